Source: an optimization exercise on an open RTL-to-GDS flow (aim: small area, a short achievable clock period and few clock cycles). Production flows keep margins and buffers that such runs may drop.
Where RTL was checked, it was by simulation tests only, not by an equivalence proof against the original.
Order is by start time. A run may have started before the one above it ended, and the first run may already hold edits.
Some runs may be left out. An edit can pass the tests and still lose a function that they never use.
For runs 3 to 7 and 10 to 13, only the layout was checked, not whether the RTL still works.

===== run.sh =====
#!/bin/bash
# synth_recipe.tcl (not shown) runs the flow's synth.tcl, then flattens the netlist and writes it again
# the make line also repeats each setting of config.mk as NAME=value (left out here)
make -C /OpenROAD-flow-scripts/flow DESIGN_CONFIG=/design/flow/config.mk WORK_HOME=/design/flow/orfs CLKGATE_MAP_FILE= SYNTH_SCRIPT=/design/flow/synth_recipe.tcl finish

===== config.mk =====
export PLATFORM = sky130hd
export DESIGN_NAME = lemon_xfer
export DESIGN_NICKNAME = lemon_xfer
export VERILOG_FILES = /design/flow/design.v
export SDC_FILE = /design/flow/constraint.sdc
export NUM_CORES = 4
export LEC_CHECK = 0
export CAP_MARGIN = 20
export CORE_MARGIN = 2
export CORE_UTILIZATION = 40
export SLEW_MARGIN = 20

===== constraint.sdc =====
create_clock -name core_clock -period 17.5 [get_ports {clk}]
set_input_delay 3.5000 -clock core_clock [delete_from_list [all_inputs] [get_ports {clk}]]
set_output_delay 3.5000 -clock core_clock [all_outputs]
set_load 0.01 [all_outputs]

===== design.v =====
module lemon_xfer (
    input  wire        clk,
    input  wire        rst,
    input  wire        start,
    input  wire [31:0] cfg_in_addr,
    input  wire [31:0] cfg_out_addr,
    input  wire [15:0] cfg_in_width,
    input  wire [15:0] cfg_out_width,
    input  wire [15:0] cfg_out_height,
    input  wire [2:0]  cfg_in_fmt,
    input  wire [2:0]  cfg_out_fmt,
    input  wire [1:0]  cfg_scaling,
    input  wire        cfg_flip,
    input  wire        cfg_in_linear,
    input  wire        cfg_dont_swizzle,
    output wire        busy,
    output wire        done,
    output wire        error,
    output reg         mem_req,
    output reg         mem_we,
    output reg  [31:0] mem_addr,
    output reg  [31:0] mem_wdata,
    output reg  [3:0]  mem_be,
    input  wire        mem_ack,
    input  wire [31:0] mem_rdata
);
    localparam FMT_RGBA8  = 3'd0;
    localparam FMT_RGB8   = 3'd1;
    localparam FMT_RGB565 = 3'd2;
    localparam FMT_RGB5A1 = 3'd3;
    localparam FMT_RGBA4  = 3'd4;
    localparam S_IDLE  = 3'd0;
    localparam S_CHECK = 3'd1;
    localparam S_READ  = 3'd2;
    localparam S_WRITE = 3'd3;
    localparam S_DONE  = 3'd4;
    localparam S_ERR   = 3'd5;
    reg [2:0] state;
    reg [31:0] in_addr, out_addr;
    reg [15:0] in_width, out_width, out_height;
    reg [2:0]  in_fmt, out_fmt;
    reg [1:0]  scaling;
    reg        flip, in_linear, dont_swizzle;
    reg [15:0] x, y;
    reg [1:0]  k;
    reg [9:0]  acc_r, acc_g, acc_b, acc_a;
    assign busy  = (state == S_CHECK) || (state == S_READ) || (state == S_WRITE);
    assign done  = (state == S_DONE);
    assign error = (state == S_ERR);
    function [2:0] bpp_of(input [2:0] f);
        case (f)
            FMT_RGBA8: bpp_of = 3'd4;
            FMT_RGB8:  bpp_of = 3'd3;
            default:   bpp_of = 3'd2;
        endcase
    endfunction
    function [5:0] interleave(input [2:0] xi, input [2:0] yi);
        interleave = {yi[2], xi[2], yi[1], xi[1], yi[0], xi[0]};
    endfunction
    function [31:0] tiled_index(input [31:0] xi, input [31:0] yi, input [15:0] w);
        tiled_index = {26'd0, interleave(xi[2:0], yi[2:0])}
                    + ({xi[31:3], 3'b000} << 3)
                    + {yi[31:3], 3'b000} * {16'd0, w};
    endfunction
    function [31:0] linear_index(input [31:0] xi, input [31:0] yi, input [15:0] w);
        linear_index = xi + yi * {16'd0, w};
    endfunction
    wire        hs = (scaling == 2'd1) || (scaling == 2'd2);
    wire        vs = (scaling == 2'd2);
    wire [15:0] ow = hs ? {1'b0, out_width[15:1]}  : out_width;
    wire [15:0] oh = vs ? {1'b0, out_height[15:1]} : out_height;
    wire [2:0]  bpp_in  = bpp_of(in_fmt);
    wire [2:0]  bpp_out = bpp_of(out_fmt);
    wire [1:0]  last_k  = (scaling == 2'd0) ? 2'd0 : (scaling == 2'd1) ? 2'd1 : 2'd3;
    wire        src_tiled = !in_linear;
    wire        dst_tiled = in_linear ^ dont_swizzle;
    wire cfg_bad = (cfg_scaling == 2'd3)
                || (cfg_in_linear && cfg_scaling != 2'd0)
                || (cfg_in_fmt  > FMT_RGBA4)
                || (cfg_out_fmt > FMT_RGBA4);
    reg  bad;
    wire [31:0] ix = hs ? {15'd0, x, 1'b0} : {16'd0, x};
    wire [31:0] iy = vs ? {15'd0, y, 1'b0} : {16'd0, y};
    wire [15:0] oy = flip ? (oh - y - 16'd1) : y;
    wire [31:0] src_index = src_tiled ? tiled_index(ix, iy, in_width)
                                      : linear_index(ix, iy, in_width);
    wire [31:0] dst_index = dst_tiled ? tiled_index({16'd0, x}, {16'd0, oy}, ow)
                                      : linear_index({16'd0, x}, {16'd0, oy}, ow);
    wire [31:0] src_addr = in_addr  + src_index * bpp_in + k * bpp_in;
    wire [31:0] dst_addr = out_addr + dst_index * bpp_out;
    function [7:0] w5(input [4:0] v); w5 = {v, v[4:2]}; endfunction
    function [7:0] w6(input [5:0] v); w6 = {v, v[5:4]}; endfunction
    function [7:0] w4(input [3:0] v); w4 = {v, v};      endfunction
    reg [7:0] dec_r, dec_g, dec_b, dec_a;
    always @(*) begin
        case (in_fmt)
            FMT_RGBA8: begin
                dec_r = mem_rdata[31:24]; dec_g = mem_rdata[23:16];
                dec_b = mem_rdata[15:8];  dec_a = mem_rdata[7:0];
            end
            FMT_RGB8: begin
                dec_r = mem_rdata[23:16]; dec_g = mem_rdata[15:8];
                dec_b = mem_rdata[7:0];   dec_a = 8'hFF;
            end
            FMT_RGB565: begin
                dec_r = w5(mem_rdata[15:11]); dec_g = w6(mem_rdata[10:5]);
                dec_b = w5(mem_rdata[4:0]);   dec_a = 8'hFF;
            end
            FMT_RGB5A1: begin
                dec_r = w5(mem_rdata[15:11]); dec_g = w5(mem_rdata[10:6]);
                dec_b = w5(mem_rdata[5:1]);   dec_a = {8{mem_rdata[0]}};
            end
            FMT_RGBA4: begin
                dec_r = w4(mem_rdata[15:12]); dec_g = w4(mem_rdata[11:8]);
                dec_b = w4(mem_rdata[7:4]);   dec_a = w4(mem_rdata[3:0]);
            end
            default: begin
                dec_r = 8'd0; dec_g = 8'd0; dec_b = 8'd0; dec_a = 8'd0;
            end
        endcase
    end
    wire [9:0] avg_r = (scaling == 2'd0) ? acc_r : (scaling == 2'd1) ? (acc_r >> 1) : (acc_r >> 2);
    wire [9:0] avg_g = (scaling == 2'd0) ? acc_g : (scaling == 2'd1) ? (acc_g >> 1) : (acc_g >> 2);
    wire [9:0] avg_b = (scaling == 2'd0) ? acc_b : (scaling == 2'd1) ? (acc_b >> 1) : (acc_b >> 2);
    wire [9:0] avg_a = (scaling == 2'd0) ? acc_a : (scaling == 2'd1) ? (acc_a >> 1) : (acc_a >> 2);
    wire [7:0] cr = avg_r[7:0], cg = avg_g[7:0], cb = avg_b[7:0], ca = avg_a[7:0];
    reg [31:0] enc_data;
    reg [3:0]  enc_be;
    always @(*) begin
        case (out_fmt)
            FMT_RGBA8:  begin enc_data = {cr, cg, cb, ca};                                   enc_be = 4'b1111; end
            FMT_RGB8:   begin enc_data = {8'd0, cr, cg, cb};                                 enc_be = 4'b0111; end
            FMT_RGB565: begin enc_data = {16'd0, cr[7:3], cg[7:2], cb[7:3]};                 enc_be = 4'b0011; end
            FMT_RGB5A1: begin enc_data = {16'd0, cr[7:3], cg[7:3], cb[7:3], ca[7]};          enc_be = 4'b0011; end
            default:    begin enc_data = {16'd0, cr[7:4], cg[7:4], cb[7:4], ca[7:4]};        enc_be = 4'b0011; end
        endcase
    end
    always @(*) begin
        mem_req   = 1'b0;
        mem_we    = 1'b0;
        mem_addr  = src_addr;
        mem_wdata = enc_data;
        mem_be    = enc_be;
        if (state == S_READ) begin
            mem_req  = 1'b1;
        end else if (state == S_WRITE) begin
            mem_req  = 1'b1;
            mem_we   = 1'b1;
            mem_addr = dst_addr;
        end
    end
    wire last_x = (x == ow - 16'd1);
    wire last_y = (y == oh - 16'd1);
    always @(posedge clk) begin
        if (rst) begin
            state <= S_IDLE;
        end else begin
            case (state)
                S_IDLE, S_DONE, S_ERR: begin
                    if (start) begin
                        in_addr      <= cfg_in_addr;
                        out_addr     <= cfg_out_addr;
                        in_width     <= cfg_in_width;
                        out_width    <= cfg_out_width;
                        out_height   <= cfg_out_height;
                        in_fmt       <= cfg_in_fmt;
                        out_fmt      <= cfg_out_fmt;
                        scaling      <= cfg_scaling;
                        flip         <= cfg_flip;
                        in_linear    <= cfg_in_linear;
                        dont_swizzle <= cfg_dont_swizzle;
                        bad          <= cfg_bad;
                        state        <= S_CHECK;
                    end else begin
                        state <= S_IDLE;
                    end
                end
                S_CHECK: begin
                    x     <= 16'd0;
                    y     <= 16'd0;
                    k     <= 2'd0;
                    acc_r <= 10'd0;
                    acc_g <= 10'd0;
                    acc_b <= 10'd0;
                    acc_a <= 10'd0;
                    if (bad)
                        state <= S_ERR;
                    else if (ow == 16'd0 || oh == 16'd0)
                        state <= S_DONE;
                    else
                        state <= S_READ;
                end
                S_READ: begin
                    if (mem_ack) begin
                        acc_r <= acc_r + {2'd0, dec_r};
                        acc_g <= acc_g + {2'd0, dec_g};
                        acc_b <= acc_b + {2'd0, dec_b};
                        acc_a <= acc_a + {2'd0, dec_a};
                        if (k == last_k) begin
                            k     <= 2'd0;
                            state <= S_WRITE;
                        end else begin
                            k <= k + 2'd1;
                        end
                    end
                end
                S_WRITE: begin
                    if (mem_ack) begin
                        acc_r <= 10'd0;
                        acc_g <= 10'd0;
                        acc_b <= 10'd0;
                        acc_a <= 10'd0;
                        if (last_x) begin
                            x <= 16'd0;
                            if (last_y) begin
                                state <= S_DONE;
                            end else begin
                                y     <= y + 16'd1;
                                state <= S_READ;
                            end
                        end else begin
                            x     <= x + 16'd1;
                            state <= S_READ;
                        end
                    end
                end
                default: state <= S_IDLE;
            endcase
        end
    end
endmodule

==> results of run 1 <==
-- worst register-to-register path, stage by stage, from the launching register on --
cell	delay, ns
edfxtp_1	0.42
inv_1	0.10
ha_2	0.64
mux2_2	0.56
inv_1	0.16
buf_4	0.27
ha_1	0.31
o2111ai_1	0.40
nor3_1	0.26
a21oi_1	0.06
nand2_1	0.09
o21ai_0	0.08
a2111oi_0	0.56
o2111ai_1	0.32
buf_4	0.26
o21ai_0	0.16
and2_1	0.69
-- final cells by class --
type | instances | area [um^2]
clock buffer | 33 | 762
clock inverter | 23 | 249
fill | 12700 | 71000
inverter | 1231 | 4620
multi-input combinational | 4341 | 41400
sequential | 201 | 6010
tap | 1742 | 2180
timing repair buffer | 367 | 3360
-- layer usage --
| metal | vias up | track usage (%) | wire, um | share of wire [%] |
|---|---|---|---|---|
| met1 | 20800 | 36.2 | 73900 | 46 |
| met3 | 187 | 5.10 | 13700 | 8.5 |
| met2 | 1443 | 37.3 | 70300 | 43 |
| met4 | 2 | 5.16 | 3980 | 2.5 |
| li1 | 19400 | - | - | - |
| met5 | - | 0 | 20 | 0.012 |
-- placed cells by master (no fill, tap or decap), types with 25 or more instances in the layout --
| cell type | instances |
|---|---|
| inv_1 | 1218 |
| fa_1 | 840 |
| nand2_1 | 577 |
| ha_1 | 546 |
| nor2_1 | 440 |
| a21oi_1 | 253 |
| clkdlybuf4s50_1 | 227 |
| xnor2_1 | 222 |
| edfxtp_1 | 198 |
| and2_1 | 176 |
| o21ai_0 | 169 |
| buf_4 | 131 |
| a21o_1 | 109 |
| xor2_1 | 86 |
| mux2i_1 | 77 |
| nor2b_1 | 72 |
| nor3_1 | 68 |
| nand2b_1 | 62 |
| nand3_1 | 58 |
| and3_1 | 46 |
| o21bai_1 | 37 |
| o21a_1 | 33 |
| mux2_2 | 30 |
| clkbuf_16 | 30 |
| a22oi_1 | 26 |
| a211oi_1 | 26 |
| o21ai_1 | 25 |
-- stage by stage --
stage	instance area (um^2)	utilization, %
2_1_floorplan	52300	-
3_3_place_gp	57100	44.0
3_5_place_dp	57100	44.0
4_1_cts	58100	44.8
5_1_grt	58600	45.2
6_report	58600	45.2
-- state kept, by name (all words and copies together) (netlist names), 2 cells and up --
| register | count |
|---|---|
| x | 16 |
| in_addr | 32 |
| k | 2 |
| acc_a | 10 |
| in_width | 16 |
| out_fmt | 3 |
| acc_b | 10 |
| y | 16 |
| in_fmt | 3 |
| out_addr | 32 |
| scaling | 2 |
| state | 3 |
| acc_r | 10 |
| out_width | 16 |
| out_height | 16 |
| acc_g | 10 |
-- kinds of logic (layout without fill, tap and decap cells) --
logic type	after synthesis	after routing	synth area share [%]
flops	201	201	11.5
buf+inv	1412	1654	10.2
xor+xnor	315	315	5.33
fa+ha+maj	1399	1399	45.5
compound gates	895	895	10.8
other cells	1	2	0.00717
simple gates	1612	1612	14.3
mux	118	118	2.45
-- how the worst max path moves through the flow --
stage	start	to	slack (ns)	depth (start not counted)
detailed placement	scaling[0]$_DFFE_PP_	mem_addr[31]	0.11	62
finish	scaling[1]$_DFFE_PP_	mem_addr[31]	0.47	63
global placement	scaling[0]$_DFFE_PP_	mem_addr[31]	0.26	62
global route	scaling[1]$_DFFE_PP_	mem_addr[31]	-0.03	62
floorplan	scaling[0]$_DFFE_PP_	mem_addr[31]	0.54	59
CTS	scaling[1]$_DFFE_PP_	mem_addr[31]	0.08	61
-- timing repair --
item | CTS | global route
endpoints found under the setup margin | 8 | 11
setup buffers | 2 | 15
pin swaps | 2 | 24
hold buffers | 0 | 0
endpoints found under the hold margin | 0 | 0
resized for setup | 17 | 88
==> key figures, run 1 <==
Run status
  – Status: no timing/DRC/antenna violations

Layout
  – Area grow syn2layout: 12.0%
  – Layout cell share with drive strength beyond 1: 5.63%
  – Ant. Diodes: 0
  – Nets: 7730
  – Final Instance Count excl. Fillers: 7938

Timing
  – Final-report hold violation count: 0
  – Final Cycle Share: 97.3%
  – PnR worst setup slack: 0.474 ns
  – Slew Limit Fails: 0
  – Max Freq: 58.7 MHz
  – Clock skew: 0.0326 ns
  – Final setup viols: 0
  – Worst Hold Slack: 0.627 ns
  – Setup tns final: 0 ns
  – Fin crit period: 17.03 ns
  – Worst-Margin Slew: 1.28 ns
  – Max_slew headroom: 12.4%

Clock tree
  – CTS clk-pin slew, worst paths: 0.06 ns
  – CTS tree: built
  – H-Tree Depth: 1
  – Clock Latency Late Sink: 0.67 ns
  – Root Buffer Master: clkbuf_16
  – Num CTS Buffers: 30
  – Clock sinks: 201
  – CTS max path bufs: 3

Floorplan
  – Rows: 132
  – Die area: 134000 um^2
  – Starting Density: 40.3%
  – CORE AREA: 130000 um^2
  – Die width: 366 um
  – I/O Pins: 232
  – Die Span Y: 366 um

Route
  – 1st-pass router iterations: 6
  – Final ANT Viol Nets: 0
  – WL final: 162 mm
  – Vias: 41800
  – # DRC: 0
  – WL/cell: 20.4 um
  – Vias per cell: 5.27
  – Drt initial violations: 3419

Job
  – MaxCap Viol Count: 0

Synthesis
  – Top post-synthesis cells by area: fa_1 (32%), ha_1 (13%), edfxtp_1 (11%)
  – Yosys cell types: 93
  – Sequential area share after synthesis: 11.5%
  – Synthesized area: 52300 um^2
  – Avg Synthesized Cell Area: 8.79 um^2
  – Share of flip-flops with an asynchronous set or reset: 0%
  – Cell with the most instances after synthesis: inv_1
  – Synth Warn #: 1
  – Number of synthesized flops with an enable pin: 198
  – Cells after Synth: 5953
  – Register bit count reported by yosys: 201
  – Synth top area share: 32.2%
  – Synth area leader: fa_1
  – Synth top cells by count: inv_1 (1219), fa_1 (842), nand2_1 (579), ha_1 (557), nor2_1 (444)
  – Most used DFF post-synth: edfxtp_1

Worst setup path
  – Worst setup SP type: register
  – R2R depth: 16
  – WP data required: 14.00 ns
  – CP Capture Type: output port
  – Worst Path Arrival: 13.53 ns
  – Cell family with most CP delay: adder cells
  – Worst r2r dst: y[7]$_SDFFCE_PN0P_
  – Crit path max-delay cell type: fa_2
  – Cell mode on critical path: inv_1
  – Crit path max fanout: 9
  – Worst R2R Setup Slack: 11.76 ns
  – FF-to-FF Start: scaling[1]$_DFFE_PP_
  – Critical path buffers and inverters: 13
  – Max stage delay on crit path: 0.56 ns
  – Setup Crit Path Kind: register to output port

Hold path
  – Hold endpoint: state[2]$_SDFFE_PP0P_
  – Hold depth: 2
  – Worst hold path class: register to register
  – HP Start: state[0]$_SDFFE_PP0P_

Placement
  – HPWL Detailed: 137 mm
  – Port buffer count: 229
  – GP Congestion: 0.941
  – Pre-CTS setup slack: 0.110 ns
  – Placed Cells: 7864

GRT
  – Global-route wire length before repair: 253 mm
  – Initial antenna violation count: 3
  – Largest net degree at the start of global routing: 66
  – Vias in the first global route: 42300
  – Grt ovf: 0
  – GRT Util Overall: 24.6%
Testbench counts, summed over its fixed seeds: cycles 146,348.
Power of run 1 is not shown: default switching activity piles up to over one toggle a cycle in this logic, so the estimate is an artifact.
==> run 2: changes to the inputs <==
==> design.v (replaced) <==
module lemon_xfer (
    input  wire        clk,
    input  wire        rst,
    input  wire        start,
    input  wire [31:0] cfg_in_addr,
    input  wire [31:0] cfg_out_addr,
    input  wire [15:0] cfg_in_width,
    input  wire [15:0] cfg_out_width,
    input  wire [15:0] cfg_out_height,
    input  wire [2:0]  cfg_in_fmt,
    input  wire [2:0]  cfg_out_fmt,
    input  wire [1:0]  cfg_scaling,
    input  wire        cfg_flip,
    input  wire        cfg_in_linear,
    input  wire        cfg_dont_swizzle,
    output wire        busy,
    output wire        done,
    output wire        error,
    output wire        mem_req,
    output wire        mem_we,
    output wire [31:0] mem_addr,
    output wire [31:0] mem_wdata,
    output reg  [3:0]  mem_be,
    input  wire        mem_ack,
    input  wire [31:0] mem_rdata
);
    localparam S_IDLE = 3'd0;
    localparam S_SET1 = 3'd1;
    localparam S_SET2 = 3'd2;
    localparam S_PRE  = 3'd3;
    localparam S_RD   = 3'd4;
    localparam S_WR   = 3'd5;
    localparam S_DONE = 3'd6;
    localparam S_ERR  = 3'd7;
    reg [2:0] state;
    reg [2:0]  ifmt, ofmt;
    reg        hs, vs, stiled, dtiled, flip, bad;
    reg [15:0] ow;
    reg [31:0] sp, srow, dp, drow;
    reg [23:0] sbig, dbig;        
    reg [15:0] xrem, yrem;        
    reg [2:0]  xlo;               
    reg [2:0]  ylo;               
    reg [2:0]  oylo;              
    reg        dir;               
    reg [1:0]  k;                 
    reg        px;                
    reg [9:0]  acc_r, acc_g, acc_b, acc_a;
    reg [31:0] wdat;
    assign busy  = (state != S_IDLE) && (state != S_DONE) && (state != S_ERR);
    assign done  = (state == S_DONE);
    assign error = (state == S_ERR);
    wire bi2 = ifmt[2] | ifmt[1];       
    wire bi3 = (ifmt == 3'd1);
    wire bo2 = ofmt[2] | ofmt[1];
    wire bo3 = (ofmt == 3'd1);
    wire n1  = !hs;
    wire n4  = vs;
    wire dual = bi2 & n1 & bo2;
    wire [1:0] last_k = bi2 ? {1'b0, n4} : (n1 ? 2'd0 : n4 ? 2'd3 : 2'd1);
    wire pair = bo2 & (xrem != 16'd1);
    wire [2:0] xcur = xlo + {2'd0, px};
    wire [1:0] jsel = hs ? xcur[1:0] : xcur[2:1];
    reg  [5:0] jidx;                    
    always @(*) begin
        case (jsel)
            2'd0: jidx = 6'd4;
            2'd1: jidx = 6'd12;
            2'd2: jidx = 6'd4;
            default: jidx = 6'd44;
        endcase
        jidx = jidx - (vs ? 6'd4 : 6'd2);
    end
    wire [7:0] jb2 = {1'b0, jidx, 1'b0};
    wire [7:0] jb3 = {2'b0, jidx} + {1'b0, jidx, 1'b0};
    wire [7:0] jb4 = {jidx, 2'b0};
    wire [7:0] sjump = bi2 ? jb2 : bi3 ? jb3 : jb4;
    wire [2:0] rb = bi2 ? ((n1 & !dual) ? 3'd2 : 3'd4) : bi3 ? 3'd3 : 3'd4;
    wire last_beat  = (k == last_k);
    wire run_end    = stiled & last_beat & (hs | dual | xcur[0]);
    wire pix_last   = dual ? 1'b1 : (px == pair);           
    wire row_last_r = last_beat & pix_last & (xrem == (pair ? 16'd2 : 16'd1));
    wire [7:0] sstep = {5'd0, rb} + (run_end ? sjump : 8'd0);
    reg [7:0] sil;
    always @(*) begin
        if (vs) case (ylo[1:0])
            2'd0: sil = 8'd8; 2'd1: sil = 8'd24; default: sil = 8'd8;
        endcase
        else case (ylo)
            3'd0, 3'd2, 3'd4, 3'd6: sil = 8'd2;
            3'd1, 3'd5: sil = 8'd6;
            default: sil = 8'd22;
        endcase
    end
    wire [7:0] silb = bi2 ? {sil[6:0], 1'b0} : bi3 ? (sil + {sil[6:0], 1'b0}) : {sil[5:0], 2'b0};
    wire swrap = !stiled | (vs ? (ylo[1:0] == 2'd3) : (ylo == 3'd7));
    wire [31:0] srd = swrap ? {{8{sbig[23]}}, sbig} : {24'd0, silb};
    wire [31:0] srow_nx = srow + srd;
    reg [5:0] dj;
    always @(*) begin
        case (xcur[2:1])
            2'd0: dj = 6'd2; 2'd1: dj = 6'd10; 2'd2: dj = 6'd2; default: dj = 6'd42;
        endcase
    end
    wire [7:0] djb = bo2 ? {1'b0, dj, 1'b0} : bo3 ? ({2'b0, dj} + {1'b0, dj, 1'b0}) : {dj, 2'b0};
    wire [2:0] wb = bo2 ? (pair ? 3'd4 : 3'd2) : bo3 ? 3'd3 : 3'd4;
    wire w_runend = dtiled & (pair | xcur[0]);
    wire [7:0] dstep = {5'd0, wb} + (w_runend ? djb : 8'd0);
    wire row_last_w = (xrem == (pair ? 16'd2 : 16'd1));
    wire [2:0] oyj = dir ? (oylo - 3'd1) : oylo;
    reg [7:0] dil;
    always @(*) begin
        case (oyj)
            3'd0, 3'd2, 3'd4, 3'd6: dil = 8'd2;
            3'd1, 3'd5: dil = 8'd6;
            default: dil = 8'd22;
        endcase
    end
    wire [7:0] dilb = bo2 ? {dil[6:0], 1'b0} : bo3 ? (dil + {dil[6:0], 1'b0}) : {dil[5:0], 2'b0};
    wire dwrap = !dtiled | (oyj == 3'd7);
    wire [31:0] dfwd = dwrap ? {{8{dbig[23]}}, dbig} : {24'd0, dilb};
    wire [31:0] drow_nx = drow + (dir ? ~dfwd : dfwd) + {31'd0, dir};
    function [31:0] dec16(input [2:0] f, input [15:0] p);
        case (f)
            3'd2:    dec16 = {p[15:11], p[15:13], p[10:5], p[10:9], p[4:0], p[4:2], 8'hFF};
            3'd3:    dec16 = {p[15:11], p[15:13], p[10:6], p[10:8], p[5:1], p[5:3], {8{p[0]}}};
            default: dec16 = {p[15:12], p[15:12], p[11:8], p[11:8], p[7:4], p[7:4], p[3:0], p[3:0]};
        endcase
    endfunction
    wire [31:0] d_lo = dec16(ifmt, mem_rdata[15:0]);
    wire [31:0] d_hi = dec16(ifmt, mem_rdata[31:16]);
    wire [31:0] d_w  = ifmt[0] ? {mem_rdata[23:0], 8'hFF} : mem_rdata;
    wire [31:0] s0   = bi2 ? d_lo : d_w;
    wire        two  = bi2 & !n1;
    wire [8:0]  s_r = {1'b0, s0[31:24]} + (two ? {1'b0, d_hi[31:24]} : 9'd0);
    wire [8:0]  s_g = {1'b0, s0[23:16]} + (two ? {1'b0, d_hi[23:16]} : 9'd0);
    wire [8:0]  s_b = {1'b0, s0[15:8]}  + (two ? {1'b0, d_hi[15:8]}  : 9'd0);
    wire [8:0]  s_a = {1'b0, s0[7:0]}   + (two ? {1'b0, d_hi[7:0]}   : 9'd0);
    wire [9:0]  t_r = (k == 2'd0 ? 10'd0 : acc_r) + {1'b0, s_r};
    wire [9:0]  t_g = (k == 2'd0 ? 10'd0 : acc_g) + {1'b0, s_g};
    wire [9:0]  t_b = (k == 2'd0 ? 10'd0 : acc_b) + {1'b0, s_b};
    wire [9:0]  t_a = (k == 2'd0 ? 10'd0 : acc_a) + {1'b0, s_a};
    wire [7:0]  cr = n1 ? t_r[7:0] : n4 ? t_r[9:2] : t_r[8:1];
    wire [7:0]  cg = n1 ? t_g[7:0] : n4 ? t_g[9:2] : t_g[8:1];
    wire [7:0]  cb = n1 ? t_b[7:0] : n4 ? t_b[9:2] : t_b[8:1];
    wire [7:0]  ca = n1 ? t_a[7:0] : n4 ? t_a[9:2] : t_a[8:1];
    function [15:0] enc16(input [2:0] f, input [31:0] c);
        case (f)
            3'd2:    enc16 = {c[31:27], c[23:18], c[15:11]};
            3'd3:    enc16 = {c[31:27], c[23:19], c[15:11], c[7]};
            default: enc16 = {c[31:28], c[23:20], c[15:12], c[7:4]};
        endcase
    endfunction
    wire [31:0] cpix = {cr, cg, cb, ca};
    wire [15:0] e_lo = enc16(ofmt, cpix);
    wire [15:0] e_hi = enc16(ofmt, d_hi);
    wire [31:0] e_w  = ofmt[0] ? {8'd0, cr, cg, cb} : cpix;
    assign mem_req   = (state == S_RD) || (state == S_WR);
    assign mem_we    = (state == S_WR);
    assign mem_addr  = (state == S_WR) ? dp : sp;
    assign mem_wdata = wdat;
    always @(*) begin
        if (bo2)      mem_be = pair ? 4'b1111 : 4'b0011;
        else if (bo3) mem_be = 4'b0111;
        else          mem_be = 4'b1111;
    end
    wire cfg_bad = (cfg_scaling == 2'd3)
                || (cfg_in_linear && cfg_scaling != 2'd0)
                || (cfg_in_fmt  > 3'd4)
                || (cfg_out_fmt > 3'd4);
    wire c_hs = (cfg_scaling == 2'd1) || (cfg_scaling == 2'd2);
    wire c_vs = (cfg_scaling == 2'd2);
    wire [23:0] sb8 = {5'd0, sbig[15:0], 3'd0} - (vs ? 24'd40 : 24'd42);
    wire [23:0] db8 = {5'd0, dbig[15:0], 3'd0} - 24'd42;
    wire [23:0] sbm = bi2 ? {sbig[22:0], 1'b0} : bi3 ? (sbig + {sbig[22:0], 1'b0}) : {sbig[21:0], 2'b0};
    wire [23:0] dbm = bo2 ? {dbig[22:0], 1'b0} : bo3 ? (dbig + {dbig[22:0], 1'b0}) : {dbig[21:0], 2'b0};
    always @(posedge clk) begin
        if (rst) begin
            state <= S_IDLE;
        end else begin
            case (state)
                S_IDLE, S_DONE, S_ERR: begin
                    if (start) begin
                        sp     <= cfg_in_addr;
                        srow   <= cfg_in_addr;
                        dp     <= cfg_out_addr;
                        drow   <= cfg_out_addr;
                        ifmt   <= cfg_in_fmt;
                        ofmt   <= cfg_out_fmt;
                        hs     <= c_hs;
                        vs     <= c_vs;
                        stiled <= !cfg_in_linear;
                        dtiled <= cfg_in_linear ^ cfg_dont_swizzle;
                        flip   <= cfg_flip;
                        bad    <= cfg_bad;
                        sbig   <= {8'd0, cfg_in_width};
                        dbig   <= {8'd0, c_hs ? {1'b0, cfg_out_width[15:1]} : cfg_out_width};
                        ow     <= c_hs ? {1'b0, cfg_out_width[15:1]} : cfg_out_width;
                        yrem   <= c_vs ? {1'b0, cfg_out_height[15:1]} : cfg_out_height;
                        state  <= S_SET1;
                    end else begin
                        state <= S_IDLE;
                    end
                end
                S_SET1: begin
                    if (stiled) sbig <= sb8;
                    if (dtiled) dbig <= db8;
                    xrem  <= yrem - 16'd1;
                    xlo   <= 3'd0;
                    ylo   <= 3'd0;
                    oylo  <= 3'd0;
                    dir   <= 1'b0;
                    k     <= 2'd0;
                    px    <= 1'b0;
                    if (bad)
                        state <= S_ERR;
                    else if (ow == 16'd0 || yrem == 16'd0)
                        state <= S_DONE;
                    else
                        state <= S_SET2;
                end
                S_SET2: begin
                    sbig <= sbm;
                    dbig <= dbm;
                    if (flip) begin
                        state <= S_PRE;
                    end else begin
                        xrem  <= ow;
                        state <= S_RD;
                    end
                end
                S_PRE: begin
                    if (xrem == 16'd0) begin
                        dp    <= drow;
                        dir   <= 1'b1;
                        xrem  <= ow;
                        state <= S_RD;
                    end else begin
                        drow <= drow_nx;
                        oylo <= oylo + 3'd1;
                        xrem <= xrem - 16'd1;
                    end
                end
                S_RD: begin
                    if (mem_ack) begin
                        acc_r <= t_r; acc_g <= t_g; acc_b <= t_b; acc_a <= t_a;
                        if (last_beat) begin
                            k <= 2'd0;
                            if (bo2) begin
                                if (dual)
                                    wdat <= {e_hi, e_lo};
                                else if (px)
                                    wdat[31:16] <= e_lo;
                                else
                                    wdat[15:0] <= e_lo;
                            end else begin
                                wdat <= e_w;
                            end
                            if (pix_last) begin
                                px    <= 1'b0;
                                state <= S_WR;
                            end else begin
                                px <= 1'b1;
                            end
                        end else begin
                            k <= k + 2'd1;
                        end
                        if (row_last_r) begin
                            sp   <= srow_nx;
                            srow <= srow_nx;
                            ylo  <= ylo + 3'd1;
                        end else begin
                            sp <= sp + {24'd0, sstep};
                        end
                    end
                end
                S_WR: begin
                    if (mem_ack) begin
                        if (row_last_w) begin
                            dp   <= drow_nx;
                            drow <= drow_nx;
                            oylo <= dir ? oylo - 3'd1 : oylo + 3'd1;
                            xrem <= ow;
                            xlo  <= 3'd0;
                            yrem <= yrem - 16'd1;
                            state <= (yrem == 16'd1) ? S_DONE : S_RD;
                        end else begin
                            dp   <= dp + {24'd0, dstep};
                            xrem <= xrem - (pair ? 16'd2 : 16'd1);
                            xlo  <= xlo + (pair ? 3'd2 : 3'd1);
                            state <= S_RD;
                        end
                    end
                end
                default: state <= S_IDLE;
            endcase
        end
    end
endmodule
==> key figures, run 2 <==
Run status
  – Status: no timing/DRC/antenna violations (unchanged)

Worst setup path
  – CP Depth: 16 (was 63)
  – Crit path max fanout: 6 (was 9)
  – Worst R2R Setup Slack: 11.09 ns (was 11.76 ns)
  – CP Capture Type: register (was output port)
  – Crit-path cells: clkdlybuf4s50_1 > or3_1 > o21ai_0 > nor2_1 > fa_1 > ha_1 > a21o_1 > a21oi_1 > o21bai_1 > a2111oi_0 > nor3_1 > xor2_1 > a221o_1 > a222oi_1 > nor2_1 > a221o_1
  – WP data required: 17.85 ns (was 14.00 ns)
  – Beginning of the critical path: mem_rdata[16] (was scaling[1]$_DFFE_PP_)
  – Cell family with most CP delay: compound AO/OA/AOI/OAI gates (was adder cells)
  – Worst setup SP type: primary input (was register)
  – FF-to-FF Start: ifmt[1]$_DFFE_PP_ (was scaling[1]$_DFFE_PP_)
  – Setup Crit Path Kind: primary input to register (was register to output port)
  – Worst r2r dst: sp[29]$_DFFE_PP_ (was y[7]$_SDFFCE_PN0P_)
  – Worst Path Arrival: 8.00 ns (was 13.53 ns)
  – Crit path max-delay cell type: clkdlybuf4s50_1 (was fa_2)
  – Critical path buffers and inverters: 1 (was 13)
  – R2R depth: 23 (was 16)
  – Max stage delay on crit path: 0.59 ns (was 0.56 ns)

Timing
  – Worst-Margin Slew: 1.04 ns (was 1.28 ns)
  – RSZ-0062 raised after global routing: false
  – Fin crit period: 7.66 ns (was 17.03 ns)
  – Worst Hold Slack: 0.580 ns (was 0.627 ns)
  – Max Freq: 131 MHz (was 58.7 MHz)
  – Final setup viols: 0 (unchanged)
  – Max_slew headroom: 30.6% (was 12.4%)
  – Clock skew: 0.0262 ns (was 0.0326 ns)
  – Final Cycle Share: 43.7% (was 97.3%)
  – Final-report hold violation count: 0 (unchanged)
  – Slew Limit Fails: 0 (unchanged)
  – Setup tns final: 0 ns (unchanged)

Floorplan
  – Die area: 76500 um^2 (was 134000 um^2)
  – Die width: 277 um (was 366 um)
  – Starting Density: 40.6% (was 40.3%)
  – I/O Pins: 232 (unchanged)
  – Die Span Y: 277 um (was 366 um)
  – CORE AREA: 73200 um^2 (was 130000 um^2)
  – Rows: 99 (was 132)

Synthesis
  – Register bit count reported by yosys: 324 (was 201)
  – Yosys cell types: 84 (was 93)
  – Cell with the most instances after synthesis: nand2_1 (was inv_1)
  – Synth top cells by count: nand2_1 (484), edfxtp_1 (321), nor2_1 (310), o21ai_0 (286), a21oi_1 (279) (was inv_1 (1219), fa_1 (842), nand2_1 (579), ha_1 (557), nor2_1 (444))
  – Synth top area share: 32.4% (was 32.2%)
  – Share of flip-flops with an asynchronous set or reset: 0% (unchanged)
  – Number of synthesized flops with an enable pin: 321 (was 198)
  – Synth area leader: edfxtp_1 (was fa_1)
  – Top post-synthesis cells by area: edfxtp_1 (32%), ha_1 (9.2%), nand2_1 (6.1%) (was fa_1 (32%), ha_1 (13%), edfxtp_1 (11%))
  – Avg Synthesized Cell Area: 8.51 um^2 (was 8.79 um^2)
  – Synth Warn #: 1 (unchanged)
  – Synthesized area: 29700 um^2 (was 52300 um^2)
  – Most used DFF post-synth: edfxtp_1 (unchanged)
  – Sequential area share after synthesis: 32.6% (was 11.5%)
  – Cells after Synth: 3493 (was 5953)

GRT
  – Vias in the first global route: 26000 (was 42300)
  – Global-route wire length before repair: 155 mm (was 253 mm)
  – Initial antenna violation count: 5 (was 3)
  – Largest net degree at the start of global routing: 77 (was 66)
  – Met3 Track Usage GR: 4.68% (was 5.10%)
  – GRT met2 Usage: 41.3% (was 37.3%)
  – Met1 usage: 35.4% (was 36.2%)
  – Grt ovf: 0 (unchanged)
  – Busiest grt layer: met2 (unchanged)
  – GRT Util Overall: 25.8% (was 24.6%)

Placement
  – Port buffer count: 229 (unchanged)
  – HPWL Detailed: 75.6 mm (was 137 mm)
  – GP Congestion: 0.917 (was 0.941)
  – Placed Cells: 4553 (was 7864)

Clock tree
  – Post-cts resize count: 0 (was 17)
  – H-Tree Depth: 2 (was 1)
  – CTS clk-pin slew, worst paths: 0.06 ns (about the same)
  – Num CTS Buffers: 43 (was 30)
  – Clock sinks: 324 (was 201)
  – Root Buffer Master: clkbuf_16 (unchanged)
  – CTS tree: built (unchanged)
  – Clock Latency Late Sink: 0.61 ns (was 0.67 ns)
  – CTS max path bufs: 3 (unchanged)
  – Post-CTS setup buffer count: 0 (was 2)
  – Hold Buf Count CTS: 0 (unchanged)

Hold path
  – Worst hold path class: register to register (unchanged)
  – Hold endpoint: k[0]$_SDFFCE_PN0P_ (was state[2]$_SDFFE_PP0P_)
  – Hold depth: 1 (was 2)
  – HP Start: k[0]$_SDFFCE_PN0P_ (was state[0]$_SDFFE_PP0P_)

Layout
  – Most common cell after layout, fill and taps aside: nand2_1 (was inv_1)
  – Nets: 4062 (was 7730)
  – Layout cell share with drive strength beyond 1: 5.12% (was 5.63%)
  – Area grow syn2layout: 15.8% (was 12.0%)
  – Final core utilization: 47.0% (was 45.2%)
  – Final Instance Count excl. Fillers: 4632 (was 7938)
  – Fill cell count: 7106 (was 12700)
  – Commonest non-fill, non-tap cells in the layout: nand2_1 (483), edfxtp_1 (321), nor2_1 (297), o21ai_0 (286), a21oi_1 (279) (was inv_1 (1218), fa_1 (840), nand2_1 (577), ha_1 (546), nor2_1 (440))

Route
  – Drt initial violations: 2689 (was 3419)
  – Vias per cell: 5.88 (was 5.27)
  – 1st-pass router iterations: 8 (was 6)
  – WL final: 102 mm (was 162 mm)
  – # DRC: 0 (unchanged)
  – WL/cell: 21.9 um (was 20.4 um)
  – Final ANT Viol Nets: 0 (unchanged)
  – Vias: 27200 (was 41800)

Job
  – MaxCap Viol Count: 0 (unchanged)
run 2: cell count changes after synthesis, sizes merged, moves of 25 or more:
cell | previous run | this run
nor2 | 445 | 310
ha | 557 | 218
xnor2 | 225 | 166
nand2 | 580 | 484
and2 | 176 | 22
fa | 842 | 46
a211oi | 29 | 54
edfxtp | 198 | 321
a21o | 109 | 69
o21ai | 209 | 289
inv | 1221 | 171
run 2: kinds of logic (layout without fill, tap and decap cells):
| kind of cell | count (synthesis) | count (layout) | share of synthesized area (%) |
|---|---|---|---|
| and+or+nand+nor | 1168 | 1168 | 17.5 |
| AOI/OAI and AO/OA | 1020 | 1020 | 21.7 |
| xor gates and xnor gates | 252 | 252 | 7.42 |
| buffers and inverters | 352 | 530 | 4.48 |
| other | 1 | 3 | 0.0126 |
| adders and majority gates | 264 | 264 | 12.3 |
| muxes | 112 | 112 | 3.92 |
| DFF | 324 | 324 | 32.6 |
run 2: worst max path at each step:
stage	end	slack (ns)
after detailed placement	wdat[18]$_DFFE_PP_	9.24
after global routing	wdat[18]$_DFFE_PP_	9.57
after CTS	wdat[18]$_DFFE_PP_	9.88
after global placement	wdat[18]$_DFFE_PP_	9.32
final	wdat[18]$_DFFE_PP_	9.84
after floorplan	wdat[0]$_DFFE_PP_	9.34
run 2: stage by stage:
stage,cell area [um^2],setup WS [ns]
2_1_floorplan,29700,9.34
3_3_place_gp,33000,9.32
3_5_place_dp,33000,9.24
4_1_cts,34400,9.88
5_1_grt,34400,9.57
6_report,34400,9.84
run 2: cell type report:
type                       instances  area [um^2]  area share [%]
clock inverter                    29          344           0.999
antenna                            1         2.50         0.00727
sequential                       324         9700            28.2
timing repair buffer             278         2660            7.72
inverter                         174          653            1.90
tap                              959         1200            3.48
clock buffer                      49         1100            3.19
multi-input combinational       2818        18800            54.5
run 2: metal layers:
| metal | share of wire, % | vias up |
|---|---|---|
| met4 | 2.8 | 6 |
| met3 | 7.8 | 156 |
| met1 | 44 | 13100 |
| li1 | - | 13000 |
| met2 | 45 | 981 |
| met5 | 0.036 | - |
Testbench counts for the RTL of run 2, summed over its fixed seeds: cycles 105,796.
Power of run 2 is not shown: the default activity estimate is doubtful for this run.
==> run 3: changes to the inputs <==
==> design.v (replaced) <==
module lemon_xfer (
    input  wire        clk,
    input  wire        rst,
    input  wire        start,
    input  wire [31:0] cfg_in_addr,
    input  wire [31:0] cfg_out_addr,
    input  wire [15:0] cfg_in_width,
    input  wire [15:0] cfg_out_width,
    input  wire [15:0] cfg_out_height,
    input  wire [2:0]  cfg_in_fmt,
    input  wire [2:0]  cfg_out_fmt,
    input  wire [1:0]  cfg_scaling,
    input  wire        cfg_flip,
    input  wire        cfg_in_linear,
    input  wire        cfg_dont_swizzle,
    output wire        busy,
    output wire        done,
    output wire        error,
    output reg         mem_req,
    output reg         mem_we,
    output reg  [31:0] mem_addr,
    output reg  [31:0] mem_wdata,
    output reg  [3:0]  mem_be,
    input  wire        mem_ack,
    input  wire [31:0] mem_rdata
);
    localparam S_IDLE = 3'd0;
    localparam S_SET1 = 3'd1;
    localparam S_SET2 = 3'd2;
    localparam S_SET3 = 3'd3;
    localparam S_PRE  = 3'd4;
    localparam S_RUN  = 3'd5;
    localparam S_DONE = 3'd6;
    localparam S_ERR  = 3'd7;
    reg [2:0] state;
    reg [2:0]  ifmt, ofmt;
    reg [1:0]  scal;
    reg        stiled, dtiled, flip, bad;
    reg [15:0] ow;
    reg [31:0] sp, srow, dp, drow;
    reg [21:0] sbig, dbig;        
    reg [15:0] xrem, yrem;        
    reg [2:0]  xlo;               
    reg [2:0]  ylo;               
    reg [2:0]  oylo;              
    reg        dir;               
    reg [1:0]  k;                 
    reg        px;                
    reg        rdone;             
    reg [31:0] rdat;
    reg        rv;
    reg        t_k0, t_lastb, t_px, t_gend, t_rowend, t_pair, t_jmp, t_last;
    reg [1:0]  t_jsel;
    reg [9:0]  acc_r, acc_g, acc_b, acc_a;
    reg        wpend;
    reg        w_rowend, w_pair, w_jmp, w_last;
    reg [1:0]  w_jsel;
    assign busy  = (state != S_IDLE) && (state != S_DONE) && (state != S_ERR);
    assign done  = (state == S_DONE);
    assign error = (state == S_ERR);
    wire hs  = scal[0] | scal[1];
    wire vs  = scal[1];
    wire bi2 = ifmt[2] | ifmt[1];       
    wire bi3 = (ifmt == 3'd1);
    wire bo2 = ofmt[2] | ofmt[1];
    wire bo3 = (ofmt == 3'd1);
    wire n1  = !hs;
    wire n4  = vs;
    wire dual = bi2 & n1 & bo2;
    wire [1:0] last_k = bi2 ? {1'b0, n4} : (n1 ? 2'd0 : n4 ? 2'd3 : 2'd1);
    wire pair = bo2 & (xrem != 16'd1);
    wire [2:0] xcur = xlo + {2'd0, px};
    wire [1:0] jsel = hs ? xcur[1:0] : xcur[2:1];
    reg  [5:0] jidx;                    
    always @(*) begin
        case ({vs, jsel})
            3'b000, 3'b010: jidx = 6'd2;
            3'b001:         jidx = 6'd10;
            3'b011:         jidx = 6'd42;
            3'b100, 3'b110: jidx = 6'd0;
            3'b101:         jidx = 6'd8;
            default:        jidx = 6'd40;
        endcase
    end
    wire [7:0] jb3 = {2'b0, jidx} + {1'b0, jidx, 1'b0};
    wire [7:0] sjump = bi2 ? {1'b0, jidx, 1'b0} : bi3 ? jb3 : {jidx, 2'b0};
    wire [2:0] rb = bi2 ? ((n1 & !dual) ? 3'd2 : 3'd4) : bi3 ? 3'd3 : 3'd4;
    wire last_beat  = (k == last_k);
    wire run_end    = stiled & last_beat & (hs | dual | xcur[0]);
    wire pix_last   = dual ? 1'b1 : (px == pair);           
    wire grp_rowend = (xrem == (pair ? 16'd2 : 16'd1));
    wire row_last_r = last_beat & pix_last & grp_rowend;
    wire [7:0] sstep = {5'd0, rb} + (run_end ? sjump : 8'd0);
    wire [2:0] xgl = xlo + {2'd0, pair};
    wire g_jmp = dtiled & xgl[0];
    reg [7:0] silb;
    always @(*) begin
        case ({vs, vs ? {1'b0, ylo[1:0]} : ylo})
            4'b0000, 4'b0010, 4'b0100, 4'b0110: silb = 8'd2;
            4'b0001, 4'b0101:                   silb = 8'd6;
            4'b0011:                            silb = 8'd22;
            4'b1000, 4'b1010:                   silb = 8'd8;
            default:                            silb = 8'd24;
        endcase
        silb = bi2 ? {silb[6:0], 1'b0} : bi3 ? (silb + {silb[6:0], 1'b0}) : {silb[5:0], 2'b0};
    end
    wire swrap = !stiled | (vs ? (ylo[1:0] == 2'd3) : (ylo == 3'd7));
    wire [31:0] srd = swrap ? {{10{sbig[21]}}, sbig} : {24'd0, silb};
    reg [5:0] dj;
    always @(*) begin
        case (w_jsel)
            2'd0, 2'd2: dj = 6'd2; 2'd1: dj = 6'd10; default: dj = 6'd42;
        endcase
    end
    wire [7:0] djb = bo2 ? {1'b0, dj, 1'b0} : bo3 ? ({2'b0, dj} + {1'b0, dj, 1'b0}) : {dj, 2'b0};
    wire [2:0] wb = bo2 ? (w_pair ? 3'd4 : 3'd2) : bo3 ? 3'd3 : 3'd4;
    wire [7:0] dstep = {5'd0, wb} + (w_jmp ? djb : 8'd0);
    wire [2:0] oyj = dir ? (oylo - 3'd1) : oylo;
    reg [7:0] dilb;
    always @(*) begin
        case (oyj)
            3'd0, 3'd2, 3'd4, 3'd6: dilb = 8'd2;
            3'd1, 3'd5: dilb = 8'd6;
            default: dilb = 8'd22;
        endcase
        dilb = bo2 ? {dilb[6:0], 1'b0} : bo3 ? (dilb + {dilb[6:0], 1'b0}) : {dilb[5:0], 2'b0};
    end
    wire dwrap = !dtiled | (oyj == 3'd7);
    wire [31:0] dfwd = dwrap ? {{10{dbig[21]}}, dbig} : {24'd0, dilb};
    wire        r_dst = mem_we | (state == S_PRE);
    wire [31:0] r_a   = r_dst ? drow : srow;
    wire [31:0] r_b   = r_dst ? (dir ? ~dfwd : dfwd) : srd;
    wire [31:0] row_nx = r_a + r_b + {31'd0, r_dst & dir};
    wire [31:0] ptr_nx = mem_addr + {24'd0, mem_we ? dstep : sstep};
    function [31:0] dec16(input [2:0] f, input [15:0] p);
        case (f)
            3'd2:    dec16 = {p[15:11], p[15:13], p[10:5], p[10:9], p[4:0], p[4:2], 8'hFF};
            3'd3:    dec16 = {p[15:11], p[15:13], p[10:6], p[10:8], p[5:1], p[5:3], {8{p[0]}}};
            default: dec16 = {p[15:12], p[15:12], p[11:8], p[11:8], p[7:4], p[7:4], p[3:0], p[3:0]};
        endcase
    endfunction
    wire [31:0] d_lo = dec16(ifmt, rdat[15:0]);
    wire [31:0] d_hi = dec16(ifmt, rdat[31:16]);
    wire [31:0] d_w  = ifmt[0] ? {rdat[23:0], 8'hFF} : rdat;
    wire [31:0] s0   = bi2 ? d_lo : d_w;
    wire        two  = bi2 & !n1;
    wire [8:0]  s_r = {1'b0, s0[31:24]} + (two ? {1'b0, d_hi[31:24]} : 9'd0);
    wire [8:0]  s_g = {1'b0, s0[23:16]} + (two ? {1'b0, d_hi[23:16]} : 9'd0);
    wire [8:0]  s_b = {1'b0, s0[15:8]}  + (two ? {1'b0, d_hi[15:8]}  : 9'd0);
    wire [8:0]  s_a = {1'b0, s0[7:0]}   + (two ? {1'b0, d_hi[7:0]}   : 9'd0);
    wire [9:0]  t_r = (t_k0 ? 10'd0 : acc_r) + {1'b0, s_r};
    wire [9:0]  t_g = (t_k0 ? 10'd0 : acc_g) + {1'b0, s_g};
    wire [9:0]  t_b = (t_k0 ? 10'd0 : acc_b) + {1'b0, s_b};
    wire [9:0]  t_a = (t_k0 ? 10'd0 : acc_a) + {1'b0, s_a};
    wire [7:0]  cr = n1 ? t_r[7:0] : n4 ? t_r[9:2] : t_r[8:1];
    wire [7:0]  cg = n1 ? t_g[7:0] : n4 ? t_g[9:2] : t_g[8:1];
    wire [7:0]  cb = n1 ? t_b[7:0] : n4 ? t_b[9:2] : t_b[8:1];
    wire [7:0]  ca = n1 ? t_a[7:0] : n4 ? t_a[9:2] : t_a[8:1];
    function [15:0] enc16(input [2:0] f, input [31:0] c);
        case (f)
            3'd2:    enc16 = {c[31:27], c[23:18], c[15:11]};
            3'd3:    enc16 = {c[31:27], c[23:19], c[15:11], c[7]};
            default: enc16 = {c[31:28], c[23:20], c[15:12], c[7:4]};
        endcase
    endfunction
    wire [31:0] cpix = {cr, cg, cb, ca};
    wire [15:0] e_lo = enc16(ofmt, cpix);
    wire [15:0] e_hi = enc16(ofmt, d_hi);
    wire [31:0] e_w  = ofmt[0] ? {8'd0, cr, cg, cb} : cpix;
    wire run    = (state == S_RUN);
    wire rd_ack = run & mem_req & !mem_we & mem_ack;
    wire wr_ack = run & mem_req &  mem_we & mem_ack;
    wire p_stall = t_lastb & wpend & !wr_ack;
    wire p_go    = rv & !p_stall;                       
    wire p_wfin  = p_go & t_lastb & t_gend;             
    wire wpend_nx = (wpend & !wr_ack) | p_wfin;
    wire rdone_nx = rdone | (rd_ack & row_last_r & (yrem == 16'd1));
    wire wlast_ack = wr_ack & w_last;
    wire [31:0] sp_nx = rd_ack ? (row_last_r ? row_nx : ptr_nx) : sp;
    wire [31:0] dp_nx = wr_ack ? (w_rowend ? row_nx : ptr_nx) : dp;
    wire cfg_bad = (cfg_scaling == 2'd3)
                || (cfg_in_linear && cfg_scaling != 2'd0)
                || (cfg_in_fmt  > 3'd4)
                || (cfg_out_fmt > 3'd4);
    wire [15:0] ow_h = hs ? {1'b0, ow[15:1]} : ow;
    wire [21:0] sb8  = {3'd0, sbig[15:0], 3'd0} - (vs ? 22'd40 : 22'd42);
    wire [21:0] db8  = {3'd0, ow_h, 3'd0} - 22'd42;
    wire        m_d  = (state == S_SET3);
    wire [21:0] m_in = m_d ? dbig : sbig;
    wire        m2   = m_d ? bo2 : bi2;
    wire        m3   = m_d ? bo3 : bi3;
    wire [21:0] m_out = m2 ? {m_in[20:0], 1'b0} : m3 ? (m_in + {m_in[20:0], 1'b0}) : {m_in[19:0], 2'b0};
    always @(posedge clk) begin
        if (rst) begin
            state   <= S_IDLE;
            mem_req <= 1'b0;
            mem_we  <= 1'b0;
        end else begin
            case (state)
                S_IDLE, S_DONE, S_ERR: begin
                    if (start) begin
                        sp     <= cfg_in_addr;
                        srow   <= cfg_in_addr;
                        mem_addr <= cfg_in_addr;
                        dp     <= cfg_out_addr;
                        drow   <= cfg_out_addr;
                        ifmt   <= cfg_in_fmt;
                        ofmt   <= cfg_out_fmt;
                        scal   <= cfg_scaling;
                        stiled <= !cfg_in_linear;
                        dtiled <= cfg_in_linear ^ cfg_dont_swizzle;
                        flip   <= cfg_flip;
                        bad    <= cfg_bad;
                        sbig   <= {6'd0, cfg_in_width};
                        ow     <= cfg_out_width;
                        yrem   <= cfg_out_height;
                        state  <= S_SET1;
                    end else begin
                        state <= S_IDLE;
                    end
                end
                S_SET1: begin
                    ow    <= ow_h;
                    yrem  <= vs ? {1'b0, yrem[15:1]} : yrem;
                    sbig  <= stiled ? sb8 : sbig;
                    dbig  <= dtiled ? db8 : {6'd0, ow_h};
                    xlo   <= 3'd0;
                    ylo   <= 3'd0;
                    oylo  <= 3'd0;
                    dir   <= 1'b0;
                    k     <= 2'd0;
                    px    <= 1'b0;
                    rv    <= 1'b0;
                    wpend <= 1'b0;
                    rdone <= 1'b0;
                    state <= bad ? S_ERR : S_SET2;
                end
                S_SET2: begin
                    sbig  <= m_out;
                    xrem  <= yrem - 16'd1;
                    state <= (ow == 16'd0 || yrem == 16'd0) ? S_DONE : S_SET3;
                end
                S_SET3: begin
                    dbig <= m_out;
                    if (flip) begin
                        state <= S_PRE;
                    end else begin
                        xrem    <= ow;
                        mem_req <= 1'b1;
                        state   <= S_RUN;
                    end
                end
                S_PRE: begin
                    if (xrem == 16'd0) begin
                        dp      <= drow;
                        dir     <= 1'b1;
                        xrem    <= ow;
                        mem_req <= 1'b1;
                        state   <= S_RUN;
                    end else begin
                        drow <= row_nx;
                        oylo <= oylo + 3'd1;
                        xrem <= xrem - 16'd1;
                    end
                end
                S_RUN: begin
                    if (rd_ack) begin
                        t_k0     <= (k == 2'd0);
                        t_lastb  <= last_beat;
                        t_px     <= px;
                        t_gend   <= pix_last;
                        t_rowend <= grp_rowend;
                        t_pair   <= pair;
                        t_jmp    <= g_jmp;
                        t_jsel   <= xgl[2:1];
                        t_last   <= grp_rowend & (yrem == 16'd1);
                        if (last_beat) begin
                            k <= 2'd0;
                            if (pix_last) begin
                                px <= 1'b0;
                                if (grp_rowend) begin
                                    xrem <= ow;
                                    xlo  <= 3'd0;
                                    yrem <= yrem - 16'd1;
                                    ylo  <= ylo + 3'd1;
                                    srow <= row_nx;
                                end else begin
                                    xrem <= xrem - (pair ? 16'd2 : 16'd1);
                                    xlo  <= xlo + (pair ? 3'd2 : 3'd1);
                                end
                            end else begin
                                px <= 1'b1;
                            end
                        end else begin
                            k <= k + 2'd1;
                        end
                    end
                    sp    <= sp_nx;
                    rdone <= rdone_nx;
                    if (rd_ack) begin
                        rdat <= mem_rdata;
                        rv   <= 1'b1;
                    end else if (p_go) begin
                        rv   <= 1'b0;
                    end
                    if (p_go) begin
                        acc_r <= t_r; acc_g <= t_g; acc_b <= t_b; acc_a <= t_a;
                        if (t_lastb) begin
                            if (bo2) begin
                                if (dual)
                                    mem_wdata <= {e_hi, e_lo};
                                else if (t_px)
                                    mem_wdata[31:16] <= e_lo;
                                else
                                    mem_wdata[15:0] <= e_lo;
                            end else begin
                                mem_wdata <= e_w;
                            end
                        end
                        if (p_wfin) begin
                            w_rowend <= t_rowend;
                            w_pair   <= t_pair;
                            w_jmp    <= t_jmp;
                            w_jsel   <= t_jsel;
                            w_last   <= t_last;
                            mem_be   <= bo2 ? (t_pair ? 4'b1111 : 4'b0011) : bo3 ? 4'b0111 : 4'b1111;
                        end
                    end
                    wpend <= wpend_nx;
                    if (wr_ack && w_rowend) begin
                        drow <= row_nx;
                        oylo <= dir ? oylo - 3'd1 : oylo + 3'd1;
                    end
                    dp <= dp_nx;
                    if (wlast_ack) begin
                        mem_req <= 1'b0;
                        mem_we  <= 1'b0;
                        state   <= S_DONE;
                    end else if (wpend_nx) begin
                        mem_req  <= 1'b1;
                        mem_we   <= 1'b1;
                        mem_addr <= dp_nx;
                    end else begin
                        mem_req  <= !rdone_nx;
                        mem_we   <= 1'b0;
                        mem_addr <= sp_nx;
                    end
                end
                default: state <= S_IDLE;
            endcase
        end
    end
endmodule
==> key figures, run 3 <==
Layout
  – Sequential cell area: 12200 um^2 (was 9700 um^2)
  – Most common cell after layout, fill and taps aside: nand2_1 (unchanged)
  – Fill cell count: 7552 (was 7106)
  – Ant. Diodes: 0 (was 1)
  – Nets: 3994 (was 4062)
  – Area grow syn2layout: 15.6% (was 15.8%)
  – Layout cell share with drive strength beyond 1: 6.48% (was 5.12%)
  – Post-route cell area: 35900 um^2 (was 34400 um^2)
  – Multi-input logic area: 17500 um^2 (was 18800 um^2)
  – Commonest non-fill, non-tap cells in the layout: nand2_1 (563), edfxtp_1 (402), a21oi_1 (321), o21ai_0 (286), nor2_1 (284) (was nand2_1 (483), edfxtp_1 (321), nor2_1 (297), o21ai_0 (286), a21oi_1 (279))

GRT
  – Global-route wire length before repair: 162 mm (was 155 mm)
  – Largest net degree at the start of global routing: 66 (was 77)
  – GRT Util Overall: 26.7% (was 25.8%)
  – Grt ovf: 0 (unchanged)
  – Vias in the first global route: 26300 (was 26000)
  – Initial antenna violation count: 1 (was 5)

Synthesis
  – Synth Warn #: 1 (unchanged)
  – Register bit count reported by yosys: 407 (was 324)
  – Sequential area share after synthesis: 39.2% (was 32.6%)
  – Synthesized area: 31100 um^2 (was 29700 um^2)
  – Top post-synthesis cells by area: edfxtp_1 (39%), nand2_1 (6.8%), a21oi_1 (5.2%) (was edfxtp_1 (32%), ha_1 (9.2%), nand2_1 (6.1%))
  – Avg Synthesized Cell Area: 8.79 um^2 (was 8.51 um^2)
  – Synth top area share: 38.9% (was 32.4%)
  – Synth top cells by count: nand2_1 (563), edfxtp_1 (402), a21oi_1 (322), nor2_1 (293), o21ai_0 (286) (was nand2_1 (484), edfxtp_1 (321), nor2_1 (310), o21ai_0 (286), a21oi_1 (279))
  – Number of synthesized flops with an enable pin: 402 (was 321)
  – Cells after Synth: 3532 (was 3493)
  – Share of flip-flops with an asynchronous set or reset: 0% (unchanged)
  – Cell with the most instances after synthesis: nand2_1 (unchanged)
  – Most used DFF post-synth: edfxtp_1 (unchanged)
  – Synth area leader: edfxtp_1 (unchanged)
  – Yosys cell types: 110 (was 84)

Route
  – # DRC: 0 (unchanged)
  – WL final: 108 mm (was 102 mm)
  – Final ANT Viol Nets: 0 (unchanged)
  – 1st-pass router iterations: 6 (was 8)
  – WL/cell: 22.8 um (was 21.9 um)
  – Vias: 27800 (was 27200)
  – Vias per cell: 5.85 (was 5.88)
  – Drt initial violations: 2684 (was 2689)

Job
  – MaxCap Viol Count: 0 (unchanged)

Timing
  – Worst Hold Slack: 0.400 ns (was 0.580 ns)
  – Final setup viols: 0 (unchanged)
  – Worst-Margin Slew: 1.14 ns (was 1.04 ns)
  – Final Cycle Share: 40.6% (was 43.7%)
  – RSZ-0062 raised after global routing: false (unchanged)
  – Fin crit period: 7.11 ns (was 7.66 ns)
  – Setup tns final: 0 ns (unchanged)
  – Clock skew: 0.0491 ns (was 0.0262 ns)
  – Max_slew headroom: 22.9% (was 30.6%)
  – Final-report hold violation count: 0 (unchanged)
  – Slew Limit Fails: 0 (unchanged)
  – Max Freq: 141 MHz (was 131 MHz)

Worst setup path
  – WP data required: 17.90 ns (was 17.85 ns)
  – Worst setup SP type: register (was primary input)
  – Crit path max fanout: 57 (was 6)
  – Worst Path Arrival: 7.51 ns (was 8.00 ns)
  – Setup Crit Path Kind: register to register (was primary input to register)
  – CP Capture Type: register (unchanged)

Clock tree
  – CTS tree: built (unchanged)
  – H-Tree Depth: 2 (unchanged)
  – CTS max path bufs: 3 (unchanged)
  – Hold Buf Count CTS: 0 (unchanged)
  – Post-CTS setup buffer count: 0 (unchanged)
  – Clock Latency Late Sink: 0.65 ns (was 0.61 ns)
  – Root Buffer Master: clkbuf_16 (unchanged)
  – CTS clk-pin slew, worst paths: 0.06 ns (about the same)
  – Clock sinks: 407 (was 324)
  – Num CTS Buffers: 49 (was 43)
  – Post-cts resize count: 0 (unchanged)

Placement
  – HPWL Detailed: 77.5 mm (was 75.6 mm)
  – Port buffer count: 229 (unchanged)
  – GP Congestion: 0.928 (was 0.917)
  – Placement Cell Area: 34300 um^2 (was 33000 um^2)

Run status
  – Status: no timing/DRC/antenna violations (unchanged)

Floorplan
  – Starting Density: 40.2% (was 40.6%)
  – I/O Pins: 232 (unchanged)
  – Rows: 102 (was 99)
  – Die width: 283 um (was 277 um)
  – Die Span Y: 283 um (was 277 um)
  – CORE AREA: 77200 um^2 (was 73200 um^2)
  – Die area: 79900 um^2 (was 76500 um^2)

Hold path
  – Worst hold path class: register to register (unchanged)
-- run 3: cell types whose count changed after synthesis, sizes merged, moves of 11 or more --
| cell | change |
|---|---|
| mux2i | +11 |
| a21o | -19 |
| xnor2 | -46 |
| a222oi | -17 |
| a21oi | +46 |
| ha | -95 |
| xor2 | -32 |
| nand2 | +79 |
| o22ai | +16 |
| nor2 | -15 |
| buf | +20 |
| nor2b | -19 |
| edfxtp | +81 |
-- run 3: worst max-delay path, cell delays in order, from the launching register on --
cell	delay (ns)
edfxtp_1	0.33
buf_4	0.49
clkinv_1	0.69
o21ai_0	0.39
a21oi_1	0.15
a21oi_4	0.29
o311a_1	0.31
nand2_1	0.09
nor3b_1	0.20
ha_1	0.20
inv_1	0.05
fa_1	0.41
nor3_2	0.24
xor2_1	0.10
o21ai_1	0.26
ha_1	0.29
a211o_1	0.18
nor3_1	0.05
o21a_1	0.20
nor4b_2	0.80
nor3b_1	0.33
xnor2_1	0.24
or2_2	0.17
a21oi_1	0.06
a211o_1	0.32
-- run 3: final timing paths --
kind	depth (start not counted)	slack, ns	start	end
max reg2reg	24	10.39	scal[1]$_DFFE_PP_	mem_addr[31]$_DFFE_PP_
max	24	10.39	scal[1]$_DFFE_PP_	mem_addr[31]$_DFFE_PP_
min	0	0.40	t_last$_DFFE_PP_	w_last$_DFFE_PP_
min reg2reg	0	0.40	t_last$_DFFE_PP_	w_last$_DFFE_PP_
-- run 3: area by class of cell --
type	instances	area share, %
repair buffers	291	7.68
flip-flops and latches	407	33.9
clock inverters	30	0.822
multi-input cells	2744	48.6
clock buffers	60	3.53
well taps	1040	3.62
inverters	174	1.82
-- run 3: stage by stage --
stage,std cells,worst slack [ns],utilization (%)
floorplan,3533,9.90,-
finish,4746,10.39,46.5
global placement,4655,10.22,44.5
CTS,4746,10.55,46.5
global route,4746,9.98,46.5
detailed placement,4656,10.45,44.5
-- run 3: cell families after synthesis --
kind of cell,Yosys count,share of synthesized area (%)
buf+inv,382,5.12
other cells,1,0.0121
fa+ha+maj,168,7.86
simple gates,1227,17.8
compound gates,1050,21.0
xor+xnor,174,4.91
flops,407,39.2
mux,123,4.16
-- run 3: layer usage --
layer	up-vias	wire length [um]	GRT usage, %
met1	13400	44100	34.2
met3	212	6850	3.13
met4	2	4710	11.2
met2	1097	52500	45.7
li1	13000	-	-
met5	-	14	0
Power of run 3 is not shown: the default activity estimate is doubtful for this run.
==> run 4: changes to the inputs <==
==> design.v (replaced) <==
module lemon_xfer (
    input  wire        clk,
    input  wire        rst,
    input  wire        start,
    input  wire [31:0] cfg_in_addr,
    input  wire [31:0] cfg_out_addr,
    input  wire [15:0] cfg_in_width,
    input  wire [15:0] cfg_out_width,
    input  wire [15:0] cfg_out_height,
    input  wire [2:0]  cfg_in_fmt,
    input  wire [2:0]  cfg_out_fmt,
    input  wire [1:0]  cfg_scaling,
    input  wire        cfg_flip,
    input  wire        cfg_in_linear,
    input  wire        cfg_dont_swizzle,
    output reg         busy,
    output reg         done,
    output reg         error,
    output reg         mem_req,
    output reg         mem_we,
    output reg  [31:0] mem_addr,
    output reg  [31:0] mem_wdata,
    output reg  [3:0]  mem_be,
    input  wire        mem_ack,
    input  wire [31:0] mem_rdata
);
    localparam S_SET1 = 3'd1;
    localparam S_SET2 = 3'd2;
    localparam S_PRE  = 3'd3;
    localparam S_PRE2 = 3'd4;
    localparam S_PRE3 = 3'd5;
    localparam S_RUN  = 3'd6;
    reg [2:0] state;
    reg [2:0]  ifmt, ofmt;
    reg [1:0]  scal;
    reg        slin, dswz, flip;
    reg [15:0] ow;
    reg [17:0] S, D;              
    reg [31:0] sp, sbase, dp, dbase;
    reg [15:0] xrem, yrem;        
    reg [2:0]  xlo;               
    reg [2:0]  ylo;               
    reg [2:0]  oylo;              
    reg [1:0]  k;                 
    reg        px;                
    reg        rdone;             
    reg [7:0]  r_step;
    reg        r_rowend, r_last;
    reg [7:0]  s_il, d_il;
    reg        s_wrap, d_wrap;
    reg [31:0] rdat;
    reg        rv;
    reg        t_k0, t_lastb, t_px, t_gend, t_rowend, t_pair, t_last;
    reg [7:0]  t_dstep;
    reg [9:0]  acc_r, acc_g, acc_b, acc_a;
    reg        wpend;
    reg        w_rowend, w_last;
    reg [7:0]  w_dstep;
    wire hs  = scal[0] | scal[1];
    wire vs  = scal[1];
    wire stiled = !slin;
    wire dtiled = slin ^ dswz;
    wire dir = flip;                    
    wire bi2 = ifmt[2] | ifmt[1];       
    wire bi3 = (ifmt == 3'd1);
    wire bo2 = ofmt[2] | ofmt[1];
    wire bo3 = (ofmt == 3'd1);
    wire n1  = !hs;
    wire n4  = vs;
    wire dual = bi2 & n1 & bo2;
    wire [1:0] last_k = bi2 ? {1'b0, n4} : (n1 ? 2'd0 : n4 ? 2'd3 : 2'd1);
    wire [2:0] ystep = vs ? 3'd2 : 3'd1;
    function [7:0] mulb(input [5:0] v, input b2, input b3);
        mulb = b2 ? {1'b0, v, 1'b0} : b3 ? ({2'b0, v} + {1'b0, v, 1'b0}) : {v, 2'b0};
    endfunction
    function [5:0] ilv(input [2:0] j);
        ilv = {j[2], 1'b0, j[1], 1'b0, j[0], 1'b0};
    endfunction
    function [23:0] beat(input [1:0] kk, input pp, input [2:0] xl, input [15:0] xr,
                         input [15:0] yr);
        reg pair, lastb, gend, growend, rowend, last, run_end, gjmp;
        reg [2:0] xc, xg;
        reg [1:0] js;
        reg [5:0] ji, dj;
        reg [7:0] st, ds;
        begin
            pair    = bo2 & (xr != 16'd1);
            lastb   = (kk == last_k);
            gend    = dual | (pp == pair);
            growend = (xr == (pair ? 16'd2 : 16'd1));
            rowend  = lastb & gend & growend;
            last    = growend & (yr == 16'd1);
            xc      = xl + {2'd0, pp};
            js      = hs ? xc[1:0] : xc[2:1];
            case ({vs, js})
                3'b000, 3'b010: ji = 6'd2;
                3'b001:         ji = 6'd10;
                3'b011:         ji = 6'd42;
                3'b100, 3'b110: ji = 6'd0;
                3'b101:         ji = 6'd8;
                default:        ji = 6'd40;
            endcase
            run_end = stiled & lastb & (hs | dual | xc[0]);
            st = (bi2 ? ((n1 & !dual) ? 8'd2 : 8'd4) : bi3 ? 8'd3 : 8'd4)
               + (run_end ? mulb(ji, bi2, bi3) : 8'd0);
            xg   = xl + {2'd0, pair};
            gjmp = dtiled & xg[0];
            case (xg[2:1])
                2'd0, 2'd2: dj = 6'd2; 2'd1: dj = 6'd10; default: dj = 6'd42;
            endcase
            ds = (bo2 ? (pair ? 8'd4 : 8'd2) : bo3 ? 8'd3 : 8'd4)
               + (gjmp ? mulb(dj, bo2, bo3) : 8'd0);
            beat = {st, ds, (kk == 2'd0), lastb, gend, growend, pair, rowend, last & rowend, last};
        end
    endfunction
    wire [23:0] bc = beat(k, px, xlo, xrem, yrem);
    wire [23:0] b0 = beat(2'd0, 1'b0, 3'd0, ow, yrem);
    wire c_k0 = bc[7], c_lastb = bc[6], c_gend = bc[5], c_growend = bc[4], c_pair = bc[3];
    wire [7:0] c_dstep = bc[15:8];
    wire c_glast = bc[0];
    wire [1:0]  k_n    = c_lastb ? 2'd0 : k + 2'd1;
    wire        px_n   = c_lastb ? !c_gend : px;
    wire        grp_n  = c_lastb & c_gend;
    wire [15:0] xrem_n = !grp_n ? xrem : c_growend ? ow : xrem - (c_pair ? 16'd2 : 16'd1);
    wire [2:0]  xlo_n  = !grp_n ? xlo  : c_growend ? 3'd0 : xlo + (c_pair ? 3'd2 : 3'd1);
    wire [15:0] yrem_n = (grp_n & c_growend) ? yrem - 16'd1 : yrem;
    wire [23:0] bn = beat(k_n, px_n, xlo_n, xrem_n, yrem_n);
    wire        rdst  = mem_we | (state != S_RUN);
    wire [31:0] r_a   = rdst ? dbase : sbase;
    wire [20:0] r_big = rdst ? (dtiled ? {D, 3'd0} : {3'd0, D}) : (stiled ? {S, 3'd0} : {3'd0, S});
    wire        r_w   = rdst ? d_wrap : s_wrap;
    wire [20:0] r_x   = r_w ? r_big : {13'd0, rdst ? d_il : s_il};
    wire        r_neg = rdst & dir & (state != S_PRE) & (state != S_PRE2);
    wire [31:0] r_b   = r_neg ? ~{11'd0, r_x} : {11'd0, r_x};
    wire [31:0] row_nx = r_a + r_b + {31'd0, r_neg};
    wire [31:0] ptr_nx = mem_addr + {24'd0, mem_we ? w_dstep : r_step};
    function [8:0] rowc(input [2:0] j, input b2, input b3, input tiled, input back);
        reg [5:0] v;
        begin
            v = back ? 6'd42 - ilv(j) : ilv(j);
            rowc = {!tiled | (back ? (j == 3'd7) : (j == 3'd0)), mulb(v, b2, b3)};
        end
    endfunction
    function [31:0] dec16(input [2:0] f, input [15:0] p);
        case (f)
            3'd2:    dec16 = {p[15:11], p[15:13], p[10:5], p[10:9], p[4:0], p[4:2], 8'hFF};
            3'd3:    dec16 = {p[15:11], p[15:13], p[10:6], p[10:8], p[5:1], p[5:3], {8{p[0]}}};
            default: dec16 = {p[15:12], p[15:12], p[11:8], p[11:8], p[7:4], p[7:4], p[3:0], p[3:0]};
        endcase
    endfunction
    wire [31:0] d_lo = dec16(ifmt, rdat[15:0]);
    wire [31:0] d_hi = dec16(ifmt, rdat[31:16]);
    wire [31:0] d_w  = ifmt[0] ? {rdat[23:0], 8'hFF} : rdat;
    wire [31:0] s0   = bi2 ? d_lo : d_w;
    wire        two  = bi2 & !n1;
    wire [31:0] h    = two ? d_hi : 32'd0;
    wire [9:0]  t_r = (t_k0 ? 10'd0 : acc_r) + s0[31:24] + h[31:24];
    wire [9:0]  t_g = (t_k0 ? 10'd0 : acc_g) + s0[23:16] + h[23:16];
    wire [9:0]  t_b = (t_k0 ? 10'd0 : acc_b) + s0[15:8]  + h[15:8];
    wire [9:0]  t_a = (t_k0 ? 10'd0 : acc_a) + s0[7:0]   + h[7:0];
    wire [7:0]  cr = n1 ? t_r[7:0] : n4 ? t_r[9:2] : t_r[8:1];
    wire [7:0]  cg = n1 ? t_g[7:0] : n4 ? t_g[9:2] : t_g[8:1];
    wire [7:0]  cb = n1 ? t_b[7:0] : n4 ? t_b[9:2] : t_b[8:1];
    wire [7:0]  ca = n1 ? t_a[7:0] : n4 ? t_a[9:2] : t_a[8:1];
    function [15:0] enc16(input [2:0] f, input [31:0] c);
        case (f)
            3'd2:    enc16 = {c[31:27], c[23:18], c[15:11]};
            3'd3:    enc16 = {c[31:27], c[23:19], c[15:11], c[7]};
            default: enc16 = {c[31:28], c[23:20], c[15:12], c[7:4]};
        endcase
    endfunction
    wire [31:0] cpix = {cr, cg, cb, ca};
    wire [15:0] e_lo = enc16(ofmt, cpix);
    wire [15:0] e_hi = enc16(ofmt, d_hi);
    wire [31:0] e_w  = ofmt[0] ? {8'd0, cr, cg, cb} : cpix;
    wire run    = (state == S_RUN);
    wire rd_ack = run & mem_req & !mem_we & mem_ack;
    wire wr_ack = run & mem_req &  mem_we & mem_ack;
    wire p_go   = rv & !(t_lastb & wpend);              
    wire p_wfin = p_go & t_lastb & t_gend;              
    wire bad = (scal == 2'd3) || (slin && scal != 2'd0) || (ifmt > 3'd4) || (ofmt > 3'd4);
    wire        m_d   = (state == S_SET2);
    wire [15:0] m_in  = m_d ? ow : S[15:0];
    wire        m2    = m_d ? bo2 : bi2;
    wire        m3    = m_d ? bo3 : bi3;
    wire [17:0] m_out = m2 ? {1'b0, m_in, 1'b0} : m3 ? ({2'b0, m_in} + {1'b0, m_in, 1'b0}) : {m_in, 2'b0};
    wire [15:0] ohm1  = yrem - 16'd1;
    wire [8:0] s_rc0 = rowc(ystep, bi2, bi3, stiled, 1'b0);
    wire [8:0] s_rcn = rowc(ylo + ystep + ystep, bi2, bi3, stiled, 1'b0);
    wire [2:0] oy_n  = dir ? oylo - 3'd1 : oylo + 3'd1;
    wire [8:0] d_rcn = rowc(dir ? oy_n - 3'd1 : oy_n + 3'd1, bo2, bo3, dtiled, dir);
    wire [8:0] d_rc0 = rowc(3'd1, bo2, bo3, dtiled, 1'b0);
    wire [8:0] d_rcb = rowc(oylo - 3'd1, bo2, bo3, dtiled, 1'b1);
    always @(posedge clk) begin
        if (rst) begin
            state   <= 3'd0;
            busy    <= 1'b0;
            done    <= 1'b0;
            error   <= 1'b0;
            mem_req <= 1'b0;
            mem_we  <= 1'b0;
        end else if (!busy) begin
            sp       <= cfg_in_addr;
            sbase    <= cfg_in_addr;
            mem_addr <= cfg_in_addr;
            dp       <= cfg_out_addr;
            dbase    <= cfg_out_addr;
            ifmt     <= cfg_in_fmt;
            ofmt     <= cfg_out_fmt;
            scal     <= cfg_scaling;
            slin     <= cfg_in_linear;
            dswz     <= cfg_dont_swizzle;
            flip     <= cfg_flip;
            S        <= {2'd0, cfg_in_width};
            ow       <= cfg_out_width;
            yrem     <= cfg_out_height;
            done     <= 1'b0;
            error    <= 1'b0;
            busy     <= start;
            state    <= S_SET1;
        end else begin
            case (state)
                S_SET1: begin
                    ow    <= hs ? {1'b0, ow[15:1]} : ow;
                    yrem  <= vs ? {1'b0, yrem[15:1]} : yrem;
                    S     <= m_out;
                    xlo   <= 3'd0;
                    ylo   <= 3'd0;
                    oylo  <= 3'd0;
                    k     <= 2'd0;
                    px    <= 1'b0;
                    rv    <= 1'b0;
                    wpend <= 1'b0;
                    rdone <= 1'b0;
                    {s_wrap, s_il} <= s_rc0;
                    {d_wrap, d_il} <= d_rc0;
                    if (bad) begin
                        busy  <= 1'b0;
                        error <= 1'b1;
                    end
                    state <= S_SET2;
                end
                S_SET2: begin
                    D    <= m_out;
                    xrem <= !flip ? ow : dtiled ? {3'd0, ohm1[15:3]} : ohm1;
                    if (ow == 16'd0 || yrem == 16'd0) begin
                        busy <= 1'b0;
                        done <= 1'b1;
                    end
                    if (flip) d_wrap <= 1'b1;
                    state <= flip ? S_PRE : S_RUN;
                end
                S_PRE: begin
                    d_wrap <= 1'b1;
                    if (xrem == 16'd0) begin
                        state <= S_PRE2;
                        d_wrap <= !dtiled;
                        d_il   <= mulb(6'd42, bo2, bo3);
                    end else begin
                        dbase <= row_nx;
                        xrem  <= xrem - 16'd1;
                    end
                end
                S_PRE2: begin
                    if (dtiled) dbase <= row_nx;
                    oylo <= ohm1[2:0];
                    d_wrap <= 1'b0;
                    d_il   <= mulb(6'd42 - ilv(ohm1[2:0]), bo2, bo3);
                    state <= S_PRE3;
                end
                S_PRE3: begin
                    dp <= dtiled ? row_nx : dbase;
                    xrem <= ow;
                    {d_wrap, d_il} <= d_rcb;
                    state <= S_RUN;
                end
                default: ;
            endcase
            if (state == S_SET2 || state == S_PRE3 || state == S_PRE || state == S_PRE2) begin
                r_step   <= b0[23:16];
                r_rowend <= b0[2];
                r_last   <= b0[1];
            end
            if (state == S_SET2 && !flip && ow != 16'd0 && yrem != 16'd0 || state == S_PRE3) begin
                mem_req <= 1'b1;
                mem_we  <= 1'b0;
            end
            if (run) begin
                if (rd_ack) begin
                    k    <= k_n;
                    px   <= px_n;
                    xrem <= xrem_n;
                    xlo  <= xlo_n;
                    yrem <= yrem_n;
                    r_step   <= bn[23:16];
                    r_rowend <= bn[2];
                    r_last   <= bn[1];
                    if (r_rowend) begin
                        ylo <= ylo + ystep;
                        {s_wrap, s_il} <= s_rcn;
                        if (s_wrap) sbase <= row_nx;
                        sp <= row_nx;
                    end else begin
                        sp <= ptr_nx;
                    end
                    if (r_last) rdone <= 1'b1;
                end
                if (!mem_we) begin
                    rdat     <= mem_rdata;
                    t_k0     <= c_k0;
                    t_lastb  <= c_lastb;
                    t_px     <= px;
                    t_gend   <= c_gend;
                    t_rowend <= c_growend;
                    t_pair   <= c_pair;
                    t_last   <= c_glast;
                    t_dstep  <= c_dstep;
                end
                rv <= rd_ack | (rv & !p_go);
                if (p_go) begin
                    acc_r <= t_r; acc_g <= t_g; acc_b <= t_b; acc_a <= t_a;
                    if (t_lastb) begin
                        if (bo2) begin
                            if (dual)
                                mem_wdata <= {e_hi, e_lo};
                            else if (t_px)
                                mem_wdata[31:16] <= e_lo;
                            else
                                mem_wdata[15:0] <= e_lo;
                        end else begin
                            mem_wdata <= e_w;
                        end
                    end
                    if (p_wfin) begin
                        w_rowend <= t_rowend;
                        w_last   <= t_last;
                        w_dstep  <= t_dstep;
                        mem_be   <= bo2 ? (t_pair ? 4'b1111 : 4'b0011) : bo3 ? 4'b0111 : 4'b1111;
                    end
                end
                if (wr_ack) begin
                    if (w_rowend) begin
                        oylo <= oy_n;
                        {d_wrap, d_il} <= d_rcn;
                        if (d_wrap) dbase <= row_nx;
                        dp <= row_nx;
                    end else begin
                        dp <= ptr_nx;
                    end
                end
                if (mem_we) begin
                    wpend <= !mem_ack;
                    if (mem_ack) begin
                        mem_addr <= sp;
                        mem_we   <= 1'b0;
                        mem_req  <= !rdone;
                        if (w_last) begin
                            mem_req <= 1'b0;
                            busy <= 1'b0;
                            done <= 1'b1;
                        end
                    end
                end else begin
                    wpend <= p_wfin;
                    if (p_wfin) begin
                        mem_addr <= dp;
                        mem_we   <= 1'b1;
                        mem_req  <= 1'b1;
                    end else begin
                        if (rd_ack) mem_addr <= r_rowend ? row_nx : ptr_nx;
                        mem_req <= !(rdone | (rd_ack & r_last));
                    end
                end
            end
        end
    end
endmodule
==> key figures, run 4 <==
Run status
  – Status: no timing/DRC/antenna violations (unchanged)

Worst setup path
  – Crit path max-delay cell type: dfxtp_1 (was nor4b_2)
  – Cell family with most CP delay: compound AO/OA/AOI/OAI gates (unchanged)
  – FF-to-FF Start: state[1]$_SDFFE_PN0P_ (was scal[1]$_DFFE_PP_)
  – Max stage delay on crit path: 0.86 ns (was 0.80 ns)
  – Worst setup SP type: register (unchanged)
  – CP Capture Type: register (unchanged)
  – R2R depth: 16 (was 24)
  – Worst Path Arrival: 6.91 ns (was 7.51 ns)
  – Worst r2r dst: dp[30]$_DFFE_PN_ (was mem_addr[31]$_DFFE_PP_)
  – WP data required: 17.89 ns (was 17.90 ns)
  – Crit-path cells: and3b_1 > a21oi_1 > nand2_1 > inv_1 > xnor2_1 > inv_1 > fa_1 > nor2b_1 > o31a_1 > o211ai_1 > a2111oi_0 > nor3_1 > o31ai_1 > nor2_1 > xnor2_1 > a221o_1 (was buf_4 > clkinv_1 > o21ai_0 > a21oi_1 > a21oi_4 > o311a_1 > nand2_1 > nor3b_1 > ha_1 > inv_1 > fa_1 > nor3_2 > xor2_1 > o21ai_1 > ha_1 > a211o_1 > nor3_1 > o21a_1 > nor4b_2 > nor3b_1 > xnor2_1 > or2_2 > a21oi_1 > a211o_1)
  – Beginning of the critical path: state[1]$_SDFFE_PN0P_ (was scal[1]$_DFFE_PP_)
  – Critical path buffers and inverters: 2 (was 3)
  – Setup Crit Path Kind: register to register (unchanged)
  – Crit path max fanout: 24 (was 57)
  – Worst R2R Setup Slack: 10.98 ns (was 10.39 ns)

Floorplan
  – Die width: 293 um (was 283 um)
  – Rows: 105 (was 102)
  – I/O Pins: 232 (unchanged)
  – CORE AREA: 82400 um^2 (was 77200 um^2)
  – Die area: 85800 um^2 (was 79900 um^2)
  – Starting Density: 40.5% (was 40.2%)
  – Die Span Y: 293 um (was 283 um)

GRT
  – Grt ovf: 0 (unchanged)
  – Initial antenna violation count: 3 (was 1)
  – Vias in the first global route: 28500 (was 26300)
  – GRT Util Overall: 27.5% (was 26.7%)
  – Largest net degree at the start of global routing: 138 (was 66)
  – Global-route wire length before repair: 181 mm (was 162 mm)

Timing
  – Fin crit period: 6.52 ns (was 7.11 ns)
  – Final-report hold violation count: 0 (unchanged)
  – Max Freq: 153 MHz (was 141 MHz)
  – RSZ-0062 raised after global routing: false (unchanged)
  – Final Cycle Share: 37.3% (was 40.6%)
  – Worst Hold Slack: 0.421 ns (was 0.400 ns)
  – Setup tns final: 0 ns (unchanged)
  – Max_slew headroom: 22.4% (was 22.9%)
  – Worst-Margin Slew: 1.16 ns (was 1.14 ns)
  – Clock skew: 0.0485 ns (was 0.0491 ns)
  – Final setup viols: 0 (unchanged)
  – Slew Limit Fails: 0 (unchanged)

Route
  – Drt initial violations: 3487 (was 2684)
  – WL final: 121 mm (was 108 mm)
  – # DRC: 0 (unchanged)
  – WL/cell: 24.5 um (was 22.8 um)
  – Vias: 30500 (was 27800)
  – Vias per cell: 6.17 (was 5.85)
  – 1st-pass router iterations: 7 (was 6)
  – Final ANT Viol Nets: 0 (unchanged)

Hold path
  – Hold depth: 0 (unchanged)
  – HP Start: t_dstep[2]$_DFFE_PP_ (was t_last$_DFFE_PP_)
  – Hold endpoint: w_dstep[2]$_DFFE_PP_ (was w_last$_DFFE_PP_)
  – Worst hold path class: register to register (unchanged)

Layout
  – Ant. Diodes: 0 (unchanged)
  – Nets: 4159 (was 3994)
  – Post-route cell area: 38500 um^2 (was 35900 um^2)
  – Final core utilization: 46.8% (was 46.5%)
  – Layout cell share with drive strength beyond 1: 7.69% (was 6.48%)
  – Commonest non-fill, non-tap cells in the layout: nand2_1 (550), edfxtp_1 (429), nor2_1 (302), a21oi_1 (258), o21ai_0 (230) (was nand2_1 (563), edfxtp_1 (402), a21oi_1 (321), o21ai_0 (286), nor2_1 (284))
  – Most common cell after layout, fill and taps aside: nand2_1 (unchanged)
  – Area grow syn2layout: 15.5% (was 15.6%)

Synthesis
  – Synthesized area: 33400 um^2 (was 31100 um^2)
  – Cells after Synth: 3723 (was 3532)
  – Most used DFF post-synth: edfxtp_1 (unchanged)
  – Synth area leader: edfxtp_1 (unchanged)
  – Share of flip-flops with an asynchronous set or reset: 0% (unchanged)
  – Cell with the most instances after synthesis: nand2_1 (unchanged)
  – Yosys cell types: 104 (was 110)
  – Number of synthesized flops with an enable pin: 429 (was 402)
  – Synth top area share: 38.6% (was 38.9%)
  – Synth top cells by count: nand2_1 (550), edfxtp_1 (429), nor2_1 (306), a21oi_1 (261), o21ai_0 (231) (was nand2_1 (563), edfxtp_1 (402), a21oi_1 (322), nor2_1 (293), o21ai_0 (286))
  – Synth Warn #: 1 (unchanged)
  – Avg Synthesized Cell Area: 8.97 um^2 (was 8.79 um^2)
  – Top post-synthesis cells by area: edfxtp_1 (39%), nand2_1 (6.2%), ha_1 (4.3%) (was edfxtp_1 (39%), nand2_1 (6.8%), a21oi_1 (5.2%))
  – Register bit count reported by yosys: 437 (was 407)
  – Sequential area share after synthesis: 39.1% (was 39.2%)

Job
  – MaxCap Viol Count: 0 (unchanged)

Clock tree
  – Clock Latency Late Sink: 0.64 ns (was 0.65 ns)
  – Hold Buf Count CTS: 0 (unchanged)
  – Root Buffer Master: clkbuf_16 (unchanged)
  – H-Tree Depth: 2 (unchanged)
  – Clock sinks: 437 (was 407)
  – CTS max path bufs: 3 (unchanged)
  – CTS tree: built (unchanged)
  – Num CTS Buffers: 54 (was 49)
  – Post-CTS setup buffer count: 0 (unchanged)
  – CTS clk-pin slew, worst paths: 0.06 ns (about the same)
  – Post-cts resize count: 0 (unchanged)

Placement
  – HPWL Detailed: 88.0 mm (was 77.5 mm)
  – Placement Cell Area: 36700 um^2 (was 34300 um^2)
  – GP Congestion: 0.939 (was 0.928)
  – Port buffer count: 229 (unchanged)
run 4: cell types whose count changed after synthesis, sizes merged, moves of 17 or more:
cell    delta
a21oi     -64
a221oi    +17
a22oi     -19
a31oi     +43
clkbuf    +29
edfxtp    +27
mux2      +49
nand3     +28
nor2b     +24
o21ai     -57
o221ai    +21
o22ai     +20
xnor2     -17
run 4: stage by stage:
step	setup WS (ns)	cells
2_1_floorplan	6.95	3724
3_3_place_gp	10.43	4852
3_5_place_dp	10.38	4852
4_1_cts	11.04	4946
5_1_grt	10.52	4946
6_report	10.98	4946
run 4: layer usage:
metal / share of wire, % / vias to the layer above / GRT usage (%)
li1: - / 14000 / -
met3: 9.1 / 247 / 3.85
met5: 0.022 / - / 0
met2: 44 / 1573 / 42.5
met1: 42 / 14700 / 38.9
met4: 4.0 / 4 / 10.4
run 4: worst max path at each step:
stage / slack [ns] / cells after the start / to
6_report: 10.98 / 16 / dp[30]$_DFFE_PN_
2_1_floorplan: 6.95 / 6 / mem_wdata[0]$_DFFE_PP_
5_1_grt: 10.52 / 16 / dp[30]$_DFFE_PN_
3_5_place_dp: 10.38 / 7 / mem_wdata[1]$_DFFE_PP_
3_3_place_gp: 10.43 / 7 / mem_wdata[1]$_DFFE_PP_
4_1_cts: 11.04 / 7 / mem_wdata[7]$_DFFE_PP_
run 4: area by class of cell:
type / instances / area, um^2
multi-input combinational: 2875 / 18900
tap: 1070 / 1340
clock buffer: 59 / 1370
clock inverter: 35 / 432
fill: 7949 / 43800
timing repair buffer: 298 / 2820
sequential: 437 / 13000
inverter: 172 / 648
run 4: logic make-up (layout without fill, tap and decap cells):
| family | count (synthesis) | in the layout | synth area share [%] |
|---|---|---|---|
| xor gates and xnor gates | 147 | 147 | 3.86 |
| other | 2 | 3 | 0.0225 |
| AOI/OAI and AO/OA | 1094 | 1094 | 21.6 |
| muxes | 181 | 181 | 5.78 |
| DFF | 437 | 437 | 39.1 |
| and+or+nand+nor | 1287 | 1287 | 17.7 |
| buffers and inverters | 412 | 564 | 4.82 |
| adders and majority gates | 163 | 163 | 7.14 |
Power of run 4 is not shown: the default activity estimate is doubtful for this run.
==> run 5: changes to the inputs <==
--- a/config.mk
+++ b/config.mk
@@ -5,7 +5,7 @@
 export SDC_FILE = /design/flow/constraint.sdc
 export NUM_CORES = 4
 export LEC_CHECK = 0
-export CAP_MARGIN = 20
+export CAP_MARGIN = 80
 export CORE_MARGIN = 2
 export CORE_UTILIZATION = 40
-export SLEW_MARGIN = 20
+export SLEW_MARGIN = 80
==> key figures, run 5 <==
Floorplan
  – I/O Pins: 232 (unchanged)
  – CORE AREA: 82400 um^2 (unchanged)
  – Die Span Y: 293 um (unchanged)
  – Die width: 293 um (unchanged)
  – Starting Density: 40.5% (unchanged)
  – Die area: 85800 um^2 (unchanged)
  – Rows: 105 (unchanged)

Layout
  – Final Instance Count excl. Fillers: 5231 (was 4946)
  – Area grow syn2layout: 33.7% (was 15.5%)
  – Multi-input logic area: 22000 um^2 (was 18900 um^2)
  – Final core utilization: 54.2% (was 46.8%)
  – Fill cell count: 7210 (was 7949)
  – Nets: 4437 (was 4159)
  – Commonest non-fill, non-tap cells in the layout: nand2_1 (527), edfxtp_1 (429), nor2_1 (269), clkdlybuf4s50_1 (251), a21oi_1 (215) (was nand2_1 (550), edfxtp_1 (429), nor2_1 (302), a21oi_1 (258), o21ai_0 (230))
  – Layout cell share with drive strength beyond 1: 21.8% (was 7.69%)
  – Most common cell after layout, fill and taps aside: nand2_1 (unchanged)
  – Sequential cell area: 13100 um^2 (was 13000 um^2)

Clock tree
  – Post-cts resize count: 0 (unchanged)
  – Hold Buf Count CTS: 0 (unchanged)
  – CTS max path bufs: 3 (unchanged)
  – CTS tree: built (unchanged)
  – Clock sinks: 437 (unchanged)
  – Num CTS Buffers: 53 (was 54)
  – Root Buffer Master: clkbuf_16 (unchanged)
  – Clock Latency Late Sink: 0.64 ns (about the same)
  – H-Tree Depth: 2 (unchanged)
  – CTS clk-pin slew, worst paths: 0.07 ns (was 0.06 ns)
  – Post-CTS setup buffer count: 0 (unchanged)

Route
  – Drt initial violations: 3411 (was 3487)
  – WL final: 126 mm (was 121 mm)
  – Final ANT Viol Nets: 0 (unchanged)
  – Vias per cell: 6.11 (was 6.17)
  – Vias: 32000 (was 30500)
  – WL/cell: 24.1 um (was 24.5 um)
  – 1st-pass router iterations: 9 (was 7)
  – # DRC: 0 (unchanged)

Worst setup path
  – Worst R2R Setup Slack: 10.96 ns (was 10.98 ns)
  – Worst setup SP type: register (unchanged)
  – WP data required: 17.89 ns (about the same)
  – Setup Crit Path Kind: register to register (unchanged)
  – Worst Path Arrival: 6.93 ns (was 6.91 ns)
  – Crit path max fanout: 21 (was 24)
  – R2R depth: 26 (was 16)
  – Worst r2r dst: dp[30]$_DFFE_PN_ (unchanged)
  – FF-to-FF Start: state[0]$_SDFFE_PP0P_ (was state[1]$_SDFFE_PN0P_)
  – CP Capture Type: register (unchanged)

Synthesis
  – Synth top area share: 38.6% (unchanged)
  – Top post-synthesis cells by area: edfxtp_1 (39%), nand2_1 (6.2%), ha_1 (4.3%) (unchanged)
  – Most used DFF post-synth: edfxtp_1 (unchanged)
  – Cells after Synth: 3723 (unchanged)
  – Synth Warn #: 1 (unchanged)
  – Yosys cell types: 104 (unchanged)
  – Share of flip-flops with an asynchronous set or reset: 0% (unchanged)
  – Number of synthesized flops with an enable pin: 429 (unchanged)
  – Register bit count reported by yosys: 437 (unchanged)
  – Synthesized area: 33400 um^2 (unchanged)
  – Synth area leader: edfxtp_1 (unchanged)
  – Synth top cells by count: nand2_1 (550), edfxtp_1 (429), nor2_1 (306), a21oi_1 (261), o21ai_0 (231) (unchanged)
  – Sequential area share after synthesis: 39.1% (unchanged)
  – Avg Synthesized Cell Area: 8.97 um^2 (unchanged)
  – Cell with the most instances after synthesis: nand2_1 (unchanged)

Timing
  – PnR worst setup slack: 10.96 ns (was 10.98 ns)
  – Final setup viols: 0 (unchanged)
  – Setup tns final: 0 ns (unchanged)
  – Fin crit period: 6.54 ns (was 6.52 ns)
  – Final-report hold violation count: 0 (unchanged)
  – Clock skew: 0.0463 ns (was 0.0485 ns)
  – Slew Limit Fails: 0 (unchanged)
  – Final Cycle Share: 37.3% (about the same)
  – RSZ-0062 raised after global routing: false (unchanged)
  – Max Freq: 153 MHz (about the same)

Placement
  – Port buffer count: 229 (unchanged)
  – GP Congestion: 0.939 (unchanged)
  – Placed Cells: 5099 (was 4852)
  – HPWL Detailed: 95.5 mm (was 88.0 mm)
  – Pre-CTS setup slack: 10.93 ns (was 10.38 ns)

GRT
  – GRT Util Overall: 28.3% (was 27.5%)
  – Initial antenna violation count: 3 (unchanged)
  – Largest net degree at the start of global routing: 44 (was 138)
  – Vias in the first global route: 29900 (was 28500)
  – Global-route wire length before repair: 187 mm (was 181 mm)
  – Grt ovf: 0 (unchanged)

Hold path
  – Worst hold path class: register to register (unchanged)
  – HP Start: t_dstep[6]$_DFFE_PP_ (was t_dstep[2]$_DFFE_PP_)
  – Hold depth: 0 (unchanged)
  – Hold endpoint: w_dstep[6]$_DFFE_PP_ (was w_dstep[2]$_DFFE_PP_)

Run status
  – Status: no timing/DRC/antenna violations (unchanged)

Job
  – MaxCap Viol Count: 0 (unchanged)
[run 5: cell types whose count changed in the layout (fill, tap and decap cells not counted), moves of 29 or more]
cell     before  now
buf_4        68   39
buf_8         0   33
a21oi_2       1   33
o21ai_0     230  173
buf_1         0   56
nor2_1      302  269
a21oi_1     258  215
o21ai_1       7   37
xnor2_2       1   45
buf_2         0   83
xnor2_1     102   47
[run 5: cell type report]
type / count / share of cell area (%)
Multi-Input combinational cell: 2875 / 49.2
Sequential cell: 437 / 29.3
Timing Repair Buffer: 577 / 12.6
Clock buffer: 61 / 3.09
Tap cell: 1070 / 3.00
Inverter: 172 / 1.57
Clock inverter: 38 / 1.31
Antenna cell: 1 / 0.00560
[run 5: metrics by stage]
| stage | hold slack (ns) | cell area [um^2] |
|---|---|---|
| after floorplan | 0.400 | 33400 |
| after global placement | 0.404 | 36700 |
| after detailed placement | 0.407 | 41400 |
| after CTS | 0.421 | 43400 |
| after global routing | 0.438 | 44600 |
| final | 0.419 | 44700 |
[run 5: logic make-up (layout without fill, tap and decap cells)]
group           after synthesis  in the layout  share of synthesized area (%)
compound gates             1094           1094                           21.6
mux                         181            181                           5.78
other cells                   2              4                         0.0225
xor+xnor                    147            147                           3.86
flops                       437            437                           39.1
simple gates               1287           1287                           17.7
buf+inv                     412            848                           4.82
fa+ha+maj                   163            163                           7.14
[run 5: critical path, stage by stage, from the launching register on]
cell             delay, ns
dfxtp_4               0.43
nand4bb_4             0.27
nand2_1               0.21
a21boi_4              0.20
buf_2                 0.21
buf_2                 0.22
buf_4                 0.17
a221oi_1              0.05
a31o_2                0.27
xnor2_1               0.21
inv_1                 0.09
fa_1                  0.45
nor2b_1               0.19
o31a_2                0.24
o211ai_1              0.14
buf_1                 0.16
clkdlybuf4s25_1       0.29
clkdlybuf4s50_1       0.48
a2111oi_4             0.30
clkdlybuf4s50_1       0.54
nor3_2                0.06
buf_1                 0.13
buf_1                 0.13
o31ai_4               0.27
nor2_1                0.11
xnor2_1               0.16
a221o_1               0.32
[run 5: metal layers]
layer / GRT usage [%] / wire, um
met1: 39.8 / 53100
met4: 10.2 / 4910
met5: 0 / 11
met2: 44.7 / 57500
met3: 3.80 / 10400
[run 5: how the worst max path moves through the flow]
stage	start	endpoint	slack, ns
after detailed placement	state[0]$_SDFFE_PP0P_	dp[30]$_DFFE_PN_	10.93
after global placement	rst	mem_wdata[1]$_DFFE_PP_	10.43
after floorplan	rst	mem_wdata[0]$_DFFE_PP_	6.95
after CTS	state[0]$_SDFFE_PP0P_	dp[30]$_DFFE_PN_	10.94
after global routing	state[2]$_SDFFE_PN0P_	dp[30]$_DFFE_PN_	10.60
final	state[0]$_SDFFE_PP0P_	dp[30]$_DFFE_PN_	10.96
Power of run 5 is not shown: the default activity estimate is doubtful for this run.
==> run 6: changes to the inputs <==
==> flow/run.sh (new file) <==
#!/bin/bash
# Layout flow: the standard flow (standard.sh) with two changes to how the layout
# is made: ports are buffered with buf_2 cells instead of the resizer's default
# delay buffer, and the resizer's timing repair aims for more setup slack.
# The clock period and constraints are the standard flow's own (constraint.sdc).
set -euo pipefail
bash standard.sh \
  "BUFFER_PORTS_ARGS=-buffer_cell sky130_fd_sc_hd__buf_2" \
  SETUP_SLACK_MARGIN=13 \
  finish > flow_make.log 2>&1
==> standard.sh (new file) <==
#!/bin/bash
# synth_recipe.tcl (not shown) runs the flow's synth.tcl, then flattens the netlist and writes it again
# the make line also repeats each setting of config.mk as NAME=value (left out here)
make -C /OpenROAD-flow-scripts/flow DESIGN_CONFIG=/design/flow/config.mk WORK_HOME=/design/flow/orfs CLKGATE_MAP_FILE= SYNTH_SCRIPT=/design/flow/synth_recipe.tcl "${@:-finish}"
--- a/config.mk
+++ b/config.mk
@@ -5,7 +5,7 @@
 export SDC_FILE = /design/flow/constraint.sdc
 export NUM_CORES = 4
 export LEC_CHECK = 0
-export CAP_MARGIN = 80
+export CAP_MARGIN = 20
 export CORE_MARGIN = 2
 export CORE_UTILIZATION = 40
-export SLEW_MARGIN = 80
+export SLEW_MARGIN = 20
removed: run.sh
==> key figures, run 6 <==
Clock tree
  – CTS max path bufs: 3 (unchanged)
  – Root Buffer Master: clkbuf_16 (unchanged)
  – CTS clk-pin slew, worst paths: 0.06 ns (was 0.07 ns)
  – Hold Buf Count CTS: 0 (unchanged)
  – Clock Latency Late Sink: 0.67 ns (was 0.64 ns)
  – Num CTS Buffers: 54 (was 53)
  – CTS tree: built (unchanged)
  – H-Tree Depth: 2 (unchanged)
  – Clock sinks: 437 (unchanged)

Timing
  – Worst Hold Slack: 0.421 ns (was 0.419 ns)
  – Final Cycle Share: 27.7% (was 37.3%)
  – Final setup viols: 0 (unchanged)
  – Max Freq: 206 MHz (was 153 MHz)
  – Fin crit period: 4.85 ns (was 6.54 ns)
  – Slew Limit Fails: 0 (unchanged)
  – Max_slew headroom: 31.1%
  – Final-report hold violation count: 0 (unchanged)
  – Clock skew: 0.0452 ns (was 0.0463 ns)
  – Setup tns final: 0 ns (unchanged)
  – RSZ-0062 raised after global routing: true (was false)
  – Worst-Margin Slew: 1.03 ns

Route
  – WL/cell: 26.0 um (was 24.1 um)
  – Vias: 32600 (was 32000)
  – 1st-pass router iterations: 9 (unchanged)
  – Drt initial violations: 3732 (was 3411)
  – # DRC: 0 (unchanged)
  – Vias per cell: 6.23 (was 6.11)
  – WL final: 136 mm (was 126 mm)
  – Final ANT Viol Nets: 0 (unchanged)

Synthesis
  – Register bit count reported by yosys: 437 (unchanged)
  – Yosys cell types: 104 (unchanged)
  – Number of synthesized flops with an enable pin: 429 (unchanged)
  – Combinational family with the most area after synthesis: compound AO/OA/AOI/OAI gates (unchanged)
  – Synth area leader: edfxtp_1 (unchanged)
  – Most used DFF post-synth: edfxtp_1 (unchanged)
  – Simple-Gate Fraction of Synth Area: 17.7% (unchanged)
  – Sequential area share after synthesis: 39.1% (unchanged)
  – Synthesized area: 33400 um^2 (unchanged)
  – Top post-synthesis cells by area: edfxtp_1 (39%), nand2_1 (6.2%), ha_1 (4.3%) (unchanged)
  – Avg Synthesized Cell Area: 8.97 um^2 (unchanged)
  – Share of synthesized cell area in full adder, half adder and majority cells: 7.14% (unchanged)
  – Post-synthesis mux area share: 5.78% (unchanged)
  – Cell with the most instances after synthesis: nand2_1 (unchanged)
  – Synth top area share: 38.6% (unchanged)
  – Compound-cell area share of the yosys netlist: 21.6% (unchanged)
  – Cells after Synth: 3723 (unchanged)
  – Share of flip-flops with an asynchronous set or reset: 0% (unchanged)
  – Synth Warn #: 1 (unchanged)
  – XOR/XNOR share of the synthesized area: 3.86% (unchanged)
  – Synth top cells by count: nand2_1 (550), edfxtp_1 (429), nor2_1 (306), a21oi_1 (261), o21ai_0 (231) (unchanged)

Floorplan
  – Die area: 85800 um^2 (unchanged)
  – Starting Density: 40.5% (unchanged)
  – I/O Pins: 232 (unchanged)
  – CORE AREA: 82400 um^2 (unchanged)
  – Die width: 293 um (unchanged)
  – Rows: 105 (unchanged)
  – Die Span Y: 293 um (unchanged)

Hold path
  – Hold endpoint: w_dstep[0]$_DFFE_PP_ (was w_dstep[6]$_DFFE_PP_)
  – HP Start: t_dstep[0]$_SDFFCE_PP0P_ (was t_dstep[6]$_DFFE_PP_)
  – Hold depth: 0 (unchanged)
  – Worst hold path class: register to register (unchanged)

Layout
  – Layout cell share with drive strength beyond 1: 26.8% (was 21.8%)
  – Most common cell after layout, fill and taps aside: nand2_1 (unchanged)
  – Area grow syn2layout: 28.5% (was 33.7%)
  – Nets: 4444 (was 4437)
  – Post-route cell area: 42900 um^2 (was 44700 um^2)
  – Final core utilization: 52.1% (was 54.2%)
  – Commonest non-fill, non-tap cells in the layout: nand2_1 (501), edfxtp_1 (429), nor2_1 (278), buf_4 (246), a21oi_1 (222) (was nand2_1 (527), edfxtp_1 (429), nor2_1 (269), clkdlybuf4s50_1 (251), a21oi_1 (215))

GRT
  – Initial antenna violation count: 4 (was 3)
  – Global-route wire length before repair: 195 mm (was 187 mm)
  – Largest net degree at the start of global routing: 170 (was 44)
  – GRT Util Overall: 30.1% (was 28.3%)
  – Vias in the first global route: 30000 (was 29900)
  – Grt ovf: 0 (unchanged)

Job
  – MaxCap Viol Count: 0 (unchanged)

Worst setup path
  – R2R depth: 18 (was 26)
  – FF-to-FF Start: ifmt[1]$_DFFE_PP_ (was state[0]$_SDFFE_PP0P_)
  – Worst setup SP type: register (unchanged)
  – Crit path max fanout: 2 (was 21)
  – Cell family with most CP delay: flip-flops (was buffers and inverters)
  – Crit-path cells: buf_2
  – Max stage delay on crit path: 0.50 ns (was 0.54 ns)
  – Critical path buffers and inverters: 1 (was 10)
  – Crit path max-delay cell type: edfxtp_1 (was clkdlybuf4s50_1)
  – Worst Path Arrival: 1.35 ns (was 6.93 ns)
  – Worst r2r dst: mem_wdata[20]$_DFFE_PP_ (was dp[30]$_DFFE_PN_)
  – WP data required: 14.00 ns (was 17.89 ns)
  – Setup Crit Path Kind: register to output port (was register to register)
  – CP Capture Type: output port (was register)
  – Worst R2R Setup Slack: 12.94 ns (was 10.96 ns)

Placement
  – GP Congestion: 0.969 (was 0.939)
  – HPWL Detailed: 89.0 mm (was 95.5 mm)
  – Port buffer count: 229 (unchanged)
  – Placement Cell Area: 36000 um^2 (was 41400 um^2)

Run status
  – Status: no timing/DRC/antenna violations (unchanged)
## run 6: cell count changes in the layout (fill, tap and decap cells not counted), sizes merged, moves of 4 or more
cell	before	now
bufinv	15	11
bufbuf	0	10
clkdlybuf4s15	9	0
clkdlybuf4s18	20	0
clkdlybuf4s50	251	0
clkinvlp	3	7
clkdlybuf4s25	7	0
buf	270	556
clkbuf	80	75
## run 6: cells by family (layout without fill, tap and decap cells)
| logic type | count (synthesis) | in the layout |
|---|---|---|
| buffers and inverters | 412 | 847 |
| AND/OR/NAND/NOR | 1287 | 1292 |
| adder cells (fa/ha/maj) | 163 | 163 |
| AO/OA/AOI/OAI | 1094 | 1096 |
| multiplexers | 181 | 181 |
| XOR/XNOR | 147 | 147 |
| other | 2 | 6 |
| flip-flops | 437 | 437 |
## run 6: worst reg2reg max path, cell delays in order, from the launching register on
cell and delay [ns]:
edfxtp_1 0.45, buf_12 0.18, buf_4 0.13, buf_6 0.10, mux4_2 0.49, mux2i_4 0.25, fa_1 0.46, inv_2 0.08
ha_4 0.21, nor2b_4 0.13, o21ai_2 0.16, a21boi_2 0.08, o31a_1 0.33, o22ai_2 0.15, mux2i_1 0.14, a221o_2 0.38
buf_6 0.14, a211oi_4 0.29, o21ai_0 0.13
## run 6: area by class of cell
class | count | area, um^2
inverter | 172 | 677
tap | 1070 | 1340
sequential | 437 | 13100
timing repair buffer | 576 | 4960
clock buffer | 65 | 1390
fill | 7472 | 39500
multi-input combinational | 2882 | 21000
clock inverter | 34 | 508
antenna | 3 | 7.51
## run 6: worst max-delay path by stage
stage / slack, ns / endpoint / cells after the start / from
floorplan: 10.67 / mem_wdata[0]$_DFFE_PP_ / 6 / rst
global placement: 11.39 / mem_wdata[2]$_DFFE_PP_ / 7 / rst
detailed placement: 11.30 / mem_wdata[4]$_DFFE_PP_ / 7 / rst
CTS: 12.64 / mem_addr[9] / 1 / mem_addr[9]$_DFFE_PP_
global route: 12.67 / mem_addr[9] / 1 / mem_addr[9]$_DFFE_PP_
finish: 12.65 / mem_addr[9] / 1 / mem_addr[9]$_DFFE_PP_
## run 6: per-stage QoR
| stage | worst slack [ns] | cells |
|---|---|---|
| after floorplan | 10.67 | 3724 |
| final | 12.65 | 5239 |
| after global placement | 11.39 | 4847 |
| after CTS | 12.64 | 5102 |
| after global routing | 12.67 | 5237 |
| after detailed placement | 11.30 | 4847 |
## run 6: layer usage
metal / vias to the layer above / routed length (um) / share of wire, % / global-route usage (%)
met5: - / 91 / 0.067 / 0.794
met4: 2 / 6240 / 4.6 / 11.7
met3: 346 / 14300 / 10 / 5.81
met2: 1837 / 59500 / 44 / 45.9
met1: 15900 / 56300 / 41 / 41.9
li1: 14600 / - / - / -
## run 6: timing repair
item | 4_1_cts | 5_1_grt
pin swaps | 42 | 135
setup buffers | 133 | 124
resized for setup | 231 | 275
endpoints found under the setup margin | 677 | 400
gates cloned | 23 | 10
Power of run 6 is not shown: the default activity estimate is doubtful for this run.
==> run 7: changes to the inputs <==
==> design.v (replaced) <==
module lemon_xfer (
    input  wire        clk,
    input  wire        rst,
    input  wire        start,
    input  wire [31:0] cfg_in_addr,
    input  wire [31:0] cfg_out_addr,
    input  wire [15:0] cfg_in_width,
    input  wire [15:0] cfg_out_width,
    input  wire [15:0] cfg_out_height,
    input  wire [2:0]  cfg_in_fmt,
    input  wire [2:0]  cfg_out_fmt,
    input  wire [1:0]  cfg_scaling,
    input  wire        cfg_flip,
    input  wire        cfg_in_linear,
    input  wire        cfg_dont_swizzle,
    output reg         busy,
    output reg         done,
    output reg         error,
    output reg         mem_req,
    output reg         mem_we,
    output reg  [31:0] mem_addr,
    output reg  [31:0] mem_wdata,
    output reg  [3:0]  mem_be,
    input  wire        mem_ack,
    input  wire [31:0] mem_rdata
);
    reg st1, st2, stp, stp2, stp3, run;
    reg [2:0]  ifmt, ofmt;
    reg [1:0]  scal;
    reg        slin, dswz, flip;
    reg [15:0] ow;
    reg [17:0] S, D;              
    reg [31:0] sp, sbase, dp, dbase;
    reg [15:0] xrem, yrem;        
    reg [2:0]  xlo;               
    reg [2:0]  ylo;               
    reg [2:0]  oylo;              
    reg [1:0]  k;                 
    reg        px;                
    reg        rdone;             
    reg [7:0]  r_step;
    reg        r_rowend, r_last, r_swrap;
    reg [7:0]  s_il, d_il;
    reg        s_wrap, d_wrap;
    reg        rd_on, wr_on;
    reg [31:0] rdat;
    reg        rv;
    reg        t_k0, t_lastb, t_px, t_gend, t_rowend, t_pair, t_last;
    reg [7:0]  t_dstep;
    reg [9:0]  acc_r, acc_g, acc_b, acc_a;
    reg        w_rowend, w_last, w_dwrap;
    reg [7:0]  w_dstep;
    wire hs  = scal[0] | scal[1];
    wire vs  = scal[1];
    wire stiled = !slin;
    wire dtiled = slin ^ dswz;
    wire dir = flip;                    
    wire bi2 = ifmt[2] | ifmt[1];       
    wire bi3 = (ifmt == 3'd1);
    wire bo2 = ofmt[2] | ofmt[1];
    wire bo3 = (ofmt == 3'd1);
    wire n1  = !hs;
    wire n4  = vs;
    wire dual = bi2 & n1 & bo2;
    wire [1:0] last_k = bi2 ? {1'b0, n4} : (n1 ? 2'd0 : n4 ? 2'd3 : 2'd1);
    wire [2:0] ystep = vs ? 3'd2 : 3'd1;
    function [7:0] mulb(input [5:0] v, input b2, input b3);
        mulb = b2 ? {1'b0, v, 1'b0} : b3 ? ({2'b0, v} + {1'b0, v, 1'b0}) : {v, 2'b0};
    endfunction
    function [5:0] ilv(input [2:0] j);
        ilv = {j[2], 1'b0, j[1], 1'b0, j[0], 1'b0};
    endfunction
    function [23:0] beat(input [1:0] kk, input pp, input [2:0] xl, input [15:0] xr,
                         input [15:0] yr);
        reg pair, lastb, gend, growend, rowend, last, run_end, gjmp;
        reg [2:0] xc, xg;
        reg [1:0] js;
        reg [5:0] ji, dj;
        reg [7:0] st, ds;
        begin
            pair    = bo2 & (xr != 16'd1);
            lastb   = (kk == last_k);
            gend    = dual | (pp == pair);
            growend = (xr == (pair ? 16'd2 : 16'd1));
            rowend  = lastb & gend & growend;
            last    = growend & (yr == 16'd1);
            xc      = xl + {2'd0, pp};
            js      = hs ? xc[1:0] : xc[2:1];
            case ({vs, js})
                3'b000, 3'b010: ji = 6'd2;
                3'b001:         ji = 6'd10;
                3'b011:         ji = 6'd42;
                3'b100, 3'b110: ji = 6'd0;
                3'b101:         ji = 6'd8;
                default:        ji = 6'd40;
            endcase
            run_end = stiled & lastb & (hs | dual | xc[0]);
            st = (bi2 ? ((n1 & !dual) ? 8'd2 : 8'd4) : bi3 ? 8'd3 : 8'd4)
               + (run_end ? mulb(ji, bi2, bi3) : 8'd0);
            xg   = xl + {2'd0, pair};
            gjmp = dtiled & xg[0];
            case (xg[2:1])
                2'd0, 2'd2: dj = 6'd2; 2'd1: dj = 6'd10; default: dj = 6'd42;
            endcase
            ds = (bo2 ? (pair ? 8'd4 : 8'd2) : bo3 ? 8'd3 : 8'd4)
               + (gjmp ? mulb(dj, bo2, bo3) : 8'd0);
            beat = {st, ds, (kk == 2'd0), lastb, gend, growend, pair, rowend, last & rowend, last};
        end
    endfunction
    wire [23:0] bc = beat(k, px, xlo, xrem, yrem);
    wire [23:0] b0 = beat(2'd0, 1'b0, 3'd0, ow, yrem);
    wire c_k0 = bc[7], c_lastb = bc[6], c_gend = bc[5], c_growend = bc[4], c_pair = bc[3];
    wire [7:0] c_dstep = bc[15:8];
    wire c_glast = bc[0];
    wire [1:0]  k_n    = c_lastb ? 2'd0 : k + 2'd1;
    wire        px_n   = c_lastb ? !c_gend : px;
    wire        grp_n  = c_lastb & c_gend;
    wire [15:0] xrem_n = !grp_n ? xrem : c_growend ? ow : xrem - (c_pair ? 16'd2 : 16'd1);
    wire [2:0]  xlo_n  = !grp_n ? xlo  : c_growend ? 3'd0 : xlo + (c_pair ? 3'd2 : 3'd1);
    wire [15:0] yrem_n = (grp_n & c_growend) ? yrem - 16'd1 : yrem;
    wire [23:0] bn = beat(k_n, px_n, xlo_n, xrem_n, yrem_n);
    wire        rdst  = mem_we | !run;
    wire [31:0] r_a   = rdst ? dbase : sbase;
    wire [20:0] r_big = rdst ? (dtiled ? {D, 3'd0} : {3'd0, D}) : (stiled ? {S, 3'd0} : {3'd0, S});
    wire        r_w   = rdst ? d_wrap : s_wrap;
    wire [20:0] r_x   = r_w ? r_big : {13'd0, rdst ? d_il : s_il};
    wire        r_neg = rdst & dir & !stp & !stp2;
    wire [31:0] r_b   = r_neg ? ~{11'd0, r_x} : {11'd0, r_x};
    wire [31:0] row_nx = r_a + r_b + {31'd0, r_neg};
    wire [31:0] ptr_nx = mem_addr + {24'd0, mem_we ? w_dstep : r_step};
    function [8:0] rowc(input [2:0] j, input b2, input b3, input tiled, input back);
        reg [5:0] v;
        begin
            v = back ? 6'd42 - ilv(j) : ilv(j);
            rowc = {!tiled | (back ? (j == 3'd7) : (j == 3'd0)), mulb(v, b2, b3)};
        end
    endfunction
    function [31:0] dec16(input [2:0] f, input [15:0] p);
        case (f)
            3'd2:    dec16 = {p[15:11], p[15:13], p[10:5], p[10:9], p[4:0], p[4:2], 8'hFF};
            3'd3:    dec16 = {p[15:11], p[15:13], p[10:6], p[10:8], p[5:1], p[5:3], {8{p[0]}}};
            default: dec16 = {p[15:12], p[15:12], p[11:8], p[11:8], p[7:4], p[7:4], p[3:0], p[3:0]};
        endcase
    endfunction
    wire [31:0] d_lo = dec16(ifmt, rdat[15:0]);
    wire [31:0] d_hi = dec16(ifmt, rdat[31:16]);
    wire [31:0] d_w  = ifmt[0] ? {rdat[23:0], 8'hFF} : rdat;
    wire [31:0] s0   = bi2 ? d_lo : d_w;
    wire        two  = bi2 & !n1;
    wire [31:0] h    = two ? d_hi : 32'd0;
    wire [9:0]  t_r = (t_k0 ? 10'd0 : acc_r) + s0[31:24] + h[31:24];
    wire [9:0]  t_g = (t_k0 ? 10'd0 : acc_g) + s0[23:16] + h[23:16];
    wire [9:0]  t_b = (t_k0 ? 10'd0 : acc_b) + s0[15:8]  + h[15:8];
    wire [9:0]  t_a = (t_k0 ? 10'd0 : acc_a) + s0[7:0]   + h[7:0];
    wire [7:0]  cr = n1 ? t_r[7:0] : n4 ? t_r[9:2] : t_r[8:1];
    wire [7:0]  cg = n1 ? t_g[7:0] : n4 ? t_g[9:2] : t_g[8:1];
    wire [7:0]  cb = n1 ? t_b[7:0] : n4 ? t_b[9:2] : t_b[8:1];
    wire [7:0]  ca = n1 ? t_a[7:0] : n4 ? t_a[9:2] : t_a[8:1];
    function [15:0] enc16(input [2:0] f, input [31:0] c);
        case (f)
            3'd2:    enc16 = {c[31:27], c[23:18], c[15:11]};
            3'd3:    enc16 = {c[31:27], c[23:19], c[15:11], c[7]};
            default: enc16 = {c[31:28], c[23:20], c[15:12], c[7:4]};
        endcase
    endfunction
    wire [31:0] cpix = {cr, cg, cb, ca};
    wire [15:0] e_lo = enc16(ofmt, cpix);
    wire [15:0] e_hi = enc16(ofmt, d_hi);
    wire [31:0] e_w  = ofmt[0] ? {8'd0, cr, cg, cb} : cpix;
    wire rd_ack = rd_on & mem_ack;
    wire wr_ack = wr_on & mem_ack;
    wire p_go   = rv & !(t_lastb & mem_we);             
    wire p_wfin = p_go & t_lastb & t_gend;              
    wire last_rd = rdone | (rd_ack & r_last);
    wire nx_we  = mem_we ? !mem_ack : p_wfin;
    wire nx_req = nx_we | (mem_we ? !rdone : !last_rd);
    wire fin    = wr_ack & w_last;
    wire bad = (scal == 2'd3) || (slin && scal != 2'd0) || (ifmt > 3'd4) || (ofmt > 3'd4);
    wire [15:0] m_in  = st2 ? ow : S[15:0];
    wire        m2    = st2 ? bo2 : bi2;
    wire        m3    = st2 ? bo3 : bi3;
    wire [17:0] m_out = m2 ? {1'b0, m_in, 1'b0} : m3 ? ({2'b0, m_in} + {1'b0, m_in, 1'b0}) : {m_in, 2'b0};
    wire [15:0] ohm1  = yrem - 16'd1;
    wire        empty = (ow == 16'd0) || (yrem == 16'd0);
    wire [8:0] s_rc0 = rowc(ystep, bi2, bi3, stiled, 1'b0);
    wire [8:0] s_rcn = rowc(ylo + ystep + ystep, bi2, bi3, stiled, 1'b0);
    wire [2:0] oy_n  = dir ? oylo - 3'd1 : oylo + 3'd1;
    wire [8:0] d_rcn = rowc(dir ? oy_n - 3'd1 : oy_n + 3'd1, bo2, bo3, dtiled, dir);
    wire [8:0] d_rc0 = rowc(3'd1, bo2, bo3, dtiled, 1'b0);
    wire [8:0] d_rcb = rowc(oylo - 3'd1, bo2, bo3, dtiled, 1'b1);
    wire       go_run = st2 & !flip & !empty | stp3;
    always @(posedge clk) begin
        if (rst) begin
            busy    <= 1'b0;
            done    <= 1'b0;
            error   <= 1'b0;
            mem_req <= 1'b0;
            mem_we  <= 1'b0;
            rd_on   <= 1'b0;
            wr_on   <= 1'b0;
            st1 <= 1'b0; st2 <= 1'b0; stp <= 1'b0; stp2 <= 1'b0; stp3 <= 1'b0; run <= 1'b0;
        end else if (!busy) begin
            done  <= 1'b0;
            error <= 1'b0;
            busy  <= start;
            st1   <= start;
        end else begin
            st1  <= 1'b0;
            st2  <= st1 & !bad;
            stp  <= st2 & flip & !empty | stp & (xrem != 16'd0);
            stp2 <= stp & (xrem == 16'd0);
            stp3 <= stp2;
            if (st1 & bad) begin
                busy  <= 1'b0;
                error <= 1'b1;
            end
            if (st2 & empty) begin
                busy <= 1'b0;
                done <= 1'b1;
            end
            if (go_run) begin
                run     <= 1'b1;
                mem_req <= 1'b1;
                rd_on   <= 1'b1;
            end
            if (run) begin
                mem_we  <= nx_we;
                mem_req <= nx_req & !fin;
                rd_on   <= !nx_we & nx_req & !fin;
                wr_on   <= nx_we & !fin;
                if (fin) begin
                    run  <= 1'b0;
                    busy <= 1'b0;
                    done <= 1'b1;
                end
            end
        end
    end
    always @(posedge clk) begin
        if (!busy) begin
            ifmt <= cfg_in_fmt;
            ofmt <= cfg_out_fmt;
            scal <= cfg_scaling;
            slin <= cfg_in_linear;
            dswz <= cfg_dont_swizzle;
            flip <= cfg_flip;
        end
        if (!busy)
            S <= {2'd0, cfg_in_width};
        else if (st1)
            S <= m_out;
        if (st2)
            D <= m_out;
        if (!busy)
            ow <= cfg_out_width;
        else if (st1)
            ow <= hs ? {1'b0, ow[15:1]} : ow;
    end
    always @(posedge clk) begin
        if (!busy)
            sp <= cfg_in_addr;
        else if (rd_ack)
            sp <= r_rowend ? row_nx : ptr_nx;
        if (!busy)
            sbase <= cfg_in_addr;
        else if (rd_ack & r_swrap)
            sbase <= row_nx;
        if (!busy)
            dp <= cfg_out_addr;
        else if (stp3 | wr_ack)
            dp <= (stp3 | w_rowend) ? row_nx : ptr_nx;
        if (!busy)
            dbase <= cfg_out_addr;
        else if (stp & (xrem != 16'd0) | stp2 | wr_ack & w_dwrap)
            dbase <= row_nx;
        if (st1)
            mem_addr <= sp;
        else if (mem_we ? wr_ack : (p_wfin | rd_ack))
            mem_addr <= mem_we ? sp : p_wfin ? dp : r_rowend ? row_nx : ptr_nx;
    end
    always @(posedge clk) begin
        if (st1) begin
            yrem  <= vs ? {1'b0, yrem[15:1]} : yrem;
            xlo   <= 3'd0;
            ylo   <= 3'd0;
            k     <= 2'd0;
            px    <= 1'b0;
            rdone <= 1'b0;
            {s_wrap, s_il} <= s_rc0;
        end else if (!busy) begin
            yrem <= cfg_out_height;
        end
        if (st2)
            xrem <= !flip ? ow : dtiled ? {3'd0, ohm1[15:3]} : ohm1;
        else if (stp)
            xrem <= xrem - 16'd1;
        else if (stp3)
            xrem <= ow;
        else if (rd_ack)
            xrem <= xrem_n;
        if (go_run) begin
            r_step   <= b0[23:16];
            r_rowend <= b0[2];
            r_last   <= b0[1];
            r_swrap  <= b0[2] & s_wrap;
        end else if (rd_ack) begin
            k    <= k_n;
            px   <= px_n;
            xlo  <= xlo_n;
            yrem <= yrem_n;
            r_step   <= bn[23:16];
            r_rowend <= bn[2];
            r_last   <= bn[1];
            r_swrap  <= bn[2] & (r_rowend ? s_rcn[8] : s_wrap);
            if (r_rowend) begin
                ylo <= ylo + ystep;
                {s_wrap, s_il} <= s_rcn;
            end
            if (r_last) rdone <= 1'b1;
        end
        if (!mem_we) begin
            rdat     <= mem_rdata;
            t_k0     <= c_k0;
            t_lastb  <= c_lastb;
            t_px     <= px;
            t_gend   <= c_gend;
            t_rowend <= c_growend;
            t_pair   <= c_pair;
            t_last   <= c_glast;
            t_dstep  <= c_dstep;
        end
        if (st1)
            rv <= 1'b0;
        else
            rv <= rd_ack | (rv & !p_go);
    end
    always @(posedge clk) begin
        if (p_go) begin
            acc_r <= t_r; acc_g <= t_g; acc_b <= t_b; acc_a <= t_a;
            if (t_lastb) begin
                if (bo2) begin
                    if (dual)
                        mem_wdata <= {e_hi, e_lo};
                    else if (t_px)
                        mem_wdata[31:16] <= e_lo;
                    else
                        mem_wdata[15:0] <= e_lo;
                end else begin
                    mem_wdata <= e_w;
                end
            end
        end
        if (p_wfin) begin
            w_rowend <= t_rowend;
            w_last   <= t_last;
            w_dstep  <= t_dstep;
            mem_be   <= bo2 ? (t_pair ? 4'b1111 : 4'b0011) : bo3 ? 4'b0111 : 4'b1111;
        end
    end
    always @(posedge clk) begin
        if (st1) begin
            oylo <= 3'd0;
            {d_wrap, d_il} <= d_rc0;
        end else if (st2 & flip | stp & (xrem != 16'd0)) begin
            d_wrap <= 1'b1;
        end else if (stp) begin
            d_wrap <= 1'b0;
            d_il   <= dtiled ? mulb(6'd42, bo2, bo3) : 8'd0;
        end else if (stp2) begin
            oylo   <= ohm1[2:0];
            d_wrap <= 1'b0;
            d_il   <= dtiled ? mulb(6'd42 - ilv(ohm1[2:0]), bo2, bo3) : 8'd0;
        end else if (stp3) begin
            {d_wrap, d_il} <= d_rcb;
        end else if (wr_ack & w_rowend) begin
            oylo <= oy_n;
            {d_wrap, d_il} <= d_rcn;
        end
        if (p_wfin)
            w_dwrap <= t_rowend & d_wrap;
        else if (wr_ack & w_rowend)
            w_dwrap <= 1'b0;
    end
endmodule
==> key figures, run 7 <==
Synthesis
  – Synth Warn #: 1 (unchanged)
  – Avg Synthesized Cell Area: 8.98 um^2 (was 8.97 um^2)
  – Yosys cell types: 94 (was 104)
  – Number of synthesized flops with an enable pin: 388 (was 429)
  – Share of flip-flops with an asynchronous set or reset: 0% (unchanged)
  – Cells after Synth: 3573 (was 3723)
  – Synth area leader: edfxtp_1 (unchanged)
  – Synth top area share: 36.3% (was 38.6%)
  – Sequential area share after synthesis: 39.7% (was 39.1%)
  – Cell with the most instances after synthesis: nand2_1 (unchanged)
  – Register bit count reported by yosys: 442 (was 437)
  – Top post-synthesis cells by area: edfxtp_1 (36%), nand2_1 (6.1%), ha_1 (4.5%) (was edfxtp_1 (39%), nand2_1 (6.2%), ha_1 (4.3%))
  – Most used DFF post-synth: edfxtp_1 (unchanged)
  – Synthesized area: 32100 um^2 (was 33400 um^2)
  – Synth top cells by count: nand2_1 (522), edfxtp_1 (388), nor2_1 (256), o21ai_0 (253), a21oi_1 (241) (was nand2_1 (550), edfxtp_1 (429), nor2_1 (306), a21oi_1 (261), o21ai_0 (231))

Route
  – Final ANT Viol Nets: 0 (unchanged)
  – Drt initial violations: 3270 (was 3732)
  – Vias: 29500 (was 32600)
  – Vias per cell: 5.97 (was 6.23)
  – 1st-pass router iterations: 6 (was 9)
  – WL final: 119 mm (was 136 mm)
  – WL/cell: 24.2 um (was 26.0 um)
  – # DRC: 0 (unchanged)

Worst setup path
  – Crit path max fanout: 4 (was 2)
  – Setup Crit Path Kind: register to output port (unchanged)
  – Cell family with most CP delay: flip-flops (unchanged)
  – Worst setup SP type: register (unchanged)
  – Worst Path Arrival: 1.32 ns (was 1.35 ns)
  – R2R depth: 20 (was 18)
  – Critical path buffers and inverters: 1 (unchanged)
  – CP Capture Type: output port (unchanged)
  – CP Depth: 1 (unchanged)
  – WP data required: 14.00 ns (about the same)
  – Crit-path cells: buf_2 (unchanged)
  – Crit path max-delay cell type: edfxtp_1 (unchanged)
  – Worst R2R Setup Slack: 12.79 ns (was 12.94 ns)
  – Max stage delay on crit path: 0.51 ns (was 0.50 ns)

Clock tree
  – Clock Latency Late Sink: 0.62 ns (was 0.67 ns)
  – Root Buffer Master: clkbuf_16 (unchanged)
  – Num CTS Buffers: 53 (was 54)
  – Clock sinks: 442 (was 437)
  – CTS tree: built (unchanged)
  – CTS max path bufs: 3 (unchanged)
  – CTS clk-pin slew, worst paths: 0.06 ns (about the same)
  – H-Tree Depth: 2 (unchanged)

Timing
  – Max_slew headroom: 25.4% (was 31.1%)
  – RSZ-0062 raised after global routing: true (unchanged)
  – Worst Hold Slack: 0.421 ns (about the same)
  – Clock skew: 0.0155 ns (was 0.0452 ns)
  – Slew Limit Fails: 0 (unchanged)
  – Fin crit period: 4.82 ns (was 4.85 ns)
  – Final setup viols: 0 (unchanged)
  – Setup tns final: 0 ns (unchanged)
  – Final Cycle Share: 27.6% (was 27.7%)
  – Max Freq: 207 MHz (was 206 MHz)
  – Final-report hold violation count: 0 (unchanged)
  – Worst-Margin Slew: 1.11 ns (was 1.03 ns)

Floorplan
  – Starting Density: 40.5% (about the same)
  – I/O Pins: 232 (unchanged)
  – Rows: 103 (was 105)
  – Die area: 82500 um^2 (was 85800 um^2)
  – Die width: 287 um (was 293 um)
  – CORE AREA: 79300 um^2 (was 82400 um^2)
  – Die Span Y: 287 um (was 293 um)

GRT
  – GRT Util Overall: 27.3% (was 30.1%)
  – GRT met2 Usage: 43.3% (was 45.9%)
  – Busiest grt layer: met2 (unchanged)
  – Largest net degree at the start of global routing: 87 (was 170)
  – Met1 usage: 37.9% (was 41.9%)
  – Met3 Track Usage GR: 4.44% (was 5.81%)
  – Vias in the first global route: 27200 (was 30000)
  – Initial antenna violation count: 3 (was 4)
  – Global-route wire length before repair: 172 mm (was 195 mm)
  – Grt ovf: 0 (unchanged)

Hold path
  – Worst hold path class: register to register (unchanged)
  – Hold depth: 0 (unchanged)

Placement
  – HPWL Detailed: 80.3 mm (was 89.0 mm)
  – GP Congestion: 0.945 (was 0.969)
  – Port buffer count: 229 (unchanged)

Layout
  – Layout cell share with drive strength beyond 1: 22.0% (was 26.8%)
  – Area grow syn2layout: 21.7% (was 28.5%)
  – Nets: 4161 (was 4444)
  – Most common cell after layout, fill and taps aside: nand2_1 (unchanged)
  – Commonest non-fill, non-tap cells in the layout: nand2_1 (515), edfxtp_1 (388), nor2_1 (243), o21ai_0 (221), buf_2 (216) (was nand2_1 (501), edfxtp_1 (429), nor2_1 (278), buf_4 (246), a21oi_1 (222))

Job
  – MaxCap Viol Count: 0 (unchanged)

Run status
  – Status: no timing/DRC/antenna violations (unchanged)
==> run 7: cell types whose count changed after synthesis, sizes merged, moves of 18 or more <==
| cell | change |
|---|---|
| a211oi | +20 |
| a21oi | -19 |
| a221oi | -22 |
| a31oi | -34 |
| dfxtp | +46 |
| edfxtp | -41 |
| inv | +34 |
| mux2i | +18 |
| nand2 | -28 |
| nor2 | -53 |
| o21ai | +18 |
| o221ai | -23 |
| o22ai | -24 |
| xnor2 | +22 |
==> run 7: routing by layer <==
metal | vias up | routed length (um)
li1 | 13500 | -
met1 | 14200 | 49700
met2 | 1564 | 54000
met3 | 250 | 11400
met4 | 0 | 4340
met5 | - | 0
==> run 7: final timing paths <==
kind,start,endpoint
worst max-delay path,mem_addr[10]$_DFFE_PP_,mem_addr[10]
worst max register to register,ifmt[1]$_DFFE_PN_,mem_wdata[3]$_DFFE_PP_
worst min register to register,t_dstep[6]$_DFFE_PN_,w_dstep[6]$_DFFE_PP_
worst min-delay path,t_dstep[6]$_DFFE_PN_,w_dstep[6]$_DFFE_PP_
==> run 7: area by class of cell <==
class | count | area, um^2
Sequential cell | 442 | 12800
Antenna cell | 3 | 7.51
Fill cell | 7377 | 40200
Clock buffer | 71 | 1500
Inverter | 203 | 773
Clock inverter | 29 | 293
Timing Repair Buffer | 448 | 3460
Tap cell | 1050 | 1310
Multi-Input combinational cell | 2693 | 18900
==> run 7: logic make-up (layout without fill, tap and decap cells) <==
kind of cell,Yosys count,in the layout,synth area share [%]
buf+inv,443,751,5.33
fa+ha+maj,161,161,7.35
flops,442,442,39.7
simple gates,1189,1193,17.0
compound gates,961,961,19.2
mux,196,196,6.50
other cells,2,6,0.0234
xor+xnor,179,179,4.88
==> run 7: what timing repair did <==
action,CTS,global route
gates cloned,12,9
endpoints found under the setup margin,285,257
hold endpoints to repair,0,0
hold buffers,0,0
pin swaps,33,70
resized for setup,145,187
setup buffers,75,72
==> run 7: through the flow <==
| step | utilization [%] | instances | setup slack (ns) | instance area, um^2 |
|---|---|---|---|---|
| after global placement | 43.2 | 4668 | 11.46 | 34200 |
| after floorplan | - | 3574 | 12.88 | 32300 |
| after global routing | 49.3 | 4936 | 12.62 | 39000 |
| after CTS | 47.3 | 4855 | 12.68 | 37500 |
| final | 49.3 | 4939 | 12.68 | 39000 |
| after detailed placement | 43.2 | 4668 | 11.33 | 34200 |
Power of run 7 is not shown: the default activity estimate is doubtful for this run.
==> run 8: changes to the inputs <==
--- a/design.v
+++ b/design.v
@@ -115,7 +115,8 @@
     wire [1:0]  k_n    = c_lastb ? 2'd0 : k + 2'd1;
     wire        px_n   = c_lastb ? !c_gend : px;
     wire        grp_n  = c_lastb & c_gend;
-    wire [15:0] xrem_n = !grp_n ? xrem : c_growend ? ow : xrem - (c_pair ? 16'd2 : 16'd1);
+    wire [15:0] xrem_d = xrem - (stp ? (dtiled ? 16'd8 : 16'd1) : (c_pair ? 16'd2 : 16'd1));
+    wire [15:0] xrem_n = !grp_n ? xrem : c_growend ? ow : xrem_d;
     wire [2:0]  xlo_n  = !grp_n ? xlo  : c_growend ? 3'd0 : xlo + (c_pair ? 3'd2 : 3'd1);
     wire [15:0] yrem_n = (grp_n & c_growend) ? yrem - 16'd1 : yrem;
     wire [23:0] bn = beat(k_n, px_n, xlo_n, xrem_n, yrem_n);
@@ -180,7 +181,8 @@
     wire        m2    = st2 ? bo2 : bi2;
     wire        m3    = st2 ? bo3 : bi3;
     wire [17:0] m_out = m2 ? {1'b0, m_in, 1'b0} : m3 ? ({2'b0, m_in} + {1'b0, m_in, 1'b0}) : {m_in, 2'b0};
-    wire [15:0] ohm1  = yrem - 16'd1;
+    wire [2:0]  ohm1  = yrem[2:0] - 3'd1;
+    wire        pre_more = dtiled ? (xrem[15:4] != 12'd0 || xrem[3] && xrem[2:0] != 3'd0) : (xrem[15:1] != 15'd0);
     wire        empty = (ow == 16'd0) || (yrem == 16'd0);
     wire [8:0] s_rc0 = rowc(ystep, bi2, bi3, stiled, 1'b0);
     wire [8:0] s_rcn = rowc(ylo + ystep + ystep, bi2, bi3, stiled, 1'b0);
@@ -207,8 +209,8 @@
         end else begin
             st1  <= 1'b0;
             st2  <= st1 & !bad;
-            stp  <= st2 & flip & !empty | stp & (xrem != 16'd0);
-            stp2 <= stp & (xrem == 16'd0);
+            stp  <= st2 & flip & !empty | stp & pre_more;
+            stp2 <= stp & !pre_more;
             stp3 <= stp2;
             if (st1 & bad) begin
                 busy  <= 1'b0;
@@ -252,9 +254,7 @@
         if (st2)
             D <= m_out;
         if (!busy)
-            ow <= cfg_out_width;
-        else if (st1)
-            ow <= hs ? {1'b0, ow[15:1]} : ow;
+            ow <= (cfg_scaling == 2'd1 || cfg_scaling == 2'd2) ? {1'b0, cfg_out_width[15:1]} : cfg_out_width;
     end
     always @(posedge clk) begin
         if (!busy)
@@ -271,7 +271,7 @@
             dp <= (stp3 | w_rowend) ? row_nx : ptr_nx;
         if (!busy)
             dbase <= cfg_out_addr;
-        else if (stp & (xrem != 16'd0) | stp2 | wr_ack & w_dwrap)
+        else if (stp & pre_more | stp2 | wr_ack & w_dwrap)
             dbase <= row_nx;
         if (st1)
             mem_addr <= sp;
@@ -280,7 +280,6 @@
     end
     always @(posedge clk) begin
         if (st1) begin
-            yrem  <= vs ? {1'b0, yrem[15:1]} : yrem;
             xlo   <= 3'd0;
             ylo   <= 3'd0;
             k     <= 2'd0;
@@ -288,12 +287,12 @@
             rdone <= 1'b0;
             {s_wrap, s_il} <= s_rc0;
         end else if (!busy) begin
-            yrem <= cfg_out_height;
+            yrem <= (cfg_scaling == 2'd2) ? {1'b0, cfg_out_height[15:1]} : cfg_out_height;
         end
         if (st2)
-            xrem <= !flip ? ow : dtiled ? {3'd0, ohm1[15:3]} : ohm1;
+            xrem <= flip ? yrem : ow;
         else if (stp)
-            xrem <= xrem - 16'd1;
+            xrem <= xrem_d;
         else if (stp3)
             xrem <= ow;
         else if (rd_ack)
@@ -361,15 +360,15 @@
         if (st1) begin
             oylo <= 3'd0;
             {d_wrap, d_il} <= d_rc0;
-        end else if (st2 & flip | stp & (xrem != 16'd0)) begin
+        end else if (st2 & flip | stp & pre_more) begin
             d_wrap <= 1'b1;
         end else if (stp) begin
             d_wrap <= 1'b0;
             d_il   <= dtiled ? mulb(6'd42, bo2, bo3) : 8'd0;
         end else if (stp2) begin
-            oylo   <= ohm1[2:0];
+            oylo   <= ohm1;
             d_wrap <= 1'b0;
-            d_il   <= dtiled ? mulb(6'd42 - ilv(ohm1[2:0]), bo2, bo3) : 8'd0;
+            d_il   <= dtiled ? mulb(6'd42 - ilv(ohm1), bo2, bo3) : 8'd0;
         end else if (stp3) begin
             {d_wrap, d_il} <= d_rcb;
         end else if (wr_ack & w_rowend) begin
--- a/flow/run.sh
+++ b/flow/run.sh
@@ -6,5 +6,5 @@
 set -euo pipefail
 bash standard.sh \
   "BUFFER_PORTS_ARGS=-buffer_cell sky130_fd_sc_hd__buf_2" \
-  SETUP_SLACK_MARGIN=13 \
+  SETUP_SLACK_MARGIN=12.5 \
   finish > flow_make.log 2>&1
--- a/config.mk
+++ b/config.mk
@@ -7,5 +7,5 @@
 export LEC_CHECK = 0
 export CAP_MARGIN = 20
 export CORE_MARGIN = 2
-export CORE_UTILIZATION = 40
+export CORE_UTILIZATION = 60
 export SLEW_MARGIN = 20
==> key figures, run 8 <==
Floorplan
  – Die Span Y: 230 um (was 287 um)
  – CORE AREA: 50400 um^2 (was 79300 um^2)
  – Starting Density: 60.9% (was 40.5%)
  – Die width: 230 um (was 287 um)
  – I/O Pins: 232 (unchanged)
  – Die area: 53000 um^2 (was 82500 um^2)
  – Rows: 82 (was 103)

Timing
  – Final-report hold violation count: 0 (unchanged)
  – RSZ-0062 raised after global routing: true (unchanged)
  – Max_slew headroom: 30.9% (was 25.4%)
  – Fin crit period: 4.91 ns (was 4.82 ns)
  – Clock skew: 0.0206 ns (was 0.0155 ns)
  – Final setup viols: 0 (unchanged)
  – Setup tns final: 0 ns (unchanged)
  – Max Freq: 204 MHz (was 207 MHz)
  – PnR worst setup slack: 12.59 ns (was 12.68 ns)
  – Worst-Margin Slew: 1.04 ns (was 1.11 ns)
  – Slew Limit Fails: 0 (unchanged)
  – Final Cycle Share: 28.1% (was 27.6%)

Hold path
  – Hold depth: 0 (unchanged)
  – Hold endpoint: w_dstep[2]$_DFFE_PP_ (was w_dstep[6]$_DFFE_PP_)
  – HP Start: t_dstep[2]$_DFFE_PN_ (was t_dstep[6]$_DFFE_PN_)
  – Worst hold path class: register to register (unchanged)

Route
  – Final ANT Viol Nets: 0 (unchanged)
  – Vias: 28100 (was 29500)
  – WL/cell: 25.1 um (was 24.2 um)
  – 1st-pass router iterations: 8 (was 6)
  – Vias per cell: 6.59 (was 5.97)
  – # DRC: 0 (unchanged)
  – Drt initial violations: 3437 (was 3270)
  – WL final: 107 mm (was 119 mm)

Synthesis
  – Cells after Synth: 3374 (was 3573)
  – Synth Warn #: 1 (unchanged)
  – Synth area leader: edfxtp_1 (unchanged)
  – Register bit count reported by yosys: 442 (unchanged)
  – Number of synthesized flops with an enable pin: 388 (unchanged)
  – Synth top area share: 38.0% (was 36.3%)
  – Sequential area share after synthesis: 41.5% (was 39.7%)
  – Avg Synthesized Cell Area: 9.10 um^2 (was 8.98 um^2)
  – Synthesized area: 30700 um^2 (was 32100 um^2)
  – Top post-synthesis cells by area: edfxtp_1 (38%), nand2_1 (5.7%), ha_1 (4.7%) (was edfxtp_1 (36%), nand2_1 (6.1%), ha_1 (4.5%))
  – Share of flip-flops with an asynchronous set or reset: 0% (unchanged)
  – Synth top cells by count: nand2_1 (466), edfxtp_1 (388), nor2_1 (283), a21oi_1 (255), o21ai_0 (237) (was nand2_1 (522), edfxtp_1 (388), nor2_1 (256), o21ai_0 (253), a21oi_1 (241))
  – Yosys cell types: 82 (was 94)
  – Cell with the most instances after synthesis: nand2_1 (unchanged)
  – Most used DFF post-synth: edfxtp_1 (unchanged)

Layout
  – Area grow syn2layout: 14.3% (was 21.7%)
  – Layout cell share with drive strength beyond 1: 17.1% (was 22.0%)
  – Nets: 3872 (was 4161)
  – Commonest non-fill, non-tap cells in the layout: nand2_1 (463), edfxtp_1 (388), nor2_1 (277), a21oi_1 (252), buf_2 (230) (was nand2_1 (515), edfxtp_1 (388), nor2_1 (243), o21ai_0 (221), buf_2 (216))
  – Final core utilization: 69.7% (was 49.3%)
  – Most common cell after layout, fill and taps aside: nand2_1 (unchanged)

Worst setup path
  – Worst setup SP type: register (unchanged)
  – R2R depth: 18 (was 20)
  – Crit path max fanout: 22 (was 4)
  – Worst Path Arrival: 5.25 ns (was 1.32 ns)
  – Crit-path cells: buf_12 > and3b_1 > a21oi_2 > buf_6 > mux4_2 > xnor2_4 > ha_4 > and3_1 > a2111oi_4 > o31a_1 > o21a_1 > o31ai_1 > o41ai_2 > buf_4 > mux2i_1 > o2111ai_2 > mux2i_1 > a21oi_1 (was buf_2)
  – Worst R2R Setup Slack: 12.59 ns (was 12.79 ns)
  – Critical path buffers and inverters: 3 (was 1)
  – FF-to-FF Start: mem_we$_SDFFE_PP0P_ (was ifmt[1]$_DFFE_PN_)
  – WP data required: 17.84 ns (was 14.00 ns)
  – Cell mode on critical path: mux2i_1
  – Crit path max-delay cell type: a2111oi_4 (was edfxtp_1)
  – Cell family with most CP delay: compound AO/OA/AOI/OAI gates (was flip-flops)
  – Setup Crit Path Kind: register to register (was register to output port)
  – Worst r2r dst: mem_addr[30]$_DFFE_PP_ (was mem_wdata[3]$_DFFE_PP_)
  – Max stage delay on crit path: 0.41 ns (was 0.51 ns)
  – CP Capture Type: register (was output port)

Clock tree
  – CTS max path bufs: 3 (unchanged)
  – Hold Buf Count CTS: 0 (unchanged)
  – CTS clk-pin slew, worst paths: 0.07 ns (was 0.06 ns)
  – Clock sinks: 442 (unchanged)
  – H-Tree Depth: 2 (unchanged)
  – Root Buffer Master: clkbuf_16 (unchanged)
  – Num CTS Buffers: 50 (was 53)
  – CTS tree: built (unchanged)
  – Clock Latency Late Sink: 0.62 ns (about the same)

Job
  – MaxCap Viol Count: 0 (unchanged)

GRT
  – Vias in the first global route: 27100 (was 27200)
  – Initial antenna violation count: 1 (was 3)
  – GRT Util Overall: 39.1% (was 27.3%)
  – Largest net degree at the start of global routing: 113 (was 87)
  – Global-route wire length before repair: 159 mm (was 172 mm)
  – Grt ovf: 0 (unchanged)

Placement
  – GP Congestion: 0.981 (was 0.945)
  – Port buffer count: 229 (unchanged)
  – Pre-CTS setup slack: 11.60 ns (was 11.33 ns)
  – HPWL Detailed: 74.8 mm (was 80.3 mm)

Run status
  – Status: no timing/DRC/antenna violations (unchanged)
[run 8: changes by cell type in the layout (fill, tap and decap cells not counted), moves of 13 or more]
cell | previous run | this run
nand2_1 | 515 | 463
buf_6 | 25 | 7
a311oi_1 | 7 | 21
mux2i_1 | 117 | 82
inv_1 | 192 | 179
buf_4 | 173 | 83
a21oi_1 | 214 | 252
buf_2 | 216 | 230
nor2_1 | 243 | 277
a21oi_2 | 25 | 3
o211ai_1 | 40 | 23
nand3_1 | 72 | 51
[run 8: layer usage]
metal  track usage (%)  part of all wire, %  up-vias  wire length [um]
met5                 0                    0        -                 0
met2              63.4                   46     1838             49300
met1              49.4                   37    13300             39600
met4              21.9                  7.1        0              7670
li1                  -                    -    12500                 -
met3              7.07                   10      431             10700
[run 8: timing repair]
item	in CTS	in global routing
hold endpoints to repair	0	0
endpoints found under the setup margin	88	86
gates cloned	0	8
setup buffers	16	28
resized for setup	56	86
pin swaps	8	29
[run 8: how the worst max path moves through the flow]
stage | from | endpoint | depth (start not counted)
finish | mem_we$_SDFFE_PP0P_ | mem_addr[30]$_DFFE_PP_ | 18
CTS | ifmt[0]$_DFFE_PN_ | mem_wdata[23]$_DFFE_PP_ | 16
floorplan | xrem[4]$_DFFE_PP_ | r_last$_DFFE_PP_ | 18
detailed placement | ifmt[1]$_DFFE_PN_ | mem_wdata[20]$_DFFE_PP_ | 21
global route | slin$_DFFE_PN_ | mem_addr[30]$_DFFE_PP_ | 19
global placement | ifmt[1]$_DFFE_PN_ | mem_wdata[20]$_DFFE_PP_ | 21
[run 8: cell type report]
class,instances,area (um^2)
Sequential cell,442,12700
Timing Repair Buffer,336,2200
Clock buffer,63,1310
Antenna cell,2,5.00
Tap cell,672,841
Clock inverter,29,279
Fill cell,3944,15300
Multi-Input combinational cell,2535,17000
Inverter,188,717
[run 8: cell families after synthesis]
family / Yosys count / share of synthesized area [%]
other cells: 2 / 0.0245
flops: 442 / 41.5
simple gates: 1150 / 17.1
fa+ha+maj: 160 / 7.62
mux: 170 / 6.11
buf+inv: 398 / 4.90
compound gates: 897 / 18.3
xor+xnor: 155 / 4.42
[run 8: through the flow]
step	cells	instance area [um^2]	hold WS, ns
global route	4266	35100	0.437
detailed placement	4121	32300	0.408
global placement	4121	32300	0.402
CTS	4229	34300	0.421
floorplan	3375	30700	0.400
finish	4267	35100	0.421
[run 8: worst reg2reg max path: cells and delay by family, from the launching register on]
family / cells / cell delay, ns
AOI/OAI and AO/OA: 8 / 1.85
xor gates and xnor gates: 1 / 0.23
adders and majority gates: 1 / 0.24
buffers and inverters: 3 / 0.58
DFF: 1 / 0.38
muxes: 3 / 0.84
and+or+nand+nor: 2 / 0.51
Testbench counts for the RTL of run 8, summed over its fixed seeds: cycles 105,671.
Power of run 8 is not shown: the default activity estimate is doubtful for this run.
==> run 9: changes to the inputs <==
--- a/config.mk
+++ b/config.mk
@@ -7,5 +7,5 @@
 export LEC_CHECK = 0
 export CAP_MARGIN = 20
 export CORE_MARGIN = 2
-export CORE_UTILIZATION = 60
+export CORE_UTILIZATION = 40
 export SLEW_MARGIN = 20
==> key figures, run 9 <==
GRT
  – Initial antenna violation count: 3 (was 1)
  – Largest net degree at the start of global routing: 174 (was 113)
  – Grt ovf: 0 (unchanged)
  – Busiest grt layer: met2 (unchanged)
  – Vias in the first global route: 25100 (was 27100)
  – Met1 usage: 35.9% (was 49.4%)
  – GRT met2 Usage: 42.4% (was 63.4%)
  – Met3 Track Usage GR: 4.32% (was 7.07%)
  – GRT Util Overall: 26.6% (was 39.1%)
  – Global-route wire length before repair: 158 mm (was 159 mm)

Synthesis
  – Most used DFF post-synth: edfxtp_1 (unchanged)
  – Register bit count reported by yosys: 442 (unchanged)
  – Synth top area share: 38.0% (unchanged)
  – Share of synthesized cell area in full adder, half adder and majority cells: 7.62% (unchanged)
  – XOR/XNOR share of the synthesized area: 4.42% (unchanged)
  – Synthesized area: 30700 um^2 (unchanged)
  – Sequential area share after synthesis: 41.5% (unchanged)
  – Post-synthesis mux area share: 6.11% (unchanged)
  – Share of flip-flops with an asynchronous set or reset: 0% (unchanged)
  – Combinational family with the most area after synthesis: compound AO/OA/AOI/OAI gates (unchanged)
  – Synth top cells by count: nand2_1 (466), edfxtp_1 (388), nor2_1 (283), a21oi_1 (255), o21ai_0 (237) (unchanged)
  – Synth Warn #: 1 (unchanged)
  – Cell with the most instances after synthesis: nand2_1 (unchanged)
  – Simple-Gate Fraction of Synth Area: 17.1% (unchanged)
  – Number of synthesized flops with an enable pin: 388 (unchanged)
  – Compound-cell area share of the yosys netlist: 18.3% (unchanged)
  – Top post-synthesis cells by area: edfxtp_1 (38%), nand2_1 (5.7%), ha_1 (4.7%) (unchanged)
  – Synth area leader: edfxtp_1 (unchanged)
  – Cells after Synth: 3374 (unchanged)
  – Yosys cell types: 82 (unchanged)
  – Avg Synthesized Cell Area: 9.10 um^2 (unchanged)

Worst setup path
  – Cell mode on critical path: or2_2 (was mux2i_1)
  – CP Capture Type: register (unchanged)
  – Worst R2R Setup Slack: 12.58 ns (was 12.59 ns)
  – Crit path max-delay cell type: or4_4 (was a2111oi_4)
  – WP data required: 17.94 ns (was 17.84 ns)
  – Crit-path cells: or3_4 > or4_4 > o21ai_4 > or2_2 > and2_1 > ha_1 > inv_1 > fa_2 > o21a_2 > or2_2 > or4_1 > o22ai_1 > a21oi_1 > nor4_2 > o2111ai_2 > o32ai_2 (was buf_12 > and3b_1 > a21oi_2 > buf_6 > mux4_2 > xnor2_4 > ha_4 > and3_1 > a2111oi_4 > o31a_1 > o21a_1 > o31ai_1 > o41ai_2 > buf_4 > mux2i_1 > o2111ai_2 > mux2i_1 > a21oi_1)
  – Crit path max fanout: 7 (was 22)
  – Max stage delay on crit path: 0.61 ns (was 0.41 ns)
  – Setup Crit Path Kind: register to register (unchanged)
  – Worst setup SP type: register (unchanged)
  – Worst Path Arrival: 5.36 ns (was 5.25 ns)

Placement
  – Port buffer count: 229 (unchanged)
  – GP Congestion: 0.958 (was 0.981)
  – Placed Cells: 4473 (was 4121)
  – HPWL Detailed: 77.2 mm (was 74.8 mm)
  – Placement Cell Area: 32800 um^2 (was 32300 um^2)

Job
  – MaxCap Viol Count: 0 (unchanged)

Route
  – WL/cell: 23.7 um (was 25.1 um)
  – Final ANT Viol Nets: 0 (unchanged)
  – Drt initial violations: 3154 (was 3437)
  – Vias per cell: 5.87 (was 6.59)
  – 1st-pass router iterations: 8 (unchanged)
  – # DRC: 0 (unchanged)
  – Vias: 27100 (was 28100)
  – WL final: 110 mm (was 107 mm)

Clock tree
  – Clock Latency Late Sink: 0.61 ns (was 0.62 ns)
  – Num CTS Buffers: 51 (was 50)
  – CTS tree: built (unchanged)
  – Root Buffer Master: clkbuf_16 (unchanged)
  – Clock sinks: 442 (unchanged)
  – CTS max path bufs: 3 (unchanged)
  – CTS clk-pin slew, worst paths: 0.06 ns (was 0.07 ns)
  – H-Tree Depth: 2 (unchanged)

Floorplan
  – Die area: 79000 um^2 (was 53000 um^2)
  – Die width: 281 um (was 230 um)
  – CORE AREA: 75900 um^2 (was 50400 um^2)
  – I/O Pins: 232 (unchanged)
  – Die Span Y: 281 um (was 230 um)
  – Starting Density: 40.4% (was 60.9%)
  – Rows: 101 (was 82)

Timing
  – Final-report hold violation count: 0 (unchanged)
  – Fin crit period: 4.92 ns (was 4.91 ns)
  – Setup tns final: 0 ns (unchanged)
  – Final Cycle Share: 28.1% (about the same)
  – Slew Limit Fails: 0 (unchanged)
  – Final setup viols: 0 (unchanged)
  – Clock skew: 0.0166 ns (was 0.0206 ns)
  – Worst-Margin Slew: 1.14 ns (was 1.04 ns)
  – Max_slew headroom: 23.0% (was 30.9%)
  – RSZ-0062 raised after global routing: true (unchanged)
  – Max Freq: 203 MHz (was 204 MHz)

Layout
  – Post-route cell area: 35600 um^2 (was 35100 um^2)
  – Final Instance Count excl. Fillers: 4625 (was 4267)
  – Area grow syn2layout: 16.0% (was 14.3%)
  – Most common cell after layout, fill and taps aside: nand2_1 (unchanged)
  – Nets: 3873 (was 3872)
  – Commonest non-fill, non-tap cells in the layout: nand2_1 (462), edfxtp_1 (388), nor2_1 (271), a21oi_1 (252), buf_2 (231) (was nand2_1 (463), edfxtp_1 (388), nor2_1 (277), a21oi_1 (252), buf_2 (230))
  – Final core utilization: 46.9% (was 69.7%)
  – Layout cell share with drive strength beyond 1: 17.1% (about the same)

Hold path
  – Worst hold path class: register to register (unchanged)

Run status
  – Status: no timing/DRC/antenna violations (unchanged)
==> run 9: cell families after synthesis <==
family                     Yosys count
DFF                                442
AOI/OAI and AO/OA                  897
and+or+nand+nor                   1150
adders and majority gates          160
other                                2
xor gates and xnor gates           155
buffers and inverters              398
muxes                              170
==> run 9: area by class of cell <==
cell class,instances,area [um^2]
clock inverter,21,230
clock buffer,72,1440
sequential,442,12700
fill,7282,40300
timing repair buffer,334,2250
antenna,1,2.50
inverter,188,718
multi-input combinational,2537,16900
tap,1030,1290
==> run 9: critical path: cells and delay by family (launching register included) <==
| kind | cells | cell delay, ns |
|---|---|---|
| AOI/OAI and AO/OA | 6 | 1.32 |
| adders and majority gates | 2 | 0.54 |
| buffers and inverters | 1 | 0.06 |
| DFF | 1 | 0.41 |
| and+or+nand+nor | 7 | 2.42 |
==> run 9: per-layer routing <==
layer	vias to the layer above	wire length, um	part of all wire (%)
met4	4	4610	4.2
met5	-	26	0.024
met1	13100	46300	42
li1	12500	-	-
met3	226	8850	8.1
met2	1285	49800	45
==> run 9: timing repair <==
| action | 4_1_cts | 5_1_grt |
|---|---|---|
| setup endpoints to repair | 90 | 106 |
| gates resized for setup | 61 | 80 |
| setup buffers | 18 | 26 |
| gates cloned | 2 | 12 |
| hold buffers | 0 | 0 |
| pin swaps | 10 | 19 |
==> run 9: path summary, 6_finish.rpt <==
path,depth (start not counted),startpoint,endpoint
setup reg to reg,16,xrem[5]$_DFFE_PP_,r_last$_DFFE_PP_
setup / recovery,16,xrem[5]$_DFFE_PP_,r_last$_DFFE_PP_
hold reg to reg,0,t_dstep[4]$_DFFE_PN_,w_dstep[4]$_DFFE_PP_
hold / removal,0,t_dstep[4]$_DFFE_PN_,w_dstep[4]$_DFFE_PP_
==> run 9: metrics by stage <==
| stage | setup WS [ns] | hold slack (ns) |
|---|---|---|
| 3_3_place_gp | 11.74 | 0.403 |
| 6_report | 12.58 | 0.417 |
| 2_1_floorplan | 12.49 | 0.400 |
| 5_1_grt | 12.43 | 0.429 |
| 3_5_place_dp | 11.77 | 0.405 |
| 4_1_cts | 12.48 | 0.417 |
Power of run 9 is not shown: the default activity estimate is doubtful for this run.
==> run 10: changes to the inputs <==
--- a/design.v
+++ b/design.v
@@ -70,20 +70,20 @@
     function [5:0] ilv(input [2:0] j);
         ilv = {j[2], 1'b0, j[1], 1'b0, j[0], 1'b0};
     endfunction
-    function [23:0] beat(input [1:0] kk, input pp, input [2:0] xl, input [15:0] xr,
-                         input [15:0] yr);
+    function [23:0] beat(input [1:0] kk, input pp, input [2:0] xl, input e1, input e2,
+                         input y1);
         reg pair, lastb, gend, growend, rowend, last, run_end, gjmp;
         reg [2:0] xc, xg;
         reg [1:0] js;
         reg [5:0] ji, dj;
         reg [7:0] st, ds;
         begin
-            pair    = bo2 & (xr != 16'd1);
+            pair    = bo2 & !e1;
             lastb   = (kk == last_k);
             gend    = dual | (pp == pair);
-            growend = (xr == (pair ? 16'd2 : 16'd1));
+            growend = pair ? e2 : e1;
             rowend  = lastb & gend & growend;
-            last    = growend & (yr == 16'd1);
+            last    = growend & y1;
             xc      = xl + {2'd0, pp};
             js      = hs ? xc[1:0] : xc[2:1];
             case ({vs, js})
@@ -107,22 +107,29 @@
             beat = {st, ds, (kk == 2'd0), lastb, gend, growend, pair, rowend, last & rowend, last};
         end
     endfunction
-    wire [23:0] bc = beat(k, px, xlo, xrem, yrem);
-    wire [23:0] b0 = beat(2'd0, 1'b0, 3'd0, ow, yrem);
+    wire x_1 = (xrem == 16'd1), x_2 = (xrem == 16'd2), x_3 = (xrem == 16'd3), x_4 = (xrem == 16'd4);
+    wire o_1 = (ow == 16'd1), o_2 = (ow == 16'd2);
+    wire y_1 = (yrem == 16'd1), y_2 = (yrem == 16'd2);
+    wire [23:0] bc = beat(k, px, xlo, x_1, x_2, y_1);
+    wire [23:0] b0 = beat(2'd0, 1'b0, 3'd0, o_1, o_2, y_1);
     wire c_k0 = bc[7], c_lastb = bc[6], c_gend = bc[5], c_growend = bc[4], c_pair = bc[3];
     wire [7:0] c_dstep = bc[15:8];
     wire c_glast = bc[0];
     wire [1:0]  k_n    = c_lastb ? 2'd0 : k + 2'd1;
     wire        px_n   = c_lastb ? !c_gend : px;
     wire        grp_n  = c_lastb & c_gend;
-    wire [15:0] xrem_d = xrem - (stp ? (dtiled ? 16'd8 : 16'd1) : (c_pair ? 16'd2 : 16'd1));
+    wire        x_gt8 = (xrem[15:4] != 12'd0) || xrem[3] && (xrem[2:0] != 3'd0);
+    wire [15:0] xrem_d = xrem - (stp ? (x_gt8 ? 16'd8 : 16'd1) : (c_pair ? 16'd2 : 16'd1));
     wire [15:0] xrem_n = !grp_n ? xrem : c_growend ? ow : xrem_d;
     wire [2:0]  xlo_n  = !grp_n ? xlo  : c_growend ? 3'd0 : xlo + (c_pair ? 3'd2 : 3'd1);
     wire [15:0] yrem_n = (grp_n & c_growend) ? yrem - 16'd1 : yrem;
-    wire [23:0] bn = beat(k_n, px_n, xlo_n, xrem_n, yrem_n);
+    wire e1_n = !grp_n ? x_1 : c_growend ? o_1 : (c_pair ? x_3 : x_2);
+    wire e2_n = !grp_n ? x_2 : c_growend ? o_2 : (c_pair ? x_4 : x_3);
+    wire y1_n = (grp_n & c_growend) ? y_2 : y_1;
+    wire [23:0] bn = beat(k_n, px_n, xlo_n, e1_n, e2_n, y1_n);
     wire        rdst  = mem_we | !run;
     wire [31:0] r_a   = rdst ? dbase : sbase;
-    wire [20:0] r_big = rdst ? (dtiled ? {D, 3'd0} : {3'd0, D}) : (stiled ? {S, 3'd0} : {3'd0, S});
+    wire [20:0] r_big = rdst ? ((dtiled | stp & x_gt8) ? {D, 3'd0} : {3'd0, D}) : (stiled ? {S, 3'd0} : {3'd0, S});
     wire        r_w   = rdst ? d_wrap : s_wrap;
     wire [20:0] r_x   = r_w ? r_big : {13'd0, rdst ? d_il : s_il};
     wire        r_neg = rdst & dir & !stp & !stp2;
@@ -182,7 +189,7 @@
     wire        m3    = st2 ? bo3 : bi3;
     wire [17:0] m_out = m2 ? {1'b0, m_in, 1'b0} : m3 ? ({2'b0, m_in} + {1'b0, m_in, 1'b0}) : {m_in, 2'b0};
     wire [2:0]  ohm1  = yrem[2:0] - 3'd1;
-    wire        pre_more = dtiled ? (xrem[15:4] != 12'd0 || xrem[3] && xrem[2:0] != 3'd0) : (xrem[15:1] != 15'd0);
+    wire        pre_more = x_gt8 | !dtiled & (xrem[15:1] != 15'd0);
     wire        empty = (ow == 16'd0) || (yrem == 16'd0);
     wire [8:0] s_rc0 = rowc(ystep, bi2, bi3, stiled, 1'b0);
     wire [8:0] s_rcn = rowc(ylo + ystep + ystep, bi2, bi3, stiled, 1'b0);
--- a/flow/run.sh
+++ b/flow/run.sh
@@ -6,5 +6,5 @@
 set -euo pipefail
 bash standard.sh \
   "BUFFER_PORTS_ARGS=-buffer_cell sky130_fd_sc_hd__buf_2" \
-  SETUP_SLACK_MARGIN=12.5 \
+  SETUP_SLACK_MARGIN=13 \
   finish > flow_make.log 2>&1
==> key figures, run 10 <==
Run status
  – Status: no timing/DRC/antenna violations (unchanged)

Route
  – Final ANT Viol Nets: 0 (unchanged)
  – 1st-pass router iterations: 8 (unchanged)
  – WL/cell: 24.1 um (was 23.7 um)
  – Vias: 28200 (was 27100)
  – WL final: 115 mm (was 110 mm)
  – Drt initial violations: 2895 (was 3154)
  – # DRC: 0 (unchanged)
  – Vias per cell: 5.88 (was 5.87)

Synthesis
  – Synth top cells by count: nand2_1 (451), edfxtp_1 (404), a21oi_1 (290), nor2_1 (287), o21ai_0 (271) (was nand2_1 (466), edfxtp_1 (388), nor2_1 (283), a21oi_1 (255), o21ai_0 (237))
  – Synth area leader: edfxtp_1 (unchanged)
  – Share of flip-flops with an asynchronous set or reset: 0% (unchanged)
  – Yosys cell types: 91 (was 82)
  – Number of synthesized flops with an enable pin: 404 (was 388)
  – Most used DFF post-synth: edfxtp_1 (unchanged)
  – Avg Synthesized Cell Area: 9.13 um^2 (was 9.10 um^2)
  – Cell with the most instances after synthesis: nand2_1 (unchanged)
  – Sequential area share after synthesis: 41.9% (was 41.5%)
  – Synth top area share: 39.4% (was 38.0%)
  – Synth Warn #: 1 (unchanged)
  – Top post-synthesis cells by area: edfxtp_1 (39%), nand2_1 (5.5%), a21oi_1 (4.7%) (was edfxtp_1 (38%), nand2_1 (5.7%), ha_1 (4.7%))
  – Register bit count reported by yosys: 442 (unchanged)
  – Cells after Synth: 3368 (was 3374)
  – Synthesized area: 30800 um^2 (was 30700 um^2)

Timing
  – Slew Limit Fails: 0 (unchanged)
  – Final-report hold violation count: 0 (unchanged)
  – Setup tns final: 0 ns (unchanged)
  – PnR worst setup slack: 12.33 ns (was 12.58 ns)
  – Max_slew headroom: 23.2% (was 23.0%)
  – RSZ-0062 raised after global routing: true (unchanged)
  – Final Cycle Share: 29.6% (was 28.1%)
  – Max Freq: 193 MHz (was 203 MHz)
  – Clock skew: 0.0360 ns (was 0.0166 ns)
  – Fin crit period: 5.17 ns (was 4.92 ns)
  – Worst-Margin Slew: 1.15 ns (was 1.14 ns)
  – Final setup viols: 0 (unchanged)

GRT
  – Vias in the first global route: 26400 (was 25100)
  – Grt ovf: 0 (unchanged)
  – Global-route wire length before repair: 169 mm (was 158 mm)
  – Largest net degree at the start of global routing: 91 (was 174)
  – Initial antenna violation count: 5 (was 3)
  – GRT Util Overall: 28.3% (was 26.6%)

Job
  – MaxCap Viol Count: 0 (unchanged)

Placement
  – Placement Cell Area: 33100 um^2 (was 32800 um^2)
  – HPWL Detailed: 77.9 mm (was 77.2 mm)
  – Port buffer count: 229 (unchanged)
  – GP Congestion: 0.935 (was 0.958)
  – Pre-CTS setup slack: 11.73 ns (was 11.77 ns)
  – Placed Cells: 4480 (was 4473)

Worst setup path
  – Setup Crit Path Kind: register to register (unchanged)
  – WP data required: 17.88 ns (was 17.94 ns)
  – Worst Path Arrival: 5.55 ns (was 5.36 ns)
  – Crit path max fanout: 5 (was 7)
  – CP Capture Type: register (unchanged)
  – Worst setup SP type: register (unchanged)

Hold path
  – Worst hold path class: register to register (unchanged)

Floorplan
  – Rows: 101 (unchanged)
  – Starting Density: 40.4% (about the same)
  – Die area: 79100 um^2 (was 79000 um^2)
  – I/O Pins: 232 (unchanged)
  – Die Span Y: 281 um (about the same)
  – CORE AREA: 76100 um^2 (was 75900 um^2)
  – Die width: 281 um (about the same)

Clock tree
  – CTS clk-pin slew, worst paths: 0.07 ns (was 0.06 ns)
  – Clock sinks: 442 (unchanged)
  – CTS tree: built (unchanged)
  – Clock Latency Late Sink: 0.63 ns (was 0.61 ns)
  – CTS max path bufs: 3 (unchanged)
  – Hold Buf Count CTS: 0 (unchanged)
  – Num CTS Buffers: 52 (was 51)
  – H-Tree Depth: 2 (unchanged)
  – Root Buffer Master: clkbuf_16 (unchanged)

Layout
  – Commonest non-fill, non-tap cells in the layout: nand2_1 (425), edfxtp_1 (404), nor2_1 (256), a21oi_1 (216), buf_2 (211) (was nand2_1 (462), edfxtp_1 (388), nor2_1 (271), a21oi_1 (252), buf_2 (231))
  – Layout cell share with drive strength beyond 1: 27.7% (was 17.1%)
  – Final Instance Count excl. Fillers: 4791 (was 4625)
  – Post-route cell area: 39000 um^2 (was 35600 um^2)
  – Most common cell after layout, fill and taps aside: nand2_1 (unchanged)
  – Nets: 4040 (was 3873)
  – Sequential cell area: 12900 um^2 (was 12700 um^2)
  – Area grow syn2layout: 26.7% (was 16.0%)
  – Multi-input logic area: 18700 um^2 (was 16900 um^2)
  – Fill cell count: 7020 (was 7282)
-- run 10: changes by cell type after synthesis, sizes merged, moves of 14 or more --
cell / change
o21ai: +42
a21oi: +35
mux2i: +19
clkbuf: -18
a311oi: -16
dfxtp: -16
edfxtp: +16
nand2: -15
a31oi: -14
or2: -14
-- run 10: area by class of cell --
| class | count | share of cell area [%] |
|---|---|---|
| multi-input cells | 2546 | 47.9 |
| flip-flops and latches | 442 | 33.1 |
| repair buffers | 484 | 9.34 |
| clock buffers | 70 | 3.86 |
| well taps | 1030 | 3.31 |
| inverters | 193 | 1.89 |
| clock inverters | 24 | 0.527 |
| diodes | 2 | 0.0128 |
-- run 10: worst paths after layout --
check / start / endpoint / slack, ns / depth (start not counted)
worst max-delay path: xrem[9]$_DFFE_PP_ / dp[30]$_DFFE_PP_ / 12.33 / 19
worst min-delay path: t_dstep[0]$_SDFFCE_PN0N_ / w_dstep[0]$_DFFE_PP_ / 0.42 / 0
worst max register to register: xrem[9]$_DFFE_PP_ / dp[30]$_DFFE_PP_ / 12.33 / 19
worst min register to register: t_dstep[0]$_SDFFCE_PN0N_ / w_dstep[0]$_DFFE_PP_ / 0.42 / 0
-- run 10: per-stage QoR --
step                      hold slack (ns)  utilization (%)
after global routing                0.428             51.2
after global placement              0.402             43.5
after detailed placement            0.407             43.5
final                               0.421             51.2
after CTS                           0.421             49.1
after floorplan                     0.400                -
-- run 10: critical path, stage by stage, from the launching register on --
cell	delay (ns)
edfxtp_1	0.39
or4_4	0.56
nand4b_4	0.19
or2_4	0.29
a21o_4	0.25
buf_4	0.15
mux2i_1	0.12
a211oi_2	0.26
xnor2_2	0.18
ha_2	0.33
a21oi_1	0.25
o22ai_1	0.16
o31a_1	0.25
a211o_1	0.28
a221o_1	0.45
nand2_1	0.10
a31oi_1	0.09
xnor2_1	0.27
mux2i_1	0.11
mux2_2	0.28
-- run 10: metal layers --
| metal | up-vias | global-route usage (%) | part of all wire [%] |
|---|---|---|---|
| met1 | 13700 | 38.7 | 42 |
| met2 | 1335 | 44.1 | 45 |
| met5 | - | 0 | 0.0087 |
| met4 | 2 | 12.5 | 4.7 |
| li1 | 12900 | - | - |
| met3 | 251 | 4.74 | 8.5 |
-- run 10: repair_timing --
action,CTS,global route
pin swaps,123,146
endpoints found under the setup margin,312,338
resized for setup,347,247
gates cloned,12,0
setup buffers,129,73
-- run 10: logic make-up (layout without fill, tap and decap cells) --
| family | Yosys count | in the layout | synth area share [%] |
|---|---|---|---|
| xor gates and xnor gates | 142 | 142 | 4.07 |
| muxes | 183 | 183 | 6.29 |
| buffers and inverters | 386 | 771 | 4.81 |
| DFF | 442 | 442 | 41.9 |
| other | 2 | 5 | 0.0244 |
| adders and majority gates | 162 | 162 | 7.71 |
| AOI/OAI and AO/OA | 951 | 953 | 19.0 |
| and+or+nand+nor | 1100 | 1103 | 16.2 |
Power of run 10 is not shown: the default activity estimate is doubtful for this run.
==> run 11: changes to the inputs <==
--- a/design.v
+++ b/design.v
@@ -28,10 +28,11 @@
     reg [2:0]  ifmt, ofmt;
     reg [1:0]  scal;
     reg        slin, dswz, flip;
-    reg [15:0] ow;
+    reg        o_0, o_1, o_2;     
     reg [17:0] S, D;              
     reg [31:0] sp, sbase, dp, dbase;
-    reg [15:0] xrem, yrem;        
+    reg [17:0] xrem;              
+    reg [15:0] yrem;              
     reg [2:0]  xlo;               
     reg [2:0]  ylo;               
     reg [2:0]  oylo;              
@@ -107,8 +108,10 @@
             beat = {st, ds, (kk == 2'd0), lastb, gend, growend, pair, rowend, last & rowend, last};
         end
     endfunction
-    wire x_1 = (xrem == 16'd1), x_2 = (xrem == 16'd2), x_3 = (xrem == 16'd3), x_4 = (xrem == 16'd4);
-    wire o_1 = (ow == 16'd1), o_2 = (ow == 16'd2);
+    wire [2:0] bov = bo2 ? 3'd2 : bo3 ? 3'd3 : 3'd4;
+    wire       xhz = (xrem[17:5] == 13'd0);
+    wire x_1 = xhz & (xrem[4:0] == {2'd0, bov}), x_2 = xhz & (xrem[4:0] == {1'd0, bov, 1'b0});
+    wire x_3 = xhz & (xrem[4:0] == {2'd0, bov} + {1'd0, bov, 1'b0}), x_4 = xhz & (xrem[4:0] == {bov, 2'b0});
     wire y_1 = (yrem == 16'd1), y_2 = (yrem == 16'd2);
     wire [23:0] bc = beat(k, px, xlo, x_1, x_2, y_1);
     wire [23:0] b0 = beat(2'd0, 1'b0, 3'd0, o_1, o_2, y_1);
@@ -118,9 +121,9 @@
     wire [1:0]  k_n    = c_lastb ? 2'd0 : k + 2'd1;
     wire        px_n   = c_lastb ? !c_gend : px;
     wire        grp_n  = c_lastb & c_gend;
-    wire        x_gt8 = (xrem[15:4] != 12'd0) || xrem[3] && (xrem[2:0] != 3'd0);
-    wire [15:0] xrem_d = xrem - (stp ? (x_gt8 ? 16'd8 : 16'd1) : (c_pair ? 16'd2 : 16'd1));
-    wire [15:0] xrem_n = !grp_n ? xrem : c_growend ? ow : xrem_d;
+    wire        x_gt8 = (xrem[17:4] != 14'd0) || xrem[3] && (xrem[2:0] != 3'd0);
+    wire [17:0] xrem_d = xrem - (stp ? (x_gt8 ? 18'd8 : 18'd1) : {14'd0, c_pair ? {bov, 1'b0} : {1'b0, bov}});
+    wire [17:0] xrem_n = !grp_n ? xrem : c_growend ? D : xrem_d;
     wire [2:0]  xlo_n  = !grp_n ? xlo  : c_growend ? 3'd0 : xlo + (c_pair ? 3'd2 : 3'd1);
     wire [15:0] yrem_n = (grp_n & c_growend) ? yrem - 16'd1 : yrem;
     wire e1_n = !grp_n ? x_1 : c_growend ? o_1 : (c_pair ? x_3 : x_2);
@@ -184,13 +187,14 @@
     wire nx_req = nx_we | (mem_we ? !rdone : !last_rd);
     wire fin    = wr_ack & w_last;
     wire bad = (scal == 2'd3) || (slin && scal != 2'd0) || (ifmt > 3'd4) || (ofmt > 3'd4);
-    wire [15:0] m_in  = st2 ? ow : S[15:0];
+    wire [15:0] m_in  = st2 ? D[15:0] : S[15:0];
     wire        m2    = st2 ? bo2 : bi2;
     wire        m3    = st2 ? bo3 : bi3;
     wire [17:0] m_out = m2 ? {1'b0, m_in, 1'b0} : m3 ? ({2'b0, m_in} + {1'b0, m_in, 1'b0}) : {m_in, 2'b0};
     wire [2:0]  ohm1  = yrem[2:0] - 3'd1;
-    wire        pre_more = x_gt8 | !dtiled & (xrem[15:1] != 15'd0);
-    wire        empty = (ow == 16'd0) || (yrem == 16'd0);
+    wire        pre_more = x_gt8 | !dtiled & (xrem[17:1] != 17'd0);
+    wire        empty = o_0 || (yrem == 16'd0);
+    wire [15:0] owc   = (cfg_scaling == 2'd1 || cfg_scaling == 2'd2) ? {1'b0, cfg_out_width[15:1]} : cfg_out_width;
     wire [8:0] s_rc0 = rowc(ystep, bi2, bi3, stiled, 1'b0);
     wire [8:0] s_rcn = rowc(ylo + ystep + ystep, bi2, bi3, stiled, 1'b0);
     wire [2:0] oy_n  = dir ? oylo - 3'd1 : oylo + 3'd1;
@@ -258,10 +262,15 @@
             S <= {2'd0, cfg_in_width};
         else if (st1)
             S <= m_out;
-        if (st2)
-            D <= m_out;
         if (!busy)
-            ow <= (cfg_scaling == 2'd1 || cfg_scaling == 2'd2) ? {1'b0, cfg_out_width[15:1]} : cfg_out_width;
+            D <= {2'd0, owc};
+        else if (st2)
+            D <= m_out;
+        if (!busy) begin
+            o_0 <= (owc == 16'd0);
+            o_1 <= (owc == 16'd1);
+            o_2 <= (owc == 16'd2);
+        end
     end
     always @(posedge clk) begin
         if (!busy)
@@ -297,11 +306,11 @@
             yrem <= (cfg_scaling == 2'd2) ? {1'b0, cfg_out_height[15:1]} : cfg_out_height;
         end
         if (st2)
-            xrem <= flip ? yrem : ow;
+            xrem <= flip ? {2'd0, yrem} : m_out;
         else if (stp)
             xrem <= xrem_d;
         else if (stp3)
-            xrem <= ow;
+            xrem <= D;
         else if (rd_ack)
             xrem <= xrem_n;
         if (go_run) begin
--- a/flow/run.sh
+++ b/flow/run.sh
@@ -6,5 +6,5 @@
 set -euo pipefail
 bash standard.sh \
   "BUFFER_PORTS_ARGS=-buffer_cell sky130_fd_sc_hd__buf_2" \
-  SETUP_SLACK_MARGIN=13 \
+  SETUP_SLACK_MARGIN=12.5 \
   finish > flow_make.log 2>&1
==> key figures, run 11 <==
Run status
  – Status: no timing/DRC/antenna violations (unchanged)

Worst setup path
  – Worst r2r dst: sp[24]$_DFFE_PP_ (was dp[30]$_DFFE_PP_)
  – WP data required: 14.00 ns (was 17.88 ns)
  – Crit path max-delay cell type: edfxtp_1 (was or4_4)
  – Worst Path Arrival: 1.47 ns (was 5.55 ns)
  – Critical path buffers and inverters: 1 (unchanged)
  – FF-to-FF Start: xrem[11]$_DFFE_PP_ (was xrem[9]$_DFFE_PP_)
  – Crit path max fanout: 5 (unchanged)
  – R2R depth: 20 (was 19)
  – CP Capture Type: output port (was register)
  – Crit-path cells: buf_2 (was or4_4 > nand4b_4 > or2_4 > a21o_4 > buf_4 > mux2i_1 > a211oi_2 > xnor2_2 > ha_2 > a21oi_1 > o22ai_1 > o31a_1 > a211o_1 > a221o_1 > nand2_1 > a31oi_1 > xnor2_1 > mux2i_1 > mux2_2)
  – Cell family with most CP delay: flip-flops (was compound AO/OA/AOI/OAI gates)
  – Max stage delay on crit path: 0.61 ns (was 0.56 ns)
  – Setup Crit Path Kind: register to output port (was register to register)
  – Worst setup SP type: register (unchanged)
  – Worst R2R Setup Slack: 12.63 ns (was 12.33 ns)

Placement
  – HPWL Detailed: 76.2 mm (was 77.9 mm)
  – Placement Cell Area: 32900 um^2 (was 33100 um^2)
  – Port buffer count: 229 (unchanged)
  – Placed Cells: 4529 (was 4480)
  – GP Congestion: 0.944 (was 0.935)

Timing
  – Slew Limit Fails: 0 (unchanged)
  – Clock skew: 0.0551 ns (was 0.0360 ns)
  – Max Freq: 201 MHz (was 193 MHz)
  – Fin crit period: 4.97 ns (was 5.17 ns)
  – Max_slew headroom: 30.3% (was 23.2%)
  – Final Cycle Share: 28.4% (was 29.6%)
  – Worst-Margin Slew: 1.04 ns (was 1.15 ns)
  – RSZ-0062 raised after global routing: true (unchanged)
  – Setup tns final: 0 ns (unchanged)
  – Final setup viols: 0 (unchanged)
  – Final-report hold violation count: 0 (unchanged)

Hold path
  – HP Start: t_dstep[7]$_DFFE_PN_ (was t_dstep[0]$_SDFFCE_PN0N_)
  – Hold depth: 0 (unchanged)
  – Worst hold path class: register to register (unchanged)
  – Hold endpoint: w_dstep[7]$_DFFE_PP_ (was w_dstep[0]$_DFFE_PP_)

Clock tree
  – Clock Latency Late Sink: 0.64 ns (was 0.63 ns)
  – CTS tree: built (unchanged)
  – H-Tree Depth: 2 (unchanged)
  – Root Buffer Master: clkbuf_16 (unchanged)
  – Num CTS Buffers: 51 (was 52)
  – CTS max path bufs: 3 (unchanged)
  – CTS clk-pin slew, worst paths: 0.07 ns (about the same)
  – Clock sinks: 431 (was 442)

Layout
  – Commonest non-fill, non-tap cells in the layout: nand2_1 (455), edfxtp_1 (391), nor2_1 (291), o21ai_0 (254), a21oi_1 (253) (was nand2_1 (425), edfxtp_1 (404), nor2_1 (256), a21oi_1 (216), buf_2 (211))
  – Area grow syn2layout: 16.3% (was 26.7%)
  – Layout cell share with drive strength beyond 1: 16.6% (was 27.7%)
  – Most common cell after layout, fill and taps aside: nand2_1 (unchanged)
  – Nets: 3918 (was 4040)
  – Post-route cell area: 35700 um^2 (was 39000 um^2)
  – Final Instance Count excl. Fillers: 4674 (was 4791)

Route
  – Vias: 27100 (was 28200)
  – # DRC: 0 (unchanged)
  – Drt initial violations: 2927 (was 2895)
  – 1st-pass router iterations: 6 (was 8)
  – Highest metal used: met5 (unchanged)
  – WL final: 108 mm (was 115 mm)
  – Vias per cell: 5.81 (was 5.88)
  – Met1 wire length: 45.3 mm (was 48.2 mm)
  – Final ANT Viol Nets: 0 (unchanged)
  – DR WL met3: 8.92 mm (was 9.83 mm)
  – WL/cell: 23.0 um (was 24.1 um)
  – Routed met2 length: 48.4 mm (was 51.7 mm)

Job
  – MaxCap Viol Count: 0 (unchanged)

GRT
  – Initial antenna violation count: 4 (was 5)
  – Largest net degree at the start of global routing: 94 (was 91)
  – Global-route wire length before repair: 160 mm (was 169 mm)
  – Vias in the first global route: 25500 (was 26400)
  – Grt ovf: 0 (unchanged)
  – GRT Util Overall: 26.6% (was 28.3%)

Synthesis
  – Synth area leader: edfxtp_1 (unchanged)
  – Register bit count reported by yosys: 431 (was 442)
  – Cells after Synth: 3414 (was 3368)
  – Most used DFF post-synth: edfxtp_1 (unchanged)
  – Top post-synthesis cells by area: edfxtp_1 (38%), nand2_1 (5.7%), ha_1 (4.8%) (was edfxtp_1 (39%), nand2_1 (5.5%), a21oi_1 (4.7%))
  – Sequential area share after synthesis: 40.9% (was 41.9%)
  – Cell with the most instances after synthesis: nand2_1 (unchanged)
  – Synth top area share: 38.3% (was 39.4%)
  – Yosys cell types: 89 (was 91)
  – Synth Warn #: 1 (unchanged)
  – Avg Synthesized Cell Area: 8.99 um^2 (was 9.13 um^2)
  – Synth top cells by count: nand2_1 (464), edfxtp_1 (391), nor2_1 (301), o21ai_0 (272), a21oi_1 (265) (was nand2_1 (451), edfxtp_1 (404), a21oi_1 (290), nor2_1 (287), o21ai_0 (271))
  – Share of flip-flops with an asynchronous set or reset: 0% (unchanged)
  – Number of synthesized flops with an enable pin: 391 (was 404)
  – Synthesized area: 30700 um^2 (was 30800 um^2)

Floorplan
  – CORE AREA: 75900 um^2 (was 76100 um^2)
  – Die width: 281 um (about the same)
  – Starting Density: 40.4% (about the same)
  – Die Span Y: 281 um (about the same)
  – Rows: 101 (unchanged)
  – I/O Pins: 232 (unchanged)
  – Die area: 78900 um^2 (was 79100 um^2)
==> run 11: logic make-up (layout without fill, tap and decap cells) <==
kind of cell,Yosys count,count (layout),share of synthesized area (%)
XOR/XNOR,159,159,4.54
AND/OR/NAND/NOR,1142,1143,16.9
other,2,7,0.0245
buffers and inverters,406,630,5.05
adder cells (fa/ha/maj),162,162,7.71
flip-flops,431,431,40.9
multiplexers,167,167,5.90
AO/OA/AOI/OAI,945,945,19.0
==> run 11: worst max-delay path by stage <==
stage | startpoint | endpoint | slack, ns | cells past startpoint
2_1_floorplan | mem_ack | dbase[0]$_DFFE_PP_ | 12.26 | 3
3_3_place_gp | xrem[11]$_DFFE_PP_ | mem_addr[24]$_DFFE_PP_ | 11.76 | 20
3_5_place_dp | xrem[13]$_DFFE_PP_ | mem_addr[24]$_DFFE_PP_ | 11.69 | 20
4_1_cts | ifmt[1]$_DFFE_PN_ | mem_wdata[19]$_DFFE_PP_ | 12.45 | 19
5_1_grt | xrem[7]$_DFFE_PP_ | dbase[25]$_DFFE_PP_ | 12.45 | 19
6_report | mem_addr[17]$_DFFE_PP_ | mem_addr[17] | 12.53 | 1
==> run 11: layout make-up <==
class / instances / area (um^2)
Clock inverter: 33 / 419
Clock buffer: 63 / 1420
Inverter: 207 / 795
Sequential cell: 431 / 12500
Fill cell: 7325 / 40300
Tap cell: 1030 / 1290
Antenna cell: 4 / 10.0
Multi-Input combinational cell: 2579 / 17200
Timing Repair Buffer: 327 / 2040
==> run 11: timing repair <==
item / 4_1_cts / 5_1_grt
setup endpoints to repair: 181 / 165
hold buffers: 0 / 0
gates cloned: 0 / 4
gates resized for setup: 59 / 88
setup buffers: 21 / 19
pin swaps: 12 / 23
==> run 11: metal layers <==
layer | vias to the layer above | GRT usage (%)
met3 | 258 | 4.19
met5 | - | 0
met2 | 1256 | 41.9
met1 | 13000 | 36.2
met4 | 2 | 11.3
li1 | 12600 | -
==> run 11: per-stage QoR <==
step | hold WS, ns | utilization, % | setup WS, ns
floorplan | 0.400 | - | 12.26
global placement | 0.402 | 43.3 | 11.76
detailed placement | 0.405 | 43.3 | 11.69
CTS | 0.420 | 46.2 | 12.45
global route | 0.421 | 47.0 | 12.45
finish | 0.418 | 47.0 | 12.53
Power of run 11 is not shown: the default activity estimate is doubtful for this run.
==> run 12: changes to the inputs <==
--- a/design.v
+++ b/design.v
@@ -44,6 +44,7 @@
     reg [7:0]  s_il, d_il;
     reg        s_wrap, d_wrap;
     reg        rd_on, wr_on;
+    reg        ld;
     reg [31:0] rdat;
     reg        rv;
     reg        t_k0, t_lastb, t_px, t_gend, t_rowend, t_pair, t_last;
@@ -130,7 +131,7 @@
     wire e2_n = !grp_n ? x_2 : c_growend ? o_2 : (c_pair ? x_4 : x_3);
     wire y1_n = (grp_n & c_growend) ? y_2 : y_1;
     wire [23:0] bn = beat(k_n, px_n, xlo_n, e1_n, e2_n, y1_n);
-    wire        rdst  = mem_we | !run;
+    wire        rdst  = wr_on | !run;
     wire [31:0] r_a   = rdst ? dbase : sbase;
     wire [20:0] r_big = rdst ? ((dtiled | stp & x_gt8) ? {D, 3'd0} : {3'd0, D}) : (stiled ? {S, 3'd0} : {3'd0, S});
     wire        r_w   = rdst ? d_wrap : s_wrap;
@@ -138,7 +139,7 @@
     wire        r_neg = rdst & dir & !stp & !stp2;
     wire [31:0] r_b   = r_neg ? ~{11'd0, r_x} : {11'd0, r_x};
     wire [31:0] row_nx = r_a + r_b + {31'd0, r_neg};
-    wire [31:0] ptr_nx = mem_addr + {24'd0, mem_we ? w_dstep : r_step};
+    wire [31:0] ptr_nx = mem_addr + {24'd0, wr_on ? w_dstep : r_step};
     function [8:0] rowc(input [2:0] j, input b2, input b3, input tiled, input back);
         reg [5:0] v;
         begin
@@ -180,11 +181,11 @@
     wire [31:0] e_w  = ofmt[0] ? {8'd0, cr, cg, cb} : cpix;
     wire rd_ack = rd_on & mem_ack;
     wire wr_ack = wr_on & mem_ack;
-    wire p_go   = rv & !(t_lastb & mem_we);             
+    wire p_go   = rv & !(t_lastb & wr_on);             
     wire p_wfin = p_go & t_lastb & t_gend;              
     wire last_rd = rdone | (rd_ack & r_last);
-    wire nx_we  = mem_we ? !mem_ack : p_wfin;
-    wire nx_req = nx_we | (mem_we ? !rdone : !last_rd);
+    wire nx_we  = wr_on ? !mem_ack : p_wfin;
+    wire nx_req = nx_we | (wr_on ? !rdone : !last_rd);
     wire fin    = wr_ack & w_last;
     wire bad = (scal == 2'd3) || (slin && scal != 2'd0) || (ifmt > 3'd4) || (ofmt > 3'd4);
     wire [15:0] m_in  = st2 ? D[15:0] : S[15:0];
@@ -205,6 +206,7 @@
     always @(posedge clk) begin
         if (rst) begin
             busy    <= 1'b0;
+            ld      <= 1'b1;
             done    <= 1'b0;
             error   <= 1'b0;
             mem_req <= 1'b0;
@@ -212,10 +214,11 @@
             rd_on   <= 1'b0;
             wr_on   <= 1'b0;
             st1 <= 1'b0; st2 <= 1'b0; stp <= 1'b0; stp2 <= 1'b0; stp3 <= 1'b0; run <= 1'b0;
-        end else if (!busy) begin
+        end else if (ld) begin
             done  <= 1'b0;
             error <= 1'b0;
             busy  <= start;
+            ld    <= !start;
             st1   <= start;
         end else begin
             st1  <= 1'b0;
@@ -225,10 +228,12 @@
             stp3 <= stp2;
             if (st1 & bad) begin
                 busy  <= 1'b0;
+                ld    <= 1'b1;
                 error <= 1'b1;
             end
             if (st2 & empty) begin
                 busy <= 1'b0;
+                ld   <= 1'b1;
                 done <= 1'b1;
             end
             if (go_run) begin
@@ -244,13 +249,14 @@
                 if (fin) begin
                     run  <= 1'b0;
                     busy <= 1'b0;
+                    ld   <= 1'b1;
                     done <= 1'b1;
                 end
             end
         end
     end
     always @(posedge clk) begin
-        if (!busy) begin
+        if (ld) begin
             ifmt <= cfg_in_fmt;
             ofmt <= cfg_out_fmt;
             scal <= cfg_scaling;
@@ -258,41 +264,41 @@
             dswz <= cfg_dont_swizzle;
             flip <= cfg_flip;
         end
-        if (!busy)
+        if (ld)
             S <= {2'd0, cfg_in_width};
         else if (st1)
             S <= m_out;
-        if (!busy)
+        if (ld)
             D <= {2'd0, owc};
         else if (st2)
             D <= m_out;
-        if (!busy) begin
+        if (ld) begin
             o_0 <= (owc == 16'd0);
             o_1 <= (owc == 16'd1);
             o_2 <= (owc == 16'd2);
         end
     end
     always @(posedge clk) begin
-        if (!busy)
+        if (ld)
             sp <= cfg_in_addr;
         else if (rd_ack)
             sp <= r_rowend ? row_nx : ptr_nx;
-        if (!busy)
+        if (ld)
             sbase <= cfg_in_addr;
         else if (rd_ack & r_swrap)
             sbase <= row_nx;
-        if (!busy)
+        if (ld)
             dp <= cfg_out_addr;
         else if (stp3 | wr_ack)
             dp <= (stp3 | w_rowend) ? row_nx : ptr_nx;
-        if (!busy)
+        if (ld)
             dbase <= cfg_out_addr;
         else if (stp & pre_more | stp2 | wr_ack & w_dwrap)
             dbase <= row_nx;
         if (st1)
             mem_addr <= sp;
-        else if (mem_we ? wr_ack : (p_wfin | rd_ack))
-            mem_addr <= mem_we ? sp : p_wfin ? dp : r_rowend ? row_nx : ptr_nx;
+        else if (wr_on ? wr_ack : (p_wfin | rd_ack))
+            mem_addr <= wr_on ? sp : p_wfin ? dp : r_rowend ? row_nx : ptr_nx;
     end
     always @(posedge clk) begin
         if (st1) begin
@@ -302,7 +308,7 @@
             px    <= 1'b0;
             rdone <= 1'b0;
             {s_wrap, s_il} <= s_rc0;
-        end else if (!busy) begin
+        end else if (ld) begin
             yrem <= (cfg_scaling == 2'd2) ? {1'b0, cfg_out_height[15:1]} : cfg_out_height;
         end
         if (st2)
@@ -333,7 +339,7 @@
             end
             if (r_last) rdone <= 1'b1;
         end
-        if (!mem_we) begin
+        if (!wr_on) begin
             rdat     <= mem_rdata;
             t_k0     <= c_k0;
             t_lastb  <= c_lastb;
==> key figures, run 12 <==
Run status
  – Status: no timing/DRC/antenna violations (unchanged)

Synthesis
  – Synth Warn #: 1 (unchanged)
  – Synth area leader: edfxtp_1 (unchanged)
  – Cell with the most instances after synthesis: nand2_1 (unchanged)
  – Top post-synthesis cells by area: edfxtp_1 (39%), nand2_1 (6.1%), ha_1 (4.6%) (was edfxtp_1 (38%), nand2_1 (5.7%), ha_1 (4.8%))
  – Most used DFF post-synth: edfxtp_1 (unchanged)
  – Sequential area share after synthesis: 41.3% (was 40.9%)
  – Synth top area share: 38.6% (was 38.3%)
  – Synthesized area: 30400 um^2 (was 30700 um^2)
  – Register bit count reported by yosys: 432 (was 431)
  – Avg Synthesized Cell Area: 9.03 um^2 (was 8.99 um^2)
  – Number of synthesized flops with an enable pin: 391 (unchanged)
  – Yosys cell types: 85 (was 89)
  – Cells after Synth: 3369 (was 3414)
  – Synth top cells by count: nand2_1 (498), edfxtp_1 (391), nor2_1 (284), o21ai_0 (268), a21oi_1 (234) (was nand2_1 (464), edfxtp_1 (391), nor2_1 (301), o21ai_0 (272), a21oi_1 (265))
  – Share of flip-flops with an asynchronous set or reset: 0% (unchanged)

Route
  – # DRC: 0 (unchanged)
  – WL final: 109 mm (was 108 mm)
  – Vias per cell: 5.91 (was 5.81)
  – WL/cell: 23.8 um (was 23.0 um)
  – 1st-pass router iterations: 5 (was 6)
  – Final ANT Viol Nets: 0 (unchanged)
  – Drt initial violations: 2705 (was 2927)
  – Vias: 27200 (was 27100)

Clock tree
  – CTS max path bufs: 3 (unchanged)
  – Hold Buf Count CTS: 0 (unchanged)
  – CTS tree: built (unchanged)
  – H-Tree Depth: 2 (unchanged)
  – Num CTS Buffers: 50 (was 51)
  – Clock sinks: 432 (was 431)
  – Clock Latency Late Sink: 0.62 ns (was 0.64 ns)
  – Root Buffer Master: clkbuf_16 (unchanged)
  – CTS clk-pin slew, worst paths: 0.06 ns (was 0.07 ns)

Timing
  – Slew Limit Fails: 0 (unchanged)
  – RSZ-0062 raised after global routing: true (unchanged)
  – Max Freq: 184 MHz (was 201 MHz)
  – Fin crit period: 5.43 ns (was 4.97 ns)
  – Worst-Margin Slew: 1.07 ns (was 1.04 ns)
  – Setup tns final: 0 ns (unchanged)
  – Final-report hold violation count: 0 (unchanged)
  – Clock skew: 0.0326 ns (was 0.0551 ns)
  – Final setup viols: 0 (unchanged)
  – Max_slew headroom: 28.1% (was 30.3%)
  – Final Cycle Share: 31.0% (was 28.4%)
  – PnR worst setup slack: 12.07 ns (was 12.53 ns)

Placement
  – Placed Cells: 4438 (was 4529)
  – GP Congestion: 0.956 (was 0.944)
  – Pre-CTS setup slack: 10.96 ns (was 11.69 ns)
  – Port buffer count: 229 (unchanged)
  – HPWL Detailed: 76.2 mm (about the same)

GRT
  – Grt ovf: 0 (unchanged)
  – Global-route wire length before repair: 160 mm (about the same)
  – Largest net degree at the start of global routing: 77 (was 94)
  – Initial antenna violation count: 7 (was 4)
  – Vias in the first global route: 25800 (was 25500)
  – GRT Util Overall: 27.0% (was 26.6%)

Layout
  – Most common cell after layout, fill and taps aside: nand2_1 (unchanged)
  – Layout cell share with drive strength beyond 1: 19.7% (was 16.6%)
  – Commonest non-fill, non-tap cells in the layout: nand2_1 (476), edfxtp_1 (391), nor2_1 (267), buf_2 (230), a21oi_1 (207) (was nand2_1 (455), edfxtp_1 (391), nor2_1 (291), o21ai_0 (254), a21oi_1 (253))
  – Nets: 3904 (was 3918)
  – Area grow syn2layout: 18.5% (was 16.3%)
  – Final Instance Count excl. Fillers: 4605 (was 4674)
  – Final core utilization: 47.7% (was 47.0%)

Job
  – MaxCap Viol Count: 0 (unchanged)

Worst setup path
  – Worst Path Arrival: 5.77 ns (was 1.47 ns)
  – Crit path max fanout: 4 (was 5)
  – Worst setup SP type: register (unchanged)
  – CP Capture Type: register (was output port)
  – Setup Crit Path Kind: register to register (was register to output port)
  – WP data required: 17.84 ns (was 14.00 ns)

Floorplan
  – Die area: 78300 um^2 (was 78900 um^2)
  – Starting Density: 40.3% (was 40.4%)
  – Rows: 101 (unchanged)
  – Die width: 280 um (was 281 um)
  – Die Span Y: 280 um (was 281 um)
  – I/O Pins: 232 (unchanged)
  – CORE AREA: 75600 um^2 (was 75900 um^2)

Hold path
  – Worst hold path class: register to register (unchanged)
run 12: changes by cell type after synthesis, moves of 9 or more:
cell,before,now
a211oi_1,70,80
a21o_1,47,57
a21oi_1,265,234
buf_2,11,2
clkbuf_1,153,165
inv_1,199,156
mux2i_1,109,94
nand2_1,464,498
nand2b_1,55,67
nor2_1,301,284
o211ai_1,30,39
xnor2_1,109,100
run 12: path summary, 6_finish.rpt:
kind                   startpoint                endpoint  slack, ns  cells after the start
max            xrem[12]$_DFFE_PP_  mem_addr[25]$_DFFE_PP_      12.07                     22
min          t_dstep[4]$_DFFE_PN_    w_dstep[4]$_DFFE_PP_       0.43                      0
max reg2reg    xrem[12]$_DFFE_PP_  mem_addr[25]$_DFFE_PP_      12.07                     22
min reg2reg  t_dstep[4]$_DFFE_PN_    w_dstep[4]$_DFFE_PP_       0.43                      0
run 12: final cells by class:
type                            instances  area, um^2
Fill cell                            7209       39500
Multi-Input combinational cell       2581       17700
Sequential cell                       432       12600
Timing Repair Buffer                  360        2290
Clock buffer                           61        1310
Tap cell                              978        1220
Inverter                              161         616
Clock inverter                         28         314
Antenna cell                            4        10.0
run 12: worst max-delay path, cell delays in order, from the launching register on:
cell and delay [ns]:
edfxtp_1 0.38, or4_4 0.57, or3_4 0.37, o41ai_4 0.23, buf_4 0.18, nand2_4 0.07
mux2_4 0.30, mux4_2 0.48, xnor2_2 0.15, ha_1 0.31, a21o_1 0.21, a211oi_2 0.21
o21bai_2 0.13, buf_4 0.16, a21oi_4 0.13, o2111a_2 0.32, buf_6 0.12, buf_6 0.08
o2111ai_2 0.10, a31oi_2 0.25, xnor2_2 0.13, a21oi_2 0.18, o21ai_1 0.07
run 12: kinds of logic (layout without fill, tap and decap cells):
family / Yosys count / count (layout) / synth area share [%]
AOI/OAI and AO/OA: 940 / 940 / 19.4
xor gates and xnor gates: 149 / 149 / 4.29
adders and majority gates: 159 / 159 / 7.67
buffers and inverters: 358 / 610 / 4.45
DFF: 432 / 432 / 41.3
muxes: 144 / 144 / 5.13
other: 2 / 7 / 0.0247
and+or+nand+nor: 1185 / 1186 / 17.8
run 12: layer usage:
metal	wire (um)	vias up	GRT usage [%]	share of wire, %
met5	12	-	0	0.011
met4	4910	2	11.6	4.5
met3	7680	261	3.72	7.0
met2	51900	1088	44.9	47
met1	44900	13200	35.1	41
li1	-	12700	-	-
run 12: what timing repair did:
| item | CTS | global route |
|---|---|---|
| gates resized for setup | 122 | 184 |
| pin swaps | 52 | 60 |
| endpoints found under the setup margin | 190 | 168 |
| setup buffers | 40 | 29 |
| gates cloned | 1 | 4 |
run 12: metrics by stage:
| stage | instance area, um^2 | hold slack [ns] |
|---|---|---|
| 2_1_floorplan | 30500 | 0.400 |
| 3_3_place_gp | 32600 | 0.401 |
| 3_5_place_dp | 32600 | 0.410 |
| 4_1_cts | 35000 | 0.425 |
| 5_1_grt | 36100 | 0.426 |
| 6_report | 36100 | 0.425 |
Power of run 12 is not shown: the default activity estimate is doubtful for this run.
==> run 13: changes to the inputs <==
--- a/config.mk
+++ b/config.mk
@@ -8,4 +8,5 @@
 export CAP_MARGIN = 20
 export CORE_MARGIN = 2
 export CORE_UTILIZATION = 40
+export CTS_BUF_LIST = sky130_fd_sc_hd__clkbuf_8
 export SLEW_MARGIN = 20
==> key figures, run 13 <==
Placement
  – HPWL Detailed: 76.2 mm (unchanged)
  – Placement Cell Area: 32600 um^2 (unchanged)
  – Pre-CTS setup slack: 10.96 ns (unchanged)
  – Port buffer count: 229 (unchanged)
  – GP Congestion: 0.956 (unchanged)

Timing
  – Slew Limit Fails: 0 (unchanged)
  – Final Cycle Share: 31.8% (was 31.0%)
  – Clock skew: 0.0480 ns (was 0.0326 ns)
  – Max Freq: 179 MHz (was 184 MHz)
  – Final setup viols: 0 (unchanged)
  – PnR worst setup slack: 11.93 ns (was 12.07 ns)
  – Fin crit period: 5.57 ns (was 5.43 ns)
  – RSZ-0062 raised after global routing: true (unchanged)
  – Worst-Margin Slew: 1.21 ns (was 1.07 ns)
  – Setup tns final: 0 ns (unchanged)
  – Max_slew headroom: 18.6% (was 28.1%)
  – Final-report hold violation count: 0 (unchanged)

Layout
  – Sequential cell area: 12600 um^2 (about the same)
  – Post-route cell area: 36100 um^2 (about the same)
  – Layout cell share with drive strength beyond 1: 20.7% (was 19.7%)
  – Commonest non-fill, non-tap cells in the layout: nand2_1 (475), edfxtp_1 (391), nor2_1 (268), buf_2 (230), a21oi_1 (206) (was nand2_1 (476), edfxtp_1 (391), nor2_1 (267), buf_2 (230), a21oi_1 (207))
  – Most common cell after layout, fill and taps aside: nand2_1 (unchanged)
  – Area grow syn2layout: 18.7% (was 18.5%)
  – Multi-input logic area: 17800 um^2 (was 17700 um^2)
  – Nets: 3943 (was 3904)
  – Fill cell count: 7257 (was 7209)

Worst setup path
  – R2R depth: 18 (was 22)
  – Crit path max-delay cell type: or4_4 (unchanged)
  – FF-to-FF Start: xrem[14]$_DFFE_PP_ (was xrem[12]$_DFFE_PP_)
  – WP data required: 17.92 ns (was 17.84 ns)
  – Crit path to: sp[31]$_DFFE_PP_ (was mem_addr[25]$_DFFE_PP_)
  – Crit-path cells: or4_4 > or3_4 > o41ai_4 > nand2_4 > mux2_4 > mux4_2 > xnor2_2 > ha_1 > a21o_1 > a211oi_2 > o21bai_2 > a2111oi_2 > o2111a_2 > o31a_1 > o21ai_2 > or4b_4 > nand4_1 > o21ai_1 (was or4_4 > or3_4 > o41ai_4 > buf_4 > nand2_4 > mux2_4 > mux4_2 > xnor2_2 > ha_1 > a21o_1 > a211oi_2 > o21bai_2 > buf_4 > a21oi_4 > o2111a_2 > buf_6 > buf_6 > o2111ai_2 > a31oi_2 > xnor2_2 > a21oi_2 > o21ai_1)
  – Setup Crit Path Kind: register to register (unchanged)
  – Crit path max fanout: 5 (was 4)
  – Worst r2r dst: sp[31]$_DFFE_PP_ (was mem_addr[25]$_DFFE_PP_)
  – Max stage delay on crit path: 0.57 ns (about the same)
  – Worst Path Arrival: 5.99 ns (was 5.77 ns)
  – CP Capture Type: register (unchanged)
  – Beginning of the critical path: xrem[14]$_DFFE_PP_ (was xrem[12]$_DFFE_PP_)
  – Worst setup SP type: register (unchanged)
  – Worst R2R Setup Slack: 11.93 ns (was 12.07 ns)

Clock tree
  – Clock Latency Late Sink: 0.71 ns (was 0.62 ns)
  – H-Tree Depth: 3 (was 2)
  – Num CTS Buffers: 81 (was 50)
  – Clock sinks: 432 (unchanged)
  – CTS max path bufs: 3 (unchanged)
  – CTS tree: built (unchanged)
  – CTS clk-pin slew, worst paths: 0.06 ns (about the same)
  – Hold Buf Count CTS: 0 (unchanged)
  – Root Buffer Master: clkbuf_8 (was clkbuf_16)

Synthesis
  – Synth top area share: 38.6% (unchanged)
  – Simple-Gate Fraction of Synth Area: 17.8% (unchanged)
  – Share of synthesized cell area in full adder, half adder and majority cells: 7.67% (unchanged)
  – Most used DFF post-synth: edfxtp_1 (unchanged)
  – Register bit count reported by yosys: 432 (unchanged)
  – XOR/XNOR share of the synthesized area: 4.29% (unchanged)
  – Compound-cell area share of the yosys netlist: 19.4% (unchanged)
  – Sequential area share after synthesis: 41.3% (unchanged)
  – Cells after Synth: 3369 (unchanged)
  – Top post-synthesis cells by area: edfxtp_1 (39%), nand2_1 (6.1%), ha_1 (4.6%) (unchanged)
  – Post-synthesis mux area share: 5.13% (unchanged)
  – Synth area leader: edfxtp_1 (unchanged)
  – Number of synthesized flops with an enable pin: 391 (unchanged)
  – Combinational family with the most area after synthesis: compound AO/OA/AOI/OAI gates (unchanged)
  – Share of flip-flops with an asynchronous set or reset: 0% (unchanged)
  – Synth Warn #: 1 (unchanged)
  – Yosys cell types: 85 (unchanged)
  – Synthesized area: 30400 um^2 (unchanged)
  – Cell with the most instances after synthesis: nand2_1 (unchanged)
  – Synth top cells by count: nand2_1 (498), edfxtp_1 (391), nor2_1 (284), o21ai_0 (268), a21oi_1 (234) (unchanged)
  – Avg Synthesized Cell Area: 9.03 um^2 (unchanged)

Route
  – Drt initial violations: 2760 (was 2705)
  – Vias per cell: 5.89 (was 5.91)
  – Vias: 27500 (was 27200)
  – WL final: 111 mm (was 109 mm)
  – 1st-pass router iterations: 6 (was 5)
  – # DRC: 0 (unchanged)
  – WL/cell: 23.8 um (about the same)
  – Final ANT Viol Nets: 0 (unchanged)

Floorplan
  – Rows: 101 (unchanged)
  – Starting Density: 40.3% (unchanged)
  – Die Span Y: 280 um (unchanged)
  – Die width: 280 um (unchanged)
  – I/O Pins: 232 (unchanged)
  – Die area: 78300 um^2 (unchanged)
  – CORE AREA: 75600 um^2 (unchanged)

GRT
  – Initial antenna violation count: 8 (was 7)
  – Vias in the first global route: 26200 (was 25800)
  – GRT Util Overall: 27.3% (was 27.0%)
  – Global-route wire length before repair: 162 mm (was 160 mm)
  – Grt ovf: 0 (unchanged)
  – Largest net degree at the start of global routing: 77 (unchanged)

Hold path
  – Worst hold path class: register to register (unchanged)

Run status
  – Status: no timing/DRC/antenna violations (unchanged)

Job
  – MaxCap Viol Count: 0 (unchanged)
## run 13: cell count changes in the layout (fill, tap and decap cells not counted), sizes merged
cell      previous run  this run
buf                357       365
clkinvlp             7         5
inv                156       184
bufinv               6         3
clkinv              20        28
clkbuf              64        88
## run 13: what timing repair did
action / CTS / global route
setup endpoints to repair: 199 / 172
gates resized for setup: 136 / 191
pin swaps: 58 / 81
setup buffers: 49 / 28
gates cloned: 1 / 4
## run 13: worst min path at each step
stage,from,to,slack [ns],cells after the start
2_1_floorplan,t_dstep[0]$_SDFFCE_PN0N_,w_dstep[0]$_DFFE_PP_,0.40,0
3_5_place_dp,t_dstep[6]$_DFFE_PN_,w_dstep[6]$_DFFE_PP_,0.41,0
3_3_place_gp,t_last$_DFFE_PN_,w_last$_DFFE_PP_,0.40,0
4_1_cts,t_last$_DFFE_PN_,w_last$_DFFE_PP_,0.42,0
6_report,t_last$_DFFE_PN_,w_last$_DFFE_PP_,0.42,0
5_1_grt,t_last$_DFFE_PN_,w_last$_DFFE_PP_,0.41,0
## run 13: cell type report
class                      count  area share [%]
antenna                        4          0.0277
clock buffer                  85            3.24
clock inverter                59            1.02
inverter                     161            1.70
multi-input combinational   2581            49.3
sequential                   432            34.8
tap                          978            3.39
timing repair buffer         368            6.56
## run 13: cells by family (layout without fill, tap and decap cells)
group                      Yosys count  count (layout)
and+or+nand+nor                   1185            1186
AOI/OAI and AO/OA                  940             940
DFF                                432             432
buffers and inverters              358             673
adders and majority gates          159             159
xor gates and xnor gates           149             149
muxes                              144             144
other                                2               7
## run 13: per-stage QoR
step	hold WS (ns)	util, %	instances
2_1_floorplan	0.400	-	3370
3_3_place_gp	0.401	43.1	4438
3_5_place_dp	0.410	43.1	4438
4_1_cts	0.424	46.4	4632
5_1_grt	0.411	47.8	4665
6_report	0.417	47.8	4668
## run 13: worst max-delay path: cells and delay by family (launching register included)
family	cells	cell delay, ns
simple gates	5	1.71
fa+ha+maj	1	0.31
mux	2	0.80
xor+xnor	1	0.16
flops	1	0.40
compound gates	9	1.94
## run 13: routing by layer
layer	GRT usage [%]	vias up	share of wire [%]
met5	0	-	0.029
met4	12.5	4	4.7
met3	4.00	278	7.4
met2	45.7	1202	47
met1	35.0	13300	40
li1	-	12700	-
Power of run 13 is not shown: the default activity estimate is doubtful for this run.
==> run 14: changes to the inputs <==
--- a/design.v
+++ b/design.v
@@ -44,6 +44,7 @@
     reg [7:0]  s_il, d_il;
     reg        s_wrap, d_wrap;
     reg        rd_on, wr_on;
+    reg        pbig;              
     reg        ld;
     reg [31:0] rdat;
     reg        rv;
@@ -52,6 +53,8 @@
     reg [9:0]  acc_r, acc_g, acc_b, acc_a;
     reg        w_rowend, w_last, w_dwrap;
     reg [7:0]  w_dstep;
+    reg        hpend;
+    reg [15:0] hd;
     wire hs  = scal[0] | scal[1];
     wire vs  = scal[1];
     wire stiled = !slin;
@@ -63,7 +66,7 @@
     wire bo3 = (ofmt == 3'd1);
     wire n1  = !hs;
     wire n4  = vs;
-    wire dual = bi2 & n1 & bo2;
+    wire dual = bi2 & n1;
     wire [1:0] last_k = bi2 ? {1'b0, n4} : (n1 ? 2'd0 : n4 ? 2'd3 : 2'd1);
     wire [2:0] ystep = vs ? 3'd2 : 3'd1;
     function [7:0] mulb(input [5:0] v, input b2, input b3);
@@ -80,7 +83,7 @@
         reg [5:0] ji, dj;
         reg [7:0] st, ds;
         begin
-            pair    = bo2 & !e1;
+            pair    = (bo2 | dual) & !e1;
             lastb   = (kk == last_k);
             gend    = dual | (pp == pair);
             growend = pair ? e2 : e1;
@@ -133,13 +136,15 @@
     wire [23:0] bn = beat(k_n, px_n, xlo_n, e1_n, e2_n, y1_n);
     wire        rdst  = wr_on | !run;
     wire [31:0] r_a   = rdst ? dbase : sbase;
-    wire [20:0] r_big = rdst ? ((dtiled | stp & x_gt8) ? {D, 3'd0} : {3'd0, D}) : (stiled ? {S, 3'd0} : {3'd0, S});
+    wire [20:0] r_big = rdst ? ((dtiled | stp & pbig) ? {D, 3'd0} : {3'd0, D}) : (stiled ? {S, 3'd0} : {3'd0, S});
     wire        r_w   = rdst ? d_wrap : s_wrap;
     wire [20:0] r_x   = r_w ? r_big : {13'd0, rdst ? d_il : s_il};
     wire        r_neg = rdst & dir & !stp & !stp2;
     wire [31:0] r_b   = r_neg ? ~{11'd0, r_x} : {11'd0, r_x};
     wire [31:0] row_nx = r_a + r_b + {31'd0, r_neg};
-    wire [31:0] ptr_nx = mem_addr + {24'd0, wr_on ? w_dstep : r_step};
+    wire [7:0]  we_dstep = hpend ? {5'd0, bov} : w_dstep;
+    wire        we_rowend = w_rowend & !hpend;
+    wire [31:0] ptr_nx = mem_addr + {24'd0, wr_on ? we_dstep : r_step};
     function [8:0] rowc(input [2:0] j, input b2, input b3, input tiled, input back);
         reg [5:0] v;
         begin
@@ -154,16 +159,16 @@
             default: dec16 = {p[15:12], p[15:12], p[11:8], p[11:8], p[7:4], p[7:4], p[3:0], p[3:0]};
         endcase
     endfunction
-    wire [31:0] d_lo = dec16(ifmt, rdat[15:0]);
+    wire [31:0] d_lo = dec16(ifmt, hpend ? hd : rdat[15:0]);
     wire [31:0] d_hi = dec16(ifmt, rdat[31:16]);
     wire [31:0] d_w  = ifmt[0] ? {rdat[23:0], 8'hFF} : rdat;
     wire [31:0] s0   = bi2 ? d_lo : d_w;
     wire        two  = bi2 & !n1;
     wire [31:0] h    = two ? d_hi : 32'd0;
-    wire [9:0]  t_r = (t_k0 ? 10'd0 : acc_r) + s0[31:24] + h[31:24];
-    wire [9:0]  t_g = (t_k0 ? 10'd0 : acc_g) + s0[23:16] + h[23:16];
-    wire [9:0]  t_b = (t_k0 ? 10'd0 : acc_b) + s0[15:8]  + h[15:8];
-    wire [9:0]  t_a = (t_k0 ? 10'd0 : acc_a) + s0[7:0]   + h[7:0];
+    wire [9:0]  t_r = (t_k0 | hpend ? 10'd0 : acc_r) + s0[31:24] + h[31:24];
+    wire [9:0]  t_g = (t_k0 | hpend ? 10'd0 : acc_g) + s0[23:16] + h[23:16];
+    wire [9:0]  t_b = (t_k0 | hpend ? 10'd0 : acc_b) + s0[15:8]  + h[15:8];
+    wire [9:0]  t_a = (t_k0 | hpend ? 10'd0 : acc_a) + s0[7:0]   + h[7:0];
     wire [7:0]  cr = n1 ? t_r[7:0] : n4 ? t_r[9:2] : t_r[8:1];
     wire [7:0]  cg = n1 ? t_g[7:0] : n4 ? t_g[9:2] : t_g[8:1];
     wire [7:0]  cb = n1 ? t_b[7:0] : n4 ? t_b[9:2] : t_b[8:1];
@@ -181,12 +186,13 @@
     wire [31:0] e_w  = ofmt[0] ? {8'd0, cr, cg, cb} : cpix;
     wire rd_ack = rd_on & mem_ack;
     wire wr_ack = wr_on & mem_ack;
-    wire p_go   = rv & !(t_lastb & wr_on);             
+    wire p_go   = rv & !hpend & !(t_lastb & wr_on);             
     wire p_wfin = p_go & t_lastb & t_gend;              
     wire last_rd = rdone | (rd_ack & r_last);
-    wire nx_we  = wr_on ? !mem_ack : p_wfin;
+    wire h_go   = hpend & wr_ack;                       
+    wire nx_we  = wr_on ? (!mem_ack | hpend) : p_wfin;
     wire nx_req = nx_we | (wr_on ? !rdone : !last_rd);
-    wire fin    = wr_ack & w_last;
+    wire fin    = wr_ack & w_last & !hpend;
     wire bad = (scal == 2'd3) || (slin && scal != 2'd0) || (ifmt > 3'd4) || (ofmt > 3'd4);
     wire [15:0] m_in  = st2 ? D[15:0] : S[15:0];
     wire        m2    = st2 ? bo2 : bi2;
@@ -290,15 +296,15 @@
         if (ld)
             dp <= cfg_out_addr;
         else if (stp3 | wr_ack)
-            dp <= (stp3 | w_rowend) ? row_nx : ptr_nx;
+            dp <= (stp3 | we_rowend) ? row_nx : ptr_nx;
         if (ld)
             dbase <= cfg_out_addr;
-        else if (stp & pre_more | stp2 | wr_ack & w_dwrap)
+        else if (stp & pre_more | stp2 | wr_ack & w_dwrap & !hpend)
             dbase <= row_nx;
         if (st1)
             mem_addr <= sp;
         else if (wr_on ? wr_ack : (p_wfin | rd_ack))
-            mem_addr <= wr_on ? sp : p_wfin ? dp : r_rowend ? row_nx : ptr_nx;
+            mem_addr <= wr_on ? (hpend ? ptr_nx : sp) : p_wfin ? dp : r_rowend ? row_nx : ptr_nx;
     end
     always @(posedge clk) begin
         if (st1) begin
@@ -312,6 +318,10 @@
             yrem <= (cfg_scaling == 2'd2) ? {1'b0, cfg_out_height[15:1]} : cfg_out_height;
         end
         if (st2)
+            pbig <= (yrem[15:4] != 12'd0) || yrem[3] && (yrem[2:0] != 3'd0);
+        else if (stp)
+            pbig <= (xrem_d[17:4] != 14'd0) || xrem_d[3] && (xrem_d[2:0] != 3'd0);
+        if (st2)
             xrem <= flip ? {2'd0, yrem} : m_out;
         else if (stp)
             xrem <= xrem_d;
@@ -370,7 +380,17 @@
                     mem_wdata <= e_w;
                 end
             end
+        end else if (h_go) begin
+            mem_wdata <= e_w;
         end
+        if (st1)
+            hpend <= 1'b0;
+        else if (p_wfin & dual & !bo2 & t_pair)
+            hpend <= 1'b1;
+        else if (h_go)
+            hpend <= 1'b0;
+        if (p_go)
+            hd <= rdat[31:16];
         if (p_wfin) begin
             w_rowend <= t_rowend;
             w_last   <= t_last;
@@ -393,13 +413,13 @@
             d_il   <= dtiled ? mulb(6'd42 - ilv(ohm1), bo2, bo3) : 8'd0;
         end else if (stp3) begin
             {d_wrap, d_il} <= d_rcb;
-        end else if (wr_ack & w_rowend) begin
+        end else if (wr_ack & we_rowend) begin
             oylo <= oy_n;
             {d_wrap, d_il} <= d_rcn;
         end
         if (p_wfin)
             w_dwrap <= t_rowend & d_wrap;
-        else if (wr_ack & w_rowend)
+        else if (wr_ack & we_rowend)
             w_dwrap <= 1'b0;
     end
 endmodule
--- a/config.mk
+++ b/config.mk
@@ -8,5 +8,4 @@
 export CAP_MARGIN = 20
 export CORE_MARGIN = 2
 export CORE_UTILIZATION = 40
-export CTS_BUF_LIST = sky130_fd_sc_hd__clkbuf_8
 export SLEW_MARGIN = 20
==> key figures, run 14 <==
Run status
  – Status: no timing/DRC/antenna violations (unchanged)

Clock tree
  – CTS tree: built (unchanged)
  – H-Tree Depth: 2 (was 3)
  – Clock Latency Late Sink: 0.66 ns (was 0.71 ns)
  – Clock sinks: 450 (was 432)
  – Hold Buf Count CTS: 0 (unchanged)
  – Root Buffer Master: clkbuf_16 (was clkbuf_8)
  – CTS clk-pin slew, worst paths: 0.06 ns (about the same)
  – Num CTS Buffers: 54 (was 81)
  – CTS max path bufs: 3 (unchanged)

Timing
  – RSZ-0062 raised after global routing: true (unchanged)
  – Clock skew: 0.0410 ns (was 0.0480 ns)
  – Slew Limit Fails: 0 (unchanged)
  – Max_slew headroom: 29.5% (was 18.6%)
  – Worst-Margin Slew: 1.05 ns (was 1.21 ns)
  – Fin crit period: 4.93 ns (was 5.57 ns)
  – Max Freq: 203 MHz (was 179 MHz)
  – Final Cycle Share: 28.2% (was 31.8%)
  – Setup tns final: 0 ns (unchanged)
  – Final-report hold violation count: 0 (unchanged)
  – Final setup viols: 0 (unchanged)

GRT
  – Vias in the first global route: 26200 (about the same)
  – Global-route wire length before repair: 168 mm (was 162 mm)
  – Largest net degree at the start of global routing: 189 (was 77)
  – Initial antenna violation count: 4 (was 8)
  – GRT Util Overall: 27.0% (was 27.3%)
  – Grt ovf: 0 (unchanged)

Route
  – Vias per cell: 5.92 (was 5.89)
  – WL final: 115 mm (was 111 mm)
  – Final ANT Viol Nets: 0 (unchanged)
  – WL/cell: 24.0 um (was 23.8 um)
  – Vias: 28500 (was 27500)
  – 1st-pass router iterations: 8 (was 6)
  – Drt initial violations: 3069 (was 2760)
  – # DRC: 0 (unchanged)

Synthesis
  – Number of synthesized flops with an enable pin: 408 (was 391)
  – Cell with the most instances after synthesis: nand2_1 (unchanged)
  – Most used DFF post-synth: edfxtp_1 (unchanged)
  – Yosys cell types: 100 (was 85)
  – Avg Synthesized Cell Area: 8.96 um^2 (was 9.03 um^2)
  – Top post-synthesis cells by area: edfxtp_1 (38%), nand2_1 (6.6%), o21ai_0 (4.6%) (was edfxtp_1 (39%), nand2_1 (6.1%), ha_1 (4.6%))
  – Synth Warn #: 1 (unchanged)
  – Sequential area share after synthesis: 41.1% (was 41.3%)
  – Synth top cells by count: nand2_1 (561), edfxtp_1 (408), nor2_1 (300), o21ai_0 (293), a21oi_1 (253) (was nand2_1 (498), edfxtp_1 (391), nor2_1 (284), o21ai_0 (268), a21oi_1 (234))
  – Register bit count reported by yosys: 450 (was 432)
  – Cells after Synth: 3557 (was 3369)
  – Synthesized area: 31900 um^2 (was 30400 um^2)
  – Synth area leader: edfxtp_1 (unchanged)
  – Share of flip-flops with an asynchronous set or reset: 0% (unchanged)
  – Synth top area share: 38.4% (was 38.6%)

Floorplan
  – CORE AREA: 79000 um^2 (was 75600 um^2)
  – Die Span Y: 286 um (was 280 um)
  – Die width: 286 um (was 280 um)
  – I/O Pins: 232 (unchanged)
  – Rows: 103 (was 101)
  – Starting Density: 40.3% (about the same)
  – Die area: 82000 um^2 (was 78300 um^2)

Worst setup path
  – Critical path buffers and inverters: 1 (was 0)
  – FF-to-FF Start: wr_on$_SDFFE_PP0P_ (was xrem[14]$_DFFE_PP_)
  – CP Capture Type: output port (was register)
  – Setup Crit Path Kind: register to output port (was register to register)
  – WP data required: 14.00 ns (was 17.92 ns)
  – Cell family with most CP delay: flip-flops (was compound AO/OA/AOI/OAI gates)
  – Crit path max-delay cell type: edfxtp_1 (was or4_4)
  – Crit-path cells: buf_2 (was or4_4 > or3_4 > o41ai_4 > nand2_4 > mux2_4 > mux4_2 > xnor2_2 > ha_1 > a21o_1 > a211oi_2 > o21bai_2 > a2111oi_2 > o2111a_2 > o31a_1 > o21ai_2 > or4b_4 > nand4_1 > o21ai_1)
  – Max stage delay on crit path: 0.55 ns (was 0.57 ns)
  – Crit path max fanout: 5 (unchanged)
  – Beginning of the critical path: mem_addr[16]$_DFFE_PP_ (was xrem[14]$_DFFE_PP_)
  – Worst Path Arrival: 1.43 ns (was 5.99 ns)
  – Worst setup SP type: register (unchanged)

Job
  – MaxCap Viol Count: 0 (unchanged)

Layout
  – Fill cell count: 7553 (was 7257)
  – Post-route cell area: 36800 um^2 (was 36100 um^2)
  – Area grow syn2layout: 15.3% (was 18.7%)
  – Final core utilization: 46.5% (was 47.8%)
  – Layout cell share with drive strength beyond 1: 15.3% (was 20.7%)
  – Nets: 4035 (was 3943)
  – Most common cell after layout, fill and taps aside: nand2_1 (unchanged)
  – Commonest non-fill, non-tap cells in the layout: nand2_1 (555), edfxtp_1 (408), nor2_1 (285), o21ai_0 (277), a21oi_1 (238) (was nand2_1 (475), edfxtp_1 (391), nor2_1 (268), buf_2 (230), a21oi_1 (206))

Placement
  – Placement Cell Area: 33900 um^2 (was 32600 um^2)
  – GP Congestion: 0.948 (was 0.956)
  – HPWL Detailed: 81.8 mm (was 76.2 mm)
  – Port buffer count: 229 (unchanged)

Hold path
  – Worst hold path class: register to register (unchanged)
  – HP Start: t_dstep[2]$_DFFE_PN_ (was t_last$_DFFE_PN_)
## run 14: cell count changes after synthesis, moves of 15 or more
cell	before	now
mux2i_1	94	126
a211oi_1	80	59
nand2_1	498	561
a21oi_1	234	253
nor3_1	56	71
nand2b_1	67	35
a21o_1	57	38
edfxtp_1	391	408
nor2_1	284	300
o21ai_0	268	293
a221oi_1	6	28
inv_1	156	177
## run 14: logic make-up after synthesis
group	after synthesis	share of synthesized area, %
buffers and inverters	401	4.97
and+or+nand+nor	1232	17.1
other	2	0.0236
adders and majority gates	163	7.48
muxes	167	5.44
xor gates and xnor gates	143	3.93
AOI/OAI and AO/OA	999	19.9
DFF	450	41.1
## run 14: layer usage
layer	up-vias	track usage (%)	wire length (um)
met2	1291	41.4	51400
met4	2	10.9	5120
met3	222	3.46	9210
met5	-	0	11
met1	13800	38.4	49500
li1	13200	-	-
## run 14: worst paths after layout
path / slack (ns) / cells past startpoint / endpoint
worst min-delay path: 0.40 / 0 / w_dstep[2]$_DFFE_PP_
worst max register to register: 12.63 / 17 / mem_addr[31]$_DFFE_PP_
worst max-delay path: 12.57 / 1 / mem_addr[16]
worst min register to register: 0.40 / 0 / w_dstep[2]$_DFFE_PP_
## run 14: final cells by class
| type | count | area, um^2 | area share (%) |
|---|---|---|---|
| multi-input cells | 2708 | 17800 | 48.4 |
| flip-flops and latches | 450 | 13100 | 35.7 |
| clock buffers | 75 | 1500 | 4.08 |
| diodes | 1 | 2.50 | 0.00681 |
| inverters | 182 | 694 | 1.89 |
| repair buffers | 317 | 2020 | 5.50 |
| clock inverters | 24 | 323 | 0.878 |
| well taps | 1050 | 1310 | 3.57 |
## run 14: repair_timing
action,in CTS,in global routing
setup endpoints to repair,185,115
pin swaps,3,12
setup buffers,12,17
gates resized for setup,59,104
cloned,1,5
## run 14: per-stage QoR
step	setup slack [ns]	hold WS, ns	cells
after floorplan	12.50	0.400	3558
after global placement	11.29	0.401	4672
after detailed placement	11.21	0.405	4672
after CTS	12.51	0.398	4784
after global routing	12.41	0.411	4807
final	12.57	0.396	4807
Testbench counts for the RTL of run 14, summed over its fixed seeds: cycles 100,726.
Power of run 14 is not shown: the default activity estimate is doubtful for this run.
==> run 15: changes to the inputs <==
--- a/flow/run.sh
+++ b/flow/run.sh
@@ -6,5 +6,5 @@
 set -euo pipefail
 bash standard.sh \
   "BUFFER_PORTS_ARGS=-buffer_cell sky130_fd_sc_hd__buf_2" \
-  SETUP_SLACK_MARGIN=12.5 \
+  SETUP_SLACK_MARGIN=12.8 \
   finish > flow_make.log 2>&1
==> key figures, run 15 <==
Run status
  – Status: no timing/DRC/antenna violations (unchanged)

GRT
  – GRT Util Overall: 27.5% (was 27.0%)
  – Grt ovf: 0 (unchanged)
  – Largest net degree at the start of global routing: 86 (was 189)
  – Vias in the first global route: 27100 (was 26200)
  – Global-route wire length before repair: 172 mm (was 168 mm)
  – Initial antenna violation count: 7 (was 4)

Synthesis
  – Register bit count reported by yosys: 450 (unchanged)
  – Synthesized area: 31900 um^2 (unchanged)
  – Number of synthesized flops with an enable pin: 408 (unchanged)
  – Yosys cell types: 100 (unchanged)
  – Synth area leader: edfxtp_1 (unchanged)
  – Avg Synthesized Cell Area: 8.96 um^2 (unchanged)
  – Synth Warn #: 1 (unchanged)
  – Most used DFF post-synth: edfxtp_1 (unchanged)
  – Share of flip-flops with an asynchronous set or reset: 0% (unchanged)
  – Synth top cells by count: nand2_1 (561), edfxtp_1 (408), nor2_1 (300), o21ai_0 (293), a21oi_1 (253) (unchanged)
  – Synth top area share: 38.4% (unchanged)
  – Cells after Synth: 3557 (unchanged)
  – Top post-synthesis cells by area: edfxtp_1 (38%), nand2_1 (6.6%), o21ai_0 (4.6%) (unchanged)
  – Sequential area share after synthesis: 41.1% (unchanged)
  – Cell with the most instances after synthesis: nand2_1 (unchanged)

Floorplan
  – CORE AREA: 79000 um^2 (unchanged)
  – Starting Density: 40.3% (unchanged)
  – I/O Pins: 232 (unchanged)
  – Rows: 103 (unchanged)
  – Die area: 82000 um^2 (unchanged)
  – Die width: 286 um (unchanged)
  – Die Span Y: 286 um (unchanged)

Layout
  – Nets: 4140 (was 4035)
  – Area grow syn2layout: 20.3% (was 15.3%)
  – Post-route cell area: 38400 um^2 (was 36800 um^2)
  – Fill cell count: 7401 (was 7553)
  – Layout cell share with drive strength beyond 1: 19.7% (was 15.3%)
  – Most common cell after layout, fill and taps aside: nand2_1 (unchanged)
  – Commonest non-fill, non-tap cells in the layout: nand2_1 (548), edfxtp_1 (408), nor2_1 (273), o21ai_0 (267), a21oi_1 (228) (was nand2_1 (555), edfxtp_1 (408), nor2_1 (285), o21ai_0 (277), a21oi_1 (238))

Worst setup path
  – Max stage delay on crit path: 0.54 ns (was 0.55 ns)
  – Critical path buffers and inverters: 1 (unchanged)
  – Cell family with most CP delay: flip-flops (unchanged)
  – Crit path max fanout: 2 (was 5)
  – CP Capture Type: output port (unchanged)
  – WP data required: 14.00 ns (about the same)
  – Setup Crit Path Kind: register to output port (unchanged)
  – Worst setup SP type: register (unchanged)
  – Crit-path cells: buf_2 (unchanged)
  – Worst Path Arrival: 1.42 ns (was 1.43 ns)
  – Crit path max-delay cell type: edfxtp_1 (unchanged)

Route
  – Final ANT Viol Nets: 0 (unchanged)
  – WL/cell: 24.2 um (was 24.0 um)
  – WL final: 119 mm (was 115 mm)
  – Drt initial violations: 2983 (was 3069)
  – # DRC: 0 (unchanged)
  – 1st-pass router iterations: 6 (was 8)
  – Vias: 29400 (was 28500)
  – Vias per cell: 5.99 (was 5.92)

Clock tree
  – Num CTS Buffers: 55 (was 54)
  – Clock sinks: 450 (unchanged)
  – H-Tree Depth: 2 (unchanged)
  – Root Buffer Master: clkbuf_16 (unchanged)
  – CTS clk-pin slew, worst paths: 0.06 ns (about the same)
  – CTS max path bufs: 3 (unchanged)
  – CTS tree: built (unchanged)
  – Clock Latency Late Sink: 0.68 ns (was 0.66 ns)

Job
  – MaxCap Viol Count: 0 (unchanged)

Timing
  – Setup tns final: 0 ns (unchanged)
  – Slew Limit Fails: 0 (unchanged)
  – Final-report hold violation count: 0 (unchanged)
  – Clock skew: 0.0583 ns (was 0.0410 ns)
  – RSZ-0062 raised after global routing: true (unchanged)
  – Max_slew headroom: 24.4% (was 29.5%)
  – Worst-Margin Slew: 1.13 ns (was 1.05 ns)
  – Max Freq: 203 MHz (about the same)
  – Fin crit period: 4.92 ns (was 4.93 ns)
  – Final Cycle Share: 28.1% (was 28.2%)
  – Final setup viols: 0 (unchanged)

Placement
  – HPWL Detailed: 80.8 mm (was 81.8 mm)
  – Port buffer count: 229 (unchanged)
  – GP Congestion: 0.930 (was 0.948)
  – Placement Cell Area: 34000 um^2 (was 33900 um^2)

Hold path
  – Worst hold path class: register to register (unchanged)
==> run 15: final timing paths <==
kind                                          startpoint              endpoint  slack (ns)  cells past startpoint
worst min register to register  t_dstep[0]$_SDFFCE_PN0N_  w_dstep[0]$_DFFE_PP_        0.42                      0
worst max-delay path              mem_addr[12]$_DFFE_PP_          mem_addr[12]       12.58                      1
worst max register to register        xrem[11]$_DFFE_PP_   r_step[4]$_DFFE_PP_       12.77                     19
worst min-delay path            t_dstep[0]$_SDFFCE_PN0N_  w_dstep[0]$_DFFE_PP_        0.42                      0
==> run 15: cell type report <==
cell class                 count  area [um^2]  share of cell area [%]
timing repair buffer         419         3020                    7.86
sequential                   450        13100                    34.2
clock inverter                41          544                    1.42
antenna                        3         7.51                  0.0196
inverter                     182          696                    1.81
tap                         1050         1310                    3.42
multi-input combinational   2710        18300                    47.6
clock buffer                  58         1400                    3.64
==> run 15: repair_timing <==
item	CTS	global route
hold buffers	0	0
cloned	5	11
pin swaps	25	57
gates resized for setup	131	151
setup buffers	62	58
endpoints found under the hold margin	0	0
setup endpoints to repair	270	203
==> run 15: metrics by stage <==
step	util, %	hold WS [ns]	instances	setup WS, ns
3_3_place_gp	43.1	0.401	4675	10.80
2_1_floorplan	-	0.400	3558	12.80
5_1_grt	48.5	0.430	4910	12.57
6_report	48.6	0.420	4913	12.58
4_1_cts	47.0	0.418	4841	12.55
3_5_place_dp	43.1	0.405	4675	10.71
==> run 15: layer usage <==
metal  GRT usage [%]  part of all wire (%)  vias up
met2            42.7                    45     1586
met5               0                 0.040        -
met1            37.9                    41    14100
li1                -                     -    13400
met4            11.4                   4.7        8
met3            4.80                   9.2      283
==> run 15: kinds of logic (layout without fill, tap and decap cells) <==
family	after synthesis	in the layout	share of synthesized area, %
XOR/XNOR	143	143	3.93
AO/OA/AOI/OAI	999	1000	19.9
flip-flops	450	450	41.1
multiplexers	167	167	5.44
buffers and inverters	401	700	4.97
adder cells (fa/ha/maj)	163	163	7.48
other	2	6	0.0236
AND/OR/NAND/NOR	1232	1234	17.1
Power of run 15 is not shown: the default activity estimate is doubtful for this run.
==> run 16: changes to the inputs <==
--- a/flow/run.sh
+++ b/flow/run.sh
@@ -6,5 +6,5 @@
 set -euo pipefail
 bash standard.sh \
   "BUFFER_PORTS_ARGS=-buffer_cell sky130_fd_sc_hd__buf_2" \
-  SETUP_SLACK_MARGIN=12.8 \
+  SETUP_SLACK_MARGIN=12 \
   finish > flow_make.log 2>&1
==> key figures, run 16 <==
Layout
  – Multi-input logic area: 17400 um^2 (was 18300 um^2)
  – Commonest non-fill, non-tap cells in the layout: nand2_1 (558), edfxtp_1 (408), nor2_1 (294), o21ai_0 (290), a21oi_1 (249) (was nand2_1 (548), edfxtp_1 (408), nor2_1 (273), o21ai_0 (267), a21oi_1 (228))
  – Nets: 4016 (was 4140)
  – Sequential cell area: 13100 um^2 (about the same)
  – Layout cell share with drive strength beyond 1: 13.7% (was 19.7%)
  – Fill cell count: 7616 (was 7401)
  – Area grow syn2layout: 13.1% (was 20.3%)
  – Most common cell after layout, fill and taps aside: nand2_1 (unchanged)

Synthesis
  – Cell with the most instances after synthesis: nand2_1 (unchanged)
  – Yosys cell types: 100 (unchanged)
  – Synth top cells by count: nand2_1 (561), edfxtp_1 (408), nor2_1 (300), o21ai_0 (293), a21oi_1 (253) (unchanged)
  – Number of synthesized flops with an enable pin: 408 (unchanged)
  – Top post-synthesis cells by area: edfxtp_1 (38%), nand2_1 (6.6%), o21ai_0 (4.6%) (unchanged)
  – Register bit count reported by yosys: 450 (unchanged)
  – Share of flip-flops with an asynchronous set or reset: 0% (unchanged)
  – Synth top area share: 38.4% (unchanged)
  – Cells after Synth: 3557 (unchanged)
  – Avg Synthesized Cell Area: 8.96 um^2 (unchanged)
  – Synth Warn #: 1 (unchanged)
  – Sequential area share after synthesis: 41.1% (unchanged)
  – Synthesized area: 31900 um^2 (unchanged)
  – Synth area leader: edfxtp_1 (unchanged)
  – Most used DFF post-synth: edfxtp_1 (unchanged)

GRT
  – Global-route wire length before repair: 168 mm (was 172 mm)
  – GRT Util Overall: 26.9% (was 27.5%)
  – Grt ovf: 0 (unchanged)
  – GRT met2 Usage: 41.7% (was 42.7%)
  – Largest net degree at the start of global routing: 206 (was 86)
  – Met1 usage: 37.5% (was 37.9%)
  – Busiest grt layer: met2 (unchanged)
  – Initial antenna violation count: 4 (was 7)
  – Met3 Track Usage GR: 4.60% (was 4.80%)
  – Vias in the first global route: 26300 (was 27100)

Job
  – MaxCap Viol Count: 0 (unchanged)

Timing
  – Final Cycle Share: 30.2% (was 28.1%)
  – Clock skew: 0.0333 ns (was 0.0583 ns)
  – Final setup viols: 0 (unchanged)
  – PnR worst setup slack: 12.22 ns (was 12.58 ns)
  – RSZ-0062 raised after global routing: false (was true)
  – Fin crit period: 5.28 ns (was 4.92 ns)
  – Worst-Margin Slew: 1.12 ns (was 1.13 ns)
  – Max_slew headroom: 24.9% (was 24.4%)
  – Final-report hold violation count: 0 (unchanged)
  – Max Freq: 189 MHz (was 203 MHz)
  – Setup tns final: 0 ns (unchanged)
  – Slew Limit Fails: 0 (unchanged)

Worst setup path
  – WP data required: 17.86 ns (was 14.00 ns)
  – Worst Path Arrival: 5.65 ns (was 1.42 ns)
  – CP Capture Type: register (was output port)
  – R2R depth: 19 (unchanged)
  – FF-to-FF Start: xrem[9]$_DFFE_PP_ (was xrem[11]$_DFFE_PP_)
  – Worst R2R Setup Slack: 12.22 ns (was 12.77 ns)
  – Worst setup SP type: register (unchanged)
  – Setup Crit Path Kind: register to register (was register to output port)
  – Crit path max fanout: 7 (was 2)
  – Worst r2r dst: r_step[7]$_SDFFCE_PP0P_ (was r_step[4]$_DFFE_PP_)

Clock tree
  – CTS tree: built (unchanged)
  – H-Tree Depth: 2 (unchanged)
  – CTS max path bufs: 3 (unchanged)
  – Clock Latency Late Sink: 0.64 ns (was 0.68 ns)
  – CTS clk-pin slew, worst paths: 0.06 ns (about the same)
  – Clock sinks: 450 (unchanged)
  – Num CTS Buffers: 53 (was 55)
  – Root Buffer Master: clkbuf_16 (unchanged)

Route
  – Vias per cell: 5.92 (was 5.99)
  – # DRC: 0 (unchanged)
  – 1st-pass router iterations: 8 (was 6)
  – WL/cell: 23.7 um (was 24.2 um)
  – Final ANT Viol Nets: 0 (unchanged)
  – WL final: 114 mm (was 119 mm)
  – Vias: 28400 (was 29400)
  – Drt initial violations: 3145 (was 2983)

Floorplan
  – Die area: 82000 um^2 (unchanged)
  – Starting Density: 40.3% (unchanged)
  – Rows: 103 (unchanged)
  – I/O Pins: 232 (unchanged)
  – CORE AREA: 79000 um^2 (unchanged)
  – Die width: 286 um (unchanged)
  – Die Span Y: 286 um (unchanged)

Placement
  – HPWL Detailed: 81.9 mm (was 80.8 mm)
  – Port buffer count: 229 (unchanged)
  – GP Congestion: 0.958 (was 0.930)
  – Pre-CTS setup slack: 11.00 ns (was 10.71 ns)

Hold path
  – Hold endpoint: w_last$_DFFE_PP_ (was w_dstep[0]$_DFFE_PP_)
  – HP Start: t_last$_DFFE_PN_ (was t_dstep[0]$_SDFFCE_PN0N_)
  – Worst hold path class: register to register (unchanged)
  – Hold depth: 0 (unchanged)

Run status
  – Status: no timing/DRC/antenna violations (unchanged)
==> run 16: changes by cell type in the layout (fill, tap and decap cells not counted), sizes merged, moves of 2 or more <==
cell / before / now
bufbuf: 2 / 0
inv: 179 / 183
clkinv: 26 / 19
bufinv: 10 / 3
diode: 3 / 1
buf: 407 / 299
==> run 16: worst max-delay path by stage <==
stage | from | end | slack (ns)
finish | xrem[9]$_DFFE_PP_ | r_step[7]$_SDFFCE_PP0P_ | 12.22
global route | xrem[9]$_DFFE_PP_ | r_step[5]$_SDFFCE_PP0P_ | 12.01
CTS | scal[0]$_DFFE_PP_ | mem_wdata[18]$_DFFE_PP_ | 11.97
detailed placement | wr_on$_SDFFE_PP0P_ | mem_addr[22]$_DFFE_PP_ | 11.00
global placement | ifmt[1]$_DFFE_PP_ | mem_wdata[25]$_DFFE_PP_ | 11.04
floorplan | mem_ack | mem_addr[0]$_DFFE_PP_ | 12.12
==> run 16: worst max-delay path, stage by stage, from the launching register on <==
cell	delay, ns
edfxtp_1	0.49
or4_4	0.58
or4_4	0.57
or2_4	0.29
a211oi_4	0.27
nor2_2	0.15
inv_1	0.13
ha_1	0.26
a22o_1	0.25
ha_1	0.34
nor3_1	0.23
nor4_2	0.07
buf_4	0.18
and2_1	0.15
ha_1	0.23
fa_1	0.46
nand2_1	0.12
nand2_1	0.06
nand2_1	0.10
nor2_1	0.07
==> run 16: per-layer routing <==
| layer | wire length [um] | vias to the layer above |
|---|---|---|
| li1 | - | 13200 |
| met3 | 9990 | 185 |
| met2 | 50500 | 1390 |
| met1 | 48700 | 13600 |
| met4 | 4510 | 0 |
| met5 | 0 | - |
==> run 16: area by class of cell <==
class	instances	share of cell area, %
multi-input cells	2708	48.4
flip-flops and latches	450	36.4
repair buffers	299	4.76
clock buffers	69	4.13
well taps	1050	3.64
inverters	182	1.91
clock inverters	31	0.840
diodes	1	0.00694
==> run 16: kinds of logic (layout without fill, tap and decap cells) <==
| kind of cell | count (synthesis) | in the layout | share of synthesized area [%] |
|---|---|---|---|
| compound gates | 999 | 1000 | 19.9 |
| xor+xnor | 143 | 143 | 3.93 |
| mux | 167 | 167 | 5.44 |
| fa+ha+maj | 163 | 163 | 7.48 |
| simple gates | 1232 | 1232 | 17.1 |
| flops | 450 | 450 | 41.1 |
| other cells | 2 | 4 | 0.0236 |
| buf+inv | 401 | 581 | 4.97 |
==> run 16: through the flow <==
stage	area (um^2)	utilization [%]	hold slack (ns)	std cells
2_1_floorplan	31900	-	0.400	3558
3_3_place_gp	33900	42.9	0.401	4674
3_5_place_dp	33900	42.9	0.405	4674
4_1_cts	35800	45.4	0.418	4779
5_1_grt	36000	45.6	0.422	4789
6_report	36100	45.6	0.417	4790
==> run 16: timing repair <==
action / in CTS / in global routing
resized for setup: 15 / 31
hold buffers: 0 / 0
cloned: 0 / 1
hold endpoints to repair: 0 / 0
setup buffers: 5 / 9
endpoints found under the setup margin: 157 / 128
pin swaps: 0 / 3
Power of run 16 is not shown: the default activity estimate is doubtful for this run.
==> run 17: changes to the inputs <==
--- a/flow/run.sh
+++ b/flow/run.sh
@@ -6,5 +6,5 @@
 set -euo pipefail
 bash standard.sh \
   "BUFFER_PORTS_ARGS=-buffer_cell sky130_fd_sc_hd__buf_2" \
-  SETUP_SLACK_MARGIN=12 \
+  SETUP_SLACK_MARGIN=12.5 \
   finish > flow_make.log 2>&1
--- a/config.mk
+++ b/config.mk
@@ -9,3 +9,4 @@
 export CORE_MARGIN = 2
 export CORE_UTILIZATION = 40
 export SLEW_MARGIN = 20
+export TNS_END_PERCENT = 5
==> key figures, run 17 <==
Worst setup path
  – WP data required: 17.86 ns (about the same)
  – CP Capture Type: register (unchanged)
  – R2R depth: 17 (was 19)
  – Worst setup SP type: primary input (was register)
  – Worst r2r dst: r_step[5]$_SDFFCE_PP0P_ (was r_step[7]$_SDFFCE_PP0P_)
  – FF-to-FF Start: xrem[10]$_DFFE_PP_ (was xrem[9]$_DFFE_PP_)
  – Crit path max fanout: 21 (was 7)
  – Worst Path Arrival: 5.33 ns (was 5.65 ns)
  – Worst R2R Setup Slack: 12.54 ns (was 12.22 ns)
  – Setup Crit Path Kind: primary input to register (was register to register)

Timing
  – Setup tns final: 0 ns (unchanged)
  – Final Cycle Share: 28.4% (was 30.2%)
  – RSZ-0062 raised after global routing: true (was false)
  – Worst-Margin Slew: 1.09 ns (was 1.12 ns)
  – Final setup viols: 0 (unchanged)
  – Fin crit period: 4.97 ns (was 5.28 ns)
  – Max_slew headroom: 27.1% (was 24.9%)
  – Max Freq: 201 MHz (was 189 MHz)
  – Slew Limit Fails: 0 (unchanged)
  – Clock skew: 0.0558 ns (was 0.0333 ns)
  – Final-report hold violation count: 0 (unchanged)

GRT
  – Largest net degree at the start of global routing: 163 (was 206)
  – Initial antenna violation count: 3 (was 4)
  – Vias in the first global route: 26900 (was 26300)
  – Global-route wire length before repair: 170 mm (was 168 mm)
  – GRT Util Overall: 27.1% (was 26.9%)
  – Grt ovf: 0 (unchanged)

Synthesis
  – Synth Warn #: 1 (unchanged)
  – Most used DFF post-synth: edfxtp_1 (unchanged)
  – Synth top area share: 38.4% (unchanged)
  – Yosys cell types: 100 (unchanged)
  – Register bit count reported by yosys: 450 (unchanged)
  – Synth area leader: edfxtp_1 (unchanged)
  – Avg Synthesized Cell Area: 8.96 um^2 (unchanged)
  – Synth top cells by count: nand2_1 (561), edfxtp_1 (408), nor2_1 (300), o21ai_0 (293), a21oi_1 (253) (unchanged)
  – Share of flip-flops with an asynchronous set or reset: 0% (unchanged)
  – Synthesized area: 31900 um^2 (unchanged)
  – Number of synthesized flops with an enable pin: 408 (unchanged)
  – Sequential area share after synthesis: 41.1% (unchanged)
  – Top post-synthesis cells by area: edfxtp_1 (38%), nand2_1 (6.6%), o21ai_0 (4.6%) (unchanged)
  – Cell with the most instances after synthesis: nand2_1 (unchanged)
  – Cells after Synth: 3557 (unchanged)

Route
  – 1st-pass router iterations: 6 (was 8)
  – Drt initial violations: 3199 (was 3145)
  – WL final: 114 mm (about the same)
  – WL/cell: 23.8 um (was 23.7 um)
  – # DRC: 0 (unchanged)
  – Final ANT Viol Nets: 0 (unchanged)
  – Vias: 28500 (was 28400)
  – Vias per cell: 5.94 (was 5.92)

Layout
  – Nets: 4024 (was 4016)
  – Ant. Diodes: 0 (was 1)
  – Most common cell after layout, fill and taps aside: nand2_1 (unchanged)
  – Area grow syn2layout: 14.1% (was 13.1%)
  – Layout cell share with drive strength beyond 1: 14.3% (was 13.7%)
  – Commonest non-fill, non-tap cells in the layout: nand2_1 (557), edfxtp_1 (408), nor2_1 (293), o21ai_0 (285), a21oi_1 (246) (was nand2_1 (558), edfxtp_1 (408), nor2_1 (294), o21ai_0 (290), a21oi_1 (249))

Hold path
  – HP Start: t_dstep[2]$_DFFE_PN_ (was t_last$_DFFE_PN_)
  – Hold depth: 0 (unchanged)
  – Worst hold path class: register to register (unchanged)
  – Hold endpoint: w_dstep[2]$_DFFE_PP_ (was w_last$_DFFE_PP_)

Clock tree
  – Clock sinks: 450 (unchanged)
  – CTS clk-pin slew, worst paths: 0.06 ns (about the same)
  – Clock Latency Late Sink: 0.66 ns (was 0.64 ns)
  – CTS tree: built (unchanged)
  – H-Tree Depth: 2 (unchanged)
  – Root Buffer Master: clkbuf_16 (unchanged)
  – CTS max path bufs: 3 (unchanged)
  – Num CTS Buffers: 53 (unchanged)

Placement
  – Port buffer count: 229 (unchanged)
  – GP Congestion: 0.950 (was 0.958)
  – HPWL Detailed: 82.2 mm (was 81.9 mm)

Job
  – MaxCap Viol Count: 0 (unchanged)

Floorplan
  – CORE AREA: 79000 um^2 (unchanged)
  – I/O Pins: 232 (unchanged)
  – Die Span Y: 286 um (unchanged)
  – Die width: 286 um (unchanged)
  – Starting Density: 40.3% (unchanged)
  – Die area: 82000 um^2 (unchanged)
  – Rows: 103 (unchanged)

Run status
  – Status: no timing/DRC/antenna violations (unchanged)
-- run 17: changes by cell type in the layout (fill, tap and decap cells not counted), sizes merged --
cell	before	now
diode	1	0
clkinv	19	27
inv	183	179
clkinvlp	8	3
buf	299	306
clkbuf	69	67
bufinv	3	6
-- run 17: per-layer routing --
metal | vias to the layer above | track usage (%) | share of wire, %
met5 | - | 0 | 0.018
met4 | 4 | 10.7 | 4.2
met3 | 222 | 3.88 | 8.0
met2 | 1317 | 42.1 | 45
met1 | 13800 | 38.1 | 43
li1 | 13200 | - | -
-- run 17: what timing repair did --
item,4_1_cts,5_1_grt
endpoints found under the setup margin,166,144
setup buffers,10,8
hold buffers,0,0
cloned,1,0
endpoints found under the hold margin,0,0
pin swaps,3,5
resized for setup,45,48
-- run 17: stage by stage --
step / hold WS, ns / std cells / utilization [%] / area (um^2) / setup WS [ns]
floorplan: 0.400 / 3558 / - / 31900 / 12.13
global placement: 0.402 / 4678 / 43.0 / 34000 / 11.59
detailed placement: 0.405 / 4678 / 43.0 / 34000 / 11.39
CTS: 0.386 / 4788 / 45.7 / 36100 / 12.45
global route: 0.413 / 4796 / 46.0 / 36400 / 12.33
finish: 0.383 / 4796 / 46.0 / 36400 / 12.53
-- run 17: final cells by class --
cell class,count,area (um^2)
clock buffers,66,1450
multi-input cells,2708,17600
clock inverters,33,380
well taps,1050,1310
flip-flops and latches,450,13100
repair buffers,307,1810
inverters,182,689
fillers,7636,42600
-- run 17: kinds of logic (layout without fill, tap and decap cells) --
group / Yosys count / in the layout / synth area share (%)
AND/OR/NAND/NOR: 1232 / 1232 / 17.1
AO/OA/AOI/OAI: 999 / 1000 / 19.9
multiplexers: 167 / 167 / 5.44
adder cells (fa/ha/maj): 163 / 163 / 7.48
other: 2 / 3 / 0.0236
flip-flops: 450 / 450 / 41.1
buffers and inverters: 401 / 588 / 4.97
XOR/XNOR: 143 / 143 / 3.93
-- run 17: how the worst max path moves through the flow --
| stage | from | to | slack, ns |
|---|---|---|---|
| 2_1_floorplan | mem_ack | xrem[0]$_DFFE_PP_ | 12.13 |
| 3_3_place_gp | ifmt[1]$_DFFE_PP_ | mem_wdata[25]$_DFFE_PP_ | 11.59 |
| 3_5_place_dp | ifmt[1]$_DFFE_PP_ | mem_wdata[25]$_DFFE_PP_ | 11.39 |
| 4_1_cts | xrem[10]$_DFFE_PP_ | r_step[5]$_SDFFCE_PP0P_ | 12.45 |
| 5_1_grt | xrem[10]$_DFFE_PP_ | r_step[5]$_SDFFCE_PP0P_ | 12.33 |
| 6_report | mem_ack | yrem[8]$_DFFE_PP_ | 12.53 |
-- run 17: worst max-delay path: stages --
cell and delay [ns]:
buf_2 0.18, nand2_1 0.30, nor2_1 0.11, buf_4 0.24, nor2_1 0.61, nor3_1 0.12
a21oi_1 0.19, a21oi_1 0.06
Power of run 17 is not shown: the default activity estimate is doubtful for this run.
==> run 18: changes to the inputs <==
--- a/flow/run.sh
+++ b/flow/run.sh
@@ -5,6 +5,6 @@
 # The clock period and constraints are the standard flow's own (constraint.sdc).
 set -euo pipefail
 bash standard.sh \
-  "BUFFER_PORTS_ARGS=-buffer_cell sky130_fd_sc_hd__buf_2" \
+  "BUFFER_PORTS_ARGS=-buffer_cell sky130_fd_sc_hd__buf_1" \
   SETUP_SLACK_MARGIN=12.5 \
   finish > flow_make.log 2>&1
--- a/config.mk
+++ b/config.mk
@@ -9,4 +9,3 @@
 export CORE_MARGIN = 2
 export CORE_UTILIZATION = 40
 export SLEW_MARGIN = 20
-export TNS_END_PERCENT = 5
==> key figures, run 18 <==
Run status
  – Status: no timing/DRC/antenna violations (unchanged)

Synthesis
  – Cell with the most instances after synthesis: nand2_1 (unchanged)
  – Avg Synthesized Cell Area: 8.96 um^2 (unchanged)
  – Synth Warn #: 1 (unchanged)
  – Most used DFF post-synth: edfxtp_1 (unchanged)
  – Cells after Synth: 3557 (unchanged)
  – Share of flip-flops with an asynchronous set or reset: 0% (unchanged)
  – Synth top cells by count: nand2_1 (561), edfxtp_1 (408), nor2_1 (300), o21ai_0 (293), a21oi_1 (253) (unchanged)
  – Synthesized area: 31900 um^2 (unchanged)
  – Top post-synthesis cells by area: edfxtp_1 (38%), nand2_1 (6.6%), o21ai_0 (4.6%) (unchanged)
  – Synth top area share: 38.4% (unchanged)
  – Yosys cell types: 100 (unchanged)
  – Number of synthesized flops with an enable pin: 408 (unchanged)
  – Synth area leader: edfxtp_1 (unchanged)
  – Register bit count reported by yosys: 450 (unchanged)
  – Sequential area share after synthesis: 41.1% (unchanged)

Worst setup path
  – Worst r2r dst: mem_addr[26]$_DFFE_PP_ (was r_step[5]$_SDFFCE_PP0P_)
  – Setup Crit Path Kind: register to register (was primary input to register)
  – WP data required: 17.86 ns (about the same)
  – Crit path max fanout: 51 (was 21)
  – CP Capture Type: register (unchanged)
  – R2R depth: 17 (unchanged)
  – Crit-path cells: buf_12 > or3b_4 > clkinv_2 > mux2i_1 > a21oi_1 > ha_1 > fa_1 > a21o_1 > a21oi_1 > o21bai_1 > a2111oi_2 > or2_2 > nor2_1 > and2_1 > xnor2_1 > o21ai_0 > o32a_1 (was buf_2 > nand2_1 > nor2_1 > buf_4 > nor2_1 > nor3_1 > a21oi_1 > a21oi_1)
  – FF-to-FF Start: ofmt[0]$_DFFE_PP_ (was xrem[10]$_DFFE_PP_)
  – Cell mode on critical path: a21oi_1
  – Worst setup SP type: register (was primary input)
  – Worst Path Arrival: 5.25 ns (was 5.33 ns)
  – Worst R2R Setup Slack: 12.61 ns (was 12.54 ns)
  – Max stage delay on crit path: 0.52 ns (was 0.61 ns)
  – Crit path max-delay cell type: a2111oi_2 (was nor2_1)

Timing
  – Clock skew: 0.0417 ns (was 0.0558 ns)
  – Max_slew headroom: 27.6% (was 27.1%)
  – RSZ-0062 raised after global routing: true (unchanged)
  – Slew Limit Fails: 0 (unchanged)
  – Final Cycle Share: 27.9% (was 28.4%)
  – Final-report hold violation count: 0 (unchanged)
  – Setup tns final: 0 ns (unchanged)
  – Worst-Margin Slew: 1.08 ns (was 1.09 ns)
  – Fin crit period: 4.89 ns (was 4.97 ns)
  – Final setup viols: 0 (unchanged)
  – Max Freq: 205 MHz (was 201 MHz)

Floorplan
  – Starting Density: 40.3% (unchanged)
  – Die width: 286 um (unchanged)
  – CORE AREA: 79000 um^2 (unchanged)
  – I/O Pins: 232 (unchanged)
  – Die Span Y: 286 um (unchanged)
  – Die area: 82000 um^2 (unchanged)
  – Rows: 103 (unchanged)

Clock tree
  – Root Buffer Master: clkbuf_16 (unchanged)
  – H-Tree Depth: 2 (unchanged)
  – CTS tree: built (unchanged)
  – Clock sinks: 450 (unchanged)
  – CTS max path bufs: 3 (unchanged)
  – Num CTS Buffers: 55 (was 53)
  – CTS clk-pin slew, worst paths: 0.06 ns (about the same)
  – Clock Latency Late Sink: 0.65 ns (was 0.66 ns)

Placement
  – HPWL Detailed: 81.4 mm (was 82.2 mm)
  – GP Congestion: 0.945 (was 0.950)
  – Port buffer count: 229 (unchanged)

Route
  – Routed met2 length: 51.1 mm (was 51.3 mm)
  – Met1 wire length: 48.2 mm (was 48.9 mm)
  – Vias: 28500 (about the same)
  – DR WL met3: 9.82 mm (was 9.18 mm)
  – WL final: 114 mm (about the same)
  – WL/cell: 23.7 um (was 23.8 um)
  – # DRC: 0 (unchanged)
  – Highest metal used: met5 (unchanged)
  – Drt initial violations: 3098 (was 3199)
  – 1st-pass router iterations: 6 (unchanged)
  – Vias per cell: 5.92 (was 5.94)
  – Final ANT Viol Nets: 0 (unchanged)

Layout
  – Layout cell share with drive strength beyond 1: 9.35% (was 14.3%)
  – Multi-input logic area: 17800 um^2 (was 17600 um^2)
  – Commonest non-fill, non-tap cells in the layout: nand2_1 (554), edfxtp_1 (408), nor2_1 (285), o21ai_0 (283), a21oi_1 (240) (was nand2_1 (557), edfxtp_1 (408), nor2_1 (293), o21ai_0 (285), a21oi_1 (246))
  – Fill cell count: 7666 (was 7636)
  – Area grow syn2layout: 14.2% (was 14.1%)
  – Sequential cell area: 13100 um^2 (about the same)
  – Nets: 4039 (was 4024)
  – Most common cell after layout, fill and taps aside: nand2_1 (unchanged)

Hold path
  – HP Start: t_dstep[2]$_DFFE_PN_ (unchanged)
  – Hold depth: 0 (unchanged)
  – Hold endpoint: w_dstep[2]$_DFFE_PP_ (unchanged)
  – Worst hold path class: register to register (unchanged)

GRT
  – GRT Util Overall: 27.0% (was 27.1%)
  – Grt ovf: 0 (unchanged)
  – Largest net degree at the start of global routing: 213 (was 163)
  – Global-route wire length before repair: 169 mm (was 170 mm)
  – Vias in the first global route: 26800 (was 26900)
  – Initial antenna violation count: 2 (was 3)

Job
  – MaxCap Viol Count: 0 (unchanged)
run 18: cell counts after synthesis:
No cell type changed its count.
run 18: layer usage:
metal / GRT usage, % / vias to the layer above
met4: 10.5 / 2
met2: 42.4 / 1332
met5: 0 / -
li1: - / 13200
met1: 37.6 / 13700
met3: 4.08 / 226
run 18: logic make-up after synthesis:
| kind of cell | after synthesis | synth area share, % |
|---|---|---|
| adders and majority gates | 163 | 7.48 |
| buffers and inverters | 401 | 4.97 |
| other | 2 | 0.0236 |
| muxes | 167 | 5.44 |
| and+or+nand+nor | 1232 | 17.1 |
| DFF | 450 | 41.1 |
| AOI/OAI and AO/OA | 999 | 19.9 |
| xor gates and xnor gates | 143 | 3.93 |
run 18: worst max-delay path: cells and delay by family, from the launching register on:
kind	cells	cell delay, ns
xor gates and xnor gates	1	0.32
AOI/OAI and AO/OA	7	1.69
buffers and inverters	2	0.44
adders and majority gates	2	0.64
DFF	1	0.41
and+or+nand+nor	4	0.92
muxes	1	0.19
run 18: worst max path at each step:
stage	slack (ns)	start	endpoint	depth (start not counted)
final	12.61	ofmt[0]$_DFFE_PP_	mem_addr[26]$_DFFE_PP_	17
after CTS	12.41	ifmt[2]$_DFFE_PP_	mem_wdata[25]$_DFFE_PP_	21
after floorplan	12.50	mem_ack	dp[0]$_DFFE_PP_	3
after detailed placement	11.35	ifmt[1]$_DFFE_PP_	mem_wdata[25]$_DFFE_PP_	18
after global placement	11.46	run$_SDFFE_PP0N_	mem_addr[22]$_DFFE_PP_	17
after global routing	12.37	ofmt[0]$_DFFE_PP_	mem_addr[26]$_DFFE_PP_	17
run 18: area by class of cell:
type,instances,area share [%]
Antenna cell,1,0.00688
Clock buffer,79,4.34
Clock inverter,25,0.574
Inverter,182,1.90
Multi-Input combinational cell,2709,48.9
Sequential cell,450,36.0
Tap cell,1050,3.61
Timing Repair Buffer,319,4.63
run 18: through the flow:
step	worst slack (ns)	std cells	utilization [%]	hold WS [ns]	area [um^2]
finish	12.61	4815	46.1	0.406	36400
global route	12.37	4815	46.1	0.419	36400
CTS	12.41	4795	45.4	0.416	35900
detailed placement	11.35	4673	42.6	0.405	33600
global placement	11.46	4673	42.6	0.402	33600
floorplan	12.50	3558	-	0.400	31900
run 18: repair_timing:
item / 4_1_cts / 5_1_grt
gates resized for setup: 61 / 89
hold buffers: 0 / 0
setup buffers: 16 / 17
pin swaps: 4 / 14
endpoints found under the setup margin: 186 / 150
cloned: 2 / 1
Power of run 18 is not shown: the default activity estimate is doubtful for this run.
==> run 19: changes to the inputs <==
--- a/design.v
+++ b/design.v
@@ -320,7 +320,7 @@
         if (st2)
             pbig <= (yrem[15:4] != 12'd0) || yrem[3] && (yrem[2:0] != 3'd0);
         else if (stp)
-            pbig <= (xrem_d[17:4] != 14'd0) || xrem_d[3] && (xrem_d[2:0] != 3'd0);
+            pbig <= pbig & ((xrem[17:5] != 13'd0) || xrem[4] && (xrem[3:0] != 4'd0));    
         if (st2)
             xrem <= flip ? {2'd0, yrem} : m_out;
         else if (stp)
==> flow/run.sh (replaced) <==
#!/bin/bash
# Layout flow: the standard flow (standard.sh) with two changes to how the layout
# is made: ports are buffered with buf_1 cells instead of the resizer's default
# delay buffer, and the resizer's timing repair aims for more setup slack.
# The clock period and constraints are the standard flow's own (constraint.sdc).
set -euo pipefail
bash standard.sh \
  "BUFFER_PORTS_ARGS=-buffer_cell sky130_fd_sc_hd__buf_1" \
  SETUP_SLACK_MARGIN=12.5 \
  finish > flow_make.log 2>&1
--- a/config.mk
+++ b/config.mk
@@ -8,4 +8,5 @@
 export CAP_MARGIN = 20
 export CORE_MARGIN = 2
 export CORE_UTILIZATION = 40
+export PLACE_DENSITY = 0.7
 export SLEW_MARGIN = 20
==> key figures, run 19 <==
Run status
  – Status: no timing/DRC/antenna violations (unchanged)

Synthesis
  – Synth top cells by count: nand2_1 (578), edfxtp_1 (408), o21ai_0 (297), nor2_1 (284), a21oi_1 (262) (was nand2_1 (561), edfxtp_1 (408), nor2_1 (300), o21ai_0 (293), a21oi_1 (253))
  – Avg Synthesized Cell Area: 8.88 um^2 (was 8.96 um^2)
  – Simple-Gate Fraction of Synth Area: 17.6% (was 17.1%)
  – Post-synthesis mux area share: 4.90% (was 5.44%)
  – Share of flip-flops with an asynchronous set or reset: 0% (unchanged)
  – Sequential area share after synthesis: 40.5% (was 41.1%)
  – Synth Warn #: 1 (unchanged)
  – Synthesized area: 32300 um^2 (was 31900 um^2)
  – Cells after Synth: 3640 (was 3557)
  – Share of synthesized cell area in full adder, half adder and majority cells: 7.36% (was 7.48%)
  – Most used DFF post-synth: edfxtp_1 (unchanged)
  – Number of synthesized flops with an enable pin: 408 (unchanged)
  – Register bit count reported by yosys: 450 (unchanged)
  – Top post-synthesis cells by area: edfxtp_1 (38%), nand2_1 (6.7%), o21ai_0 (4.6%) (was edfxtp_1 (38%), nand2_1 (6.6%), o21ai_0 (4.6%))
  – Compound-cell area share of the yosys netlist: 21.4% (was 19.9%)
  – Cell with the most instances after synthesis: nand2_1 (unchanged)
  – XOR/XNOR share of the synthesized area: 3.41% (was 3.93%)
  – Synth area leader: edfxtp_1 (unchanged)
  – Combinational family with the most area after synthesis: compound AO/OA/AOI/OAI gates (unchanged)
  – Synth top area share: 37.9% (was 38.4%)
  – Yosys cell types: 96 (was 100)

Worst setup path
  – FF-to-FF Start: ifmt[0]$_DFFE_PP_ (was ofmt[0]$_DFFE_PP_)
  – Crit-path cells: buf_1 (was buf_12 > or3b_4 > clkinv_2 > mux2i_1 > a21oi_1 > ha_1 > fa_1 > a21o_1 > a21oi_1 > o21bai_1 > a2111oi_2 > or2_2 > nor2_1 > and2_1 > xnor2_1 > o21ai_0 > o32a_1)
  – WP data required: 14.00 ns (was 17.86 ns)
  – Crit path max fanout: 8 (was 51)
  – Setup Crit Path Kind: register to output port (was register to register)
  – Worst setup SP type: register (unchanged)
  – Max stage delay on crit path: 0.51 ns (was 0.52 ns)
  – Crit path max-delay cell type: edfxtp_1 (was a2111oi_2)
  – CP Capture Type: output port (was register)
  – Critical path buffers and inverters: 1 (was 2)
  – Worst Path Arrival: 1.39 ns (was 5.25 ns)
  – Beginning of the critical path: mem_addr[8]$_DFFE_PP_ (was ofmt[0]$_DFFE_PP_)
  – Cell family with most CP delay: flip-flops (was compound AO/OA/AOI/OAI gates)

Layout
  – Ant. Diodes: 0 (was 1)
  – Commonest non-fill, non-tap cells in the layout: nand2_1 (572), edfxtp_1 (408), o21ai_0 (278), nor2_1 (275), a21oi_1 (253) (was nand2_1 (554), edfxtp_1 (408), nor2_1 (285), o21ai_0 (283), a21oi_1 (240))
  – Area grow syn2layout: 13.5% (was 14.2%)
  – Most common cell after layout, fill and taps aside: nand2_1 (unchanged)
  – Layout cell share with drive strength beyond 1: 8.54% (was 9.35%)
  – Nets: 4108 (was 4039)

Clock tree
  – CTS max path bufs: 3 (unchanged)
  – CTS clk-pin slew, worst paths: 0.06 ns (about the same)
  – Clock Latency Late Sink: 0.64 ns (was 0.65 ns)
  – H-Tree Depth: 2 (unchanged)
  – CTS tree: built (unchanged)
  – Clock sinks: 450 (unchanged)
  – Num CTS Buffers: 53 (was 55)
  – Root Buffer Master: clkbuf_16 (unchanged)
  – Hold Buf Count CTS: 0 (unchanged)

Timing
  – Max Freq: 205 MHz (about the same)
  – RSZ-0062 raised after global routing: true (unchanged)
  – Worst Hold Slack: 0.420 ns (was 0.406 ns)
  – Slew Limit Fails: 0 (unchanged)
  – Final-report hold violation count: 0 (unchanged)
  – Final Cycle Share: 27.9% (about the same)
  – Clock skew: 0.0339 ns (was 0.0417 ns)
  – Max_slew headroom: 21.7% (was 27.6%)
  – Worst-Margin Slew: 1.17 ns (was 1.08 ns)
  – Fin crit period: 4.89 ns (about the same)
  – Setup tns final: 0 ns (unchanged)
  – Final setup viols: 0 (unchanged)

GRT
  – Initial antenna violation count: 2 (unchanged)
  – Largest net degree at the start of global routing: 79 (was 213)
  – Global-route wire length before repair: 173 mm (was 169 mm)
  – Vias in the first global route: 28300 (was 26800)
  – Grt ovf: 0 (unchanged)
  – GRT Util Overall: 27.3% (was 27.0%)

Route
  – 1st-pass router iterations: 6 (unchanged)
  – Vias per cell: 6.11 (was 5.92)
  – WL final: 117 mm (was 114 mm)
  – # DRC: 0 (unchanged)
  – Final ANT Viol Nets: 0 (unchanged)
  – Drt initial violations: 3563 (was 3098)
  – Vias: 29900 (was 28500)
  – WL/cell: 23.9 um (was 23.7 um)

Placement
  – HPWL Detailed: 83.7 mm (was 81.4 mm)
  – GP Congestion: 0.980 (was 0.945)
  – Port buffer count: 229 (unchanged)

Job
  – MaxCap Viol Count: 0 (unchanged)

Floorplan
  – Starting Density: 40.3% (about the same)
  – CORE AREA: 80300 um^2 (was 79000 um^2)
  – Die width: 288 um (was 286 um)
  – Die Span Y: 288 um (was 286 um)
  – Die area: 83100 um^2 (was 82000 um^2)
  – I/O Pins: 232 (unchanged)
  – Rows: 104 (was 103)

Hold path
  – Worst hold path class: register to register (unchanged)
  – HP Start: t_last$_DFFE_PN_ (was t_dstep[2]$_DFFE_PN_)
## run 19: cell types whose count changed after synthesis, sizes merged, moves of 9 or more
| cell | before | now |
|---|---|---|
| nand4 | 12 | 21 |
| inv | 178 | 187 |
| xor2 | 44 | 31 |
| a21oi | 253 | 264 |
| a211oi | 61 | 72 |
| and3 | 16 | 28 |
| mux2i | 126 | 112 |
| nand2b | 35 | 24 |
| nor2 | 302 | 285 |
| o221ai | 5 | 24 |
| nand2 | 562 | 578 |
## run 19: stage by stage
stage | instance area [um^2] | util, % | instances | setup slack (ns)
floorplan | 32300 | - | 3641 | 12.30
global placement | 34200 | 42.6 | 4774 | 11.55
detailed placement | 34200 | 42.6 | 4774 | 11.51
CTS | 36300 | 45.2 | 4884 | 12.50
global route | 36700 | 45.7 | 4891 | 12.44
finish | 36700 | 45.7 | 4891 | 12.61
## run 19: cells by family (layout without fill, tap and decap cells)
group | after synthesis | count (layout)
DFF | 450 | 450
adders and majority gates | 163 | 163
muxes | 153 | 153
and+or+nand+nor | 1268 | 1268
buffers and inverters | 406 | 596
AOI/OAI and AO/OA | 1072 | 1072
other | 2 | 3
xor gates and xnor gates | 126 | 126
## run 19: metal layers
metal	vias to the layer above	track usage (%)	share of wire, %
met5	-	0	0.026
met4	4	13.3	5.3
met3	306	5.32	11
met2	1713	42.5	44
met1	14200	36.5	40
li1	13600	-	-
## run 19: final cells by class
type                    instances  area, um^2
inverters                     190         724
clock buffers                  66        1440
clock inverters                34         377
multi-input cells            2785       18100
flip-flops and latches        450       13100
fillers                      7648       43600
well taps                    1060        1330
repair buffers                306        1610
## run 19: worst paths after layout
| path | cells past startpoint | slack [ns] | to |
|---|---|---|---|
| min | 0 | 0.42 | w_last$_DFFE_PP_ |
| min reg2reg | 0 | 0.42 | w_last$_DFFE_PP_ |
| max reg2reg | 17 | 12.66 | mem_wdata[2]$_DFFE_PP_ |
| max | 1 | 12.61 | mem_addr[8] |
## run 19: what timing repair did
item / CTS / global route
gates resized for setup: 53 / 79
pin swaps: 2 / 7
setup buffers: 9 / 6
cloned: 1 / 1
endpoints found under the setup margin: 180 / 142
Testbench counts for the RTL of run 19, summed over its fixed seeds: cycles 100,726.
Power of run 19 is not shown: the default activity estimate is doubtful for this run.
==> run 20: changes to the inputs <==
--- a/config.mk
+++ b/config.mk
@@ -8,5 +8,4 @@
 export CAP_MARGIN = 20
 export CORE_MARGIN = 2
 export CORE_UTILIZATION = 40
-export PLACE_DENSITY = 0.7
 export SLEW_MARGIN = 20
==> key figures, run 20 <==
Floorplan
  – Die width: 288 um (unchanged)
  – Rows: 104 (unchanged)
  – Starting Density: 40.3% (unchanged)
  – Die Span Y: 288 um (unchanged)
  – I/O Pins: 232 (unchanged)
  – CORE AREA: 80300 um^2 (unchanged)
  – Die area: 83100 um^2 (unchanged)

Timing
  – Final Cycle Share: 28.2% (was 27.9%)
  – Clock skew: 0.0415 ns (was 0.0339 ns)
  – Setup tns final: 0 ns (unchanged)
  – Slew Limit Fails: 0 (unchanged)
  – RSZ-0062 raised after global routing: true (unchanged)
  – Final setup viols: 0 (unchanged)
  – Worst-Margin Slew: 1.06 ns (was 1.17 ns)
  – Final-report hold violation count: 0 (unchanged)
  – Max Freq: 203 MHz (was 205 MHz)
  – Fin crit period: 4.93 ns (was 4.89 ns)
  – Max_slew headroom: 28.8% (was 21.7%)

Layout
  – Area grow syn2layout: 13.6% (was 13.5%)
  – Most common cell after layout, fill and taps aside: nand2_1 (unchanged)
  – Commonest non-fill, non-tap cells in the layout: nand2_1 (572), edfxtp_1 (408), o21ai_0 (280), nor2_1 (274), a21oi_1 (256) (was nand2_1 (572), edfxtp_1 (408), o21ai_0 (278), nor2_1 (275), a21oi_1 (253))
  – Nets: 4117 (was 4108)
  – Final Instance Count excl. Fillers: 4899 (was 4891)
  – Layout cell share with drive strength beyond 1: 8.55% (was 8.54%)

Worst setup path
  – Critical path buffers and inverters: 1 (unchanged)
  – Crit path max fanout: 3 (was 8)
  – Worst setup SP type: register (unchanged)
  – Crit-path cells: buf_1 (unchanged)
  – Cell family with most CP delay: flip-flops (unchanged)
  – Setup Crit Path Kind: register to output port (unchanged)
  – WP data required: 14.00 ns (about the same)
  – Max stage delay on crit path: 0.59 ns (was 0.51 ns)
  – Worst R2R Setup Slack: 12.71 ns (was 12.66 ns)
  – Worst Path Arrival: 1.43 ns (was 1.39 ns)
  – Crit path max-delay cell type: edfxtp_1 (unchanged)
  – CP Capture Type: output port (unchanged)

Route
  – 1st-pass router iterations: 6 (unchanged)
  – # DRC: 0 (unchanged)
  – Routed met2 length: 52.8 mm (was 51.4 mm)
  – DR WL met3: 11.0 mm (was 12.4 mm)
  – Final ANT Viol Nets: 0 (unchanged)
  – Vias: 29700 (was 29900)
  – Highest metal used: met5 (unchanged)
  – Vias per cell: 6.06 (was 6.11)
  – Met1 wire length: 50.2 mm (was 46.9 mm)
  – WL/cell: 24.5 um (was 23.9 um)
  – WL final: 120 mm (was 117 mm)
  – Drt initial violations: 3075 (was 3563)

Placement
  – GP Congestion: 0.966 (was 0.980)
  – Port buffer count: 229 (unchanged)
  – Placed Cells: 4771 (was 4774)
  – HPWL Detailed: 86.5 mm (was 83.7 mm)

Clock tree
  – Clock Latency Late Sink: 0.64 ns (about the same)
  – CTS max path bufs: 3 (unchanged)
  – CTS clk-pin slew, worst paths: 0.06 ns (about the same)
  – CTS tree: built (unchanged)
  – Clock sinks: 450 (unchanged)
  – Root Buffer Master: clkbuf_16 (unchanged)
  – Num CTS Buffers: 53 (unchanged)
  – H-Tree Depth: 2 (unchanged)

GRT
  – Vias in the first global route: 27600 (was 28300)
  – Largest net degree at the start of global routing: 72 (was 79)
  – Initial antenna violation count: 1 (was 2)
  – Global-route wire length before repair: 178 mm (was 173 mm)
  – Grt ovf: 0 (unchanged)
  – GRT Util Overall: 28.1% (was 27.3%)

Synthesis
  – Synth Warn #: 1 (unchanged)
  – Synth top cells by count: nand2_1 (578), edfxtp_1 (408), o21ai_0 (297), nor2_1 (284), a21oi_1 (262) (unchanged)
  – Register bit count reported by yosys: 450 (unchanged)
  – Synthesized area: 32300 um^2 (unchanged)
  – Cells after Synth: 3640 (unchanged)
  – Cell with the most instances after synthesis: nand2_1 (unchanged)
  – Sequential area share after synthesis: 40.5% (unchanged)
  – Most used DFF post-synth: edfxtp_1 (unchanged)
  – Synth area leader: edfxtp_1 (unchanged)
  – Yosys cell types: 96 (unchanged)
  – Avg Synthesized Cell Area: 8.88 um^2 (unchanged)
  – Share of flip-flops with an asynchronous set or reset: 0% (unchanged)
  – Synth top area share: 37.9% (unchanged)
  – Number of synthesized flops with an enable pin: 408 (unchanged)
  – Top post-synthesis cells by area: edfxtp_1 (38%), nand2_1 (6.7%), o21ai_0 (4.6%) (unchanged)

Hold path
  – Worst hold path class: register to register (unchanged)

Run status
  – Status: no timing/DRC/antenna violations (unchanged)

Job
  – MaxCap Viol Count: 0 (unchanged)
[run 20: cell counts after synthesis]
Identical to the previous run, type by type.
[run 20: cell type report]
type,count,area [um^2]
clock inverters,19,210
multi-input cells,2785,18100
clock buffers,79,1600
diodes,1,2.50
repair buffers,315,1680
well taps,1060,1330
flip-flops and latches,450,13100
inverters,190,724
fillers,7820,43600
[run 20: cell families after synthesis]
logic type	after synthesis	synth area share, %
other	2	0.0232
adder cells (fa/ha/maj)	163	7.36
AO/OA/AOI/OAI	1072	21.4
XOR/XNOR	126	3.41
flip-flops	450	40.5
buffers and inverters	406	4.82
multiplexers	153	4.90
AND/OR/NAND/NOR	1268	17.6
[run 20: per-layer routing]
metal	vias to the layer above	global-route usage, %
li1	13600	-
met2	1585	43.1
met4	2	13.2
met1	14200	38.9
met5	-	0
met3	268	4.50
[run 20: worst paths after layout]
check | startpoint | endpoint | depth (start not counted)
min | t_dstep[5]$_DFFE_PN_ | w_dstep[5]$_DFFE_PP_ | 0
max | mem_addr[18]$_DFFE_PP_ | mem_addr[18] | 1
min reg2reg | t_dstep[5]$_DFFE_PN_ | w_dstep[5]$_DFFE_PP_ | 0
max reg2reg | ofmt[0]$_DFFE_PP_ | xrem[14]$_DFFE_PP_ | 19
[run 20: timing repair]
| action | 4_1_cts | 5_1_grt |
|---|---|---|
| setup buffers | 5 | 19 |
| endpoints found under the setup margin | 176 | 148 |
| gates resized for setup | 54 | 64 |
| pin swaps | 2 | 9 |
| hold buffers | 0 | 0 |
| gates cloned | 0 | 5 |
[run 20: through the flow]
| step | hold slack (ns) | utilization, % | cell area (um^2) | setup slack, ns |
|---|---|---|---|---|
| 2_1_floorplan | 0.400 | - | 32300 | 12.30 |
| 3_3_place_gp | 0.400 | 42.6 | 34200 | 11.46 |
| 3_5_place_dp | 0.405 | 42.6 | 34200 | 11.33 |
| 4_1_cts | 0.419 | 45.1 | 36200 | 12.51 |
| 5_1_grt | 0.430 | 45.7 | 36700 | 12.42 |
| 6_report | 0.423 | 45.7 | 36700 | 12.57 |
Power of run 20 is not shown: the default activity estimate is doubtful for this run.
==> run 21: changes to the inputs <==
--- a/flow/run.sh
+++ b/flow/run.sh
@@ -6,5 +6,5 @@
 set -euo pipefail
 bash standard.sh \
   "BUFFER_PORTS_ARGS=-buffer_cell sky130_fd_sc_hd__buf_1" \
-  SETUP_SLACK_MARGIN=12.5 \
+  SETUP_SLACK_MARGIN=12.7 \
   finish > flow_make.log 2>&1
==> key figures, run 21 <==
Timing
  – Setup tns final: 0 ns (unchanged)
  – Clock skew: 0.0450 ns (was 0.0415 ns)
  – Fin crit period: 4.90 ns (was 4.93 ns)
  – Final setup viols: 0 (unchanged)
  – Worst-Margin Slew: 1.19 ns (was 1.06 ns)
  – Worst Hold Slack: 0.423 ns (about the same)
  – Final Cycle Share: 28.0% (was 28.2%)
  – Max Freq: 204 MHz (was 203 MHz)
  – Max_slew headroom: 20.6% (was 28.8%)
  – Final-report hold violation count: 0 (unchanged)
  – RSZ-0062 raised after global routing: true (unchanged)
  – Slew Limit Fails: 0 (unchanged)

Layout
  – Commonest non-fill, non-tap cells in the layout: nand2_1 (568), edfxtp_1 (408), nor2_1 (272), o21ai_0 (270), a21oi_1 (247) (was nand2_1 (572), edfxtp_1 (408), o21ai_0 (280), nor2_1 (274), a21oi_1 (256))
  – Layout cell share with drive strength beyond 1: 11.9% (was 8.55%)
  – Fill cell count: 7658 (was 7820)
  – Most common cell after layout, fill and taps aside: nand2_1 (unchanged)
  – Nets: 4188 (was 4117)
  – Post-route cell area: 37900 um^2 (was 36700 um^2)
  – Multi-input logic area: 18500 um^2 (was 18100 um^2)
  – Final Instance Count excl. Fillers: 4971 (was 4899)
  – Sequential cell area: 13100 um^2 (about the same)
  – Area grow syn2layout: 17.4% (was 13.6%)

Route
  – WL/cell: 24.8 um (was 24.5 um)
  – Drt initial violations: 3411 (was 3075)
  – Vias per cell: 6.08 (was 6.06)
  – # DRC: 0 (unchanged)
  – 1st-pass router iterations: 6 (unchanged)
  – Vias: 30200 (was 29700)
  – Final ANT Viol Nets: 0 (unchanged)
  – WL final: 123 mm (was 120 mm)

Worst setup path
  – Setup Crit Path Kind: register to output port (unchanged)
  – Critical path buffers and inverters: 1 (unchanged)
  – Crit path max fanout: 3 (unchanged)
  – Cell family with most CP delay: flip-flops (unchanged)
  – Max stage delay on crit path: 0.55 ns (was 0.59 ns)
  – CP Capture Type: output port (unchanged)
  – Worst Path Arrival: 1.40 ns (was 1.43 ns)
  – Worst setup SP type: register (unchanged)
  – WP data required: 14.00 ns (about the same)
  – Crit-path cells: buf_2 (was buf_1)
  – Crit path max-delay cell type: edfxtp_1 (unchanged)

Synthesis
  – Top post-synthesis cells by area: edfxtp_1 (38%), nand2_1 (6.7%), o21ai_0 (4.6%) (unchanged)
  – Most used DFF post-synth: edfxtp_1 (unchanged)
  – Synth top cells by count: nand2_1 (578), edfxtp_1 (408), o21ai_0 (297), nor2_1 (284), a21oi_1 (262) (unchanged)
  – Synthesized area: 32300 um^2 (unchanged)
  – Synth top area share: 37.9% (unchanged)
  – Yosys cell types: 96 (unchanged)
  – Sequential area share after synthesis: 40.5% (unchanged)
  – Number of synthesized flops with an enable pin: 408 (unchanged)
  – Cells after Synth: 3640 (unchanged)
  – Avg Synthesized Cell Area: 8.88 um^2 (unchanged)
  – Share of flip-flops with an asynchronous set or reset: 0% (unchanged)
  – Register bit count reported by yosys: 450 (unchanged)
  – Synth Warn #: 1 (unchanged)
  – Synth area leader: edfxtp_1 (unchanged)
  – Cell with the most instances after synthesis: nand2_1 (unchanged)

GRT
  – GRT Util Overall: 28.4% (was 28.1%)
  – Global-route wire length before repair: 178 mm (about the same)
  – Grt ovf: 0 (unchanged)
  – Largest net degree at the start of global routing: 189 (was 72)
  – Initial antenna violation count: 2 (was 1)
  – Vias in the first global route: 28100 (was 27600)

Placement
  – Placed Cells: 4767 (was 4771)
  – Port buffer count: 229 (unchanged)
  – HPWL Detailed: 86.3 mm (was 86.5 mm)
  – Placement Cell Area: 34200 um^2 (about the same)
  – GP Congestion: 0.939 (was 0.966)

Hold path
  – Worst hold path class: register to register (unchanged)

Clock tree
  – H-Tree Depth: 2 (unchanged)
  – CTS tree: built (unchanged)
  – Clock sinks: 450 (unchanged)
  – Root Buffer Master: clkbuf_16 (unchanged)
  – CTS max path bufs: 3 (unchanged)
  – Num CTS Buffers: 53 (unchanged)
  – Hold Buf Count CTS: 0 (unchanged)
  – CTS clk-pin slew, worst paths: 0.07 ns (was 0.06 ns)
  – Clock Latency Late Sink: 0.63 ns (was 0.64 ns)

Floorplan
  – Die Span Y: 288 um (unchanged)
  – Die area: 83100 um^2 (unchanged)
  – Rows: 104 (unchanged)
  – CORE AREA: 80300 um^2 (unchanged)
  – Die width: 288 um (unchanged)
  – Starting Density: 40.3% (unchanged)
  – I/O Pins: 232 (unchanged)

Run status
  – Status: no timing/DRC/antenna violations (unchanged)

Job
  – MaxCap Viol Count: 0 (unchanged)
==> run 21: cell counts after synthesis <==
Identical to the previous run, type by type.
==> run 21: layer usage <==
layer / global-route usage (%) / vias to the layer above / share of wire (%)
li1: - / 13800 / -
met1: 38.7 / 14500 / 41
met2: 44.0 / 1674 / 44
met3: 4.61 / 297 / 9.4
met4: 13.7 / 4 / 5.5
met5: 0 / - / 0.021
==> run 21: cell type report <==
cell class              instances  share of cell area (%)
well taps                    1060                    3.50
clock inverters                27                   0.818
repair buffers                384                    6.49
multi-input cells            2787                    48.8
inverters                     190                    1.93
flip-flops and latches        450                    34.6
clock buffers                  72                    3.87
diodes                          1                 0.00659
==> run 21: metrics by stage <==
step / util, % / setup WS [ns]
after detailed placement: 42.6 / 10.93
after global placement: 42.6 / 11.13
after global routing: 47.3 / 12.58
after CTS: 45.8 / 12.60
after floorplan: - / 12.55
final: 47.3 / 12.60
==> run 21: cells by family after synthesis <==
kind of cell / count (synthesis) / synth area share [%]
compound gates: 1072 / 21.4
xor+xnor: 126 / 3.41
fa+ha+maj: 163 / 7.36
buf+inv: 406 / 4.82
flops: 450 / 40.5
mux: 153 / 4.90
other cells: 2 / 0.0232
simple gates: 1268 / 17.6
==> run 21: timing repair <==
item	CTS	global route
cloned	5	9
setup buffers	33	57
endpoints found under the setup margin	284	294
gates resized for setup	106	130
pin swaps	9	30
==> run 21: path summary, 6_finish.rpt <==
| check | cells after the start | from | slack [ns] | endpoint |
|---|---|---|---|---|
| max | 1 | mem_addr[26]$_DFFE_PP_ | 12.60 | mem_addr[26] |
| min | 0 | t_dstep[0]$_SDFFCE_PN0N_ | 0.42 | w_dstep[0]$_DFFE_PP_ |
| max reg2reg | 14 | wr_on$_SDFFE_PP0P_ | 12.79 | mem_addr[19]$_DFFE_PP_ |
| min reg2reg | 0 | t_dstep[0]$_SDFFCE_PN0N_ | 0.42 | w_dstep[0]$_DFFE_PP_ |
Power of run 21 is not shown: the default activity estimate is doubtful for this run.
==> run 22: changes to the inputs <==
--- a/design.v
+++ b/design.v
@@ -134,7 +134,7 @@
     wire e2_n = !grp_n ? x_2 : c_growend ? o_2 : (c_pair ? x_4 : x_3);
     wire y1_n = (grp_n & c_growend) ? y_2 : y_1;
     wire [23:0] bn = beat(k_n, px_n, xlo_n, e1_n, e2_n, y1_n);
-    wire        rdst  = wr_on | !run;
+    wire        rdst  = wr_on | !run & !st1;
     wire [31:0] r_a   = rdst ? dbase : sbase;
     wire [20:0] r_big = rdst ? ((dtiled | stp & pbig) ? {D, 3'd0} : {3'd0, D}) : (stiled ? {S, 3'd0} : {3'd0, S});
     wire        r_w   = rdst ? d_wrap : s_wrap;
@@ -285,24 +285,22 @@
         end
     end
     always @(posedge clk) begin
-        if (ld)
-            sp <= cfg_in_addr;
+        if (st1)
+            sp <= row_nx;
         else if (rd_ack)
             sp <= r_rowend ? row_nx : ptr_nx;
         if (ld)
             sbase <= cfg_in_addr;
         else if (rd_ack & r_swrap)
             sbase <= row_nx;
-        if (ld)
-            dp <= cfg_out_addr;
-        else if (stp3 | wr_ack)
-            dp <= (stp3 | we_rowend) ? row_nx : ptr_nx;
+        if (st2 | stp3 | wr_ack)
+            dp <= (st2 | stp3 | we_rowend) ? row_nx : ptr_nx;
         if (ld)
             dbase <= cfg_out_addr;
         else if (stp & pre_more | stp2 | wr_ack & w_dwrap & !hpend)
             dbase <= row_nx;
         if (st1)
-            mem_addr <= sp;
+            mem_addr <= row_nx;
         else if (wr_on ? wr_ack : (p_wfin | rd_ack))
             mem_addr <= wr_on ? (hpend ? ptr_nx : sp) : p_wfin ? dp : r_rowend ? row_nx : ptr_nx;
     end
@@ -313,8 +311,8 @@
             k     <= 2'd0;
             px    <= 1'b0;
             rdone <= 1'b0;
-            {s_wrap, s_il} <= s_rc0;
         end else if (ld) begin
+            {s_wrap, s_il} <= 9'd0;
             yrem <= (cfg_scaling == 2'd2) ? {1'b0, cfg_out_height[15:1]} : cfg_out_height;
         end
         if (st2)
@@ -329,11 +327,13 @@
             xrem <= D;
         else if (rd_ack)
             xrem <= xrem_n;
+        if (st2)
+            {s_wrap, s_il} <= s_rc0;
         if (go_run) begin
             r_step   <= b0[23:16];
             r_rowend <= b0[2];
             r_last   <= b0[1];
-            r_swrap  <= b0[2] & s_wrap;
+            r_swrap  <= b0[2] & (st2 ? s_rc0[8] : s_wrap);
         end else if (rd_ack) begin
             k    <= k_n;
             px   <= px_n;
@@ -399,10 +399,15 @@
         end
     end
     always @(posedge clk) begin
-        if (st1) begin
+        if (ld) begin
+            {d_wrap, d_il} <= 9'd0;
+        end else if (st2) begin
             oylo <= 3'd0;
-            {d_wrap, d_il} <= d_rc0;
-        end else if (st2 & flip | stp & pre_more) begin
+            if (flip)
+                d_wrap <= 1'b1;
+            else
+                {d_wrap, d_il} <= d_rc0;
+        end else if (stp & pre_more) begin
             d_wrap <= 1'b1;
         end else if (stp) begin
             d_wrap <= 1'b0;
--- a/flow/run.sh
+++ b/flow/run.sh
@@ -6,5 +6,5 @@
 set -euo pipefail
 bash standard.sh \
   "BUFFER_PORTS_ARGS=-buffer_cell sky130_fd_sc_hd__buf_1" \
-  SETUP_SLACK_MARGIN=12.7 \
+  SETUP_SLACK_MARGIN=12.5 \
   finish > flow_make.log 2>&1
==> key figures, run 22 <==
Synthesis
  – Synth top cells by count: nand2_1 (544), edfxtp_1 (403), o21ai_0 (264), a21oi_1 (238), nor2_1 (236) (was nand2_1 (578), edfxtp_1 (408), o21ai_0 (297), nor2_1 (284), a21oi_1 (262))
  – Register bit count reported by yosys: 450 (unchanged)
  – Synth top area share: 38.2% (was 37.9%)
  – Synthesized area: 31700 um^2 (was 32300 um^2)
  – Cells after Synth: 3457 (was 3640)
  – Yosys cell types: 107 (was 96)
  – Synth area leader: edfxtp_1 (unchanged)
  – Sequential area share after synthesis: 41.2% (was 40.5%)
  – Share of flip-flops with an asynchronous set or reset: 0% (unchanged)
  – Synth Warn #: 1 (unchanged)
  – Top post-synthesis cells by area: edfxtp_1 (38%), nand2_1 (6.5%), ha_1 (4.7%) (was edfxtp_1 (38%), nand2_1 (6.7%), o21ai_0 (4.6%))
  – Avg Synthesized Cell Area: 9.16 um^2 (was 8.88 um^2)
  – Most used DFF post-synth: edfxtp_1 (unchanged)
  – Cell with the most instances after synthesis: nand2_1 (unchanged)
  – Number of synthesized flops with an enable pin: 403 (was 408)

Layout
  – Most common cell after layout, fill and taps aside: nand2_1 (unchanged)
  – Ant. Diodes: 0 (was 1)
  – Layout cell share with drive strength beyond 1: 10.5% (was 11.9%)
  – Nets: 3957 (was 4188)
  – Commonest non-fill, non-tap cells in the layout: nand2_1 (540), edfxtp_1 (403), o21ai_0 (254), a21oi_1 (229), buf_1 (228) (was nand2_1 (568), edfxtp_1 (408), nor2_1 (272), o21ai_0 (270), a21oi_1 (247))
  – Final Instance Count excl. Fillers: 4730 (was 4971)
  – Area grow syn2layout: 14.9% (was 17.4%)
  – Fill cell count: 7739 (was 7658)

Floorplan
  – Die width: 285 um (was 288 um)
  – Starting Density: 40.3% (about the same)
  – Die Span Y: 285 um (was 288 um)
  – Die area: 81400 um^2 (was 83100 um^2)
  – I/O Pins: 232 (unchanged)
  – CORE AREA: 78600 um^2 (was 80300 um^2)
  – Rows: 103 (was 104)

Route
  – WL final: 107 mm (was 123 mm)
  – Drt initial violations: 2888 (was 3411)
  – Routed met2 length: 48.2 mm (was 54.4 mm)
  – Final ANT Viol Nets: 0 (unchanged)
  – Met1 wire length: 46.5 mm (was 50.5 mm)
  – Highest metal used: met5 (unchanged)
  – 1st-pass router iterations: 6 (unchanged)
  – Vias: 27800 (was 30200)
  – Vias per cell: 5.87 (was 6.08)
  – DR WL met3: 8.24 mm (was 11.6 mm)
  – WL/cell: 22.6 um (was 24.8 um)
  – # DRC: 0 (unchanged)

Clock tree
  – Num CTS Buffers: 54 (was 53)
  – CTS max path bufs: 3 (unchanged)
  – H-Tree Depth: 2 (unchanged)
  – CTS tree: built (unchanged)
  – Hold Buf Count CTS: 0 (unchanged)
  – Clock sinks: 450 (unchanged)
  – Root Buffer Master: clkbuf_16 (unchanged)
  – Clock Latency Late Sink: 0.64 ns (was 0.63 ns)
  – CTS clk-pin slew, worst paths: 0.06 ns (was 0.07 ns)

Worst setup path
  – WP data required: 17.91 ns (was 14.00 ns)
  – Worst R2R Setup Slack: 12.64 ns (was 12.79 ns)
  – FF-to-FF Start: ofmt[0]$_DFFE_PP_ (was wr_on$_SDFFE_PP0P_)
  – Worst Path Arrival: 5.27 ns (was 1.40 ns)
  – Setup Crit Path Kind: register to register (was register to output port)
  – CP Capture Type: register (was output port)
  – Beginning of the critical path: ofmt[0]$_DFFE_PP_ (was mem_addr[26]$_DFFE_PP_)
  – Worst setup SP type: register (unchanged)
  – Crit path max fanout: 25 (was 3)

GRT
  – Grt ovf: 0 (unchanged)
  – Global-route wire length before repair: 158 mm (was 178 mm)
  – Largest net degree at the start of global routing: 189 (unchanged)
  – Initial antenna violation count: 2 (unchanged)
  – Vias in the first global route: 25800 (was 28100)
  – GRT Util Overall: 25.0% (was 28.4%)

Hold path
  – HP Start: t_dstep[2]$_DFFE_PN_ (was t_dstep[0]$_SDFFCE_PN0N_)
  – Worst hold path class: register to register (unchanged)

Job
  – MaxCap Viol Count: 0 (unchanged)

Timing
  – Final-report hold violation count: 0 (unchanged)
  – Slew Limit Fails: 0 (unchanged)
  – Fin crit period: 4.86 ns (was 4.90 ns)
  – Worst-Margin Slew: 1.04 ns (was 1.19 ns)
  – Final setup viols: 0 (unchanged)
  – Max Freq: 206 MHz (was 204 MHz)
  – Final Cycle Share: 27.8% (was 28.0%)
  – Clock skew: 0.0469 ns (was 0.0450 ns)
  – Max_slew headroom: 30.6% (was 20.6%)
  – RSZ-0062 raised after global routing: true (unchanged)
  – Setup tns final: 0 ns (unchanged)

Placement
  – HPWL Detailed: 74.7 mm (was 86.3 mm)
  – Placed Cells: 4586 (was 4767)
  – GP Congestion: 0.923 (was 0.939)
  – Port buffer count: 229 (unchanged)

Run status
  – Status: no timing/DRC/antenna violations (unchanged)
==> run 22: cell count changes after synthesis, moves of 14 or more <==
cell,change
a21oi_1,-24
o21ai_0,-33
nor2_1,-48
a221oi_1,-18
a222oi_1,+24
o22ai_1,+14
nand2_1,-34
a21o_1,+24
xor2_1,+16
nand3_1,-26
mux2i_1,-15
inv_1,-18
o21a_1,-19
==> run 22: path summary, 6_finish.rpt <==
kind,endpoint,cells past startpoint
min,w_dstep[2]$_DFFE_PP_,0
min reg2reg,w_dstep[2]$_DFFE_PP_,0
max,r_step[7]$_SDFFCE_PP0P_,19
max reg2reg,r_step[7]$_SDFFCE_PP0P_,19
==> run 22: critical path: stages, from the launching register on <==
cell and delay [ns]:
edfxtp_1 0.39, buf_12 0.22, or3b_4 0.51, inv_4 0.16, xnor2_1 0.16, nor4b_4 0.30
nor2_2 0.15, inv_1 0.14, ha_1 0.15, inv_1 0.04, fa_1 0.42, or3_1 0.36
o21ai_0 0.13, ha_1 0.26, a21oi_1 0.09, o22a_1 0.24, nor3_1 0.28, nand3_1 0.18
nand2b_1 0.18, a21oi_1 0.24
==> run 22: timing repair <==
action | in CTS | in global routing
gates resized for setup | 58 | 77
setup buffers | 12 | 25
cloned | 1 | 5
pin swaps | 6 | 18
setup endpoints to repair | 182 | 130
==> run 22: routing by layer <==
metal / up-vias / global-route usage (%)
met5: - / 0
met1: 13300 / 35.2
met3: 205 / 3.71
met2: 1205 / 39.2
li1: 13000 / -
met4: 2 / 8.98
==> run 22: kinds of logic (layout without fill, tap and decap cells) <==
| logic type | after synthesis | in the layout | synth area share, % |
|---|---|---|---|
| other | 2 | 3 | 0.0237 |
| XOR/XNOR | 144 | 144 | 4.01 |
| flip-flops | 450 | 450 | 41.2 |
| adder cells (fa/ha/maj) | 163 | 163 | 7.51 |
| multiplexers | 159 | 159 | 5.56 |
| buffers and inverters | 386 | 607 | 4.70 |
| AND/OR/NAND/NOR | 1162 | 1163 | 16.8 |
| AO/OA/AOI/OAI | 991 | 991 | 20.2 |
==> run 22: through the flow <==
| stage | utilization (%) | worst slack [ns] | hold WS, ns | instance area (um^2) |
|---|---|---|---|---|
| floorplan | - | 12.26 | 0.400 | 31700 |
| global placement | 42.7 | 11.65 | 0.402 | 33500 |
| detailed placement | 42.7 | 11.57 | 0.408 | 33500 |
| CTS | 45.5 | 12.50 | 0.411 | 35700 |
| global route | 46.3 | 12.45 | 0.427 | 36400 |
| finish | 46.3 | 12.64 | 0.398 | 36400 |
==> run 22: final cells by class <==
class                   count  area, um^2  share of cell area [%]
multi-input cells        2623       17600                    48.5
flip-flops and latches    450       13100                    35.9
repair buffers            330        1870                    5.14
clock buffers              67        1470                    4.05
well taps                1050        1310                    3.61
inverters                 176         676                    1.86
clock inverters            34         349                   0.960
Testbench counts for the RTL of run 22, summed over its fixed seeds: cycles 100,726.
Power of run 22 is not shown: the default activity estimate is doubtful for this run.
==> run 23: changes to the inputs <==
--- a/config.mk
+++ b/config.mk
@@ -9,3 +9,4 @@
 export CORE_MARGIN = 2
 export CORE_UTILIZATION = 40
 export SLEW_MARGIN = 20
+export TNS_END_PERCENT = 5
==> key figures, run 23 <==
Floorplan
  – Die Span Y: 285 um (unchanged)
  – CORE AREA: 78600 um^2 (unchanged)
  – Die area: 81400 um^2 (unchanged)
  – Die width: 285 um (unchanged)
  – Rows: 103 (unchanged)
  – I/O Pins: 232 (unchanged)
  – Starting Density: 40.3% (unchanged)

Clock tree
  – CTS clk-pin slew, worst paths: 0.06 ns (about the same)
  – Hold Buf Count CTS: 0 (unchanged)
  – Root Buffer Master: clkbuf_16 (unchanged)
  – Clock sinks: 450 (unchanged)
  – CTS tree: built (unchanged)
  – Num CTS Buffers: 55 (was 54)
  – Clock Latency Late Sink: 0.64 ns (about the same)
  – H-Tree Depth: 2 (unchanged)
  – CTS max path bufs: 3 (unchanged)

GRT
  – Initial antenna violation count: 2 (unchanged)
  – Largest net degree at the start of global routing: 96 (was 189)
  – GRT Util Overall: 25.4% (was 25.0%)
  – Vias in the first global route: 26200 (was 25800)
  – Grt ovf: 0 (unchanged)
  – Global-route wire length before repair: 161 mm (was 158 mm)

Layout
  – Commonest non-fill, non-tap cells in the layout: nand2_1 (540), edfxtp_1 (403), o21ai_0 (257), a21oi_1 (232), buf_1 (229) (was nand2_1 (540), edfxtp_1 (403), o21ai_0 (254), a21oi_1 (229), buf_1 (228))
  – Ant. Diodes: 0 (unchanged)
  – Layout cell share with drive strength beyond 1: 9.76% (was 10.5%)
  – Most common cell after layout, fill and taps aside: nand2_1 (unchanged)
  – Sequential cell area: 13100 um^2 (about the same)
  – Fill cell count: 7668 (was 7739)
  – Multi-input logic area: 17400 um^2 (was 17600 um^2)
  – Area grow syn2layout: 13.9% (was 14.9%)
  – Nets: 3953 (was 3957)

Synthesis
  – Sequential area share after synthesis: 41.2% (unchanged)
  – Synth top area share: 38.2% (unchanged)
  – Avg Synthesized Cell Area: 9.16 um^2 (unchanged)
  – Most used DFF post-synth: edfxtp_1 (unchanged)
  – Cell with the most instances after synthesis: nand2_1 (unchanged)
  – Yosys cell types: 107 (unchanged)
  – Top post-synthesis cells by area: edfxtp_1 (38%), nand2_1 (6.5%), ha_1 (4.7%) (unchanged)
  – Cells after Synth: 3457 (unchanged)
  – Synth Warn #: 1 (unchanged)
  – Synth area leader: edfxtp_1 (unchanged)
  – Synth top cells by count: nand2_1 (544), edfxtp_1 (403), o21ai_0 (264), a21oi_1 (238), nor2_1 (236) (unchanged)
  – Register bit count reported by yosys: 450 (unchanged)
  – Share of flip-flops with an asynchronous set or reset: 0% (unchanged)
  – Number of synthesized flops with an enable pin: 403 (unchanged)
  – Synthesized area: 31700 um^2 (unchanged)

Timing
  – Fin crit period: 4.96 ns (was 4.86 ns)
  – Worst-Margin Slew: 1.09 ns (was 1.04 ns)
  – Clock skew: 0.0301 ns (was 0.0469 ns)
  – Final-report hold violation count: 0 (unchanged)
  – Final setup viols: 0 (unchanged)
  – RSZ-0062 raised after global routing: true (unchanged)
  – Slew Limit Fails: 0 (unchanged)
  – Max_slew headroom: 27.4% (was 30.6%)
  – Max Freq: 202 MHz (was 206 MHz)
  – Final Cycle Share: 28.3% (was 27.8%)
  – Setup tns final: 0 ns (unchanged)

Worst setup path
  – Worst R2R Setup Slack: 12.54 ns (was 12.64 ns)
  – WP data required: 17.89 ns (was 17.91 ns)
  – Max stage delay on crit path: 0.50 ns (was 0.51 ns)
  – FF-to-FF Start: ifmt[2]$_DFFE_PP_ (was ofmt[0]$_DFFE_PP_)
  – Crit path max-delay cell type: fa_1 (was or3b_4)
  – CP Capture Type: register (unchanged)
  – Critical path buffers and inverters: 3 (was 4)
  – Worst setup SP type: register (unchanged)
  – Crit-path cells: buf_12 > clkinvlp_4 > nand2_4 > nor2_4 > mux2i_1 > a21oi_1 > fa_1 > inv_1 > ha_1 > fa_1 > a21o_1 > a21oi_2 > o21bai_1 > a2111oi_2 > nor3_1 > xnor2_1 > mux2_2 > mux2i_1 > o311ai_0 (was buf_12 > or3b_4 > inv_4 > xnor2_1 > nor4b_4 > nor2_2 > inv_1 > ha_1 > inv_1 > fa_1 > or3_1 > o21ai_0 > ha_1 > a21oi_1 > o22a_1 > nor3_1 > nand3_1 > nand2b_1 > a21oi_1)
  – Worst Path Arrival: 5.35 ns (was 5.27 ns)
  – Cell family with most CP delay: compound AO/OA/AOI/OAI gates (was simple AND/OR/NAND/NOR gates)
  – Crit path max fanout: 32 (was 25)
  – Beginning of the critical path: ifmt[2]$_DFFE_PP_ (was ofmt[0]$_DFFE_PP_)
  – Setup Crit Path Kind: register to register (unchanged)

Placement
  – HPWL Detailed: 75.6 mm (was 74.7 mm)
  – Port buffer count: 229 (unchanged)
  – GP Congestion: 0.929 (was 0.923)

Route
  – Vias: 27700 (was 27800)
  – Final ANT Viol Nets: 0 (unchanged)
  – Drt initial violations: 2823 (was 2888)
  – 1st-pass router iterations: 10 (was 6)
  – # DRC: 0 (unchanged)
  – WL final: 107 mm (about the same)
  – WL/cell: 22.5 um (was 22.6 um)
  – Vias per cell: 5.85 (was 5.87)

Job
  – MaxCap Viol Count: 0 (unchanged)

Hold path
  – Worst hold path class: register to register (unchanged)
  – HP Start: t_dstep[3]$_DFFE_PN_ (was t_dstep[2]$_DFFE_PN_)

Run status
  – Status: no timing/DRC/antenna violations (unchanged)
-- run 23: cell count changes in the layout (fill, tap and decap cells not counted), moves of 4 or more --
cell / delta
clkinv_1: -7
inv_6: +4
buf_12: -4
clkinv_2: -4
xnor2_2: -7
xnor2_1: +9
clkbuf_16: -4
clkbuf_8: +11
-- run 23: path summary, 6_finish.rpt --
check,cells after the start,end
worst max register to register,19,mem_wdata[27]$_DFFE_PP_
worst min-delay path,0,w_dstep[3]$_DFFE_PP_
worst min register to register,0,w_dstep[3]$_DFFE_PP_
worst max-delay path,19,mem_wdata[27]$_DFFE_PP_
-- run 23: through the flow --
stage / hold WS, ns / util (%) / worst slack (ns) / instance area, um^2 / instances
2_1_floorplan: 0.400 / - / 12.26 / 31700 / 3458
3_3_place_gp: 0.402 / 42.7 / 11.83 / 33500 / 4589
3_5_place_dp: 0.405 / 42.7 / 11.69 / 33500 / 4589
4_1_cts: 0.418 / 45.3 / 12.42 / 35600 / 4697
5_1_grt: 0.433 / 45.9 / 12.31 / 36000 / 4728
6_report: 0.417 / 45.9 / 12.54 / 36000 / 4728
-- run 23: logic make-up after synthesis --
| family | after synthesis | synth area share [%] |
|---|---|---|
| AOI/OAI and AO/OA | 991 | 20.2 |
| xor gates and xnor gates | 144 | 4.01 |
| adders and majority gates | 163 | 7.51 |
| buffers and inverters | 386 | 4.70 |
| DFF | 450 | 41.2 |
| muxes | 159 | 5.56 |
| other | 2 | 0.0237 |
| and+or+nand+nor | 1162 | 16.8 |
-- run 23: metal layers --
metal  up-vias  GRT usage [%]  wire length [um]
met5         -              0                13
met4         2           8.40              3720
met3       214           3.98              8700
met2      1218           40.2             48400
met1     13200           35.6             45700
li1      13000              -                 -
-- run 23: cell type report --
class | count | area share (%)
clock buffer | 79 | 4.46
sequential | 450 | 36.2
inverter | 176 | 1.87
timing repair inverter | 1 | 0.0139
multi-input combinational | 2623 | 48.4
clock inverter | 25 | 0.729
timing repair buffer | 324 | 4.68
tap | 1050 | 3.64
-- run 23: what timing repair did --
action                                 in CTS  in global routing
setup endpoints to repair                 120                138
pin swaps                                   3                 18
cloned                                      0                  2
setup buffers                               4                 29
resized for setup                          39                 47
endpoints found under the hold margin       0                  0
Power of run 23 is not shown: the default activity estimate is doubtful for this run.
==> run 24: changes to the inputs <==
--- a/flow/run.sh
+++ b/flow/run.sh
@@ -6,5 +6,5 @@
 set -euo pipefail
 bash standard.sh \
   "BUFFER_PORTS_ARGS=-buffer_cell sky130_fd_sc_hd__buf_1" \
-  SETUP_SLACK_MARGIN=12.5 \
+  SETUP_SLACK_MARGIN=12.6 \
   finish > flow_make.log 2>&1
--- a/config.mk
+++ b/config.mk
@@ -9,4 +9,3 @@
 export CORE_MARGIN = 2
 export CORE_UTILIZATION = 40
 export SLEW_MARGIN = 20
-export TNS_END_PERCENT = 5
==> key figures, run 24 <==
Floorplan
  – Rows: 103 (unchanged)
  – Die area: 81400 um^2 (unchanged)
  – CORE AREA: 78600 um^2 (unchanged)
  – Starting Density: 40.3% (unchanged)
  – Die Span Y: 285 um (unchanged)
  – I/O Pins: 232 (unchanged)
  – Die width: 285 um (unchanged)

Route
  – # DRC: 0 (unchanged)
  – WL/cell: 23.4 um (was 22.5 um)
  – Vias: 28100 (was 27700)
  – WL final: 111 mm (was 107 mm)
  – Drt initial violations: 3210 (was 2823)
  – 1st-pass router iterations: 9 (was 10)
  – Final ANT Viol Nets: 0 (unchanged)
  – Vias per cell: 5.92 (was 5.85)

GRT
  – Vias in the first global route: 26200 (about the same)
  – Busiest grt layer: met2 (unchanged)
  – GRT met2 Usage: 39.9% (was 40.2%)
  – Initial antenna violation count: 2 (unchanged)
  – Met3 Track Usage GR: 4.34% (was 3.98%)
  – Largest net degree at the start of global routing: 141 (was 96)
  – GRT Util Overall: 25.9% (was 25.4%)
  – Global-route wire length before repair: 163 mm (was 161 mm)
  – Met1 usage: 37.4% (was 35.6%)
  – Grt ovf: 0 (unchanged)

Synthesis
  – Post-synthesis mux area share: 5.56% (unchanged)
  – Register bit count reported by yosys: 450 (unchanged)
  – Yosys cell types: 107 (unchanged)
  – Compound-cell area share of the yosys netlist: 20.2% (unchanged)
  – Combinational family with the most area after synthesis: compound AO/OA/AOI/OAI gates (unchanged)
  – Synthesized area: 31700 um^2 (unchanged)
  – Cells after Synth: 3457 (unchanged)
  – Top post-synthesis cells by area: edfxtp_1 (38%), nand2_1 (6.5%), ha_1 (4.7%) (unchanged)
  – Synth top cells by count: nand2_1 (544), edfxtp_1 (403), o21ai_0 (264), a21oi_1 (238), nor2_1 (236) (unchanged)
  – Share of synthesized cell area in full adder, half adder and majority cells: 7.51% (unchanged)
  – Most used DFF post-synth: edfxtp_1 (unchanged)
  – Number of synthesized flops with an enable pin: 403 (unchanged)
  – Synth top area share: 38.2% (unchanged)
  – Sequential area share after synthesis: 41.2% (unchanged)
  – Share of flip-flops with an asynchronous set or reset: 0% (unchanged)
  – XOR/XNOR share of the synthesized area: 4.01% (unchanged)
  – Synth Warn #: 1 (unchanged)
  – Cell with the most instances after synthesis: nand2_1 (unchanged)
  – Synth area leader: edfxtp_1 (unchanged)
  – Avg Synthesized Cell Area: 9.16 um^2 (unchanged)
  – Simple-Gate Fraction of Synth Area: 16.8% (unchanged)

Clock tree
  – Clock sinks: 450 (unchanged)
  – CTS clk-pin slew, worst paths: 0.06 ns (about the same)
  – Hold Buf Count CTS: 0 (unchanged)
  – CTS tree: built (unchanged)
  – H-Tree Depth: 2 (unchanged)
  – Clock Latency Late Sink: 0.63 ns (was 0.64 ns)
  – Root Buffer Master: clkbuf_16 (unchanged)
  – Num CTS Buffers: 53 (was 55)
  – CTS max path bufs: 3 (unchanged)

Worst setup path
  – Crit path max fanout: 5 (was 32)
  – WP data required: 14.00 ns (was 17.89 ns)
  – Worst r2r dst: mem_wdata[21]$_DFFE_PP_ (was mem_wdata[27]$_DFFE_PP_)
  – Worst R2R Setup Slack: 12.69 ns (was 12.54 ns)
  – Beginning of the critical path: mem_addr[8]$_DFFE_PP_ (was ifmt[2]$_DFFE_PP_)
  – Cell family with most CP delay: flip-flops (was compound AO/OA/AOI/OAI gates)
  – Crit path max-delay cell type: edfxtp_1 (was fa_1)
  – Worst Path Arrival: 1.34 ns (was 5.35 ns)
  – R2R depth: 15 (was 19)
  – Crit-path cells: buf_1 (was buf_12 > clkinvlp_4 > nand2_4 > nor2_4 > mux2i_1 > a21oi_1 > fa_1 > inv_1 > ha_1 > fa_1 > a21o_1 > a21oi_2 > o21bai_1 > a2111oi_2 > nor3_1 > xnor2_1 > mux2_2 > mux2i_1 > o311ai_0)
  – Max stage delay on crit path: 0.52 ns (was 0.50 ns)
  – CP Capture Type: output port (was register)
  – Setup Crit Path Kind: register to output port (was register to register)
  – Critical path buffers and inverters: 1 (was 3)
  – Worst setup SP type: register (unchanged)
  – FF-to-FF Start: hpend$_SDFFE_PP0P_ (was ifmt[2]$_DFFE_PP_)

Layout
  – Commonest non-fill, non-tap cells in the layout: nand2_1 (537), edfxtp_1 (403), o21ai_0 (247), buf_1 (228), nor2_1 (227) (was nand2_1 (540), edfxtp_1 (403), o21ai_0 (257), a21oi_1 (232), buf_1 (229))
  – Layout cell share with drive strength beyond 1: 12.2% (was 9.76%)
  – Final core utilization: 47.0% (was 45.9%)
  – Fill cell count: 7510 (was 7668)
  – Area grow syn2layout: 16.7% (was 13.9%)
  – Nets: 3971 (was 3953)
  – Most common cell after layout, fill and taps aside: nand2_1 (unchanged)
  – Final Instance Count excl. Fillers: 4745 (was 4728)

Timing
  – Final setup viols: 0 (unchanged)
  – Clock skew: 0.0296 ns (was 0.0301 ns)
  – Final-report hold violation count: 0 (unchanged)
  – Worst Hold Slack: 0.418 ns (was 0.417 ns)
  – Slew Limit Fails: 0 (unchanged)
  – Final Cycle Share: 27.6% (was 28.3%)
  – Max Freq: 207 MHz (was 202 MHz)
  – Worst-Margin Slew: 1.06 ns (was 1.09 ns)
  – Fin crit period: 4.84 ns (was 4.96 ns)
  – Max_slew headroom: 29.2% (was 27.4%)
  – RSZ-0062 raised after global routing: true (unchanged)
  – Setup tns final: 0 ns (unchanged)

Placement
  – Port buffer count: 229 (unchanged)
  – Placed Cells: 4585 (was 4589)
  – HPWL Detailed: 77.4 mm (was 75.6 mm)
  – GP Congestion: 0.955 (was 0.929)

Hold path
  – HP Start: t_dstep[2]$_DFFE_PN_ (was t_dstep[3]$_DFFE_PN_)
  – Hold depth: 0 (unchanged)
  – Hold endpoint: w_dstep[2]$_DFFE_PP_ (was w_dstep[3]$_DFFE_PP_)
  – Worst hold path class: register to register (unchanged)

Run status
  – Status: no timing/DRC/antenna violations (unchanged)

Job
  – MaxCap Viol Count: 0 (unchanged)
[run 24: cell count changes in the layout (fill, tap and decap cells not counted), sizes merged]
| cell | delta |
|---|---|
| buf | +15 |
| clkinvlp | -3 |
| clkbuf | +2 |
| clkinv | +1 |
| diode | +1 |
| inv | +1 |
[run 24: per-layer routing]
| layer | wire [um] | part of all wire (%) | up-vias |
|---|---|---|---|
| met4 | 3270 | 2.9 | 2 |
| met3 | 9610 | 8.7 | 190 |
| met5 | 12 | 0.011 | - |
| met1 | 49100 | 44 | 13600 |
| met2 | 49100 | 44 | 1306 |
| li1 | - | - | 13000 |
[run 24: what timing repair did]
action                     CTS  global route
setup buffers               19            30
resized for setup           95           118
setup endpoints to repair  191           144
gates cloned                 1             9
pin swaps                   12            40
[run 24: area by class of cell]
class | instances | area [um^2] | share of cell area [%]
Multi-Input combinational cell | 2623 | 18000 | 48.8
Sequential cell | 450 | 13100 | 35.3
Timing Repair Buffer | 345 | 2070 | 5.59
Clock buffer | 75 | 1550 | 4.20
Tap cell | 1050 | 1310 | 3.56
Inverter | 176 | 674 | 1.83
Clock inverter | 25 | 264 | 0.715
Antenna cell | 1 | 2.50 | 0.00677
[run 24: logic make-up (layout without fill, tap and decap cells)]
group | Yosys count | in the layout
flops | 450 | 450
simple gates | 1162 | 1163
mux | 159 | 159
fa+ha+maj | 163 | 163
compound gates | 991 | 991
other cells | 2 | 4
buf+inv | 386 | 621
xor+xnor | 144 | 144
[run 24: how the worst max path moves through the flow]
stage / to / slack, ns / cells after the start
finish: mem_addr[8] / 12.66 / 1
global route: mem_wdata[23]$_DFFE_PP_ / 12.48 / 17
CTS: dp[13]$_DFFE_PP_ / 12.54 / 17
detailed placement: mem_wdata[26]$_DFFE_PP_ / 11.45 / 17
global placement: mem_wdata[26]$_DFFE_PP_ / 11.51 / 17
floorplan: mem_addr[0]$_DFFE_PP_ / 12.26 / 3
[run 24: worst reg2reg max path, cell delays in order (launching register included)]
cell	delay (ns)
dfxtp_4	0.46
mux4_2	0.51
nand2b_1	0.19
a222oi_1	0.48
fa_1	0.53
buf_4	0.16
fa_2	0.41
nor2b_1	0.12
o21a_1	0.20
o21ai_4	0.10
a21bo_2	0.28
a211oi_1	0.36
a311oi_4	0.11
nor4_2	0.35
a211oi_2	0.12
a211oi_2	0.27
[run 24: per-stage QoR]
stage	setup slack, ns	cell area [um^2]
floorplan	12.26	31700
finish	12.66	36900
global route	12.48	36900
CTS	12.54	36000
detailed placement	11.45	33500
global placement	11.51	33500
Power of run 24 is not shown: the default activity estimate is doubtful for this run.
==> run 25: changes to the inputs <==
--- a/flow/run.sh
+++ b/flow/run.sh
@@ -6,5 +6,5 @@
 set -euo pipefail
 bash standard.sh \
   "BUFFER_PORTS_ARGS=-buffer_cell sky130_fd_sc_hd__buf_1" \
-  SETUP_SLACK_MARGIN=12.6 \
+  SETUP_SLACK_MARGIN=12.5 \
   finish > flow_make.log 2>&1
--- a/config.mk
+++ b/config.mk
@@ -8,4 +8,6 @@
 export CAP_MARGIN = 20
 export CORE_MARGIN = 2
 export CORE_UTILIZATION = 40
+export CTS_CLUSTER_DIAMETER = 100
+export CTS_CLUSTER_SIZE = 30
 export SLEW_MARGIN = 20
==> key figures, run 25 <==
GRT
  – Vias in the first global route: 25500 (was 26200)
  – Largest net degree at the start of global routing: 189 (was 141)
  – GRT Util Overall: 24.7% (was 25.9%)
  – Grt ovf: 0 (unchanged)
  – Global-route wire length before repair: 157 mm (was 163 mm)
  – Initial antenna violation count: 2 (unchanged)

Timing
  – Final-report hold violation count: 0 (unchanged)
  – Setup tns final: 0 ns (unchanged)
  – Worst-Margin Slew: 1.03 ns (was 1.06 ns)
  – Clock skew: 0.0204 ns (was 0.0296 ns)
  – Max_slew headroom: 31.4% (was 29.2%)
  – Slew Limit Fails: 0 (unchanged)
  – RSZ-0062 raised after global routing: true (unchanged)
  – Max Freq: 205 MHz (was 207 MHz)
  – Final setup viols: 0 (unchanged)
  – Final Cycle Share: 27.9% (was 27.6%)
  – Fin crit period: 4.88 ns (was 4.84 ns)

Floorplan
  – I/O Pins: 232 (unchanged)
  – Rows: 103 (unchanged)
  – Die width: 285 um (unchanged)
  – Die Span Y: 285 um (unchanged)
  – Starting Density: 40.3% (unchanged)
  – Die area: 81400 um^2 (unchanged)
  – CORE AREA: 78600 um^2 (unchanged)

Placement
  – GP Congestion: 0.923 (was 0.955)
  – HPWL Detailed: 74.7 mm (was 77.4 mm)
  – Port buffer count: 229 (unchanged)

Layout
  – Commonest non-fill, non-tap cells in the layout: nand2_1 (539), edfxtp_1 (403), o21ai_0 (255), a21oi_1 (229), buf_1 (228) (was nand2_1 (537), edfxtp_1 (403), o21ai_0 (247), buf_1 (228), nor2_1 (227))
  – Layout cell share with drive strength beyond 1: 9.87% (was 12.2%)
  – Most common cell after layout, fill and taps aside: nand2_1 (unchanged)
  – Nets: 3938 (was 3971)
  – Area grow syn2layout: 12.7% (was 16.7%)
  – Ant. Diodes: 0 (was 1)

Synthesis
  – Sequential area share after synthesis: 41.2% (unchanged)
  – Top post-synthesis cells by area: edfxtp_1 (38%), nand2_1 (6.5%), ha_1 (4.7%) (unchanged)
  – Number of synthesized flops with an enable pin: 403 (unchanged)
  – Synth top cells by count: nand2_1 (544), edfxtp_1 (403), o21ai_0 (264), a21oi_1 (238), nor2_1 (236) (unchanged)
  – Synth top area share: 38.2% (unchanged)
  – Register bit count reported by yosys: 450 (unchanged)
  – Synthesized area: 31700 um^2 (unchanged)
  – Cells after Synth: 3457 (unchanged)
  – Share of flip-flops with an asynchronous set or reset: 0% (unchanged)
  – Cell with the most instances after synthesis: nand2_1 (unchanged)
  – Avg Synthesized Cell Area: 9.16 um^2 (unchanged)
  – Synth Warn #: 1 (unchanged)
  – Yosys cell types: 107 (unchanged)
  – Most used DFF post-synth: edfxtp_1 (unchanged)
  – Synth area leader: edfxtp_1 (unchanged)

Clock tree
  – Clock Latency Late Sink: 0.63 ns (about the same)
  – Root Buffer Master: clkbuf_16 (unchanged)
  – Num CTS Buffers: 29 (was 53)
  – CTS tree: built (unchanged)
  – H-Tree Depth: 1 (was 2)
  – CTS max path bufs: 3 (unchanged)
  – CTS clk-pin slew, worst paths: 0.10 ns (was 0.06 ns)
  – Clock sinks: 450 (unchanged)
  – Hold Buf Count CTS: 0 (unchanged)

Route
  – 1st-pass router iterations: 6 (was 9)
  – # DRC: 0 (unchanged)
  – WL/cell: 22.8 um (was 23.4 um)
  – Vias per cell: 5.92 (about the same)
  – WL final: 107 mm (was 111 mm)
  – Final ANT Viol Nets: 0 (unchanged)
  – Vias: 27700 (was 28100)
  – Drt initial violations: 2930 (was 3210)

Worst setup path
  – FF-to-FF Start: wr_on$_SDFFE_PP0P_ (was hpend$_SDFFE_PP0P_)
  – Crit path max-delay cell type: dfxtp_2 (was edfxtp_1)
  – Worst Path Arrival: 5.27 ns (was 1.34 ns)
  – Crit path to: dp[31]$_DFFE_PP_ (was mem_addr[8])
  – WP data required: 17.88 ns (was 14.00 ns)
  – Max stage delay on crit path: 0.43 ns (was 0.52 ns)
  – Worst R2R Setup Slack: 12.62 ns (was 12.69 ns)
  – Worst r2r dst: dp[31]$_DFFE_PP_ (was mem_wdata[21]$_DFFE_PP_)
  – CP Capture Type: register (was output port)
  – Worst setup SP type: register (unchanged)
  – Beginning of the critical path: wr_on$_SDFFE_PP0P_ (was mem_addr[8]$_DFFE_PP_)
  – Crit-path cells: buf_12 > o21ba_2 > buf_12 > and2_2 > a21oi_4 > buf_4 > mux4_2 > xnor2_1 > ha_1 > a21o_1 > a21o_1 > a221oi_2 > o21ai_1 > o2111ai_2 > nand3b_1 > a221oi_4 > buf_4 > mux2i_1 > nor2_1 (was buf_1)
  – Crit path max fanout: 22 (was 5)
  – Setup Crit Path Kind: register to register (was register to output port)
  – R2R depth: 19 (was 15)

Hold path
  – Worst hold path class: register to register (unchanged)

Run status
  – Status: no timing/DRC/antenna violations (unchanged)

Job
  – MaxCap Viol Count: 0 (unchanged)
run 25: cell count changes in the layout (fill, tap and decap cells not counted), moves of 6 or more:
cell,before,now
mux2i_1,90,96
clkbuf_16,64,35
clkinv_2,11,2
o21ai_0,247,255
clkbuf_8,8,2
clkbuf_1,11,3
run 25: logic make-up after synthesis:
group,synth area share [%]
muxes,5.56
other,0.0237
adders and majority gates,7.51
DFF,41.2
xor gates and xnor gates,4.01
and+or+nand+nor,16.8
AOI/OAI and AO/OA,20.2
buffers and inverters,4.70
run 25: worst min path at each step:
stage	slack [ns]	depth (start not counted)	end	start
after global placement	0.40	0	w_dstep[1]$_DFFE_PP_	t_dstep[1]$_DFFE_PN_
after CTS	0.42	0	w_dstep[2]$_DFFE_PP_	t_dstep[2]$_DFFE_PN_
after global routing	0.43	0	w_dstep[2]$_DFFE_PP_	t_dstep[2]$_DFFE_PN_
after detailed placement	0.41	0	w_dstep[4]$_DFFE_PP_	t_dstep[4]$_DFFE_PN_
after floorplan	0.40	0	w_dstep[0]$_DFFE_PP_	t_dstep[0]$_SDFFCE_PN0N_
final	0.42	0	w_dstep[2]$_DFFE_PP_	t_dstep[2]$_DFFE_PN_
run 25: per-stage QoR:
| stage | instance area [um^2] | cells | setup slack [ns] | util (%) | hold WS [ns] |
|---|---|---|---|---|---|
| after CTS | 35000 | 4657 | 12.28 | 44.5 | 0.424 |
| final | 35700 | 4688 | 12.62 | 45.4 | 0.425 |
| after detailed placement | 33500 | 4586 | 11.57 | 42.7 | 0.408 |
| after global placement | 33500 | 4586 | 11.65 | 42.7 | 0.402 |
| after global routing | 35700 | 4688 | 12.41 | 45.4 | 0.431 |
| after floorplan | 31700 | 3458 | 12.26 | - | 0.400 |
run 25: critical path, delay by kind of cell (launching register included):
| family | cells | cell delay, ns |
|---|---|---|
| muxes | 2 | 0.51 |
| AOI/OAI and AO/OA | 8 | 1.94 |
| buffers and inverters | 4 | 0.77 |
| xor gates and xnor gates | 1 | 0.14 |
| adders and majority gates | 1 | 0.35 |
| and+or+nand+nor | 3 | 0.50 |
| DFF | 1 | 0.43 |
run 25: what timing repair did:
| action | in CTS | in global routing |
|---|---|---|
| resized for setup | 57 | 82 |
| setup buffers | 17 | 24 |
| pin swaps | 4 | 16 |
| cloned | 1 | 7 |
| setup endpoints to repair | 180 | 141 |
run 25: layer usage:
layer	share of wire (%)	vias up	global-route usage [%]
met4	3.1	2	7.53
met2	46	1201	39.5
li1	-	13000	-
met1	44	13400	35.1
met3	7.4	164	2.94
met5	0.010	-	0
run 25: cell type report:
cell class	instances	area (um^2)
Fill cell	7806	42900
Multi-Input combinational cell	2623	17700
Sequential cell	450	13100
Timing Repair Buffer	336	1940
Tap cell	1050	1310
Clock buffer	34	764
Inverter	176	676
Clock inverter	19	258
Power of run 25 is not shown: the default activity estimate is doubtful for this run.
==> run 26: changes to the inputs <==
--- a/config.mk
+++ b/config.mk
@@ -10,4 +10,5 @@
 export CORE_UTILIZATION = 40
 export CTS_CLUSTER_DIAMETER = 100
 export CTS_CLUSTER_SIZE = 30
+export GPL_ROUTABILITY_DRIVEN = 0
 export SLEW_MARGIN = 20
==> key figures, run 26 <==
Run status
  – Status: no timing/DRC/antenna violations (unchanged)

Synthesis
  – Synth top area share: 38.2% (unchanged)
  – Synth area leader: edfxtp_1 (unchanged)
  – Share of flip-flops with an asynchronous set or reset: 0% (unchanged)
  – Most used DFF post-synth: edfxtp_1 (unchanged)
  – Synth Warn #: 1 (unchanged)
  – Synthesized area: 31700 um^2 (unchanged)
  – Register bit count reported by yosys: 450 (unchanged)
  – Yosys cell types: 107 (unchanged)
  – Sequential area share after synthesis: 41.2% (unchanged)
  – Top post-synthesis cells by area: edfxtp_1 (38%), nand2_1 (6.5%), ha_1 (4.7%) (unchanged)
  – Synth top cells by count: nand2_1 (544), edfxtp_1 (403), o21ai_0 (264), a21oi_1 (238), nor2_1 (236) (unchanged)
  – Number of synthesized flops with an enable pin: 403 (unchanged)
  – Cells after Synth: 3457 (unchanged)
  – Cell with the most instances after synthesis: nand2_1 (unchanged)
  – Avg Synthesized Cell Area: 9.16 um^2 (unchanged)

Layout
  – Nets: 3938 (unchanged)
  – Final core utilization: 45.4% (unchanged)
  – Commonest non-fill, non-tap cells in the layout: nand2_1 (539), edfxtp_1 (403), o21ai_0 (255), a21oi_1 (229), buf_1 (228) (unchanged)
  – Ant. Diodes: 0 (unchanged)
  – Area grow syn2layout: 12.7% (unchanged)
  – Layout cell share with drive strength beyond 1: 9.87% (unchanged)
  – Final Instance Count excl. Fillers: 4688 (unchanged)
  – Most common cell after layout, fill and taps aside: nand2_1 (unchanged)
  – Post-route cell area: 35700 um^2 (unchanged)

Route
  – # DRC: 0 (unchanged)
  – Vias per cell: 5.92 (unchanged)
  – WL final: 107 mm (unchanged)
  – 1st-pass router iterations: 6 (unchanged)
  – Final ANT Viol Nets: 0 (unchanged)
  – WL/cell: 22.8 um (unchanged)
  – Vias: 27700 (unchanged)
  – Drt initial violations: 2930 (unchanged)

Timing
  – Final Cycle Share: 27.9% (unchanged)
  – Max_slew headroom: 31.4% (unchanged)
  – Setup tns final: 0 ns (unchanged)
  – Final-report hold violation count: 0 (unchanged)
  – Clock skew: 0.0204 ns (unchanged)
  – Max Freq: 205 MHz (unchanged)
  – RSZ-0062 raised after global routing: true (unchanged)
  – Fin crit period: 4.88 ns (unchanged)
  – Worst-Margin Slew: 1.03 ns (unchanged)
  – Final setup viols: 0 (unchanged)
  – Slew Limit Fails: 0 (unchanged)

GRT
  – GRT Util Overall: 24.7% (unchanged)
  – Grt ovf: 0 (unchanged)
  – Global-route wire length before repair: 157 mm (unchanged)
  – Largest net degree at the start of global routing: 189 (unchanged)
  – Vias in the first global route: 25500 (unchanged)
  – Initial antenna violation count: 2 (unchanged)

Worst setup path
  – CP Capture Type: register (unchanged)
  – Worst R2R Setup Slack: 12.62 ns (about the same)
  – Worst r2r dst: dp[31]$_DFFE_PP_ (unchanged)
  – WP data required: 17.88 ns (about the same)
  – Crit path max fanout: 22 (unchanged)
  – Worst Path Arrival: 5.27 ns (about the same)
  – FF-to-FF Start: wr_on$_SDFFE_PP0P_ (unchanged)
  – Setup Crit Path Kind: register to register (unchanged)
  – Worst setup SP type: register (unchanged)
  – R2R depth: 19 (unchanged)
  – Beginning of the critical path: wr_on$_SDFFE_PP0P_ (unchanged)
  – Crit path to: dp[31]$_DFFE_PP_ (unchanged)

Clock tree
  – Hold Buf Count CTS: 0 (unchanged)
  – CTS clk-pin slew, worst paths: 0.10 ns (about the same)
  – CTS max path bufs: 3 (unchanged)
  – Root Buffer Master: clkbuf_16 (unchanged)
  – Num CTS Buffers: 29 (unchanged)
  – CTS tree: built (unchanged)
  – H-Tree Depth: 1 (unchanged)
  – Clock sinks: 450 (unchanged)
  – Clock Latency Late Sink: 0.63 ns (about the same)

Floorplan
  – CORE AREA: 78600 um^2 (unchanged)
  – Die Span Y: 285 um (unchanged)
  – Rows: 103 (unchanged)
  – I/O Pins: 232 (unchanged)
  – Die area: 81400 um^2 (unchanged)
  – Die width: 285 um (unchanged)
  – Starting Density: 40.3% (unchanged)

Placement
  – HPWL Detailed: 74.7 mm (unchanged)
  – Placement Cell Area: 33500 um^2 (unchanged)
  – Port buffer count: 229 (unchanged)
  – Placed Cells: 4586 (unchanged)

Job
  – MaxCap Viol Count: 0 (unchanged)

Hold path
  – Worst hold path class: register to register (unchanged)
==> run 26: cell counts in the layout (fill, tap and decap cells not counted) <==
No cell type changed its count.
==> run 26: critical path, stage by stage (launching register included) <==
cell and delay (ns):
dfxtp_2 0.43, buf_12 0.19, o21ba_2 0.25, buf_12 0.18, and2_2 0.24, a21oi_4 0.17
buf_4 0.21, mux4_2 0.32, xnor2_1 0.14, ha_1 0.35, a21o_1 0.19, a21o_1 0.18
a221oi_2 0.30, o21ai_1 0.17, o2111ai_2 0.26, nand3b_1 0.20, a221oi_4 0.42, buf_4 0.19
mux2i_1 0.19, nor2_1 0.06
==> run 26: per-layer routing <==
layer	up-vias	routed length [um]	global-route usage, %
met5	-	11	0
met4	2	3340	7.53
met3	164	7870	2.94
met2	1201	48900	39.5
met1	13400	46600	35.1
li1	13000	-	-
==> run 26: area by class of cell <==
cell class	instances	area, um^2
well taps	1050	1310
clock inverters	19	258
repair buffers	336	1940
flip-flops and latches	450	13100
inverters	176	676
multi-input cells	2623	17700
fillers	7806	42900
clock buffers	34	764
==> run 26: worst min path at each step <==
stage	start	end	slack, ns	cells past startpoint
finish	t_dstep[2]$_DFFE_PN_	w_dstep[2]$_DFFE_PP_	0.42	0
global route	t_dstep[2]$_DFFE_PN_	w_dstep[2]$_DFFE_PP_	0.43	0
CTS	t_dstep[2]$_DFFE_PN_	w_dstep[2]$_DFFE_PP_	0.42	0
detailed placement	t_dstep[4]$_DFFE_PN_	w_dstep[4]$_DFFE_PP_	0.41	0
global placement	t_dstep[1]$_DFFE_PN_	w_dstep[1]$_DFFE_PP_	0.40	0
floorplan	t_dstep[0]$_SDFFCE_PN0N_	w_dstep[0]$_DFFE_PP_	0.40	0
==> run 26: timing repair <==
item                                    in CTS  in global routing
cloned                                       1                  7
endpoints found under the setup margin     180                141
resized for setup                           57                 82
setup buffers                               17                 24
pin swaps                                    4                 16
==> run 26: logic make-up after synthesis <==
group,count (synthesis),share of synthesized area [%]
and+or+nand+nor,1162,16.8
buffers and inverters,386,4.70
xor gates and xnor gates,144,4.01
AOI/OAI and AO/OA,991,20.2
DFF,450,41.2
muxes,159,5.56
other,2,0.0237
adders and majority gates,163,7.51
==> run 26: per-stage QoR <==
step           worst slack (ns)  hold WS (ns)
2_1_floorplan             12.26         0.400
3_3_place_gp              11.65         0.402
3_5_place_dp              11.57         0.408
4_1_cts                   12.28         0.424
5_1_grt                   12.41         0.431
6_report                  12.62         0.425
Power of run 26 is not shown: the default activity estimate is doubtful for this run.
==> run 27: changes to the inputs <==
==> run.sh (new file) <==
#!/bin/bash
# synth_recipe.tcl (not shown) runs the flow's synth.tcl, then flattens the netlist and writes it again
# the make line also repeats each setting of config.mk as NAME=value (left out here)
make -C /OpenROAD-flow-scripts/flow DESIGN_CONFIG=/design/flow/config.mk WORK_HOME=/design/flow/orfs CLKGATE_MAP_FILE= SYNTH_SCRIPT=/design/flow/synth_recipe.tcl finish
--- a/config.mk
+++ b/config.mk
@@ -10,5 +10,5 @@
 export CORE_UTILIZATION = 40
 export CTS_CLUSTER_DIAMETER = 100
 export CTS_CLUSTER_SIZE = 30
-export GPL_ROUTABILITY_DRIVEN = 0
+export SETUP_SLACK_MARGIN = 5
 export SLEW_MARGIN = 20
removed: flow/run.sh
removed: standard.sh
==> key figures, run 27 <==
Run status
  – Status: no timing/DRC/antenna violations (unchanged)

Clock tree
  – CTS tree: built (unchanged)
  – Num CTS Buffers: 26 (was 29)
  – Post-cts resize count: 0 (was 57)
  – CTS clk-pin slew, worst paths: 0.12 ns (was 0.10 ns)
  – Post-CTS setup buffer count: 0 (was 17)
  – CTS max path bufs: 3 (unchanged)
  – Root Buffer Master: clkbuf_16 (unchanged)
  – Hold Buf Count CTS: 0 (unchanged)
  – Clock sinks: 450 (unchanged)
  – H-Tree Depth: 1 (unchanged)
  – Clock Latency Late Sink: 0.65 ns (was 0.63 ns)

Worst setup path
  – WP data required: 17.85 ns (was 17.88 ns)
  – Beginning of the critical path: ifmt[1]$_DFFE_PP_ (was wr_on$_SDFFE_PP0P_)
  – Max stage delay on crit path: 0.94 ns (was 0.43 ns)
  – Worst Path Arrival: 6.51 ns (was 5.27 ns)
  – FF-to-FF Start: ifmt[1]$_DFFE_PP_ (was wr_on$_SDFFE_PP0P_)
  – Setup Crit Path Kind: register to register (unchanged)
  – Crit-path cells: nand2_1 > nor2_1 > mux2i_1 > a21oi_1 > fa_1 > inv_1 > ha_1 > fa_1 > a21o_1 > a21oi_1 > o21bai_1 > a21oi_1 > xor2_1 > o221ai_1 > mux4_2 > a21oi_1 > o22ai_1 (was buf_12 > o21ba_2 > buf_12 > and2_2 > a21oi_4 > buf_4 > mux4_2 > xnor2_1 > ha_1 > a21o_1 > a21o_1 > a221oi_2 > o21ai_1 > o2111ai_2 > nand3b_1 > a221oi_4 > buf_4 > mux2i_1 > nor2_1)
  – Crit path max fanout: 23 (was 22)
  – Worst setup SP type: register (unchanged)
  – Cell mode on critical path: a21oi_1
  – Crit path max-delay cell type: edfxtp_1 (was dfxtp_2)
  – CP Capture Type: register (unchanged)

GRT
  – Initial antenna violation count: 3 (was 2)
  – Global-route wire length before repair: 158 mm (was 157 mm)
  – Grt ovf: 0 (unchanged)
  – Largest net degree at the start of global routing: 98 (was 189)
  – GRT Util Overall: 24.9% (was 24.7%)
  – Vias in the first global route: 25700 (was 25500)

Layout
  – Commonest non-fill, non-tap cells in the layout: nand2_1 (544), edfxtp_1 (403), o21ai_0 (261), a21oi_1 (236), nor2_1 (232) (was nand2_1 (539), edfxtp_1 (403), o21ai_0 (255), a21oi_1 (229), buf_1 (228))
  – Sequential cell area: 13100 um^2 (about the same)
  – Layout cell share with drive strength beyond 1: 6.66% (was 9.87%)
  – Area grow syn2layout: 13.5% (was 12.7%)
  – Multi-input logic area: 17200 um^2 (was 17700 um^2)
  – Nets: 3890 (was 3938)
  – Most common cell after layout, fill and taps aside: nand2_1 (unchanged)
  – Fill cell count: 7680 (was 7806)

Route
  – Vias: 27100 (was 27700)
  – WL final: 104 mm (was 107 mm)
  – Final ANT Viol Nets: 0 (unchanged)
  – # DRC: 0 (unchanged)
  – Vias per cell: 5.85 (was 5.92)
  – WL/cell: 22.5 um (was 22.8 um)
  – Drt initial violations: 3002 (was 2930)
  – 1st-pass router iterations: 6 (unchanged)

Synthesis
  – Sequential area share after synthesis: 41.2% (unchanged)
  – Top post-synthesis cells by area: edfxtp_1 (38%), nand2_1 (6.5%), ha_1 (4.7%) (unchanged)
  – Synth top cells by count: nand2_1 (544), edfxtp_1 (403), o21ai_0 (264), a21oi_1 (238), nor2_1 (236) (unchanged)
  – Share of flip-flops with an asynchronous set or reset: 0% (unchanged)
  – Cell with the most instances after synthesis: nand2_1 (unchanged)
  – Synth Warn #: 1 (unchanged)
  – Synth area leader: edfxtp_1 (unchanged)
  – Cells after Synth: 3457 (unchanged)
  – Number of synthesized flops with an enable pin: 403 (unchanged)
  – Most used DFF post-synth: edfxtp_1 (unchanged)
  – Avg Synthesized Cell Area: 9.16 um^2 (unchanged)
  – Synthesized area: 31700 um^2 (unchanged)
  – Register bit count reported by yosys: 450 (unchanged)
  – Yosys cell types: 107 (unchanged)
  – Synth top area share: 38.2% (unchanged)

Timing
  – Final Cycle Share: 35.2% (was 27.9%)
  – RSZ-0062 raised after global routing: false (was true)
  – Final setup viols: 0 (unchanged)
  – Worst-Margin Slew: 1.08 ns (was 1.03 ns)
  – Clock skew: 0.0482 ns (was 0.0204 ns)
  – Fin crit period: 6.16 ns (was 4.88 ns)
  – Final-report hold violation count: 0 (unchanged)
  – Slew Limit Fails: 0 (unchanged)
  – Max_slew headroom: 28.0% (was 31.4%)
  – Setup tns final: 0 ns (unchanged)
  – Max Freq: 162 MHz (was 205 MHz)

Floorplan
  – Die area: 81400 um^2 (unchanged)
  – I/O Pins: 232 (unchanged)
  – Die width: 285 um (unchanged)
  – Rows: 103 (unchanged)
  – CORE AREA: 78600 um^2 (unchanged)
  – Die Span Y: 285 um (unchanged)
  – Starting Density: 40.3% (unchanged)

Placement
  – HPWL Detailed: 75.3 mm (was 74.7 mm)
  – GP Congestion: 0.906
  – Port buffer count: 229 (unchanged)

Hold path
  – HP Start: t_dstep[0]$_SDFFCE_PN0N_ (was t_dstep[2]$_DFFE_PN_)
  – Worst hold path class: register to register (unchanged)

Job
  – MaxCap Viol Count: 0 (unchanged)
run 27: cell counts after synthesis:
Identical to the previous run, type by type.
run 27: cells by family after synthesis:
group	count (synthesis)	share of synthesized area [%]
compound gates	991	20.2
xor+xnor	144	4.01
fa+ha+maj	163	7.51
buf+inv	386	4.70
flops	450	41.2
mux	159	5.56
other cells	2	0.0237
simple gates	1162	16.8
run 27: final cells by class:
| type | instances | share of cell area (%) |
|---|---|---|
| inverters | 176 | 1.84 |
| multi-input cells | 2622 | 47.8 |
| well taps | 1050 | 3.65 |
| diodes | 1 | 0.00696 |
| clock inverters | 19 | 0.839 |
| repair buffers | 292 | 7.69 |
| flip-flops and latches | 450 | 36.3 |
| clock buffers | 29 | 1.90 |
run 27: routing by layer:
metal  wire length, um  share of wire (%)  global-route usage, %
met5                22              0.021                      0
met1             47200                 45                   36.3
met4              2910                2.8                   7.16
met3              7530                7.2                   2.81
met2             46700                 45                   39.0
run 27: per-stage QoR:
step | hold WS [ns] | utilization, % | setup slack, ns | area, um^2 | std cells
6_report | 0.418 | 45.7 | 11.34 | 35900 | 4639
5_1_grt | 0.430 | 45.7 | 10.93 | 35900 | 4638
4_1_cts | 0.421 | 45.7 | 11.44 | 35900 | 4638
3_5_place_dp | 0.406 | 44.5 | 11.46 | 35000 | 4590
3_3_place_gp | 0.403 | 44.5 | 11.51 | 35000 | 4590
2_1_floorplan | 0.400 | - | 11.60 | 31700 | 3458
run 27: worst max-delay path: cells and delay by family, from the launching register on:
kind	cells	cell delay, ns
xor gates and xnor gates	1	0.40
AOI/OAI and AO/OA	8	1.26
DFF	1	0.94
adders and majority gates	3	1.19
buffers and inverters	1	0.04
and+or+nand+nor	2	1.25
muxes	2	0.77
run 27: final timing paths:
path / end / slack [ns] / cells past startpoint
setup / recovery: mem_wdata[26]$_DFFE_PP_ / 11.34 / 17
hold / removal: w_dstep[0]$_DFFE_PP_ / 0.42 / 0
setup reg to reg: mem_wdata[26]$_DFFE_PP_ / 11.34 / 17
hold reg to reg: w_dstep[0]$_DFFE_PP_ / 0.42 / 0
Power of run 27 is not shown: the default activity estimate is doubtful for this run.

## port drivers added, routing unchanged
Ports are ideal in the flow. The routed layouts listed here were re-timed in OpenROAD. Step 1, drivers: a clkbuf_16 drives clk and a buf_2 each remaining input, both assumed. Step 2 adds t to the input delays and takes it off the output delays; t is the mean of the earliest and latest rising clock arrival at the registers after step 1. Input paths then give back, and output paths get back, about the clock's delay inside the block. Three values: ideal, step 1, step 2; two values: the first two.
run	shift t [ns]	setup slack, ns	worst setup path after step 2
run 1	0.720	0.474 / 0.403 / 1.123	register to output
run 2	0.662	9.844 / 9.876 / 9.214	input to register
run 3	0.693	10.388 / 10.388 / 10.388	register to register
run 4	0.684	10.975 / 10.975 / 10.309	input to register
run 5	0.685	10.964 / 10.964 / 10.964	register to register
run 6	0.714	12.645 / 12.576 / 11.998	input to register
run 7	0.681	12.675 / 12.608 / 12.300	input to register
run 8	0.673	12.586 / 12.524 / 12.092	input to register
run 9	0.673	12.580 / 12.580 / 11.962	input to register
run 10	0.676	12.326 / 12.326 / 12.326	register to register
run 11	0.681	12.528 / 12.460 / 11.956	input to register
run 12	0.671	12.071 / 12.071 / 11.992	input to register
run 13	0.752	11.929 / 11.929 / 11.929	register to register
run 14	0.706	12.566 / 12.499 / 11.989	input to register
run 15	0.718	12.577 / 12.505 / 12.163	input to register
run 16	0.687	12.215 / 12.215 / 11.902	input to register
run 17	0.699	12.533 / 12.523 / 11.824	input to register
run 18	0.702	12.612 / 12.557 / 11.983	input to register
run 19	0.692	12.612 / 12.542 / 11.992	input to register
run 20	0.677	12.570 / 12.509 / 11.970	input to register
run 21	0.673	12.602 / 12.540 / 12.088	input to register
run 22	0.688	12.638 / 12.601 / 11.996	input to register
run 23	0.685	12.545 / 12.504 / 11.819	input to register
run 24	0.683	12.664 / 12.595 / 12.031	input to register
run 25	0.682	12.615 / 12.584 / 11.994	input to register
run 26	0.682	12.615 / 12.584 / 11.994	input to register
run 27	0.692	11.336 / 11.336 / 11.329	input to register
After both steps setup and hold are still met in every run listed. The setup slack of run 23, which loses most, moves by -0.041 ns with the drivers and by -0.726 ns with both steps.
